This design comes from an exercise in tuning for small area, a short achievable clock period and few clock cycles on the open sky130 flow, not from production work. In this exercise RTL edits were held to simulation tests only and were not proved equivalent to the original. Runs are listed by start time; runs that overlapped did not see each other's results, and the first one shown may already differ from the original design. The series may have gaps, and a smaller design here may also do less where the tests do not look.

--- config.mk ---
export PLATFORM = sky130hd
export DESIGN_NAME = aptb_acf
export DESIGN_NICKNAME = aptb_acf
export VERILOG_FILES = /design/flow/design.v
export SDC_FILE = /design/flow/constraint.sdc
export NUM_CORES = 4
export LEC_CHECK = 0
export CAP_MARGIN = 20
export CORE_MARGIN = 2
export CORE_UTILIZATION = 30
export SLEW_MARGIN = 20
--- constraint.sdc ---
create_clock -name core_clock -period 15.0 [get_ports {clk}]
set_input_delay 3.0000 -clock core_clock [delete_from_list [all_inputs] [get_ports {clk}]]
set_output_delay 3.0000 -clock core_clock [all_outputs]
set_load 0.01 [all_outputs]
--- design.v ---
module aptb_acf (
    input             clk,
    input             rst,           
    input             cmd_valid,
    output            cmd_ready,
    input      [31:0] cmd_word,      
    input      [31:0] cmd_data,      
    input      [31:0] cfg_fs,        
    input      [31:0] cfg_flo,       
    input      [31:0] cfg_fhi,       
    input      [15:0] cfg_tau,       
    output reg        rsp_valid,
    output reg [31:0] rsp_result,
    output reg [7:0]  rsp_err
);
    localparam NMAX = 256;
    localparam OP_INIT     = 8'h01;
    localparam OP_PUSH     = 8'h10;
    localparam OP_SIZE     = 8'h11;
    localparam OP_MINP     = 8'h12;
    localparam OP_LAG      = 8'h13;
    localparam OP_MAX      = 8'h14;
    localparam OP_MIN      = 8'h15;
    localparam OP_CORR     = 8'h16;
    localparam OP_PE_FREQ  = 8'h20;
    localparam OP_PE_PRED  = 8'h21;
    localparam OP_PE_HALF  = 8'h22;
    localparam OP_PE_WSIZE = 8'h23;
    localparam E_OK        = 8'h00;
    localparam E_BADCMD    = 8'h01;
    localparam E_NOTCFG    = 8'h02;
    localparam E_LAG       = 8'h03;
    localparam E_CFG_FS    = 8'h10;
    localparam E_CFG_FLO   = 8'h11;
    localparam E_CFG_ORDER = 8'h12;
    localparam E_CFG_DEGEN = 8'h14;
    localparam E_CFG_FRANGE= 8'h15;
    localparam E_CFG_CAP   = 8'h16;
    localparam S_IDLE     = 3'd0;
    localparam S_INIT_MP  = 3'd1;    
    localparam S_INIT_C   = 3'd2;    
    localparam S_SWEEP    = 3'd3;
    localparam S_PE       = 3'd4;
    localparam S_PE_DIV   = 3'd5;    
    reg [2:0] state;
    reg        cfgd;
    reg [31:0] a_fs;
    reg [31:0] a_flo;
    reg [31:0] a_fhi;
    reg [15:0] a_tau;
    reg [8:0]  n;           
    reg [6:0]  mp;          
    reg [NMAX-1:0] win;
    reg [7:0]      cnt;
    reg [1023:0]   corr;         
    reg [6:0] est_lag;
    reg [7:0] est_max;
    reg [7:0] est_min;
    reg [31:0] pe_f;
    reg        pe_hc;
    reg [6:0]  lastlag;
    reg        llv;
    reg [31:0] lastf;
    reg [6:0] sw_lag;
    reg       win_we;
    reg       corr_clr;
    reg       corr_we;
    reg [47:0] init_mp;
    reg         div_start;
    reg  [47:0] div_dividend;
    reg  [31:0] div_divisor;
    wire [47:0] div_q;
    wire [31:0] div_r;
    wire        div_done;
    aptb_div48 u_div (
        .clk      (clk),
        .rst      (rst),
        .start    (div_start),
        .dividend (div_dividend),
        .divisor  (div_divisor),
        .quotient (div_q),
        .remainder(div_r),
        .done     (div_done)
    );
    wire [NMAX-1:0] win_shift = win >> sw_lag;
    wire [8:0]      overlap   = n - {2'b00, sw_lag};
    wire [NMAX-1:0] ov_mask   = ~({NMAX{1'b1}} << overlap);
    wire [NMAX-1:0] diff      = (win ^ win_shift) & ov_mask;
    reg [8:0] lag_dist;
    integer k;
    always @(*) begin
        lag_dist = 9'd0;
        for (k = 0; k < NMAX; k = k + 1)
            lag_dist = lag_dist + {8'd0, diff[k]};
    end
    wire [7:0] half_n_m1 = n[8:1] - 8'd1;
    wire       sweep_last = ({1'b0, sw_lag} == half_n_m1);
    wire [23:0] conf_lhs = {est_max - est_min, 16'd0};
    wire [23:0] conf_rhs = a_tau * est_max;
    wire        confident = (est_max != 8'd0) && (conf_lhs >= conf_rhs);
    wire [7:0]  two_lag = {est_lag, 1'b0};
    wire [7:0]  hc_diff = (two_lag >= {1'b0, lastlag}) ? two_lag - {1'b0, lastlag}
                                                       : {1'b0, lastlag} - two_lag;
    wire        half_cycle = llv && (hc_diff <= 8'd1);
    wire [7:0] opc = cmd_word[7:0];
    wire       b   = cmd_word[8];
    wire       rsv_nz = |cmd_word[31:9];
    reg op_known;
    always @(*) begin
        case (opc)
            OP_INIT, OP_PUSH, OP_SIZE, OP_MINP, OP_LAG, OP_MAX, OP_MIN, OP_CORR,
            OP_PE_FREQ, OP_PE_PRED, OP_PE_HALF, OP_PE_WSIZE: op_known = 1'b1;
            default: op_known = 1'b0;
        endcase
    end
    wire bad_cmd = !op_known || rsv_nz || (b && opc != OP_PUSH);
    wire not_cfg = (opc != OP_INIT) && !cfgd;
    assign cmd_ready = (state == S_IDLE);
    wire   accept    = cmd_valid && cmd_ready;
    wire [47:0] fs_x = {cfg_fs, 16'd0};
    wire [47:0] a_fs_x = {a_fs, 16'd0};
    wire [47:0] c_val = div_q + {47'd0, (div_r != 32'd0)};
    reg  [8:0]  n_new;
    always @(*) begin
        if      (c_val <= 48'd1)  n_new = 9'd2;
        else if (c_val <= 48'd2)  n_new = 9'd4;
        else if (c_val <= 48'd4)  n_new = 9'd8;
        else if (c_val <= 48'd8)  n_new = 9'd16;
        else if (c_val <= 48'd16) n_new = 9'd32;
        else if (c_val <= 48'd32) n_new = 9'd64;
        else if (c_val <= 48'd64) n_new = 9'd128;
        else                      n_new = 9'd256;
    end
    wire [63:0] mp_shift = {init_mp, 16'd0};
    wire [31:0] corr_lag = cmd_data;
    wire        corr_bad = (corr_lag < {25'd0, mp}) || (corr_lag >= {24'd0, n[8:1]});
    always @(*) begin
        win_we   = (state == S_IDLE) && accept && !bad_cmd && !not_cfg &&
                   (opc == OP_PUSH) && !(cnt == 8'd0 && b);
        corr_clr = (state == S_INIT_C) && div_done && (init_mp != 48'd0) &&
                   (c_val <= 48'd128) &&
                   !(({32'd0, a_fs} >= mp_shift) || (a_fs_x < {40'd0, n_new[8:1]}));
        corr_we  = (state == S_SWEEP);
    end
    genvar g;
    generate
        for (g = 0; g < NMAX; g = g + 1) begin : g_win
            always @(posedge clk)
                if (win_we && cnt == g) win[g] <= b;
        end
        for (g = 0; g < 128; g = g + 1) begin : g_corr
            always @(posedge clk)
                if (corr_clr)
                    corr[8*g +: 8] <= 8'd0;
                else if (corr_we && sw_lag == g)
                    corr[8*g +: 8] <= lag_dist[7:0];
        end
    endgenerate
    always @(posedge clk) begin
        div_start <= 1'b0;
        rsp_valid <= 1'b0;
        if (rst) begin
            state     <= S_IDLE;
            cfgd      <= 1'b0;
            cnt       <= 8'd0;
            rsp_result <= 32'd0;
            rsp_err   <= 8'd0;
        end else begin
            case (state)
            S_IDLE: begin
                if (accept) begin
                    rsp_result <= 32'd0;
                    rsp_err    <= E_OK;
                    if (bad_cmd) begin
                        rsp_valid <= 1'b1;
                        rsp_err   <= E_BADCMD;
                    end else if (not_cfg) begin
                        rsp_valid <= 1'b1;
                        rsp_err   <= E_NOTCFG;
                    end else begin
                        case (opc)
                        OP_INIT: begin
                            if (cfg_fs == 32'd0) begin
                                rsp_valid <= 1'b1; rsp_err <= E_CFG_FS; cfgd <= 1'b0;
                            end else if (cfg_flo == 32'd0) begin
                                rsp_valid <= 1'b1; rsp_err <= E_CFG_FLO; cfgd <= 1'b0;
                            end else if (cfg_fhi <= cfg_flo) begin
                                rsp_valid <= 1'b1; rsp_err <= E_CFG_ORDER; cfgd <= 1'b0;
                            end else begin
                                cfgd  <= 1'b0;
                                a_fs  <= cfg_fs;
                                a_flo <= cfg_flo;
                                a_fhi <= cfg_fhi;
                                a_tau <= cfg_tau;
                                div_start    <= 1'b1;
                                div_dividend <= fs_x;
                                div_divisor  <= cfg_fhi;
                                state <= S_INIT_MP;
                            end
                        end
                        OP_PUSH: begin
                            if (cnt == 8'd0 && b) begin
                                rsp_valid <= 1'b1;
                            end else begin
                                if ({1'b0, cnt} + 9'd1 == n) begin
                                    sw_lag <= mp;
                                    state  <= S_SWEEP;
                                end else begin
                                    cnt       <= cnt + 8'd1;
                                    rsp_valid <= 1'b1;
                                end
                            end
                        end
                        OP_SIZE, OP_PE_WSIZE: begin
                            rsp_valid <= 1'b1; rsp_result <= {23'd0, n};
                        end
                        OP_MINP: begin
                            rsp_valid <= 1'b1; rsp_result <= {25'd0, mp};
                        end
                        OP_LAG: begin
                            rsp_valid <= 1'b1; rsp_result <= {25'd0, est_lag};
                        end
                        OP_MAX: begin
                            rsp_valid <= 1'b1; rsp_result <= {24'd0, est_max};
                        end
                        OP_MIN: begin
                            rsp_valid <= 1'b1; rsp_result <= {24'd0, est_min};
                        end
                        OP_CORR: begin
                            rsp_valid <= 1'b1;
                            if (corr_bad) rsp_err <= E_LAG;
                            else          rsp_result <= {24'd0, corr[{corr_lag[6:0], 3'b000} +: 8]};
                        end
                        OP_PE_FREQ: begin
                            rsp_valid <= 1'b1; rsp_result <= pe_f;
                        end
                        OP_PE_PRED: begin
                            rsp_valid <= 1'b1; rsp_result <= lastf;
                        end
                        OP_PE_HALF: begin
                            rsp_valid <= 1'b1; rsp_result <= {31'd0, pe_hc};
                        end
                        default: begin
                            rsp_valid <= 1'b1; rsp_err <= E_BADCMD;
                        end
                        endcase
                    end
                end
            end
            S_INIT_MP: begin
                if (div_done) begin
                    init_mp      <= div_q;
                    div_start    <= 1'b1;
                    div_dividend <= a_fs_x;
                    div_divisor  <= a_flo;
                    state        <= S_INIT_C;
                end
            end
            S_INIT_C: begin
                if (div_done) begin
                    rsp_valid <= 1'b1;
                    state     <= S_IDLE;
                    if (init_mp == 48'd0) begin
                        rsp_err <= E_CFG_DEGEN;
                    end else if (c_val > 48'd128) begin
                        rsp_err <= E_CFG_CAP;
                    end else if (({32'd0, a_fs} >= mp_shift) ||
                                 (a_fs_x < {40'd0, n_new[8:1]})) begin
                        rsp_err <= E_CFG_FRANGE;
                    end else begin
                        cfgd       <= 1'b1;
                        n          <= n_new;
                        mp         <= init_mp[6:0];
                        cnt        <= 8'd0;
                        est_lag    <= init_mp[6:0];
                        est_max    <= 8'd0;
                        est_min    <= 8'd0;
                        pe_f       <= 32'd0;
                        pe_hc      <= 1'b0;
                        lastlag    <= 7'd0;
                        llv        <= 1'b0;
                        lastf      <= 32'd0;
                        rsp_result <= {23'd0, n_new};
                    end
                end
            end
            S_SWEEP: begin
                if (sw_lag == mp) begin
                    est_max <= lag_dist[7:0];
                    est_min <= lag_dist[7:0];
                    est_lag <= sw_lag;
                end else begin
                    if (lag_dist[7:0] > est_max) est_max <= lag_dist[7:0];
                    if (lag_dist[7:0] < est_min) begin
                        est_min <= lag_dist[7:0];
                        est_lag <= sw_lag;
                    end
                end
                if (sweep_last) state <= S_PE;
                else            sw_lag <= sw_lag + 7'd1;
            end
            S_PE: begin
                cnt <= 8'd0;
                if (confident) begin
                    div_start    <= 1'b1;
                    div_dividend <= a_fs_x;
                    div_divisor  <= {25'd0, est_lag};
                    state        <= S_PE_DIV;
                end else begin
                    pe_f       <= 32'd0;
                    pe_hc      <= 1'b0;
                    rsp_valid  <= 1'b1;
                    rsp_result <= 32'd1;
                    state      <= S_IDLE;
                end
            end
            S_PE_DIV: begin
                if (div_done) begin
                    pe_f       <= div_q[31:0];
                    pe_hc      <= half_cycle;
                    lastlag    <= est_lag;
                    llv        <= 1'b1;
                    lastf      <= div_q[31:0];
                    rsp_valid  <= 1'b1;
                    rsp_result <= 32'd1;
                    state      <= S_IDLE;
                end
            end
            default: state <= S_IDLE;
            endcase
        end
    end
endmodule
module aptb_div48 (
    input             clk,
    input             rst,
    input             start,
    input      [47:0] dividend,
    input      [31:0] divisor,
    output reg [47:0] quotient,
    output     [31:0] remainder,
    output reg        done
);
    reg [32:0] rem;
    reg [5:0]  count;
    reg        busy;
    wire [32:0] trial = {rem[31:0], quotient[47]};
    wire [33:0] sub   = {1'b0, trial} - {2'b00, divisor};
    assign remainder = rem[31:0];
    always @(posedge clk) begin
        done <= 1'b0;
        if (rst) begin
            busy <= 1'b0;
        end else if (start) begin
            rem      <= 33'd0;
            quotient <= dividend;
            count    <= 6'd48;
            busy     <= 1'b1;
        end else if (busy) begin
            if (!sub[33]) begin
                rem      <= sub[32:0];
                quotient <= {quotient[46:0], 1'b1};
            end else begin
                rem      <= trial;
                quotient <= {quotient[46:0], 1'b0};
            end
            count <= count - 6'd1;
            if (count == 6'd1) begin
                busy <= 1'b0;
                done <= 1'b1;
            end
        end
    end
endmodule
--- run.sh ---
#!/bin/bash
# synth_recipe.tcl (not shown) runs the flow's synth.tcl, then flattens the netlist and writes it again
# the make line also repeats each setting of config.mk as NAME=value (left out here)
make -C /OpenROAD-flow-scripts/flow DESIGN_CONFIG=/design/flow/config.mk WORK_HOME=/design/flow/orfs CLKGATE_MAP_FILE= SYNTH_SCRIPT=/design/flow/synth_recipe.tcl finish
==> summary.txt, run 1 <==
Status
  – Status: timing/DRC/antenna clean

STA
  – Worst-Margin Slew: 1.33 ns
  – Final setup slack of the worst path: 0.413 ns
  – Minimum clock period after layout: 14.59 ns
  – Setup Skew: 0.144 ns
  – Part of the cycle the worst path needs: 97.2%
  – Unrepaired setup endpoints after global routing: false
  – Highest clock rate: 68.6 MHz
  – Worst hold slack: 0.452 ns
  – Slew Limit Headroom: 11.0%
  – Final setup violation count: 0
  – Sum Neg Setup Slack: 0 ns
  – Slew Limit Fails: 0
  – Final hold vios: 0

Global route
  – Met2 Resource Use GR: 36.7%
  – GRT Max-Usage Layer: met2
  – Global-route wire length before repair: 668000 um
  – Initial antenna violation count: 39
  – Vias in the first global route: 88592
  – Total congestion overflow: 0
  – Routing usage on met3: 4.58%
  – Total GRT Usage: 24.2%
  – GR Layer Usage met1: 32.6%
  – Pin count of the biggest net entering global routing: 196

Drt
  – Routed via count: 93923
  – DRC: 0
  – Iteration count of the initial detailed-routing pass: 8
  – Vias per cell: 5.55
  – Post-Route WL: 475000 um
  – Post-DRT Antenna Nets: 0
  – DRT iter0 DRCs: 11427
  – Drt wl/cell: 28.0 um

Placed design
  – Detailed Place HPWL: 362000 um
  – Place WS: 0.968 ns
  – Area post-placement: 0.120 mm2
  – Final GP Congestion: 1.06
  – Port bufs: 216

CTS
  – H-tree depth: 4
  – Hold-fix buffers, CTS: 0
  – Clk buf depth: 4
  – Total CTS buffers: 191
  – Skew-Pair Late Insertion Delay: 0.91 ns
  – Post-CTS Setup Repair Bufs: 0
  – Clock Sinks: 1728
  – Post-CTS Resized: 0
  – Clk slew on worst S/H paths: 0.07 ns
  – TritonCTS clock tree: done
  – Root Buffer: clkbuf_16

Hold path
  – Hold EP: corr[216]
  – Hold wc startpoint: corr[216]
  – Min-delay worst type: reg2reg
  – Hold Crit Depth: 2

Yosys
  – Yosys reg bits: 1728
  – Post-Syn Instances: 12029
  – Fraction of registers with async set/reset: 0%
  – Post-Syn Area: 0.112 mm2
  – EDFF count, synth: 652
  – Distinct cells, synth: 86
  – Post-synth top flop: dfxtp_1
  – Warning count from the yosys run: 2
  – Seq/Total Area, Yosys: 36.7%
  – Mapped Avg Cell Area: 9.32 um2

Critical path
  – Crit path max fanout: 59
  – Crit-path slowest cell: o21ai_0
  – Critical path class: reg2reg
  – Reg2Reg Capture Point: est_lag[6]
  – Reg2Reg Setup Slack: 0.41 ns
  – Critical path endpoint category: flop
  – CP arrival: 15.12 ns
  – CP most frequent cell: fa_1
  – Slowest stage delay, CP: 1.04 ns
  – Startpoint types: flop
  – FF-to-FF Start: sw_lag[1]
  – CP Data Required Time: 15.53 ns
  – R2R depth: 43
  – Buf/Inv on CP: 10
  – CP delay by family, top: adder cells

Floorplan
  – Die Wd: 615 um
  – I/O pins: 221
  – DIE AREA: 0.379 mm2
  – Row count: 224
  – Initial core utilization: 30.1%
  – Core ar.: 0.372 mm2
  – Chip height: 615 um

Final layout
  – Share of layout cells above drive strength 1: 11.7%
  – Most frequent cells in the layout: 2161 x nor2_1, 1425 x nand2_1, 1138 x a21oi_1
  – Final Cell Area: 0.126 mm2
  – Most common cell after layout, fill and taps aside: nor2_1
  – Layout area overhead: 12.2%
  – Fin nets: 12527

Job
  – Max Cap Viol: 0
==> state kept, by name (all words and copies together), names as in the netlist, 16 cells and up <==
signal	cells
a_flo	32
a_fs	32
a_tau	16
corr	1024
div_dividend	32
div_divisor	32
init_mp	48
lastf	32
pe_f	32
rsp_result	32
u_div.quotient	48
u_div.rem	32
win	256
==> per-layer routing <==
metal / vias to the layer above / wire length, um
met1: 46848 / 198000
met2: 4408 / 207000
li1: 41697 / -
met4: 16 / 29500
met3: 954 / 39800
met5: - / 113
==> how the worst max path moves through the flow <==
stage / startpoint / end / slack, ns / cells past startpoint
after floorplan: sw_lag[4] / est_lag[0] / 0.53 / 47
after global placement: sw_lag[0] / est_lag[2] / 0.85 / 43
after detailed placement: sw_lag[0] / est_lag[0] / 0.97 / 43
after CTS: sw_lag[0] / est_min[0] / 0.92 / 43
after global routing: sw_lag[1] / est_min[0] / 0.21 / 43
final: sw_lag[1] / est_lag[6] / 0.41 / 43
==> Yosys cell counts, types with 46 or more instances <==
library cell	number	area, um2
ha_1	239	2990
buf_1	163	612
fa_1	331	6630
nor4_1	85	532
and2_1	83	519
xor2_1	156	1370
a211oi_1	97	728
a21oi_1	1139	5700
dfxtp_1	1076	21500
mux2_2	79	890
edfxtp_1	652	19600
mux4_2	655	14800
o31ai_1	46	345
a21o_1	53	398
xnor2_1	208	1820
and3_1	55	344
buf_2	85	425
mux2i_1	667	6680
nor3_1	76	380
inv_1	511	1920
nand4_1	59	369
clkbuf_1	632	2370
nor2_1	2192	8230
nand2_1	1441	5410
o21ai_0	485	2430
nand3_1	270	1350
==> metrics by stage <==
step,instances,util (%)
finish,16928,33.8
global route,16918,33.8
CTS,16886,33.7
detailed placement,16554,32.1
global placement,16554,32.1
floorplan,12032,-
==> cell families after synthesis <==
kind of cell,after synthesis,synth area share [%]
simple gates,4415,16.3
compound gates,2111,10.7
flops,1728,36.7
buf+inv,1438,5.06
mux,1401,19.9
fa+ha+maj,570,8.58
xor+xnor,365,2.86
other cells,1,0.00334
==> tightest hold or removal path, cell delays in order, from the launching register on <==
cell	delay (ns)
dfxtp_1	0.31
nand2_1	0.05
a21oi_1	0.05
==> layout make-up <==
class,count,area (um2)
fill,38339,246000
multi-input combinational,8866,65800
sequential,1728,41100
tap,4972,6220
clock buffer,253,5250
timing repair buffer,475,4470
inverter,516,1970
clock inverter,79,846
antenna,39,97.6
Testbench counts, summed over its fixed seeds: cycles 54,308.
Power of run 1 is not shown: the default activity estimate is doubtful for this run.
==> run 2: changes to the inputs <==
==> design.v (replaced) <==
module aptb_acf (
    input             clk,
    input             rst,           
    input             cmd_valid,
    output            cmd_ready,
    input      [31:0] cmd_word,      
    input      [31:0] cmd_data,      
    input      [31:0] cfg_fs,        
    input      [31:0] cfg_flo,       
    input      [31:0] cfg_fhi,       
    input      [15:0] cfg_tau,       
    output reg        rsp_valid,
    output reg [31:0] rsp_result,
    output reg [7:0]  rsp_err
);
    localparam OP_INIT     = 8'h01;
    localparam OP_PUSH     = 8'h10;
    localparam OP_SIZE     = 8'h11;
    localparam OP_MINP     = 8'h12;
    localparam OP_LAG      = 8'h13;
    localparam OP_MAX      = 8'h14;
    localparam OP_MIN      = 8'h15;
    localparam OP_CORR     = 8'h16;
    localparam OP_PE_FREQ  = 8'h20;
    localparam OP_PE_PRED  = 8'h21;
    localparam OP_PE_HALF  = 8'h22;
    localparam OP_PE_WSIZE = 8'h23;
    localparam E_OK        = 8'h00;
    localparam E_BADCMD    = 8'h01;
    localparam E_NOTCFG    = 8'h02;
    localparam E_LAG       = 8'h03;
    localparam E_CFG_FS    = 8'h10;
    localparam E_CFG_FLO   = 8'h11;
    localparam E_CFG_ORDER = 8'h12;
    localparam E_CFG_DEGEN = 8'h14;
    localparam E_CFG_FRANGE= 8'h15;
    localparam E_CFG_CAP   = 8'h16;
    localparam QW = 19;    
    wire [QW-1:0] in_cmd = {(|cmd_data[31:7]), cmd_data[6:0], (|cmd_word[31:9]),
                            cmd_word[8], cmd_word[7:0]};
    reg           q_v, s_v;
    reg  [QW-1:0] q_d, s_d;
    wire          q_free;
    assign cmd_ready = ~s_v;
    wire accept = cmd_valid & ~s_v;
    always @(posedge clk) begin
        if (rst) begin
            q_v <= 1'b0;
            s_v <= 1'b0;
        end else begin
            if (s_v) begin
                if (q_free) begin
                    q_v <= 1'b1;
                    s_v <= 1'b0;
                end
            end else if (accept) begin
                if (q_free) q_v <= 1'b1;
                else        s_v <= 1'b1;
            end else if (q_free) begin
                q_v <= 1'b0;
            end
        end
    end
    always @(posedge clk) begin
        if (q_free) q_d <= s_v ? s_d : in_cmd;
        if (!s_v && !q_free) s_d <= in_cmd;
    end
    wire [7:0] opc   = q_d[7:0];
    wire       qb    = q_d[8];
    wire       rsv   = q_d[9];
    wire [6:0] dlag  = q_d[16:10];
    wire       dhi   = q_d[17];
    reg [31:0] c_flo, c_fhi;
    always @(posedge clk) begin
        c_flo <= cfg_flo;
        c_fhi <= cfg_fhi;
    end
    reg        cfgd;
    reg [8:0]  n;
    reg [7:0]  nm1;         
    reg [6:0]  nh1;         
    reg [6:0]  mp;
    reg [22:0] fs_s;
    reg [15:0] tau_s;
    reg        fs_big;
    reg [7:0]  cnt;
    reg [6:0]  est_lag;
    reg [7:0]  est_max;
    reg [7:0]  est_min;
    reg        pe_v;        
    reg        pe_hc;
    reg [6:0]  lastlag;
    reg        llv;
    reg [31:0] lastf;
    reg        have_win;
    reg        sw_busy;     
    reg [255:0] F;           
    reg [255:0] S;           
    reg [255:0] T;           
    reg op_known;
    always @(*) begin
        case (opc)
            OP_INIT, OP_PUSH, OP_SIZE, OP_MINP, OP_LAG, OP_MAX, OP_MIN, OP_CORR,
            OP_PE_FREQ, OP_PE_PRED, OP_PE_HALF, OP_PE_WSIZE: op_known = 1'b1;
            default: op_known = 1'b0;
        endcase
    end
    wire bad_cmd = !op_known || rsv || (qb && opc != OP_PUSH);
    wire not_cfg = (opc != OP_INIT) && !cfgd;
    wire legal   = q_v && !bad_cmd && !not_cfg;
    wire is_push  = legal && (opc == OP_PUSH);
    wire push_drop = (cnt == 8'd0) && qb;
    wire push_fill = (cnt == nm1);
    wire corr_bad  = dhi || (dlag < mp) || (dlag > nh1);
    reg        in_run;
    reg [3:0]  in_cnt;
    reg [32:0] in_r;         
    reg [6:0]  in_q;         
    reg        in_sat;       
    reg [31:0] in_d;         
    reg        in_dov;       
    reg        in_cap;       
    reg [2:0]  in_k;         
    wire [33:0] in_r2  = {in_r, 1'b0};
    wire [34:0] in_sub = {1'b0, in_r2} - {3'b000, c_fhi};
    wire        in_ge  = !in_sub[34];
    wire [32:0] in_d2  = {in_d, 1'b0};
    wire        in_le  = !in_dov && !in_d2[32] && (in_d2[31:0] <= c_flo);
    wire        fs_zero = !fs_big && (fs_s == 23'd0);
    localparam E_IDLE = 2'd0, E_LOAD = 2'd1, E_POS = 2'd2, E_DRAIN = 2'd3;
    reg [1:0]  e_st;
    reg        e_rd;         
    reg [6:0]  e_tgt;
    reg [7:0]  off;
    reg [8:0]  vv;           
    reg        rd_run;
    wire [7:0] e_rem  = {1'b0, e_tgt} - off;
    wire       e_feed = (e_st == E_POS) && (off >= {1'b0, e_tgt});
    wire       e_last = e_rd || (off[6:0] == nh1);
    wire [15:0] m_hgt, m_heq, m_lgt;
    genvar gj;
    generate
        for (gj = 0; gj < 16; gj = gj + 1) begin : g_md
            assign m_hgt[gj] = (vv[7:4] > gj);
            assign m_heq[gj] = (vv[7:4] == gj);
            assign m_lgt[gj] = (vv[3:0] > gj);
        end
    endgenerate
    wire [255:0] df;
    generate
        for (gj = 0; gj < 256; gj = gj + 1) begin : g_df
            assign df[gj] = (S[gj] ^ T[gj]) & (m_hgt[gj / 16] | (m_heq[gj / 16] & m_lgt[gj % 16]));
        end
    endgenerate
    wire [4:0] ga [0:15];
    reg  [4:0] gq [0:15];
    wire [8:0] sb;
    reg        pa_v, pa_rd, pa_first, pa_last;
    reg [6:0]  pa_lag;
    reg        pb_v, pb_rd, pb_first, pb_last;
    reg [6:0]  pb_lag;
    reg [7:0]  pb_d;
    wire pa0_0,
         pa0_1,
         pa0_2,
         pa0_3,
         pa0_4,
         pa0_5,
         pa0_6,
         pa0_7,
         pa0_8,
         pa0_9,
         pa0_10,
         pa0_11,
         pa0_12,
         pa0_13,
         pa0_14,
         pa0_15,
         pa0_16,
         pa0_17,
         pa0_18,
         pa0_19,
         pa0_20,
         pa0_21,
         pa0_22,
         pa0_23,
         pa0_24,
         pa0_25,
         pa0_26,
         pa0_27,
         pa1_0,
         pa1_1,
         pa1_2,
         pa1_3,
         pa1_4,
         pa1_5,
         pa1_6,
         pa1_7,
         pa1_8,
         pa1_9,
         pa1_10,
         pa1_11,
         pa1_12,
         pa1_13,
         pa1_14,
         pa1_15,
         pa1_16,
         pa1_17,
         pa1_18,
         pa1_19,
         pa1_20,
         pa1_21,
         pa1_22,
         pa1_23,
         pa1_24,
         pa1_25,
         pa1_26,
         pa1_27,
         pa2_0,
         pa2_1,
         pa2_2,
         pa2_3,
         pa2_4,
         pa2_5,
         pa2_6,
         pa2_7,
         pa2_8,
         pa2_9,
         pa2_10,
         pa2_11,
         pa2_12,
         pa2_13,
         pa2_14,
         pa2_15,
         pa2_16,
         pa2_17,
         pa2_18,
         pa2_19,
         pa2_20,
         pa2_21,
         pa2_22,
         pa2_23,
         pa2_24,
         pa2_25,
         pa2_26,
         pa2_27,
         pa3_0,
         pa3_1,
         pa3_2,
         pa3_3,
         pa3_4,
         pa3_5,
         pa3_6,
         pa3_7,
         pa3_8,
         pa3_9,
         pa3_10,
         pa3_11,
         pa3_12,
         pa3_13,
         pa3_14,
         pa3_15,
         pa3_16,
         pa3_17,
         pa3_18,
         pa3_19,
         pa3_20,
         pa3_21,
         pa3_22,
         pa3_23,
         pa3_24,
         pa3_25,
         pa3_26,
         pa3_27,
         pa4_0,
         pa4_1,
         pa4_2,
         pa4_3,
         pa4_4,
         pa4_5,
         pa4_6,
         pa4_7,
         pa4_8,
         pa4_9,
         pa4_10,
         pa4_11,
         pa4_12,
         pa4_13,
         pa4_14,
         pa4_15,
         pa4_16,
         pa4_17,
         pa4_18,
         pa4_19,
         pa4_20,
         pa4_21,
         pa4_22,
         pa4_23,
         pa4_24,
         pa4_25,
         pa4_26,
         pa4_27,
         pa5_0,
         pa5_1,
         pa5_2,
         pa5_3,
         pa5_4,
         pa5_5,
         pa5_6,
         pa5_7,
         pa5_8,
         pa5_9,
         pa5_10,
         pa5_11,
         pa5_12,
         pa5_13,
         pa5_14,
         pa5_15,
         pa5_16,
         pa5_17,
         pa5_18,
         pa5_19,
         pa5_20,
         pa5_21,
         pa5_22,
         pa5_23,
         pa5_24,
         pa5_25,
         pa5_26,
         pa5_27,
         pa6_0,
         pa6_1,
         pa6_2,
         pa6_3,
         pa6_4,
         pa6_5,
         pa6_6,
         pa6_7,
         pa6_8,
         pa6_9,
         pa6_10,
         pa6_11,
         pa6_12,
         pa6_13,
         pa6_14,
         pa6_15,
         pa6_16,
         pa6_17,
         pa6_18,
         pa6_19,
         pa6_20,
         pa6_21,
         pa6_22,
         pa6_23,
         pa6_24,
         pa6_25,
         pa6_26,
         pa6_27,
         pa7_0,
         pa7_1,
         pa7_2,
         pa7_3,
         pa7_4,
         pa7_5,
         pa7_6,
         pa7_7,
         pa7_8,
         pa7_9,
         pa7_10,
         pa7_11,
         pa7_12,
         pa7_13,
         pa7_14,
         pa7_15,
         pa7_16,
         pa7_17,
         pa7_18,
         pa7_19,
         pa7_20,
         pa7_21,
         pa7_22,
         pa7_23,
         pa7_24,
         pa7_25,
         pa7_26,
         pa7_27,
         pa8_0,
         pa8_1,
         pa8_2,
         pa8_3,
         pa8_4,
         pa8_5,
         pa8_6,
         pa8_7,
         pa8_8,
         pa8_9,
         pa8_10,
         pa8_11,
         pa8_12,
         pa8_13,
         pa8_14,
         pa8_15,
         pa8_16,
         pa8_17,
         pa8_18,
         pa8_19,
         pa8_20,
         pa8_21,
         pa8_22,
         pa8_23,
         pa8_24,
         pa8_25,
         pa8_26,
         pa8_27,
         pa9_0,
         pa9_1,
         pa9_2,
         pa9_3,
         pa9_4,
         pa9_5,
         pa9_6,
         pa9_7,
         pa9_8,
         pa9_9,
         pa9_10,
         pa9_11,
         pa9_12,
         pa9_13,
         pa9_14,
         pa9_15,
         pa9_16,
         pa9_17,
         pa9_18,
         pa9_19,
         pa9_20,
         pa9_21,
         pa9_22,
         pa9_23,
         pa9_24,
         pa9_25,
         pa9_26,
         pa9_27,
         pa10_0,
         pa10_1,
         pa10_2,
         pa10_3,
         pa10_4,
         pa10_5,
         pa10_6,
         pa10_7,
         pa10_8,
         pa10_9,
         pa10_10,
         pa10_11,
         pa10_12,
         pa10_13,
         pa10_14,
         pa10_15,
         pa10_16,
         pa10_17,
         pa10_18,
         pa10_19,
         pa10_20,
         pa10_21,
         pa10_22,
         pa10_23,
         pa10_24,
         pa10_25,
         pa10_26,
         pa10_27,
         pa11_0,
         pa11_1,
         pa11_2,
         pa11_3,
         pa11_4,
         pa11_5,
         pa11_6,
         pa11_7,
         pa11_8,
         pa11_9,
         pa11_10,
         pa11_11,
         pa11_12,
         pa11_13,
         pa11_14,
         pa11_15,
         pa11_16,
         pa11_17,
         pa11_18,
         pa11_19,
         pa11_20,
         pa11_21,
         pa11_22,
         pa11_23,
         pa11_24,
         pa11_25,
         pa11_26,
         pa11_27,
         pa12_0,
         pa12_1,
         pa12_2,
         pa12_3,
         pa12_4,
         pa12_5,
         pa12_6,
         pa12_7,
         pa12_8,
         pa12_9,
         pa12_10,
         pa12_11,
         pa12_12,
         pa12_13,
         pa12_14,
         pa12_15,
         pa12_16,
         pa12_17,
         pa12_18,
         pa12_19,
         pa12_20,
         pa12_21,
         pa12_22,
         pa12_23,
         pa12_24,
         pa12_25,
         pa12_26,
         pa12_27,
         pa13_0,
         pa13_1,
         pa13_2,
         pa13_3,
         pa13_4,
         pa13_5,
         pa13_6,
         pa13_7,
         pa13_8,
         pa13_9,
         pa13_10,
         pa13_11,
         pa13_12,
         pa13_13,
         pa13_14,
         pa13_15,
         pa13_16,
         pa13_17,
         pa13_18,
         pa13_19,
         pa13_20,
         pa13_21,
         pa13_22,
         pa13_23,
         pa13_24,
         pa13_25,
         pa13_26,
         pa13_27,
         pa14_0,
         pa14_1,
         pa14_2,
         pa14_3,
         pa14_4,
         pa14_5,
         pa14_6,
         pa14_7,
         pa14_8,
         pa14_9,
         pa14_10,
         pa14_11,
         pa14_12,
         pa14_13,
         pa14_14,
         pa14_15,
         pa14_16,
         pa14_17,
         pa14_18,
         pa14_19,
         pa14_20,
         pa14_21,
         pa14_22,
         pa14_23,
         pa14_24,
         pa14_25,
         pa14_26,
         pa14_27,
         pa15_0,
         pa15_1,
         pa15_2,
         pa15_3,
         pa15_4,
         pa15_5,
         pa15_6,
         pa15_7,
         pa15_8,
         pa15_9,
         pa15_10,
         pa15_11,
         pa15_12,
         pa15_13,
         pa15_14,
         pa15_15,
         pa15_16,
         pa15_17,
         pa15_18,
         pa15_19,
         pa15_20,
         pa15_21,
         pa15_22,
         pa15_23,
         pa15_24,
         pa15_25,
         pa15_26,
         pa15_27,
         pb_0,
         pb_1,
         pb_2,
         pb_3,
         pb_4,
         pb_5,
         pb_6,
         pb_7,
         pb_8,
         pb_9,
         pb_10,
         pb_11,
         pb_12,
         pb_13,
         pb_14,
         pb_15,
         pb_16,
         pb_17,
         pb_18,
         pb_19,
         pb_20,
         pb_21,
         pb_22,
         pb_23,
         pb_24,
         pb_25,
         pb_26,
         pb_27,
         pb_28,
         pb_29,
         pb_30,
         pb_31,
         pb_32,
         pb_33,
         pb_34,
         pb_35,
         pb_36,
         pb_37,
         pb_38,
         pb_39,
         pb_40,
         pb_41,
         pb_42,
         pb_43,
         pb_44,
         pb_45,
         pb_46,
         pb_47,
         pb_48,
         pb_49,
         pb_50,
         pb_51,
         pb_52,
         pb_53,
         pb_54,
         pb_55,
         pb_56,
         pb_57,
         pb_58,
         pb_59,
         pb_60,
         pb_61,
         pb_62,
         pb_63,
         pb_64,
         pb_65,
         pb_66,
         pb_67,
         pb_68,
         pb_69,
         pb_70,
         pb_71,
         pb_72,
         pb_73,
         pb_74,
         pb_75,
         pb_76,
         pb_77,
         pb_78,
         pb_79,
         pb_80,
         pb_81,
         pb_82,
         pb_83,
         pb_84,
         pb_85,
         pb_86,
         pb_87,
         pb_88,
         pb_89,
         pb_90,
         pb_91,
         pb_92,
         pb_93,
         pb_94,
         pb_95,
         pb_96,
         pb_97,
         pb_98,
         pb_99,
         pb_100,
         pb_101,
         pb_102,
         pb_103,
         pb_104,
         pb_105,
         pb_106,
         pb_107,
         pb_108,
         pb_109,
         pb_110,
         pb_111,
         pb_112,
         pb_113,
         pb_114,
         pb_115,
         pb_116,
         pb_117,
         pb_118,
         pb_119,
         pb_120,
         pb_121,
         pb_122,
         pb_123,
         pb_124,
         pb_125,
         pb_126,
         pb_127,
         pb_128,
         pb_129,
         pb_130,
         pb_131,
         pb_132,
         pb_133,
         pb_134,
         pb_135,
         pb_136,
         pb_137,
         pb_138,
         pb_139,
         pb_140,
         pb_141,
         pb_142,
         pb_143;
    assign pa0_0 = df[0] ^ df[1] ^ df[2];
    assign pa0_1 = (df[0] & df[1]) | (df[0] & df[2]) | (df[1] & df[2]);
    assign pa0_2 = df[3] ^ df[4];
    assign pa0_3 = df[3] & df[4];
    assign pa0_4 = pa0_0 ^ pa0_2 ^ df[5];
    assign pa0_5 = (pa0_0 & pa0_2) | (pa0_0 & df[5]) | (pa0_2 & df[5]);
    assign pa0_6 = df[6] ^ df[7] ^ df[8];
    assign pa0_7 = (df[6] & df[7]) | (df[6] & df[8]) | (df[7] & df[8]);
    assign pa0_8 = pa0_4 ^ pa0_6 ^ df[9];
    assign pa0_9 = (pa0_4 & pa0_6) | (pa0_4 & df[9]) | (pa0_6 & df[9]);
    assign pa0_10 = df[10] ^ df[11];
    assign pa0_11 = df[10] & df[11];
    assign pa0_12 = pa0_8 ^ pa0_10 ^ df[12];
    assign pa0_13 = (pa0_8 & pa0_10) | (pa0_8 & df[12]) | (pa0_10 & df[12]);
    assign pa0_14 = pa0_9 ^ pa0_11 ^ pa0_5;
    assign pa0_15 = (pa0_9 & pa0_11) | (pa0_9 & pa0_5) | (pa0_11 & pa0_5);
    assign pa0_16 = pa0_7 ^ pa0_1;
    assign pa0_17 = pa0_7 & pa0_1;
    assign pa0_18 = pa0_12 ^ df[13];
    assign pa0_19 = pa0_12 & df[13];
    assign pa0_20 = pa0_13 ^ pa0_14 ^ pa0_16;
    assign pa0_21 = (pa0_13 & pa0_14) | (pa0_13 & pa0_16) | (pa0_14 & pa0_16);
    assign pa0_22 = pa0_18 ^ df[14];
    assign pa0_23 = pa0_18 & df[14];
    assign pa0_24 = pa0_19 ^ pa0_20 ^ pa0_3;
    assign pa0_25 = (pa0_19 & pa0_20) | (pa0_19 & pa0_3) | (pa0_20 & pa0_3);
    assign pa0_26 = pa0_21 ^ pa0_15 ^ pa0_17;
    assign pa0_27 = (pa0_21 & pa0_15) | (pa0_21 & pa0_17) | (pa0_15 & pa0_17);
    assign ga[0] = {pa0_27, pa0_25, pa0_23, pa0_22} + {1'b0, pa0_26, pa0_24, df[15]};
    assign pa1_0 = df[16] ^ df[17] ^ df[18];
    assign pa1_1 = (df[16] & df[17]) | (df[16] & df[18]) | (df[17] & df[18]);
    assign pa1_2 = df[19] ^ df[20];
    assign pa1_3 = df[19] & df[20];
    assign pa1_4 = pa1_0 ^ pa1_2 ^ df[21];
    assign pa1_5 = (pa1_0 & pa1_2) | (pa1_0 & df[21]) | (pa1_2 & df[21]);
    assign pa1_6 = df[22] ^ df[23] ^ df[24];
    assign pa1_7 = (df[22] & df[23]) | (df[22] & df[24]) | (df[23] & df[24]);
    assign pa1_8 = pa1_4 ^ pa1_6 ^ df[25];
    assign pa1_9 = (pa1_4 & pa1_6) | (pa1_4 & df[25]) | (pa1_6 & df[25]);
    assign pa1_10 = df[26] ^ df[27];
    assign pa1_11 = df[26] & df[27];
    assign pa1_12 = pa1_8 ^ pa1_10 ^ df[28];
    assign pa1_13 = (pa1_8 & pa1_10) | (pa1_8 & df[28]) | (pa1_10 & df[28]);
    assign pa1_14 = pa1_9 ^ pa1_11 ^ pa1_5;
    assign pa1_15 = (pa1_9 & pa1_11) | (pa1_9 & pa1_5) | (pa1_11 & pa1_5);
    assign pa1_16 = pa1_7 ^ pa1_1;
    assign pa1_17 = pa1_7 & pa1_1;
    assign pa1_18 = pa1_12 ^ df[29];
    assign pa1_19 = pa1_12 & df[29];
    assign pa1_20 = pa1_13 ^ pa1_14 ^ pa1_16;
    assign pa1_21 = (pa1_13 & pa1_14) | (pa1_13 & pa1_16) | (pa1_14 & pa1_16);
    assign pa1_22 = pa1_18 ^ df[30];
    assign pa1_23 = pa1_18 & df[30];
    assign pa1_24 = pa1_19 ^ pa1_20 ^ pa1_3;
    assign pa1_25 = (pa1_19 & pa1_20) | (pa1_19 & pa1_3) | (pa1_20 & pa1_3);
    assign pa1_26 = pa1_21 ^ pa1_15 ^ pa1_17;
    assign pa1_27 = (pa1_21 & pa1_15) | (pa1_21 & pa1_17) | (pa1_15 & pa1_17);
    assign ga[1] = {pa1_27, pa1_25, pa1_23, pa1_22} + {1'b0, pa1_26, pa1_24, df[31]};
    assign pa2_0 = df[32] ^ df[33] ^ df[34];
    assign pa2_1 = (df[32] & df[33]) | (df[32] & df[34]) | (df[33] & df[34]);
    assign pa2_2 = df[35] ^ df[36];
    assign pa2_3 = df[35] & df[36];
    assign pa2_4 = pa2_0 ^ pa2_2 ^ df[37];
    assign pa2_5 = (pa2_0 & pa2_2) | (pa2_0 & df[37]) | (pa2_2 & df[37]);
    assign pa2_6 = df[38] ^ df[39] ^ df[40];
    assign pa2_7 = (df[38] & df[39]) | (df[38] & df[40]) | (df[39] & df[40]);
    assign pa2_8 = pa2_4 ^ pa2_6 ^ df[41];
    assign pa2_9 = (pa2_4 & pa2_6) | (pa2_4 & df[41]) | (pa2_6 & df[41]);
    assign pa2_10 = df[42] ^ df[43];
    assign pa2_11 = df[42] & df[43];
    assign pa2_12 = pa2_8 ^ pa2_10 ^ df[44];
    assign pa2_13 = (pa2_8 & pa2_10) | (pa2_8 & df[44]) | (pa2_10 & df[44]);
    assign pa2_14 = pa2_9 ^ pa2_11 ^ pa2_5;
    assign pa2_15 = (pa2_9 & pa2_11) | (pa2_9 & pa2_5) | (pa2_11 & pa2_5);
    assign pa2_16 = pa2_7 ^ pa2_1;
    assign pa2_17 = pa2_7 & pa2_1;
    assign pa2_18 = pa2_12 ^ df[45];
    assign pa2_19 = pa2_12 & df[45];
    assign pa2_20 = pa2_13 ^ pa2_14 ^ pa2_16;
    assign pa2_21 = (pa2_13 & pa2_14) | (pa2_13 & pa2_16) | (pa2_14 & pa2_16);
    assign pa2_22 = pa2_18 ^ df[46];
    assign pa2_23 = pa2_18 & df[46];
    assign pa2_24 = pa2_19 ^ pa2_20 ^ pa2_3;
    assign pa2_25 = (pa2_19 & pa2_20) | (pa2_19 & pa2_3) | (pa2_20 & pa2_3);
    assign pa2_26 = pa2_21 ^ pa2_15 ^ pa2_17;
    assign pa2_27 = (pa2_21 & pa2_15) | (pa2_21 & pa2_17) | (pa2_15 & pa2_17);
    assign ga[2] = {pa2_27, pa2_25, pa2_23, pa2_22} + {1'b0, pa2_26, pa2_24, df[47]};
    assign pa3_0 = df[48] ^ df[49] ^ df[50];
    assign pa3_1 = (df[48] & df[49]) | (df[48] & df[50]) | (df[49] & df[50]);
    assign pa3_2 = df[51] ^ df[52];
    assign pa3_3 = df[51] & df[52];
    assign pa3_4 = pa3_0 ^ pa3_2 ^ df[53];
    assign pa3_5 = (pa3_0 & pa3_2) | (pa3_0 & df[53]) | (pa3_2 & df[53]);
    assign pa3_6 = df[54] ^ df[55] ^ df[56];
    assign pa3_7 = (df[54] & df[55]) | (df[54] & df[56]) | (df[55] & df[56]);
    assign pa3_8 = pa3_4 ^ pa3_6 ^ df[57];
    assign pa3_9 = (pa3_4 & pa3_6) | (pa3_4 & df[57]) | (pa3_6 & df[57]);
    assign pa3_10 = df[58] ^ df[59];
    assign pa3_11 = df[58] & df[59];
    assign pa3_12 = pa3_8 ^ pa3_10 ^ df[60];
    assign pa3_13 = (pa3_8 & pa3_10) | (pa3_8 & df[60]) | (pa3_10 & df[60]);
    assign pa3_14 = pa3_9 ^ pa3_11 ^ pa3_5;
    assign pa3_15 = (pa3_9 & pa3_11) | (pa3_9 & pa3_5) | (pa3_11 & pa3_5);
    assign pa3_16 = pa3_7 ^ pa3_1;
    assign pa3_17 = pa3_7 & pa3_1;
    assign pa3_18 = pa3_12 ^ df[61];
    assign pa3_19 = pa3_12 & df[61];
    assign pa3_20 = pa3_13 ^ pa3_14 ^ pa3_16;
    assign pa3_21 = (pa3_13 & pa3_14) | (pa3_13 & pa3_16) | (pa3_14 & pa3_16);
    assign pa3_22 = pa3_18 ^ df[62];
    assign pa3_23 = pa3_18 & df[62];
    assign pa3_24 = pa3_19 ^ pa3_20 ^ pa3_3;
    assign pa3_25 = (pa3_19 & pa3_20) | (pa3_19 & pa3_3) | (pa3_20 & pa3_3);
    assign pa3_26 = pa3_21 ^ pa3_15 ^ pa3_17;
    assign pa3_27 = (pa3_21 & pa3_15) | (pa3_21 & pa3_17) | (pa3_15 & pa3_17);
    assign ga[3] = {pa3_27, pa3_25, pa3_23, pa3_22} + {1'b0, pa3_26, pa3_24, df[63]};
    assign pa4_0 = df[64] ^ df[65] ^ df[66];
    assign pa4_1 = (df[64] & df[65]) | (df[64] & df[66]) | (df[65] & df[66]);
    assign pa4_2 = df[67] ^ df[68];
    assign pa4_3 = df[67] & df[68];
    assign pa4_4 = pa4_0 ^ pa4_2 ^ df[69];
    assign pa4_5 = (pa4_0 & pa4_2) | (pa4_0 & df[69]) | (pa4_2 & df[69]);
    assign pa4_6 = df[70] ^ df[71] ^ df[72];
    assign pa4_7 = (df[70] & df[71]) | (df[70] & df[72]) | (df[71] & df[72]);
    assign pa4_8 = pa4_4 ^ pa4_6 ^ df[73];
    assign pa4_9 = (pa4_4 & pa4_6) | (pa4_4 & df[73]) | (pa4_6 & df[73]);
    assign pa4_10 = df[74] ^ df[75];
    assign pa4_11 = df[74] & df[75];
    assign pa4_12 = pa4_8 ^ pa4_10 ^ df[76];
    assign pa4_13 = (pa4_8 & pa4_10) | (pa4_8 & df[76]) | (pa4_10 & df[76]);
    assign pa4_14 = pa4_9 ^ pa4_11 ^ pa4_5;
    assign pa4_15 = (pa4_9 & pa4_11) | (pa4_9 & pa4_5) | (pa4_11 & pa4_5);
    assign pa4_16 = pa4_7 ^ pa4_1;
    assign pa4_17 = pa4_7 & pa4_1;
    assign pa4_18 = pa4_12 ^ df[77];
    assign pa4_19 = pa4_12 & df[77];
    assign pa4_20 = pa4_13 ^ pa4_14 ^ pa4_16;
    assign pa4_21 = (pa4_13 & pa4_14) | (pa4_13 & pa4_16) | (pa4_14 & pa4_16);
    assign pa4_22 = pa4_18 ^ df[78];
    assign pa4_23 = pa4_18 & df[78];
    assign pa4_24 = pa4_19 ^ pa4_20 ^ pa4_3;
    assign pa4_25 = (pa4_19 & pa4_20) | (pa4_19 & pa4_3) | (pa4_20 & pa4_3);
    assign pa4_26 = pa4_21 ^ pa4_15 ^ pa4_17;
    assign pa4_27 = (pa4_21 & pa4_15) | (pa4_21 & pa4_17) | (pa4_15 & pa4_17);
    assign ga[4] = {pa4_27, pa4_25, pa4_23, pa4_22} + {1'b0, pa4_26, pa4_24, df[79]};
    assign pa5_0 = df[80] ^ df[81] ^ df[82];
    assign pa5_1 = (df[80] & df[81]) | (df[80] & df[82]) | (df[81] & df[82]);
    assign pa5_2 = df[83] ^ df[84];
    assign pa5_3 = df[83] & df[84];
    assign pa5_4 = pa5_0 ^ pa5_2 ^ df[85];
    assign pa5_5 = (pa5_0 & pa5_2) | (pa5_0 & df[85]) | (pa5_2 & df[85]);
    assign pa5_6 = df[86] ^ df[87] ^ df[88];
    assign pa5_7 = (df[86] & df[87]) | (df[86] & df[88]) | (df[87] & df[88]);
    assign pa5_8 = pa5_4 ^ pa5_6 ^ df[89];
    assign pa5_9 = (pa5_4 & pa5_6) | (pa5_4 & df[89]) | (pa5_6 & df[89]);
    assign pa5_10 = df[90] ^ df[91];
    assign pa5_11 = df[90] & df[91];
    assign pa5_12 = pa5_8 ^ pa5_10 ^ df[92];
    assign pa5_13 = (pa5_8 & pa5_10) | (pa5_8 & df[92]) | (pa5_10 & df[92]);
    assign pa5_14 = pa5_9 ^ pa5_11 ^ pa5_5;
    assign pa5_15 = (pa5_9 & pa5_11) | (pa5_9 & pa5_5) | (pa5_11 & pa5_5);
    assign pa5_16 = pa5_7 ^ pa5_1;
    assign pa5_17 = pa5_7 & pa5_1;
    assign pa5_18 = pa5_12 ^ df[93];
    assign pa5_19 = pa5_12 & df[93];
    assign pa5_20 = pa5_13 ^ pa5_14 ^ pa5_16;
    assign pa5_21 = (pa5_13 & pa5_14) | (pa5_13 & pa5_16) | (pa5_14 & pa5_16);
    assign pa5_22 = pa5_18 ^ df[94];
    assign pa5_23 = pa5_18 & df[94];
    assign pa5_24 = pa5_19 ^ pa5_20 ^ pa5_3;
    assign pa5_25 = (pa5_19 & pa5_20) | (pa5_19 & pa5_3) | (pa5_20 & pa5_3);
    assign pa5_26 = pa5_21 ^ pa5_15 ^ pa5_17;
    assign pa5_27 = (pa5_21 & pa5_15) | (pa5_21 & pa5_17) | (pa5_15 & pa5_17);
    assign ga[5] = {pa5_27, pa5_25, pa5_23, pa5_22} + {1'b0, pa5_26, pa5_24, df[95]};
    assign pa6_0 = df[96] ^ df[97] ^ df[98];
    assign pa6_1 = (df[96] & df[97]) | (df[96] & df[98]) | (df[97] & df[98]);
    assign pa6_2 = df[99] ^ df[100];
    assign pa6_3 = df[99] & df[100];
    assign pa6_4 = pa6_0 ^ pa6_2 ^ df[101];
    assign pa6_5 = (pa6_0 & pa6_2) | (pa6_0 & df[101]) | (pa6_2 & df[101]);
    assign pa6_6 = df[102] ^ df[103] ^ df[104];
    assign pa6_7 = (df[102] & df[103]) | (df[102] & df[104]) | (df[103] & df[104]);
    assign pa6_8 = pa6_4 ^ pa6_6 ^ df[105];
    assign pa6_9 = (pa6_4 & pa6_6) | (pa6_4 & df[105]) | (pa6_6 & df[105]);
    assign pa6_10 = df[106] ^ df[107];
    assign pa6_11 = df[106] & df[107];
    assign pa6_12 = pa6_8 ^ pa6_10 ^ df[108];
    assign pa6_13 = (pa6_8 & pa6_10) | (pa6_8 & df[108]) | (pa6_10 & df[108]);
    assign pa6_14 = pa6_9 ^ pa6_11 ^ pa6_5;
    assign pa6_15 = (pa6_9 & pa6_11) | (pa6_9 & pa6_5) | (pa6_11 & pa6_5);
    assign pa6_16 = pa6_7 ^ pa6_1;
    assign pa6_17 = pa6_7 & pa6_1;
    assign pa6_18 = pa6_12 ^ df[109];
    assign pa6_19 = pa6_12 & df[109];
    assign pa6_20 = pa6_13 ^ pa6_14 ^ pa6_16;
    assign pa6_21 = (pa6_13 & pa6_14) | (pa6_13 & pa6_16) | (pa6_14 & pa6_16);
    assign pa6_22 = pa6_18 ^ df[110];
    assign pa6_23 = pa6_18 & df[110];
    assign pa6_24 = pa6_19 ^ pa6_20 ^ pa6_3;
    assign pa6_25 = (pa6_19 & pa6_20) | (pa6_19 & pa6_3) | (pa6_20 & pa6_3);
    assign pa6_26 = pa6_21 ^ pa6_15 ^ pa6_17;
    assign pa6_27 = (pa6_21 & pa6_15) | (pa6_21 & pa6_17) | (pa6_15 & pa6_17);
    assign ga[6] = {pa6_27, pa6_25, pa6_23, pa6_22} + {1'b0, pa6_26, pa6_24, df[111]};
    assign pa7_0 = df[112] ^ df[113] ^ df[114];
    assign pa7_1 = (df[112] & df[113]) | (df[112] & df[114]) | (df[113] & df[114]);
    assign pa7_2 = df[115] ^ df[116];
    assign pa7_3 = df[115] & df[116];
    assign pa7_4 = pa7_0 ^ pa7_2 ^ df[117];
    assign pa7_5 = (pa7_0 & pa7_2) | (pa7_0 & df[117]) | (pa7_2 & df[117]);
    assign pa7_6 = df[118] ^ df[119] ^ df[120];
    assign pa7_7 = (df[118] & df[119]) | (df[118] & df[120]) | (df[119] & df[120]);
    assign pa7_8 = pa7_4 ^ pa7_6 ^ df[121];
    assign pa7_9 = (pa7_4 & pa7_6) | (pa7_4 & df[121]) | (pa7_6 & df[121]);
    assign pa7_10 = df[122] ^ df[123];
    assign pa7_11 = df[122] & df[123];
    assign pa7_12 = pa7_8 ^ pa7_10 ^ df[124];
    assign pa7_13 = (pa7_8 & pa7_10) | (pa7_8 & df[124]) | (pa7_10 & df[124]);
    assign pa7_14 = pa7_9 ^ pa7_11 ^ pa7_5;
    assign pa7_15 = (pa7_9 & pa7_11) | (pa7_9 & pa7_5) | (pa7_11 & pa7_5);
    assign pa7_16 = pa7_7 ^ pa7_1;
    assign pa7_17 = pa7_7 & pa7_1;
    assign pa7_18 = pa7_12 ^ df[125];
    assign pa7_19 = pa7_12 & df[125];
    assign pa7_20 = pa7_13 ^ pa7_14 ^ pa7_16;
    assign pa7_21 = (pa7_13 & pa7_14) | (pa7_13 & pa7_16) | (pa7_14 & pa7_16);
    assign pa7_22 = pa7_18 ^ df[126];
    assign pa7_23 = pa7_18 & df[126];
    assign pa7_24 = pa7_19 ^ pa7_20 ^ pa7_3;
    assign pa7_25 = (pa7_19 & pa7_20) | (pa7_19 & pa7_3) | (pa7_20 & pa7_3);
    assign pa7_26 = pa7_21 ^ pa7_15 ^ pa7_17;
    assign pa7_27 = (pa7_21 & pa7_15) | (pa7_21 & pa7_17) | (pa7_15 & pa7_17);
    assign ga[7] = {pa7_27, pa7_25, pa7_23, pa7_22} + {1'b0, pa7_26, pa7_24, df[127]};
    assign pa8_0 = df[128] ^ df[129] ^ df[130];
    assign pa8_1 = (df[128] & df[129]) | (df[128] & df[130]) | (df[129] & df[130]);
    assign pa8_2 = df[131] ^ df[132];
    assign pa8_3 = df[131] & df[132];
    assign pa8_4 = pa8_0 ^ pa8_2 ^ df[133];
    assign pa8_5 = (pa8_0 & pa8_2) | (pa8_0 & df[133]) | (pa8_2 & df[133]);
    assign pa8_6 = df[134] ^ df[135] ^ df[136];
    assign pa8_7 = (df[134] & df[135]) | (df[134] & df[136]) | (df[135] & df[136]);
    assign pa8_8 = pa8_4 ^ pa8_6 ^ df[137];
    assign pa8_9 = (pa8_4 & pa8_6) | (pa8_4 & df[137]) | (pa8_6 & df[137]);
    assign pa8_10 = df[138] ^ df[139];
    assign pa8_11 = df[138] & df[139];
    assign pa8_12 = pa8_8 ^ pa8_10 ^ df[140];
    assign pa8_13 = (pa8_8 & pa8_10) | (pa8_8 & df[140]) | (pa8_10 & df[140]);
    assign pa8_14 = pa8_9 ^ pa8_11 ^ pa8_5;
    assign pa8_15 = (pa8_9 & pa8_11) | (pa8_9 & pa8_5) | (pa8_11 & pa8_5);
    assign pa8_16 = pa8_7 ^ pa8_1;
    assign pa8_17 = pa8_7 & pa8_1;
    assign pa8_18 = pa8_12 ^ df[141];
    assign pa8_19 = pa8_12 & df[141];
    assign pa8_20 = pa8_13 ^ pa8_14 ^ pa8_16;
    assign pa8_21 = (pa8_13 & pa8_14) | (pa8_13 & pa8_16) | (pa8_14 & pa8_16);
    assign pa8_22 = pa8_18 ^ df[142];
    assign pa8_23 = pa8_18 & df[142];
    assign pa8_24 = pa8_19 ^ pa8_20 ^ pa8_3;
    assign pa8_25 = (pa8_19 & pa8_20) | (pa8_19 & pa8_3) | (pa8_20 & pa8_3);
    assign pa8_26 = pa8_21 ^ pa8_15 ^ pa8_17;
    assign pa8_27 = (pa8_21 & pa8_15) | (pa8_21 & pa8_17) | (pa8_15 & pa8_17);
    assign ga[8] = {pa8_27, pa8_25, pa8_23, pa8_22} + {1'b0, pa8_26, pa8_24, df[143]};
    assign pa9_0 = df[144] ^ df[145] ^ df[146];
    assign pa9_1 = (df[144] & df[145]) | (df[144] & df[146]) | (df[145] & df[146]);
    assign pa9_2 = df[147] ^ df[148];
    assign pa9_3 = df[147] & df[148];
    assign pa9_4 = pa9_0 ^ pa9_2 ^ df[149];
    assign pa9_5 = (pa9_0 & pa9_2) | (pa9_0 & df[149]) | (pa9_2 & df[149]);
    assign pa9_6 = df[150] ^ df[151] ^ df[152];
    assign pa9_7 = (df[150] & df[151]) | (df[150] & df[152]) | (df[151] & df[152]);
    assign pa9_8 = pa9_4 ^ pa9_6 ^ df[153];
    assign pa9_9 = (pa9_4 & pa9_6) | (pa9_4 & df[153]) | (pa9_6 & df[153]);
    assign pa9_10 = df[154] ^ df[155];
    assign pa9_11 = df[154] & df[155];
    assign pa9_12 = pa9_8 ^ pa9_10 ^ df[156];
    assign pa9_13 = (pa9_8 & pa9_10) | (pa9_8 & df[156]) | (pa9_10 & df[156]);
    assign pa9_14 = pa9_9 ^ pa9_11 ^ pa9_5;
    assign pa9_15 = (pa9_9 & pa9_11) | (pa9_9 & pa9_5) | (pa9_11 & pa9_5);
    assign pa9_16 = pa9_7 ^ pa9_1;
    assign pa9_17 = pa9_7 & pa9_1;
    assign pa9_18 = pa9_12 ^ df[157];
    assign pa9_19 = pa9_12 & df[157];
    assign pa9_20 = pa9_13 ^ pa9_14 ^ pa9_16;
    assign pa9_21 = (pa9_13 & pa9_14) | (pa9_13 & pa9_16) | (pa9_14 & pa9_16);
    assign pa9_22 = pa9_18 ^ df[158];
    assign pa9_23 = pa9_18 & df[158];
    assign pa9_24 = pa9_19 ^ pa9_20 ^ pa9_3;
    assign pa9_25 = (pa9_19 & pa9_20) | (pa9_19 & pa9_3) | (pa9_20 & pa9_3);
    assign pa9_26 = pa9_21 ^ pa9_15 ^ pa9_17;
    assign pa9_27 = (pa9_21 & pa9_15) | (pa9_21 & pa9_17) | (pa9_15 & pa9_17);
    assign ga[9] = {pa9_27, pa9_25, pa9_23, pa9_22} + {1'b0, pa9_26, pa9_24, df[159]};
    assign pa10_0 = df[160] ^ df[161] ^ df[162];
    assign pa10_1 = (df[160] & df[161]) | (df[160] & df[162]) | (df[161] & df[162]);
    assign pa10_2 = df[163] ^ df[164];
    assign pa10_3 = df[163] & df[164];
    assign pa10_4 = pa10_0 ^ pa10_2 ^ df[165];
    assign pa10_5 = (pa10_0 & pa10_2) | (pa10_0 & df[165]) | (pa10_2 & df[165]);
    assign pa10_6 = df[166] ^ df[167] ^ df[168];
    assign pa10_7 = (df[166] & df[167]) | (df[166] & df[168]) | (df[167] & df[168]);
    assign pa10_8 = pa10_4 ^ pa10_6 ^ df[169];
    assign pa10_9 = (pa10_4 & pa10_6) | (pa10_4 & df[169]) | (pa10_6 & df[169]);
    assign pa10_10 = df[170] ^ df[171];
    assign pa10_11 = df[170] & df[171];
    assign pa10_12 = pa10_8 ^ pa10_10 ^ df[172];
    assign pa10_13 = (pa10_8 & pa10_10) | (pa10_8 & df[172]) | (pa10_10 & df[172]);
    assign pa10_14 = pa10_9 ^ pa10_11 ^ pa10_5;
    assign pa10_15 = (pa10_9 & pa10_11) | (pa10_9 & pa10_5) | (pa10_11 & pa10_5);
    assign pa10_16 = pa10_7 ^ pa10_1;
    assign pa10_17 = pa10_7 & pa10_1;
    assign pa10_18 = pa10_12 ^ df[173];
    assign pa10_19 = pa10_12 & df[173];
    assign pa10_20 = pa10_13 ^ pa10_14 ^ pa10_16;
    assign pa10_21 = (pa10_13 & pa10_14) | (pa10_13 & pa10_16) | (pa10_14 & pa10_16);
    assign pa10_22 = pa10_18 ^ df[174];
    assign pa10_23 = pa10_18 & df[174];
    assign pa10_24 = pa10_19 ^ pa10_20 ^ pa10_3;
    assign pa10_25 = (pa10_19 & pa10_20) | (pa10_19 & pa10_3) | (pa10_20 & pa10_3);
    assign pa10_26 = pa10_21 ^ pa10_15 ^ pa10_17;
    assign pa10_27 = (pa10_21 & pa10_15) | (pa10_21 & pa10_17) | (pa10_15 & pa10_17);
    assign ga[10] = {pa10_27, pa10_25, pa10_23, pa10_22} + {1'b0, pa10_26, pa10_24, df[175]};
    assign pa11_0 = df[176] ^ df[177] ^ df[178];
    assign pa11_1 = (df[176] & df[177]) | (df[176] & df[178]) | (df[177] & df[178]);
    assign pa11_2 = df[179] ^ df[180];
    assign pa11_3 = df[179] & df[180];
    assign pa11_4 = pa11_0 ^ pa11_2 ^ df[181];
    assign pa11_5 = (pa11_0 & pa11_2) | (pa11_0 & df[181]) | (pa11_2 & df[181]);
    assign pa11_6 = df[182] ^ df[183] ^ df[184];
    assign pa11_7 = (df[182] & df[183]) | (df[182] & df[184]) | (df[183] & df[184]);
    assign pa11_8 = pa11_4 ^ pa11_6 ^ df[185];
    assign pa11_9 = (pa11_4 & pa11_6) | (pa11_4 & df[185]) | (pa11_6 & df[185]);
    assign pa11_10 = df[186] ^ df[187];
    assign pa11_11 = df[186] & df[187];
    assign pa11_12 = pa11_8 ^ pa11_10 ^ df[188];
    assign pa11_13 = (pa11_8 & pa11_10) | (pa11_8 & df[188]) | (pa11_10 & df[188]);
    assign pa11_14 = pa11_9 ^ pa11_11 ^ pa11_5;
    assign pa11_15 = (pa11_9 & pa11_11) | (pa11_9 & pa11_5) | (pa11_11 & pa11_5);
    assign pa11_16 = pa11_7 ^ pa11_1;
    assign pa11_17 = pa11_7 & pa11_1;
    assign pa11_18 = pa11_12 ^ df[189];
    assign pa11_19 = pa11_12 & df[189];
    assign pa11_20 = pa11_13 ^ pa11_14 ^ pa11_16;
    assign pa11_21 = (pa11_13 & pa11_14) | (pa11_13 & pa11_16) | (pa11_14 & pa11_16);
    assign pa11_22 = pa11_18 ^ df[190];
    assign pa11_23 = pa11_18 & df[190];
    assign pa11_24 = pa11_19 ^ pa11_20 ^ pa11_3;
    assign pa11_25 = (pa11_19 & pa11_20) | (pa11_19 & pa11_3) | (pa11_20 & pa11_3);
    assign pa11_26 = pa11_21 ^ pa11_15 ^ pa11_17;
    assign pa11_27 = (pa11_21 & pa11_15) | (pa11_21 & pa11_17) | (pa11_15 & pa11_17);
    assign ga[11] = {pa11_27, pa11_25, pa11_23, pa11_22} + {1'b0, pa11_26, pa11_24, df[191]};
    assign pa12_0 = df[192] ^ df[193] ^ df[194];
    assign pa12_1 = (df[192] & df[193]) | (df[192] & df[194]) | (df[193] & df[194]);
    assign pa12_2 = df[195] ^ df[196];
    assign pa12_3 = df[195] & df[196];
    assign pa12_4 = pa12_0 ^ pa12_2 ^ df[197];
    assign pa12_5 = (pa12_0 & pa12_2) | (pa12_0 & df[197]) | (pa12_2 & df[197]);
    assign pa12_6 = df[198] ^ df[199] ^ df[200];
    assign pa12_7 = (df[198] & df[199]) | (df[198] & df[200]) | (df[199] & df[200]);
    assign pa12_8 = pa12_4 ^ pa12_6 ^ df[201];
    assign pa12_9 = (pa12_4 & pa12_6) | (pa12_4 & df[201]) | (pa12_6 & df[201]);
    assign pa12_10 = df[202] ^ df[203];
    assign pa12_11 = df[202] & df[203];
    assign pa12_12 = pa12_8 ^ pa12_10 ^ df[204];
    assign pa12_13 = (pa12_8 & pa12_10) | (pa12_8 & df[204]) | (pa12_10 & df[204]);
    assign pa12_14 = pa12_9 ^ pa12_11 ^ pa12_5;
    assign pa12_15 = (pa12_9 & pa12_11) | (pa12_9 & pa12_5) | (pa12_11 & pa12_5);
    assign pa12_16 = pa12_7 ^ pa12_1;
    assign pa12_17 = pa12_7 & pa12_1;
    assign pa12_18 = pa12_12 ^ df[205];
    assign pa12_19 = pa12_12 & df[205];
    assign pa12_20 = pa12_13 ^ pa12_14 ^ pa12_16;
    assign pa12_21 = (pa12_13 & pa12_14) | (pa12_13 & pa12_16) | (pa12_14 & pa12_16);
    assign pa12_22 = pa12_18 ^ df[206];
    assign pa12_23 = pa12_18 & df[206];
    assign pa12_24 = pa12_19 ^ pa12_20 ^ pa12_3;
    assign pa12_25 = (pa12_19 & pa12_20) | (pa12_19 & pa12_3) | (pa12_20 & pa12_3);
    assign pa12_26 = pa12_21 ^ pa12_15 ^ pa12_17;
    assign pa12_27 = (pa12_21 & pa12_15) | (pa12_21 & pa12_17) | (pa12_15 & pa12_17);
    assign ga[12] = {pa12_27, pa12_25, pa12_23, pa12_22} + {1'b0, pa12_26, pa12_24, df[207]};
    assign pa13_0 = df[208] ^ df[209] ^ df[210];
    assign pa13_1 = (df[208] & df[209]) | (df[208] & df[210]) | (df[209] & df[210]);
    assign pa13_2 = df[211] ^ df[212];
    assign pa13_3 = df[211] & df[212];
    assign pa13_4 = pa13_0 ^ pa13_2 ^ df[213];
    assign pa13_5 = (pa13_0 & pa13_2) | (pa13_0 & df[213]) | (pa13_2 & df[213]);
    assign pa13_6 = df[214] ^ df[215] ^ df[216];
    assign pa13_7 = (df[214] & df[215]) | (df[214] & df[216]) | (df[215] & df[216]);
    assign pa13_8 = pa13_4 ^ pa13_6 ^ df[217];
    assign pa13_9 = (pa13_4 & pa13_6) | (pa13_4 & df[217]) | (pa13_6 & df[217]);
    assign pa13_10 = df[218] ^ df[219];
    assign pa13_11 = df[218] & df[219];
    assign pa13_12 = pa13_8 ^ pa13_10 ^ df[220];
    assign pa13_13 = (pa13_8 & pa13_10) | (pa13_8 & df[220]) | (pa13_10 & df[220]);
    assign pa13_14 = pa13_9 ^ pa13_11 ^ pa13_5;
    assign pa13_15 = (pa13_9 & pa13_11) | (pa13_9 & pa13_5) | (pa13_11 & pa13_5);
    assign pa13_16 = pa13_7 ^ pa13_1;
    assign pa13_17 = pa13_7 & pa13_1;
    assign pa13_18 = pa13_12 ^ df[221];
    assign pa13_19 = pa13_12 & df[221];
    assign pa13_20 = pa13_13 ^ pa13_14 ^ pa13_16;
    assign pa13_21 = (pa13_13 & pa13_14) | (pa13_13 & pa13_16) | (pa13_14 & pa13_16);
    assign pa13_22 = pa13_18 ^ df[222];
    assign pa13_23 = pa13_18 & df[222];
    assign pa13_24 = pa13_19 ^ pa13_20 ^ pa13_3;
    assign pa13_25 = (pa13_19 & pa13_20) | (pa13_19 & pa13_3) | (pa13_20 & pa13_3);
    assign pa13_26 = pa13_21 ^ pa13_15 ^ pa13_17;
    assign pa13_27 = (pa13_21 & pa13_15) | (pa13_21 & pa13_17) | (pa13_15 & pa13_17);
    assign ga[13] = {pa13_27, pa13_25, pa13_23, pa13_22} + {1'b0, pa13_26, pa13_24, df[223]};
    assign pa14_0 = df[224] ^ df[225] ^ df[226];
    assign pa14_1 = (df[224] & df[225]) | (df[224] & df[226]) | (df[225] & df[226]);
    assign pa14_2 = df[227] ^ df[228];
    assign pa14_3 = df[227] & df[228];
    assign pa14_4 = pa14_0 ^ pa14_2 ^ df[229];
    assign pa14_5 = (pa14_0 & pa14_2) | (pa14_0 & df[229]) | (pa14_2 & df[229]);
    assign pa14_6 = df[230] ^ df[231] ^ df[232];
    assign pa14_7 = (df[230] & df[231]) | (df[230] & df[232]) | (df[231] & df[232]);
    assign pa14_8 = pa14_4 ^ pa14_6 ^ df[233];
    assign pa14_9 = (pa14_4 & pa14_6) | (pa14_4 & df[233]) | (pa14_6 & df[233]);
    assign pa14_10 = df[234] ^ df[235];
    assign pa14_11 = df[234] & df[235];
    assign pa14_12 = pa14_8 ^ pa14_10 ^ df[236];
    assign pa14_13 = (pa14_8 & pa14_10) | (pa14_8 & df[236]) | (pa14_10 & df[236]);
    assign pa14_14 = pa14_9 ^ pa14_11 ^ pa14_5;
    assign pa14_15 = (pa14_9 & pa14_11) | (pa14_9 & pa14_5) | (pa14_11 & pa14_5);
    assign pa14_16 = pa14_7 ^ pa14_1;
    assign pa14_17 = pa14_7 & pa14_1;
    assign pa14_18 = pa14_12 ^ df[237];
    assign pa14_19 = pa14_12 & df[237];
    assign pa14_20 = pa14_13 ^ pa14_14 ^ pa14_16;
    assign pa14_21 = (pa14_13 & pa14_14) | (pa14_13 & pa14_16) | (pa14_14 & pa14_16);
    assign pa14_22 = pa14_18 ^ df[238];
    assign pa14_23 = pa14_18 & df[238];
    assign pa14_24 = pa14_19 ^ pa14_20 ^ pa14_3;
    assign pa14_25 = (pa14_19 & pa14_20) | (pa14_19 & pa14_3) | (pa14_20 & pa14_3);
    assign pa14_26 = pa14_21 ^ pa14_15 ^ pa14_17;
    assign pa14_27 = (pa14_21 & pa14_15) | (pa14_21 & pa14_17) | (pa14_15 & pa14_17);
    assign ga[14] = {pa14_27, pa14_25, pa14_23, pa14_22} + {1'b0, pa14_26, pa14_24, df[239]};
    assign pa15_0 = df[240] ^ df[241] ^ df[242];
    assign pa15_1 = (df[240] & df[241]) | (df[240] & df[242]) | (df[241] & df[242]);
    assign pa15_2 = df[243] ^ df[244];
    assign pa15_3 = df[243] & df[244];
    assign pa15_4 = pa15_0 ^ pa15_2 ^ df[245];
    assign pa15_5 = (pa15_0 & pa15_2) | (pa15_0 & df[245]) | (pa15_2 & df[245]);
    assign pa15_6 = df[246] ^ df[247] ^ df[248];
    assign pa15_7 = (df[246] & df[247]) | (df[246] & df[248]) | (df[247] & df[248]);
    assign pa15_8 = pa15_4 ^ pa15_6 ^ df[249];
    assign pa15_9 = (pa15_4 & pa15_6) | (pa15_4 & df[249]) | (pa15_6 & df[249]);
    assign pa15_10 = df[250] ^ df[251];
    assign pa15_11 = df[250] & df[251];
    assign pa15_12 = pa15_8 ^ pa15_10 ^ df[252];
    assign pa15_13 = (pa15_8 & pa15_10) | (pa15_8 & df[252]) | (pa15_10 & df[252]);
    assign pa15_14 = pa15_9 ^ pa15_11 ^ pa15_5;
    assign pa15_15 = (pa15_9 & pa15_11) | (pa15_9 & pa15_5) | (pa15_11 & pa15_5);
    assign pa15_16 = pa15_7 ^ pa15_1;
    assign pa15_17 = pa15_7 & pa15_1;
    assign pa15_18 = pa15_12 ^ df[253];
    assign pa15_19 = pa15_12 & df[253];
    assign pa15_20 = pa15_13 ^ pa15_14 ^ pa15_16;
    assign pa15_21 = (pa15_13 & pa15_14) | (pa15_13 & pa15_16) | (pa15_14 & pa15_16);
    assign pa15_22 = pa15_18 ^ df[254];
    assign pa15_23 = pa15_18 & df[254];
    assign pa15_24 = pa15_19 ^ pa15_20 ^ pa15_3;
    assign pa15_25 = (pa15_19 & pa15_20) | (pa15_19 & pa15_3) | (pa15_20 & pa15_3);
    assign pa15_26 = pa15_21 ^ pa15_15 ^ pa15_17;
    assign pa15_27 = (pa15_21 & pa15_15) | (pa15_21 & pa15_17) | (pa15_15 & pa15_17);
    assign ga[15] = {pa15_27, pa15_25, pa15_23, pa15_22} + {1'b0, pa15_26, pa15_24, df[255]};
    assign pb_0 = gq[0][0] ^ gq[1][0] ^ gq[2][0];
    assign pb_1 = (gq[0][0] & gq[1][0]) | (gq[0][0] & gq[2][0]) | (gq[1][0] & gq[2][0]);
    assign pb_2 = gq[3][0] ^ gq[4][0];
    assign pb_3 = gq[3][0] & gq[4][0];
    assign pb_4 = gq[0][1] ^ gq[1][1] ^ gq[2][1];
    assign pb_5 = (gq[0][1] & gq[1][1]) | (gq[0][1] & gq[2][1]) | (gq[1][1] & gq[2][1]);
    assign pb_6 = gq[3][1] ^ gq[4][1] ^ gq[5][1];
    assign pb_7 = (gq[3][1] & gq[4][1]) | (gq[3][1] & gq[5][1]) | (gq[4][1] & gq[5][1]);
    assign pb_8 = gq[6][1] ^ gq[7][1];
    assign pb_9 = gq[6][1] & gq[7][1];
    assign pb_10 = gq[0][2] ^ gq[1][2] ^ gq[2][2];
    assign pb_11 = (gq[0][2] & gq[1][2]) | (gq[0][2] & gq[2][2]) | (gq[1][2] & gq[2][2]);
    assign pb_12 = gq[3][2] ^ gq[4][2] ^ gq[5][2];
    assign pb_13 = (gq[3][2] & gq[4][2]) | (gq[3][2] & gq[5][2]) | (gq[4][2] & gq[5][2]);
    assign pb_14 = gq[6][2] ^ gq[7][2] ^ gq[8][2];
    assign pb_15 = (gq[6][2] & gq[7][2]) | (gq[6][2] & gq[8][2]) | (gq[7][2] & gq[8][2]);
    assign pb_16 = gq[0][3] ^ gq[1][3] ^ gq[2][3];
    assign pb_17 = (gq[0][3] & gq[1][3]) | (gq[0][3] & gq[2][3]) | (gq[1][3] & gq[2][3]);
    assign pb_18 = gq[3][3] ^ gq[4][3] ^ gq[5][3];
    assign pb_19 = (gq[3][3] & gq[4][3]) | (gq[3][3] & gq[5][3]) | (gq[4][3] & gq[5][3]);
    assign pb_20 = gq[6][3] ^ gq[7][3] ^ gq[8][3];
    assign pb_21 = (gq[6][3] & gq[7][3]) | (gq[6][3] & gq[8][3]) | (gq[7][3] & gq[8][3]);
    assign pb_22 = gq[0][4] ^ gq[1][4] ^ gq[2][4];
    assign pb_23 = (gq[0][4] & gq[1][4]) | (gq[0][4] & gq[2][4]) | (gq[1][4] & gq[2][4]);
    assign pb_24 = gq[3][4] ^ gq[4][4] ^ gq[5][4];
    assign pb_25 = (gq[3][4] & gq[4][4]) | (gq[3][4] & gq[5][4]) | (gq[4][4] & gq[5][4]);
    assign pb_26 = gq[6][4] ^ gq[7][4] ^ gq[8][4];
    assign pb_27 = (gq[6][4] & gq[7][4]) | (gq[6][4] & gq[8][4]) | (gq[7][4] & gq[8][4]);
    assign pb_28 = pb_0 ^ pb_2 ^ gq[5][0];
    assign pb_29 = (pb_0 & pb_2) | (pb_0 & gq[5][0]) | (pb_2 & gq[5][0]);
    assign pb_30 = gq[6][0] ^ gq[7][0] ^ gq[8][0];
    assign pb_31 = (gq[6][0] & gq[7][0]) | (gq[6][0] & gq[8][0]) | (gq[7][0] & gq[8][0]);
    assign pb_32 = pb_1 ^ pb_3 ^ pb_4;
    assign pb_33 = (pb_1 & pb_3) | (pb_1 & pb_4) | (pb_3 & pb_4);
    assign pb_34 = pb_6 ^ pb_8 ^ gq[8][1];
    assign pb_35 = (pb_6 & pb_8) | (pb_6 & gq[8][1]) | (pb_8 & gq[8][1]);
    assign pb_36 = gq[9][1] ^ gq[10][1] ^ gq[11][1];
    assign pb_37 = (gq[9][1] & gq[10][1]) | (gq[9][1] & gq[11][1]) | (gq[10][1] & gq[11][1]);
    assign pb_38 = pb_5 ^ pb_7 ^ pb_9;
    assign pb_39 = (pb_5 & pb_7) | (pb_5 & pb_9) | (pb_7 & pb_9);
    assign pb_40 = pb_10 ^ pb_12 ^ pb_14;
    assign pb_41 = (pb_10 & pb_12) | (pb_10 & pb_14) | (pb_12 & pb_14);
    assign pb_42 = gq[9][2] ^ gq[10][2] ^ gq[11][2];
    assign pb_43 = (gq[9][2] & gq[10][2]) | (gq[9][2] & gq[11][2]) | (gq[10][2] & gq[11][2]);
    assign pb_44 = gq[12][2] ^ gq[13][2];
    assign pb_45 = gq[12][2] & gq[13][2];
    assign pb_46 = pb_11 ^ pb_13 ^ pb_15;
    assign pb_47 = (pb_11 & pb_13) | (pb_11 & pb_15) | (pb_13 & pb_15);
    assign pb_48 = pb_16 ^ pb_18 ^ pb_20;
    assign pb_49 = (pb_16 & pb_18) | (pb_16 & pb_20) | (pb_18 & pb_20);
    assign pb_50 = gq[9][3] ^ gq[10][3] ^ gq[11][3];
    assign pb_51 = (gq[9][3] & gq[10][3]) | (gq[9][3] & gq[11][3]) | (gq[10][3] & gq[11][3]);
    assign pb_52 = gq[12][3] ^ gq[13][3] ^ gq[14][3];
    assign pb_53 = (gq[12][3] & gq[13][3]) | (gq[12][3] & gq[14][3]) | (gq[13][3] & gq[14][3]);
    assign pb_54 = pb_17 ^ pb_19 ^ pb_21;
    assign pb_55 = (pb_17 & pb_19) | (pb_17 & pb_21) | (pb_19 & pb_21);
    assign pb_56 = pb_22 ^ pb_24 ^ pb_26;
    assign pb_57 = (pb_22 & pb_24) | (pb_22 & pb_26) | (pb_24 & pb_26);
    assign pb_58 = gq[9][4] ^ gq[10][4] ^ gq[11][4];
    assign pb_59 = (gq[9][4] & gq[10][4]) | (gq[9][4] & gq[11][4]) | (gq[10][4] & gq[11][4]);
    assign pb_60 = gq[12][4] ^ gq[13][4] ^ gq[14][4];
    assign pb_61 = (gq[12][4] & gq[13][4]) | (gq[12][4] & gq[14][4]) | (gq[13][4] & gq[14][4]);
    assign pb_62 = pb_28 ^ pb_30 ^ gq[9][0];
    assign pb_63 = (pb_28 & pb_30) | (pb_28 & gq[9][0]) | (pb_30 & gq[9][0]);
    assign pb_64 = gq[10][0] ^ gq[11][0];
    assign pb_65 = gq[10][0] & gq[11][0];
    assign pb_66 = pb_29 ^ pb_31 ^ pb_32;
    assign pb_67 = (pb_29 & pb_31) | (pb_29 & pb_32) | (pb_31 & pb_32);
    assign pb_68 = pb_34 ^ pb_36 ^ gq[12][1];
    assign pb_69 = (pb_34 & pb_36) | (pb_34 & gq[12][1]) | (pb_36 & gq[12][1]);
    assign pb_70 = gq[13][1] ^ gq[14][1];
    assign pb_71 = gq[13][1] & gq[14][1];
    assign pb_72 = pb_33 ^ pb_35 ^ pb_37;
    assign pb_73 = (pb_33 & pb_35) | (pb_33 & pb_37) | (pb_35 & pb_37);
    assign pb_74 = pb_38 ^ pb_40 ^ pb_42;
    assign pb_75 = (pb_38 & pb_40) | (pb_38 & pb_42) | (pb_40 & pb_42);
    assign pb_76 = pb_44 ^ gq[14][2] ^ gq[15][2];
    assign pb_77 = (pb_44 & gq[14][2]) | (pb_44 & gq[15][2]) | (gq[14][2] & gq[15][2]);
    assign pb_78 = pb_39 ^ pb_41 ^ pb_43;
    assign pb_79 = (pb_39 & pb_41) | (pb_39 & pb_43) | (pb_41 & pb_43);
    assign pb_80 = pb_45 ^ pb_46 ^ pb_48;
    assign pb_81 = (pb_45 & pb_46) | (pb_45 & pb_48) | (pb_46 & pb_48);
    assign pb_82 = pb_50 ^ pb_52 ^ gq[15][3];
    assign pb_83 = (pb_50 & pb_52) | (pb_50 & gq[15][3]) | (pb_52 & gq[15][3]);
    assign pb_84 = pb_47 ^ pb_49 ^ pb_51;
    assign pb_85 = (pb_47 & pb_49) | (pb_47 & pb_51) | (pb_49 & pb_51);
    assign pb_86 = pb_53 ^ pb_54 ^ pb_56;
    assign pb_87 = (pb_53 & pb_54) | (pb_53 & pb_56) | (pb_54 & pb_56);
    assign pb_88 = pb_58 ^ pb_60 ^ gq[15][4];
    assign pb_89 = (pb_58 & pb_60) | (pb_58 & gq[15][4]) | (pb_60 & gq[15][4]);
    assign pb_90 = pb_55 ^ pb_57 ^ pb_59;
    assign pb_91 = (pb_55 & pb_57) | (pb_55 & pb_59) | (pb_57 & pb_59);
    assign pb_92 = pb_61 ^ pb_23 ^ pb_25;
    assign pb_93 = (pb_61 & pb_23) | (pb_61 & pb_25) | (pb_23 & pb_25);
    assign pb_94 = pb_62 ^ pb_64 ^ gq[12][0];
    assign pb_95 = (pb_62 & pb_64) | (pb_62 & gq[12][0]) | (pb_64 & gq[12][0]);
    assign pb_96 = pb_63 ^ pb_65 ^ pb_66;
    assign pb_97 = (pb_63 & pb_65) | (pb_63 & pb_66) | (pb_65 & pb_66);
    assign pb_98 = pb_68 ^ pb_70;
    assign pb_99 = pb_68 & pb_70;
    assign pb_100 = pb_67 ^ pb_69 ^ pb_71;
    assign pb_101 = (pb_67 & pb_69) | (pb_67 & pb_71) | (pb_69 & pb_71);
    assign pb_102 = pb_72 ^ pb_74 ^ pb_76;
    assign pb_103 = (pb_72 & pb_74) | (pb_72 & pb_76) | (pb_74 & pb_76);
    assign pb_104 = pb_73 ^ pb_75 ^ pb_77;
    assign pb_105 = (pb_73 & pb_75) | (pb_73 & pb_77) | (pb_75 & pb_77);
    assign pb_106 = pb_78 ^ pb_80 ^ pb_82;
    assign pb_107 = (pb_78 & pb_80) | (pb_78 & pb_82) | (pb_80 & pb_82);
    assign pb_108 = pb_79 ^ pb_81 ^ pb_83;
    assign pb_109 = (pb_79 & pb_81) | (pb_79 & pb_83) | (pb_81 & pb_83);
    assign pb_110 = pb_84 ^ pb_86 ^ pb_88;
    assign pb_111 = (pb_84 & pb_86) | (pb_84 & pb_88) | (pb_86 & pb_88);
    assign pb_112 = pb_85 ^ pb_87 ^ pb_89;
    assign pb_113 = (pb_85 & pb_87) | (pb_85 & pb_89) | (pb_87 & pb_89);
    assign pb_114 = pb_90 ^ pb_92 ^ pb_27;
    assign pb_115 = (pb_90 & pb_92) | (pb_90 & pb_27) | (pb_92 & pb_27);
    assign pb_116 = pb_94 ^ gq[13][0];
    assign pb_117 = pb_94 & gq[13][0];
    assign pb_118 = pb_95 ^ pb_96 ^ pb_98;
    assign pb_119 = (pb_95 & pb_96) | (pb_95 & pb_98) | (pb_96 & pb_98);
    assign pb_120 = pb_97 ^ pb_99 ^ pb_100;
    assign pb_121 = (pb_97 & pb_99) | (pb_97 & pb_100) | (pb_99 & pb_100);
    assign pb_122 = pb_101 ^ pb_103 ^ pb_104;
    assign pb_123 = (pb_101 & pb_103) | (pb_101 & pb_104) | (pb_103 & pb_104);
    assign pb_124 = pb_105 ^ pb_107 ^ pb_108;
    assign pb_125 = (pb_105 & pb_107) | (pb_105 & pb_108) | (pb_107 & pb_108);
    assign pb_126 = pb_109 ^ pb_111 ^ pb_112;
    assign pb_127 = (pb_109 & pb_111) | (pb_109 & pb_112) | (pb_111 & pb_112);
    assign pb_128 = pb_113 ^ pb_115 ^ pb_91;
    assign pb_129 = (pb_113 & pb_115) | (pb_113 & pb_91) | (pb_115 & pb_91);
    assign pb_130 = pb_116 ^ gq[14][0];
    assign pb_131 = pb_116 & gq[14][0];
    assign pb_132 = pb_117 ^ pb_118 ^ gq[15][1];
    assign pb_133 = (pb_117 & pb_118) | (pb_117 & gq[15][1]) | (pb_118 & gq[15][1]);
    assign pb_134 = pb_119 ^ pb_120 ^ pb_102;
    assign pb_135 = (pb_119 & pb_120) | (pb_119 & pb_102) | (pb_120 & pb_102);
    assign pb_136 = pb_121 ^ pb_122 ^ pb_106;
    assign pb_137 = (pb_121 & pb_122) | (pb_121 & pb_106) | (pb_122 & pb_106);
    assign pb_138 = pb_123 ^ pb_124 ^ pb_110;
    assign pb_139 = (pb_123 & pb_124) | (pb_123 & pb_110) | (pb_124 & pb_110);
    assign pb_140 = pb_125 ^ pb_126 ^ pb_114;
    assign pb_141 = (pb_125 & pb_126) | (pb_125 & pb_114) | (pb_126 & pb_114);
    assign pb_142 = pb_127 ^ pb_128 ^ pb_93;
    assign pb_143 = (pb_127 & pb_128) | (pb_127 & pb_93) | (pb_128 & pb_93);
    assign sb = {1'b0, pb_143, pb_141, pb_139, pb_137, pb_135, pb_133, pb_131, pb_130} + {1'b0, pb_129, pb_142, pb_140, pb_138, pb_136, pb_134, pb_132, gq[15][0]};
    integer gi;
    always @(posedge clk) begin
        for (gi = 0; gi < 16; gi = gi + 1)
            gq[gi] <= ga[gi];
        pb_d <= sb[7:0];
        pa_rd <= e_rd;
        pa_first <= (off[6:0] == e_tgt);
        pa_last <= e_last;
        pa_lag <= off[6:0];
        pb_rd <= pa_rd;
        pb_first <= pa_first;
        pb_last <= pa_last;
        pb_lag <= pa_lag;
    end
    reg        dv_busy;
    reg [3:0]  dv_cnt;
    reg [6:0]  dv_rem;
    reg [38:0] dv_sh;
    reg        mu_busy;
    reg [3:0]  mu_cnt;
    reg [7:0]  mu_m;
    reg [23:0] mu_acc;
    reg [6:0]  dv_rem_n;
    reg [38:0] dv_sh_n;
    reg [7:0]  dv_t;
    integer di;
    always @(*) begin
        dv_rem_n = dv_rem;
        dv_sh_n  = dv_sh;
        for (di = 0; di < 3; di = di + 1) begin
            dv_t = {dv_rem_n, dv_sh_n[38]};
            if (dv_t >= {1'b0, est_lag}) begin
                dv_rem_n = dv_t[6:0] - est_lag;
                dv_sh_n  = {dv_sh_n[37:0], 1'b1};
            end else begin
                dv_rem_n = dv_t[6:0];
                dv_sh_n  = {dv_sh_n[37:0], 1'b0};
            end
        end
    end
    wire c_sw    = pb_v && !pb_rd;
    wire c_newlag = c_sw && (pb_first || (pb_d < est_min));
    wire c_newmax = c_sw && (pb_first || (pb_d > est_max));
    wire [7:0]  mm       = est_max - est_min;
    wire        confident = (est_max != 8'd0) && ({mm, 16'd0} >= mu_acc);
    wire [7:0]  two_lag  = {est_lag, 1'b0};
    wire [7:0]  hc_diff  = (two_lag >= {1'b0, lastlag}) ? two_lag - {1'b0, lastlag}
                                                        : {1'b0, lastlag} - two_lag;
    wire        half_cycle = llv && (hc_diff <= 8'd1);
    wire        pe_fin = (e_st == E_DRAIN) && !pa_v && !pb_v && !dv_busy && !mu_busy;
    reg        done;         
    reg        r_v;
    reg [31:0] r_res;
    reg [7:0]  r_err;
    reg        do_shift, do_fill, do_init_start, do_rd_start, do_init_ok;
    wire [31:0] pe_f = pe_v ? lastf : 32'd0;
    always @(*) begin
        done = 1'b0;
        r_res = 32'd0;
        r_err = E_OK;
        do_shift = 1'b0;
        do_fill = 1'b0;
        do_init_start = 1'b0;
        do_rd_start = 1'b0;
        do_init_ok = 1'b0;
        if (q_v) begin
            if (bad_cmd) begin
                done = 1'b1; r_err = E_BADCMD;
            end else if (not_cfg) begin
                done = 1'b1; r_err = E_NOTCFG;
            end else begin
                case (opc)
                OP_INIT: begin
                    if (!in_run) begin
                        if (!sw_busy) do_init_start = 1'b1;
                    end else if (in_cnt == 4'd1) begin
                        if (fs_zero) begin
                            done = 1'b1; r_err = E_CFG_FS;
                        end else if (c_flo == 32'd0) begin
                            done = 1'b1; r_err = E_CFG_FLO;
                        end else if (c_fhi <= c_flo) begin
                            done = 1'b1; r_err = E_CFG_ORDER;
                        end
                    end else if (in_cnt == 4'd9) begin
                        done = 1'b1;
                        if (!in_sat && in_q == 7'd0)     r_err = E_CFG_DEGEN;
                        else if (in_sat || in_cap)       r_err = E_CFG_CAP;
                        else if (fs_s[22:16] >= in_q)    r_err = E_CFG_FRANGE;
                        else begin
                            do_init_ok = 1'b1;
                            r_res = {23'd0, 9'd2 << in_k};
                        end
                    end
                end
                OP_PUSH: begin
                    if (push_drop) begin
                        done = 1'b1;
                    end else if (push_fill) begin
                        if (!sw_busy) begin
                            done = 1'b1; do_shift = 1'b1; do_fill = 1'b1;
                            r_res = 32'd1;
                        end
                    end else begin
                        done = 1'b1; do_shift = 1'b1;
                    end
                end
                OP_SIZE, OP_PE_WSIZE: begin
                    done = 1'b1; r_res = {23'd0, n};
                end
                OP_MINP: begin
                    done = 1'b1; r_res = {25'd0, mp};
                end
                OP_LAG: if (!sw_busy) begin
                    done = 1'b1; r_res = {25'd0, est_lag};
                end
                OP_MAX: if (!sw_busy) begin
                    done = 1'b1; r_res = {24'd0, est_max};
                end
                OP_MIN: if (!sw_busy) begin
                    done = 1'b1; r_res = {24'd0, est_min};
                end
                OP_PE_FREQ: if (!sw_busy) begin
                    done = 1'b1; r_res = pe_f;
                end
                OP_PE_PRED: if (!sw_busy) begin
                    done = 1'b1; r_res = lastf;
                end
                OP_PE_HALF: if (!sw_busy) begin
                    done = 1'b1; r_res = {31'd0, pe_hc};
                end
                OP_CORR: begin
                    if (corr_bad) begin
                        done = 1'b1; r_err = E_LAG;
                    end else if (!sw_busy) begin
                        if (!have_win) begin
                            done = 1'b1;
                        end else if (!rd_run) begin
                            do_rd_start = 1'b1;
                        end else if (pb_v && pb_rd) begin
                            done = 1'b1; r_res = {24'd0, pb_d};
                        end
                    end
                end
                default: begin
                    done = 1'b1; r_err = E_BADCMD;
                end
                endcase
            end
        end
    end
    assign q_free = !q_v || done;
    always @(posedge clk) begin
        if (rst) begin
            rsp_valid <= 1'b0;
        end else begin
            rsp_valid <= done;
        end
        rsp_result <= r_res;
        rsp_err    <= r_err;
    end
    always @(posedge clk) begin
        if (do_shift) F <= {F[254:0], qb};
        if (do_fill)  S <= {F[254:0], qb};
    end
    always @(posedge clk) begin
        if (rst) begin
            cfgd    <= 1'b0;
            in_run  <= 1'b0;
            rd_run  <= 1'b0;
            sw_busy <= 1'b0;
        end else begin
            if (do_init_start) begin
                in_run <= 1'b1;
                in_cnt <= 4'd1;
                cfgd   <= 1'b0;
                fs_s   <= cfg_fs[22:0];
                fs_big <= |cfg_fs[31:23];
                tau_s  <= cfg_tau;
                in_r   <= {1'b0, cfg_fs[22:0], 9'd0};
                in_d   <= {cfg_fs[22:0], 9'd0};
                in_dov <= 1'b0;
            end else if (in_run) begin
                in_cnt <= in_cnt + 4'd1;
                if (in_cnt == 4'd1) begin
                    in_sat <= fs_big || (in_r >= {1'b0, c_fhi});
                    in_cap <= fs_big || (in_d > c_flo);
                    in_k   <= 3'd7;
                    in_q   <= 7'd0;
                end else begin
                    if (in_ge) begin
                        in_r <= in_sub[32:0];
                        in_q <= {in_q[5:0], 1'b1};
                    end else begin
                        in_r <= in_r2[32:0];
                        in_q <= {in_q[5:0], 1'b0};
                    end
                    in_d   <= in_d2[31:0];
                    in_dov <= in_dov | in_d2[32];
                    if (in_le) in_k <= in_k - 3'd1;
                end
                if (done) in_run <= 1'b0;
            end
            if (do_init_ok) begin
                cfgd     <= 1'b1;
                n        <= 9'd2 << in_k;
                nm1      <= (9'd2 << in_k) - 9'd1;
                nh1      <= (7'd1 << in_k) - 7'd1;
                mp       <= in_q;
                cnt      <= 8'd0;
                est_lag  <= in_q;
                est_max  <= 8'd0;
                est_min  <= 8'd0;
                pe_v     <= 1'b0;
                pe_hc    <= 1'b0;
                lastlag  <= 7'd0;
                llv      <= 1'b0;
                lastf    <= 32'd0;
                have_win <= 1'b0;
            end
            if (do_shift) cnt <= do_fill ? 8'd0 : cnt + 8'd1;
            if (do_fill) begin
                have_win <= 1'b1;
                sw_busy  <= 1'b1;
            end
            if (do_rd_start) rd_run <= 1'b1;
            else if (done)   rd_run <= 1'b0;
            if (c_sw) begin
                if (c_newmax) est_max <= pb_d;
                if (c_newlag) begin
                    est_min <= pb_d;
                    est_lag <= pb_lag;
                end
            end
            if (pe_fin) begin
                sw_busy <= 1'b0;
                if (confident) begin
                    pe_v    <= 1'b1;
                    pe_hc   <= half_cycle;
                    lastlag <= est_lag;
                    llv     <= 1'b1;
                    lastf   <= dv_sh[31:0];
                end else begin
                    pe_v    <= 1'b0;
                    pe_hc   <= 1'b0;
                end
            end
        end
    end
    always @(posedge clk) begin
        if (rst) begin
            e_st <= E_IDLE;
            pa_v <= 1'b0;
            pb_v <= 1'b0;
            dv_busy <= 1'b0;
            mu_busy <= 1'b0;
        end else begin
            pa_v <= e_feed;
            pb_v <= pa_v;
            case (e_st)
            E_IDLE: begin
                if (do_fill) begin
                    e_st  <= E_LOAD;
                    e_rd  <= 1'b0;
                    e_tgt <= mp;
                end else if (do_rd_start) begin
                    e_st  <= E_LOAD;
                    e_rd  <= 1'b1;
                    e_tgt <= dlag;
                end
            end
            E_LOAD: e_st <= E_POS;
            E_POS: begin
                if (e_feed && e_last)
                    e_st <= e_rd ? E_IDLE : E_DRAIN;
            end
            E_DRAIN: begin
                if (pe_fin) e_st <= E_IDLE;
            end
            endcase
            if (c_newlag) begin
                dv_busy <= 1'b1;
                dv_cnt  <= 4'd13;
                dv_rem  <= 7'd0;
                dv_sh   <= {3'd0, fs_s, 16'd0} << 0;
            end else if (dv_busy) begin
                dv_rem <= dv_rem_n;
                dv_sh  <= dv_sh_n;
                dv_cnt <= dv_cnt - 4'd1;
                if (dv_cnt == 4'd1) dv_busy <= 1'b0;
            end
            if (c_newmax) begin
                mu_busy <= 1'b1;
                mu_cnt  <= 4'd8;
                mu_m    <= pb_d;
                mu_acc  <= 24'd0;
            end else if (mu_busy) begin
                mu_acc <= {mu_acc[22:0], 1'b0} + (mu_m[7] ? {8'd0, tau_s} : 24'd0);
                mu_m   <= {mu_m[6:0], 1'b0};
                mu_cnt <= mu_cnt - 4'd1;
                if (mu_cnt == 4'd1) mu_busy <= 1'b0;
            end
        end
    end
    reg [1:0] t_sel;    
    always @(*) begin
        t_sel = 2'd0;
        if (e_st == E_POS) begin
            if (e_feed)                 t_sel = 2'd1;
            else if (e_rem >= 8'd16)    t_sel = 2'd3;
            else if (e_rem >= 8'd4)     t_sel = 2'd2;
            else                        t_sel = 2'd1;
        end
    end
    always @(posedge clk) begin
        case (t_sel)
        2'd0: begin T <= S;                  off <= 8'd0;          vv <= n;            end
        2'd1: begin T <= {1'b0, T[255:1]};   off <= off + 8'd1;    vv <= vv - 9'd1;    end
        2'd2: begin T <= {4'd0, T[255:4]};   off <= off + 8'd4;    vv <= vv - 9'd4;    end
        default: begin T <= {16'd0, T[255:16]}; off <= off + 8'd16; vv <= vv - 9'd16;  end
        endcase
    end
endmodule
==> summary.txt, run 2 <==
Status
  – Status: timing/DRC/antenna clean

STA
  – Slew Limit Headroom: 13.8% (+2.8 points)
  – Minimum clock period after layout: 7.16 ns (-7.43 ns)
  – Final hold vios: 0 (unchanged)
  – Part of the cycle the worst path needs: 47.7% (-50 points)
  – Slew Limit Fails: 0 (unchanged)
  – Sum Neg Setup Slack: 0 ns (unchanged)
  – Setup Skew: 0.0392 ns (-0.105 ns)
  – Unrepaired setup endpoints after global routing: false
  – Final setup violation count: 0 (unchanged)
  – Worst-Margin Slew: 1.29 ns (-0.0419 ns)
  – Highest clock rate: 140 MHz (+100%)

Yosys
  – Post-synth top flop: edfxtp_1
  – Top cell type's share of synthesized area: 37.9% (+19 points)
  – Yosys reg bits: 1341 (-22%)
  – Distinct cells, synth: 88 (+2.3%)
  – Seq/Total Area, Yosys: 52.1% (+15 points)
  – Warning count from the yosys run: 2 (unchanged)
  – Fraction of registers with async set/reset: 0% (unchanged)
  – Top cells by count, synth: 858 x edfxtp_1, 483 x dfxtp_1, 475 x inv_1
  – Post-Syn Area: 0.0680 mm2 (-39%)
  – Ranking of synthesized cells by area: edfxtp_1 38%, dfxtp_1 14%, ha_1 7.7%
  – Most common cell in the netlist: edfxtp_1
  – Post-Syn Instances: 5900 (-51%)
  – Mapped Avg Cell Area: 11.5 um2 (+24%)
  – EDFF count, synth: 858 (+32%)
  – Area leader, netlist: edfxtp_1

Critical path
  – CP Data Required Time: 15.54 ns (about the same)
  – Crit path max fanout: 10 (-83%)
  – CP arrival: 7.70 ns (-7.42 ns)
  – Slowest stage delay, CP: 0.60 ns (-0.44 ns)
  – CP most frequent cell: a21o_1
  – FF-to-FF Start: est_lag[1]
  – Critical path endpoint category: flop
  – Critical path class: reg2reg
  – Crit-path slowest cell: nor4b_1
  – CP startpoint: est_lag[1]
  – Startpoint types: flop

Placed design
  – Final GP Congestion: 0.929 (-12%)
  – Detailed Place HPWL: 141000 um (-61%)
  – Port bufs: 216 (unchanged)

Floorplan
  – DIE AREA: 0.231 mm2 (-39%)
  – Row count: 174 (-22%)
  – Initial core utilization: 30.2% (+0.089 points)
  – Die Wd: 480 um (-22%)
  – I/O pins: 221 (unchanged)
  – Chip height: 480 um (-22%)
  – Core ar.: 0.225 mm2 (-40%)

CTS
  – Hold-fix buffers, CTS: 0 (unchanged)
  – Post-CTS Setup Repair Bufs: 0 (unchanged)
  – TritonCTS clock tree: done
  – Clock Sinks: 1341 (-22%)
  – Clk slew on worst S/H paths: 0.06 ns (about the same)
  – Root Buffer: clkbuf_16
  – Post-CTS Resized: 0 (unchanged)
  – Total CTS buffers: 151 (-21%)
  – Skew-Pair Late Insertion Delay: 0.81 ns (-0.10 ns)
  – H-tree depth: 4 (unchanged)
  – Clk buf depth: 3 (-1)

Final layout
  – Final core utilization: 35.0% (+1.3 points)
  – Fin nets: 6895 (-45%)
  – Most common cell after layout, fill and taps aside: edfxtp_1
  – Most frequent cells in the layout: 858 x edfxtp_1, 483 x dfxtp_1, 472 x inv_1
  – Layout area overhead: 16.0%
  – Share of layout cells above drive strength 1: 6.94% (-4.8 points)
  – Top flop regs: S: 256 flops, T: 256 flops, F: 255 flops
  – Fillcell total: 22260 (-42%)

Drt
  – DRC: 0 (unchanged)
  – Post-DRT Antenna Nets: 0 (unchanged)
  – Drt wl/cell: 21.4 um (-24%)
  – Routed via count: 48048 (-49%)
  – DRT iter0 DRCs: 5974 (-48%)
  – Iteration count of the initial detailed-routing pass: 13 (+5)
  – Post-Route WL: 196000 um (-59%)
  – Vias per cell: 5.23 (-5.8%)

Hold path
  – Hold wc startpoint: pa_rd
  – Min-delay worst type: reg2reg

Global route
  – Total GRT Usage: 16.7% (-7.5 points)
  – Vias in the first global route: 47769 (-46%)
  – Initial antenna violation count: 12 (-69%)
  – Total congestion overflow: 0 (unchanged)
  – Pin count of the biggest net entering global routing: 102 (-48%)
  – Global-route wire length before repair: 296000 um (-56%)

Job
  – Max Cap Viol: 0 (unchanged)
-- run 2: through the flow --
stage	cells	hold WS [ns]	cell area, um2	setup slack [ns]
2_1_floorplan	5903	0.310	68000	6.28
3_3_place_gp	8902	0.314	73500	7.96
3_5_place_dp	8903	0.314	73600	7.73
4_1_cts	9185	0.321	78800	7.74
5_1_grt	9189	0.332	78900	7.43
6_report	9193	0.323	78900	7.84
-- run 2: cell type report --
| class | instances | area, um2 | area share [%] |
|---|---|---|---|
| multi-input combinational | 3810 | 29900 | 37.9 |
| clock inverter | 77 | 877 | 1.11 |
| clock buffer | 205 | 4390 | 5.57 |
| tap | 2992 | 3740 | 4.74 |
| sequential | 1341 | 35400 | 44.9 |
| timing repair buffer | 285 | 2710 | 3.43 |
| antenna | 6 | 15.0 | 0.0190 |
| inverter | 477 | 1810 | 2.30 |
-- run 2: cells by family after synthesis --
logic type	Yosys count	synth area share, %
DFF	1341	52.1
other	1	0.00551
adders and majority gates	651	14.5
xor gates and xnor gates	360	4.64
and+or+nand+nor	1284	8.86
muxes	107	1.70
AOI/OAI and AO/OA	1404	13.9
buffers and inverters	752	4.22
-- run 2: routing by layer --
| metal | track usage (%) | vias to the layer above | routed length [um] |
|---|---|---|---|
| li1 | - | 21951 | - |
| met1 | 22.7 | 23699 | 85500 |
| met2 | 25.9 | 1986 | 88100 |
| met3 | 3.37 | 406 | 15300 |
| met4 | 6.38 | 6 | 7310 |
| met5 | 0 | - | 30 |
-- run 2: critical path: cells and delay by family (launching register included) --
kind | cells | cell delay (ns)
multiplexers | 3 | 0.97
buffers and inverters | 1 | 0.25
AND/OR/NAND/NOR | 5 | 1.04
flip-flops | 1 | 0.57
AO/OA/AOI/OAI | 14 | 2.90
adder cells (fa/ha/maj) | 3 | 1.15
-- run 2: path summary, 6_finish.rpt --
kind	endpoint	slack (ns)	cells after the start
setup / recovery	dv_rem[5]	7.84	26
hold / removal	pb_rd	0.32	0
setup reg to reg	dv_rem[5]	7.84	26
hold reg to reg	pb_rd	0.32	0
Testbench counts for the RTL of run 2, summed over its fixed seeds: cycles 42,740.
Power of run 2 is not shown: the default activity estimate is doubtful for this run.
==> run 3: changes to the inputs <==
--- a/design.v
+++ b/design.v
@@ -138,11 +138,14 @@
     wire       e_feed = (e_st == E_POS) && (off >= {1'b0, e_tgt});
     wire       e_last = e_rd || (off[6:0] == nh1);
-    wire [15:0] m_hgt, m_heq, m_lgt;
+    reg  [15:0] m_hgt, m_heq, m_lgt;
+    reg  [8:0]  vv_n;
     genvar gj;
     generate
         for (gj = 0; gj < 16; gj = gj + 1) begin : g_md
-            assign m_hgt[gj] = (vv[7:4] > gj);
-            assign m_heq[gj] = (vv[7:4] == gj);
-            assign m_lgt[gj] = (vv[3:0] > gj);
+            always @(posedge clk) begin
+                m_hgt[gj] <= (vv_n[7:4] > gj);
+                m_heq[gj] <= (vv_n[7:4] == gj);
+                m_lgt[gj] <= (vv_n[3:0] > gj);
+            end
         end
     endgenerate
@@ -1500,6 +1503,6 @@
                         end else if (!rd_run) begin
                             do_rd_start = 1'b1;
-                        end else if (pb_v && pb_rd) begin
-                            done = 1'b1; r_res = {24'd0, pb_d};
+                        end else if (pa_v && pa_rd) begin
+                            done = 1'b1; r_res = {24'd0, sb[7:0]};
                         end
                     end
@@ -1627,5 +1630,5 @@
                     e_tgt <= mp;
                 end else if (do_rd_start) begin
-                    e_st  <= E_LOAD;
+                    e_st  <= E_POS;
                     e_rd  <= 1'b1;
                     e_tgt <= dlag;
@@ -1675,10 +1678,19 @@
         end
     end
+    always @(*) begin
+        case (t_sel)
+        2'd0:    vv_n = n;
+        2'd1:    vv_n = vv - 9'd1;
+        2'd2:    vv_n = vv - 9'd4;
+        default: vv_n = vv - 9'd16;
+        endcase
+    end
     always @(posedge clk) begin
+        vv <= vv_n;
         case (t_sel)
-        2'd0: begin T <= S;                  off <= 8'd0;          vv <= n;            end
-        2'd1: begin T <= {1'b0, T[255:1]};   off <= off + 8'd1;    vv <= vv - 9'd1;    end
-        2'd2: begin T <= {4'd0, T[255:4]};   off <= off + 8'd4;    vv <= vv - 9'd4;    end
-        default: begin T <= {16'd0, T[255:16]}; off <= off + 8'd16; vv <= vv - 9'd16;  end
+        2'd0: begin T <= S;                  off <= 8'd0;          end
+        2'd1: begin T <= {1'b0, T[255:1]};   off <= off + 8'd1;    end
+        2'd2: begin T <= {4'd0, T[255:4]};   off <= off + 8'd4;    end
+        default: begin T <= {16'd0, T[255:16]}; off <= off + 8'd16; end
         endcase
     end
==> summary.txt, run 3 <==
CTS
  – Clk slew on worst S/H paths: 0.06 ns (about the same)
  – Post-CTS Setup Repair Bufs: 0 (unchanged)
  – Post-CTS Resized: 0 (unchanged)
  – Total CTS buffers: 153 (+1.3%)
  – H-tree depth: 4 (unchanged)
  – TritonCTS clock tree: done
  – Clock Sinks: 1387 (+3.4%)
  – Clk buf depth: 3 (unchanged)
  – Hold-fix buffers, CTS: 0 (unchanged)
  – Skew-Pair Late Insertion Delay: 0.81 ns (about the same)
  – Root Buffer: clkbuf_16

Final layout
  – Fin nets: 7236 (+4.9%)
  – Layout area overhead: 15.5%
  – Fillcell total: 22668 (+1.8%)
  – Most frequent cells in the layout: 854 x edfxtp_1, 636 x nor2_1, 613 x a21oi_1
  – Final core utilization: 34.9% (-0.16 points)
  – Area of the multi-input gates: 0.0302 mm2 (+1.1%)
  – Share of layout cells above drive strength 1: 6.40% (-0.54 points)
  – Top flop regs: S: 256 flops, T: 256 flops, F: 255 flops
  – FF+latch area: 0.0363 mm2 (+2.5%)
  – Most common cell after layout, fill and taps aside: edfxtp_1

Yosys
  – Seq/Total Area, Yosys: 52.2% (+0.15 points)
  – Top cell type's share of synthesized area: 36.9% (-0.99 points)
  – Most common cell in the netlist: edfxtp_1
  – Post-Syn Instances: 6270 (+6.3%)
  – Fraction of registers with async set/reset: 0% (unchanged)
  – Area leader, netlist: edfxtp_1
  – Yosys reg bits: 1387 (+3.4%)
  – Ranking of synthesized cells by area: edfxtp_1 37%, dfxtp_1 15%, ha_1 7.3%
  – Top cells by count, synth: 854 x edfxtp_1, 642 x nor2_1, 613 x a21oi_1
  – Post-Syn Area: 0.0695 mm2 (+2.2%)
  – Mapped Avg Cell Area: 11.1 um2 (-3.8%)
  – Distinct cells, synth: 90 (+2.3%)
  – Post-synth top flop: edfxtp_1
  – Warning count from the yosys run: 2 (unchanged)
  – EDFF count, synth: 854 (-0.47%)

Drt
  – Drt wl/cell: 19.2 um (-10%)
  – Iteration count of the initial detailed-routing pass: 6 (-7)
  – Vias per cell: 5.01 (-4.1%)
  – DRC: 0 (unchanged)
  – DRT iter0 DRCs: 4776 (-20%)
  – Post-Route WL: 184000 um (-6.3%)
  – Routed via count: 48004 (-0.092%)
  – Post-DRT Antenna Nets: 0 (unchanged)

Critical path
  – Critical path class: reg2reg
  – Startpoint types: flop
  – Crit path max fanout: 10 (unchanged)
  – CP Data Required Time: 15.53 ns (about the same)
  – Critical path endpoint category: flop
  – CP arrival: 7.82 ns (+0.12 ns)

Placed design
  – Detailed Place HPWL: 131000 um (-6.8%)
  – Port bufs: 216 (unchanged)
  – Final GP Congestion: 0.881 (-5.2%)

STA
  – Slew Limit Fails: 0 (unchanged)
  – Final setup violation count: 0 (unchanged)
  – Final hold vios: 0 (unchanged)
  – Slew Limit Headroom: 24.0% (+10 points)
  – Setup Skew: 0.0361 ns (-0.00302 ns)
  – Minimum clock period after layout: 7.30 ns (+0.137 ns)
  – Part of the cycle the worst path needs: 48.6% (+0.91 points)
  – Unrepaired setup endpoints after global routing: false
  – Sum Neg Setup Slack: 0 ns (unchanged)
  – Worst-Margin Slew: 1.13 ns (-0.161 ns)
  – Highest clock rate: 137 MHz (-1.9%)

Global route
  – Pin count of the biggest net entering global routing: 164 (+61%)
  – Vias in the first global route: 48278 (+1.1%)
  – Initial antenna violation count: 4 (-8)
  – Total GRT Usage: 15.3% (-1.4 points)
  – Global-route wire length before repair: 285000 um (-3.9%)
  – Total congestion overflow: 0 (unchanged)

Floorplan
  – Initial core utilization: 30.2% (about the same)
  – Chip height: 485 um (+1.1%)
  – Core ar.: 0.230 mm2 (+2.2%)
  – I/O pins: 221 (unchanged)
  – Row count: 176 (+1.1%)
  – Die Wd: 485 um (+1.1%)
  – DIE AREA: 0.236 mm2 (+2.2%)

Status
  – Status: timing/DRC/antenna clean

Hold path
  – Min-delay worst type: reg2reg

Job
  – Max Cap Viol: 0 (unchanged)
[run 3: cell types whose count changed after synthesis, sizes merged, moves of 46 or more]
cell,delta
nor2,+219
a221oi,+210
a222oi,-189
a21oi,+142
nand2,+135
o21ai,-86
a211oi,-69
xnor2,+52
dfxtp,+50
a22o,+46
inv,+46
o211ai,-46
[run 3: final timing paths]
check | start | endpoint | slack [ns] | cells after the start
hold / removal | pa_lag[1] | pb_lag[1] | 0.33 | 0
setup reg to reg | est_lag[1] | dv_rem[5] | 7.70 | 24
setup / recovery | est_lag[1] | dv_rem[5] | 7.70 | 24
hold reg to reg | pa_lag[1] | pb_lag[1] | 0.33 | 0
[run 3: per-layer routing]
metal  up-vias  routed length, um  share of wire (%)  track usage [%]
met5         -                  0                  0                0
met1     23651              82400                 45             21.1
met4         0               5340                2.9             5.09
met3       288              10900                5.9             2.37
met2      1573              85200                 46             24.5
li1      22492                  -                  -                -
[run 3: final cells by class]
class | instances | share of cell area [%]
Sequential cell | 1387 | 45.2
Multi-Input combinational cell | 4079 | 37.6
Clock buffer | 213 | 5.52
Tap cell | 3026 | 4.72
Timing Repair Buffer | 274 | 3.27
Inverter | 522 | 2.46
Clock inverter | 74 | 1.16
Antenna cell | 1 | 0.00312
[run 3: critical path, cell delays in order, from the launching register on]
cell and delay [ns]:
edfxtp_1 0.57, inv_1 0.25, fa_1 0.51, a21o_1 0.21, a21oi_1 0.24, o21ai_0 0.20, a31oi_2 0.51, mux2_2 0.42
ha_1 0.34, a21o_1 0.18, a21oi_1 0.24, o21ai_0 0.17, o21ai_0 0.36, o311ai_4 0.27, mux2_2 0.35, ha_1 0.33
nor2b_1 0.15, o21ai_0 0.28, a21oi_1 0.12, a211oi_1 0.32, o21ai_0 0.18, a21oi_1 0.21, nand2_1 0.30, mux2i_1 0.26
nor2_1 0.05
[run 3: metrics by stage]
| step | setup WS [ns] | instances | area [um2] | hold slack [ns] |
|---|---|---|---|---|
| CTS | 7.63 | 9574 | 80300 | 0.326 |
| floorplan | 1.58 | 6273 | 69500 | 0.310 |
| finish | 7.70 | 9576 | 80300 | 0.325 |
| global route | 6.99 | 9576 | 80300 | 0.339 |
| global placement | 7.54 | 9287 | 74900 | 0.316 |
| detailed placement | 7.66 | 9287 | 74900 | 0.314 |
[run 3: logic make-up after synthesis]
family / share of synthesized area [%]
AOI/OAI and AO/OA: 12.8
xor gates and xnor gates: 5.04
adders and majority gates: 14.0
buffers and inverters: 4.49
DFF: 52.2
muxes: 1.16
other: 0.00539
and+or+nand+nor: 10.3
Testbench counts for the RTL of run 3, summed over its fixed seeds: cycles 42,204.
Power of run 3 is not shown: the default activity estimate is doubtful for this run.
==> run 4: changes to the inputs <==
==> design.v (replaced) <==
module aptb_acf (
    input             clk,
    input             rst,           
    input             cmd_valid,
    output            cmd_ready,
    input      [31:0] cmd_word,      
    input      [31:0] cmd_data,      
    input      [31:0] cfg_fs,        
    input      [31:0] cfg_flo,       
    input      [31:0] cfg_fhi,       
    input      [15:0] cfg_tau,       
    output reg        rsp_valid,
    output reg [31:0] rsp_result,
    output reg [7:0]  rsp_err
);
    localparam OP_INIT     = 8'h01;
    localparam OP_PUSH     = 8'h10;
    localparam OP_SIZE     = 8'h11;
    localparam OP_MINP     = 8'h12;
    localparam OP_LAG      = 8'h13;
    localparam OP_MAX      = 8'h14;
    localparam OP_MIN      = 8'h15;
    localparam OP_CORR     = 8'h16;
    localparam OP_PE_FREQ  = 8'h20;
    localparam OP_PE_PRED  = 8'h21;
    localparam OP_PE_HALF  = 8'h22;
    localparam OP_PE_WSIZE = 8'h23;
    localparam E_OK        = 8'h00;
    localparam E_BADCMD    = 8'h01;
    localparam E_NOTCFG    = 8'h02;
    localparam E_LAG       = 8'h03;
    localparam E_CFG_FS    = 8'h10;
    localparam E_CFG_FLO   = 8'h11;
    localparam E_CFG_ORDER = 8'h12;
    localparam E_CFG_DEGEN = 8'h14;
    localparam E_CFG_FRANGE= 8'h15;
    localparam E_CFG_CAP   = 8'h16;
    wire [7:0] i_opc = cmd_word[7:0];
    wire       i_b   = cmd_word[8];
    reg  i_known;
    always @(*) begin
        case (i_opc)
            OP_INIT, OP_PUSH, OP_SIZE, OP_MINP, OP_LAG, OP_MAX, OP_MIN, OP_CORR,
            OP_PE_FREQ, OP_PE_PRED, OP_PE_HALF, OP_PE_WSIZE: i_known = 1'b1;
            default: i_known = 1'b0;
        endcase
    end
    wire i_bad = !i_known || (|cmd_word[31:9]) || (i_b && i_opc != OP_PUSH);
    localparam QW = 21;
    wire [QW-1:0] in_cmd = {(|cmd_data[31:7]), cmd_data[6:0], i_b, i_bad,
                            i_opc == OP_INIT, i_opc == OP_PUSH,
                            i_opc == OP_SIZE || i_opc == OP_PE_WSIZE,
                            i_opc == OP_MINP, i_opc == OP_LAG, i_opc == OP_MAX,
                            i_opc == OP_MIN, i_opc == OP_CORR, i_opc == OP_PE_FREQ,
                            i_opc == OP_PE_PRED, i_opc == OP_PE_HALF};
    reg           q_v, s_v, rdy;
    reg  [QW-1:0] q_d, s_d;
    wire          q_free;
    assign cmd_ready = rdy;
    wire accept = cmd_valid & rdy;
    always @(posedge clk) begin
        if (rst) begin
            q_v <= 1'b0;
            s_v <= 1'b0;
            rdy <= 1'b1;
        end else begin
            if (s_v) begin
                if (q_free) begin
                    q_v <= 1'b1;
                    s_v <= 1'b0;
                    rdy <= 1'b1;
                end
            end else if (accept) begin
                if (q_free) q_v <= 1'b1;
                else begin
                    s_v <= 1'b1;
                    rdy <= 1'b0;
                end
            end else if (q_free) begin
                q_v <= 1'b0;
            end
        end
    end
    always @(posedge clk) begin
        if (q_free) q_d <= s_v ? s_d : in_cmd;
        if (!s_v && !q_free) s_d <= in_cmd;
    end
    wire       dhi    = q_d[20];
    wire [6:0] dlag   = q_d[19:13];
    wire       qb     = q_d[12];
    wire       bad_cmd= q_d[11];
    wire       o_init = q_d[10];
    wire       o_push = q_d[9];
    wire       o_size = q_d[8];
    wire       o_minp = q_d[7];
    wire       o_lag  = q_d[6];
    wire       o_max  = q_d[5];
    wire       o_min  = q_d[4];
    wire       o_corr = q_d[3];
    wire       o_freq = q_d[2];
    wire       o_pred = q_d[1];
    wire       o_half = q_d[0];
    reg [31:0] c_flo, c_fhi;
    always @(posedge clk) begin
        c_flo <= cfg_flo;
        c_fhi <= cfg_fhi;
    end
    reg        cfgd;
    reg [8:0]  n;
    reg [7:0]  nm1;         
    reg [6:0]  nh1;         
    reg [6:0]  mp;
    reg [22:0] fs_s;
    reg [15:0] tau_s;
    reg        fs_big;
    reg [7:0]  cnt;
    reg        cnt_zero;    
    reg        cnt_last;    
    reg [6:0]  est_lag;
    reg [7:0]  est_max;
    reg [7:0]  est_min;
    reg        pe_v;        
    reg        pe_hc;
    reg [6:0]  lastlag;
    reg        llv;
    reg [31:0] lastf;
    reg        have_win;
    reg        sw_busy;     
    reg [255:0] F;           
    reg [255:0] S;           
    reg [255:0] T;           
    wire not_cfg   = !o_init && !cfgd;
    wire push_drop = cnt_zero && qb;
    wire push_fill = cnt_last;
    wire corr_bad  = dhi || (dlag < mp) || (dlag > nh1);
    reg        in_run;
    reg [3:0]  in_cnt;
    reg [32:0] in_r;         
    reg [6:0]  in_q;         
    reg        in_sat;       
    reg [31:0] in_d;         
    reg        in_dov;       
    reg        in_cap;       
    reg [2:0]  in_k;         
    wire [33:0] in_r2  = {in_r, 1'b0};
    wire [34:0] in_sub = {1'b0, in_r2} - {3'b000, c_fhi};
    wire        in_ge  = !in_sub[34];
    wire [32:0] in_d2  = {in_d, 1'b0};
    wire        in_le  = !in_dov && !in_d2[32] && (in_d2[31:0] <= c_flo);
    wire        fs_zero = !fs_big && (fs_s == 23'd0);
    localparam E_IDLE = 2'd0, E_LOAD = 2'd1, E_POS = 2'd2, E_DRAIN = 2'd3;
    reg [1:0]  e_st;
    reg        e_rd;         
    reg [6:0]  e_rem;        
    reg        e_run;        
    reg [6:0]  off;
    reg [6:0]  e_tgt;
    reg [8:0]  vv;           
    reg        rd_run;
    wire       e_feed = (e_st == E_POS) && (e_run || e_rem == 7'd0);
    wire       e_last = e_rd || (off == nh1);
    reg  [15:0] m_hgt, m_heq, m_lgt;
    reg  [8:0]  vv_n;
    genvar gj;
    generate
        for (gj = 0; gj < 16; gj = gj + 1) begin : g_md
            always @(posedge clk) begin
                m_hgt[gj] <= (vv_n[7:4] > gj);
                m_heq[gj] <= (vv_n[7:4] == gj);
                m_lgt[gj] <= (vv_n[3:0] > gj);
            end
        end
    endgenerate
    wire [255:0] df;
    generate
        for (gj = 0; gj < 256; gj = gj + 1) begin : g_df
            assign df[gj] = (S[gj] ^ T[gj]) & (m_hgt[gj / 16] | (m_heq[gj / 16] & m_lgt[gj % 16]));
        end
    endgenerate
    wire [8:0] sb;
    reg        pa_v, pa_rd, pa_first, pa_last;
    reg [6:0]  pa_lag;
    reg        pb_v, pb_rd, pb_first, pb_last;
    reg [6:0]  pb_lag;
    reg [7:0]  pb_d;
    localparam NPQ = 20;   
    reg  [NPQ-1:0] pq;
    wire ta_0,
         ta_1,
         ta_2,
         ta_3,
         ta_4,
         ta_5,
         ta_6,
         ta_7,
         ta_8,
         ta_9,
         ta_10,
         ta_11,
         ta_12,
         ta_13,
         ta_14,
         ta_15,
         ta_16,
         ta_17,
         ta_18,
         ta_19,
         ta_20,
         ta_21,
         ta_22,
         ta_23,
         ta_24,
         ta_25,
         ta_26,
         ta_27,
         ta_28,
         ta_29,
         ta_30,
         ta_31,
         ta_32,
         ta_33,
         ta_34,
         ta_35,
         ta_36,
         ta_37,
         ta_38,
         ta_39,
         ta_40,
         ta_41,
         ta_42,
         ta_43,
         ta_44,
         ta_45,
         ta_46,
         ta_47,
         ta_48,
         ta_49,
         ta_50,
         ta_51,
         ta_52,
         ta_53,
         ta_54,
         ta_55,
         ta_56,
         ta_57,
         ta_58,
         ta_59,
         ta_60,
         ta_61,
         ta_62,
         ta_63,
         ta_64,
         ta_65,
         ta_66,
         ta_67,
         ta_68,
         ta_69,
         ta_70,
         ta_71,
         ta_72,
         ta_73,
         ta_74,
         ta_75,
         ta_76,
         ta_77,
         ta_78,
         ta_79,
         ta_80,
         ta_81,
         ta_82,
         ta_83,
         ta_84,
         ta_85,
         ta_86,
         ta_87,
         ta_88,
         ta_89,
         ta_90,
         ta_91,
         ta_92,
         ta_93,
         ta_94,
         ta_95,
         ta_96,
         ta_97,
         ta_98,
         ta_99,
         ta_100,
         ta_101,
         ta_102,
         ta_103,
         ta_104,
         ta_105,
         ta_106,
         ta_107,
         ta_108,
         ta_109,
         ta_110,
         ta_111,
         ta_112,
         ta_113,
         ta_114,
         ta_115,
         ta_116,
         ta_117,
         ta_118,
         ta_119,
         ta_120,
         ta_121,
         ta_122,
         ta_123,
         ta_124,
         ta_125,
         ta_126,
         ta_127,
         ta_128,
         ta_129,
         ta_130,
         ta_131,
         ta_132,
         ta_133,
         ta_134,
         ta_135,
         ta_136,
         ta_137,
         ta_138,
         ta_139,
         ta_140,
         ta_141,
         ta_142,
         ta_143,
         ta_144,
         ta_145,
         ta_146,
         ta_147,
         ta_148,
         ta_149,
         ta_150,
         ta_151,
         ta_152,
         ta_153,
         ta_154,
         ta_155,
         ta_156,
         ta_157,
         ta_158,
         ta_159,
         ta_160,
         ta_161,
         ta_162,
         ta_163,
         ta_164,
         ta_165,
         ta_166,
         ta_167,
         ta_168,
         ta_169,
         ta_170,
         ta_171,
         ta_172,
         ta_173,
         ta_174,
         ta_175,
         ta_176,
         ta_177,
         ta_178,
         ta_179,
         ta_180,
         ta_181,
         ta_182,
         ta_183,
         ta_184,
         ta_185,
         ta_186,
         ta_187,
         ta_188,
         ta_189,
         ta_190,
         ta_191,
         ta_192,
         ta_193,
         ta_194,
         ta_195,
         ta_196,
         ta_197,
         ta_198,
         ta_199,
         ta_200,
         ta_201,
         ta_202,
         ta_203,
         ta_204,
         ta_205,
         ta_206,
         ta_207,
         ta_208,
         ta_209,
         ta_210,
         ta_211,
         ta_212,
         ta_213,
         ta_214,
         ta_215,
         ta_216,
         ta_217,
         ta_218,
         ta_219,
         ta_220,
         ta_221,
         ta_222,
         ta_223,
         ta_224,
         ta_225,
         ta_226,
         ta_227,
         ta_228,
         ta_229,
         ta_230,
         ta_231,
         ta_232,
         ta_233,
         ta_234,
         ta_235,
         ta_236,
         ta_237,
         ta_238,
         ta_239,
         ta_240,
         ta_241,
         ta_242,
         ta_243,
         ta_244,
         ta_245,
         ta_246,
         ta_247,
         ta_248,
         ta_249,
         ta_250,
         ta_251,
         ta_252,
         ta_253,
         ta_254,
         ta_255,
         ta_256,
         ta_257,
         ta_258,
         ta_259,
         ta_260,
         ta_261,
         ta_262,
         ta_263,
         ta_264,
         ta_265,
         ta_266,
         ta_267,
         ta_268,
         ta_269,
         ta_270,
         ta_271,
         ta_272,
         ta_273,
         ta_274,
         ta_275,
         ta_276,
         ta_277,
         ta_278,
         ta_279,
         ta_280,
         ta_281,
         ta_282,
         ta_283,
         ta_284,
         ta_285,
         ta_286,
         ta_287,
         ta_288,
         ta_289,
         ta_290,
         ta_291,
         ta_292,
         ta_293,
         ta_294,
         ta_295,
         ta_296,
         ta_297,
         ta_298,
         ta_299,
         ta_300,
         ta_301,
         ta_302,
         ta_303,
         ta_304,
         ta_305,
         ta_306,
         ta_307,
         ta_308,
         ta_309,
         ta_310,
         ta_311,
         ta_312,
         ta_313,
         ta_314,
         ta_315,
         ta_316,
         ta_317,
         ta_318,
         ta_319,
         ta_320,
         ta_321,
         ta_322,
         ta_323,
         ta_324,
         ta_325,
         ta_326,
         ta_327,
         ta_328,
         ta_329,
         ta_330,
         ta_331,
         ta_332,
         ta_333,
         ta_334,
         ta_335,
         ta_336,
         ta_337,
         ta_338,
         ta_339,
         ta_340,
         ta_341,
         ta_342,
         ta_343,
         ta_344,
         ta_345,
         ta_346,
         ta_347,
         ta_348,
         ta_349,
         ta_350,
         ta_351,
         ta_352,
         ta_353,
         ta_354,
         ta_355,
         ta_356,
         ta_357,
         ta_358,
         ta_359,
         ta_360,
         ta_361,
         ta_362,
         ta_363,
         ta_364,
         ta_365,
         ta_366,
         ta_367,
         ta_368,
         ta_369,
         ta_370,
         ta_371,
         ta_372,
         ta_373,
         ta_374,
         ta_375,
         ta_376,
         ta_377,
         ta_378,
         ta_379,
         ta_380,
         ta_381,
         ta_382,
         ta_383,
         ta_384,
         ta_385,
         ta_386,
         ta_387,
         ta_388,
         ta_389,
         ta_390,
         ta_391,
         ta_392,
         ta_393,
         ta_394,
         ta_395,
         ta_396,
         ta_397,
         ta_398,
         ta_399,
         ta_400,
         ta_401,
         ta_402,
         ta_403,
         ta_404,
         ta_405,
         ta_406,
         ta_407,
         ta_408,
         ta_409,
         ta_410,
         ta_411,
         ta_412,
         ta_413,
         ta_414,
         ta_415,
         ta_416,
         ta_417,
         ta_418,
         ta_419,
         ta_420,
         ta_421,
         ta_422,
         ta_423,
         ta_424,
         ta_425,
         ta_426,
         ta_427,
         ta_428,
         ta_429,
         ta_430,
         ta_431,
         ta_432,
         ta_433,
         ta_434,
         ta_435,
         ta_436,
         ta_437,
         ta_438,
         ta_439,
         ta_440,
         ta_441,
         ta_442,
         ta_443,
         ta_444,
         ta_445,
         ta_446,
         ta_447,
         ta_448,
         ta_449,
         ta_450,
         ta_451,
         ta_452,
         ta_453,
         ta_454,
         ta_455,
         ta_456,
         ta_457,
         ta_458,
         ta_459,
         ta_460,
         ta_461,
         ta_462,
         ta_463,
         ta_464,
         ta_465,
         ta_466,
         ta_467,
         ta_468,
         ta_469,
         ta_470,
         ta_471,
         tb_0,
         tb_1,
         tb_2,
         tb_3,
         tb_4,
         tb_5,
         tb_6,
         tb_7,
         tb_8,
         tb_9,
         tb_10,
         tb_11,
         tb_12,
         tb_13,
         tb_14,
         tb_15,
         tb_16,
         tb_17,
         tb_18,
         tb_19,
         tb_20,
         tb_21;
    assign ta_0 = df[0] ^ df[1] ^ df[2];
    assign ta_1 = (df[0] & df[1]) | (df[0] & df[2]) | (df[1] & df[2]);
    assign ta_2 = df[3] ^ df[4] ^ df[5];
    assign ta_3 = (df[3] & df[4]) | (df[3] & df[5]) | (df[4] & df[5]);
    assign ta_4 = df[6] ^ df[7] ^ df[8];
    assign ta_5 = (df[6] & df[7]) | (df[6] & df[8]) | (df[7] & df[8]);
    assign ta_6 = df[9] ^ df[10] ^ df[11];
    assign ta_7 = (df[9] & df[10]) | (df[9] & df[11]) | (df[10] & df[11]);
    assign ta_8 = df[12] ^ df[13] ^ df[14];
    assign ta_9 = (df[12] & df[13]) | (df[12] & df[14]) | (df[13] & df[14]);
    assign ta_10 = df[15] ^ df[16] ^ df[17];
    assign ta_11 = (df[15] & df[16]) | (df[15] & df[17]) | (df[16] & df[17]);
    assign ta_12 = df[18] ^ df[19] ^ df[20];
    assign ta_13 = (df[18] & df[19]) | (df[18] & df[20]) | (df[19] & df[20]);
    assign ta_14 = df[21] ^ df[22] ^ df[23];
    assign ta_15 = (df[21] & df[22]) | (df[21] & df[23]) | (df[22] & df[23]);
    assign ta_16 = df[24] ^ df[25] ^ df[26];
    assign ta_17 = (df[24] & df[25]) | (df[24] & df[26]) | (df[25] & df[26]);
    assign ta_18 = df[27] ^ df[28] ^ df[29];
    assign ta_19 = (df[27] & df[28]) | (df[27] & df[29]) | (df[28] & df[29]);
    assign ta_20 = df[30] ^ df[31] ^ df[32];
    assign ta_21 = (df[30] & df[31]) | (df[30] & df[32]) | (df[31] & df[32]);
    assign ta_22 = df[33] ^ df[34] ^ df[35];
    assign ta_23 = (df[33] & df[34]) | (df[33] & df[35]) | (df[34] & df[35]);
    assign ta_24 = df[36] ^ df[37] ^ df[38];
    assign ta_25 = (df[36] & df[37]) | (df[36] & df[38]) | (df[37] & df[38]);
    assign ta_26 = df[39] ^ df[40] ^ df[41];
    assign ta_27 = (df[39] & df[40]) | (df[39] & df[41]) | (df[40] & df[41]);
    assign ta_28 = df[42] ^ df[43] ^ df[44];
    assign ta_29 = (df[42] & df[43]) | (df[42] & df[44]) | (df[43] & df[44]);
    assign ta_30 = df[45] ^ df[46] ^ df[47];
    assign ta_31 = (df[45] & df[46]) | (df[45] & df[47]) | (df[46] & df[47]);
    assign ta_32 = df[48] ^ df[49] ^ df[50];
    assign ta_33 = (df[48] & df[49]) | (df[48] & df[50]) | (df[49] & df[50]);
    assign ta_34 = df[51] ^ df[52] ^ df[53];
    assign ta_35 = (df[51] & df[52]) | (df[51] & df[53]) | (df[52] & df[53]);
    assign ta_36 = df[54] ^ df[55] ^ df[56];
    assign ta_37 = (df[54] & df[55]) | (df[54] & df[56]) | (df[55] & df[56]);
    assign ta_38 = df[57] ^ df[58] ^ df[59];
    assign ta_39 = (df[57] & df[58]) | (df[57] & df[59]) | (df[58] & df[59]);
    assign ta_40 = df[60] ^ df[61] ^ df[62];
    assign ta_41 = (df[60] & df[61]) | (df[60] & df[62]) | (df[61] & df[62]);
    assign ta_42 = df[63] ^ df[64] ^ df[65];
    assign ta_43 = (df[63] & df[64]) | (df[63] & df[65]) | (df[64] & df[65]);
    assign ta_44 = df[66] ^ df[67] ^ df[68];
    assign ta_45 = (df[66] & df[67]) | (df[66] & df[68]) | (df[67] & df[68]);
    assign ta_46 = df[69] ^ df[70] ^ df[71];
    assign ta_47 = (df[69] & df[70]) | (df[69] & df[71]) | (df[70] & df[71]);
    assign ta_48 = df[72] ^ df[73] ^ df[74];
    assign ta_49 = (df[72] & df[73]) | (df[72] & df[74]) | (df[73] & df[74]);
    assign ta_50 = df[75] ^ df[76] ^ df[77];
    assign ta_51 = (df[75] & df[76]) | (df[75] & df[77]) | (df[76] & df[77]);
    assign ta_52 = df[78] ^ df[79] ^ df[80];
    assign ta_53 = (df[78] & df[79]) | (df[78] & df[80]) | (df[79] & df[80]);
    assign ta_54 = df[81] ^ df[82] ^ df[83];
    assign ta_55 = (df[81] & df[82]) | (df[81] & df[83]) | (df[82] & df[83]);
    assign ta_56 = df[84] ^ df[85] ^ df[86];
    assign ta_57 = (df[84] & df[85]) | (df[84] & df[86]) | (df[85] & df[86]);
    assign ta_58 = df[87] ^ df[88] ^ df[89];
    assign ta_59 = (df[87] & df[88]) | (df[87] & df[89]) | (df[88] & df[89]);
    assign ta_60 = df[90] ^ df[91] ^ df[92];
    assign ta_61 = (df[90] & df[91]) | (df[90] & df[92]) | (df[91] & df[92]);
    assign ta_62 = df[93] ^ df[94] ^ df[95];
    assign ta_63 = (df[93] & df[94]) | (df[93] & df[95]) | (df[94] & df[95]);
    assign ta_64 = df[96] ^ df[97] ^ df[98];
    assign ta_65 = (df[96] & df[97]) | (df[96] & df[98]) | (df[97] & df[98]);
    assign ta_66 = df[99] ^ df[100] ^ df[101];
    assign ta_67 = (df[99] & df[100]) | (df[99] & df[101]) | (df[100] & df[101]);
    assign ta_68 = df[102] ^ df[103] ^ df[104];
    assign ta_69 = (df[102] & df[103]) | (df[102] & df[104]) | (df[103] & df[104]);
    assign ta_70 = df[105] ^ df[106] ^ df[107];
    assign ta_71 = (df[105] & df[106]) | (df[105] & df[107]) | (df[106] & df[107]);
    assign ta_72 = df[108] ^ df[109] ^ df[110];
    assign ta_73 = (df[108] & df[109]) | (df[108] & df[110]) | (df[109] & df[110]);
    assign ta_74 = df[111] ^ df[112] ^ df[113];
    assign ta_75 = (df[111] & df[112]) | (df[111] & df[113]) | (df[112] & df[113]);
    assign ta_76 = df[114] ^ df[115] ^ df[116];
    assign ta_77 = (df[114] & df[115]) | (df[114] & df[116]) | (df[115] & df[116]);
    assign ta_78 = df[117] ^ df[118] ^ df[119];
    assign ta_79 = (df[117] & df[118]) | (df[117] & df[119]) | (df[118] & df[119]);
    assign ta_80 = df[120] ^ df[121] ^ df[122];
    assign ta_81 = (df[120] & df[121]) | (df[120] & df[122]) | (df[121] & df[122]);
    assign ta_82 = df[123] ^ df[124] ^ df[125];
    assign ta_83 = (df[123] & df[124]) | (df[123] & df[125]) | (df[124] & df[125]);
    assign ta_84 = df[126] ^ df[127] ^ df[128];
    assign ta_85 = (df[126] & df[127]) | (df[126] & df[128]) | (df[127] & df[128]);
    assign ta_86 = df[129] ^ df[130] ^ df[131];
    assign ta_87 = (df[129] & df[130]) | (df[129] & df[131]) | (df[130] & df[131]);
    assign ta_88 = df[132] ^ df[133] ^ df[134];
    assign ta_89 = (df[132] & df[133]) | (df[132] & df[134]) | (df[133] & df[134]);
    assign ta_90 = df[135] ^ df[136] ^ df[137];
    assign ta_91 = (df[135] & df[136]) | (df[135] & df[137]) | (df[136] & df[137]);
    assign ta_92 = df[138] ^ df[139] ^ df[140];
    assign ta_93 = (df[138] & df[139]) | (df[138] & df[140]) | (df[139] & df[140]);
    assign ta_94 = df[141] ^ df[142] ^ df[143];
    assign ta_95 = (df[141] & df[142]) | (df[141] & df[143]) | (df[142] & df[143]);
    assign ta_96 = df[144] ^ df[145] ^ df[146];
    assign ta_97 = (df[144] & df[145]) | (df[144] & df[146]) | (df[145] & df[146]);
    assign ta_98 = df[147] ^ df[148] ^ df[149];
    assign ta_99 = (df[147] & df[148]) | (df[147] & df[149]) | (df[148] & df[149]);
    assign ta_100 = df[150] ^ df[151] ^ df[152];
    assign ta_101 = (df[150] & df[151]) | (df[150] & df[152]) | (df[151] & df[152]);
    assign ta_102 = df[153] ^ df[154] ^ df[155];
    assign ta_103 = (df[153] & df[154]) | (df[153] & df[155]) | (df[154] & df[155]);
    assign ta_104 = df[156] ^ df[157] ^ df[158];
    assign ta_105 = (df[156] & df[157]) | (df[156] & df[158]) | (df[157] & df[158]);
    assign ta_106 = df[159] ^ df[160] ^ df[161];
    assign ta_107 = (df[159] & df[160]) | (df[159] & df[161]) | (df[160] & df[161]);
    assign ta_108 = df[162] ^ df[163] ^ df[164];
    assign ta_109 = (df[162] & df[163]) | (df[162] & df[164]) | (df[163] & df[164]);
    assign ta_110 = df[165] ^ df[166] ^ df[167];
    assign ta_111 = (df[165] & df[166]) | (df[165] & df[167]) | (df[166] & df[167]);
    assign ta_112 = df[168] ^ df[169] ^ df[170];
    assign ta_113 = (df[168] & df[169]) | (df[168] & df[170]) | (df[169] & df[170]);
    assign ta_114 = df[171] ^ df[172] ^ df[173];
    assign ta_115 = (df[171] & df[172]) | (df[171] & df[173]) | (df[172] & df[173]);
    assign ta_116 = df[174] ^ df[175] ^ df[176];
    assign ta_117 = (df[174] & df[175]) | (df[174] & df[176]) | (df[175] & df[176]);
    assign ta_118 = df[177] ^ df[178] ^ df[179];
    assign ta_119 = (df[177] & df[178]) | (df[177] & df[179]) | (df[178] & df[179]);
    assign ta_120 = df[180] ^ df[181] ^ df[182];
    assign ta_121 = (df[180] & df[181]) | (df[180] & df[182]) | (df[181] & df[182]);
    assign ta_122 = df[183] ^ df[184] ^ df[185];
    assign ta_123 = (df[183] & df[184]) | (df[183] & df[185]) | (df[184] & df[185]);
    assign ta_124 = df[186] ^ df[187] ^ df[188];
    assign ta_125 = (df[186] & df[187]) | (df[186] & df[188]) | (df[187] & df[188]);
    assign ta_126 = df[189] ^ df[190] ^ df[191];
    assign ta_127 = (df[189] & df[190]) | (df[189] & df[191]) | (df[190] & df[191]);
    assign ta_128 = df[192] ^ df[193] ^ df[194];
    assign ta_129 = (df[192] & df[193]) | (df[192] & df[194]) | (df[193] & df[194]);
    assign ta_130 = df[195] ^ df[196] ^ df[197];
    assign ta_131 = (df[195] & df[196]) | (df[195] & df[197]) | (df[196] & df[197]);
    assign ta_132 = df[198] ^ df[199] ^ df[200];
    assign ta_133 = (df[198] & df[199]) | (df[198] & df[200]) | (df[199] & df[200]);
    assign ta_134 = df[201] ^ df[202] ^ df[203];
    assign ta_135 = (df[201] & df[202]) | (df[201] & df[203]) | (df[202] & df[203]);
    assign ta_136 = df[204] ^ df[205] ^ df[206];
    assign ta_137 = (df[204] & df[205]) | (df[204] & df[206]) | (df[205] & df[206]);
    assign ta_138 = df[207] ^ df[208] ^ df[209];
    assign ta_139 = (df[207] & df[208]) | (df[207] & df[209]) | (df[208] & df[209]);
    assign ta_140 = df[210] ^ df[211] ^ df[212];
    assign ta_141 = (df[210] & df[211]) | (df[210] & df[212]) | (df[211] & df[212]);
    assign ta_142 = df[213] ^ df[214] ^ df[215];
    assign ta_143 = (df[213] & df[214]) | (df[213] & df[215]) | (df[214] & df[215]);
    assign ta_144 = df[216] ^ df[217] ^ df[218];
    assign ta_145 = (df[216] & df[217]) | (df[216] & df[218]) | (df[217] & df[218]);
    assign ta_146 = df[219] ^ df[220] ^ df[221];
    assign ta_147 = (df[219] & df[220]) | (df[219] & df[221]) | (df[220] & df[221]);
    assign ta_148 = df[222] ^ df[223] ^ df[224];
    assign ta_149 = (df[222] & df[223]) | (df[222] & df[224]) | (df[223] & df[224]);
    assign ta_150 = df[225] ^ df[226] ^ df[227];
    assign ta_151 = (df[225] & df[226]) | (df[225] & df[227]) | (df[226] & df[227]);
    assign ta_152 = df[228] ^ df[229] ^ df[230];
    assign ta_153 = (df[228] & df[229]) | (df[228] & df[230]) | (df[229] & df[230]);
    assign ta_154 = df[231] ^ df[232] ^ df[233];
    assign ta_155 = (df[231] & df[232]) | (df[231] & df[233]) | (df[232] & df[233]);
    assign ta_156 = df[234] ^ df[235] ^ df[236];
    assign ta_157 = (df[234] & df[235]) | (df[234] & df[236]) | (df[235] & df[236]);
    assign ta_158 = df[237] ^ df[238] ^ df[239];
    assign ta_159 = (df[237] & df[238]) | (df[237] & df[239]) | (df[238] & df[239]);
    assign ta_160 = df[240] ^ df[241] ^ df[242];
    assign ta_161 = (df[240] & df[241]) | (df[240] & df[242]) | (df[241] & df[242]);
    assign ta_162 = df[243] ^ df[244] ^ df[245];
    assign ta_163 = (df[243] & df[244]) | (df[243] & df[245]) | (df[244] & df[245]);
    assign ta_164 = df[246] ^ df[247] ^ df[248];
    assign ta_165 = (df[246] & df[247]) | (df[246] & df[248]) | (df[247] & df[248]);
    assign ta_166 = df[249] ^ df[250] ^ df[251];
    assign ta_167 = (df[249] & df[250]) | (df[249] & df[251]) | (df[250] & df[251]);
    assign ta_168 = df[252] ^ df[253] ^ df[254];
    assign ta_169 = (df[252] & df[253]) | (df[252] & df[254]) | (df[253] & df[254]);
    assign ta_170 = ta_0 ^ ta_2 ^ ta_4;
    assign ta_171 = (ta_0 & ta_2) | (ta_0 & ta_4) | (ta_2 & ta_4);
    assign ta_172 = ta_6 ^ ta_8 ^ ta_10;
    assign ta_173 = (ta_6 & ta_8) | (ta_6 & ta_10) | (ta_8 & ta_10);
    assign ta_174 = ta_12 ^ ta_14 ^ ta_16;
    assign ta_175 = (ta_12 & ta_14) | (ta_12 & ta_16) | (ta_14 & ta_16);
    assign ta_176 = ta_18 ^ ta_20 ^ ta_22;
    assign ta_177 = (ta_18 & ta_20) | (ta_18 & ta_22) | (ta_20 & ta_22);
    assign ta_178 = ta_24 ^ ta_26 ^ ta_28;
    assign ta_179 = (ta_24 & ta_26) | (ta_24 & ta_28) | (ta_26 & ta_28);
    assign ta_180 = ta_30 ^ ta_32 ^ ta_34;
    assign ta_181 = (ta_30 & ta_32) | (ta_30 & ta_34) | (ta_32 & ta_34);
    assign ta_182 = ta_36 ^ ta_38 ^ ta_40;
    assign ta_183 = (ta_36 & ta_38) | (ta_36 & ta_40) | (ta_38 & ta_40);
    assign ta_184 = ta_42 ^ ta_44 ^ ta_46;
    assign ta_185 = (ta_42 & ta_44) | (ta_42 & ta_46) | (ta_44 & ta_46);
    assign ta_186 = ta_48 ^ ta_50 ^ ta_52;
    assign ta_187 = (ta_48 & ta_50) | (ta_48 & ta_52) | (ta_50 & ta_52);
    assign ta_188 = ta_54 ^ ta_56 ^ ta_58;
    assign ta_189 = (ta_54 & ta_56) | (ta_54 & ta_58) | (ta_56 & ta_58);
    assign ta_190 = ta_60 ^ ta_62 ^ ta_64;
    assign ta_191 = (ta_60 & ta_62) | (ta_60 & ta_64) | (ta_62 & ta_64);
    assign ta_192 = ta_66 ^ ta_68 ^ ta_70;
    assign ta_193 = (ta_66 & ta_68) | (ta_66 & ta_70) | (ta_68 & ta_70);
    assign ta_194 = ta_72 ^ ta_74 ^ ta_76;
    assign ta_195 = (ta_72 & ta_74) | (ta_72 & ta_76) | (ta_74 & ta_76);
    assign ta_196 = ta_78 ^ ta_80 ^ ta_82;
    assign ta_197 = (ta_78 & ta_80) | (ta_78 & ta_82) | (ta_80 & ta_82);
    assign ta_198 = ta_84 ^ ta_86 ^ ta_88;
    assign ta_199 = (ta_84 & ta_86) | (ta_84 & ta_88) | (ta_86 & ta_88);
    assign ta_200 = ta_90 ^ ta_92 ^ ta_94;
    assign ta_201 = (ta_90 & ta_92) | (ta_90 & ta_94) | (ta_92 & ta_94);
    assign ta_202 = ta_96 ^ ta_98 ^ ta_100;
    assign ta_203 = (ta_96 & ta_98) | (ta_96 & ta_100) | (ta_98 & ta_100);
    assign ta_204 = ta_102 ^ ta_104 ^ ta_106;
    assign ta_205 = (ta_102 & ta_104) | (ta_102 & ta_106) | (ta_104 & ta_106);
    assign ta_206 = ta_108 ^ ta_110 ^ ta_112;
    assign ta_207 = (ta_108 & ta_110) | (ta_108 & ta_112) | (ta_110 & ta_112);
    assign ta_208 = ta_114 ^ ta_116 ^ ta_118;
    assign ta_209 = (ta_114 & ta_116) | (ta_114 & ta_118) | (ta_116 & ta_118);
    assign ta_210 = ta_120 ^ ta_122 ^ ta_124;
    assign ta_211 = (ta_120 & ta_122) | (ta_120 & ta_124) | (ta_122 & ta_124);
    assign ta_212 = ta_126 ^ ta_128 ^ ta_130;
    assign ta_213 = (ta_126 & ta_128) | (ta_126 & ta_130) | (ta_128 & ta_130);
    assign ta_214 = ta_132 ^ ta_134 ^ ta_136;
    assign ta_215 = (ta_132 & ta_134) | (ta_132 & ta_136) | (ta_134 & ta_136);
    assign ta_216 = ta_138 ^ ta_140 ^ ta_142;
    assign ta_217 = (ta_138 & ta_140) | (ta_138 & ta_142) | (ta_140 & ta_142);
    assign ta_218 = ta_144 ^ ta_146 ^ ta_148;
    assign ta_219 = (ta_144 & ta_146) | (ta_144 & ta_148) | (ta_146 & ta_148);
    assign ta_220 = ta_150 ^ ta_152 ^ ta_154;
    assign ta_221 = (ta_150 & ta_152) | (ta_150 & ta_154) | (ta_152 & ta_154);
    assign ta_222 = ta_156 ^ ta_158 ^ ta_160;
    assign ta_223 = (ta_156 & ta_158) | (ta_156 & ta_160) | (ta_158 & ta_160);
    assign ta_224 = ta_162 ^ ta_164 ^ ta_166;
    assign ta_225 = (ta_162 & ta_164) | (ta_162 & ta_166) | (ta_164 & ta_166);
    assign ta_226 = ta_1 ^ ta_3 ^ ta_5;
    assign ta_227 = (ta_1 & ta_3) | (ta_1 & ta_5) | (ta_3 & ta_5);
    assign ta_228 = ta_7 ^ ta_9 ^ ta_11;
    assign ta_229 = (ta_7 & ta_9) | (ta_7 & ta_11) | (ta_9 & ta_11);
    assign ta_230 = ta_13 ^ ta_15 ^ ta_17;
    assign ta_231 = (ta_13 & ta_15) | (ta_13 & ta_17) | (ta_15 & ta_17);
    assign ta_232 = ta_19 ^ ta_21 ^ ta_23;
    assign ta_233 = (ta_19 & ta_21) | (ta_19 & ta_23) | (ta_21 & ta_23);
    assign ta_234 = ta_25 ^ ta_27 ^ ta_29;
    assign ta_235 = (ta_25 & ta_27) | (ta_25 & ta_29) | (ta_27 & ta_29);
    assign ta_236 = ta_31 ^ ta_33 ^ ta_35;
    assign ta_237 = (ta_31 & ta_33) | (ta_31 & ta_35) | (ta_33 & ta_35);
    assign ta_238 = ta_37 ^ ta_39 ^ ta_41;
    assign ta_239 = (ta_37 & ta_39) | (ta_37 & ta_41) | (ta_39 & ta_41);
    assign ta_240 = ta_43 ^ ta_45 ^ ta_47;
    assign ta_241 = (ta_43 & ta_45) | (ta_43 & ta_47) | (ta_45 & ta_47);
    assign ta_242 = ta_49 ^ ta_51 ^ ta_53;
    assign ta_243 = (ta_49 & ta_51) | (ta_49 & ta_53) | (ta_51 & ta_53);
    assign ta_244 = ta_55 ^ ta_57 ^ ta_59;
    assign ta_245 = (ta_55 & ta_57) | (ta_55 & ta_59) | (ta_57 & ta_59);
    assign ta_246 = ta_61 ^ ta_63 ^ ta_65;
    assign ta_247 = (ta_61 & ta_63) | (ta_61 & ta_65) | (ta_63 & ta_65);
    assign ta_248 = ta_67 ^ ta_69 ^ ta_71;
    assign ta_249 = (ta_67 & ta_69) | (ta_67 & ta_71) | (ta_69 & ta_71);
    assign ta_250 = ta_73 ^ ta_75 ^ ta_77;
    assign ta_251 = (ta_73 & ta_75) | (ta_73 & ta_77) | (ta_75 & ta_77);
    assign ta_252 = ta_79 ^ ta_81 ^ ta_83;
    assign ta_253 = (ta_79 & ta_81) | (ta_79 & ta_83) | (ta_81 & ta_83);
    assign ta_254 = ta_85 ^ ta_87 ^ ta_89;
    assign ta_255 = (ta_85 & ta_87) | (ta_85 & ta_89) | (ta_87 & ta_89);
    assign ta_256 = ta_91 ^ ta_93 ^ ta_95;
    assign ta_257 = (ta_91 & ta_93) | (ta_91 & ta_95) | (ta_93 & ta_95);
    assign ta_258 = ta_97 ^ ta_99 ^ ta_101;
    assign ta_259 = (ta_97 & ta_99) | (ta_97 & ta_101) | (ta_99 & ta_101);
    assign ta_260 = ta_103 ^ ta_105 ^ ta_107;
    assign ta_261 = (ta_103 & ta_105) | (ta_103 & ta_107) | (ta_105 & ta_107);
    assign ta_262 = ta_109 ^ ta_111 ^ ta_113;
    assign ta_263 = (ta_109 & ta_111) | (ta_109 & ta_113) | (ta_111 & ta_113);
    assign ta_264 = ta_115 ^ ta_117 ^ ta_119;
    assign ta_265 = (ta_115 & ta_117) | (ta_115 & ta_119) | (ta_117 & ta_119);
    assign ta_266 = ta_121 ^ ta_123 ^ ta_125;
    assign ta_267 = (ta_121 & ta_123) | (ta_121 & ta_125) | (ta_123 & ta_125);
    assign ta_268 = ta_127 ^ ta_129 ^ ta_131;
    assign ta_269 = (ta_127 & ta_129) | (ta_127 & ta_131) | (ta_129 & ta_131);
    assign ta_270 = ta_133 ^ ta_135 ^ ta_137;
    assign ta_271 = (ta_133 & ta_135) | (ta_133 & ta_137) | (ta_135 & ta_137);
    assign ta_272 = ta_139 ^ ta_141 ^ ta_143;
    assign ta_273 = (ta_139 & ta_141) | (ta_139 & ta_143) | (ta_141 & ta_143);
    assign ta_274 = ta_145 ^ ta_147 ^ ta_149;
    assign ta_275 = (ta_145 & ta_147) | (ta_145 & ta_149) | (ta_147 & ta_149);
    assign ta_276 = ta_151 ^ ta_153 ^ ta_155;
    assign ta_277 = (ta_151 & ta_153) | (ta_151 & ta_155) | (ta_153 & ta_155);
    assign ta_278 = ta_157 ^ ta_159 ^ ta_161;
    assign ta_279 = (ta_157 & ta_159) | (ta_157 & ta_161) | (ta_159 & ta_161);
    assign ta_280 = ta_163 ^ ta_165 ^ ta_167;
    assign ta_281 = (ta_163 & ta_165) | (ta_163 & ta_167) | (ta_165 & ta_167);
    assign ta_282 = ta_170 ^ ta_172 ^ ta_174;
    assign ta_283 = (ta_170 & ta_172) | (ta_170 & ta_174) | (ta_172 & ta_174);
    assign ta_284 = ta_176 ^ ta_178 ^ ta_180;
    assign ta_285 = (ta_176 & ta_178) | (ta_176 & ta_180) | (ta_178 & ta_180);
    assign ta_286 = ta_182 ^ ta_184 ^ ta_186;
    assign ta_287 = (ta_182 & ta_184) | (ta_182 & ta_186) | (ta_184 & ta_186);
    assign ta_288 = ta_188 ^ ta_190 ^ ta_192;
    assign ta_289 = (ta_188 & ta_190) | (ta_188 & ta_192) | (ta_190 & ta_192);
    assign ta_290 = ta_194 ^ ta_196 ^ ta_198;
    assign ta_291 = (ta_194 & ta_196) | (ta_194 & ta_198) | (ta_196 & ta_198);
    assign ta_292 = ta_200 ^ ta_202 ^ ta_204;
    assign ta_293 = (ta_200 & ta_202) | (ta_200 & ta_204) | (ta_202 & ta_204);
    assign ta_294 = ta_206 ^ ta_208 ^ ta_210;
    assign ta_295 = (ta_206 & ta_208) | (ta_206 & ta_210) | (ta_208 & ta_210);
    assign ta_296 = ta_212 ^ ta_214 ^ ta_216;
    assign ta_297 = (ta_212 & ta_214) | (ta_212 & ta_216) | (ta_214 & ta_216);
    assign ta_298 = ta_218 ^ ta_220 ^ ta_222;
    assign ta_299 = (ta_218 & ta_220) | (ta_218 & ta_222) | (ta_220 & ta_222);
    assign ta_300 = ta_224 ^ ta_168 ^ df[255];
    assign ta_301 = (ta_224 & ta_168) | (ta_224 & df[255]) | (ta_168 & df[255]);
    assign ta_302 = ta_171 ^ ta_173 ^ ta_175;
    assign ta_303 = (ta_171 & ta_173) | (ta_171 & ta_175) | (ta_173 & ta_175);
    assign ta_304 = ta_177 ^ ta_179 ^ ta_181;
    assign ta_305 = (ta_177 & ta_179) | (ta_177 & ta_181) | (ta_179 & ta_181);
    assign ta_306 = ta_183 ^ ta_185 ^ ta_187;
    assign ta_307 = (ta_183 & ta_185) | (ta_183 & ta_187) | (ta_185 & ta_187);
    assign ta_308 = ta_189 ^ ta_191 ^ ta_193;
    assign ta_309 = (ta_189 & ta_191) | (ta_189 & ta_193) | (ta_191 & ta_193);
    assign ta_310 = ta_195 ^ ta_197 ^ ta_199;
    assign ta_311 = (ta_195 & ta_197) | (ta_195 & ta_199) | (ta_197 & ta_199);
    assign ta_312 = ta_201 ^ ta_203 ^ ta_205;
    assign ta_313 = (ta_201 & ta_203) | (ta_201 & ta_205) | (ta_203 & ta_205);
    assign ta_314 = ta_207 ^ ta_209 ^ ta_211;
    assign ta_315 = (ta_207 & ta_209) | (ta_207 & ta_211) | (ta_209 & ta_211);
    assign ta_316 = ta_213 ^ ta_215 ^ ta_217;
    assign ta_317 = (ta_213 & ta_215) | (ta_213 & ta_217) | (ta_215 & ta_217);
    assign ta_318 = ta_219 ^ ta_221 ^ ta_223;
    assign ta_319 = (ta_219 & ta_221) | (ta_219 & ta_223) | (ta_221 & ta_223);
    assign ta_320 = ta_225 ^ ta_226 ^ ta_228;
    assign ta_321 = (ta_225 & ta_226) | (ta_225 & ta_228) | (ta_226 & ta_228);
    assign ta_322 = ta_230 ^ ta_232 ^ ta_234;
    assign ta_323 = (ta_230 & ta_232) | (ta_230 & ta_234) | (ta_232 & ta_234);
    assign ta_324 = ta_236 ^ ta_238 ^ ta_240;
    assign ta_325 = (ta_236 & ta_238) | (ta_236 & ta_240) | (ta_238 & ta_240);
    assign ta_326 = ta_242 ^ ta_244 ^ ta_246;
    assign ta_327 = (ta_242 & ta_244) | (ta_242 & ta_246) | (ta_244 & ta_246);
    assign ta_328 = ta_248 ^ ta_250 ^ ta_252;
    assign ta_329 = (ta_248 & ta_250) | (ta_248 & ta_252) | (ta_250 & ta_252);
    assign ta_330 = ta_254 ^ ta_256 ^ ta_258;
    assign ta_331 = (ta_254 & ta_256) | (ta_254 & ta_258) | (ta_256 & ta_258);
    assign ta_332 = ta_260 ^ ta_262 ^ ta_264;
    assign ta_333 = (ta_260 & ta_262) | (ta_260 & ta_264) | (ta_262 & ta_264);
    assign ta_334 = ta_266 ^ ta_268 ^ ta_270;
    assign ta_335 = (ta_266 & ta_268) | (ta_266 & ta_270) | (ta_268 & ta_270);
    assign ta_336 = ta_272 ^ ta_274 ^ ta_276;
    assign ta_337 = (ta_272 & ta_274) | (ta_272 & ta_276) | (ta_274 & ta_276);
    assign ta_338 = ta_278 ^ ta_280 ^ ta_169;
    assign ta_339 = (ta_278 & ta_280) | (ta_278 & ta_169) | (ta_280 & ta_169);
    assign ta_340 = ta_227 ^ ta_229 ^ ta_231;
    assign ta_341 = (ta_227 & ta_229) | (ta_227 & ta_231) | (ta_229 & ta_231);
    assign ta_342 = ta_233 ^ ta_235 ^ ta_237;
    assign ta_343 = (ta_233 & ta_235) | (ta_233 & ta_237) | (ta_235 & ta_237);
    assign ta_344 = ta_239 ^ ta_241 ^ ta_243;
    assign ta_345 = (ta_239 & ta_241) | (ta_239 & ta_243) | (ta_241 & ta_243);
    assign ta_346 = ta_245 ^ ta_247 ^ ta_249;
    assign ta_347 = (ta_245 & ta_247) | (ta_245 & ta_249) | (ta_247 & ta_249);
    assign ta_348 = ta_251 ^ ta_253 ^ ta_255;
    assign ta_349 = (ta_251 & ta_253) | (ta_251 & ta_255) | (ta_253 & ta_255);
    assign ta_350 = ta_257 ^ ta_259 ^ ta_261;
    assign ta_351 = (ta_257 & ta_259) | (ta_257 & ta_261) | (ta_259 & ta_261);
    assign ta_352 = ta_263 ^ ta_265 ^ ta_267;
    assign ta_353 = (ta_263 & ta_265) | (ta_263 & ta_267) | (ta_265 & ta_267);
    assign ta_354 = ta_269 ^ ta_271 ^ ta_273;
    assign ta_355 = (ta_269 & ta_271) | (ta_269 & ta_273) | (ta_271 & ta_273);
    assign ta_356 = ta_275 ^ ta_277 ^ ta_279;
    assign ta_357 = (ta_275 & ta_277) | (ta_275 & ta_279) | (ta_277 & ta_279);
    assign ta_358 = ta_282 ^ ta_284 ^ ta_286;
    assign ta_359 = (ta_282 & ta_284) | (ta_282 & ta_286) | (ta_284 & ta_286);
    assign ta_360 = ta_288 ^ ta_290 ^ ta_292;
    assign ta_361 = (ta_288 & ta_290) | (ta_288 & ta_292) | (ta_290 & ta_292);
    assign ta_362 = ta_294 ^ ta_296 ^ ta_298;
    assign ta_363 = (ta_294 & ta_296) | (ta_294 & ta_298) | (ta_296 & ta_298);
    assign ta_364 = ta_283 ^ ta_285 ^ ta_287;
    assign ta_365 = (ta_283 & ta_285) | (ta_283 & ta_287) | (ta_285 & ta_287);
    assign ta_366 = ta_289 ^ ta_291 ^ ta_293;
    assign ta_367 = (ta_289 & ta_291) | (ta_289 & ta_293) | (ta_291 & ta_293);
    assign ta_368 = ta_295 ^ ta_297 ^ ta_299;
    assign ta_369 = (ta_295 & ta_297) | (ta_295 & ta_299) | (ta_297 & ta_299);
    assign ta_370 = ta_301 ^ ta_302 ^ ta_304;
    assign ta_371 = (ta_301 & ta_302) | (ta_301 & ta_304) | (ta_302 & ta_304);
    assign ta_372 = ta_306 ^ ta_308 ^ ta_310;
    assign ta_373 = (ta_306 & ta_308) | (ta_306 & ta_310) | (ta_308 & ta_310);
    assign ta_374 = ta_312 ^ ta_314 ^ ta_316;
    assign ta_375 = (ta_312 & ta_314) | (ta_312 & ta_316) | (ta_314 & ta_316);
    assign ta_376 = ta_318 ^ ta_320 ^ ta_322;
    assign ta_377 = (ta_318 & ta_320) | (ta_318 & ta_322) | (ta_320 & ta_322);
    assign ta_378 = ta_324 ^ ta_326 ^ ta_328;
    assign ta_379 = (ta_324 & ta_326) | (ta_324 & ta_328) | (ta_326 & ta_328);
    assign ta_380 = ta_330 ^ ta_332 ^ ta_334;
    assign ta_381 = (ta_330 & ta_332) | (ta_330 & ta_334) | (ta_332 & ta_334);
    assign ta_382 = ta_303 ^ ta_305 ^ ta_307;
    assign ta_383 = (ta_303 & ta_305) | (ta_303 & ta_307) | (ta_305 & ta_307);
    assign ta_384 = ta_309 ^ ta_311 ^ ta_313;
    assign ta_385 = (ta_309 & ta_311) | (ta_309 & ta_313) | (ta_311 & ta_313);
    assign ta_386 = ta_315 ^ ta_317 ^ ta_319;
    assign ta_387 = (ta_315 & ta_317) | (ta_315 & ta_319) | (ta_317 & ta_319);
    assign ta_388 = ta_321 ^ ta_323 ^ ta_325;
    assign ta_389 = (ta_321 & ta_323) | (ta_321 & ta_325) | (ta_323 & ta_325);
    assign ta_390 = ta_327 ^ ta_329 ^ ta_331;
    assign ta_391 = (ta_327 & ta_329) | (ta_327 & ta_331) | (ta_329 & ta_331);
    assign ta_392 = ta_333 ^ ta_335 ^ ta_337;
    assign ta_393 = (ta_333 & ta_335) | (ta_333 & ta_337) | (ta_335 & ta_337);
    assign ta_394 = ta_339 ^ ta_340 ^ ta_342;
    assign ta_395 = (ta_339 & ta_340) | (ta_339 & ta_342) | (ta_340 & ta_342);
    assign ta_396 = ta_344 ^ ta_346 ^ ta_348;
    assign ta_397 = (ta_344 & ta_346) | (ta_344 & ta_348) | (ta_346 & ta_348);
    assign ta_398 = ta_350 ^ ta_352 ^ ta_354;
    assign ta_399 = (ta_350 & ta_352) | (ta_350 & ta_354) | (ta_352 & ta_354);
    assign ta_400 = ta_341 ^ ta_343 ^ ta_345;
    assign ta_401 = (ta_341 & ta_343) | (ta_341 & ta_345) | (ta_343 & ta_345);
    assign ta_402 = ta_347 ^ ta_349 ^ ta_351;
    assign ta_403 = (ta_347 & ta_349) | (ta_347 & ta_351) | (ta_349 & ta_351);
    assign ta_404 = ta_353 ^ ta_355 ^ ta_357;
    assign ta_405 = (ta_353 & ta_355) | (ta_353 & ta_357) | (ta_355 & ta_357);
    assign ta_406 = ta_358 ^ ta_360 ^ ta_362;
    assign ta_407 = (ta_358 & ta_360) | (ta_358 & ta_362) | (ta_360 & ta_362);
    assign ta_408 = ta_359 ^ ta_361 ^ ta_363;
    assign ta_409 = (ta_359 & ta_361) | (ta_359 & ta_363) | (ta_361 & ta_363);
    assign ta_410 = ta_364 ^ ta_366 ^ ta_368;
    assign ta_411 = (ta_364 & ta_366) | (ta_364 & ta_368) | (ta_366 & ta_368);
    assign ta_412 = ta_370 ^ ta_372 ^ ta_374;
    assign ta_413 = (ta_370 & ta_372) | (ta_370 & ta_374) | (ta_372 & ta_374);
    assign ta_414 = ta_376 ^ ta_378 ^ ta_380;
    assign ta_415 = (ta_376 & ta_378) | (ta_376 & ta_380) | (ta_378 & ta_380);
    assign ta_416 = ta_365 ^ ta_367 ^ ta_369;
    assign ta_417 = (ta_365 & ta_367) | (ta_365 & ta_369) | (ta_367 & ta_369);
    assign ta_418 = ta_371 ^ ta_373 ^ ta_375;
    assign ta_419 = (ta_371 & ta_373) | (ta_371 & ta_375) | (ta_373 & ta_375);
    assign ta_420 = ta_377 ^ ta_379 ^ ta_381;
    assign ta_421 = (ta_377 & ta_379) | (ta_377 & ta_381) | (ta_379 & ta_381);
    assign ta_422 = ta_382 ^ ta_384 ^ ta_386;
    assign ta_423 = (ta_382 & ta_384) | (ta_382 & ta_386) | (ta_384 & ta_386);
    assign ta_424 = ta_388 ^ ta_390 ^ ta_392;
    assign ta_425 = (ta_388 & ta_390) | (ta_388 & ta_392) | (ta_390 & ta_392);
    assign ta_426 = ta_394 ^ ta_396 ^ ta_398;
    assign ta_427 = (ta_394 & ta_396) | (ta_394 & ta_398) | (ta_396 & ta_398);
    assign ta_428 = ta_383 ^ ta_385 ^ ta_387;
    assign ta_429 = (ta_383 & ta_385) | (ta_383 & ta_387) | (ta_385 & ta_387);
    assign ta_430 = ta_389 ^ ta_391 ^ ta_393;
    assign ta_431 = (ta_389 & ta_391) | (ta_389 & ta_393) | (ta_391 & ta_393);
    assign ta_432 = ta_395 ^ ta_397 ^ ta_399;
    assign ta_433 = (ta_395 & ta_397) | (ta_395 & ta_399) | (ta_397 & ta_399);
    assign ta_434 = ta_400 ^ ta_402 ^ ta_404;
    assign ta_435 = (ta_400 & ta_402) | (ta_400 & ta_404) | (ta_402 & ta_404);
    assign ta_436 = ta_401 ^ ta_403 ^ ta_405;
    assign ta_437 = (ta_401 & ta_403) | (ta_401 & ta_405) | (ta_403 & ta_405);
    assign ta_438 = ta_407 ^ ta_408 ^ ta_410;
    assign ta_439 = (ta_407 & ta_408) | (ta_407 & ta_410) | (ta_408 & ta_410);
    assign ta_440 = ta_412 ^ ta_414 ^ ta_336;
    assign ta_441 = (ta_412 & ta_414) | (ta_412 & ta_336) | (ta_414 & ta_336);
    assign ta_442 = ta_409 ^ ta_411 ^ ta_413;
    assign ta_443 = (ta_409 & ta_411) | (ta_409 & ta_413) | (ta_411 & ta_413);
    assign ta_444 = ta_415 ^ ta_416 ^ ta_418;
    assign ta_445 = (ta_415 & ta_416) | (ta_415 & ta_418) | (ta_416 & ta_418);
    assign ta_446 = ta_420 ^ ta_422 ^ ta_424;
    assign ta_447 = (ta_420 & ta_422) | (ta_420 & ta_424) | (ta_422 & ta_424);
    assign ta_448 = ta_426 ^ ta_356 ^ ta_281;
    assign ta_449 = (ta_426 & ta_356) | (ta_426 & ta_281) | (ta_356 & ta_281);
    assign ta_450 = ta_417 ^ ta_419 ^ ta_421;
    assign ta_451 = (ta_417 & ta_419) | (ta_417 & ta_421) | (ta_419 & ta_421);
    assign ta_452 = ta_423 ^ ta_425 ^ ta_427;
    assign ta_453 = (ta_423 & ta_425) | (ta_423 & ta_427) | (ta_425 & ta_427);
    assign ta_454 = ta_428 ^ ta_430 ^ ta_432;
    assign ta_455 = (ta_428 & ta_430) | (ta_428 & ta_432) | (ta_430 & ta_432);
    assign ta_456 = ta_429 ^ ta_431 ^ ta_433;
    assign ta_457 = (ta_429 & ta_431) | (ta_429 & ta_433) | (ta_431 & ta_433);
    assign ta_458 = ta_438 ^ ta_440 ^ ta_338;
    assign ta_459 = (ta_438 & ta_440) | (ta_438 & ta_338) | (ta_440 & ta_338);
    assign ta_460 = ta_439 ^ ta_441 ^ ta_442;
    assign ta_461 = (ta_439 & ta_441) | (ta_439 & ta_442) | (ta_441 & ta_442);
    assign ta_462 = ta_444 ^ ta_446 ^ ta_448;
    assign ta_463 = (ta_444 & ta_446) | (ta_444 & ta_448) | (ta_446 & ta_448);
    assign ta_464 = ta_443 ^ ta_445 ^ ta_447;
    assign ta_465 = (ta_443 & ta_445) | (ta_443 & ta_447) | (ta_445 & ta_447);
    assign ta_466 = ta_449 ^ ta_450 ^ ta_452;
    assign ta_467 = (ta_449 & ta_450) | (ta_449 & ta_452) | (ta_450 & ta_452);
    assign ta_468 = ta_451 ^ ta_453 ^ ta_455;
    assign ta_469 = (ta_451 & ta_453) | (ta_451 & ta_455) | (ta_453 & ta_455);
    assign ta_470 = ta_456 ^ ta_435 ^ ta_436;
    assign ta_471 = (ta_456 & ta_435) | (ta_456 & ta_436) | (ta_435 & ta_436);
    always @(posedge clk) begin
        pq[0] <= ta_406;
        pq[1] <= ta_300;
        pq[2] <= ta_458;
        pq[3] <= ta_459;
        pq[4] <= ta_460;
        pq[5] <= ta_462;
        pq[6] <= ta_461;
        pq[7] <= ta_463;
        pq[8] <= ta_464;
        pq[9] <= ta_466;
        pq[10] <= ta_454;
        pq[11] <= ta_434;
        pq[12] <= ta_465;
        pq[13] <= ta_467;
        pq[14] <= ta_468;
        pq[15] <= ta_470;
        pq[16] <= ta_469;
        pq[17] <= ta_471;
        pq[18] <= ta_457;
        pq[19] <= ta_437;
    end
    assign tb_0 = pq[3] ^ pq[4] ^ pq[5];
    assign tb_1 = (pq[3] & pq[4]) | (pq[3] & pq[5]) | (pq[4] & pq[5]);
    assign tb_2 = pq[6] ^ pq[7] ^ pq[8];
    assign tb_3 = (pq[6] & pq[7]) | (pq[6] & pq[8]) | (pq[7] & pq[8]);
    assign tb_4 = pq[9] ^ pq[10] ^ pq[11];
    assign tb_5 = (pq[9] & pq[10]) | (pq[9] & pq[11]) | (pq[10] & pq[11]);
    assign tb_6 = pq[12] ^ pq[13] ^ pq[14];
    assign tb_7 = (pq[12] & pq[13]) | (pq[12] & pq[14]) | (pq[13] & pq[14]);
    assign tb_8 = pq[16] ^ pq[17] ^ pq[18];
    assign tb_9 = (pq[16] & pq[17]) | (pq[16] & pq[18]) | (pq[17] & pq[18]);
    assign tb_10 = tb_1 ^ tb_2 ^ tb_4;
    assign tb_11 = (tb_1 & tb_2) | (tb_1 & tb_4) | (tb_2 & tb_4);
    assign tb_12 = tb_3 ^ tb_5 ^ tb_6;
    assign tb_13 = (tb_3 & tb_5) | (tb_3 & tb_6) | (tb_5 & tb_6);
    assign tb_14 = tb_7 ^ tb_8 ^ pq[19];
    assign tb_15 = (tb_7 & tb_8) | (tb_7 & pq[19]) | (tb_8 & pq[19]);
    assign tb_16 = tb_11 ^ tb_12 ^ pq[15];
    assign tb_17 = (tb_11 & tb_12) | (tb_11 & pq[15]) | (tb_12 & pq[15]);
    assign tb_18 = tb_17 ^ tb_13 ^ tb_14;
    assign tb_19 = (tb_17 & tb_13) | (tb_17 & tb_14) | (tb_13 & tb_14);
    assign tb_20 = tb_19 ^ tb_15 ^ tb_9;
    assign tb_21 = (tb_19 & tb_15) | (tb_19 & tb_9) | (tb_15 & tb_9);
    assign sb = {1'b0, tb_21, tb_20, tb_18, tb_16, tb_10, tb_0, pq[2], pq[0]} + {1'b0, 1'b0, 1'b0, 1'b0, 1'b0, 1'b0, 1'b0, 1'b0, pq[1]};
    always @(posedge clk) begin
        pb_d <= sb[7:0];
        pa_rd <= e_rd;
        pa_first <= !e_run;
        pa_last <= e_last;
        pa_lag <= off;
        pb_rd <= pa_rd;
        pb_first <= pa_first;
        pb_last <= pa_last;
        pb_lag <= pa_lag;
    end
    reg        dv_busy;
    reg [4:0]  dv_cnt;
    reg [6:0]  dv_rem;
    reg [39:0] dv_sh;
    reg        mu_busy;
    reg [3:0]  mu_cnt;
    reg [7:0]  mu_m;
    reg [23:0] mu_acc;
    reg [6:0]  dv_rem_n;
    reg [39:0] dv_sh_n;
    reg [7:0]  dv_t;
    integer di;
    always @(*) begin
        dv_rem_n = dv_rem;
        dv_sh_n  = dv_sh;
        for (di = 0; di < 2; di = di + 1) begin
            dv_t = {dv_rem_n, dv_sh_n[39]};
            if (dv_t >= {1'b0, est_lag}) begin
                dv_rem_n = dv_t[6:0] - est_lag;
                dv_sh_n  = {dv_sh_n[38:0], 1'b1};
            end else begin
                dv_rem_n = dv_t[6:0];
                dv_sh_n  = {dv_sh_n[38:0], 1'b0};
            end
        end
    end
    wire c_sw    = pb_v && !pb_rd;
    wire c_newlag = c_sw && (pb_first || (pb_d < est_min));
    wire c_newmax = c_sw && (pb_first || (pb_d > est_max));
    wire [7:0]  mm       = est_max - est_min;
    wire        confident = (est_max != 8'd0) && ({mm, 16'd0} >= mu_acc);
    wire [7:0]  two_lag  = {est_lag, 1'b0};
    wire [7:0]  hc_diff  = (two_lag >= {1'b0, lastlag}) ? two_lag - {1'b0, lastlag}
                                                        : {1'b0, lastlag} - two_lag;
    wire        half_cycle = llv && (hc_diff <= 8'd1);
    wire        pe_fin = (e_st == E_DRAIN) && !pa_v && !pb_v && !dv_busy && !mu_busy;
    reg        done;         
    reg [31:0] r_res;
    reg [7:0]  r_err;
    reg        do_shift, do_fill, do_init_start, do_rd_start, do_init_ok;
    wire [31:0] pe_f = pe_v ? lastf : 32'd0;
    always @(*) begin
        done = 1'b0;
        r_res = 32'd0;
        r_err = E_OK;
        do_shift = 1'b0;
        do_fill = 1'b0;
        do_init_start = 1'b0;
        do_rd_start = 1'b0;
        do_init_ok = 1'b0;
        if (q_v) begin
            if (bad_cmd) begin
                done = 1'b1; r_err = E_BADCMD;
            end else if (not_cfg) begin
                done = 1'b1; r_err = E_NOTCFG;
            end else if (o_init) begin
                if (!in_run) begin
                    if (!sw_busy) do_init_start = 1'b1;
                end else if (in_cnt == 4'd1) begin
                    if (fs_zero) begin
                        done = 1'b1; r_err = E_CFG_FS;
                    end else if (c_flo == 32'd0) begin
                        done = 1'b1; r_err = E_CFG_FLO;
                    end else if (c_fhi <= c_flo) begin
                        done = 1'b1; r_err = E_CFG_ORDER;
                    end
                end else if (in_cnt == 4'd9) begin
                    done = 1'b1;
                    if (!in_sat && in_q == 7'd0)     r_err = E_CFG_DEGEN;
                    else if (in_sat || in_cap)       r_err = E_CFG_CAP;
                    else if (fs_s[22:16] >= in_q)    r_err = E_CFG_FRANGE;
                    else begin
                        do_init_ok = 1'b1;
                        r_res = {23'd0, 9'd2 << in_k};
                    end
                end
            end else if (o_push) begin
                if (push_drop) begin
                    done = 1'b1;
                end else if (push_fill) begin
                    if (!sw_busy) begin
                        done = 1'b1; do_shift = 1'b1; do_fill = 1'b1;
                        r_res = 32'd1;
                    end
                end else begin
                    done = 1'b1; do_shift = 1'b1;
                end
            end else if (o_size) begin
                done = 1'b1; r_res = {23'd0, n};
            end else if (o_minp) begin
                done = 1'b1; r_res = {25'd0, mp};
            end else if (o_corr) begin
                if (corr_bad) begin
                    done = 1'b1; r_err = E_LAG;
                end else if (!sw_busy) begin
                    if (!have_win) begin
                        done = 1'b1;
                    end else if (!rd_run) begin
                        do_rd_start = 1'b1;
                    end else if (pa_v && pa_rd) begin
                        done = 1'b1; r_res = {24'd0, sb[7:0]};
                    end
                end
            end else if (!sw_busy) begin
                done = 1'b1;
                if (o_lag)  r_res = {25'd0, est_lag};
                if (o_max)  r_res = {24'd0, est_max};
                if (o_min)  r_res = {24'd0, est_min};
                if (o_freq) r_res = pe_f;
                if (o_pred) r_res = lastf;
                if (o_half) r_res = {31'd0, pe_hc};
            end
        end
    end
    assign q_free = !q_v || done;
    always @(posedge clk) begin
        if (rst) begin
            rsp_valid <= 1'b0;
        end else begin
            rsp_valid <= done;
        end
        rsp_result <= r_res;
        rsp_err    <= r_err;
    end
    always @(posedge clk) begin
        if (do_shift) F <= {F[254:0], qb};
        if (do_fill)  S <= {F[254:0], qb};
    end
    always @(posedge clk) begin
        if (rst) begin
            cfgd    <= 1'b0;
            in_run  <= 1'b0;
            rd_run  <= 1'b0;
            sw_busy <= 1'b0;
        end else begin
            if (do_init_start) begin
                in_run <= 1'b1;
                in_cnt <= 4'd1;
                cfgd   <= 1'b0;
                fs_s   <= cfg_fs[22:0];
                fs_big <= |cfg_fs[31:23];
                tau_s  <= cfg_tau;
                in_r   <= {1'b0, cfg_fs[22:0], 9'd0};
                in_d   <= {cfg_fs[22:0], 9'd0};
                in_dov <= 1'b0;
            end else if (in_run) begin
                in_cnt <= in_cnt + 4'd1;
                if (in_cnt == 4'd1) begin
                    in_sat <= fs_big || (in_r >= {1'b0, c_fhi});
                    in_cap <= fs_big || (in_d > c_flo);
                    in_k   <= 3'd7;
                    in_q   <= 7'd0;
                end else begin
                    if (in_ge) begin
                        in_r <= in_sub[32:0];
                        in_q <= {in_q[5:0], 1'b1};
                    end else begin
                        in_r <= in_r2[32:0];
                        in_q <= {in_q[5:0], 1'b0};
                    end
                    in_d   <= in_d2[31:0];
                    in_dov <= in_dov | in_d2[32];
                    if (in_le) in_k <= in_k - 3'd1;
                end
                if (done) in_run <= 1'b0;
            end
            if (do_init_ok) begin
                cfgd     <= 1'b1;
                n        <= 9'd2 << in_k;
                nm1      <= (9'd2 << in_k) - 9'd1;
                nh1      <= (8'd1 << in_k) - 8'd1;
                mp       <= in_q;
                est_lag  <= in_q;
                est_max  <= 8'd0;
                est_min  <= 8'd0;
                pe_v     <= 1'b0;
                pe_hc    <= 1'b0;
                lastlag  <= 7'd0;
                llv      <= 1'b0;
                lastf    <= 32'd0;
                have_win <= 1'b0;
            end
            if (do_init_ok) begin
                cnt      <= 8'd0;
                cnt_zero <= 1'b1;
                cnt_last <= 1'b0;
            end else if (do_shift) begin
                cnt      <= do_fill ? 8'd0 : cnt + 8'd1;
                cnt_zero <= do_fill;
                cnt_last <= !do_fill && (cnt + 8'd1 == nm1);
            end
            if (do_fill) begin
                have_win <= 1'b1;
                sw_busy  <= 1'b1;
            end
            if (do_rd_start) rd_run <= 1'b1;
            else if (done)   rd_run <= 1'b0;
            if (c_sw) begin
                if (c_newmax) est_max <= pb_d;
                if (c_newlag) begin
                    est_min <= pb_d;
                    est_lag <= pb_lag;
                end
            end
            if (pe_fin) begin
                sw_busy <= 1'b0;
                if (confident) begin
                    pe_v    <= 1'b1;
                    pe_hc   <= half_cycle;
                    lastlag <= est_lag;
                    llv     <= 1'b1;
                    lastf   <= dv_sh[31:0];
                end else begin
                    pe_v    <= 1'b0;
                    pe_hc   <= 1'b0;
                end
            end
        end
    end
    always @(posedge clk) begin
        if (rst) begin
            e_st <= E_IDLE;
            pa_v <= 1'b0;
            pb_v <= 1'b0;
            dv_busy <= 1'b0;
            mu_busy <= 1'b0;
        end else begin
            pa_v <= e_feed;
            pb_v <= pa_v;
            case (e_st)
            E_IDLE: begin
                if (do_fill) begin
                    e_st  <= E_LOAD;
                    e_rd  <= 1'b0;
                    e_tgt <= mp;
                end else if (do_rd_start) begin
                    e_st  <= E_POS;
                    e_rd  <= 1'b1;
                    e_tgt <= dlag;
                end
            end
            E_LOAD: e_st <= E_POS;
            E_POS: begin
                if (e_feed && e_last)
                    e_st <= e_rd ? E_IDLE : E_DRAIN;
            end
            E_DRAIN: begin
                if (pe_fin) e_st <= E_IDLE;
            end
            endcase
            if (c_newlag) begin
                dv_busy <= 1'b1;
                dv_cnt  <= 5'd20;
                dv_rem  <= 7'd0;
                dv_sh   <= {1'b0, fs_s, 16'd0};
            end else if (dv_busy) begin
                dv_rem <= dv_rem_n;
                dv_sh  <= dv_sh_n;
                dv_cnt <= dv_cnt - 5'd1;
                if (dv_cnt == 5'd1) dv_busy <= 1'b0;
            end
            if (c_newmax) begin
                mu_busy <= 1'b1;
                mu_cnt  <= 4'd8;
                mu_m    <= pb_d;
                mu_acc  <= 24'd0;
            end else if (mu_busy) begin
                mu_acc <= {mu_acc[22:0], 1'b0} + (mu_m[7] ? {8'd0, tau_s} : 24'd0);
                mu_m   <= {mu_m[6:0], 1'b0};
                mu_cnt <= mu_cnt - 4'd1;
                if (mu_cnt == 4'd1) mu_busy <= 1'b0;
            end
        end
    end
    reg [1:0] t_sel;    
    always @(*) begin
        t_sel = 2'd0;
        if (e_st == E_POS) begin
            if (e_feed)                 t_sel = 2'd1;
            else if (|e_rem[6:4])       t_sel = 2'd3;
            else if (|e_rem[3:2])       t_sel = 2'd2;
            else                        t_sel = 2'd1;
        end
    end
    always @(*) begin
        case (t_sel)
        2'd0:    vv_n = n;
        2'd1:    vv_n = vv - 9'd1;
        2'd2:    vv_n = vv - 9'd4;
        default: vv_n = vv - 9'd16;
        endcase
    end
    always @(posedge clk) begin
        vv <= vv_n;
        case (t_sel)
        2'd0: begin T <= S;                     off <= 7'd0;        end
        2'd1: begin T <= {1'b0, T[255:1]};      off <= off + 7'd1;  end
        2'd2: begin T <= {4'd0, T[255:4]};      off <= off + 7'd4;  end
        default: begin T <= {16'd0, T[255:16]}; off <= off + 7'd16; end
        endcase
        if (e_st == E_IDLE) begin
            e_rem <= do_fill ? mp : dlag;
            e_run <= 1'b0;
        end else if (e_st == E_POS) begin
            if (e_feed) e_run <= 1'b1;
            else case (t_sel)
                2'd2:    e_rem <= e_rem - 7'd4;
                2'd3:    e_rem <= e_rem - 7'd16;
                default: e_rem <= e_rem - 7'd1;
            endcase
        end
    end
endmodule
==> summary.txt, run 4 <==
Status
  – Status: timing/DRC/antenna clean

Floorplan
  – I/O pins: 221 (unchanged)
  – Initial core utilization: 30.1% (-0.12 points)
  – Die Wd: 473 um (-2.6%)
  – Core ar.: 0.219 mm2 (-4.8%)
  – Row count: 172 (-2.3%)
  – Chip height: 473 um (-2.6%)
  – DIE AREA: 0.223 mm2 (-5.1%)

Yosys
  – Fraction of registers with async set/reset: 0% (unchanged)
  – Ranking of synthesized cells by area: edfxtp_1 39%, dfxtp_1 14%, fa_1 7.7%
  – Distinct cells, synth: 97 (+7.8%)
  – Top cell type's share of synthesized area: 39.4% (+2.5 points)
  – Post-synth top flop: edfxtp_1
  – Post-Syn Area: 0.0659 mm2 (-5.2%)
  – EDFF count, synth: 864 (+1.2%)
  – Most common cell in the netlist: edfxtp_1
  – Top cells by count, synth: 864 x edfxtp_1, 541 x nand2_1, 472 x dfxtp_1
  – Area leader, netlist: edfxtp_1
  – Post-Syn Instances: 5709 (-8.9%)
  – Yosys reg bits: 1336 (-3.7%)
  – Warning count from the yosys run: 1 (-1)
  – Seq/Total Area, Yosys: 53.7% (+1.5 points)
  – Mapped Avg Cell Area: 11.5 um2 (+4.1%)

Critical path
  – Reg2Reg Setup Slack: 9.78 ns (+2.07 ns)
  – Startpoint types: flop
  – R2R depth: 12 (-50%)
  – CP Data Required Time: 15.67 ns (+0.14 ns)
  – FF-to-FF Start: m_lgt[6]
  – Crit path max fanout: 16 (+6)
  – Critical path endpoint category: flop
  – Critical path class: reg2reg
  – CP arrival: 5.90 ns (-1.92 ns)
  – Reg2Reg Capture Point: pq[2]

Drt
  – DRC: 0 (unchanged)
  – Vias per cell: 5.10 (+1.7%)
  – Post-Route WL: 177000 um (-3.7%)
  – Routed via count: 44942 (-6.4%)
  – Drt wl/cell: 20.1 um (+4.7%)
  – DRT iter0 DRCs: 5742 (+20%)
  – Post-DRT Antenna Nets: 0 (unchanged)
  – Iteration count of the initial detailed-routing pass: 17 (+11)

CTS
  – Post-CTS Setup Repair Bufs: 0 (unchanged)
  – H-tree depth: 4 (unchanged)
  – Clk buf depth: 3 (unchanged)
  – Post-CTS Resized: 0 (unchanged)
  – Hold-fix buffers, CTS: 0 (unchanged)
  – Root Buffer: clkbuf_16
  – TritonCTS clock tree: done
  – Skew-Pair Late Insertion Delay: 0.80 ns (about the same)
  – Clk slew on worst S/H paths: 0.06 ns (about the same)
  – Total CTS buffers: 143 (-6.5%)
  – Clock Sinks: 1336 (-3.7%)

Global route
  – Pin count of the biggest net entering global routing: 211 (+29%)
  – Vias in the first global route: 44884 (-7.0%)
  – GR Layer Usage met1: 21.4% (+0.31 points)
  – Global-route wire length before repair: 272000 um (-4.5%)
  – Met2 Resource Use GR: 25.0% (+0.53 points)
  – Total GRT Usage: 15.5% (+0.22 points)
  – Routing usage on met3: 2.35% (-0.019 points)
  – Total congestion overflow: 0 (unchanged)
  – GRT Max-Usage Layer: met2
  – Initial antenna violation count: 6 (+2)

STA
  – Slew Limit Headroom: 20.8% (-3.2 points)
  – Slew Limit Fails: 0 (unchanged)
  – Highest clock rate: 191 MHz (+40%)
  – Setup Skew: 0.0422 ns (+0.00608 ns)
  – Worst-Margin Slew: 1.19 ns (+0.0550 ns)
  – Final hold vios: 0 (unchanged)
  – Final setup violation count: 0 (unchanged)
  – Unrepaired setup endpoints after global routing: false
  – Minimum clock period after layout: 5.22 ns (-2.07 ns)
  – Part of the cycle the worst path needs: 34.8% (-14 points)
  – Sum Neg Setup Slack: 0 ns (unchanged)
  – Final setup slack of the worst path: 9.78 ns (+2.07 ns)

Placed design
  – Place WS: 9.59 ns (+1.93 ns)
  – Detailed Place HPWL: 126000 um (-3.7%)
  – Placed Cells incl. Taps: 8544 (-8.0%)
  – Final GP Congestion: 0.899 (+2.0%)
  – Area post-placement: 0.0710 mm2 (-5.3%)
  – Port bufs: 216 (unchanged)

Final layout
  – Non-Filler Instances: 8812 (-8.0%)
  – Top flop regs: S: 256 flops, T: 256 flops, F: 255 flops
  – Fin nets: 6508 (-10%)
  – Share of layout cells above drive strength 1: 6.45% (+0.052 points)
  – Most frequent cells in the layout: 864 x edfxtp_1, 541 x nand2_1, 472 x dfxtp_1
  – Most common cell after layout, fill and taps aside: edfxtp_1
  – Final Cell Area: 0.0758 mm2 (-5.6%)
  – Layout area overhead: 15.0%

Hold path
  – Min-delay worst type: reg2reg
  – Hold Crit Depth: 0 (unchanged)
  – Hold EP: pb_lag[3]
  – Hold wc startpoint: pa_lag[3]

Job
  – Max Cap Viol: 0 (unchanged)
-- run 4: worst max-delay path, cell delays in order, from the launching register on --
cell	delay, ns
dfxtp_1	1.09
a21o_1	0.21
nand2_1	0.07
fa_1	0.52
fa_1	0.48
fa_1	0.56
inv_1	0.07
fa_1	0.52
inv_1	0.06
fa_1	0.48
fa_1	0.55
inv_1	0.06
fa_1	0.43
-- run 4: layout make-up --
type,count,area (um2)
tap,2871,3590
clock buffer,196,4070
sequential,1336,35400
timing repair buffer,258,2510
clock inverter,68,759
multi-input combinational,3655,27900
inverter,425,1610
antenna,3,7.51
fill,21543,143000
-- run 4: kinds of logic (layout without fill, tap and decap cells) --
| family | Yosys count | after routing | share of synthesized area [%] |
|---|---|---|---|
| flip-flops | 1336 | 1336 | 53.7 |
| multiplexers | 98 | 98 | 1.62 |
| AO/OA/AOI/OAI | 1240 | 1240 | 13.3 |
| adder cells (fa/ha/maj) | 510 | 510 | 12.6 |
| other | 1 | 7 | 0.00569 |
| AND/OR/NAND/NOR | 1444 | 1444 | 9.87 |
| XOR/XNOR | 359 | 359 | 4.77 |
| buffers and inverters | 721 | 947 | 4.19 |
-- run 4: how the worst max path moves through the flow --
stage	from	endpoint	slack, ns	cells after the start
finish	m_lgt[6]	pq[2]	9.78	12
global route	est_lag[1]	dv_rem[5]	9.48	19
CTS	m_lgt[6]	pq[2]	9.81	12
detailed placement	cmd_word[4]	q_d[11]	9.59	7
global placement	cmd_word[4]	q_d[11]	9.66	7
floorplan	q_d[11]	cnt[0]	0.71	5
-- run 4: metal layers --
metal	routed length (um)	vias up
li1	-	20697
met1	78200	22354
met2	83200	1592
met3	10700	295
met4	4960	4
met5	20	-
-- run 4: stage by stage --
stage	util, %	hold WS [ns]
floorplan	-	0.310
detailed placement	32.4	0.312
global placement	32.4	0.313
CTS	34.6	0.314
finish	34.6	0.312
global route	34.6	0.325
Testbench counts for the RTL of run 4, summed over its fixed seeds: cycles 42,491.
Power of run 4 is not shown: the default activity estimate is doubtful for this run.
==> run 5: changes to the inputs <==
--- a/design.v
+++ b/design.v
@@ -1216,21 +1216,16 @@
     reg [7:0]  mu_m;
     reg [23:0] mu_acc;
-    reg [6:0]  dv_rem_n;
-    reg [39:0] dv_sh_n;
-    reg [7:0]  dv_t;
-    integer di;
+    reg  [8:0]  dv_l3;       
+    wire [8:0]  dv_t  = {dv_rem, dv_sh[39:38]};
+    wire [9:0]  dv_d1 = {1'b0, dv_t} - {3'd0, est_lag};
+    wire [9:0]  dv_d2 = {1'b0, dv_t} - {2'd0, est_lag, 1'b0};
+    wire [9:0]  dv_d3 = {1'b0, dv_t} - {1'b0, dv_l3};
+    reg  [6:0]  dv_rem_n;
+    reg  [1:0]  dv_qd;
     always @(*) begin
-        dv_rem_n = dv_rem;
-        dv_sh_n  = dv_sh;
-        for (di = 0; di < 2; di = di + 1) begin
-            dv_t = {dv_rem_n, dv_sh_n[39]};
-            if (dv_t >= {1'b0, est_lag}) begin
-                dv_rem_n = dv_t[6:0] - est_lag;
-                dv_sh_n  = {dv_sh_n[38:0], 1'b1};
-            end else begin
-                dv_rem_n = dv_t[6:0];
-                dv_sh_n  = {dv_sh_n[38:0], 1'b0};
-            end
-        end
+        if (!dv_d3[9])      begin dv_rem_n = dv_d3[6:0]; dv_qd = 2'd3; end
+        else if (!dv_d2[9]) begin dv_rem_n = dv_d2[6:0]; dv_qd = 2'd2; end
+        else if (!dv_d1[9]) begin dv_rem_n = dv_d1[6:0]; dv_qd = 2'd1; end
+        else                begin dv_rem_n = dv_t[6:0];  dv_qd = 2'd0; end
     end
     wire c_sw    = pb_v && !pb_rd;
@@ -1463,7 +1458,8 @@
                 dv_rem  <= 7'd0;
                 dv_sh   <= {1'b0, fs_s, 16'd0};
+                dv_l3   <= {2'd0, pb_lag} + {1'b0, pb_lag, 1'b0};
             end else if (dv_busy) begin
                 dv_rem <= dv_rem_n;
-                dv_sh  <= dv_sh_n;
+                dv_sh  <= {dv_sh[37:0], dv_qd};
                 dv_cnt <= dv_cnt - 5'd1;
                 if (dv_cnt == 5'd1) dv_busy <= 1'b0;
==> summary.txt, run 5 <==
Floorplan
  – Chip height: 475 um (+0.45%)
  – Initial core utilization: 30.2% (+0.15 points)
  – Die Wd: 475 um (+0.45%)
  – Row count: 172 (unchanged)
  – DIE AREA: 0.225 mm2 (+0.89%)
  – Core ar.: 0.220 mm2 (+0.39%)
  – I/O pins: 221 (unchanged)

Yosys
  – Post-synth top flop: edfxtp_1
  – Fraction of registers with async set/reset: 0% (unchanged)
  – Post-Syn Area: 0.0665 mm2 (+0.90%)
  – EDFF count, synth: 873 (+1.0%)
  – Mapped Avg Cell Area: 11.5 um2 (-0.18%)
  – Distinct cells, synth: 84 (-13%)
  – Seq/Total Area, Yosys: 53.7% (about the same)
  – Post-Syn Instances: 5771 (+1.1%)
  – Top cells by count, synth: 873 x edfxtp_1, 498 x nor2_1, 474 x dfxtp_1, 474 x nand2_1, 460 x inv_1
  – Top cell type's share of synthesized area: 39.4% (+0.055 points)
  – Area leader, netlist: edfxtp_1
  – Most common cell in the netlist: edfxtp_1
  – Ranking of synthesized cells by area: edfxtp_1 39%, dfxtp_1 14%, fa_1 7.7%
  – Warning count from the yosys run: 1 (unchanged)
  – Yosys reg bits: 1347 (+0.82%)

Final layout
  – Most common cell after layout, fill and taps aside: edfxtp_1
  – FF+latch area: 0.0357 mm2 (+0.88%)
  – Layout area overhead: 15.4%
  – Most frequent cells in the layout: 873 x edfxtp_1, 491 x nor2_1, 474 x nand2_1
  – Share of layout cells above drive strength 1: 5.67% (-0.78 points)
  – Area of the multi-input gates: 0.0281 mm2 (+0.66%)
  – Fin nets: 6591 (+1.3%)
  – Fillcell total: 21708 (+0.77%)
  – Top flop regs: S: 256 flops, T: 256 flops, F: 255 flops
  – Non-Filler Instances: 8974 (+1.8%)

Critical path
  – Reg2Reg Capture Point: pq[2]
  – Startpoint types: flop
  – CP arrival: 5.97 ns (+0.07 ns)
  – Crit path max fanout: 16 (unchanged)
  – Crit path cell chain: a21o_1 -> nand2_1 -> fa_1 -> fa_1 -> fa_1 -> inv_1 -> fa_1 -> inv_1 -> fa_1 -> fa_1 -> inv_1 -> fa_1
  – CP most frequent cell: fa_1
  – Reg2Reg Setup Slack: 9.72 ns (-0.05 ns)
  – FF-to-FF Start: m_lgt[10]
  – Buf/Inv on CP: 3 (unchanged)
  – CP Data Required Time: 15.69 ns (+0.02 ns)
  – R2R depth: 12 (unchanged)
  – Slowest stage delay, CP: 1.12 ns (+0.03 ns)
  – Critical path endpoint category: flop
  – Critical path class: reg2reg
  – CP delay by family, top: adder cells
  – Crit-path slowest cell: dfxtp_1

CTS
  – Hold-fix buffers, CTS: 0 (unchanged)
  – TritonCTS clock tree: done
  – Total CTS buffers: 149 (+4.2%)
  – Clk buf depth: 3 (unchanged)
  – Skew-Pair Late Insertion Delay: 0.82 ns (+0.02 ns)
  – Post-CTS Setup Repair Bufs: 0 (unchanged)
  – Clock Sinks: 1347 (+0.82%)
  – Clk slew on worst S/H paths: 0.06 ns (about the same)
  – Post-CTS Resized: 0 (unchanged)
  – Root Buffer: clkbuf_16
  – H-tree depth: 4 (unchanged)

Placed design
  – Placed Cells incl. Taps: 8688 (+1.7%)
  – Final GP Congestion: 0.909 (+1.1%)
  – Detailed Place HPWL: 128000 um (+1.6%)
  – Port bufs: 216 (unchanged)
  – Place WS: 9.62 ns (+0.0299 ns)

Global route
  – Pin count of the biggest net entering global routing: 161 (-24%)
  – Total GRT Usage: 15.7% (+0.15 points)
  – Initial antenna violation count: 15 (+9)
  – Total congestion overflow: 0 (unchanged)
  – Global-route wire length before repair: 274000 um (+0.75%)
  – Vias in the first global route: 45117 (+0.52%)

Hold path
  – Hold wc startpoint: pa_lag[6]
  – Hold Crit Depth: 0 (unchanged)
  – Hold EP: pb_lag[6]
  – Min-delay worst type: reg2reg

STA
  – Minimum clock period after layout: 5.28 ns (+0.0549 ns)
  – Sum Neg Setup Slack: 0 ns (unchanged)
  – Part of the cycle the worst path needs: 35.2% (+0.37 points)
  – Slew Limit Headroom: 19.2% (-1.6 points)
  – Worst-Margin Slew: 1.21 ns (+0.0239 ns)
  – Unrepaired setup endpoints after global routing: false
  – Final hold vios: 0 (unchanged)
  – Setup Skew: 0.0400 ns (-0.00223 ns)
  – Final setup violation count: 0 (unchanged)
  – Slew Limit Fails: 0 (unchanged)
  – Final setup slack of the worst path: 9.72 ns (-0.0549 ns)
  – Highest clock rate: 189 MHz (-1.0%)

Drt
  – Vias per cell: 5.08 (-0.39%)
  – Post-Route WL: 181000 um (+2.0%)
  – DRT iter0 DRCs: 5859 (+2.0%)
  – Iteration count of the initial detailed-routing pass: 14 (-3)
  – Post-DRT Antenna Nets: 0 (unchanged)
  – Routed via count: 45591 (+1.4%)
  – Drt wl/cell: 20.1 um (+0.11%)
  – DRC: 0 (unchanged)

Status
  – Status: timing/DRC/antenna clean

Job
  – Max Cap Viol: 0 (unchanged)
## run 5: cell count changes in the layout (fill, tap and decap cells not counted), moves of 14 or more
| cell | previous run | this run |
|---|---|---|
| nand2_1 | 541 | 474 |
| clkbuf_1 | 29 | 45 |
| a221o_1 | 17 | 2 |
| ha_1 | 257 | 275 |
| mux2_2 | 60 | 26 |
| a21oi_1 | 421 | 446 |
| a22o_1 | 8 | 51 |
| nor2b_1 | 48 | 34 |
| inv_1 | 422 | 457 |
| nor2_1 | 446 | 491 |
| nand3_1 | 70 | 46 |
| a21o_1 | 233 | 249 |
## run 5: how the worst max path moves through the flow
stage / from / end / slack (ns) / depth (start not counted)
6_report: m_lgt[10] / pq[2] / 9.72 / 12
5_1_grt: m_lgt[7] / pq[2] / 9.66 / 12
4_1_cts: m_lgt[11] / pq[2] / 9.72 / 12
3_5_place_dp: cmd_data[8] / q_d[20] / 9.62 / 7
3_3_place_gp: cmd_data[8] / q_d[20] / 9.26 / 7
2_1_floorplan: q_d[11] / cnt[0] / 2.43 / 5
## run 5: metrics by stage
step / util, % / area, um2 / hold slack [ns]
3_5_place_dp: 32.6 / 71700 / 0.314
6_report: 34.9 / 76800 / 0.326
3_3_place_gp: 32.6 / 71700 / 0.318
5_1_grt: 34.9 / 76800 / 0.333
2_1_floorplan: - / 66500 / 0.310
4_1_cts: 34.9 / 76700 / 0.326
## run 5: worst reg2reg max path, cell delays in order (launching register included)
cell and delay [ns]:
dfxtp_1 1.12, a21o_1 0.21, nand2_1 0.06, fa_1 0.52, fa_1 0.46, fa_1 0.55
inv_1 0.06, fa_1 0.54, inv_1 0.07, fa_1 0.50, fa_1 0.55, inv_1 0.06
fa_1 0.45
## run 5: area by class of cell
class | count | area share (%)
flip-flops and latches | 1347 | 46.5
multi-input cells | 3667 | 36.6
clock buffers | 208 | 5.41
well taps | 2958 | 4.82
repair buffers | 257 | 3.26
inverters | 460 | 2.27
clock inverters | 70 | 1.16
diodes | 7 | 0.0228
## run 5: cells by family after synthesis
kind of cell | after synthesis | synth area share [%]
xor+xnor | 367 | 4.83
simple gates | 1363 | 9.11
compound gates | 1344 | 14.2
buf+inv | 760 | 4.36
fa+ha+maj | 530 | 12.8
mux | 59 | 0.944
flops | 1347 | 53.7
other cells | 1 | 0.00564
## run 5: layer usage
metal | global-route usage [%] | up-vias | wire length (um) | part of all wire (%)
li1 | - | 21008 | - | -
met1 | 21.8 | 22503 | 80000 | 44
met2 | 24.5 | 1764 | 82400 | 46
met3 | 2.50 | 316 | 12200 | 6.8
met4 | 5.71 | 0 | 5950 | 3.3
met5 | 0 | - | 0 | 0
Testbench counts for the RTL of run 5, summed over its fixed seeds: cycles 42,491.
Power of run 5 is not shown: the default activity estimate is doubtful for this run.
==> run 6: changes to the inputs <==
--- a/design.v
+++ b/design.v
@@ -124,5 +124,5 @@
     reg [6:0]  lastlag;
     reg        llv;
-    reg [31:0] lastf;
+    reg        dv_ok;
     reg        have_win;
     reg        sw_busy;     
@@ -136,11 +136,11 @@
     reg        in_run;
     reg [3:0]  in_cnt;
-    reg [32:0] in_r;         
-    reg [6:0]  in_q;         
-    reg        in_sat;       
-    reg [31:0] in_d;         
+    reg [39:0] dv_sh;
+    reg [31:0] mr;
+    wire [32:0] in_r = dv_sh[32:0];    
+    reg [7:0]  in_q;         
+    wire [31:0] in_d = mr;           
     reg        in_dov;       
-    reg        in_cap;       
-    reg [2:0]  in_k;         
+    reg [3:0]  in_k;         
     wire [33:0] in_r2  = {in_r, 1'b0};
     wire [34:0] in_sub = {1'b0, in_r2} - {3'b000, c_fhi};
@@ -149,6 +149,7 @@
     wire        in_le  = !in_dov && !in_d2[32] && (in_d2[31:0] <= c_flo);
     wire        fs_zero = !fs_big && (fs_s == 23'd0);
-    localparam E_IDLE = 2'd0, E_LOAD = 2'd1, E_POS = 2'd2, E_DRAIN = 2'd3;
-    reg [1:0]  e_st;
+    localparam E_IDLE = 3'd0, E_LOAD = 3'd1, E_POS = 3'd2, E_DRAIN = 3'd3, E_SLOAD = 3'd4;
+    reg [2:0]  e_st;
+    reg        s_ld;         
     reg        e_rd;         
     reg [6:0]  e_rem;        
@@ -158,4 +159,5 @@
     reg [8:0]  vv;           
     reg        rd_run;
+    reg        t_clean;      
     wire       e_feed = (e_st == E_POS) && (e_run || e_rem == 7'd0);
     wire       e_last = e_rd || (off == nh1);
@@ -184,5 +186,5 @@
     reg [6:0]  pb_lag;
     reg [7:0]  pb_d;
-    localparam NPQ = 20;   
+    localparam NPQ = 27;   
     reg  [NPQ-1:0] pq;
     wire ta_0,
@@ -644,18 +646,4 @@
          ta_456,
          ta_457,
-         ta_458,
-         ta_459,
-         ta_460,
-         ta_461,
-         ta_462,
-         ta_463,
-         ta_464,
-         ta_465,
-         ta_466,
-         ta_467,
-         ta_468,
-         ta_469,
-         ta_470,
-         ta_471,
          tb_0,
          tb_1,
@@ -679,5 +667,19 @@
          tb_19,
          tb_20,
-         tb_21;
+         tb_21,
+         tb_22,
+         tb_23,
+         tb_24,
+         tb_25,
+         tb_26,
+         tb_27,
+         tb_28,
+         tb_29,
+         tb_30,
+         tb_31,
+         tb_32,
+         tb_33,
+         tb_34,
+         tb_35;
     assign ta_0 = df[0] ^ df[1] ^ df[2];
     assign ta_1 = (df[0] & df[1]) | (df[0] & df[2]) | (df[1] & df[2]);
@@ -1138,63 +1140,70 @@
     assign ta_456 = ta_429 ^ ta_431 ^ ta_433;
     assign ta_457 = (ta_429 & ta_431) | (ta_429 & ta_433) | (ta_431 & ta_433);
-    assign ta_458 = ta_438 ^ ta_440 ^ ta_338;
-    assign ta_459 = (ta_438 & ta_440) | (ta_438 & ta_338) | (ta_440 & ta_338);
-    assign ta_460 = ta_439 ^ ta_441 ^ ta_442;
-    assign ta_461 = (ta_439 & ta_441) | (ta_439 & ta_442) | (ta_441 & ta_442);
-    assign ta_462 = ta_444 ^ ta_446 ^ ta_448;
-    assign ta_463 = (ta_444 & ta_446) | (ta_444 & ta_448) | (ta_446 & ta_448);
-    assign ta_464 = ta_443 ^ ta_445 ^ ta_447;
-    assign ta_465 = (ta_443 & ta_445) | (ta_443 & ta_447) | (ta_445 & ta_447);
-    assign ta_466 = ta_449 ^ ta_450 ^ ta_452;
-    assign ta_467 = (ta_449 & ta_450) | (ta_449 & ta_452) | (ta_450 & ta_452);
-    assign ta_468 = ta_451 ^ ta_453 ^ ta_455;
-    assign ta_469 = (ta_451 & ta_453) | (ta_451 & ta_455) | (ta_453 & ta_455);
-    assign ta_470 = ta_456 ^ ta_435 ^ ta_436;
-    assign ta_471 = (ta_456 & ta_435) | (ta_456 & ta_436) | (ta_435 & ta_436);
     always @(posedge clk) begin
         pq[0] <= ta_406;
         pq[1] <= ta_300;
-        pq[2] <= ta_458;
-        pq[3] <= ta_459;
-        pq[4] <= ta_460;
-        pq[5] <= ta_462;
-        pq[6] <= ta_461;
-        pq[7] <= ta_463;
-        pq[8] <= ta_464;
-        pq[9] <= ta_466;
-        pq[10] <= ta_454;
-        pq[11] <= ta_434;
-        pq[12] <= ta_465;
-        pq[13] <= ta_467;
-        pq[14] <= ta_468;
-        pq[15] <= ta_470;
-        pq[16] <= ta_469;
-        pq[17] <= ta_471;
-        pq[18] <= ta_457;
-        pq[19] <= ta_437;
+        pq[2] <= ta_438;
+        pq[3] <= ta_440;
+        pq[4] <= ta_338;
+        pq[5] <= ta_439;
+        pq[6] <= ta_441;
+        pq[7] <= ta_442;
+        pq[8] <= ta_444;
+        pq[9] <= ta_446;
+        pq[10] <= ta_448;
+        pq[11] <= ta_443;
+        pq[12] <= ta_445;
+        pq[13] <= ta_447;
+        pq[14] <= ta_449;
+        pq[15] <= ta_450;
+        pq[16] <= ta_452;
+        pq[17] <= ta_454;
+        pq[18] <= ta_434;
+        pq[19] <= ta_451;
+        pq[20] <= ta_453;
+        pq[21] <= ta_455;
+        pq[22] <= ta_456;
+        pq[23] <= ta_435;
+        pq[24] <= ta_436;
+        pq[25] <= ta_457;
+        pq[26] <= ta_437;
     end
-    assign tb_0 = pq[3] ^ pq[4] ^ pq[5];
-    assign tb_1 = (pq[3] & pq[4]) | (pq[3] & pq[5]) | (pq[4] & pq[5]);
-    assign tb_2 = pq[6] ^ pq[7] ^ pq[8];
-    assign tb_3 = (pq[6] & pq[7]) | (pq[6] & pq[8]) | (pq[7] & pq[8]);
-    assign tb_4 = pq[9] ^ pq[10] ^ pq[11];
-    assign tb_5 = (pq[9] & pq[10]) | (pq[9] & pq[11]) | (pq[10] & pq[11]);
-    assign tb_6 = pq[12] ^ pq[13] ^ pq[14];
-    assign tb_7 = (pq[12] & pq[13]) | (pq[12] & pq[14]) | (pq[13] & pq[14]);
-    assign tb_8 = pq[16] ^ pq[17] ^ pq[18];
-    assign tb_9 = (pq[16] & pq[17]) | (pq[16] & pq[18]) | (pq[17] & pq[18]);
-    assign tb_10 = tb_1 ^ tb_2 ^ tb_4;
-    assign tb_11 = (tb_1 & tb_2) | (tb_1 & tb_4) | (tb_2 & tb_4);
-    assign tb_12 = tb_3 ^ tb_5 ^ tb_6;
-    assign tb_13 = (tb_3 & tb_5) | (tb_3 & tb_6) | (tb_5 & tb_6);
-    assign tb_14 = tb_7 ^ tb_8 ^ pq[19];
-    assign tb_15 = (tb_7 & tb_8) | (tb_7 & pq[19]) | (tb_8 & pq[19]);
-    assign tb_16 = tb_11 ^ tb_12 ^ pq[15];
-    assign tb_17 = (tb_11 & tb_12) | (tb_11 & pq[15]) | (tb_12 & pq[15]);
-    assign tb_18 = tb_17 ^ tb_13 ^ tb_14;
-    assign tb_19 = (tb_17 & tb_13) | (tb_17 & tb_14) | (tb_13 & tb_14);
-    assign tb_20 = tb_19 ^ tb_15 ^ tb_9;
-    assign tb_21 = (tb_19 & tb_15) | (tb_19 & tb_9) | (tb_15 & tb_9);
-    assign sb = {1'b0, tb_21, tb_20, tb_18, tb_16, tb_10, tb_0, pq[2], pq[0]} + {1'b0, 1'b0, 1'b0, 1'b0, 1'b0, 1'b0, 1'b0, 1'b0, pq[1]};
+    assign tb_0 = pq[2] ^ pq[3] ^ pq[4];
+    assign tb_1 = (pq[2] & pq[3]) | (pq[2] & pq[4]) | (pq[3] & pq[4]);
+    assign tb_2 = pq[5] ^ pq[6] ^ pq[7];
+    assign tb_3 = (pq[5] & pq[6]) | (pq[5] & pq[7]) | (pq[6] & pq[7]);
+    assign tb_4 = pq[8] ^ pq[9] ^ pq[10];
+    assign tb_5 = (pq[8] & pq[9]) | (pq[8] & pq[10]) | (pq[9] & pq[10]);
+    assign tb_6 = pq[11] ^ pq[12] ^ pq[13];
+    assign tb_7 = (pq[11] & pq[12]) | (pq[11] & pq[13]) | (pq[12] & pq[13]);
+    assign tb_8 = pq[14] ^ pq[15] ^ pq[16];
+    assign tb_9 = (pq[14] & pq[15]) | (pq[14] & pq[16]) | (pq[15] & pq[16]);
+    assign tb_10 = pq[19] ^ pq[20] ^ pq[21];
+    assign tb_11 = (pq[19] & pq[20]) | (pq[19] & pq[21]) | (pq[20] & pq[21]);
+    assign tb_12 = pq[22] ^ pq[23] ^ pq[24];
+    assign tb_13 = (pq[22] & pq[23]) | (pq[22] & pq[24]) | (pq[23] & pq[24]);
+    assign tb_14 = tb_1 ^ tb_2 ^ tb_4;
+    assign tb_15 = (tb_1 & tb_2) | (tb_1 & tb_4) | (tb_2 & tb_4);
+    assign tb_16 = tb_3 ^ tb_5 ^ tb_6;
+    assign tb_17 = (tb_3 & tb_5) | (tb_3 & tb_6) | (tb_5 & tb_6);
+    assign tb_18 = tb_8 ^ pq[17] ^ pq[18];
+    assign tb_19 = (tb_8 & pq[17]) | (tb_8 & pq[18]) | (pq[17] & pq[18]);
+    assign tb_20 = tb_7 ^ tb_9 ^ tb_10;
+    assign tb_21 = (tb_7 & tb_9) | (tb_7 & tb_10) | (tb_9 & tb_10);
+    assign tb_22 = tb_11 ^ tb_13 ^ pq[25];
+    assign tb_23 = (tb_11 & tb_13) | (tb_11 & pq[25]) | (tb_13 & pq[25]);
+    assign tb_24 = tb_15 ^ tb_16 ^ tb_18;
+    assign tb_25 = (tb_15 & tb_16) | (tb_15 & tb_18) | (tb_16 & tb_18);
+    assign tb_26 = tb_17 ^ tb_19 ^ tb_20;
+    assign tb_27 = (tb_17 & tb_19) | (tb_17 & tb_20) | (tb_19 & tb_20);
+    assign tb_28 = tb_21 ^ tb_22 ^ pq[26];
+    assign tb_29 = (tb_21 & tb_22) | (tb_21 & pq[26]) | (tb_22 & pq[26]);
+    assign tb_30 = tb_25 ^ tb_26 ^ tb_12;
+    assign tb_31 = (tb_25 & tb_26) | (tb_25 & tb_12) | (tb_26 & tb_12);
+    assign tb_32 = tb_31 ^ tb_27 ^ tb_28;
+    assign tb_33 = (tb_31 & tb_27) | (tb_31 & tb_28) | (tb_27 & tb_28);
+    assign tb_34 = tb_33 ^ tb_29 ^ tb_23;
+    assign tb_35 = (tb_33 & tb_29) | (tb_33 & tb_23) | (tb_29 & tb_23);
+    assign sb = {1'b0, tb_35, tb_34, tb_32, tb_30, tb_24, tb_14, tb_0, pq[0]} + {1'b0, 1'b0, 1'b0, 1'b0, 1'b0, 1'b0, 1'b0, 1'b0, pq[1]};
     always @(posedge clk) begin
         pb_d <= sb[7:0];
@@ -1211,13 +1220,14 @@
     reg [4:0]  dv_cnt;
     reg [6:0]  dv_rem;
-    reg [39:0] dv_sh;
     reg        mu_busy;
     reg [3:0]  mu_cnt;
-    reg [7:0]  mu_m;
-    reg [23:0] mu_acc;
+    wire [7:0]  mu_m   = mr[31:24];
+    wire [23:0] mu_acc = mr[23:0];
+    reg  [6:0]  dv_dv;       
+    reg         dv_pred;     
     reg  [8:0]  dv_l3;       
     wire [8:0]  dv_t  = {dv_rem, dv_sh[39:38]};
-    wire [9:0]  dv_d1 = {1'b0, dv_t} - {3'd0, est_lag};
-    wire [9:0]  dv_d2 = {1'b0, dv_t} - {2'd0, est_lag, 1'b0};
+    wire [9:0]  dv_d1 = {1'b0, dv_t} - {3'd0, dv_dv};
+    wire [9:0]  dv_d2 = {1'b0, dv_t} - {2'd0, dv_dv, 1'b0};
     wire [9:0]  dv_d3 = {1'b0, dv_t} - {1'b0, dv_l3};
     reg  [6:0]  dv_rem_n;
@@ -1243,5 +1253,6 @@
     reg [7:0]  r_err;
     reg        do_shift, do_fill, do_init_start, do_rd_start, do_init_ok;
-    wire [31:0] pe_f = pe_v ? lastf : 32'd0;
+    wire [31:0] pe_f = pe_v ? dv_sh[31:0] : 32'd0;
+    reg         do_pred_start;
     always @(*) begin
         done = 1'b0;
@@ -1252,4 +1263,5 @@
         do_init_start = 1'b0;
         do_rd_start = 1'b0;
+        do_pred_start = 1'b0;
         do_init_ok = 1'b0;
         if (q_v) begin
@@ -1271,10 +1283,10 @@
                 end else if (in_cnt == 4'd9) begin
                     done = 1'b1;
-                    if (!in_sat && in_q == 7'd0)     r_err = E_CFG_DEGEN;
-                    else if (in_sat || in_cap)       r_err = E_CFG_CAP;
-                    else if (fs_s[22:16] >= in_q)    r_err = E_CFG_FRANGE;
+                    if (!fs_big && in_q == 8'd0)                r_err = E_CFG_DEGEN;
+                    else if (fs_big || in_q[7] || in_k[3])      r_err = E_CFG_CAP;
+                    else if (fs_s[22:16] >= in_q[6:0])          r_err = E_CFG_FRANGE;
                     else begin
                         do_init_ok = 1'b1;
-                        r_res = {23'd0, 9'd2 << in_k};
+                        r_res = {23'd0, 9'd2 << in_k[2:0]};
                     end
                 end
@@ -1301,9 +1313,19 @@
                         done = 1'b1;
                     end else if (!rd_run) begin
-                        do_rd_start = 1'b1;
+                        if (t_clean) do_rd_start = 1'b1;
                     end else if (pa_v && pa_rd) begin
                         done = 1'b1; r_res = {24'd0, sb[7:0]};
                     end
                 end
+            end else if (o_pred) begin
+                if (!sw_busy) begin
+                    if (!llv) begin
+                        done = 1'b1;
+                    end else if (dv_ok) begin
+                        done = 1'b1; r_res = dv_sh[31:0];
+                    end else if (!dv_busy) begin
+                        do_pred_start = 1'b1;
+                    end
+                end
             end else if (!sw_busy) begin
                 done = 1'b1;
@@ -1312,5 +1334,4 @@
                 if (o_min)  r_res = {24'd0, est_min};
                 if (o_freq) r_res = pe_f;
-                if (o_pred) r_res = lastf;
                 if (o_half) r_res = {31'd0, pe_hc};
             end
@@ -1329,5 +1350,5 @@
     always @(posedge clk) begin
         if (do_shift) F <= {F[254:0], qb};
-        if (do_fill)  S <= {F[254:0], qb};
+        if (s_ld)     S <= F;
     end
     always @(posedge clk) begin
@@ -1345,25 +1366,13 @@
                 fs_big <= |cfg_fs[31:23];
                 tau_s  <= cfg_tau;
-                in_r   <= {1'b0, cfg_fs[22:0], 9'd0};
-                in_d   <= {cfg_fs[22:0], 9'd0};
                 in_dov <= 1'b0;
+                in_k   <= 4'd8;
+                in_q   <= 8'd0;
             end else if (in_run) begin
                 in_cnt <= in_cnt + 4'd1;
-                if (in_cnt == 4'd1) begin
-                    in_sat <= fs_big || (in_r >= {1'b0, c_fhi});
-                    in_cap <= fs_big || (in_d > c_flo);
-                    in_k   <= 3'd7;
-                    in_q   <= 7'd0;
-                end else begin
-                    if (in_ge) begin
-                        in_r <= in_sub[32:0];
-                        in_q <= {in_q[5:0], 1'b1};
-                    end else begin
-                        in_r <= in_r2[32:0];
-                        in_q <= {in_q[5:0], 1'b0};
-                    end
-                    in_d   <= in_d2[31:0];
+                begin
+                    in_q   <= {in_q[6:0], in_ge};
                     in_dov <= in_dov | in_d2[32];
-                    if (in_le) in_k <= in_k - 3'd1;
+                    if (in_le) in_k <= in_k - 4'd1;
                 end
                 if (done) in_run <= 1'b0;
@@ -1371,9 +1380,9 @@
             if (do_init_ok) begin
                 cfgd     <= 1'b1;
-                n        <= 9'd2 << in_k;
-                nm1      <= (9'd2 << in_k) - 9'd1;
-                nh1      <= (8'd1 << in_k) - 8'd1;
-                mp       <= in_q;
-                est_lag  <= in_q;
+                n        <= 9'd2 << in_k[2:0];
+                nm1      <= (9'd2 << in_k[2:0]) - 9'd1;
+                nh1      <= (8'd1 << in_k[2:0]) - 8'd1;
+                mp       <= in_q[6:0];
+                est_lag  <= in_q[6:0];
                 est_max  <= 8'd0;
                 est_min  <= 8'd0;
@@ -1382,5 +1391,4 @@
                 lastlag  <= 7'd0;
                 llv      <= 1'b0;
-                lastf    <= 32'd0;
                 have_win <= 1'b0;
             end
@@ -1414,5 +1422,4 @@
                     lastlag <= est_lag;
                     llv     <= 1'b1;
-                    lastf   <= dv_sh[31:0];
                 end else begin
                     pe_v    <= 1'b0;
@@ -1425,4 +1432,5 @@
         if (rst) begin
             e_st <= E_IDLE;
+            s_ld <= 1'b0;
             pa_v <= 1'b0;
             pb_v <= 1'b0;
@@ -1431,9 +1439,10 @@
         end else begin
             pa_v <= e_feed;
+            s_ld <= do_fill;
             pb_v <= pa_v;
             case (e_st)
             E_IDLE: begin
                 if (do_fill) begin
-                    e_st  <= E_LOAD;
+                    e_st  <= E_SLOAD;
                     e_rd  <= 1'b0;
                     e_tgt <= mp;
@@ -1444,4 +1453,5 @@
                 end
             end
+            E_SLOAD: e_st <= E_LOAD;
             E_LOAD: e_st <= E_POS;
             E_POS: begin
@@ -1452,11 +1462,19 @@
                 if (pe_fin) e_st <= E_IDLE;
             end
+            default: e_st <= E_IDLE;
             endcase
-            if (c_newlag) begin
+            if (do_init_start) begin
+                dv_sh[32:0] <= {2'b0, cfg_fs[22:0], 8'd0};
+            end else if (in_run) begin
+                dv_sh[32:0] <= in_ge ? in_sub[32:0] : in_r2[32:0];
+            end else if (c_newlag || do_pred_start) begin
                 dv_busy <= 1'b1;
+                dv_pred <= do_pred_start;
                 dv_cnt  <= 5'd20;
                 dv_rem  <= 7'd0;
                 dv_sh   <= {1'b0, fs_s, 16'd0};
-                dv_l3   <= {2'd0, pb_lag} + {1'b0, pb_lag, 1'b0};
+                dv_dv   <= c_newlag ? pb_lag : lastlag;
+                dv_l3   <= c_newlag ? {2'd0, pb_lag} + {1'b0, pb_lag, 1'b0}
+                                    : {2'd0, lastlag} + {1'b0, lastlag, 1'b0};
             end else if (dv_busy) begin
                 dv_rem <= dv_rem_n;
@@ -1465,12 +1483,18 @@
                 if (dv_cnt == 5'd1) dv_busy <= 1'b0;
             end
-            if (c_newmax) begin
+            if (pe_fin)
+                dv_ok <= confident;
+            else if (dv_busy && dv_pred && dv_cnt == 5'd1)
+                dv_ok <= 1'b1;
+            if (do_init_start) begin
+                mr <= {1'b0, cfg_fs[22:0], 8'd0};
+            end else if (in_run) begin
+                mr <= in_d2[31:0];
+            end else if (c_newmax) begin
                 mu_busy <= 1'b1;
                 mu_cnt  <= 4'd8;
-                mu_m    <= pb_d;
-                mu_acc  <= 24'd0;
+                mr      <= {pb_d, 24'd0};
             end else if (mu_busy) begin
-                mu_acc <= {mu_acc[22:0], 1'b0} + (mu_m[7] ? {8'd0, tau_s} : 24'd0);
-                mu_m   <= {mu_m[6:0], 1'b0};
+                mr <= {mu_m[6:0], 1'b0, {mu_acc[22:0], 1'b0} + (mu_m[7] ? {8'd0, tau_s} : 24'd0)};
                 mu_cnt <= mu_cnt - 4'd1;
                 if (mu_cnt == 4'd1) mu_busy <= 1'b0;
@@ -1479,7 +1503,12 @@
     end
     reg [1:0] t_sel;    
+    wire t_spec = (e_st == E_IDLE) && q_v && o_corr && !rd_run && !sw_busy && t_clean;
     always @(*) begin
         t_sel = 2'd0;
-        if (e_st == E_POS) begin
+        if (t_spec) begin
+            if (|dlag[6:4])             t_sel = 2'd3;
+            else if (|dlag[3:2])        t_sel = 2'd2;
+            else                        t_sel = 2'd1;
+        end else if (e_st == E_POS) begin
             if (e_feed)                 t_sel = 2'd1;
             else if (|e_rem[6:4])       t_sel = 2'd3;
@@ -1498,4 +1527,5 @@
     always @(posedge clk) begin
         vv <= vv_n;
+        t_clean <= (t_sel == 2'd0);
         case (t_sel)
         2'd0: begin T <= S;                     off <= 7'd0;        end
@@ -1505,5 +1535,10 @@
         endcase
         if (e_st == E_IDLE) begin
-            e_rem <= do_fill ? mp : dlag;
+            if (do_fill) e_rem <= mp;
+            else case (t_sel)
+                2'd2:    e_rem <= dlag - 7'd4;
+                2'd3:    e_rem <= dlag - 7'd16;
+                default: e_rem <= dlag - 7'd1;
+            endcase
             e_run <= 1'b0;
         end else if (e_st == E_POS) begin
==> summary.txt, run 6 <==
Status
  – Status: timing/DRC/antenna clean

Critical path
  – CP delay by family, top: buffers and inverters
  – CP Data Required Time: 15.65 ns (-0.04 ns)
  – R2R depth: 10 (-2)
  – CP most frequent cell: buf_4
  – Crit path cell chain: nor3_4 -> nand4_1 -> o32ai_4 -> buf_12 -> buf_4 -> buf_4 -> buf_4 -> nand2b_1 -> o211ai_1 -> o21ai_0
  – Slowest stage delay, CP: 0.92 ns (-0.20 ns)
  – Critical path endpoint category: flop
  – CP arrival: 6.40 ns (+0.43 ns)
  – Crit path max fanout: 214 (+198)
  – Crit-path slowest cell: buf_4
  – Startpoint types: flop
  – CP Depth: 10 (-2)
  – Buf/Inv on CP: 4 (+1)
  – Critical path class: reg2reg

Placed design
  – Detailed Place HPWL: 128000 um (-0.63%)
  – Port bufs: 216 (unchanged)
  – Area post-placement: 0.0702 mm2 (-2.1%)
  – Final GP Congestion: 0.896 (-1.4%)

Floorplan
  – Die Wd: 470 um (-1.1%)
  – DIE AREA: 0.221 mm2 (-2.2%)
  – Chip height: 470 um (-1.1%)
  – Row count: 170 (-1.2%)
  – I/O pins: 221 (unchanged)
  – Core ar.: 0.215 mm2 (-2.2%)
  – Initial core utilization: 30.3% (about the same)

Yosys
  – Distinct cells, synth: 87 (+3.6%)
  – Most common cell in the netlist: edfxtp_1
  – Yosys reg bits: 1276 (-5.3%)
  – Fraction of registers with async set/reset: 0% (unchanged)
  – Top cells by count, synth: 794 x edfxtp_1, 535 x o21ai_0, 482 x dfxtp_1
  – EDFF count, synth: 794 (-9.0%)
  – Post-synth top flop: edfxtp_1
  – Seq/Total Area, Yosys: 51.5% (-2.2 points)
  – Mapped Avg Cell Area: 11.2 um2 (-2.9%)
  – Top cell type's share of synthesized area: 36.6% (-2.8 points)
  – Post-Syn Area: 0.0651 mm2 (-2.2%)
  – Warning count from the yosys run: 1 (unchanged)
  – Ranking of synthesized cells by area: edfxtp_1 37%, dfxtp_1 15%, fa_1 7.9%
  – Post-Syn Instances: 5812 (+0.71%)
  – Area leader, netlist: edfxtp_1

STA
  – Setup Skew: 0.0516 ns (+0.0116 ns)
  – Highest clock rate: 174 MHz (-8.3%)
  – Part of the cycle the worst path needs: 38.4% (+3.2 points)
  – Worst hold slack: 0.296 ns (-0.0298 ns)
  – Slew Limit Fails: 0 (unchanged)
  – Minimum clock period after layout: 5.76 ns (+0.480 ns)
  – Worst-Margin Slew: 1.28 ns (+0.0668 ns)
  – Sum Neg Setup Slack: 0 ns (unchanged)
  – Final hold vios: 0 (unchanged)
  – Final setup violation count: 0 (unchanged)
  – Slew Limit Headroom: 14.8% (-4.3 points)
  – Unrepaired setup endpoints after global routing: false

CTS
  – H-tree depth: 4 (unchanged)
  – Total CTS buffers: 139 (-6.7%)
  – Clk buf depth: 3 (unchanged)
  – Root Buffer: clkbuf_16
  – Hold-fix buffers, CTS: 0 (unchanged)
  – TritonCTS clock tree: done
  – Clk slew on worst S/H paths: 0.06 ns (about the same)
  – Clock Sinks: 1276 (-5.3%)
  – Post-CTS Resized: 0 (unchanged)
  – Skew-Pair Late Insertion Delay: 0.82 ns (about the same)
  – Post-CTS Setup Repair Bufs: 0 (unchanged)

Drt
  – Vias per cell: 5.03 (-1.0%)
  – Post-Route WL: 178000 um (-1.7%)
  – DRT iter0 DRCs: 4156 (-29%)
  – Drt wl/cell: 20.0 um (-0.82%)
  – Iteration count of the initial detailed-routing pass: 6 (-8)
  – Post-DRT Antenna Nets: 0 (unchanged)
  – DRC: 0 (unchanged)
  – Routed via count: 44726 (-1.9%)

Final layout
  – Top flop regs: F: 256 flops, S: 256 flops, T: 256 flops
  – Fin nets: 6611 (+0.30%)
  – Layout area overhead: 15.4% (about the same)
  – Most frequent cells in the layout: 794 x edfxtp_1, 535 x o21ai_0, 480 x dfxtp_1
  – Final Cell Area: 0.0751 mm2 (-2.2%)
  – Share of layout cells above drive strength 1: 6.32% (+0.65 points)
  – Most common cell after layout, fill and taps aside: edfxtp_1

Global route
  – Pin count of the biggest net entering global routing: 215 (+34%)
  – Total GRT Usage: 15.7% (+0.025 points)
  – Total congestion overflow: 0 (unchanged)
  – Initial antenna violation count: 3 (-12)
  – Vias in the first global route: 44063 (-2.3%)
  – Global-route wire length before repair: 270000 um (-1.6%)

Hold path
  – Min-delay worst type: reg2reg
  – Hold Crit Depth: 0 (unchanged)

Job
  – Max Cap Viol: 0 (unchanged)
## run 6: cell types whose count changed after synthesis, sizes merged, moves of 136 or more
cell    delta
o21ai    +415
a222oi   -252
o211ai   +212
nand2b   +201
nor2     -158
nand2    -150
a21oi    -136
## run 6: per-stage QoR
step,std cells,setup WS [ns],utilization [%]
2_1_floorplan,5815,8.29,-
3_3_place_gp,8633,9.60,32.6
3_5_place_dp,8633,9.44,32.6
4_1_cts,8893,9.40,34.9
5_1_grt,8895,8.77,34.9
6_report,8895,9.24,34.9
## run 6: logic make-up after synthesis
group	synth area share, %
flops	51.5
compound gates	13.6
buf+inv	4.45
xor+xnor	5.07
simple gates	9.98
fa+ha+maj	12.5
mux	2.94
other cells	0.00576
## run 6: layout make-up
class,instances,area (um2)
inverters,460,1740
diodes,1,2.50
well taps,2838,3550
repair buffers,275,2640
clock buffers,186,3940
clock inverters,74,910
flip-flops and latches,1276,33500
fillers,21074,140000
multi-input cells,3785,28800
## run 6: worst register-to-register path, delay by kind of cell (launching register included)
kind / cells / cell delay [ns]
AO/OA/AOI/OAI: 3 / 0.50
AND/OR/NAND/NOR: 3 / 1.19
flip-flops: 1 / 0.44
buffers and inverters: 4 / 3.45
## run 6: routing by layer
metal	part of all wire (%)	wire (um)	track usage (%)	up-vias
met3	5.7	10200	2.50	318
li1	-	-	-	20848
met2	46	82100	25.2	1427
met4	3.1	5460	5.28	2
met5	0.0062	11	0	-
met1	45	79800	21.5	22131
## run 6: path summary, 6_finish.rpt
kind | startpoint | end | slack, ns
worst min-delay path | pa_lag[4] | pb_lag[4] | 0.30
worst min register to register | pa_lag[4] | pb_lag[4] | 0.30
worst max register to register | e_st[0] | T[164] | 9.24
worst max-delay path | e_st[0] | T[164] | 9.24
Testbench counts for the RTL of run 6, summed over its fixed seeds: cycles 42,373.
Power of run 6 is not shown: the default activity estimate is doubtful for this run.
==> run 7: changes to the inputs <==
==> flow/run.sh (new file) <==
#!/bin/bash
# The standard layout, with the port buffers made from plain buf_4 cells
# instead of the delay buffer the resizer picks by default.
set -euo pipefail
export BUFFER_PORTS_ARGS="-buffer_cell sky130_fd_sc_hd__buf_4"
bash standard.sh finish > standard_flow.log 2>&1
==> standard.sh (new file) <==
#!/bin/bash
# synth_recipe.tcl (not shown) runs the flow's synth.tcl, then flattens the netlist and writes it again
# the make line also repeats each setting of config.mk as NAME=value (left out here)
make -C /OpenROAD-flow-scripts/flow DESIGN_CONFIG=/design/flow/config.mk WORK_HOME=/design/flow/orfs CLKGATE_MAP_FILE= SYNTH_SCRIPT=/design/flow/synth_recipe.tcl "${@:-finish}"
removed: run.sh
==> summary.txt, run 7 <==
Critical path
  – CP Data Required Time: 15.66 ns (about the same)
  – Critical path endpoint category: flop
  – Critical path class: reg2reg
  – Slowest stage delay, CP: 0.77 ns (-0.15 ns)
  – Crit path cell chain: nor3_4 -> nand4_1 -> o32ai_4 -> buf_4 -> buf_4 -> buf_12 -> nand2b_1 -> o211ai_1 -> o21ai_0
  – CP arrival: 5.63 ns (-0.77 ns)
  – CP most frequent cell: buf_4
  – CP delay by family, top: buffers and inverters
  – Startpoint types: flop
  – Reg2Reg Setup Slack: 10.03 ns (+0.78 ns)
  – Crit-path slowest cell: buf_4
  – Buf/Inv on CP: 3 (-1)
  – Crit path max fanout: 253 (+18%)

CTS
  – H-tree depth: 4 (unchanged)
  – Clock Sinks: 1276 (unchanged)
  – Clk slew on worst S/H paths: 0.07 ns (about the same)
  – Root Buffer: clkbuf_16
  – Hold-fix buffers, CTS: 0 (unchanged)
  – Post-CTS Setup Repair Bufs: 0 (unchanged)
  – Post-CTS Resized: 0 (unchanged)
  – TritonCTS clock tree: done
  – Total CTS buffers: 140 (+0.72%)
  – Clk buf depth: 3 (unchanged)
  – Skew-Pair Late Insertion Delay: 0.81 ns (about the same)

Drt
  – DRT iter0 DRCs: 4366 (+5.1%)
  – Post-Route WL: 174000 um (-1.8%)
  – M1 WL: 77000 um (-3.5%)
  – Vias per cell: 4.99 (-0.82%)
  – Met3 routed WL: 10500 um (+3.1%)
  – Met2 wire len: 81300 um (-0.88%)
  – Post-DRT Antenna Nets: 0 (unchanged)
  – Routed via count: 44341 (-0.86%)
  – Drt wl/cell: 19.6 um (-1.7%)
  – DRC: 0 (unchanged)
  – Iteration count of the initial detailed-routing pass: 6 (unchanged)
  – Max layer used: met4

STA
  – Slew Limit Headroom: 15.9% (+1.1 points)
  – Final setup violation count: 0 (unchanged)
  – Sum Neg Setup Slack: 0 ns (unchanged)
  – Unrepaired setup endpoints after global routing: false
  – Setup Skew: 0.0559 ns (+0.00425 ns)
  – Worst-Margin Slew: 1.26 ns (-0.0177 ns)
  – Final hold vios: 0 (unchanged)
  – Part of the cycle the worst path needs: 33.2% (-5.2 points)
  – Minimum clock period after layout: 4.97 ns (-0.784 ns)
  – Slew Limit Fails: 0 (unchanged)
  – Highest clock rate: 201 MHz (+16%)

Placed design
  – Final GP Congestion: 0.896 (about the same)
  – Placed Cells incl. Taps: 8627 (-0.070%)
  – Port bufs: 216 (unchanged)
  – Area post-placement: 0.0696 mm2 (-0.81%)
  – Detailed Place HPWL: 126000 um (-1.3%)

Yosys
  – Distinct cells, synth: 87 (unchanged)
  – Post-Syn Instances: 5812 (unchanged)
  – Yosys reg bits: 1276 (unchanged)
  – Seq/Total Area, Yosys: 51.5% (unchanged)
  – Fraction of registers with async set/reset: 0% (unchanged)
  – Top cells by count, synth: 794 x edfxtp_1, 535 x o21ai_0, 482 x dfxtp_1
  – Ranking of synthesized cells by area: edfxtp_1 37%, dfxtp_1 15%, fa_1 7.9%
  – Top cell type's share of synthesized area: 36.6% (unchanged)
  – Post-Syn Area: 0.0651 mm2 (unchanged)
  – EDFF count, synth: 794 (unchanged)
  – Most common cell in the netlist: edfxtp_1
  – Area leader, netlist: edfxtp_1
  – Warning count from the yosys run: 1 (unchanged)
  – Post-synth top flop: edfxtp_1
  – Mapped Avg Cell Area: 11.2 um2 (unchanged)

Global route
  – Global-route wire length before repair: 268000 um (-0.70%)
  – Vias in the first global route: 44204 (+0.32%)
  – Pin count of the biggest net entering global routing: 254 (+18%)
  – Initial antenna violation count: 1 (-2)
  – Total congestion overflow: 0 (unchanged)
  – Total GRT Usage: 15.5% (-0.20 points)

Status
  – Status: timing/DRC/antenna clean

Final layout
  – Layout area overhead: 14.7%
  – Non-Filler Instances: 8891 (-0.045%)
  – Most common cell after layout, fill and taps aside: edfxtp_1
  – Top flop regs: F: 256 flops, S: 256 flops, T: 256 flops
  – Share of layout cells above drive strength 1: 9.95% (+3.6 points)
  – Final core utilization: 34.7% (-0.22 points)
  – Most frequent cells in the layout: 794 x edfxtp_1, 535 x o21ai_0, 477 x dfxtp_1
  – Fin nets: 6605 (-0.091%)
  – Final Cell Area: 0.0746 mm2 (-0.63%)

Floorplan
  – Chip height: 470 um (unchanged)
  – I/O pins: 221 (unchanged)
  – DIE AREA: 0.221 mm2 (unchanged)
  – Initial core utilization: 30.3% (unchanged)
  – Core ar.: 0.215 mm2 (unchanged)
  – Row count: 170 (unchanged)
  – Die Wd: 470 um (unchanged)

Hold path
  – Min-delay worst type: reg2reg

Job
  – Max Cap Viol: 0 (unchanged)
## run 7: final cells by class
cell class	count	area (um2)
fillers	21101	140000
flip-flops and latches	1276	33500
multi-input cells	3785	28800
clock buffers	172	3870
well taps	2838	3550
repair buffers	268	2040
inverters	460	1740
clock inverters	90	1100
diodes	2	5.00
## run 7: per-layer routing
metal	track usage [%]	vias up
li1	-	20838
met1	21.0	21757
met2	25.0	1420
met3	2.66	326
met4	5.17	0
met5	0	-
## run 7: worst paths after layout
path	end	start	cells after the start
max	T[156]	e_st[0]	9
min	pb_lag[4]	pa_lag[4]	0
max reg2reg	T[156]	e_st[0]	9
min reg2reg	pb_lag[4]	pa_lag[4]	0
## run 7: cell families after synthesis
group / synth area share [%]
compound gates: 13.6
simple gates: 9.98
flops: 51.5
buf+inv: 4.45
fa+ha+maj: 12.5
xor+xnor: 5.07
mux: 2.94
other cells: 0.00576
## run 7: worst reg2reg max path: stages, from the launching register on
cell and delay [ns]:
dfxtp_1 0.43, nor3_4 0.57, nand4_1 0.37, o32ai_4 0.34, buf_4 0.76, buf_4 0.87
buf_12 0.67, nand2b_1 0.55, o211ai_1 0.16, o21ai_0 0.13
## run 7: stage by stage
stage | worst slack [ns] | hold WS [ns]
floorplan | 8.29 | 0.310
global placement | 10.29 | 0.310
detailed placement | 10.21 | 0.313
CTS | 10.24 | 0.326
global route | 9.69 | 0.333
finish | 10.03 | 0.325
Power of run 7 is not shown: the default activity estimate is doubtful for this run.
==> run 8: changes to the inputs <==
--- a/design.v
+++ b/design.v
@@ -156,8 +156,11 @@
     reg        e_run;        
     reg [6:0]  off;
-    reg [6:0]  e_tgt;
     reg [8:0]  vv;           
     reg        rd_run;
-    reg        t_clean;      
+    reg [1:0]  ts;           
+    reg [2:0]  e_st_n;
+    reg [6:0]  e_rem_n;
+    reg        e_run_n;
+    reg [1:0]  ts_n;
     wire       e_feed = (e_st == E_POS) && (e_run || e_rem == 7'd0);
     wire       e_last = e_rd || (off == nh1);
@@ -1313,5 +1316,5 @@
                         done = 1'b1;
                     end else if (!rd_run) begin
-                        if (t_clean) do_rd_start = 1'b1;
+                        do_rd_start = 1'b1;
                     end else if (pa_v && pa_rd) begin
                         done = 1'b1; r_res = {24'd0, sb[7:0]};
@@ -1432,4 +1435,5 @@
         if (rst) begin
             e_st <= E_IDLE;
+            ts   <= 2'd0;
             s_ld <= 1'b0;
             pa_v <= 1'b0;
@@ -1439,29 +1443,9 @@
         end else begin
             pa_v <= e_feed;
+            ts   <= ts_n;
             s_ld <= do_fill;
             pb_v <= pa_v;
-            case (e_st)
-            E_IDLE: begin
-                if (do_fill) begin
-                    e_st  <= E_SLOAD;
-                    e_rd  <= 1'b0;
-                    e_tgt <= mp;
-                end else if (do_rd_start) begin
-                    e_st  <= E_POS;
-                    e_rd  <= 1'b1;
-                    e_tgt <= dlag;
-                end
-            end
-            E_SLOAD: e_st <= E_LOAD;
-            E_LOAD: e_st <= E_POS;
-            E_POS: begin
-                if (e_feed && e_last)
-                    e_st <= e_rd ? E_IDLE : E_DRAIN;
-            end
-            E_DRAIN: begin
-                if (pe_fin) e_st <= E_IDLE;
-            end
-            default: e_st <= E_IDLE;
-            endcase
+            e_st <= e_st_n;
+            if (e_st == E_IDLE) e_rd <= !do_fill;
             if (do_init_start) begin
                 dv_sh[32:0] <= {2'b0, cfg_fs[22:0], 8'd0};
@@ -1502,21 +1486,36 @@
         end
     end
-    reg [1:0] t_sel;    
-    wire t_spec = (e_st == E_IDLE) && q_v && o_corr && !rd_run && !sw_busy && t_clean;
     always @(*) begin
-        t_sel = 2'd0;
-        if (t_spec) begin
-            if (|dlag[6:4])             t_sel = 2'd3;
-            else if (|dlag[3:2])        t_sel = 2'd2;
-            else                        t_sel = 2'd1;
+        case (e_st)
+        E_IDLE:  e_st_n = do_fill ? E_SLOAD : do_rd_start ? E_POS : E_IDLE;
+        E_SLOAD: e_st_n = E_LOAD;
+        E_LOAD:  e_st_n = E_POS;
+        E_POS:   e_st_n = (e_feed && e_last) ? (e_rd ? E_IDLE : E_DRAIN) : E_POS;
+        E_DRAIN: e_st_n = pe_fin ? E_IDLE : E_DRAIN;
+        default: e_st_n = E_IDLE;
+        endcase
+        e_rem_n = e_rem;
+        e_run_n = e_run;
+        if (e_st == E_IDLE) begin
+            e_rem_n = do_fill ? mp : dlag;
+            e_run_n = 1'b0;
         end else if (e_st == E_POS) begin
-            if (e_feed)                 t_sel = 2'd1;
-            else if (|e_rem[6:4])       t_sel = 2'd3;
-            else if (|e_rem[3:2])       t_sel = 2'd2;
-            else                        t_sel = 2'd1;
+            if (e_feed) e_run_n = 1'b1;
+            else case (ts)
+                2'd2:    e_rem_n = e_rem - 7'd4;
+                2'd3:    e_rem_n = e_rem - 7'd16;
+                default: e_rem_n = e_rem - 7'd1;
+            endcase
+        end
+        ts_n = 2'd0;
+        if (e_st_n == E_POS) begin
+            if (e_run_n || e_rem_n == 7'd0) ts_n = 2'd1;
+            else if (|e_rem_n[6:4])         ts_n = 2'd3;
+            else if (|e_rem_n[3:2])         ts_n = 2'd2;
+            else                            ts_n = 2'd1;
         end
     end
     always @(*) begin
-        case (t_sel)
+        case (ts)
         2'd0:    vv_n = n;
         2'd1:    vv_n = vv - 9'd1;
@@ -1526,7 +1525,8 @@
     end
     always @(posedge clk) begin
-        vv <= vv_n;
-        t_clean <= (t_sel == 2'd0);
-        case (t_sel)
+        vv    <= vv_n;
+        e_rem <= e_rem_n;
+        e_run <= e_run_n;
+        case (ts)
         2'd0: begin T <= S;                     off <= 7'd0;        end
         2'd1: begin T <= {1'b0, T[255:1]};      off <= off + 7'd1;  end
@@ -1534,20 +1534,4 @@
         default: begin T <= {16'd0, T[255:16]}; off <= off + 7'd16; end
         endcase
-        if (e_st == E_IDLE) begin
-            if (do_fill) e_rem <= mp;
-            else case (t_sel)
-                2'd2:    e_rem <= dlag - 7'd4;
-                2'd3:    e_rem <= dlag - 7'd16;
-                default: e_rem <= dlag - 7'd1;
-            endcase
-            e_run <= 1'b0;
-        end else if (e_st == E_POS) begin
-            if (e_feed) e_run <= 1'b1;
-            else case (t_sel)
-                2'd2:    e_rem <= e_rem - 7'd4;
-                2'd3:    e_rem <= e_rem - 7'd16;
-                default: e_rem <= e_rem - 7'd1;
-            endcase
-        end
     end
 endmodule
==> run.sh (new file) <==
#!/bin/bash
# synth_recipe.tcl (not shown) runs the flow's synth.tcl, then flattens the netlist and writes it again
# the make line also repeats each setting of config.mk as NAME=value (left out here)
make -C /OpenROAD-flow-scripts/flow DESIGN_CONFIG=/design/flow/config.mk WORK_HOME=/design/flow/orfs CLKGATE_MAP_FILE= SYNTH_SCRIPT=/design/flow/synth_recipe.tcl finish
removed: flow/run.sh
removed: standard.sh
==> summary.txt, run 8 <==
Status
  – Status: timing/DRC/antenna clean

Critical path
  – Slowest stage delay, CP: 0.66 ns (-0.11 ns)
  – Crit-path slowest cell: clkdlybuf4s50_1
  – Crit path cell chain: clkdlybuf4s50_1
  – Crit path max fanout: 1 (-99.6%)
  – Critical path class: reg2out
  – CP arrival: 1.87 ns (-3.76 ns)
  – Reg2Reg Setup Slack: 10.17 ns (+0.14 ns)
  – Critical path endpoint category: output port
  – Startpoint types: flop
  – R2R depth: 13 (+4)
  – CP delay by family, top: buffers and inverters
  – Reg2Reg Capture Point: rsp_result[7]
  – FF-to-FF Start: pq[19]
  – CP Data Required Time: 12.00 ns (-3.66 ns)
  – Buf/Inv on CP: 1 (-2)

Hold path
  – Hold Crit Depth: 0 (unchanged)
  – Min-delay worst type: reg2reg
  – Hold EP: pb_lag[2]
  – Hold wc startpoint: pa_lag[2]

Drt
  – DRT iter0 DRCs: 3827 (-12%)
  – Drt wl/cell: 20.3 um (+3.6%)
  – Max layer used: met4
  – Routed via count: 40404 (-8.9%)
  – Met3 routed WL: 9730 um (-7.5%)
  – Iteration count of the initial detailed-routing pass: 6 (unchanged)
  – Post-Route WL: 167000 um (-4.2%)
  – Post-DRT Antenna Nets: 0 (unchanged)
  – Vias per cell: 4.92 (-1.4%)
  – M1 WL: 73200 um (-4.9%)
  – DRC: 0 (unchanged)
  – Met2 wire len: 79700 um (-2.1%)

Floorplan
  – Chip height: 467 um (-0.63%)
  – Core ar.: 0.213 mm2 (-1.2%)
  – DIE AREA: 0.218 mm2 (-1.2%)
  – Die Wd: 467 um (-0.63%)
  – Initial core utilization: 30.2% (about the same)
  – Row count: 169 (-0.59%)
  – I/O pins: 221 (unchanged)

Placed design
  – Final GP Congestion: 0.916 (+2.2%)
  – Port bufs: 216 (unchanged)
  – Detailed Place HPWL: 123000 um (-2.5%)

STA
  – Worst-Margin Slew: 1.19 ns (-0.0648 ns)
  – Slew Limit Fails: 0 (unchanged)
  – Sum Neg Setup Slack: 0 ns (unchanged)
  – Slew Limit Headroom: 20.2% (+4.3 points)
  – Final setup violation count: 0 (unchanged)
  – Unrepaired setup endpoints after global routing: false
  – Minimum clock period after layout: 4.87 ns (-0.100 ns)
  – Final hold vios: 0 (unchanged)
  – Part of the cycle the worst path needs: 32.5% (-0.67 points)
  – Setup Skew: 0.0376 ns (-0.0183 ns)
  – Highest clock rate: 205 MHz (+2.1%)

Yosys
  – Yosys reg bits: 1277 (+0.078%)
  – Post-Syn Instances: 5093 (-12%)
  – Warning count from the yosys run: 1 (unchanged)
  – EDFF count, synth: 787 (-0.88%)
  – Post-Syn Area: 0.0643 mm2 (-1.3%)
  – Fraction of registers with async set/reset: 0% (unchanged)
  – Distinct cells, synth: 91 (+4.6%)
  – Post-synth top flop: edfxtp_1
  – Ranking of synthesized cells by area: edfxtp_1 37%, dfxtp_1 15%, mux4_2 8.4%
  – Top cell type's share of synthesized area: 36.8% (+0.14 points)
  – Seq/Total Area, Yosys: 52.0% (+0.58 points)
  – Top cells by count, synth: 787 x edfxtp_1, 490 x dfxtp_1, 468 x inv_1
  – Most common cell in the netlist: edfxtp_1
  – Mapped Avg Cell Area: 12.6 um2 (+13%)
  – Area leader, netlist: edfxtp_1

Final layout
  – Top flop regs: F: 256 flops, S: 256 flops, T: 256 flops
  – Layout area overhead: 15.4%
  – Most frequent cells in the layout: 787 x edfxtp_1, 481 x dfxtp_1, 467 x inv_1
  – Fin nets: 5946 (-10%)
  – Share of layout cells above drive strength 1: 10.9% (+0.98 points)
  – Most common cell after layout, fill and taps aside: edfxtp_1
  – Final core utilization: 34.9% (+0.19 points)
  – Fillcell total: 20553 (-2.6%)

CTS
  – Hold-fix buffers, CTS: 0 (unchanged)
  – TritonCTS clock tree: done
  – Skew-Pair Late Insertion Delay: 0.79 ns (-0.02 ns)
  – Total CTS buffers: 137 (-2.1%)
  – Post-CTS Resized: 0 (unchanged)
  – H-tree depth: 4 (unchanged)
  – Clk slew on worst S/H paths: 0.06 ns (about the same)
  – Root Buffer: clkbuf_16
  – Post-CTS Setup Repair Bufs: 0 (unchanged)
  – Clock Sinks: 1277 (+0.078%)
  – Clk buf depth: 3 (unchanged)

Global route
  – Initial antenna violation count: 5 (+4)
  – Total GRT Usage: 15.1% (-0.35 points)
  – Pin count of the biggest net entering global routing: 143 (-44%)
  – Global-route wire length before repair: 254000 um (-5.0%)
  – Vias in the first global route: 41067 (-7.1%)
  – Total congestion overflow: 0 (unchanged)

Job
  – Max Cap Viol: 0 (unchanged)
run 8: area by class of cell:
cell class              count  area, um2  area share, %
flip-flops and latches   1277      33500           45.1
inverters                 469       1770           2.38
diodes                      4       10.0         0.0135
multi-input cells        3131      28200           38.1
well taps                2821       3530           4.76
clock inverters            82        936           1.26
clock buffers             173       3710           5.00
repair buffers            259       2520           3.39
run 8: per-layer routing:
metal	up-vias	track usage [%]
met4	0	4.46
li1	18541	-
met5	-	0
met1	20334	20.6
met2	1262	24.8
met3	267	2.50
run 8: kinds of logic (layout without fill, tap and decap cells):
family	Yosys count	after routing	synth area share [%]
multiplexers	328	328	9.84
AO/OA/AOI/OAI	842	842	8.32
AND/OR/NAND/NOR	1086	1086	7.87
other	1	8	0.00584
buffers and inverters	688	983	4.17
flip-flops	1277	1277	52.0
adder cells (fa/ha/maj)	492	492	12.6
XOR/XNOR	379	379	5.17
run 8: how the worst max path moves through the flow:
stage / from / end / cells after the start
after floorplan: s_ld / S[0] / 0
after global placement: cmd_word[1] / q_d[11] / 7
after detailed placement: cmd_word[1] / q_d[11] / 7
after CTS: rsp_result[8] / rsp_result[8] / 1
after global routing: pq[11] / rsp_result[7] / 13
final: rsp_err[1] / rsp_err[1] / 1
run 8: per-stage QoR:
stage                     instance area [um2]  hold WS [ns]  setup WS, ns  std cells
after floorplan                         64300         0.310          8.47       5096
after global routing                    74100         0.328         10.04       8214
after CTS                               74100         0.321         10.06       8211
after global placement                  69400         0.315          9.65       7955
after detailed placement                69500         0.313          9.54       7956
final                                   74200         0.325         10.13       8216
Testbench counts for the RTL of run 8, summed over its fixed seeds: cycles 42,630.
Power of run 8 is not shown: the default activity estimate is doubtful for this run.
==> run 9: changes to the inputs <==
==> flow/run.sh (new file) <==
#!/bin/bash
# The standard layout, with the port buffers made from plain buf_4 cells
# instead of the delay buffer the resizer picks by default.
set -euo pipefail
export BUFFER_PORTS_ARGS="-buffer_cell sky130_fd_sc_hd__buf_4"
bash standard.sh finish > standard_flow.log 2>&1
==> standard.sh (new file) <==
#!/bin/bash
# synth_recipe.tcl (not shown) runs the flow's synth.tcl, then flattens the netlist and writes it again
# the make line also repeats each setting of config.mk as NAME=value (left out here)
make -C /OpenROAD-flow-scripts/flow DESIGN_CONFIG=/design/flow/config.mk WORK_HOME=/design/flow/orfs CLKGATE_MAP_FILE= SYNTH_SCRIPT=/design/flow/synth_recipe.tcl "${@:-finish}"
removed: run.sh
==> summary.txt, run 9 <==
Final layout
  – Top flop regs: F: 256 flops, S: 256 flops, T: 256 flops
  – Most common cell after layout, fill and taps aside: edfxtp_1
  – Most frequent cells in the layout: 787 x edfxtp_1, 486 x dfxtp_1, 467 x inv_1
  – Layout area overhead: 14.3%
  – Share of layout cells above drive strength 1: 14.5% (+3.5 points)
  – Final Cell Area: 0.0735 mm2 (-0.94%)
  – Fin nets: 5939 (-0.12%)

Critical path
  – CP most frequent cell: fa_1
  – Reg2Reg Setup Slack: 10.25 ns (+0.08 ns)
  – CP delay by family, top: adder cells
  – FF-to-FF Start: m_lgt[2]
  – Slowest stage delay, CP: 1.11 ns (+0.45 ns)
  – Crit-path slowest cell: dfxtp_1
  – Startpoint types: flop
  – Crit path max fanout: 16 (+15)
  – Critical path class: reg2reg
  – R2R depth: 10 (-3)
  – Buf/Inv on CP: 2 (+1)
  – CP arrival: 5.41 ns (+3.54 ns)
  – CP Data Required Time: 15.66 ns (+3.66 ns)
  – Crit path cell chain: a21oi_1 -> nor2_1 -> fa_1 -> fa_1 -> inv_1 -> fa_1 -> fa_1 -> inv_1 -> fa_1 -> fa_1
  – Reg2Reg Capture Point: pq[2]
  – Critical path endpoint category: flop

STA
  – Slew Limit Headroom: 20.0% (-0.20 points)
  – Highest clock rate: 211 MHz (+2.7%)
  – Slew Limit Fails: 0 (unchanged)
  – Final setup violation count: 0 (unchanged)
  – Unrepaired setup endpoints after global routing: false
  – Minimum clock period after layout: 4.75 ns (-0.128 ns)
  – Worst-Margin Slew: 1.20 ns (+0.00297 ns)
  – Setup Skew: 0.0433 ns (+0.00570 ns)
  – Sum Neg Setup Slack: 0 ns (unchanged)
  – Final hold vios: 0 (unchanged)
  – Part of the cycle the worst path needs: 31.6% (-0.85 points)

CTS
  – TritonCTS clock tree: done
  – Root Buffer: clkbuf_16
  – Skew-Pair Late Insertion Delay: 0.80 ns (about the same)
  – Post-CTS Setup Repair Bufs: 0 (unchanged)
  – Post-CTS Resized: 0 (unchanged)
  – H-tree depth: 4 (unchanged)
  – Total CTS buffers: 136 (-0.73%)
  – Clock Sinks: 1277 (unchanged)
  – Clk slew on worst S/H paths: 0.06 ns (about the same)
  – Clk buf depth: 3 (unchanged)
  – Hold-fix buffers, CTS: 0 (unchanged)

Drt
  – DRT iter0 DRCs: 3811 (-0.42%)
  – Post-Route WL: 165000 um (-1.0%)
  – DRC: 0 (unchanged)
  – Drt wl/cell: 20.2 um (-0.86%)
  – Routed via count: 40567 (+0.40%)
  – Post-DRT Antenna Nets: 0 (unchanged)
  – Vias per cell: 4.94 (+0.54%)
  – Iteration count of the initial detailed-routing pass: 6 (unchanged)

Yosys
  – Fraction of registers with async set/reset: 0% (unchanged)
  – Ranking of synthesized cells by area: edfxtp_1 37%, dfxtp_1 15%, mux4_2 8.4%
  – Warning count from the yosys run: 1 (unchanged)
  – EDFF count, synth: 787 (unchanged)
  – Top cell type's share of synthesized area: 36.8% (unchanged)
  – Area leader, netlist: edfxtp_1
  – Post-Syn Area: 0.0643 mm2 (unchanged)
  – Mapped Avg Cell Area: 12.6 um2 (unchanged)
  – Seq/Total Area, Yosys: 52.0% (unchanged)
  – Post-Syn Instances: 5093 (unchanged)
  – Distinct cells, synth: 91 (unchanged)
  – Most common cell in the netlist: edfxtp_1
  – Post-synth top flop: edfxtp_1
  – Top cells by count, synth: 787 x edfxtp_1, 490 x dfxtp_1, 468 x inv_1
  – Yosys reg bits: 1277 (unchanged)

Placed design
  – Area post-placement: 0.0689 mm2 (-0.83%)
  – Port bufs: 216 (unchanged)
  – Detailed Place HPWL: 122000 um (-0.97%)
  – Final GP Congestion: 0.897 (-2.1%)

Global route
  – Total congestion overflow: 0 (unchanged)
  – Vias in the first global route: 40951 (-0.28%)
  – Global-route wire length before repair: 252000 um (-1.1%)
  – Total GRT Usage: 14.9% (-0.21 points)
  – Initial antenna violation count: 2 (-3)
  – Pin count of the biggest net entering global routing: 117 (-18%)

Job
  – Max Cap Viol: 0 (unchanged)

Floorplan
  – DIE AREA: 0.218 mm2 (unchanged)
  – Initial core utilization: 30.2% (unchanged)
  – Die Wd: 467 um (unchanged)
  – Core ar.: 0.213 mm2 (unchanged)
  – Row count: 169 (unchanged)
  – Chip height: 467 um (unchanged)
  – I/O pins: 221 (unchanged)

Hold path
  – Hold EP: pb_lag[6]
  – Min-delay worst type: reg2reg
  – Hold wc startpoint: pa_lag[6]
  – Hold Crit Depth: 0 (unchanged)

Status
  – Status: timing/DRC/antenna clean
## run 9: cell types whose count changed in the layout (fill, tap and decap cells not counted), moves of 4 or more
| cell | change |
|---|---|
| clkdlybuf4s50_1 | -216 |
| buf_4 | +212 |
| bufinv_16 | -7 |
| clkinv_1 | +7 |
| clkinv_2 | -7 |
| clkbuf_1 | +5 |
| dfxtp_1 | +5 |
| dfxtp_2 | -5 |
| clkbuf_16 | +4 |
| clkinvlp_4 | -4 |
| inv_4 | -4 |
## run 9: kinds of logic after synthesis
kind of cell	synth area share [%]
buffers and inverters	4.17
muxes	9.84
adders and majority gates	12.6
xor gates and xnor gates	5.17
and+or+nand+nor	7.87
other	0.00584
DFF	52.0
AOI/OAI and AO/OA	8.32
## run 9: area by class of cell
cell class | instances | area (um2)
diodes | 2 | 5.00
inverters | 469 | 1770
multi-input cells | 3131 | 28200
clock buffers | 184 | 3850
repair buffers | 253 | 1920
flip-flops and latches | 1277 | 33500
clock inverters | 68 | 696
well taps | 2821 | 3530
fillers | 20594 | 139000
## run 9: per-layer routing
metal / vias to the layer above / part of all wire, % / global-route usage (%)
li1: 18516 / - / -
met1: 20433 / 44 / 20.5
met2: 1331 / 47 / 24.3
met3: 285 / 5.9 / 2.12
met4: 2 / 2.8 / 4.66
met5: - / 0.0042 / 0
## run 9: through the flow
step | cells | utilization, % | hold slack, ns | worst slack (ns)
after global routing | 8205 | 34.6 | 0.335 | 10.08
after detailed placement | 7951 | 32.4 | 0.312 | 10.20
final | 8205 | 34.6 | 0.322 | 10.25
after global placement | 7950 | 32.4 | 0.310 | 10.12
after CTS | 8203 | 34.6 | 0.327 | 10.27
after floorplan | 5096 | - | 0.310 | 8.47
## run 9: worst max path at each step
| stage | from | to | slack, ns | depth (start not counted) |
|---|---|---|---|---|
| floorplan | s_ld | S[0] | 8.47 | 0 |
| global placement | cmd_word[1] | q_d[11] | 10.12 | 9 |
| detailed placement | cmd_word[1] | q_d[11] | 10.20 | 7 |
| CTS | pq[19] | rsp_result[7] | 10.27 | 13 |
| global route | pq[5] | rsp_result[7] | 10.08 | 13 |
| finish | m_lgt[2] | pq[2] | 10.25 | 10 |
Power of run 9 is not shown: the default activity estimate is doubtful for this run.
==> run 10: changes to the inputs <==
--- a/design.v
+++ b/design.v
@@ -186,9 +186,12 @@
     reg        pa_v, pa_rd, pa_first, pa_last;
     reg [6:0]  pa_lag;
+    reg        pr_v, pr_rd, pr_first, pr_last;
+    reg [6:0]  pr_lag;
     reg        pb_v, pb_rd, pb_first, pb_last;
     reg [6:0]  pb_lag;
     reg [7:0]  pb_d;
-    localparam NPQ = 27;   
+    localparam NPQ = 37;   
     reg  [NPQ-1:0] pq;
+    reg  [11:0] pr;
     wire ta_0,
          ta_1,
@@ -629,24 +632,4 @@
          ta_436,
          ta_437,
-         ta_438,
-         ta_439,
-         ta_440,
-         ta_441,
-         ta_442,
-         ta_443,
-         ta_444,
-         ta_445,
-         ta_446,
-         ta_447,
-         ta_448,
-         ta_449,
-         ta_450,
-         ta_451,
-         ta_452,
-         ta_453,
-         ta_454,
-         ta_455,
-         ta_456,
-         ta_457,
          tb_0,
          tb_1,
@@ -684,5 +667,25 @@
          tb_33,
          tb_34,
-         tb_35;
+         tb_35,
+         tb_36,
+         tb_37,
+         tb_38,
+         tb_39,
+         tb_40,
+         tb_41,
+         tb_42,
+         tb_43,
+         tb_44,
+         tb_45,
+         tb_46,
+         tb_47,
+         tb_48,
+         tb_49,
+         tb_50,
+         tb_51,
+         tb_52,
+         tb_53,
+         tb_54,
+         tb_55;
     assign ta_0 = df[0] ^ df[1] ^ df[2];
     assign ta_1 = (df[0] & df[1]) | (df[0] & df[2]) | (df[1] & df[2]);
@@ -1123,52 +1126,42 @@
     assign ta_436 = ta_401 ^ ta_403 ^ ta_405;
     assign ta_437 = (ta_401 & ta_403) | (ta_401 & ta_405) | (ta_403 & ta_405);
-    assign ta_438 = ta_407 ^ ta_408 ^ ta_410;
-    assign ta_439 = (ta_407 & ta_408) | (ta_407 & ta_410) | (ta_408 & ta_410);
-    assign ta_440 = ta_412 ^ ta_414 ^ ta_336;
-    assign ta_441 = (ta_412 & ta_414) | (ta_412 & ta_336) | (ta_414 & ta_336);
-    assign ta_442 = ta_409 ^ ta_411 ^ ta_413;
-    assign ta_443 = (ta_409 & ta_411) | (ta_409 & ta_413) | (ta_411 & ta_413);
-    assign ta_444 = ta_415 ^ ta_416 ^ ta_418;
-    assign ta_445 = (ta_415 & ta_416) | (ta_415 & ta_418) | (ta_416 & ta_418);
-    assign ta_446 = ta_420 ^ ta_422 ^ ta_424;
-    assign ta_447 = (ta_420 & ta_422) | (ta_420 & ta_424) | (ta_422 & ta_424);
-    assign ta_448 = ta_426 ^ ta_356 ^ ta_281;
-    assign ta_449 = (ta_426 & ta_356) | (ta_426 & ta_281) | (ta_356 & ta_281);
-    assign ta_450 = ta_417 ^ ta_419 ^ ta_421;
-    assign ta_451 = (ta_417 & ta_419) | (ta_417 & ta_421) | (ta_419 & ta_421);
-    assign ta_452 = ta_423 ^ ta_425 ^ ta_427;
-    assign ta_453 = (ta_423 & ta_425) | (ta_423 & ta_427) | (ta_425 & ta_427);
-    assign ta_454 = ta_428 ^ ta_430 ^ ta_432;
-    assign ta_455 = (ta_428 & ta_430) | (ta_428 & ta_432) | (ta_430 & ta_432);
-    assign ta_456 = ta_429 ^ ta_431 ^ ta_433;
-    assign ta_457 = (ta_429 & ta_431) | (ta_429 & ta_433) | (ta_431 & ta_433);
     always @(posedge clk) begin
         pq[0] <= ta_406;
         pq[1] <= ta_300;
-        pq[2] <= ta_438;
-        pq[3] <= ta_440;
-        pq[4] <= ta_338;
-        pq[5] <= ta_439;
-        pq[6] <= ta_441;
-        pq[7] <= ta_442;
-        pq[8] <= ta_444;
-        pq[9] <= ta_446;
-        pq[10] <= ta_448;
-        pq[11] <= ta_443;
-        pq[12] <= ta_445;
-        pq[13] <= ta_447;
-        pq[14] <= ta_449;
-        pq[15] <= ta_450;
-        pq[16] <= ta_452;
-        pq[17] <= ta_454;
-        pq[18] <= ta_434;
-        pq[19] <= ta_451;
-        pq[20] <= ta_453;
-        pq[21] <= ta_455;
-        pq[22] <= ta_456;
-        pq[23] <= ta_435;
-        pq[24] <= ta_436;
-        pq[25] <= ta_457;
-        pq[26] <= ta_437;
+        pq[2] <= ta_407;
+        pq[3] <= ta_408;
+        pq[4] <= ta_410;
+        pq[5] <= ta_412;
+        pq[6] <= ta_414;
+        pq[7] <= ta_336;
+        pq[8] <= ta_338;
+        pq[9] <= ta_409;
+        pq[10] <= ta_411;
+        pq[11] <= ta_413;
+        pq[12] <= ta_415;
+        pq[13] <= ta_416;
+        pq[14] <= ta_418;
+        pq[15] <= ta_420;
+        pq[16] <= ta_422;
+        pq[17] <= ta_424;
+        pq[18] <= ta_426;
+        pq[19] <= ta_356;
+        pq[20] <= ta_281;
+        pq[21] <= ta_417;
+        pq[22] <= ta_419;
+        pq[23] <= ta_421;
+        pq[24] <= ta_423;
+        pq[25] <= ta_425;
+        pq[26] <= ta_427;
+        pq[27] <= ta_428;
+        pq[28] <= ta_430;
+        pq[29] <= ta_432;
+        pq[30] <= ta_434;
+        pq[31] <= ta_429;
+        pq[32] <= ta_431;
+        pq[33] <= ta_433;
+        pq[34] <= ta_435;
+        pq[35] <= ta_436;
+        pq[36] <= ta_437;
     end
     assign tb_0 = pq[2] ^ pq[3] ^ pq[4];
@@ -1176,37 +1169,71 @@
     assign tb_2 = pq[5] ^ pq[6] ^ pq[7];
     assign tb_3 = (pq[5] & pq[6]) | (pq[5] & pq[7]) | (pq[6] & pq[7]);
-    assign tb_4 = pq[8] ^ pq[9] ^ pq[10];
-    assign tb_5 = (pq[8] & pq[9]) | (pq[8] & pq[10]) | (pq[9] & pq[10]);
-    assign tb_6 = pq[11] ^ pq[12] ^ pq[13];
-    assign tb_7 = (pq[11] & pq[12]) | (pq[11] & pq[13]) | (pq[12] & pq[13]);
-    assign tb_8 = pq[14] ^ pq[15] ^ pq[16];
-    assign tb_9 = (pq[14] & pq[15]) | (pq[14] & pq[16]) | (pq[15] & pq[16]);
-    assign tb_10 = pq[19] ^ pq[20] ^ pq[21];
-    assign tb_11 = (pq[19] & pq[20]) | (pq[19] & pq[21]) | (pq[20] & pq[21]);
-    assign tb_12 = pq[22] ^ pq[23] ^ pq[24];
-    assign tb_13 = (pq[22] & pq[23]) | (pq[22] & pq[24]) | (pq[23] & pq[24]);
-    assign tb_14 = tb_1 ^ tb_2 ^ tb_4;
-    assign tb_15 = (tb_1 & tb_2) | (tb_1 & tb_4) | (tb_2 & tb_4);
-    assign tb_16 = tb_3 ^ tb_5 ^ tb_6;
-    assign tb_17 = (tb_3 & tb_5) | (tb_3 & tb_6) | (tb_5 & tb_6);
-    assign tb_18 = tb_8 ^ pq[17] ^ pq[18];
-    assign tb_19 = (tb_8 & pq[17]) | (tb_8 & pq[18]) | (pq[17] & pq[18]);
-    assign tb_20 = tb_7 ^ tb_9 ^ tb_10;
-    assign tb_21 = (tb_7 & tb_9) | (tb_7 & tb_10) | (tb_9 & tb_10);
-    assign tb_22 = tb_11 ^ tb_13 ^ pq[25];
-    assign tb_23 = (tb_11 & tb_13) | (tb_11 & pq[25]) | (tb_13 & pq[25]);
-    assign tb_24 = tb_15 ^ tb_16 ^ tb_18;
-    assign tb_25 = (tb_15 & tb_16) | (tb_15 & tb_18) | (tb_16 & tb_18);
-    assign tb_26 = tb_17 ^ tb_19 ^ tb_20;
-    assign tb_27 = (tb_17 & tb_19) | (tb_17 & tb_20) | (tb_19 & tb_20);
-    assign tb_28 = tb_21 ^ tb_22 ^ pq[26];
-    assign tb_29 = (tb_21 & tb_22) | (tb_21 & pq[26]) | (tb_22 & pq[26]);
-    assign tb_30 = tb_25 ^ tb_26 ^ tb_12;
-    assign tb_31 = (tb_25 & tb_26) | (tb_25 & tb_12) | (tb_26 & tb_12);
-    assign tb_32 = tb_31 ^ tb_27 ^ tb_28;
-    assign tb_33 = (tb_31 & tb_27) | (tb_31 & tb_28) | (tb_27 & tb_28);
-    assign tb_34 = tb_33 ^ tb_29 ^ tb_23;
-    assign tb_35 = (tb_33 & tb_29) | (tb_33 & tb_23) | (tb_29 & tb_23);
-    assign sb = {1'b0, tb_35, tb_34, tb_32, tb_30, tb_24, tb_14, tb_0, pq[0]} + {1'b0, 1'b0, 1'b0, 1'b0, 1'b0, 1'b0, 1'b0, 1'b0, pq[1]};
+    assign tb_4 = pq[9] ^ pq[10] ^ pq[11];
+    assign tb_5 = (pq[9] & pq[10]) | (pq[9] & pq[11]) | (pq[10] & pq[11]);
+    assign tb_6 = pq[12] ^ pq[13] ^ pq[14];
+    assign tb_7 = (pq[12] & pq[13]) | (pq[12] & pq[14]) | (pq[13] & pq[14]);
+    assign tb_8 = pq[15] ^ pq[16] ^ pq[17];
+    assign tb_9 = (pq[15] & pq[16]) | (pq[15] & pq[17]) | (pq[16] & pq[17]);
+    assign tb_10 = pq[18] ^ pq[19] ^ pq[20];
+    assign tb_11 = (pq[18] & pq[19]) | (pq[18] & pq[20]) | (pq[19] & pq[20]);
+    assign tb_12 = pq[21] ^ pq[22] ^ pq[23];
+    assign tb_13 = (pq[21] & pq[22]) | (pq[21] & pq[23]) | (pq[22] & pq[23]);
+    assign tb_14 = pq[24] ^ pq[25] ^ pq[26];
+    assign tb_15 = (pq[24] & pq[25]) | (pq[24] & pq[26]) | (pq[25] & pq[26]);
+    assign tb_16 = pq[27] ^ pq[28] ^ pq[29];
+    assign tb_17 = (pq[27] & pq[28]) | (pq[27] & pq[29]) | (pq[28] & pq[29]);
+    assign tb_18 = pq[31] ^ pq[32] ^ pq[33];
+    assign tb_19 = (pq[31] & pq[32]) | (pq[31] & pq[33]) | (pq[32] & pq[33]);
+    assign tb_20 = tb_0 ^ tb_2 ^ pq[8];
+    assign tb_21 = (tb_0 & tb_2) | (tb_0 & pq[8]) | (tb_2 & pq[8]);
+    assign tb_22 = tb_1 ^ tb_3 ^ tb_4;
+    assign tb_23 = (tb_1 & tb_3) | (tb_1 & tb_4) | (tb_3 & tb_4);
+    assign tb_24 = tb_6 ^ tb_8 ^ tb_10;
+    assign tb_25 = (tb_6 & tb_8) | (tb_6 & tb_10) | (tb_8 & tb_10);
+    assign tb_26 = tb_5 ^ tb_7 ^ tb_9;
+    assign tb_27 = (tb_5 & tb_7) | (tb_5 & tb_9) | (tb_7 & tb_9);
+    assign tb_28 = tb_11 ^ tb_12 ^ tb_14;
+    assign tb_29 = (tb_11 & tb_12) | (tb_11 & tb_14) | (tb_12 & tb_14);
+    assign tb_30 = tb_13 ^ tb_15 ^ tb_17;
+    assign tb_31 = (tb_13 & tb_15) | (tb_13 & tb_17) | (tb_15 & tb_17);
+    assign tb_32 = tb_18 ^ pq[34] ^ pq[35];
+    assign tb_33 = (tb_18 & pq[34]) | (tb_18 & pq[35]) | (pq[34] & pq[35]);
+    assign tb_34 = tb_21 ^ tb_22 ^ tb_24;
+    assign tb_35 = (tb_21 & tb_22) | (tb_21 & tb_24) | (tb_22 & tb_24);
+    assign tb_36 = tb_23 ^ tb_25 ^ tb_26;
+    assign tb_37 = (tb_23 & tb_25) | (tb_23 & tb_26) | (tb_25 & tb_26);
+    assign tb_38 = tb_28 ^ tb_16 ^ pq[30];
+    assign tb_39 = (tb_28 & tb_16) | (tb_28 & pq[30]) | (tb_16 & pq[30]);
+    assign tb_40 = tb_27 ^ tb_29 ^ tb_30;
+    assign tb_41 = (tb_27 & tb_29) | (tb_27 & tb_30) | (tb_29 & tb_30);
+    assign tb_42 = tb_31 ^ tb_33 ^ tb_19;
+    assign tb_43 = (tb_31 & tb_33) | (tb_31 & tb_19) | (tb_33 & tb_19);
+    assign tb_44 = tb_35 ^ tb_36 ^ tb_38;
+    assign tb_45 = (tb_35 & tb_36) | (tb_35 & tb_38) | (tb_36 & tb_38);
+    assign tb_46 = tb_37 ^ tb_39 ^ tb_40;
+    assign tb_47 = (tb_37 & tb_39) | (tb_37 & tb_40) | (tb_39 & tb_40);
+    assign tb_48 = tb_41 ^ tb_42 ^ pq[36];
+    assign tb_49 = (tb_41 & tb_42) | (tb_41 & pq[36]) | (tb_42 & pq[36]);
+    always @(posedge clk) begin
+        pr[0] <= pq[0];
+        pr[1] <= pq[1];
+        pr[2] <= tb_20;
+        pr[3] <= tb_34;
+        pr[4] <= tb_44;
+        pr[5] <= tb_45;
+        pr[6] <= tb_46;
+        pr[7] <= tb_32;
+        pr[8] <= tb_47;
+        pr[9] <= tb_48;
+        pr[10] <= tb_49;
+        pr[11] <= tb_43;
+    end
+    assign tb_50 = pr[5] ^ pr[6] ^ pr[7];
+    assign tb_51 = (pr[5] & pr[6]) | (pr[5] & pr[7]) | (pr[6] & pr[7]);
+    assign tb_52 = tb_51 ^ pr[8] ^ pr[9];
+    assign tb_53 = (tb_51 & pr[8]) | (tb_51 & pr[9]) | (pr[8] & pr[9]);
+    assign tb_54 = tb_53 ^ pr[10] ^ pr[11];
+    assign tb_55 = (tb_53 & pr[10]) | (tb_53 & pr[11]) | (pr[10] & pr[11]);
+    assign sb = {1'b0, tb_55, tb_54, tb_52, tb_50, pr[4], pr[3], pr[2], pr[0]} + {1'b0, 1'b0, 1'b0, 1'b0, 1'b0, 1'b0, 1'b0, 1'b0, pr[1]};
     always @(posedge clk) begin
         pb_d <= sb[7:0];
@@ -1215,8 +1242,12 @@
         pa_last <= e_last;
         pa_lag <= off;
-        pb_rd <= pa_rd;
-        pb_first <= pa_first;
-        pb_last <= pa_last;
-        pb_lag <= pa_lag;
+        pr_rd <= pa_rd;
+        pr_first <= pa_first;
+        pr_last <= pa_last;
+        pr_lag <= pa_lag;
+        pb_rd <= pr_rd;
+        pb_first <= pr_first;
+        pb_last <= pr_last;
+        pb_lag <= pr_lag;
     end
     reg        dv_busy;
@@ -1251,5 +1282,5 @@
                                                         : {1'b0, lastlag} - two_lag;
     wire        half_cycle = llv && (hc_diff <= 8'd1);
-    wire        pe_fin = (e_st == E_DRAIN) && !pa_v && !pb_v && !dv_busy && !mu_busy;
+    wire        pe_fin = (e_st == E_DRAIN) && !pa_v && !pr_v && !pb_v && !dv_busy && !mu_busy;
     reg        done;         
     reg [31:0] r_res;
@@ -1317,5 +1348,5 @@
                     end else if (!rd_run) begin
                         do_rd_start = 1'b1;
-                    end else if (pa_v && pa_rd) begin
+                    end else if (pr_v && pr_rd) begin
                         done = 1'b1; r_res = {24'd0, sb[7:0]};
                     end
@@ -1438,4 +1469,5 @@
             s_ld <= 1'b0;
             pa_v <= 1'b0;
+            pr_v <= 1'b0;
             pb_v <= 1'b0;
             dv_busy <= 1'b0;
@@ -1445,5 +1477,6 @@
             ts   <= ts_n;
             s_ld <= do_fill;
-            pb_v <= pa_v;
+            pr_v <= pa_v;
+            pb_v <= pr_v;
             e_st <= e_st_n;
             if (e_st == E_IDLE) e_rd <= !do_fill;
==> summary.txt, run 10 <==
Status
  – Status: timing/DRC/antenna clean

Critical path
  – Critical path endpoint category: flop
  – R2R depth: 19 (+9)
  – CP Data Required Time: 15.59 ns (-0.07 ns)
  – Crit-path slowest cell: and3_1
  – Slowest stage delay, CP: 0.66 ns (-0.45 ns)
  – Reg2Reg Capture Point: pe_hc
  – Crit path max fanout: 18 (+2)
  – Startpoint types: flop
  – Crit path cell chain: inv_1 -> ha_1 -> inv_1 -> fa_1 -> nand2_1 -> nand2_1 -> a21oi_1 -> o21bai_1 -> a21oi_1 -> xnor2_1 -> ha_1 -> nand3_1 -> nor4_1 -> a2111oi_0 -> o21ai_0 -> and3_1 -> nand3_1 -> or4_1 -> a2111oi_2
  – CP arrival: 5.30 ns (-0.11 ns)
  – Critical path class: reg2reg
  – Reg2Reg Setup Slack: 10.30 ns (+0.04 ns)
  – FF-to-FF Start: est_max[0]

CTS
  – Total CTS buffers: 140 (+2.9%)
  – Post-CTS Setup Repair Bufs: 0 (unchanged)
  – Clk slew on worst S/H paths: 0.06 ns (about the same)
  – Clock Sinks: 1310 (+2.6%)
  – H-tree depth: 4 (unchanged)
  – Post-CTS Resized: 0 (unchanged)
  – Root Buffer: clkbuf_16
  – Skew-Pair Late Insertion Delay: 0.82 ns (+0.02 ns)
  – TritonCTS clock tree: done
  – Hold-fix buffers, CTS: 0 (unchanged)
  – Clk buf depth: 3 (unchanged)

Floorplan
  – I/O pins: 221 (unchanged)
  – Core ar.: 0.215 mm2 (+0.99%)
  – DIE AREA: 0.220 mm2 (+0.79%)
  – Initial core utilization: 30.2% (-0.057 points)
  – Row count: 170 (+0.59%)
  – Die Wd: 469 um (+0.40%)
  – Chip height: 469 um (+0.40%)

STA
  – Slew Limit Fails: 0 (unchanged)
  – Slew Limit Headroom: 15.3% (-4.8 points)
  – Part of the cycle the worst path needs: 31.3% (-0.29 points)
  – Final hold vios: 0 (unchanged)
  – Minimum clock period after layout: 4.70 ns (-0.0434 ns)
  – Highest clock rate: 213 MHz (+0.92%)
  – Final setup violation count: 0 (unchanged)
  – Unrepaired setup endpoints after global routing: false
  – Setup Skew: 0.0801 ns (+0.0368 ns)
  – Worst-Margin Slew: 1.27 ns (+0.0713 ns)
  – Sum Neg Setup Slack: 0 ns (unchanged)

Drt
  – DRT iter0 DRCs: 3813 (+0.052%)
  – Post-DRT Antenna Nets: 0 (unchanged)
  – Routed via count: 40923 (+0.88%)
  – Vias per cell: 4.94 (-0.17%)
  – Iteration count of the initial detailed-routing pass: 6 (unchanged)
  – Post-Route WL: 169000 um (+2.1%)
  – Drt wl/cell: 20.4 um (+0.99%)
  – DRC: 0 (unchanged)

Yosys
  – Seq/Total Area, Yosys: 52.7% (+0.61 points)
  – Area leader, netlist: edfxtp_1
  – Warning count from the yosys run: 1 (unchanged)
  – Top cells by count, synth: 787 x edfxtp_1, 523 x dfxtp_1, 503 x inv_1
  – Top cell type's share of synthesized area: 36.5% (-0.29 points)
  – Most common cell in the netlist: edfxtp_1
  – Mapped Avg Cell Area: 12.6 um2 (-0.32%)
  – Post-Syn Instances: 5150 (+1.1%)
  – EDFF count, synth: 787 (unchanged)
  – Distinct cells, synth: 87 (-4.4%)
  – Ranking of synthesized cells by area: edfxtp_1 36%, dfxtp_1 16%, mux4_2 8.3%
  – Post-synth top flop: edfxtp_1
  – Yosys reg bits: 1310 (+2.6%)
  – Fraction of registers with async set/reset: 0% (unchanged)
  – Post-Syn Area: 0.0648 mm2 (+0.80%)

Final layout
  – Most common cell after layout, fill and taps aside: edfxtp_1
  – Final Cell Area: 0.0745 mm2 (+1.4%)
  – Share of layout cells above drive strength 1: 14.5% (+0.056 points)
  – Fillcell total: 20790 (+0.95%)
  – Most frequent cells in the layout: 787 x edfxtp_1, 518 x dfxtp_1, 502 x inv_1
  – Top flop regs: F: 256 flops, S: 256 flops, T: 256 flops
  – Fin nets: 6005 (+1.1%)
  – Layout area overhead: 15.0%

Global route
  – Total congestion overflow: 0 (unchanged)
  – Global-route wire length before repair: 255000 um (+1.2%)
  – Vias in the first global route: 40879 (-0.18%)
  – Initial antenna violation count: 1 (-1)
  – Total GRT Usage: 15.1% (+0.19 points)
  – Pin count of the biggest net entering global routing: 135 (+15%)

Placed design
  – Final GP Congestion: 0.893 (-0.41%)
  – Port bufs: 216 (unchanged)
  – Area post-placement: 0.0695 mm2 (+0.92%)
  – Detailed Place HPWL: 125000 um (+2.6%)

Hold path
  – Hold Crit Depth: 0 (unchanged)
  – Min-delay worst type: reg2reg
  – Hold wc startpoint: pr_lag[1]
  – Hold EP: pb_lag[1]

Job
  – Max Cap Viol: 0 (unchanged)
[run 10: how the worst max path moves through the flow]
stage,from,to,slack (ns),depth (start not counted)
floorplan,s_ld,S[0],8.47,0
global placement,cmd_word[5],q_d[11],9.94,8
detailed placement,cmd_word[5],q_d[11],9.81,8
CTS,est_max[0],pe_hc,10.33,19
global route,est_max[0],pe_hc,9.92,19
finish,est_max[0],pe_hc,10.30,19
[run 10: metrics by stage]
stage / instances / utilization, % / setup WS [ns] / hold WS (ns)
6_report: 8291 / 34.7 / 10.30 / 0.317
5_1_grt: 8289 / 34.7 / 9.92 / 0.322
4_1_cts: 8288 / 34.7 / 10.33 / 0.319
3_5_place_dp: 8029 / 32.4 / 9.81 / 0.312
3_3_place_gp: 8027 / 32.4 / 9.94 / 0.311
2_1_floorplan: 5153 / - / 8.47 / 0.310
[run 10: metal layers]
layer	vias to the layer above	routed length (um)	global-route usage, %
met4	2	4340	4.48
met5	-	8	0
met2	1409	79700	24.7
met3	273	10600	2.38
met1	20562	74000	20.6
li1	18677	-	-
[run 10: worst max-delay path: cells and delay by family (launching register included)]
family | cells | cell delay (ns)
xor gates and xnor gates | 1 | 0.10
and+or+nand+nor | 7 | 1.88
AOI/OAI and AO/OA | 6 | 1.08
buffers and inverters | 2 | 0.16
DFF | 1 | 0.43
adders and majority gates | 3 | 0.84
[run 10: area by class of cell]
class                           count  area (um2)  share of cell area, %
Tap cell                         2838        3550                   4.77
Sequential cell                  1310       34100                   45.8
Clock inverter                     87        1120                   1.50
Clock buffer                      172        3790                   5.09
Multi-Input combinational cell   3120       28000                   37.6
Inverter                          505        1900                   2.56
Antenna cell                        2        5.00                0.00672
Timing Repair Buffer              257        1970                   2.65
[run 10: logic make-up (layout without fill, tap and decap cells)]
kind of cell	count (synthesis)	in the layout	share of synthesized area, %
other cells	1	6	0.00579
compound gates	840	840	7.90
xor+xnor	381	381	5.15
flops	1310	1310	52.7
mux	338	338	9.91
buf+inv	723	1021	4.28
simple gates	1065	1065	7.63
fa+ha+maj	492	492	12.5
Testbench counts for the RTL of run 10, summed over its fixed seeds: cycles 43,037.
Power of run 10 is not shown: the default activity estimate is doubtful for this run.
==> run 11: changes to the inputs <==
--- a/design.v
+++ b/design.v
@@ -101,9 +101,5 @@
     wire       o_pred = q_d[1];
     wire       o_half = q_d[0];
-    reg [31:0] c_flo, c_fhi;
-    always @(posedge clk) begin
-        c_flo <= cfg_flo;
-        c_fhi <= cfg_fhi;
-    end
+    wire [31:0] c_flo, c_fhi;
     reg        cfgd;
     reg [8:0]  n;
@@ -177,4 +173,6 @@
         end
     endgenerate
+    assign c_flo = T[31:0];
+    assign c_fhi = T[63:32];
     wire [255:0] df;
     generate
@@ -1395,5 +1393,5 @@
             if (do_init_start) begin
                 in_run <= 1'b1;
-                in_cnt <= 4'd1;
+                in_cnt <= 4'd0;
                 cfgd   <= 1'b0;
                 fs_s   <= cfg_fs[22:0];
@@ -1405,5 +1403,5 @@
             end else if (in_run) begin
                 in_cnt <= in_cnt + 4'd1;
-                begin
+                if (in_cnt != 4'd0) begin
                     in_q   <= {in_q[6:0], in_ge};
                     in_dov <= in_dov | in_d2[32];
@@ -1484,5 +1482,5 @@
                 dv_sh[32:0] <= {2'b0, cfg_fs[22:0], 8'd0};
             end else if (in_run) begin
-                dv_sh[32:0] <= in_ge ? in_sub[32:0] : in_r2[32:0];
+                if (in_cnt != 4'd0) dv_sh[32:0] <= in_ge ? in_sub[32:0] : in_r2[32:0];
             end else if (c_newlag || do_pred_start) begin
                 dv_busy <= 1'b1;
@@ -1507,5 +1505,5 @@
                 mr <= {1'b0, cfg_fs[22:0], 8'd0};
             end else if (in_run) begin
-                mr <= in_d2[31:0];
+                if (in_cnt != 4'd0) mr <= in_d2[31:0];
             end else if (c_newmax) begin
                 mu_busy <= 1'b1;
@@ -1567,4 +1565,5 @@
         default: begin T <= {16'd0, T[255:16]}; off <= off + 7'd16; end
         endcase
+        if (in_run) T[63:0] <= {cfg_fhi, cfg_flo};
     end
 endmodule
==> summary.txt, run 11 <==
Critical path
  – R2R depth: 13 (-6)
  – FF-to-FF Start: mr[31]
  – CP Data Required Time: 15.53 ns (-0.06 ns)
  – Critical path endpoint category: flop
  – Reg2Reg Capture Point: mr[21]
  – Critical path class: reg2reg
  – Crit path max fanout: 17 (-1)
  – CP arrival: 5.04 ns (-0.26 ns)
  – Reg2Reg Setup Slack: 10.49 ns (+0.19 ns)
  – Startpoint types: flop

Global route
  – Initial antenna violation count: 13 (+12)
  – Total GRT Usage: 16.7% (+1.6 points)
  – Total congestion overflow: 0 (unchanged)
  – Global-route wire length before repair: 274000 um (+7.8%)
  – Pin count of the biggest net entering global routing: 119 (-12%)
  – Vias in the first global route: 42038 (+2.8%)

CTS
  – Post-CTS Setup Repair Bufs: 0 (unchanged)
  – Hold-fix buffers, CTS: 0 (unchanged)
  – TritonCTS clock tree: done
  – Clock Sinks: 1246 (-4.9%)
  – Root Buffer: clkbuf_16
  – Clk buf depth: 3 (unchanged)
  – Total CTS buffers: 139 (-0.71%)
  – Post-CTS Resized: 0 (unchanged)
  – Clk slew on worst S/H paths: 0.06 ns (about the same)
  – H-tree depth: 4 (unchanged)
  – Skew-Pair Late Insertion Delay: 0.80 ns (-0.02 ns)

STA
  – Worst-Margin Slew: 1.17 ns (-0.0997 ns)
  – Final setup slack of the worst path: 10.49 ns (+0.189 ns)
  – Sum Neg Setup Slack: 0 ns (unchanged)
  – Final setup violation count: 0 (unchanged)
  – Minimum clock period after layout: 4.51 ns (-0.189 ns)
  – Unrepaired setup endpoints after global routing: false
  – Highest clock rate: 222 MHz (+4.2%)
  – Setup Skew: 0.0436 ns (-0.0365 ns)
  – Slew Limit Fails: 0 (unchanged)
  – Final hold vios: 0 (unchanged)
  – Part of the cycle the worst path needs: 30.1% (-1.3 points)
  – Slew Limit Headroom: 21.9% (+6.7 points)

Hold path
  – Min-delay worst type: reg2reg
  – Hold wc startpoint: pa_rd
  – Hold Crit Depth: 0 (unchanged)
  – Hold EP: pr_rd

Yosys
  – Multiplexer share of the synthesized area: 10.6% (+0.67 points)
  – Top cell type's share of synthesized area: 36.6% (+0.14 points)
  – Largest family of logic cells by synthesized area: adder cells
  – Xor-xnor portion of the synthesized cell area: 5.01% (-0.14 points)
  – Mapped Avg Cell Area: 12.4 um2 (-1.4%)
  – Top cells by count, synth: 787 x edfxtp_1, 495 x inv_1, 459 x dfxtp_1
  – EDFF count, synth: 787 (unchanged)
  – Post-Syn Instances: 5202 (+1.0%)
  – Post-Syn Area: 0.0645 mm2 (-0.37%)
  – Ranking of synthesized cells by area: edfxtp_1 37%, dfxtp_1 14%, mux4_2 8.4%
  – Seq/Total Area, Yosys: 50.9% (-1.8 points)
  – Compound-cell area share of the yosys netlist: 8.54% (+0.64 points)
  – Warning count from the yosys run: 1 (unchanged)
  – Yosys reg bits: 1246 (-4.9%)
  – Distinct cells, synth: 91 (+4.6%)
  – Adder-Cell Fraction of Synth Area: 12.6% (+0.085 points)
  – Fraction of the mapped netlist area in simple logic gates: 8.08% (+0.45 points)
  – Post-synth top flop: edfxtp_1
  – Fraction of registers with async set/reset: 0% (unchanged)
  – Most common cell in the netlist: edfxtp_1
  – Area leader, netlist: edfxtp_1

Drt
  – Vias per cell: 5.05 (+2.3%)
  – Post-DRT Antenna Nets: 0 (unchanged)
  – Post-Route WL: 186000 um (+10%)
  – DRT iter0 DRCs: 3855 (+1.1%)
  – Iteration count of the initial detailed-routing pass: 5 (-1)
  – Drt wl/cell: 22.2 um (+9.2%)
  – DRC: 0 (unchanged)
  – Routed via count: 42178 (+3.1%)

Final layout
  – Share of layout cells above drive strength 1: 15.6% (+1.1 points)
  – Most common cell after layout, fill and taps aside: edfxtp_1
  – Most frequent cells in the layout: 787 x edfxtp_1, 495 x inv_1, 454 x dfxtp_1
  – Top flop regs: F: 256 flops, S: 256 flops, T: 256 flops
  – Layout area overhead: 14.8%
  – Fin nets: 6067 (+1.0%)

Placed design
  – Detailed Place HPWL: 139000 um (+11%)
  – Place WS: 9.86 ns (+0.0493 ns)
  – Port bufs: 216 (unchanged)
  – Final GP Congestion: 0.930 (+4.2%)

Floorplan
  – Core ar.: 0.214 mm2 (-0.20%)
  – I/O pins: 221 (unchanged)
  – DIE AREA: 0.219 mm2 (-0.37%)
  – Initial core utilization: 30.1% (-0.052 points)
  – Chip height: 468 um (-0.18%)
  – Row count: 170 (unchanged)
  – Die Wd: 468 um (-0.18%)

Status
  – Status: timing/DRC/antenna clean

Job
  – Max Cap Viol: 0 (unchanged)
[run 11: cell count changes in the layout (fill, tap and decap cells not counted), sizes merged, moves of 14 or more]
cell / delta
mux2: +47
dfxtp: -64
clkbuf: +16
buf: +20
xnor2: -14
nor2: +22
o21a: +16
[run 11: layer usage]
layer  wire, um  part of all wire (%)  up-vias  global-route usage [%]
met5          0                     0        -                       0
met4       6480                   3.5        0                    5.81
met3      12500                   6.7      303                    2.89
met2      89100                    48     1541                    27.7
met1      77600                    42    21351                    22.0
li1           -                     -    18983                       -
[run 11: kinds of logic after synthesis]
logic type | after synthesis
xor+xnor | 369
fa+ha+maj | 494
compound gates | 876
mux | 373
flops | 1246
simple gates | 1116
other cells | 1
buf+inv | 727
[run 11: worst max-delay path: stages (launching register included)]
cell and delay, ns:
edfxtp_1 0.82, and2_1 0.24, ha_1 0.17, inv_1 0.05, fa_1 0.39, nor2b_1 0.13, o21a_1 0.13, o21ai_0 0.17
a211o_1 0.33, and4_1 0.23, o21ai_0 0.83, nor2_1 0.16, a211o_1 0.31, a221o_1 0.30
[run 11: area by class of cell]
| class | count | area (um2) |
|---|---|---|
| antenna | 2 | 5.00 |
| inverter | 498 | 1870 |
| timing repair buffer | 277 | 2120 |
| sequential | 1246 | 32800 |
| clock buffer | 188 | 3960 |
| multi-input combinational | 3232 | 29000 |
| clock inverter | 71 | 756 |
| fill | 20742 | 140000 |
| tap | 2838 | 3550 |
[run 11: metrics by stage]
step	area [um2]	hold slack, ns	util [%]	cells
after floorplan	64500	0.310	-	5205
after global placement	69300	0.310	32.3	8089
after detailed placement	69300	0.312	32.3	8089
after CTS	74000	0.312	34.5	8348
after global routing	74100	0.327	34.6	8351
final	74100	0.319	34.6	8352
[run 11: worst max path at each step]
stage / from / to / cells after the start
after global placement: cmd_word[4] / q_d[11] / 7
after detailed placement: cmd_word[4] / q_d[11] / 7
after floorplan: q_d[11] / cnt[0] / 6
final: mr[31] / mr[21] / 13
after CTS: mr[31] / mr[21] / 13
after global routing: mr[31] / mr[21] / 13
Testbench counts for the RTL of run 11, summed over its fixed seeds: cycles 43,069.
Power of run 11 is not shown: the default activity estimate is doubtful for this run.
==> run 12: changes to the inputs <==
--- a/design.v
+++ b/design.v
@@ -1275,10 +1275,17 @@
     wire c_newmax = c_sw && (pb_first || (pb_d > est_max));
     wire [7:0]  mm       = est_max - est_min;
-    wire        confident = (est_max != 8'd0) && ({mm, 16'd0} >= mu_acc);
+    wire        conf_c    = (est_max != 8'd0) && ({mm, 16'd0} >= mu_acc);
     wire [7:0]  two_lag  = {est_lag, 1'b0};
     wire [7:0]  hc_diff  = (two_lag >= {1'b0, lastlag}) ? two_lag - {1'b0, lastlag}
                                                         : {1'b0, lastlag} - two_lag;
-    wire        half_cycle = llv && (hc_diff <= 8'd1);
-    wire        pe_fin = (e_st == E_DRAIN) && !pa_v && !pr_v && !pb_v && !dv_busy && !mu_busy;
+    wire        hc_c      = llv && (hc_diff <= 8'd1);
+    wire        pe_pre = (e_st == E_DRAIN) && !pa_v && !pr_v && !pb_v && !dv_busy && !mu_busy;
+    reg         pe_pre_q, confident, half_cycle;
+    always @(posedge clk) begin
+        pe_pre_q   <= pe_pre;
+        confident  <= conf_c;
+        half_cycle <= hc_c;
+    end
+    wire        pe_fin = pe_pre && pe_pre_q;
     reg        done;         
     reg [31:0] r_res;
==> summary.txt, run 12 <==
CTS
  – Clock Sinks: 1249 (+0.24%)
  – Post-CTS Resized: 0 (unchanged)
  – Post-CTS Setup Repair Bufs: 0 (unchanged)
  – Skew-Pair Late Insertion Delay: 0.79 ns (about the same)
  – H-tree depth: 4 (unchanged)
  – TritonCTS clock tree: done
  – Total CTS buffers: 135 (-2.9%)
  – Clk slew on worst S/H paths: 0.06 ns (about the same)
  – Root Buffer: clkbuf_16
  – Clk buf depth: 3 (unchanged)
  – Hold-fix buffers, CTS: 0 (unchanged)

Drt
  – DRT iter0 DRCs: 4277 (+11%)
  – Met3 routed WL: 12200 um (-2.6%)
  – Post-DRT Antenna Nets: 0 (unchanged)
  – M1 WL: 75600 um (-2.5%)
  – Vias per cell: 5.00 (-0.98%)
  – Drt wl/cell: 21.6 um (-2.7%)
  – Met2 wire len: 85700 um (-3.8%)
  – Post-Route WL: 179000 um (-3.4%)
  – Routed via count: 41466 (-1.7%)
  – DRC: 0 (unchanged)
  – Max layer used: met4
  – Iteration count of the initial detailed-routing pass: 6 (+1)

Placed design
  – Detailed Place HPWL: 135000 um (-2.9%)
  – Final GP Congestion: 0.908 (-2.5%)
  – Port bufs: 216 (unchanged)

Yosys
  – Post-Syn Area: 0.0642 mm2 (-0.52%)
  – Top cell type's share of synthesized area: 36.8% (+0.19 points)
  – Fraction of registers with async set/reset: 0% (unchanged)
  – EDFF count, synth: 787 (unchanged)
  – Ranking of synthesized cells by area: edfxtp_1 37%, dfxtp_1 14%, mux4_2 8.4%
  – Distinct cells, synth: 88 (-3.3%)
  – Post-Syn Instances: 5173 (-0.56%)
  – Area leader, netlist: edfxtp_1
  – Seq/Total Area, Yosys: 51.2% (+0.36 points)
  – Warning count from the yosys run: 1 (unchanged)
  – Mapped Avg Cell Area: 12.4 um2 (about the same)
  – Top cells by count, synth: 787 x edfxtp_1, 505 x inv_1, 462 x dfxtp_1
  – Yosys reg bits: 1249 (+0.24%)
  – Post-synth top flop: edfxtp_1
  – Most common cell in the netlist: edfxtp_1

STA
  – Highest clock rate: 221 MHz (-0.13%)
  – Sum Neg Setup Slack: 0 ns (unchanged)
  – Final setup violation count: 0 (unchanged)
  – Part of the cycle the worst path needs: 30.1% (+0.039 points)
  – Slew Limit Headroom: 14.4% (-7.5 points)
  – Unrepaired setup endpoints after global routing: false
  – Worst-Margin Slew: 1.28 ns (+0.113 ns)
  – Final hold vios: 0 (unchanged)
  – Setup Skew: 0.0393 ns (-0.00423 ns)
  – Minimum clock period after layout: 4.52 ns (+0.00590 ns)
  – Slew Limit Fails: 0 (unchanged)

Final layout
  – Top flop regs: F: 256 flops, S: 256 flops, T: 256 flops
  – FF+latch area: 0.0329 mm2 (+0.19%)
  – Layout area overhead: 14.5%
  – Share of layout cells above drive strength 1: 15.3% (-0.30 points)
  – Area of the multi-input gates: 0.0286 mm2 (-1.3%)
  – Fillcell total: 20791 (+0.24%)
  – Fin nets: 6027 (-0.66%)
  – Most frequent cells in the layout: 787 x edfxtp_1, 504 x inv_1, 456 x dfxtp_1
  – Most common cell after layout, fill and taps aside: edfxtp_1

Global route
  – Global-route wire length before repair: 267000 um (-2.8%)
  – Vias in the first global route: 41332 (-1.7%)
  – Total congestion overflow: 0 (unchanged)
  – Pin count of the biggest net entering global routing: 144 (+21%)
  – Total GRT Usage: 16.2% (-0.49 points)
  – Initial antenna violation count: 2 (-11)

Hold path
  – Hold wc startpoint: pa_lag[1]
  – Hold Crit Depth: 0 (unchanged)
  – Hold EP: pr_lag[1]
  – Min-delay worst type: reg2reg

Critical path
  – FF-to-FF Start: in_q[0]
  – CP Data Required Time: 15.39 ns (-0.14 ns)
  – Buf/Inv on CP: 1 (unchanged)
  – Crit path max fanout: 21 (+4)
  – Crit path cell chain: ha_1 -> nand2b_1 -> a21o_1 -> a21o_1 -> a21o_1 -> a21o_1 -> a21o_1 -> a21oi_1 -> nand3_1 -> buf_4 -> a21oi_1
  – Reg2Reg Setup Slack: 10.48 ns (about the same)
  – Slowest stage delay, CP: 0.75 ns (-0.08 ns)
  – Reg2Reg Capture Point: cnt_zero
  – CP arrival: 4.91 ns (-0.13 ns)
  – Crit-path slowest cell: a21oi_1
  – Critical path class: reg2reg
  – Startpoint types: flop
  – R2R depth: 11 (-2)
  – CP startpoint: in_q[0]
  – CP most frequent cell: a21o_1
  – Critical path endpoint category: flop
  – CP delay by family, top: compound AO/OA/AOI/OAI gates

Floorplan
  – Chip height: 467 um (-0.26%)
  – Initial core utilization: 30.2% (+0.11 points)
  – I/O pins: 221 (unchanged)
  – Die Wd: 467 um (-0.26%)
  – DIE AREA: 0.218 mm2 (-0.52%)
  – Row count: 169 (-0.59%)
  – Core ar.: 0.212 mm2 (-0.88%)

Status
  – Status: timing/DRC/antenna clean

Job
  – Max Cap Viol: 0 (unchanged)
run 12: changes by cell type in the layout (fill, tap and decap cells not counted), sizes merged, moves of 15 or more:
cell	before	now
clkbuf	188	166
o31ai	27	11
a21oi	368	351
a22o	16	1
o21ai	158	178
buf	277	261
nand2	275	319
run 12: worst max-delay path by stage:
stage / end / depth (start not counted)
2_1_floorplan: F[0] / 5
4_1_cts: mp[6] / 11
3_5_place_dp: q_d[11] / 8
6_report: cnt_zero / 11
5_1_grt: cnt_zero / 11
3_3_place_gp: q_d[11] / 8
run 12: final cells by class:
class / instances / share of cell area [%]
diodes: 2 / 0.00681
clock buffers: 166 / 4.97
clock inverters: 86 / 1.30
inverters: 509 / 2.61
multi-input cells: 3198 / 38.9
flip-flops and latches: 1249 / 44.7
well taps: 2821 / 4.80
repair buffers: 261 / 2.68
run 12: worst register-to-register path: stages (launching register included):
cell	delay (ns)
edfxtp_1	0.53
ha_1	0.32
nand2b_1	0.14
a21o_1	0.17
a21o_1	0.17
a21o_1	0.17
a21o_1	0.17
a21o_1	0.17
a21oi_1	0.37
nand3_1	0.66
buf_4	0.50
a21oi_1	0.77
run 12: cell families after synthesis:
kind of cell | after synthesis | synth area share (%)
and+or+nand+nor | 1095 | 7.82
xor gates and xnor gates | 375 | 5.12
DFF | 1249 | 51.2
other | 1 | 0.00584
buffers and inverters | 729 | 4.34
muxes | 388 | 10.9
adders and majority gates | 494 | 12.6
AOI/OAI and AO/OA | 842 | 7.99
run 12: through the flow:
step | worst slack (ns) | hold WS (ns) | cells | area [um2] | utilization (%)
global route | 10.20 | 0.332 | 8290 | 73500 | 34.6
detailed placement | 9.80 | 0.312 | 8038 | 68900 | 32.4
floorplan | 8.19 | 0.310 | 5176 | 64200 | -
finish | 10.48 | 0.319 | 8292 | 73500 | 34.6
CTS | 10.35 | 0.320 | 8290 | 73500 | 34.6
global placement | 9.77 | 0.311 | 8038 | 68900 | 32.4
run 12: per-layer routing:
metal	global-route usage, %	vias up
li1	-	18756
met2	26.6	1544
met5	0	-
met3	2.72	303
met4	5.29	0
met1	21.8	20863
Testbench counts for the RTL of run 12, summed over its fixed seeds: cycles 43,210.
Power of run 12 is not shown: the default activity estimate is doubtful for this run.
==> run 13: changes to the inputs <==
--- a/config.mk
+++ b/config.mk
@@ -9,3 +9,4 @@
 export CORE_MARGIN = 2
 export CORE_UTILIZATION = 30
+export CTS_BUF_LIST = sky130_fd_sc_hd__clkbuf_8
 export SLEW_MARGIN = 20
==> summary.txt, run 13 <==
Global route
  – Vias in the first global route: 41896 (+1.4%)
  – Total GRT Usage: 16.3% (+0.081 points)
  – Total congestion overflow: 0 (unchanged)
  – Global-route wire length before repair: 268000 um (+0.54%)
  – Initial antenna violation count: 4 (+2)
  – Pin count of the biggest net entering global routing: 144 (unchanged)

Final layout
  – Most common cell after layout, fill and taps aside: edfxtp_1
  – Top flop regs: F: 256 flops, S: 256 flops, T: 256 flops
  – Fin nets: 6098 (+1.2%)
  – Final Cell Area: 0.0731 mm2 (-0.54%)
  – Share of layout cells above drive strength 1: 16.2% (+0.87 points)
  – Layout area overhead: 13.9%
  – Most frequent cells in the layout: 787 x edfxtp_1, 572 x inv_1, 456 x dfxtp_1

Floorplan
  – Initial core utilization: 30.2% (unchanged)
  – Chip height: 467 um (unchanged)
  – I/O pins: 221 (unchanged)
  – Die Wd: 467 um (unchanged)
  – DIE AREA: 0.218 mm2 (unchanged)
  – Core ar.: 0.212 mm2 (unchanged)
  – Row count: 169 (unchanged)

Critical path
  – CP arrival: 1.51 ns (-3.40 ns)
  – Slowest stage delay, CP: 0.43 ns (-0.32 ns)
  – Startpoint types: flop
  – Crit-path slowest cell: dfxtp_1
  – Critical path endpoint category: output port
  – Critical path class: reg2out
  – Reg2Reg Setup Slack: 10.51 ns (+0.03 ns)
  – Buf/Inv on CP: 1 (unchanged)
  – Crit path max fanout: 1 (-95%)
  – Crit path cell chain: buf_4
  – CP startpoint: rsp_result[6]
  – FF-to-FF Start: in_q[0]
  – CP delay by family, top: flip-flops
  – CP Data Required Time: 12.00 ns (-3.39 ns)

Yosys
  – Most common cell in the netlist: edfxtp_1
  – Fraction of registers with async set/reset: 0% (unchanged)
  – Ranking of synthesized cells by area: edfxtp_1 37%, dfxtp_1 14%, mux4_2 8.4%
  – Top cells by count, synth: 787 x edfxtp_1, 505 x inv_1, 462 x dfxtp_1
  – EDFF count, synth: 787 (unchanged)
  – Top cell type's share of synthesized area: 36.8% (unchanged)
  – Post-Syn Area: 0.0642 mm2 (unchanged)
  – Post-synth top flop: edfxtp_1
  – Yosys reg bits: 1249 (unchanged)
  – Area leader, netlist: edfxtp_1
  – Mapped Avg Cell Area: 12.4 um2 (unchanged)
  – Distinct cells, synth: 88 (unchanged)
  – Warning count from the yosys run: 1 (unchanged)
  – Post-Syn Instances: 5173 (unchanged)
  – Seq/Total Area, Yosys: 51.2% (unchanged)

Placed design
  – Port bufs: 216 (unchanged)
  – Area post-placement: 0.0689 mm2 (unchanged)
  – Detailed Place HPWL: 135000 um (unchanged)
  – Final GP Congestion: 0.908 (unchanged)

Drt
  – Iteration count of the initial detailed-routing pass: 6 (unchanged)
  – Post-Route WL: 180000 um (+0.54%)
  – Drt wl/cell: 21.4 um (-1.1%)
  – Post-DRT Antenna Nets: 0 (unchanged)
  – Vias per cell: 4.96 (-0.81%)
  – DRC: 0 (unchanged)
  – DRT iter0 DRCs: 3992 (-6.7%)
  – Routed via count: 41830 (+0.88%)

CTS
  – Total CTS buffers: 205 (+52%)
  – Clk buf depth: 3 (unchanged)
  – H-tree depth: 4 (unchanged)
  – Hold-fix buffers, CTS: 0 (unchanged)
  – Root Buffer: clkbuf_8
  – Clk slew on worst S/H paths: 0.06 ns (about the same)
  – Post-CTS Resized: 0 (unchanged)
  – Post-CTS Setup Repair Bufs: 0 (unchanged)
  – Skew-Pair Late Insertion Delay: 0.95 ns (+0.16 ns)
  – TritonCTS clock tree: done
  – Clock Sinks: 1249 (unchanged)

STA
  – Sum Neg Setup Slack: 0 ns (unchanged)
  – Final hold vios: 0 (unchanged)
  – Final setup violation count: 0 (unchanged)
  – Unrepaired setup endpoints after global routing: false
  – Slew Limit Headroom: 13.0% (-1.4 points)
  – Part of the cycle the worst path needs: 30.1% (-0.042 points)
  – Worst-Margin Slew: 1.30 ns (+0.0211 ns)
  – Slew Limit Fails: 0 (unchanged)
  – Highest clock rate: 222 MHz (+0.14%)
  – Setup Skew: 0.0637 ns (+0.0244 ns)
  – Worst hold slack: 0.312 ns (-0.00628 ns)
  – Minimum clock period after layout: 4.51 ns (-0.00630 ns)

Hold path
  – Hold wc startpoint: pa_lag[4]
  – Min-delay worst type: reg2reg

Job
  – Max Cap Viol: 0 (unchanged)

Status
  – Status: timing/DRC/antenna clean
[run 13: worst paths after layout]
path,cells past startpoint,to
worst max-delay path,1,rsp_result[6]
worst min-delay path,0,pr_lag[4]
worst max register to register,11,cnt[6]
worst min register to register,0,pr_lag[4]
[run 13: layout make-up]
cell class / instances / area, um2
fill: 20885 / 139000
antenna: 3 / 7.51
clock buffer: 224 / 3080
clock inverter: 167 / 1120
inverter: 509 / 1920
tap: 2821 / 3530
sequential: 1249 / 32900
timing repair buffer: 262 / 1980
multi-input combinational: 3198 / 28600
[run 13: layer usage]
| metal | wire length, um | part of all wire (%) | global-route usage (%) | vias to the layer above |
|---|---|---|---|---|
| li1 | - | - | - | 18968 |
| met1 | 76100 | 42 | 21.7 | 21022 |
| met2 | 86300 | 48 | 26.8 | 1530 |
| met3 | 12300 | 6.8 | 2.90 | 310 |
| met4 | 5740 | 3.2 | 5.27 | 0 |
| met5 | 0 | 0 | 0 | - |
[run 13: per-stage QoR]
step / cells / utilization (%) / worst slack (ns)
detailed placement: 8038 / 32.4 / 9.80
global placement: 8038 / 32.4 / 9.77
global route: 8432 / 34.4 / 10.20
floorplan: 5176 / - / 8.19
CTS: 8429 / 34.4 / 10.32
finish: 8433 / 34.4 / 10.49
[run 13: logic make-up (layout without fill, tap and decap cells)]
group	Yosys count	in the layout	share of synthesized area, %
DFF	1249	1249	51.2
AOI/OAI and AO/OA	842	842	7.99
and+or+nand+nor	1095	1095	7.82
adders and majority gates	494	494	12.6
buffers and inverters	729	1162	4.34
muxes	388	388	10.9
xor gates and xnor gates	375	375	5.12
other	1	7	0.00584
Power of run 13 is not shown: the default activity estimate is doubtful for this run.
==> run 14: changes to the inputs <==
--- a/design.v
+++ b/design.v
@@ -139,7 +139,8 @@
     reg        in_dov;       
     reg [3:0]  in_k;         
-    wire [33:0] in_r2  = {in_r, 1'b0};
-    wire [34:0] in_sub = {1'b0, in_r2} - {3'b000, c_fhi};
-    wire        in_ge  = !in_sub[34];
+    wire [34:0] in_t   = {in_r[32], in_r, 1'b0};
+    wire [34:0] in_nr  = in_t + ({3'b000, c_fhi} ^ {35{~in_r[32]}}) + {34'd0, ~in_r[32]};
+    wire        in_ge  = !in_nr[34];
+    reg  [2:0]  in_e;        
     wire [32:0] in_d2  = {in_d, 1'b0};
     wire        in_le  = !in_dov && !in_d2[32] && (in_d2[31:0] <= c_flo);
@@ -1274,4 +1275,9 @@
     wire c_newlag = c_sw && (pb_first || (pb_d < est_min));
     wire c_newmax = c_sw && (pb_first || (pb_d > est_max));
+    reg  newlag_q, newmax_q;
+    always @(posedge clk) begin
+        newlag_q <= !rst && c_newlag;
+        newmax_q <= !rst && c_newmax;
+    end
     wire [7:0]  mm       = est_max - est_min;
     wire        conf_c    = (est_max != 8'd0) && ({mm, 16'd0} >= mu_acc);
@@ -1280,5 +1286,6 @@
                                                         : {1'b0, lastlag} - two_lag;
     wire        hc_c      = llv && (hc_diff <= 8'd1);
-    wire        pe_pre = (e_st == E_DRAIN) && !pa_v && !pr_v && !pb_v && !dv_busy && !mu_busy;
+    wire        pe_pre = (e_st == E_DRAIN) && !pa_v && !pr_v && !pb_v && !newlag_q && !newmax_q &&
+                          !dv_busy && !mu_busy;
     reg         pe_pre_q, confident, half_cycle;
     always @(posedge clk) begin
@@ -1312,15 +1319,10 @@
                 if (!in_run) begin
                     if (!sw_busy) do_init_start = 1'b1;
-                end else if (in_cnt == 4'd1) begin
-                    if (fs_zero) begin
-                        done = 1'b1; r_err = E_CFG_FS;
-                    end else if (c_flo == 32'd0) begin
-                        done = 1'b1; r_err = E_CFG_FLO;
-                    end else if (c_fhi <= c_flo) begin
-                        done = 1'b1; r_err = E_CFG_ORDER;
-                    end
                 end else if (in_cnt == 4'd9) begin
                     done = 1'b1;
-                    if (!fs_big && in_q == 8'd0)                r_err = E_CFG_DEGEN;
+                    if (in_e[2])                                r_err = E_CFG_FS;
+                    else if (in_e[1])                           r_err = E_CFG_FLO;
+                    else if (in_e[0])                           r_err = E_CFG_ORDER;
+                    else if (!fs_big && in_q == 8'd0)           r_err = E_CFG_DEGEN;
                     else if (fs_big || in_q[7] || in_k[3])      r_err = E_CFG_CAP;
                     else if (fs_s[22:16] >= in_q[6:0])          r_err = E_CFG_FRANGE;
@@ -1410,4 +1412,6 @@
             end else if (in_run) begin
                 in_cnt <= in_cnt + 4'd1;
+                if (in_cnt == 4'd1)
+                    in_e <= {fs_zero, c_flo == 32'd0, c_fhi <= c_flo};
                 if (in_cnt != 4'd0) begin
                     in_q   <= {in_q[6:0], in_ge};
@@ -1489,6 +1493,6 @@
                 dv_sh[32:0] <= {2'b0, cfg_fs[22:0], 8'd0};
             end else if (in_run) begin
-                if (in_cnt != 4'd0) dv_sh[32:0] <= in_ge ? in_sub[32:0] : in_r2[32:0];
-            end else if (c_newlag || do_pred_start) begin
+                if (in_cnt != 4'd0) dv_sh[32:0] <= in_nr[32:0];
+            end else if (newlag_q || do_pred_start) begin
                 dv_busy <= 1'b1;
                 dv_pred <= do_pred_start;
@@ -1496,6 +1500,6 @@
                 dv_rem  <= 7'd0;
                 dv_sh   <= {1'b0, fs_s, 16'd0};
-                dv_dv   <= c_newlag ? pb_lag : lastlag;
-                dv_l3   <= c_newlag ? {2'd0, pb_lag} + {1'b0, pb_lag, 1'b0}
+                dv_dv   <= newlag_q ? est_lag : lastlag;
+                dv_l3   <= newlag_q ? {2'd0, est_lag} + {1'b0, est_lag, 1'b0}
                                     : {2'd0, lastlag} + {1'b0, lastlag, 1'b0};
             end else if (dv_busy) begin
@@ -1513,8 +1517,8 @@
             end else if (in_run) begin
                 if (in_cnt != 4'd0) mr <= in_d2[31:0];
-            end else if (c_newmax) begin
+            end else if (newmax_q) begin
                 mu_busy <= 1'b1;
                 mu_cnt  <= 4'd8;
-                mr      <= {pb_d, 24'd0};
+                mr      <= {est_max, 24'd0};
             end else if (mu_busy) begin
                 mr <= {mu_m[6:0], 1'b0, {mu_acc[22:0], 1'b0} + (mu_m[7] ? {8'd0, tau_s} : 24'd0)};
--- a/config.mk
+++ b/config.mk
@@ -9,4 +9,3 @@
 export CORE_MARGIN = 2
 export CORE_UTILIZATION = 30
-export CTS_BUF_LIST = sky130_fd_sc_hd__clkbuf_8
 export SLEW_MARGIN = 20
==> summary.txt, run 14 <==
Yosys
  – Distinct cells, synth: 91 (+3.4%)
  – Post-Syn Instances: 5252 (+1.5%)
  – Fraction of registers with async set/reset: 0% (unchanged)
  – Top cells by count, synth: 790 x edfxtp_1, 483 x inv_1, 464 x dfxtp_1
  – Post-Syn Area: 0.0649 mm2 (+1.1%)
  – Yosys reg bits: 1254 (+0.40%)
  – Seq/Total Area, Yosys: 50.9% (-0.33 points)
  – Area leader, netlist: edfxtp_1
  – Ranking of synthesized cells by area: edfxtp_1 37%, dfxtp_1 14%, mux4_2 8.3%
  – Warning count from the yosys run: 1 (unchanged)
  – Mapped Avg Cell Area: 12.4 um2 (-0.47%)
  – Most common cell in the netlist: edfxtp_1
  – Post-synth top flop: edfxtp_1
  – Top cell type's share of synthesized area: 36.6% (-0.24 points)
  – EDFF count, synth: 790 (+0.38%)

STA
  – Slew Limit Headroom: 29.5% (+17 points)
  – Worst-Margin Slew: 1.05 ns (-0.250 ns)
  – Worst hold slack: 0.327 ns (+0.0141 ns)
  – Unrepaired setup endpoints after global routing: false
  – Sum Neg Setup Slack: 0 ns (unchanged)
  – Highest clock rate: 208 MHz (-6.2%)
  – Setup Skew: 0.0776 ns (+0.0139 ns)
  – Final hold vios: 0 (unchanged)
  – Minimum clock period after layout: 4.81 ns (+0.298 ns)
  – Final setup violation count: 0 (unchanged)
  – Slew Limit Fails: 0 (unchanged)
  – Part of the cycle the worst path needs: 32.1% (+2.0 points)

Placed design
  – Final GP Congestion: 0.890 (-1.9%)
  – Detailed Place HPWL: 141000 um (+4.3%)
  – Area post-placement: 0.0697 mm2 (+1.2%)
  – Placed Cells incl. Taps: 8140 (+1.3%)
  – Port bufs: 216 (unchanged)

Drt
  – Drt wl/cell: 22.2 um (+3.7%)
  – Post-Route WL: 186000 um (+3.4%)
  – Routed via count: 42405 (+1.4%)
  – DRC: 0 (unchanged)
  – Vias per cell: 5.04 (+1.7%)
  – Iteration count of the initial detailed-routing pass: 6 (unchanged)
  – Post-DRT Antenna Nets: 0 (unchanged)
  – DRT iter0 DRCs: 3985 (-0.18%)

Critical path
  – Critical path class: in2reg
  – CP Depth: 5 (+4)
  – Buf/Inv on CP: 1 (unchanged)
  – CP arrival: 5.27 ns (+3.76 ns)
  – Critical path endpoint category: flop
  – Startpoint types: primary input
  – FF-to-FF Start: m_lgt[1]
  – R2R depth: 11 (unchanged)
  – CP delay by family, top: compound AO/OA/AOI/OAI gates
  – Crit path cell chain: buf_4 -> a311oi_2 -> o21ai_0 -> or4_1 -> o22ai_1
  – Crit path max fanout: 30 (+29)
  – Crit-path slowest cell: a311oi_2
  – Reg2Reg Capture Point: pq[0]
  – Slowest stage delay, CP: 0.74 ns (+0.31 ns)
  – CP Data Required Time: 15.46 ns (+3.46 ns)
  – Reg2Reg Setup Slack: 10.68 ns (+0.17 ns)

Floorplan
  – DIE AREA: 0.220 mm2 (+1.0%)
  – I/O pins: 221 (unchanged)
  – Die Wd: 469 um (+0.52%)
  – Initial core utilization: 30.2% (-0.042 points)
  – Chip height: 469 um (+0.52%)
  – Core ar.: 0.215 mm2 (+1.2%)
  – Row count: 170 (+0.59%)

Hold path
  – Min-delay worst type: reg2reg
  – Hold wc startpoint: pa_lag[6]
  – Hold Crit Depth: 0 (unchanged)
  – Hold EP: pr_lag[6]

CTS
  – Hold-fix buffers, CTS: 0 (unchanged)
  – Clk buf depth: 3 (unchanged)
  – Post-CTS Setup Repair Bufs: 0 (unchanged)
  – Clock Sinks: 1254 (+0.40%)
  – Post-CTS Resized: 0 (unchanged)
  – Root Buffer: clkbuf_16
  – H-tree depth: 4 (unchanged)
  – Total CTS buffers: 139 (-32%)
  – TritonCTS clock tree: done
  – Skew-Pair Late Insertion Delay: 0.84 ns (-0.11 ns)
  – Clk slew on worst S/H paths: 0.06 ns (about the same)

Global route
  – Vias in the first global route: 42549 (+1.6%)
  – Total congestion overflow: 0 (unchanged)
  – Initial antenna violation count: 6 (+2)
  – Pin count of the biggest net entering global routing: 146 (+1.4%)
  – Global-route wire length before repair: 276000 um (+2.8%)
  – Total GRT Usage: 16.7% (+0.43 points)

Final layout
  – Layout area overhead: 15.0%
  – Fin nets: 6118 (+0.33%)
  – Most frequent cells in the layout: 790 x edfxtp_1, 482 x inv_1, 459 x dfxtp_1
  – Most common cell after layout, fill and taps aside: edfxtp_1
  – Top flop regs: F: 256 flops, S: 256 flops, T: 256 flops
  – Share of layout cells above drive strength 1: 15.4% (-0.74 points)
  – Non-Filler Instances: 8406 (-0.32%)
  – Final Cell Area: 0.0746 mm2 (+2.0%)

Job
  – Max Cap Viol: 0 (unchanged)

Status
  – Status: timing/DRC/antenna clean
run 14: layout make-up:
class	count	area, um2
flip-flops and latches	1254	33000
clock inverters	77	992
diodes	6	15.0
repair buffers	276	2120
well taps	2838	3550
clock buffers	182	3830
multi-input cells	3289	29200
fillers	20855	140000
inverters	484	1820
run 14: stage by stage:
step | utilization [%] | setup WS, ns
floorplan | - | 0.781
global placement | 32.4 | 9.36
detailed placement | 32.4 | 9.33
CTS | 34.7 | 10.20
global route | 34.7 | 9.93
finish | 34.7 | 10.19
run 14: worst register-to-register path, delay by kind of cell, from the launching register on:
kind            cells  cell delay (ns)
fa+ha+maj           5             2.65
simple gates        1             0.07
flops               1             0.82
buf+inv             4             0.54
compound gates      1             0.13
run 14: logic make-up (layout without fill, tap and decap cells):
logic type,count (synthesis),in the layout,synth area share (%)
flip-flops,1254,1254,50.9
AO/OA/AOI/OAI,888,888,8.53
XOR/XNOR,390,390,5.27
multiplexers,361,361,10.4
AND/OR/NAND/NOR,1151,1151,8.22
buffers and inverters,712,1019,4.21
other,1,10,0.00578
adder cells (fa/ha/maj),495,495,12.5
run 14: worst max path at each step:
stage             from      end  slack, ns
4_1_cts            rst  in_k[0]      10.20
3_5_place_dp       rst  in_k[1]       9.33
2_1_floorplan  q_d[11]   cnt[0]       0.78
3_3_place_gp       rst  in_k[0]       9.36
6_report           rst  in_k[2]      10.19
5_1_grt            rst  in_k[3]       9.93
run 14: per-layer routing:
metal	part of all wire, %	GRT usage (%)	vias to the layer above
met3	6.5	2.66	292
met1	41	21.6	21433
li1	-	-	19150
met5	0	0	-
met2	49	28.1	1530
met4	4.0	6.48	0
Testbench counts for the RTL of run 14, summed over its fixed seeds: cycles 43,262.
Power of run 14 is not shown: the default activity estimate is doubtful for this run.
==> run 15: changes to the inputs <==
==> design.v: back to that of run 12 <==
--- a/config.mk
+++ b/config.mk
@@ -9,3 +9,5 @@
 export CORE_MARGIN = 2
 export CORE_UTILIZATION = 30
+export CTS_BUF_LIST = sky130_fd_sc_hd__clkbuf_8
+export CTS_CLUSTER_SIZE = 30
 export SLEW_MARGIN = 20
==> summary.txt, run 15 <==
Yosys
  – Top cells by count, synth: 787 x edfxtp_1, 505 x inv_1, 462 x dfxtp_1
  – Yosys reg bits: 1249 (-0.40%)
  – EDFF count, synth: 787 (-0.38%)
  – Post-Syn Area: 0.0642 mm2 (-1.0%)
  – Top cell type's share of synthesized area: 36.8% (+0.24 points)
  – Post-synth top flop: edfxtp_1
  – Most common cell in the netlist: edfxtp_1
  – Distinct cells, synth: 88 (-3.3%)
  – Area leader, netlist: edfxtp_1
  – Warning count from the yosys run: 1 (unchanged)
  – Post-Syn Instances: 5173 (-1.5%)
  – Fraction of registers with async set/reset: 0% (unchanged)
  – Seq/Total Area, Yosys: 51.2% (+0.33 points)
  – Mapped Avg Cell Area: 12.4 um2 (+0.47%)
  – Ranking of synthesized cells by area: edfxtp_1 37%, dfxtp_1 14%, mux4_2 8.4%

Final layout
  – Layout area overhead: 13.9%
  – Fillcell total: 20885 (+0.14%)
  – Non-Filler Instances: 8433 (+0.32%)
  – Final core utilization: 34.4% (-0.27 points)
  – Share of layout cells above drive strength 1: 16.2% (+0.74 points)
  – Most common cell after layout, fill and taps aside: edfxtp_1
  – Most frequent cells in the layout: 787 x edfxtp_1, 572 x inv_1, 456 x dfxtp_1
  – Fin nets: 6098 (-0.33%)
  – Top flop regs: F: 256 flops, S: 256 flops, T: 256 flops

Critical path
  – Buf/Inv on CP: 1 (unchanged)
  – Startpoint types: flop
  – Crit path cell chain: buf_4
  – CP delay by family, top: flip-flops
  – Crit-path slowest cell: dfxtp_1
  – CP arrival: 1.51 ns (-3.76 ns)
  – Crit path max fanout: 1 (-97%)
  – CP Data Required Time: 12.00 ns (-3.46 ns)
  – Critical path endpoint category: output port
  – Critical path class: reg2out
  – CP Depth: 1 (-4)
  – R2R depth: 11 (unchanged)
  – Slowest stage delay, CP: 0.43 ns (-0.31 ns)

STA
  – Final setup violation count: 0 (unchanged)
  – Slew Limit Headroom: 13.0% (-17 points)
  – Sum Neg Setup Slack: 0 ns (unchanged)
  – Worst-Margin Slew: 1.30 ns (+0.250 ns)
  – Part of the cycle the worst path needs: 30.1% (-2.0 points)
  – Unrepaired setup endpoints after global routing: false
  – Final hold vios: 0 (unchanged)
  – Slew Limit Fails: 0 (unchanged)
  – Worst hold slack: 0.312 ns (-0.0141 ns)
  – Highest clock rate: 222 MHz (+6.6%)
  – Setup Skew: 0.0637 ns (-0.0139 ns)
  – Minimum clock period after layout: 4.51 ns (-0.298 ns)

Placed design
  – Port bufs: 216 (unchanged)
  – Final GP Congestion: 0.908 (+1.9%)
  – Placed Cells incl. Taps: 8038 (-1.3%)
  – Detailed Place HPWL: 135000 um (-4.1%)

CTS
  – H-tree depth: 4 (unchanged)
  – TritonCTS clock tree: done
  – Post-CTS Setup Repair Bufs: 0 (unchanged)
  – Clock Sinks: 1249 (-0.40%)
  – Post-CTS Resized: 0 (unchanged)
  – Clk buf depth: 3 (unchanged)
  – Root Buffer: clkbuf_8
  – Clk slew on worst S/H paths: 0.06 ns (about the same)
  – Total CTS buffers: 205 (+47%)
  – Skew-Pair Late Insertion Delay: 0.95 ns (+0.11 ns)
  – Hold-fix buffers, CTS: 0 (unchanged)

Drt
  – Drt wl/cell: 21.4 um (-3.6%)
  – Routed via count: 41830 (-1.4%)
  – Iteration count of the initial detailed-routing pass: 6 (unchanged)
  – Vias per cell: 4.96 (-1.7%)
  – DRT iter0 DRCs: 3992 (+0.18%)
  – Post-Route WL: 180000 um (-3.3%)
  – Post-DRT Antenna Nets: 0 (unchanged)
  – DRC: 0 (unchanged)

Floorplan
  – I/O pins: 221 (unchanged)
  – Initial core utilization: 30.2% (+0.042 points)
  – DIE AREA: 0.218 mm2 (-1.0%)
  – Row count: 169 (-0.59%)
  – Core ar.: 0.212 mm2 (-1.2%)
  – Die Wd: 467 um (-0.52%)
  – Chip height: 467 um (-0.52%)

Hold path
  – Min-delay worst type: reg2reg
  – Hold Crit Depth: 0 (unchanged)

Global route
  – Pin count of the biggest net entering global routing: 144 (-1.4%)
  – Vias in the first global route: 41896 (-1.5%)
  – Total GRT Usage: 16.3% (-0.43 points)
  – Global-route wire length before repair: 268000 um (-2.7%)
  – Total congestion overflow: 0 (unchanged)
  – Initial antenna violation count: 4 (-2)

Status
  – Status: timing/DRC/antenna clean

Job
  – Max Cap Viol: 0 (unchanged)
run 15: cell types whose count changed in the layout (fill, tap and decap cells not counted), moves of 25 or more:
cell	change
clkbuf_16	-143
inv_1	+90
clkbuf_1	-28
clkinv_1	+25
clkbuf_8	+213
mux2i_1	+28
run 15: cell type report:
class                           instances  area, um2  area share, %
Timing Repair Buffer                  262       1980           2.71
Clock inverter                        167       1120           1.53
Antenna cell                            3       7.51         0.0103
Clock buffer                          224       3080           4.22
Inverter                              509       1920           2.62
Tap cell                             2821       3530           4.83
Sequential cell                      1249      32900           45.0
Multi-Input combinational cell       3198      28600           39.1
run 15: final timing paths:
check / from / to / slack (ns)
setup / recovery: rsp_result[6] / rsp_result[6] / 10.49
hold / removal: pa_lag[4] / pr_lag[4] / 0.31
setup reg to reg: in_q[0] / cnt[6] / 10.51
hold reg to reg: pa_lag[4] / pr_lag[4] / 0.31
run 15: layer usage:
metal	vias up	global-route usage (%)	share of wire, %
li1	18968	-	-
met1	21022	21.7	42
met2	1530	26.8	48
met3	310	2.90	6.8
met4	0	5.27	3.2
met5	-	0	0
run 15: cell families after synthesis:
group | synth area share, %
AOI/OAI and AO/OA | 7.99
xor gates and xnor gates | 5.12
adders and majority gates | 12.6
buffers and inverters | 4.34
DFF | 51.2
muxes | 10.9
other | 0.00584
and+or+nand+nor | 7.82
run 15: metrics by stage:
step / worst slack [ns] / instance area, um2
2_1_floorplan: 8.19 / 64200
3_3_place_gp: 9.77 / 68900
3_5_place_dp: 9.80 / 68900
4_1_cts: 10.32 / 73100
5_1_grt: 10.20 / 73100
6_report: 10.49 / 73100
Testbench counts for the RTL of run 15, summed over its fixed seeds: cycles 43,210.
Power of run 15 is not shown: the default activity estimate is doubtful for this run.
==> run 16: changes to the inputs <==
--- a/design.v
+++ b/design.v
@@ -139,7 +139,8 @@
     reg        in_dov;       
     reg [3:0]  in_k;         
-    wire [33:0] in_r2  = {in_r, 1'b0};
-    wire [34:0] in_sub = {1'b0, in_r2} - {3'b000, c_fhi};
-    wire        in_ge  = !in_sub[34];
+    wire [34:0] in_t   = {in_r[32], in_r, 1'b0};
+    wire [34:0] in_nr  = in_t + ({3'b000, c_fhi} ^ {35{~in_r[32]}}) + {34'd0, ~in_r[32]};
+    wire        in_ge  = !in_nr[34];
+    reg  [2:0]  in_e;        
     wire [32:0] in_d2  = {in_d, 1'b0};
     wire        in_le  = !in_dov && !in_d2[32] && (in_d2[31:0] <= c_flo);
@@ -1274,4 +1275,9 @@
     wire c_newlag = c_sw && (pb_first || (pb_d < est_min));
     wire c_newmax = c_sw && (pb_first || (pb_d > est_max));
+    reg  newlag_q, newmax_q;
+    always @(posedge clk) begin
+        newlag_q <= !rst && c_newlag;
+        newmax_q <= !rst && c_newmax;
+    end
     wire [7:0]  mm       = est_max - est_min;
     wire        conf_c    = (est_max != 8'd0) && ({mm, 16'd0} >= mu_acc);
@@ -1280,5 +1286,6 @@
                                                         : {1'b0, lastlag} - two_lag;
     wire        hc_c      = llv && (hc_diff <= 8'd1);
-    wire        pe_pre = (e_st == E_DRAIN) && !pa_v && !pr_v && !pb_v && !dv_busy && !mu_busy;
+    wire        pe_pre = (e_st == E_DRAIN) && !pa_v && !pr_v && !pb_v && !newlag_q && !newmax_q &&
+                          !dv_busy && !mu_busy;
     reg         pe_pre_q, confident, half_cycle;
     always @(posedge clk) begin
@@ -1312,15 +1319,10 @@
                 if (!in_run) begin
                     if (!sw_busy) do_init_start = 1'b1;
-                end else if (in_cnt == 4'd1) begin
-                    if (fs_zero) begin
-                        done = 1'b1; r_err = E_CFG_FS;
-                    end else if (c_flo == 32'd0) begin
-                        done = 1'b1; r_err = E_CFG_FLO;
-                    end else if (c_fhi <= c_flo) begin
-                        done = 1'b1; r_err = E_CFG_ORDER;
-                    end
                 end else if (in_cnt == 4'd9) begin
                     done = 1'b1;
-                    if (!fs_big && in_q == 8'd0)                r_err = E_CFG_DEGEN;
+                    if (in_e[2])                                r_err = E_CFG_FS;
+                    else if (in_e[1])                           r_err = E_CFG_FLO;
+                    else if (in_e[0])                           r_err = E_CFG_ORDER;
+                    else if (!fs_big && in_q == 8'd0)           r_err = E_CFG_DEGEN;
                     else if (fs_big || in_q[7] || in_k[3])      r_err = E_CFG_CAP;
                     else if (fs_s[22:16] >= in_q[6:0])          r_err = E_CFG_FRANGE;
@@ -1392,10 +1394,4 @@
     end
     always @(posedge clk) begin
-        if (rst) begin
-            cfgd    <= 1'b0;
-            in_run  <= 1'b0;
-            rd_run  <= 1'b0;
-            sw_busy <= 1'b0;
-        end else begin
             if (do_init_start) begin
                 in_run <= 1'b1;
@@ -1410,4 +1406,6 @@
             end else if (in_run) begin
                 in_cnt <= in_cnt + 4'd1;
+                if (in_cnt == 4'd1)
+                    in_e <= {fs_zero, c_flo == 32'd0, c_fhi <= c_flo};
                 if (in_cnt != 4'd0) begin
                     in_q   <= {in_q[6:0], in_ge};
@@ -1466,17 +1464,12 @@
                 end
             end
+        if (rst) begin
+            cfgd    <= 1'b0;
+            in_run  <= 1'b0;
+            rd_run  <= 1'b0;
+            sw_busy <= 1'b0;
         end
     end
     always @(posedge clk) begin
-        if (rst) begin
-            e_st <= E_IDLE;
-            ts   <= 2'd0;
-            s_ld <= 1'b0;
-            pa_v <= 1'b0;
-            pr_v <= 1'b0;
-            pb_v <= 1'b0;
-            dv_busy <= 1'b0;
-            mu_busy <= 1'b0;
-        end else begin
             pa_v <= e_feed;
             ts   <= ts_n;
@@ -1489,6 +1482,6 @@
                 dv_sh[32:0] <= {2'b0, cfg_fs[22:0], 8'd0};
             end else if (in_run) begin
-                if (in_cnt != 4'd0) dv_sh[32:0] <= in_ge ? in_sub[32:0] : in_r2[32:0];
-            end else if (c_newlag || do_pred_start) begin
+                if (in_cnt != 4'd0) dv_sh[32:0] <= in_nr[32:0];
+            end else if (newlag_q || do_pred_start) begin
                 dv_busy <= 1'b1;
                 dv_pred <= do_pred_start;
@@ -1496,6 +1489,6 @@
                 dv_rem  <= 7'd0;
                 dv_sh   <= {1'b0, fs_s, 16'd0};
-                dv_dv   <= c_newlag ? pb_lag : lastlag;
-                dv_l3   <= c_newlag ? {2'd0, pb_lag} + {1'b0, pb_lag, 1'b0}
+                dv_dv   <= newlag_q ? est_lag : lastlag;
+                dv_l3   <= newlag_q ? {2'd0, est_lag} + {1'b0, est_lag, 1'b0}
                                     : {2'd0, lastlag} + {1'b0, lastlag, 1'b0};
             end else if (dv_busy) begin
@@ -1513,8 +1506,8 @@
             end else if (in_run) begin
                 if (in_cnt != 4'd0) mr <= in_d2[31:0];
-            end else if (c_newmax) begin
+            end else if (newmax_q) begin
                 mu_busy <= 1'b1;
                 mu_cnt  <= 4'd8;
-                mr      <= {pb_d, 24'd0};
+                mr      <= {est_max, 24'd0};
             end else if (mu_busy) begin
                 mr <= {mu_m[6:0], 1'b0, {mu_acc[22:0], 1'b0} + (mu_m[7] ? {8'd0, tau_s} : 24'd0)};
@@ -1522,4 +1515,13 @@
                 if (mu_cnt == 4'd1) mu_busy <= 1'b0;
             end
+        if (rst) begin
+            e_st <= E_IDLE;
+            ts   <= 2'd0;
+            s_ld <= 1'b0;
+            pa_v <= 1'b0;
+            pr_v <= 1'b0;
+            pb_v <= 1'b0;
+            dv_busy <= 1'b0;
+            mu_busy <= 1'b0;
         end
     end
--- a/config.mk
+++ b/config.mk
@@ -9,5 +9,3 @@
 export CORE_MARGIN = 2
 export CORE_UTILIZATION = 30
-export CTS_BUF_LIST = sky130_fd_sc_hd__clkbuf_8
-export CTS_CLUSTER_SIZE = 30
 export SLEW_MARGIN = 20
==> summary.txt, run 16 <==
STA
  – Worst hold slack: 0.314 ns (+0.00131 ns)
  – Part of the cycle the worst path needs: 28.9% (-1.2 points)
  – Final hold vios: 0 (unchanged)
  – Slew Limit Fails: 0 (unchanged)
  – Final setup violation count: 0 (unchanged)
  – Worst-Margin Slew: 1.23 ns (-0.0700 ns)
  – Setup Skew: 0.0340 ns (-0.0297 ns)
  – Slew Limit Headroom: 17.6% (+4.7 points)
  – Highest clock rate: 231 MHz (+4.2%)
  – Minimum clock period after layout: 4.33 ns (-0.183 ns)
  – Final setup slack of the worst path: 10.67 ns (+0.183 ns)
  – Unrepaired setup endpoints after global routing: false
  – Sum Neg Setup Slack: 0 ns (unchanged)

Drt
  – Drt wl/cell: 21.9 um (+2.6%)
  – Iteration count of the initial detailed-routing pass: 6 (unchanged)
  – Post-Route WL: 184000 um (+2.0%)
  – DRT iter0 DRCs: 3811 (-4.5%)
  – Post-DRT Antenna Nets: 0 (unchanged)
  – Vias per cell: 5.01 (+1.0%)
  – Routed via count: 42031 (+0.48%)
  – DRC: 0 (unchanged)

CTS
  – Clock Sinks: 1253 (+0.32%)
  – Post-CTS Setup Repair Bufs: 0 (unchanged)
  – H-tree depth: 4 (unchanged)
  – Skew-Pair Late Insertion Delay: 0.79 ns (-0.16 ns)
  – Hold-fix buffers, CTS: 0 (unchanged)
  – Total CTS buffers: 139 (-32%)
  – Clk buf depth: 3 (unchanged)
  – TritonCTS clock tree: done
  – Root Buffer: clkbuf_16
  – Post-CTS Resized: 0 (unchanged)
  – Clk slew on worst S/H paths: 0.06 ns (about the same)

Global route
  – Vias in the first global route: 42211 (+0.75%)
  – Pin count of the biggest net entering global routing: 157 (+9.0%)
  – Total GRT Usage: 16.7% (+0.37 points)
  – Global-route wire length before repair: 273000 um (+1.9%)
  – Initial antenna violation count: 13 (+9)
  – Total congestion overflow: 0 (unchanged)

Yosys
  – Warning count from the yosys run: 1 (unchanged)
  – Top cells by count, synth: 712 x edfxtp_1, 541 x dfxtp_1, 463 x inv_1
  – Post-Syn Instances: 5264 (+1.8%)
  – Most common cell in the netlist: edfxtp_1
  – Distinct cells, synth: 82 (-6.8%)
  – Fraction of registers with async set/reset: 0% (unchanged)
  – Post-Syn Area: 0.0641 mm2 (about the same)
  – Top cell type's share of synthesized area: 33.3% (-3.5 points)
  – Mapped Avg Cell Area: 12.2 um2 (-1.8%)
  – Yosys reg bits: 1253 (+0.32%)
  – EDFF count, synth: 712 (-9.5%)
  – Post-synth top flop: edfxtp_1
  – Area leader, netlist: edfxtp_1
  – Seq/Total Area, Yosys: 50.2% (-1.0 points)
  – Ranking of synthesized cells by area: edfxtp_1 33%, dfxtp_1 17%, mux4_2 8.4%

Hold path
  – Hold Crit Depth: 0 (unchanged)
  – Hold wc startpoint: pr_lag[0]
  – Hold EP: pb_lag[0]
  – Min-delay worst type: reg2reg

Critical path
  – CP Data Required Time: 15.52 ns (+3.52 ns)
  – Reg2Reg Setup Slack: 10.67 ns (+0.16 ns)
  – FF-to-FF Start: mr[31]
  – Critical path endpoint category: flop
  – Crit path max fanout: 20 (+19)
  – Reg2Reg Capture Point: mr[16]
  – R2R depth: 11 (unchanged)
  – Startpoint types: flop
  – CP arrival: 4.85 ns (+3.34 ns)
  – Critical path class: reg2reg

Final layout
  – Top flop regs: F: 256 flops, S: 256 flops, T: 256 flops
  – Most frequent cells in the layout: 712 x edfxtp_1, 532 x dfxtp_1, 462 x inv_1
  – Share of layout cells above drive strength 1: 15.4% (-0.72 points)
  – Fillcell total: 20711 (-0.83%)
  – Most common cell after layout, fill and taps aside: edfxtp_1
  – Layout area overhead: 14.8%
  – Non-Filler Instances: 8390 (-0.51%)
  – Fin nets: 6114 (+0.26%)

Placed design
  – Detailed Place HPWL: 138000 um (+2.6%)
  – Place WS: 9.95 ns (+0.143 ns)
  – Port bufs: 216 (unchanged)
  – Placed Cells incl. Taps: 8120 (+1.0%)
  – Final GP Congestion: 0.884 (-2.6%)

Floorplan
  – DIE AREA: 0.218 mm2 (about the same)
  – Row count: 169 (unchanged)
  – I/O pins: 221 (unchanged)
  – Die Wd: 466 um (about the same)
  – Core ar.: 0.212 mm2 (unchanged)
  – Chip height: 466 um (about the same)
  – Initial core utilization: 30.2% (about the same)

Status
  – Status: timing/DRC/antenna clean

Job
  – Max Cap Viol: 0 (unchanged)
==> run 16: cell count changes in the layout (fill, tap and decap cells not counted), sizes merged, moves of 34 or more <==
cell,delta
clkbuf,-39
edfxtp,-75
a21oi,+34
dfxtp,+79
clkinv,-44
nor2,+38
inv,-105
==> run 16: worst max-delay path by stage <==
stage	start	end	cells past startpoint
after floorplan	q_d[11]	cnt[3]	8
after global placement	cmd_word[2]	q_d[11]	6
after detailed placement	cmd_word[3]	q_d[11]	7
after CTS	rsp_result[0]	rsp_result[0]	1
after global routing	mr[31]	mr[16]	11
final	mr[31]	mr[16]	11
==> run 16: per-layer routing <==
layer	up-vias	routed length [um]	track usage, %
met5	-	0	0
met4	0	8430	7.75
met3	314	11400	2.30
met2	1530	87000	26.9
met1	21140	77300	22.2
li1	19047	-	-
==> run 16: critical path: stages, from the launching register on <==
cell	delay (ns)
dfxtp_1	0.81
and2_1	0.28
ha_1	0.25
a21o_1	0.18
a21o_1	0.20
a21oi_1	0.47
o21ai_0	0.23
a211oi_1	0.29
nor3b_1	0.13
o41ai_2	0.76
nor4b_1	0.12
or3_1	0.38
==> run 16: through the flow <==
stage / instance area [um2] / utilization [%]
after floorplan: 64200 / -
final: 73600 / 34.7
after global placement: 68800 / 32.4
after global routing: 73600 / 34.7
after CTS: 73600 / 34.7
after detailed placement: 68800 / 32.4
==> run 16: cell families (layout without fill, tap and decap cells) <==
family | Yosys count | after routing | share of synthesized area, %
XOR/XNOR | 405 | 405 | 5.53
adder cells (fa/ha/maj) | 494 | 494 | 12.6
AO/OA/AOI/OAI | 870 | 870 | 8.18
flip-flops | 1253 | 1253 | 50.2
multiplexers | 396 | 396 | 11.0
other | 1 | 18 | 0.00585
buffers and inverters | 699 | 987 | 4.18
AND/OR/NAND/NOR | 1146 | 1146 | 8.21
==> run 16: area by class of cell <==
cell class                 count  area [um2]  area share, %
tap                         2821        3530           4.79
timing repair buffer         267        2030           2.76
antenna                       14        35.0         0.0476
clock buffer                 185        3890           5.29
clock inverter                70         847           1.15
multi-input combinational   3315       29300           39.8
inverter                     465        1760           2.39
sequential                  1253       32200           43.8
Testbench counts for the RTL of run 16, summed over its fixed seeds: cycles 43,262.
Power of run 16 is not shown: the default activity estimate is doubtful for this run.
==> run 17: changes to the inputs <==
--- a/config.mk
+++ b/config.mk
@@ -9,3 +9,4 @@
 export CORE_MARGIN = 2
 export CORE_UTILIZATION = 30
+export CTS_BUF_LIST = sky130_fd_sc_hd__clkbuf_8
 export SLEW_MARGIN = 20
==> summary.txt, run 17 <==
Status
  – Status: timing/DRC/antenna clean

STA
  – Highest clock rate: 223 MHz (-3.6%)
  – Final setup violation count: 0 (unchanged)
  – Slew Limit Headroom: 17.9% (+0.28 points)
  – Setup Skew: 0.0598 ns (+0.0257 ns)
  – Minimum clock period after layout: 4.49 ns (+0.163 ns)
  – Slew Limit Fails: 0 (unchanged)
  – Part of the cycle the worst path needs: 30.0% (+1.1 points)
  – Worst-Margin Slew: 1.23 ns (-0.00420 ns)
  – Sum Neg Setup Slack: 0 ns (unchanged)
  – Final hold vios: 0 (unchanged)
  – Unrepaired setup endpoints after global routing: false
  – Worst hold slack: 0.296 ns (-0.0183 ns)

Yosys
  – Xor-xnor portion of the synthesized cell area: 5.53% (unchanged)
  – Post-Syn Instances: 5264 (unchanged)
  – Fraction of registers with async set/reset: 0% (unchanged)
  – Fraction of the mapped netlist area in simple logic gates: 8.21% (unchanged)
  – Post-Syn Area: 0.0641 mm2 (unchanged)
  – Warning count from the yosys run: 1 (unchanged)
  – Top cell type's share of synthesized area: 33.3% (unchanged)
  – Compound-cell area share of the yosys netlist: 8.18% (unchanged)
  – Ranking of synthesized cells by area: edfxtp_1 33%, dfxtp_1 17%, mux4_2 8.4%
  – Area leader, netlist: edfxtp_1
  – Yosys reg bits: 1253 (unchanged)
  – Post-synth top flop: edfxtp_1
  – EDFF count, synth: 712 (unchanged)
  – Most common cell in the netlist: edfxtp_1
  – Distinct cells, synth: 82 (unchanged)
  – Adder-Cell Fraction of Synth Area: 12.6% (unchanged)
  – Mapped Avg Cell Area: 12.2 um2 (unchanged)
  – Seq/Total Area, Yosys: 50.2% (unchanged)
  – Top cells by count, synth: 712 x edfxtp_1, 541 x dfxtp_1, 463 x inv_1
  – Multiplexer share of the synthesized area: 11.0% (unchanged)
  – Largest family of logic cells by synthesized area: adder cells

Hold path
  – Min-delay worst type: reg2reg
  – Hold Crit Depth: 0 (unchanged)

Drt
  – Iteration count of the initial detailed-routing pass: 6 (unchanged)
  – Drt wl/cell: 21.7 um (-1.0%)
  – DRT iter0 DRCs: 3968 (+4.1%)
  – DRC: 0 (unchanged)
  – Post-DRT Antenna Nets: 0 (unchanged)
  – Routed via count: 42565 (+1.3%)
  – Vias per cell: 4.99 (-0.34%)
  – Post-Route WL: 185000 um (+0.61%)

CTS
  – Total CTS buffers: 205 (+47%)
  – H-tree depth: 4 (unchanged)
  – TritonCTS clock tree: done
  – Clk slew on worst S/H paths: 0.06 ns (about the same)
  – Skew-Pair Late Insertion Delay: 0.99 ns (+0.20 ns)
  – Clock Sinks: 1253 (unchanged)
  – Hold-fix buffers, CTS: 0 (unchanged)
  – Root Buffer: clkbuf_8
  – Clk buf depth: 3 (unchanged)
  – Post-CTS Resized: 0 (unchanged)
  – Post-CTS Setup Repair Bufs: 0 (unchanged)

Floorplan
  – Initial core utilization: 30.2% (unchanged)
  – Row count: 169 (unchanged)
  – I/O pins: 221 (unchanged)
  – DIE AREA: 0.218 mm2 (unchanged)
  – Die Wd: 466 um (unchanged)
  – Core ar.: 0.212 mm2 (unchanged)
  – Chip height: 466 um (unchanged)

Critical path
  – Startpoint types: flop
  – Crit-path slowest cell: dfxtp_1
  – R2R depth: 11 (unchanged)
  – Slowest stage delay, CP: 0.40 ns (-0.41 ns)
  – Critical path class: reg2out
  – CP Data Required Time: 12.00 ns (-3.52 ns)
  – CP Depth: 1 (-10)
  – Crit path max fanout: 1 (-95%)
  – Crit path cell chain: buf_4
  – Critical path endpoint category: output port
  – CP arrival: 1.49 ns (-3.36 ns)
  – CP delay by family, top: flip-flops
  – Buf/Inv on CP: 1 (+1)

Global route
  – Pin count of the biggest net entering global routing: 157 (unchanged)
  – Total congestion overflow: 0 (unchanged)
  – Total GRT Usage: 16.8% (+0.095 points)
  – Global-route wire length before repair: 275000 um (+0.82%)
  – Vias in the first global route: 42781 (+1.4%)
  – Initial antenna violation count: 18 (+5)

Final layout
  – Final core utilization: 34.6% (-0.11 points)
  – Most common cell after layout, fill and taps aside: edfxtp_1
  – Top flop regs: F: 256 flops, S: 256 flops, T: 256 flops
  – Fin nets: 6180 (+1.1%)
  – Share of layout cells above drive strength 1: 16.5% (+1.0 points)
  – Most frequent cells in the layout: 712 x edfxtp_1, 532 x dfxtp_1, 518 x inv_1
  – Layout area overhead: 14.4%

Placed design
  – Final GP Congestion: 0.884 (unchanged)
  – Port bufs: 216 (unchanged)
  – Detailed Place HPWL: 138000 um (unchanged)

Job
  – Max Cap Viol: 0 (unchanged)
-- run 17: final timing paths --
| check | startpoint | to | slack (ns) |
|---|---|---|---|
| setup / recovery | rsp_result[0] | rsp_result[0] | 10.51 |
| hold / removal | pa_lag[6] | pr_lag[6] | 0.30 |
| setup reg to reg | mr[31] | mr[16] | 10.65 |
| hold reg to reg | pa_lag[6] | pr_lag[6] | 0.30 |
-- run 17: per-layer routing --
layer	vias up	share of wire, %	GRT usage [%]
met5	-	0.0043	0
met4	2	4.0	7.17
met3	333	6.7	2.70
met2	1715	48	27.2
met1	21303	41	22.1
li1	19212	-	-
-- run 17: area by class of cell --
type,instances,area [um2]
antenna,19,47.5
clock buffer,227,3120
clock inverter,159,1370
fill,20794,139000
inverter,465,1760
multi-input combinational,3315,29300
sequential,1253,32200
tap,2821,3530
timing repair buffer,267,2030
-- run 17: cells by family after synthesis --
family	after synthesis
AND/OR/NAND/NOR	1146
AO/OA/AOI/OAI	870
buffers and inverters	699
other	1
XOR/XNOR	405
multiplexers	396
adder cells (fa/ha/maj)	494
flip-flops	1253
-- run 17: stage by stage --
stage | instances | worst slack, ns | area (um2)
3_5_place_dp | 8120 | 9.95 | 68800
4_1_cts | 8506 | 10.43 | 73300
3_3_place_gp | 8119 | 9.97 | 68800
6_report | 8526 | 10.51 | 73400
5_1_grt | 8524 | 10.40 | 73400
2_1_floorplan | 5267 | 7.66 | 64200
Power of run 17 is not shown: the default activity estimate is doubtful for this run.
==> run 18: changes to the inputs <==
--- a/config.mk
+++ b/config.mk
@@ -8,5 +8,4 @@
 export CAP_MARGIN = 20
 export CORE_MARGIN = 2
-export CORE_UTILIZATION = 30
-export CTS_BUF_LIST = sky130_fd_sc_hd__clkbuf_8
+export CORE_UTILIZATION = 50
 export SLEW_MARGIN = 20
==> summary.txt, run 18 <==
Status
  – Status: timing/DRC/antenna clean

Drt
  – Post-Route WL: 174000 um (-6.1%)
  – Vias per cell: 5.75 (+15%)
  – Drt wl/cell: 24.1 um (+11%)
  – Routed via count: 41518 (-2.5%)
  – Post-DRT Antenna Nets: 0 (unchanged)
  – DRC: 0 (unchanged)
  – DRT iter0 DRCs: 3585 (-9.7%)
  – Iteration count of the initial detailed-routing pass: 6 (unchanged)

Global route
  – Pin count of the biggest net entering global routing: 74 (-53%)
  – Total congestion overflow: 0 (unchanged)
  – Vias in the first global route: 41664 (-2.6%)
  – Total GRT Usage: 26.6% (+9.8 points)
  – GRT Max-Usage Layer: met2
  – GR Layer Usage met1: 36.6% (+15 points)
  – Initial antenna violation count: 4 (-14)
  – Met2 Resource Use GR: 43.0% (+16 points)
  – Routing usage on met3: 4.34% (+1.6 points)
  – Global-route wire length before repair: 262000 um (-5.0%)

Placed design
  – Port bufs: 216 (unchanged)
  – Area post-placement: 0.0674 mm2 (-2.1%)
  – Place WS: 10.25 ns (+0.306 ns)
  – Final GP Congestion: 0.915 (+3.6%)
  – Detailed Place HPWL: 130000 um (-6.4%)

Job
  – Max Cap Viol: 0 (unchanged)

Final layout
  – Share of layout cells above drive strength 1: 15.1% (-1.3 points)
  – Fin nets: 6115 (-1.1%)
  – Final antenna diode count: 0 (-19)
  – Final Cell Area: 0.0720 mm2 (-1.9%)
  – Final core utilization: 56.5% (+22 points)
  – Most common cell after layout, fill and taps aside: edfxtp_1
  – Fillcell total: 10514 (-49%)
  – Most frequent cells in the layout: 712 x edfxtp_1, 535 x dfxtp_1, 462 x inv_1
  – Top flop regs: F: 256 flops, S: 256 flops, T: 256 flops
  – Layout area overhead: 12.2%

STA
  – Slew Limit Fails: 0 (unchanged)
  – Minimum clock period after layout: 4.40 ns (-0.0964 ns)
  – Sum Neg Setup Slack: 0 ns (unchanged)
  – Unrepaired setup endpoints after global routing: false
  – Worst-Margin Slew: 1.17 ns (-0.0578 ns)
  – Setup Skew: 0.0326 ns (-0.0272 ns)
  – Slew Limit Headroom: 21.8% (+3.9 points)
  – Final hold vios: 0 (unchanged)
  – Final setup slack of the worst path: 10.60 ns (+0.0964 ns)
  – Part of the cycle the worst path needs: 29.3% (-0.64 points)
  – Highest clock rate: 227 MHz (+2.2%)
  – Final setup violation count: 0 (unchanged)

Critical path
  – CP delay by family, top: flip-flops
  – Crit path max fanout: 1 (unchanged)
  – Crit-path slowest cell: dfxtp_1
  – Reg2Reg Setup Slack: 10.78 ns (+0.13 ns)
  – R2R depth: 9 (-2)
  – FF-to-FF Start: m_lgt[4]
  – Reg2Reg Capture Point: pq[0]
  – CP Data Required Time: 12.00 ns (about the same)
  – Crit path cell chain: buf_4
  – Startpoint types: flop
  – Buf/Inv on CP: 1 (unchanged)
  – Slowest stage delay, CP: 0.44 ns (+0.04 ns)
  – Critical path endpoint category: output port
  – CP arrival: 1.40 ns (-0.09 ns)
  – Critical path class: reg2out

Floorplan
  – I/O pins: 221 (unchanged)
  – Die Wd: 362 um (-22%)
  – Chip height: 362 um (-22%)
  – Core ar.: 0.128 mm2 (-40%)
  – Row count: 131 (-22%)
  – Initial core utilization: 50.3% (+20 points)
  – DIE AREA: 0.131 mm2 (-40%)

Yosys
  – Top cells by count, synth: 712 x edfxtp_1, 541 x dfxtp_1, 463 x inv_1
  – Post-Syn Area: 0.0641 mm2 (unchanged)
  – Ranking of synthesized cells by area: edfxtp_1 33%, dfxtp_1 17%, mux4_2 8.4%
  – Most common cell in the netlist: edfxtp_1
  – Top cell type's share of synthesized area: 33.3% (unchanged)
  – Post-Syn Instances: 5264 (unchanged)
  – Mapped Avg Cell Area: 12.2 um2 (unchanged)
  – Warning count from the yosys run: 1 (unchanged)
  – EDFF count, synth: 712 (unchanged)
  – Post-synth top flop: edfxtp_1
  – Fraction of registers with async set/reset: 0% (unchanged)
  – Area leader, netlist: edfxtp_1
  – Seq/Total Area, Yosys: 50.2% (unchanged)
  – Yosys reg bits: 1253 (unchanged)
  – Distinct cells, synth: 82 (unchanged)

CTS
  – Post-CTS Resized: 0 (unchanged)
  – TritonCTS clock tree: done
  – Clk slew on worst S/H paths: 0.06 ns (about the same)
  – Clock Sinks: 1253 (unchanged)
  – Clk buf depth: 3 (unchanged)
  – Root Buffer: clkbuf_16
  – H-tree depth: 4 (unchanged)
  – Hold-fix buffers, CTS: 0 (unchanged)
  – Post-CTS Setup Repair Bufs: 0 (unchanged)
  – Total CTS buffers: 138 (-33%)
  – Skew-Pair Late Insertion Delay: 0.78 ns (-0.21 ns)

Hold path
  – Hold Crit Depth: 0 (unchanged)
  – Hold wc startpoint: pr_lag[6]
  – Min-delay worst type: reg2reg
  – Hold EP: pb_lag[6]
-- run 18: cell counts after synthesis --
Identical to the previous run, type by type.
-- run 18: logic make-up (layout without fill, tap and decap cells) --
group	Yosys count	count (layout)	synth area share, %
flip-flops	1253	1253	50.2
AND/OR/NAND/NOR	1146	1146	8.21
AO/OA/AOI/OAI	870	870	8.18
buffers and inverters	699	990	4.18
adder cells (fa/ha/maj)	494	494	12.6
XOR/XNOR	405	405	5.53
multiplexers	396	396	11.0
other	1	4	0.00585
-- run 18: cell type report --
class / count / area (um2) / share of cell area (%)
flip-flops and latches: 1253 / 32200 / 44.8
inverters: 465 / 1760 / 2.44
clock inverters: 70 / 754 / 1.05
clock buffers: 186 / 3840 / 5.34
multi-input cells: 3315 / 29300 / 40.7
well taps: 1662 / 2080 / 2.89
repair buffers: 269 / 2020 / 2.81
-- run 18: per-stage QoR --
| stage | std cells | hold slack (ns) |
|---|---|---|
| CTS | 7220 | 0.310 |
| detailed placement | 6964 | 0.312 |
| finish | 7220 | 0.305 |
| floorplan | 5267 | 0.310 |
| global placement | 6964 | 0.311 |
| global route | 7220 | 0.322 |
-- run 18: metal layers --
layer	up-vias	wire [um]
li1	19030	-
met1	20811	75300
met2	1388	82000
met3	289	10800
met4	0	5920
met5	-	0
-- run 18: worst max-delay path by stage --
stage / end / cells past startpoint / start
after floorplan: cnt[3] / 8 / q_d[11]
after global placement: q_d[11] / 6 / cmd_word[2]
after detailed placement: q_d[11] / 6 / cmd_word[2]
after CTS: rsp_result[2] / 1 / rsp_result[2]
after global routing: T[158] / 4 / ts[1]
final: rsp_result[2] / 1 / rsp_result[2]
Power of run 18 is not shown: the default activity estimate is doubtful for this run.
==> run 19: changes to the inputs <==
--- a/config.mk
+++ b/config.mk
@@ -8,4 +8,4 @@
 export CAP_MARGIN = 20
 export CORE_MARGIN = 2
-export CORE_UTILIZATION = 50
+export CORE_UTILIZATION = 65
 export SLEW_MARGIN = 20
==> summary.txt, run 19 <==
Status
  – Status: timing/DRC/antenna clean

CTS
  – TritonCTS clock tree: done
  – Clk buf depth: 3 (unchanged)
  – Clock Sinks: 1253 (unchanged)
  – Skew-Pair Late Insertion Delay: 0.77 ns (about the same)
  – Clk slew on worst S/H paths: 0.06 ns (about the same)
  – H-tree depth: 4 (unchanged)
  – Post-CTS Setup Repair Bufs: 0 (unchanged)
  – Hold-fix buffers, CTS: 0 (unchanged)
  – Root Buffer: clkbuf_16
  – Post-CTS Resized: 0 (unchanged)
  – Total CTS buffers: 134 (-2.9%)

STA
  – Part of the cycle the worst path needs: 28.9% (-0.45 points)
  – Slew Limit Headroom: 18.2% (-3.6 points)
  – Minimum clock period after layout: 4.33 ns (-0.0671 ns)
  – Setup Skew: 0.0396 ns (+0.00707 ns)
  – Final setup violation count: 0 (unchanged)
  – Final hold vios: 0 (unchanged)
  – Unrepaired setup endpoints after global routing: false
  – Slew Limit Fails: 0 (unchanged)
  – Worst-Margin Slew: 1.23 ns (+0.0537 ns)
  – Sum Neg Setup Slack: 0 ns (unchanged)
  – Highest clock rate: 231 MHz (+1.6%)

Final layout
  – Share of layout cells above drive strength 1: 15.1% (-0.084 points)
  – Final core utilization: 72.7% (+16 points)
  – Layout area overhead: 11.2%
  – Most frequent cells in the layout: 712 x edfxtp_1, 536 x dfxtp_1, 462 x inv_1
  – Final Cell Area: 0.0714 mm2 (-0.89%)
  – Top flop regs: F: 256 flops, S: 256 flops, T: 256 flops
  – Final antenna diode count: 0 (unchanged)
  – Fin nets: 6109 (-0.098%)
  – Most common cell after layout, fill and taps aside: edfxtp_1

Yosys
  – Fraction of registers with async set/reset: 0% (unchanged)
  – Post-Syn Instances: 5264 (unchanged)
  – EDFF count, synth: 712 (unchanged)
  – Ranking of synthesized cells by area: edfxtp_1 33%, dfxtp_1 17%, mux4_2 8.4%
  – Post-synth top flop: edfxtp_1
  – Largest family of logic cells by synthesized area: adder cells
  – Post-Syn Area: 0.0641 mm2 (unchanged)
  – Most common cell in the netlist: edfxtp_1
  – Yosys reg bits: 1253 (unchanged)
  – Xor-xnor portion of the synthesized cell area: 5.53% (unchanged)
  – Compound-cell area share of the yosys netlist: 8.18% (unchanged)
  – Distinct cells, synth: 82 (unchanged)
  – Adder-Cell Fraction of Synth Area: 12.6% (unchanged)
  – Multiplexer share of the synthesized area: 11.0% (unchanged)
  – Top cell type's share of synthesized area: 33.3% (unchanged)
  – Mapped Avg Cell Area: 12.2 um2 (unchanged)
  – Area leader, netlist: edfxtp_1
  – Warning count from the yosys run: 1 (unchanged)
  – Top cells by count, synth: 712 x edfxtp_1, 541 x dfxtp_1, 463 x inv_1
  – Fraction of the mapped netlist area in simple logic gates: 8.21% (unchanged)
  – Seq/Total Area, Yosys: 50.2% (unchanged)

Placed design
  – Detailed Place HPWL: 125000 um (-3.9%)
  – Final GP Congestion: 0.955 (+4.4%)
  – Port bufs: 216 (unchanged)
  – Area post-placement: 0.0669 mm2 (-0.69%)

Global route
  – Global-route wire length before repair: 257000 um (-2.0%)
  – Initial antenna violation count: 2 (-2)
  – Pin count of the biggest net entering global routing: 138 (+86%)
  – Vias in the first global route: 41800 (+0.33%)
  – Total congestion overflow: 0 (unchanged)
  – Total GRT Usage: 33.7% (+7.1 points)

Critical path
  – CP Data Required Time: 12.00 ns (about the same)
  – Slowest stage delay, CP: 0.42 ns (-0.02 ns)
  – Critical path endpoint category: output port
  – FF-to-FF Start: m_lgt[6]
  – CP arrival: 1.33 ns (-0.07 ns)
  – Crit-path slowest cell: dfxtp_1
  – Startpoint types: flop
  – CP delay by family, top: flip-flops
  – Buf/Inv on CP: 1 (unchanged)
  – Crit path max fanout: 1 (unchanged)
  – Critical path class: reg2out
  – Crit path cell chain: buf_4
  – CP startpoint: rsp_result[4]

Drt
  – Vias per cell: 6.18 (+7.4%)
  – Met3 routed WL: 12400 um (+15%)
  – Post-Route WL: 169000 um (-2.9%)
  – DRC: 0 (unchanged)
  – Met2 wire len: 81100 um (-0.99%)
  – Post-DRT Antenna Nets: 0 (unchanged)
  – Iteration count of the initial detailed-routing pass: 6 (unchanged)
  – Drt wl/cell: 24.7 um (+2.5%)
  – Max layer used: met4
  – Routed via count: 42233 (+1.7%)
  – M1 WL: 67700 um (-10%)
  – DRT iter0 DRCs: 4748 (+32%)

Floorplan
  – I/O pins: 221 (unchanged)
  – Row count: 115 (-12%)
  – Die Wd: 318 um (-12%)
  – Core ar.: 0.0981 mm2 (-23%)
  – DIE AREA: 0.101 mm2 (-23%)
  – Chip height: 318 um (-12%)
  – Initial core utilization: 65.4% (+15 points)

Hold path
  – Hold wc startpoint: pa_lag[3]
  – Min-delay worst type: reg2reg

Job
  – Max Cap Viol: 0 (unchanged)
## run 19: cell counts after synthesis
No cell type changed its count.
## run 19: routing by layer
metal / up-vias / GRT usage (%)
li1: 19018 / -
met1: 20932 / 45.7
met2: 1887 / 54.9
met3: 396 / 4.96
met4: 0 / 14.4
met5: - / 0
## run 19: final timing paths
path	end	slack (ns)	depth (start not counted)
max	rsp_result[4]	10.67	1
min	pr_lag[3]	0.32	0
max reg2reg	pq[0]	10.76	9
min reg2reg	pr_lag[3]	0.32	0
## run 19: cells by family (layout without fill, tap and decap cells)
logic type	after synthesis	count (layout)
flops	1253	1253
other cells	1	4
compound gates	870	870
simple gates	1146	1146
buf+inv	699	981
xor+xnor	405	405
fa+ha+maj	494	494
mux	396	396
## run 19: area by class of cell
cell class	count	area, um2
multi-input cells	3315	29300
inverters	465	1760
repair buffers	267	2030
flip-flops and latches	1253	32200
fillers	6697	26800
well taps	1287	1610
clock inverters	79	800
clock buffers	170	3620
## run 19: metrics by stage
| stage | setup WS [ns] | cells | hold slack [ns] |
|---|---|---|---|
| 2_1_floorplan | 7.66 | 5267 | 0.310 |
| 4_1_cts | 10.66 | 6836 | 0.322 |
| 3_5_place_dp | 10.28 | 6587 | 0.312 |
| 3_3_place_gp | 10.26 | 6587 | 0.310 |
| 6_report | 10.67 | 6836 | 0.324 |
| 5_1_grt | 10.61 | 6836 | 0.331 |
Power of run 19 is not shown: the default activity estimate is doubtful for this run.
==> run 20: changes to the inputs <==
--- a/config.mk
+++ b/config.mk
@@ -8,4 +8,4 @@
 export CAP_MARGIN = 20
 export CORE_MARGIN = 2
-export CORE_UTILIZATION = 65
+export CORE_UTILIZATION = 75
 export SLEW_MARGIN = 20
==> summary.txt, run 20 <==
Status
  – Status: timing/DRC/antenna clean

STA
  – Final setup violation count: 0 (unchanged)
  – Highest clock rate: 213 MHz (-7.6%)
  – Slew Limit Headroom: 11.5% (-6.7 points)
  – Sum Neg Setup Slack: 0 ns (unchanged)
  – Worst-Margin Slew: 1.33 ns (+0.100 ns)
  – Slew Limit Fails: 0 (unchanged)
  – Final hold vios: 0 (unchanged)
  – Setup Skew: 0.0610 ns (+0.0213 ns)
  – Part of the cycle the worst path needs: 31.2% (+2.4 points)
  – Unrepaired setup endpoints after global routing: false
  – Minimum clock period after layout: 4.68 ns (+0.354 ns)

Yosys
  – Yosys reg bits: 1253 (unchanged)
  – Most common cell in the netlist: edfxtp_1
  – Fraction of registers with async set/reset: 0% (unchanged)
  – Post-Syn Instances: 5264 (unchanged)
  – Warning count from the yosys run: 1 (unchanged)
  – Post-synth top flop: edfxtp_1
  – Seq/Total Area, Yosys: 50.2% (unchanged)
  – Distinct cells, synth: 82 (unchanged)
  – Ranking of synthesized cells by area: edfxtp_1 33%, dfxtp_1 17%, mux4_2 8.4%
  – Post-Syn Area: 0.0641 mm2 (unchanged)
  – Top cells by count, synth: 712 x edfxtp_1, 541 x dfxtp_1, 463 x inv_1
  – EDFF count, synth: 712 (unchanged)
  – Area leader, netlist: edfxtp_1
  – Top cell type's share of synthesized area: 33.3% (unchanged)
  – Mapped Avg Cell Area: 12.2 um2 (unchanged)

Global route
  – Initial antenna violation count: 7 (+5)
  – Total GRT Usage: 42.4% (+8.7 points)
  – Vias in the first global route: 45321 (+8.4%)
  – Global-route wire length before repair: 276000 um (+7.4%)
  – Pin count of the biggest net entering global routing: 118 (-14%)
  – Total congestion overflow: 0 (unchanged)

CTS
  – TritonCTS clock tree: done
  – Clk buf depth: 3 (unchanged)
  – Post-CTS Resized: 0 (unchanged)
  – Clock Sinks: 1253 (unchanged)
  – Skew-Pair Late Insertion Delay: 0.77 ns (about the same)
  – Clk slew on worst S/H paths: 0.06 ns (about the same)
  – H-tree depth: 3 (-1)
  – Post-CTS Setup Repair Bufs: 0 (unchanged)
  – Total CTS buffers: 119 (-11%)
  – Hold-fix buffers, CTS: 0 (unchanged)
  – Root Buffer: clkbuf_16

Critical path
  – Crit path max fanout: 16 (+15)
  – Critical path endpoint category: flop
  – Critical path class: reg2reg
  – CP Data Required Time: 15.60 ns (+3.60 ns)
  – Crit-path slowest cell: dfxtp_1
  – Buf/Inv on CP: 2 (+1)
  – Slowest stage delay, CP: 1.21 ns (+0.79 ns)
  – Startpoint types: flop
  – CP most frequent cell: fa_1
  – CP delay by family, top: adder cells
  – CP arrival: 5.28 ns (+3.95 ns)
  – Crit path cell chain: a21oi_1 -> nor2_1 -> fa_1 -> fa_1 -> inv_1 -> fa_1 -> fa_1 -> inv_1 -> fa_1

Drt
  – DRC: 0 (unchanged)
  – Drt wl/cell: 27.6 um (+12%)
  – Post-Route WL: 184000 um (+8.9%)
  – Routed via count: 45095 (+6.8%)
  – Vias per cell: 6.76 (+9.4%)
  – DRT iter0 DRCs: 6149 (+30%)
  – Post-DRT Antenna Nets: 0 (unchanged)
  – Iteration count of the initial detailed-routing pass: 10 (+4)

Final layout
  – Top flop regs: F: 256 flops, S: 256 flops, T: 256 flops
  – Layout area overhead: 10.6%
  – Most common cell after layout, fill and taps aside: edfxtp_1
  – Most frequent cells in the layout: 712 x edfxtp_1, 535 x dfxtp_1, 462 x inv_1
  – Share of layout cells above drive strength 1: 15.0% (-0.067 points)
  – Final Cell Area: 0.0710 mm2 (-0.54%)
  – Fin nets: 6094 (-0.25%)
  – Fillcell total: 4355 (-35%)

Job
  – Max Cap Viol: 0 (unchanged)

Floorplan
  – Die Wd: 296 um (-6.8%)
  – I/O pins: 221 (unchanged)
  – Core ar.: 0.0850 mm2 (-13%)
  – DIE AREA: 0.0879 mm2 (-13%)
  – Row count: 107 (-7.0%)
  – Initial core utilization: 75.5% (+10 points)
  – Chip height: 296 um (-6.8%)

Placed design
  – Area post-placement: 0.0667 mm2 (-0.32%)
  – Port bufs: 216 (unchanged)
  – Final GP Congestion: 0.993 (+3.9%)
  – Detailed Place HPWL: 124000 um (-0.85%)

Hold path
  – Min-delay worst type: reg2reg
## run 20: worst register-to-register path, stage by stage (launching register included)
cell,delay [ns]
dfxtp_1,1.21
a21oi_1,0.24
nor2_1,0.27
fa_1,0.48
fa_1,0.50
inv_1,0.06
fa_1,0.52
fa_1,0.71
inv_1,0.10
fa_1,0.46
## run 20: worst paths after layout
kind / startpoint / endpoint / slack, ns / depth (start not counted)
worst max-delay path: m_lgt[9] / pq[0] / 10.32 / 9
worst min-delay path: pr_lag[3] / pb_lag[3] / 0.32 / 0
worst max register to register: m_lgt[9] / pq[0] / 10.32 / 9
worst min register to register: pr_lag[3] / pb_lag[3] / 0.32 / 0
## run 20: cells by family (layout without fill, tap and decap cells)
kind of cell | Yosys count | count (layout) | share of synthesized area, %
simple gates | 1146 | 1146 | 8.21
compound gates | 870 | 870 | 8.18
xor+xnor | 405 | 405 | 5.53
fa+ha+maj | 494 | 494 | 12.6
flops | 1253 | 1253 | 50.2
mux | 396 | 396 | 11.0
buf+inv | 699 | 959 | 4.18
other cells | 1 | 5 | 0.00585
## run 20: cell type report
cell class | instances | area [um2] | area share [%]
flip-flops and latches | 1253 | 32200 | 45.4
multi-input cells | 3315 | 29300 | 41.3
clock buffers | 151 | 3280 | 4.63
repair buffers | 267 | 2010 | 2.83
inverters | 465 | 1760 | 2.47
well taps | 1144 | 1430 | 2.02
clock inverters | 76 | 946 | 1.33
diodes | 1 | 2.50 | 0.00353
## run 20: metal layers
metal | GRT usage [%] | up-vias | wire (um)
met3 | 9.64 | 937 | 21000
met5 | 0 | - | 46
li1 | - | 18971 | -
met1 | 53.5 | 21724 | 63400
met2 | 66.9 | 3457 | 85100
met4 | 27.5 | 6 | 14400
## run 20: stage by stage
stage,util [%],std cells,hold slack [ns],setup WS [ns]
after floorplan,-,5267,0.310,7.66
after global placement,78.5,6444,0.311,10.28
after detailed placement,78.5,6444,0.312,10.29
after CTS,83.4,6671,0.319,10.51
after global routing,83.5,6671,0.331,10.46
final,83.5,6672,0.317,10.32
Power of run 20 is not shown: the default activity estimate is doubtful for this run.
==> run 21: changes to the inputs <==
--- a/design.v
+++ b/design.v
@@ -184,9 +184,8 @@
     wire [8:0] sb;
     reg        pa_v, pa_rd, pa_first, pa_last;
-    reg [6:0]  pa_lag;
     reg        pr_v, pr_rd, pr_first, pr_last;
-    reg [6:0]  pr_lag;
     reg        pb_v, pb_rd, pb_first, pb_last;
-    reg [6:0]  pb_lag;
+    reg [6:0]  c_lag;        
+    wire [6:0] pb_lag = pb_first ? mp : c_lag;
     reg [7:0]  pb_d;
     localparam NPQ = 37;   
@@ -1240,13 +1239,11 @@
         pa_first <= !e_run;
         pa_last <= e_last;
-        pa_lag <= off;
         pr_rd <= pa_rd;
         pr_first <= pa_first;
         pr_last <= pa_last;
-        pr_lag <= pa_lag;
         pb_rd <= pr_rd;
         pb_first <= pr_first;
         pb_last <= pr_last;
-        pb_lag <= pr_lag;
+        if (pb_v) c_lag <= pb_lag + 7'd1;
     end
     reg        dv_busy;
--- a/config.mk
+++ b/config.mk
@@ -8,4 +8,4 @@
 export CAP_MARGIN = 20
 export CORE_MARGIN = 2
-export CORE_UTILIZATION = 75
+export CORE_UTILIZATION = 65
 export SLEW_MARGIN = 20
==> summary.txt, run 21 <==
Global route
  – Pin count of the biggest net entering global routing: 142 (+20%)
  – Global-route wire length before repair: 256000 um (-7.1%)
  – Initial antenna violation count: 4 (-3)
  – GRT Max-Usage Layer: met2
  – Total GRT Usage: 33.7% (-8.8 points)
  – Vias in the first global route: 41852 (-7.7%)
  – Routing usage on met3: 5.82% (-3.8 points)
  – Met2 Resource Use GR: 55.0% (-12 points)
  – GR Layer Usage met1: 45.5% (-8.0 points)
  – Total congestion overflow: 0 (unchanged)

Critical path
  – Crit path max fanout: 4 (-12)
  – Critical path class: reg2out
  – CP Depth: 1 (-8)
  – Reg2Reg Setup Slack: 10.75 ns (+0.43 ns)
  – CP Data Required Time: 12.00 ns (-3.60 ns)
  – Crit path cell chain: buf_4
  – Slowest stage delay, CP: 0.37 ns (-0.84 ns)
  – CP arrival: 1.26 ns (-4.02 ns)
  – Crit-path slowest cell: dfxtp_1
  – Buf/Inv on CP: 1 (-1)
  – Startpoint types: flop
  – CP delay by family, top: flip-flops
  – R2R depth: 10 (+1)
  – Critical path endpoint category: output port

Yosys
  – Mapped Avg Cell Area: 12.2 um2 (+0.19%)
  – Post-Syn Area: 0.0641 mm2 (-0.13%)
  – Distinct cells, synth: 94 (+15%)
  – Fraction of registers with async set/reset: 0% (unchanged)
  – EDFF count, synth: 719 (+0.98%)
  – Area leader, netlist: edfxtp_1
  – Seq/Total Area, Yosys: 50.0% (-0.23 points)
  – Warning count from the yosys run: 1 (unchanged)
  – Ranking of synthesized cells by area: edfxtp_1 34%, dfxtp_1 16%, mux4_2 8.4%
  – Post-synth top flop: edfxtp_1
  – Top cell type's share of synthesized area: 33.7% (+0.37 points)
  – Yosys reg bits: 1240 (-1.0%)
  – Post-Syn Instances: 5247 (-0.32%)
  – Top cells by count, synth: 719 x edfxtp_1, 521 x dfxtp_1, 465 x inv_1
  – Most common cell in the netlist: edfxtp_1

Placed design
  – Port bufs: 216 (unchanged)
  – Area post-placement: 0.0667 mm2 (about the same)
  – Final GP Congestion: 0.949 (-4.5%)
  – Detailed Place HPWL: 124000 um (+0.57%)
  – Placed Cells incl. Taps: 6560 (+1.8%)

Floorplan
  – DIE AREA: 0.101 mm2 (+15%)
  – Core ar.: 0.0980 mm2 (+15%)
  – Chip height: 318 um (+7.2%)
  – Die Wd: 318 um (+7.2%)
  – Row count: 115 (+7.5%)
  – I/O pins: 221 (unchanged)
  – Initial core utilization: 65.4% (-10 points)

Hold path
  – Hold Crit Depth: 0 (unchanged)
  – Min-delay worst type: reg2reg

STA
  – Sum Neg Setup Slack: 0 ns (unchanged)
  – Part of the cycle the worst path needs: 28.4% (-2.8 points)
  – Slew Limit Headroom: 19.9% (+8.4 points)
  – Setup Skew: 0.0221 ns (-0.0389 ns)
  – Final hold vios: 0 (unchanged)
  – Slew Limit Fails: 0 (unchanged)
  – Final setup violation count: 0 (unchanged)
  – Highest clock rate: 235 MHz (+9.9%)
  – Unrepaired setup endpoints after global routing: false
  – Minimum clock period after layout: 4.26 ns (-0.422 ns)
  – Worst-Margin Slew: 1.20 ns (-0.125 ns)

CTS
  – Post-CTS Setup Repair Bufs: 0 (unchanged)
  – Clk slew on worst S/H paths: 0.06 ns (about the same)
  – Skew-Pair Late Insertion Delay: 0.76 ns (about the same)
  – Clock Sinks: 1240 (-1.0%)
  – H-tree depth: 4 (+1)
  – Root Buffer: clkbuf_16
  – Clk buf depth: 3 (unchanged)
  – TritonCTS clock tree: done
  – Total CTS buffers: 131 (+10%)
  – Hold-fix buffers, CTS: 0 (unchanged)
  – Post-CTS Resized: 0 (unchanged)

Drt
  – Vias per cell: 6.21 (-8.2%)
  – Post-DRT Antenna Nets: 0 (unchanged)
  – Post-Route WL: 169000 um (-8.2%)
  – Iteration count of the initial detailed-routing pass: 6 (-4)
  – DRC: 0 (unchanged)
  – Routed via count: 42207 (-6.4%)
  – DRT iter0 DRCs: 4548 (-26%)
  – Drt wl/cell: 24.8 um (-9.9%)

Job
  – Max Cap Viol: 0 (unchanged)

Final layout
  – Most frequent cells in the layout: 719 x edfxtp_1, 514 x dfxtp_1, 463 x inv_1
  – Area of the multi-input gates: 0.0294 mm2 (+0.17%)
  – Share of layout cells above drive strength 1: 14.8% (-0.18 points)
  – Final antenna diode count: 0 (-1)
  – Final core utilization: 72.5% (-11 points)
  – Most common cell after layout, fill and taps aside: edfxtp_1
  – Top flop regs: F: 256 flops, S: 256 flops, T: 256 flops
  – Fin nets: 6079 (-0.25%)
  – Fillcell total: 6812 (+56%)
  – FF+latch area: 0.0320 mm2 (-0.58%)
  – Non-Filler Instances: 6799 (+1.9%)
  – Final Cell Area: 0.0711 mm2 (+0.13%)
  – Layout area overhead: 10.9%

Status
  – Status: timing/DRC/antenna clean
## run 21: cell types whose count changed after synthesis, sizes merged, moves of 12 or more
cell,change
nand2,-30
a31oi,-12
and3,+20
mux2i,+13
mux2,-13
and2,-20
dfxtp,-20
a21o,+16
## run 21: cell type report
cell class / count / area share (%)
multi-input cells: 3305 / 41.3
clock buffers: 175 / 5.02
repair buffers: 260 / 2.76
clock inverters: 64 / 1.05
inverters: 468 / 2.48
flip-flops and latches: 1240 / 45.1
well taps: 1287 / 2.27
## run 21: metrics by stage
stage               setup WS [ns]  hold WS, ns
detailed placement          10.20        0.312
global placement            10.20        0.312
finish                      10.74        0.326
global route                10.50        0.327
floorplan                    7.98        0.310
CTS                         10.70        0.326
## run 21: cells by family after synthesis
group / after synthesis / share of synthesized area (%)
DFF: 1240 / 50.0
and+or+nand+nor: 1137 / 8.29
AOI/OAI and AO/OA: 872 / 8.32
buffers and inverters: 705 / 4.23
adders and majority gates: 494 / 12.6
xor gates and xnor gates: 402 / 5.50
muxes: 396 / 11.0
other: 1 / 0.00585
## run 21: final timing paths
kind,start,endpoint
setup reg to reg,m_lgt[2],pq[0]
hold / removal,pa_rd,pr_rd
setup / recovery,rdy,cmd_ready
hold reg to reg,pa_rd,pr_rd
## run 21: layer usage
| layer | wire length, um | vias up | share of wire [%] |
|---|---|---|---|
| met3 | 12800 | 386 | 7.6 |
| met5 | 12 | - | 0.0071 |
| met1 | 67600 | 20981 | 40 |
| met4 | 7090 | 2 | 4.2 |
| li1 | - | 18976 | - |
| met2 | 81200 | 1862 | 48 |
Testbench counts for the RTL of run 21, summed over its fixed seeds: cycles 43,262.
Power of run 21 is not shown: the default activity estimate is doubtful for this run.
==> run 22: changes to the inputs <==
--- a/config.mk
+++ b/config.mk
@@ -8,4 +8,4 @@
 export CAP_MARGIN = 20
 export CORE_MARGIN = 2
-export CORE_UTILIZATION = 65
+export CORE_UTILIZATION = 58
 export SLEW_MARGIN = 20
==> summary.txt, run 22 <==
Global route
  – Global-route wire length before repair: 257000 um (+0.30%)
  – Total GRT Usage: 30.5% (-3.1 points)
  – Initial antenna violation count: 2 (-2)
  – Vias in the first global route: 41063 (-1.9%)
  – Total congestion overflow: 0 (unchanged)
  – Pin count of the biggest net entering global routing: 148 (+4.2%)

STA
  – Final setup violation count: 0 (unchanged)
  – Final hold vios: 0 (unchanged)
  – Highest clock rate: 234 MHz (-0.17%)
  – Part of the cycle the worst path needs: 28.5% (+0.050 points)
  – Sum Neg Setup Slack: 0 ns (unchanged)
  – Setup Skew: 0.0347 ns (+0.0126 ns)
  – Slew Limit Fails: 0 (unchanged)
  – Minimum clock period after layout: 4.27 ns (+0.00750 ns)
  – Slew Limit Headroom: 17.9% (-2.0 points)
  – Worst hold slack: 0.327 ns (+0.000906 ns)
  – Worst-Margin Slew: 1.23 ns (+0.0301 ns)
  – Unrepaired setup endpoints after global routing: false

Yosys
  – Post-synth top flop: edfxtp_1
  – Distinct cells, synth: 94 (unchanged)
  – Adder-Cell Fraction of Synth Area: 12.6% (unchanged)
  – Largest family of logic cells by synthesized area: adder cells
  – Seq/Total Area, Yosys: 50.0% (unchanged)
  – Area leader, netlist: edfxtp_1
  – Yosys reg bits: 1240 (unchanged)
  – Xor-xnor portion of the synthesized cell area: 5.50% (unchanged)
  – Mapped Avg Cell Area: 12.2 um2 (unchanged)
  – Multiplexer share of the synthesized area: 11.0% (unchanged)
  – Fraction of the mapped netlist area in simple logic gates: 8.29% (unchanged)
  – Ranking of synthesized cells by area: edfxtp_1 34%, dfxtp_1 16%, mux4_2 8.4%
  – Warning count from the yosys run: 1 (unchanged)
  – Most common cell in the netlist: edfxtp_1
  – Top cell type's share of synthesized area: 33.7% (unchanged)
  – Post-Syn Instances: 5247 (unchanged)
  – Fraction of registers with async set/reset: 0% (unchanged)
  – Compound-cell area share of the yosys netlist: 8.32% (unchanged)
  – Top cells by count, synth: 719 x edfxtp_1, 521 x dfxtp_1, 465 x inv_1
  – Post-Syn Area: 0.0641 mm2 (unchanged)
  – EDFF count, synth: 719 (unchanged)

Drt
  – Iteration count of the initial detailed-routing pass: 5 (-1)
  – DRT iter0 DRCs: 4084 (-10%)
  – Drt wl/cell: 24.4 um (-1.9%)
  – Post-Route WL: 171000 um (+1.2%)
  – Routed via count: 41608 (-1.4%)
  – Post-DRT Antenna Nets: 0 (unchanged)
  – DRC: 0 (unchanged)
  – Vias per cell: 5.94 (-4.4%)

Critical path
  – CP startpoint: rdy
  – Crit-path slowest cell: dfxtp_1
  – R2R depth: 9 (-1)
  – FF-to-FF Start: m_lgt[0]
  – Startpoint types: flop
  – Buf/Inv on CP: 1 (unchanged)
  – CP delay by family, top: flip-flops
  – CP Data Required Time: 12.00 ns (about the same)
  – Crit path max fanout: 4 (unchanged)
  – Critical path class: reg2out
  – CP Depth: 1 (unchanged)
  – Slowest stage delay, CP: 0.37 ns (about the same)
  – CP arrival: 1.27 ns (about the same)
  – Crit path cell chain: buf_4
  – Critical path endpoint category: output port

Final layout
  – Most frequent cells in the layout: 719 x edfxtp_1, 516 x dfxtp_1, 463 x inv_1
  – Final Cell Area: 0.0718 mm2 (+0.98%)
  – Fin nets: 6093 (+0.23%)
  – Top flop regs: F: 256 flops, S: 256 flops, T: 256 flops
  – Fillcell total: 8303 (+22%)
  – Layout area overhead: 12.0%
  – Most common cell after layout, fill and taps aside: edfxtp_1
  – Share of layout cells above drive strength 1: 15.2% (+0.41 points)
  – Final antenna diode count: 0 (unchanged)

Hold path
  – Hold Crit Depth: 0 (unchanged)
  – Hold wc startpoint: pr_first
  – Min-delay worst type: reg2reg

Placed design
  – Detailed Place HPWL: 127000 um (+2.5%)
  – Area post-placement: 0.0671 mm2 (+0.50%)
  – Port bufs: 216 (unchanged)
  – Final GP Congestion: 0.939 (-1.1%)

Status
  – Status: timing/DRC/antenna clean

Floorplan
  – Die Wd: 336 um (+5.8%)
  – I/O pins: 221 (unchanged)
  – Core ar.: 0.109 mm2 (+11%)
  – DIE AREA: 0.113 mm2 (+12%)
  – Chip height: 336 um (+5.8%)
  – Initial core utilization: 58.7% (-6.7 points)
  – Row count: 121 (+5.2%)

CTS
  – Post-CTS Setup Repair Bufs: 0 (unchanged)
  – H-tree depth: 4 (unchanged)
  – Total CTS buffers: 136 (+3.8%)
  – Clock Sinks: 1240 (unchanged)
  – Clk buf depth: 3 (unchanged)
  – Root Buffer: clkbuf_16
  – Clk slew on worst S/H paths: 0.06 ns (about the same)
  – Skew-Pair Late Insertion Delay: 0.76 ns (about the same)
  – Post-CTS Resized: 0 (unchanged)
  – Hold-fix buffers, CTS: 0 (unchanged)
  – TritonCTS clock tree: done

Job
  – Max Cap Viol: 0 (unchanged)
[run 22: cell types whose count changed in the layout (fill, tap and decap cells not counted), sizes merged]
cell,before,now
bufinv,10,18
clkbuf,175,174
buf,260,269
clkinvlp,9,7
clkinv,39,44
inv,474,477
[run 22: cell families (layout without fill, tap and decap cells)]
| kind of cell | after synthesis | count (layout) |
|---|---|---|
| adder cells (fa/ha/maj) | 494 | 494 |
| XOR/XNOR | 402 | 402 |
| other | 1 | 4 |
| AND/OR/NAND/NOR | 1137 | 1137 |
| AO/OA/AOI/OAI | 872 | 872 |
| multiplexers | 396 | 396 |
| buffers and inverters | 705 | 989 |
| flip-flops | 1240 | 1240 |
[run 22: routing by layer]
metal | up-vias | GRT usage (%) | share of wire [%] | routed length, um
met2 | 1500 | 50.5 | 49 | 83000
li1 | 18997 | - | - | -
met4 | 0 | 10.4 | 3.4 | 5780
met1 | 20792 | 42.0 | 42 | 71700
met3 | 319 | 3.84 | 6.1 | 10400
met5 | - | 0 | 0 | 0
[run 22: cell type report]
cell class                 instances  area (um2)  area share [%]
sequential                      1240       32000            44.6
multi-input combinational       3305       29400            40.9
clock buffer                     174        3690            5.14
timing repair buffer             269        2060            2.87
tap                             1476        1850            2.57
inverter                         468        1770            2.46
clock inverter                    78         985            1.37
[run 22: through the flow]
| step | util, % | worst slack (ns) | cells |
|---|---|---|---|
| 3_5_place_dp | 61.4 | 10.28 | 6758 |
| 3_3_place_gp | 61.4 | 10.32 | 6757 |
| 5_1_grt | 65.7 | 10.63 | 7010 |
| 6_report | 65.7 | 10.73 | 7010 |
| 2_1_floorplan | - | 7.98 | 5250 |
| 4_1_cts | 65.7 | 10.68 | 7010 |
[run 22: path summary, 6_finish.rpt]
path,endpoint,slack (ns)
worst min-delay path,pb_first,0.33
worst min register to register,pb_first,0.33
worst max-delay path,cmd_ready,10.73
worst max register to register,pq[0],10.80
Power of run 22 is not shown: the default activity estimate is doubtful for this run.
==> run 23: changes to the inputs <==
--- a/design.v
+++ b/design.v
@@ -1483,7 +1483,7 @@
                 dv_busy <= 1'b1;
                 dv_pred <= do_pred_start;
-                dv_cnt  <= 5'd20;
-                dv_rem  <= 7'd0;
-                dv_sh   <= {1'b0, fs_s, 16'd0};
+                dv_cnt  <= 5'd16;
+                dv_rem  <= fs_s[22:16];
+                dv_sh   <= {fs_s[15:0], 24'd0};
                 dv_dv   <= newlag_q ? est_lag : lastlag;
                 dv_l3   <= newlag_q ? {2'd0, est_lag} + {1'b0, est_lag, 1'b0}
--- a/config.mk
+++ b/config.mk
@@ -8,4 +8,4 @@
 export CAP_MARGIN = 20
 export CORE_MARGIN = 2
-export CORE_UTILIZATION = 58
+export CORE_UTILIZATION = 65
 export SLEW_MARGIN = 20
==> summary.txt, run 23 <==
Critical path
  – Slowest stage delay, CP: 0.47 ns (+0.10 ns)
  – Crit path cell chain: buf_4 -> inv_1 -> ha_1 -> fa_1 -> a211oi_1 -> o21ai_0 -> and3_1 -> a211o_1 -> o31ai_1 -> a21oi_1 -> a221oi_1 -> nor2b_1 -> xor2_1 -> a221oi_1
  – CP most frequent cell: a221oi_1
  – Crit-path slowest cell: buf_4
  – Critical path endpoint category: flop
  – Crit path max fanout: 35 (+31)
  – CP Data Required Time: 15.44 ns (+3.44 ns)
  – CP arrival: 5.00 ns (+3.73 ns)
  – Startpoint types: flop
  – Critical path class: reg2reg

CTS
  – TritonCTS clock tree: done
  – Total CTS buffers: 121 (-11%)
  – Clk slew on worst S/H paths: 0.06 ns (about the same)
  – Clk buf depth: 3 (unchanged)
  – Skew-Pair Late Insertion Delay: 0.75 ns (about the same)
  – Clock Sinks: 1240 (unchanged)
  – Post-CTS Setup Repair Bufs: 0 (unchanged)
  – H-tree depth: 3 (-1)
  – Root Buffer: clkbuf_16
  – Hold-fix buffers, CTS: 0 (unchanged)
  – Post-CTS Resized: 0 (unchanged)

Floorplan
  – DIE AREA: 0.101 mm2 (-11%)
  – I/O pins: 221 (unchanged)
  – Initial core utilization: 65.4% (+6.7 points)
  – Die Wd: 318 um (-5.5%)
  – Row count: 115 (-5.0%)
  – Core ar.: 0.0980 mm2 (-10%)
  – Chip height: 318 um (-5.5%)

Yosys
  – Distinct cells, synth: 79 (-16%)
  – Seq/Total Area, Yosys: 50.0% (about the same)
  – Yosys reg bits: 1240 (unchanged)
  – Post-synth top flop: edfxtp_1
  – Top cells by count, synth: 719 x edfxtp_1, 521 x dfxtp_1, 479 x inv_1
  – Post-Syn Area: 0.0641 mm2 (about the same)
  – Top cell type's share of synthesized area: 33.7% (about the same)
  – Post-Syn Instances: 5274 (+0.51%)
  – Most common cell in the netlist: edfxtp_1
  – Ranking of synthesized cells by area: edfxtp_1 34%, dfxtp_1 16%, mux4_2 8.4%
  – Area leader, netlist: edfxtp_1
  – EDFF count, synth: 719 (unchanged)
  – Warning count from the yosys run: 1 (unchanged)
  – Mapped Avg Cell Area: 12.1 um2 (-0.50%)
  – Fraction of registers with async set/reset: 0% (unchanged)

Drt
  – DRT iter0 DRCs: 4910 (+20%)
  – Routed via count: 42491 (+2.1%)
  – Iteration count of the initial detailed-routing pass: 6 (+1)
  – Drt wl/cell: 25.1 um (+2.8%)
  – Vias per cell: 6.22 (+4.9%)
  – DRC: 0 (unchanged)
  – Post-Route WL: 171000 um (+0.15%)
  – Post-DRT Antenna Nets: 0 (unchanged)

Final layout
  – Fin nets: 6107 (+0.23%)
  – Share of layout cells above drive strength 1: 14.9% (-0.36 points)
  – Most common cell after layout, fill and taps aside: edfxtp_1
  – Layout area overhead: 11.0%
  – Most frequent cells in the layout: 719 x edfxtp_1, 516 x dfxtp_1, 476 x inv_1
  – Non-Filler Instances: 6827 (-2.6%)
  – Fillcell total: 6699 (-19%)
  – Top flop regs: F: 256 flops, S: 256 flops, T: 256 flops
  – Final core utilization: 72.6% (+6.8 points)
  – Area of the multi-input gates: 0.0293 mm2 (-0.14%)
  – FF+latch area: 0.0320 mm2 (about the same)

Global route
  – Global-route wire length before repair: 260000 um (+1.4%)
  – Total GRT Usage: 34.2% (+3.6 points)
  – Pin count of the biggest net entering global routing: 113 (-24%)
  – Total congestion overflow: 0 (unchanged)
  – Initial antenna violation count: 3 (+1)
  – Vias in the first global route: 42424 (+3.3%)

STA
  – Final hold vios: 0 (unchanged)
  – Highest clock rate: 219 MHz (-6.4%)
  – Sum Neg Setup Slack: 0 ns (unchanged)
  – Slew Limit Headroom: 27.2% (+9.4 points)
  – Unrepaired setup endpoints after global routing: false
  – Worst hold slack: 0.331 ns (+0.00419 ns)
  – Part of the cycle the worst path needs: 30.4% (+1.9 points)
  – Setup Skew: 0.0613 ns (+0.0266 ns)
  – Minimum clock period after layout: 4.56 ns (+0.291 ns)
  – Slew Limit Fails: 0 (unchanged)
  – Worst-Margin Slew: 1.09 ns (-0.140 ns)
  – Final setup violation count: 0 (unchanged)

Placed design
  – Final GP Congestion: 0.943 (+0.43%)
  – Placed Cells incl. Taps: 6596 (-2.4%)
  – Port bufs: 216 (unchanged)
  – Detailed Place HPWL: 126000 um (-1.3%)

Hold path
  – Min-delay worst type: reg2reg

Status
  – Status: timing/DRC/antenna clean

Job
  – Max Cap Viol: 0 (unchanged)
-- run 23: cell count changes in the layout (fill, tap and decap cells not counted), sizes merged, moves of 14 or more --
cell	change
and3	-28
nand2	+20
a21oi	-20
and2	+14
clkbuf	-20
inv	+18
o31ai	+14
-- run 23: logic make-up after synthesis --
group | count (synthesis) | share of synthesized area (%)
AO/OA/AOI/OAI | 889 | 8.50
XOR/XNOR | 402 | 5.50
adder cells (fa/ha/maj) | 496 | 12.7
buffers and inverters | 723 | 4.29
flip-flops | 1240 | 50.0
multiplexers | 389 | 10.9
other | 1 | 0.00585
AND/OR/NAND/NOR | 1134 | 8.13
-- run 23: layout make-up --
| cell class | instances | share of cell area [%] |
|---|---|---|
| diodes | 1 | 0.00352 |
| clock buffers | 154 | 4.66 |
| clock inverters | 76 | 1.35 |
| well taps | 1287 | 2.26 |
| flip-flops and latches | 1240 | 45.0 |
| inverters | 482 | 2.56 |
| repair buffers | 273 | 2.88 |
| multi-input cells | 3314 | 41.2 |
-- run 23: worst max-delay path, delay by kind of cell, from the launching register on --
family	cells	cell delay, ns
AO/OA/AOI/OAI	7	1.96
XOR/XNOR	1	0.16
buffers and inverters	2	0.66
flip-flops	1	0.31
AND/OR/NAND/NOR	2	0.47
adder cells (fa/ha/maj)	2	0.71
-- run 23: final timing paths --
check,depth (start not counted),to,slack (ns),from
worst max-delay path,14,dv_sh[30],10.44,dv_sh[32]
worst min-delay path,0,pr_first,0.33,pa_first
worst max register to register,14,dv_sh[30],10.44,dv_sh[32]
worst min register to register,0,pr_first,0.33,pa_first
-- run 23: per-layer routing --
metal / wire, um / GRT usage (%)
met1: 67400 / 45.5
met2: 82500 / 56.2
met3: 12400 / 5.01
met4: 8770 / 15.2
met5: 0 / 0
-- run 23: metrics by stage --
step | setup WS, ns | instance area, um2
2_1_floorplan | 8.21 | 64100
3_3_place_gp | 10.01 | 66800
6_report | 10.44 | 71100
4_1_cts | 10.45 | 71100
5_1_grt | 10.08 | 71100
3_5_place_dp | 10.06 | 66800
Testbench counts for the RTL of run 23, summed over its fixed seeds: cycles 43,075.
Power of run 23 is not shown: the default activity estimate is doubtful for this run.
==> run 24: changes to the inputs <==
--- a/config.mk
+++ b/config.mk
@@ -8,4 +8,4 @@
 export CAP_MARGIN = 20
 export CORE_MARGIN = 2
-export CORE_UTILIZATION = 65
+export CORE_UTILIZATION = 58
 export SLEW_MARGIN = 20
==> summary.txt, run 24 <==
Placed design
  – Placed Cells incl. Taps: 6784 (+2.9%)
  – Detailed Place HPWL: 129000 um (+2.6%)
  – Port bufs: 216 (unchanged)
  – Final GP Congestion: 0.941 (-0.18%)

Drt
  – Iteration count of the initial detailed-routing pass: 6 (unchanged)
  – DRT iter0 DRCs: 3738 (-24%)
  – Post-DRT Antenna Nets: 0 (unchanged)
  – Vias per cell: 5.97 (-4.0%)
  – Drt wl/cell: 24.7 um (-1.3%)
  – Routed via count: 41965 (-1.2%)
  – Post-Route WL: 174000 um (+1.6%)
  – DRC: 0 (unchanged)

Critical path
  – Reg2Reg Capture Point: dv_sh[30]
  – FF-to-FF Start: dv_sh[32]
  – Critical path endpoint category: flop
  – R2R depth: 14 (unchanged)
  – Crit path max fanout: 35 (unchanged)
  – CP arrival: 5.19 ns (+0.19 ns)
  – CP Data Required Time: 15.47 ns (+0.03 ns)
  – End point of the critical path: dv_sh[30]
  – Startpoint types: flop
  – Critical path class: reg2reg
  – CP startpoint: dv_sh[32]
  – Reg2Reg Setup Slack: 10.28 ns (-0.16 ns)

CTS
  – Total CTS buffers: 132 (+9.1%)
  – H-tree depth: 4 (+1)
  – Clk buf depth: 3 (unchanged)
  – Hold-fix buffers, CTS: 0 (unchanged)
  – Post-CTS Setup Repair Bufs: 0 (unchanged)
  – Clk slew on worst S/H paths: 0.06 ns (about the same)
  – TritonCTS clock tree: done
  – Root Buffer: clkbuf_16
  – Skew-Pair Late Insertion Delay: 0.75 ns (about the same)
  – Clock Sinks: 1240 (unchanged)
  – Post-CTS Resized: 0 (unchanged)

Yosys
  – Ranking of synthesized cells by area: edfxtp_1 34%, dfxtp_1 16%, mux4_2 8.4%
  – Mapped Avg Cell Area: 12.1 um2 (unchanged)
  – Distinct cells, synth: 79 (unchanged)
  – Post-synth top flop: edfxtp_1
  – Top cells by count, synth: 719 x edfxtp_1, 521 x dfxtp_1, 479 x inv_1
  – Fraction of registers with async set/reset: 0% (unchanged)
  – Most common cell in the netlist: edfxtp_1
  – Yosys reg bits: 1240 (unchanged)
  – Area leader, netlist: edfxtp_1
  – Post-Syn Area: 0.0641 mm2 (unchanged)
  – Post-Syn Instances: 5274 (unchanged)
  – EDFF count, synth: 719 (unchanged)
  – Warning count from the yosys run: 1 (unchanged)
  – Top cell type's share of synthesized area: 33.7% (unchanged)
  – Seq/Total Area, Yosys: 50.0% (unchanged)

Global route
  – Pin count of the biggest net entering global routing: 130 (+15%)
  – Routing usage on met3: 4.42% (-0.58 points)
  – Met2 Resource Use GR: 51.1% (-5.1 points)
  – Vias in the first global route: 41692 (-1.7%)
  – GR Layer Usage met1: 42.3% (-3.2 points)
  – Global-route wire length before repair: 262000 um (+0.45%)
  – GRT Max-Usage Layer: met2
  – Total GRT Usage: 31.1% (-3.1 points)
  – Initial antenna violation count: 1 (-2)
  – Total congestion overflow: 0 (unchanged)

Final layout
  – Share of layout cells above drive strength 1: 14.8% (-0.027 points)
  – Most common cell after layout, fill and taps aside: edfxtp_1
  – Top flop regs: F: 256 flops, S: 256 flops, T: 256 flops
  – Fin nets: 6117 (+0.16%)
  – Layout area overhead: 11.7%
  – Final core utilization: 65.6% (-7.0 points)
  – Final antenna diode count: 0 (-1)
  – Non-Filler Instances: 7025 (+2.9%)
  – Fillcell total: 8334 (+24%)
  – Most frequent cells in the layout: 719 x edfxtp_1, 516 x dfxtp_1, 476 x inv_1

STA
  – Slew Limit Headroom: 26.0% (-1.3 points)
  – Minimum clock period after layout: 4.72 ns (+0.158 ns)
  – Part of the cycle the worst path needs: 31.5% (+1.1 points)
  – Worst-Margin Slew: 1.11 ns (+0.0205 ns)
  – Slew Limit Fails: 0 (unchanged)
  – Final setup violation count: 0 (unchanged)
  – Setup Skew: 0.0270 ns (-0.0343 ns)
  – Highest clock rate: 212 MHz (-3.3%)
  – Final hold vios: 0 (unchanged)
  – Sum Neg Setup Slack: 0 ns (unchanged)
  – Unrepaired setup endpoints after global routing: false

Job
  – Max Cap Viol: 0 (unchanged)

Floorplan
  – Core ar.: 0.109 mm2 (+11%)
  – Die Wd: 336 um (+5.8%)
  – I/O pins: 221 (unchanged)
  – DIE AREA: 0.113 mm2 (+12%)
  – Chip height: 336 um (+5.8%)
  – Row count: 121 (+5.2%)
  – Initial core utilization: 58.7% (-6.7 points)

Status
  – Status: timing/DRC/antenna clean

Hold path
  – Min-delay worst type: reg2reg
run 24: cell types whose count changed in the layout (fill, tap and decap cells not counted), sizes merged:
cell / delta
clkinv: -4
diode: -1
clkbuf: +18
buf: -1
inv: -2
bufinv: -1
run 24: how the worst min path moves through the flow:
| stage | cells past startpoint | slack [ns] | endpoint | start |
|---|---|---|---|---|
| floorplan | 0 | 0.31 | pb_first | pr_first |
| global placement | 0 | 0.31 | pr[1] | pq[1] |
| detailed placement | 0 | 0.31 | pr_first | pa_first |
| CTS | 0 | 0.32 | pr_first | pa_first |
| global route | 0 | 0.32 | pr_first | pa_first |
| finish | 0 | 0.32 | pr_first | pa_first |
run 24: metal layers:
metal  wire [um]  share of wire, %  vias to the layer above
met1       72600                42                    21060
li1            -                 -                    19043
met3       10600               6.1                      352
met5           0                 0                        -
met2       83900                48                     1510
met4        6620               3.8                        0
run 24: critical path, stage by stage, from the launching register on:
cell	delay [ns]
dfxtp_2	0.31
buf_4	0.47
inv_1	0.22
ha_1	0.27
fa_1	0.43
a211oi_1	0.40
o21ai_0	0.33
and3_1	0.26
a211o_1	0.30
o31ai_1	0.37
a21oi_1	0.22
a221oi_1	0.38
nor2b_1	0.21
xor2_1	0.16
a221oi_1	0.09
run 24: metrics by stage:
stage	setup slack, ns	hold slack (ns)	instance area [um2]
floorplan	8.21	0.310	64100
global route	10.04	0.323	71600
global placement	9.94	0.312	67100
CTS	10.42	0.319	71600
finish	10.28	0.321	71600
detailed placement	10.03	0.312	67100
run 24: cells by family after synthesis:
family	after synthesis	synth area share [%]
compound gates	889	8.50
xor+xnor	402	5.50
fa+ha+maj	496	12.7
buf+inv	723	4.29
flops	1240	50.0
mux	389	10.9
other cells	1	0.00585
simple gates	1134	8.13
run 24: layout make-up:
type                       count  area [um2]  area share, %
timing repair buffer         272        2060           2.88
clock inverter                69         797           1.11
sequential                  1240       32000           44.8
tap                         1476        1850           2.58
clock buffer                 172        3670           5.13
inverter                     482        1820           2.54
multi-input combinational   3314       29300           41.0
Power of run 24 is not shown: the default activity estimate is doubtful for this run.
==> run 25: changes to the inputs <==
--- a/design.v
+++ b/design.v
@@ -124,4 +124,5 @@
     reg        sw_busy;     
     reg [255:0] F;           
+    reg         f_sh, f_b;   
     reg [255:0] S;           
     reg [255:0] T;           
@@ -1387,6 +1388,8 @@
     end
     always @(posedge clk) begin
-        if (do_shift) F <= {F[254:0], qb};
-        if (s_ld)     S <= F;
+        f_sh <= do_shift;
+        f_b  <= qb;
+        if (f_sh) F <= {F[254:0], f_b};
+        if (s_ld) S <= {F[254:0], f_b};
     end
     always @(posedge clk) begin
@@ -1483,7 +1486,7 @@
                 dv_busy <= 1'b1;
                 dv_pred <= do_pred_start;
-                dv_cnt  <= 5'd16;
-                dv_rem  <= fs_s[22:16];
-                dv_sh   <= {fs_s[15:0], 24'd0};
+                dv_cnt  <= 5'd20;
+                dv_rem  <= 7'd0;
+                dv_sh   <= {1'b0, fs_s, 16'd0};
                 dv_dv   <= newlag_q ? est_lag : lastlag;
                 dv_l3   <= newlag_q ? {2'd0, est_lag} + {1'b0, est_lag, 1'b0}
==> summary.txt, run 25 <==
Yosys
  – Compound-cell area share of the yosys netlist: 8.57% (+0.066 points)
  – Warning count from the yosys run: 1 (unchanged)
  – Fraction of registers with async set/reset: 0% (unchanged)
  – Seq/Total Area, Yosys: 49.9% (about the same)
  – Adder-Cell Fraction of Synth Area: 12.6% (-0.051 points)
  – Top cells by count, synth: 718 x edfxtp_1, 523 x dfxtp_1, 479 x inv_1
  – Multiplexer share of the synthesized area: 10.9% (-0.046 points)
  – Distinct cells, synth: 91 (+15%)
  – Post-Syn Area: 0.0641 mm2 (about the same)
  – Post-Syn Instances: 5271 (-0.057%)
  – Xor-xnor portion of the synthesized cell area: 5.45% (-0.046 points)
  – Area leader, netlist: edfxtp_1
  – Fraction of the mapped netlist area in simple logic gates: 8.12% (-0.0099 points)
  – Ranking of synthesized cells by area: edfxtp_1 34%, dfxtp_1 16%, mux4_2 8.4%
  – Top cell type's share of synthesized area: 33.6% (-0.080 points)
  – Mapped Avg Cell Area: 12.2 um2 (+0.15%)
  – Most common cell in the netlist: edfxtp_1
  – EDFF count, synth: 718 (-0.14%)
  – Yosys reg bits: 1241 (+0.081%)
  – Post-synth top flop: edfxtp_1
  – Largest family of logic cells by synthesized area: adder cells

Drt
  – Routed via count: 42043 (+0.19%)
  – Post-DRT Antenna Nets: 0 (unchanged)
  – DRC: 0 (unchanged)
  – Vias per cell: 5.99 (+0.23%)
  – Iteration count of the initial detailed-routing pass: 6 (unchanged)
  – Drt wl/cell: 24.8 um (+0.11%)
  – DRT iter0 DRCs: 4099 (+9.7%)
  – Post-Route WL: 174000 um (about the same)

Final layout
  – Top flop regs: S: 256 flops, T: 256 flops, F: 255 flops
  – Share of layout cells above drive strength 1: 15.1% (+0.24 points)
  – Most frequent cells in the layout: 718 x edfxtp_1, 516 x dfxtp_1, 479 x inv_1
  – FF+latch area: 0.0321 mm2 (about the same)
  – Fin nets: 6109 (-0.13%)
  – Fillcell total: 8407 (+0.88%)
  – Most common cell after layout, fill and taps aside: edfxtp_1
  – Layout area overhead: 11.4%
  – Final antenna diode count: 0 (unchanged)
  – Area of the multi-input gates: 0.0293 mm2 (-0.12%)

Global route
  – Pin count of the biggest net entering global routing: 153 (+18%)
  – Initial antenna violation count: 2 (+1)
  – Vias in the first global route: 41126 (-1.4%)
  – Total GRT Usage: 31.0% (-0.096 points)
  – Total congestion overflow: 0 (unchanged)
  – Global-route wire length before repair: 260000 um (-0.55%)

Floorplan
  – Core ar.: 0.109 mm2 (+0.14%)
  – Initial core utilization: 58.7% (about the same)
  – Die Wd: 337 um (about the same)
  – DIE AREA: 0.113 mm2 (about the same)
  – Row count: 121 (unchanged)
  – Chip height: 337 um (about the same)
  – I/O pins: 221 (unchanged)

STA
  – Sum Neg Setup Slack: 0 ns (unchanged)
  – Setup Skew: 0.0193 ns (-0.00773 ns)
  – Final setup violation count: 0 (unchanged)
  – Final hold vios: 0 (unchanged)
  – Minimum clock period after layout: 4.36 ns (-0.362 ns)
  – Worst-Margin Slew: 1.23 ns (+0.119 ns)
  – Slew Limit Headroom: 18.0% (-7.9 points)
  – Highest clock rate: 230 MHz (+8.3%)
  – Slew Limit Fails: 0 (unchanged)
  – Worst hold slack: 0.322 ns (+0.00128 ns)
  – Unrepaired setup endpoints after global routing: false
  – Part of the cycle the worst path needs: 29.0% (-2.4 points)

CTS
  – Hold-fix buffers, CTS: 0 (unchanged)
  – Clk slew on worst S/H paths: 0.06 ns (about the same)
  – Post-CTS Setup Repair Bufs: 0 (unchanged)
  – Skew-Pair Late Insertion Delay: 0.75 ns (about the same)
  – Clock Sinks: 1241 (+0.081%)
  – TritonCTS clock tree: done
  – Root Buffer: clkbuf_16
  – Total CTS buffers: 132 (unchanged)
  – H-tree depth: 4 (unchanged)
  – Post-CTS Resized: 0 (unchanged)
  – Clk buf depth: 3 (unchanged)

Placed design
  – Detailed Place HPWL: 128000 um (-0.35%)
  – Final GP Congestion: 0.910 (-3.3%)
  – Port bufs: 216 (unchanged)

Critical path
  – CP arrival: 4.85 ns (-0.34 ns)
  – Startpoint types: primary input
  – Critical path class: in2reg
  – R2R depth: 11 (-3)
  – Critical path endpoint category: flop
  – FF-to-FF Start: m_lgt[1]
  – Reg2Reg Setup Slack: 10.81 ns (+0.53 ns)
  – Crit path max fanout: 5 (-86%)
  – Crit-path slowest cell: nor4b_1
  – Crit path cell chain: buf_4 -> nor4b_1 -> nor4_1 -> a311oi_1 -> a21oi_1 -> o21ai_0 -> nand4_1 -> mux2_2
  – Reg2Reg Capture Point: pq[0]
  – Slowest stage delay, CP: 0.62 ns (+0.15 ns)
  – CP Data Required Time: 15.50 ns (+0.03 ns)

Hold path
  – Hold wc startpoint: pa_rd
  – Min-delay worst type: reg2reg
  – Hold EP: pr_rd
  – Hold Crit Depth: 0 (unchanged)

Status
  – Status: timing/DRC/antenna clean

Job
  – Max Cap Viol: 0 (unchanged)
run 25: critical path, delay by kind of cell:
family / cells / cell delay, ns
AO/OA/AOI/OAI: 3 / 0.59
multiplexers: 1 / 0.28
AND/OR/NAND/NOR: 3 / 0.85
buffers and inverters: 1 / 0.13
run 25: per-stage QoR:
stage	util (%)	worst slack, ns	area (um2)	instances
3_3_place_gp	61.3	9.94	67000	6778
6_report	65.4	10.64	71400	7022
4_1_cts	65.4	10.65	71400	7022
2_1_floorplan	-	8.47	64100	5274
5_1_grt	65.4	10.52	71400	7022
3_5_place_dp	61.3	9.88	67000	6778
run 25: layer usage:
metal / track usage (%) / routed length (um) / part of all wire, % / vias up
met5: 0 / 13 / 0.0075 / -
li1: - / - / - / 19044
met4: 12.2 / 7120 / 4.1 / 2
met2: 50.6 / 83400 / 48 / 1646
met1: 42.4 / 72100 / 41 / 20985
met3: 4.19 / 11200 / 6.5 / 366
run 25: worst max-delay path by stage:
| stage | from | endpoint | slack (ns) | cells past startpoint |
|---|---|---|---|---|
| after CTS | rsp_result[8] | rsp_result[8] | 10.65 | 1 |
| after detailed placement | cmd_word[4] | q_d[11] | 9.88 | 8 |
| after floorplan | s_ld | S[0] | 8.47 | 0 |
| after global placement | cmd_word[4] | q_d[11] | 9.94 | 8 |
| after global routing | ts[1] | m_heq[3] | 10.52 | 9 |
| final | cmd_word[4] | q_d[11] | 10.64 | 8 |
run 25: cell type report:
| class | instances | share of cell area (%) |
|---|---|---|
| repair buffers | 263 | 2.78 |
| clock inverters | 69 | 1.05 |
| multi-input cells | 3315 | 41.0 |
| clock buffers | 175 | 5.17 |
| flip-flops and latches | 1241 | 44.9 |
| inverters | 483 | 2.54 |
| well taps | 1476 | 2.58 |
run 25: cell families (layout without fill, tap and decap cells):
group / after synthesis / count (layout)
flip-flops: 1241 / 1241
buffers and inverters: 718 / 990
other: 1 / 4
XOR/XNOR: 399 / 399
AO/OA/AOI/OAI: 906 / 906
AND/OR/NAND/NOR: 1126 / 1126
adder cells (fa/ha/maj): 494 / 494
multiplexers: 386 / 386
Testbench counts for the RTL of run 25, summed over its fixed seeds: cycles 43,262.
Power of run 25 is not shown: the default activity estimate is doubtful for this run.
==> run 26: changes to the inputs <==
--- a/config.mk
+++ b/config.mk
@@ -8,4 +8,4 @@
 export CAP_MARGIN = 20
 export CORE_MARGIN = 2
-export CORE_UTILIZATION = 58
+export CORE_UTILIZATION = 65
 export SLEW_MARGIN = 20
==> summary.txt, run 26 <==
Critical path
  – CP Data Required Time: 15.66 ns (+0.16 ns)
  – Buf/Inv on CP: 1 (unchanged)
  – CP most frequent cell: a21o_1
  – CP Depth: 11 (+3)
  – FF-to-FF Start: in_q[0]
  – R2R depth: 11 (unchanged)
  – Slowest stage delay, CP: 1.08 ns (+0.46 ns)
  – Crit-path slowest cell: inv_2
  – Crit path cell chain: ha_1 -> nand2b_1 -> a21o_1 -> a21o_1 -> a21o_1 -> a211o_1 -> a21oi_2 -> nand2_1 -> inv_2 -> a21oi_1 -> mux2i_1
  – Crit path max fanout: 52 (+47)
  – CP delay by family, top: compound AO/OA/AOI/OAI gates
  – Critical path class: reg2reg
  – Startpoint types: flop
  – Critical path endpoint category: flop
  – Reg2Reg Setup Slack: 10.61 ns (-0.20 ns)
  – Reg2Reg Capture Point: est_lag[0]
  – CP arrival: 5.05 ns (+0.20 ns)

Yosys
  – Fraction of registers with async set/reset: 0% (unchanged)
  – Seq/Total Area, Yosys: 49.9% (unchanged)
  – Post-synth top flop: edfxtp_1
  – Top cell type's share of synthesized area: 33.6% (unchanged)
  – Warning count from the yosys run: 1 (unchanged)
  – EDFF count, synth: 718 (unchanged)
  – Top cells by count, synth: 718 x edfxtp_1, 523 x dfxtp_1, 479 x inv_1
  – Mapped Avg Cell Area: 12.2 um2 (unchanged)
  – Distinct cells, synth: 91 (unchanged)
  – Area leader, netlist: edfxtp_1
  – Most common cell in the netlist: edfxtp_1
  – Post-Syn Area: 0.0641 mm2 (unchanged)
  – Ranking of synthesized cells by area: edfxtp_1 34%, dfxtp_1 16%, mux4_2 8.4%
  – Post-Syn Instances: 5271 (unchanged)
  – Yosys reg bits: 1241 (unchanged)

Final layout
  – Final antenna diode count: 0 (unchanged)
  – Top flop regs: S: 256 flops, T: 256 flops, F: 255 flops
  – Share of layout cells above drive strength 1: 15.0% (-0.074 points)
  – Most frequent cells in the layout: 718 x edfxtp_1, 517 x dfxtp_1, 479 x inv_1
  – Layout area overhead: 11.1%
  – Most common cell after layout, fill and taps aside: edfxtp_1
  – Fin nets: 6107 (-0.033%)

Floorplan
  – Row count: 115 (-5.0%)
  – Die Wd: 318 um (-5.5%)
  – Initial core utilization: 65.4% (+6.7 points)
  – DIE AREA: 0.101 mm2 (-11%)
  – Chip height: 318 um (-5.5%)
  – I/O pins: 221 (unchanged)
  – Core ar.: 0.0981 mm2 (-10%)

CTS
  – Post-CTS Setup Repair Bufs: 0 (unchanged)
  – Clk slew on worst S/H paths: 0.06 ns (about the same)
  – Root Buffer: clkbuf_16
  – Total CTS buffers: 130 (-1.5%)
  – Clk buf depth: 3 (unchanged)
  – Hold-fix buffers, CTS: 0 (unchanged)
  – Post-CTS Resized: 0 (unchanged)
  – Skew-Pair Late Insertion Delay: 0.75 ns (about the same)
  – Clock Sinks: 1241 (unchanged)
  – H-tree depth: 4 (unchanged)
  – TritonCTS clock tree: done

Global route
  – Total GRT Usage: 33.9% (+2.9 points)
  – Total congestion overflow: 0 (unchanged)
  – Global-route wire length before repair: 258000 um (-0.62%)
  – Initial antenna violation count: 2 (unchanged)
  – Vias in the first global route: 42325 (+2.9%)
  – Pin count of the biggest net entering global routing: 84 (-45%)

Hold path
  – Hold EP: pr[1]
  – Min-delay worst type: reg2reg
  – Hold Crit Depth: 0 (unchanged)
  – Hold wc startpoint: pq[1]

Job
  – Max Cap Viol: 0 (unchanged)

Drt
  – DRT iter0 DRCs: 4791 (+17%)
  – DRC: 0 (unchanged)
  – Routed via count: 42300 (+0.61%)
  – Post-Route WL: 170000 um (-2.4%)
  – Vias per cell: 6.20 (+3.5%)
  – Drt wl/cell: 24.9 um (+0.40%)
  – Iteration count of the initial detailed-routing pass: 6 (unchanged)
  – Post-DRT Antenna Nets: 0 (unchanged)

STA
  – Slew Limit Headroom: 14.2% (-3.9 points)
  – Setup Skew: 0.0268 ns (+0.00754 ns)
  – Slew Limit Fails: 0 (unchanged)
  – Unrepaired setup endpoints after global routing: false
  – Worst-Margin Slew: 1.29 ns (+0.0562 ns)
  – Part of the cycle the worst path needs: 29.3% (+0.22 points)
  – Sum Neg Setup Slack: 0 ns (unchanged)
  – Final hold vios: 0 (unchanged)
  – Final setup violation count: 0 (unchanged)
  – Highest clock rate: 228 MHz (-0.75%)
  – Minimum clock period after layout: 4.39 ns (+0.0327 ns)

Status
  – Status: timing/DRC/antenna clean

Placed design
  – Detailed Place HPWL: 125000 um (-3.0%)
  – Port bufs: 216 (unchanged)
  – Final GP Congestion: 0.961 (+5.5%)
-- run 26: layout make-up --
cell class / count / area (um2)
tap: 1287 / 1610
inverter: 483 / 1810
fill: 6713 / 26900
multi-input combinational: 3315 / 29300
clock inverter: 66 / 890
timing repair buffer: 263 / 1980
clock buffer: 172 / 3600
sequential: 1241 / 32100
-- run 26: worst max path at each step --
stage	startpoint	to	slack, ns
finish	in_q[0]	est_lag[0]	10.61
floorplan	s_ld	S[0]	8.47
detailed placement	cmd_word[4]	q_d[11]	9.93
CTS	in_q[0]	est_lag[0]	10.62
global placement	cmd_word[4]	q_d[11]	9.93
global route	in_q[0]	est_lag[0]	10.33
-- run 26: worst register-to-register path: cells and delay by family (launching register included) --
family          cells  cell delay [ns]
compound gates      6             1.45
buf+inv             1             1.09
simple gates        2             0.84
flops               1             0.49
fa+ha+maj           1             0.29
mux                 1             0.17
-- run 26: cell families (layout without fill, tap and decap cells) --
family | Yosys count | count (layout) | share of synthesized area, %
AND/OR/NAND/NOR | 1126 | 1126 | 8.12
other | 1 | 4 | 0.00585
buffers and inverters | 718 | 984 | 4.41
flip-flops | 1241 | 1241 | 49.9
AO/OA/AOI/OAI | 906 | 906 | 8.57
XOR/XNOR | 399 | 399 | 5.45
multiplexers | 386 | 386 | 10.9
adder cells (fa/ha/maj) | 494 | 494 | 12.6
-- run 26: metal layers --
| layer | wire length (um) | global-route usage (%) | part of all wire (%) |
|---|---|---|---|
| met5 | 0 | 0 | 0 |
| met4 | 6820 | 12.9 | 4.0 |
| met3 | 13300 | 5.28 | 7.9 |
| met2 | 82200 | 55.8 | 48 |
| met1 | 67300 | 45.9 | 40 |
-- run 26: metrics by stage --
stage	setup WS [ns]	area, um2	utilization [%]	instances	hold slack, ns
after detailed placement	9.93	66700	68.0	6589	0.315
final	10.61	71200	72.6	6827	0.329
after global placement	9.93	66700	68.0	6589	0.312
after CTS	10.62	71200	72.6	6827	0.329
after global routing	10.33	71200	72.6	6827	0.334
after floorplan	8.47	64100	-	5274	0.310
Power of run 26 is not shown: the default activity estimate is doubtful for this run.
==> run 27: changes to the inputs <==
--- a/design.v
+++ b/design.v
@@ -1486,7 +1486,7 @@
                 dv_busy <= 1'b1;
                 dv_pred <= do_pred_start;
-                dv_cnt  <= 5'd20;
-                dv_rem  <= 7'd0;
-                dv_sh   <= {1'b0, fs_s, 16'd0};
+                dv_cnt  <= 5'd16;
+                dv_rem  <= fs_s[22:16];
+                dv_sh   <= {fs_s[15:0], 24'd0};
                 dv_dv   <= newlag_q ? est_lag : lastlag;
                 dv_l3   <= newlag_q ? {2'd0, est_lag} + {1'b0, est_lag, 1'b0}
--- a/config.mk
+++ b/config.mk
@@ -8,4 +8,4 @@
 export CAP_MARGIN = 20
 export CORE_MARGIN = 2
-export CORE_UTILIZATION = 65
+export CORE_UTILIZATION = 58
 export SLEW_MARGIN = 20
==> summary.txt, run 27 <==
Status
  – Status: timing/DRC/antenna clean

STA
  – Final setup violation count: 0 (unchanged)
  – Worst-Margin Slew: 1.22 ns (-0.0683 ns)
  – Unrepaired setup endpoints after global routing: false
  – Slew Limit Fails: 0 (unchanged)
  – Highest clock rate: 233 MHz (+2.4%)
  – Sum Neg Setup Slack: 0 ns (unchanged)
  – Final hold vios: 0 (unchanged)
  – Minimum clock period after layout: 4.29 ns (-0.103 ns)
  – Setup Skew: 0.0232 ns (-0.00356 ns)
  – Slew Limit Headroom: 18.8% (+4.7 points)
  – Part of the cycle the worst path needs: 28.6% (-0.68 points)

Yosys
  – Yosys reg bits: 1241 (unchanged)
  – Top cell type's share of synthesized area: 33.6% (about the same)
  – Mapped Avg Cell Area: 12.1 um2 (-0.36%)
  – EDFF count, synth: 718 (unchanged)
  – Seq/Total Area, Yosys: 49.9% (about the same)
  – Most common cell in the netlist: edfxtp_1
  – Warning count from the yosys run: 1 (unchanged)
  – Ranking of synthesized cells by area: edfxtp_1 34%, dfxtp_1 16%, mux4_2 8.4%
  – Fraction of registers with async set/reset: 0% (unchanged)
  – Post-Syn Instances: 5295 (+0.46%)
  – Top cells by count, synth: 718 x edfxtp_1, 523 x dfxtp_1, 476 x inv_1
  – Post-synth top flop: edfxtp_1
  – Post-Syn Area: 0.0642 mm2 (about the same)
  – Distinct cells, synth: 95 (+4.4%)
  – Area leader, netlist: edfxtp_1

Global route
  – Met2 Resource Use GR: 51.2% (-4.5 points)
  – GR Layer Usage met1: 40.9% (-5.0 points)
  – GRT Max-Usage Layer: met2
  – Routing usage on met3: 4.43% (-0.85 points)
  – Pin count of the biggest net entering global routing: 155 (+85%)
  – Initial antenna violation count: 2 (unchanged)
  – Total congestion overflow: 0 (unchanged)
  – Global-route wire length before repair: 258000 um (about the same)
  – Vias in the first global route: 41448 (-2.1%)
  – Total GRT Usage: 30.6% (-3.3 points)

Final layout
  – Top flop regs: S: 256 flops, T: 256 flops, F: 255 flops
  – Fillcell total: 8601 (+28%)
  – Fin nets: 6142 (+0.57%)
  – Most frequent cells in the layout: 718 x edfxtp_1, 517 x dfxtp_1, 475 x inv_1
  – Final antenna diode count: 0 (unchanged)
  – Final core utilization: 64.9% (-7.6 points)
  – Most common cell after layout, fill and taps aside: edfxtp_1
  – Non-Filler Instances: 7066 (+3.5%)
  – Layout area overhead: 11.5%
  – Share of layout cells above drive strength 1: 14.8% (-0.23 points)

CTS
  – Post-CTS Setup Repair Bufs: 0 (unchanged)
  – Post-CTS Resized: 0 (unchanged)
  – Hold-fix buffers, CTS: 0 (unchanged)
  – Clock Sinks: 1241 (unchanged)
  – TritonCTS clock tree: done
  – Clk buf depth: 3 (unchanged)
  – Clk slew on worst S/H paths: 0.06 ns (about the same)
  – Root Buffer: clkbuf_16
  – Skew-Pair Late Insertion Delay: 0.76 ns (about the same)
  – H-tree depth: 4 (unchanged)
  – Total CTS buffers: 132 (+1.5%)

Critical path
  – CP arrival: 1.29 ns (-3.76 ns)
  – Crit path max fanout: 1 (-98%)
  – End point of the critical path: rsp_result[8]
  – Slowest stage delay, CP: 0.39 ns (-0.69 ns)
  – Reg2Reg Capture Point: pq[0]
  – Buf/Inv on CP: 1 (unchanged)
  – Critical path class: reg2out
  – Crit path cell chain: buf_4
  – FF-to-FF Start: m_lgt[1]
  – CP startpoint: rsp_result[8]
  – Critical path endpoint category: output port
  – CP Depth: 1 (-10)
  – Startpoint types: flop
  – CP Data Required Time: 12.00 ns (-3.66 ns)
  – Crit-path slowest cell: dfxtp_1
  – R2R depth: 11 (unchanged)
  – CP delay by family, top: flip-flops
  – Reg2Reg Setup Slack: 10.88 ns (+0.27 ns)

Placed design
  – Port bufs: 216 (unchanged)
  – Placed Cells incl. Taps: 6821 (+3.5%)
  – Detailed Place HPWL: 128000 um (+2.5%)
  – Final GP Congestion: 0.934 (-2.8%)

Floorplan
  – Chip height: 337 um (+5.8%)
  – Core ar.: 0.110 mm2 (+12%)
  – I/O pins: 221 (unchanged)
  – Row count: 122 (+6.1%)
  – Initial core utilization: 58.2% (-7.1 points)
  – Die Wd: 337 um (+5.8%)
  – DIE AREA: 0.113 mm2 (+12%)

Drt
  – Drt wl/cell: 24.2 um (-2.4%)
  – Vias per cell: 5.93 (-4.3%)
  – Post-Route WL: 171000 um (+0.98%)
  – Iteration count of the initial detailed-routing pass: 8 (+2)
  – Post-DRT Antenna Nets: 0 (unchanged)
  – Routed via count: 41917 (-0.91%)
  – DRC: 0 (unchanged)
  – DRT iter0 DRCs: 3801 (-21%)

Job
  – Max Cap Viol: 0 (unchanged)

Hold path
  – Min-delay worst type: reg2reg
==> run 27: cell types whose count changed after synthesis, sizes merged, moves of 11 or more <==
cell   previous run  this run
buf              86        75
xnor2           305       320
mux2             82        67
a21oi           405       388
mux2i            64        79
nand2           289       339
a21o             87        75
==> run 27: per-layer routing <==
| layer | share of wire (%) | routed length [um] |
|---|---|---|
| met5 | 0 | 0 |
| met4 | 3.6 | 6190 |
| met1 | 41 | 70300 |
| met2 | 49 | 84300 |
| met3 | 6.2 | 10600 |
==> run 27: worst min-delay path by stage <==
stage,startpoint,endpoint,cells after the start
finish,pa_rd,pr_rd,0
global placement,pr_first,pb_first,0
CTS,pa_rd,pr_rd,0
floorplan,pr_first,pb_first,0
global route,pa_rd,pr_rd,0
detailed placement,pa_rd,pr_rd,0
==> run 27: final cells by class <==
class,count,area [um2],share of cell area (%)
repair buffers,269,2050,2.86
clock inverters,73,825,1.15
flip-flops and latches,1241,32000,44.8
clock buffers,172,3610,5.04
inverters,481,1810,2.52
well taps,1488,1860,2.60
multi-input cells,3342,29400,41.0
==> run 27: kinds of logic (layout without fill, tap and decap cells) <==
family                   Yosys count  after routing  share of synthesized area (%)
adder cells (fa/ha/maj)          496            496                           12.7
other                              1              4                        0.00584
flip-flops                      1241           1241                           49.9
XOR/XNOR                         408            408                           5.57
multiplexers                     386            386                           10.8
buffers and inverters            715            995                           4.41
AO/OA/AOI/OAI                    874            874                           8.21
AND/OR/NAND/NOR                 1174           1174                           8.42
==> run 27: per-stage QoR <==
step	setup slack (ns)	area (um2)	hold WS (ns)
2_1_floorplan	8.47	64200	0.310
3_3_place_gp	10.06	67100	0.310
3_5_place_dp	9.99	67100	0.312
4_1_cts	10.68	71600	0.326
5_1_grt	10.58	71600	0.330
6_report	10.71	71600	0.326
Testbench counts for the RTL of run 27, summed over its fixed seeds: cycles 43,075.
Power of run 27 is not shown: the default activity estimate is doubtful for this run.
==> run 28: changes to the inputs <==
--- a/config.mk
+++ b/config.mk
@@ -8,4 +8,4 @@
 export CAP_MARGIN = 20
 export CORE_MARGIN = 2
-export CORE_UTILIZATION = 58
+export CORE_UTILIZATION = 65
 export SLEW_MARGIN = 20
==> summary.txt, run 28 <==
Floorplan
  – Die Wd: 318 um (-5.5%)
  – Initial core utilization: 65.4% (+7.2 points)
  – I/O pins: 221 (unchanged)
  – Chip height: 318 um (-5.5%)
  – Row count: 115 (-5.7%)

Placed design
  – Final GP Congestion: 0.945 (+1.2%)
  – Port bufs: 216 (unchanged)
  – Detailed Place HPWL: 123000 um (-3.5%)

Yosys
  – Warning count from the yosys run: 1 (unchanged)
  – Mapped Avg Cell Area: 12.1 um2 (unchanged)
  – Seq/Total Area, Yosys: 49.9% (unchanged)
  – Area leader, netlist: edfxtp_1
  – Top cell type's share of synthesized area: 33.6% (unchanged)
  – Most common cell in the netlist: edfxtp_1
  – Post-synth top flop: edfxtp_1
  – Post-Syn Instances: 5295 (unchanged)
  – Ranking of synthesized cells by area: edfxtp_1 34%, dfxtp_1 16%, mux4_2 8.4%
  – Yosys reg bits: 1241 (unchanged)
  – Top cells by count, synth: 718 x edfxtp_1, 523 x dfxtp_1, 476 x inv_1
  – EDFF count, synth: 718 (unchanged)
  – Fraction of registers with async set/reset: 0% (unchanged)
  – Distinct cells, synth: 95 (unchanged)
  – Post-Syn Area: 0.0642 mm2 (unchanged)

CTS
  – Clk buf depth: 3 (unchanged)
  – H-tree depth: 4 (unchanged)
  – Total CTS buffers: 131 (-0.76%)
  – Post-CTS Resized: 0 (unchanged)
  – Hold-fix buffers, CTS: 0 (unchanged)
  – Post-CTS Setup Repair Bufs: 0 (unchanged)
  – Clock Sinks: 1241 (unchanged)
  – Root Buffer: clkbuf_16

Global route
  – Initial antenna violation count: 2 (unchanged)
  – Total congestion overflow: 0 (unchanged)
  – Pin count of the biggest net entering global routing: 83 (-46%)
  – Total GRT Usage: 33.7% (+3.0 points)
  – Vias in the first global route: 42277 (+2.0%)
  – Global-route wire length before repair: 257000 um (-0.44%)

Status
  – Tool Error: Error: net283 2 pin not visited #guides = 197
  – Failed at: detailed routing (5_2_route)
  – Status: did not finish
## run 28: cell counts after synthesis
No cell type changed its count.
## run 28: layer usage
metal  track usage (%)
met5                 0
met2              55.3
met1              44.6
met4              14.9
met3              5.46
## run 28: how the worst max path moves through the flow
stage	slack [ns]	to	startpoint	cells past startpoint
floorplan	8.47	S[0]	s_ld	0
global placement	10.07	q_d[11]	cmd_word[4]	8
detailed placement	9.95	q_d[11]	cmd_word[4]	8
CTS	10.69	pq[0]	m_lgt[1]	10
global route	10.42	q_d[11]	cmd_word[4]	8
## run 28: cells by family after synthesis
family / Yosys count / synth area share (%)
simple gates: 1174 / 8.42
buf+inv: 715 / 4.41
compound gates: 874 / 8.21
xor+xnor: 408 / 5.57
fa+ha+maj: 496 / 12.7
mux: 386 / 10.8
flops: 1241 / 49.9
other cells: 1 / 0.00584
## run 28: metrics by stage
stage | worst slack, ns | area [um2] | hold slack, ns | cells
global route | 10.42 | 71300 | 0.348 | 6857
floorplan | 8.47 | 64200 | 0.310 | 5298
global placement | 10.07 | 66800 | 0.311 | 6619
detailed placement | 9.95 | 66800 | 0.312 | 6619
CTS | 10.69 | 71300 | 0.341 | 6857

-- separate check: timing with driven ports --
Ports are ideal in the flow. The routed layouts listed here were re-timed in OpenROAD.
Step 1 sets driving cells, clkbuf_16 on the clock port and buf_2 on the other inputs (assumed; they add their load-dependent delay and slew).
Step 2 adds t to the input delays and takes it off the output delays; t is the mean of the earliest and latest rising clock arrival at the registers after step 1. Input paths then give back, and output paths get back, about the clock's delay inside the block.
Three values: ideal ports, drivers, drivers and shift; two values: the first two.
| run | t, ns | slack for setup (ns) | slew at the worst register clock pin (ns) |
|---|---|---|---|
| run 1 | 0.939 | 0.413 / 0.413 / 0.413 | 0.08 / 0.08 |
| run 2 | 0.884 | 7.840 / 7.840 / 7.840 | 0.07 / 0.07 |
| run 3 | 0.880 | 7.703 / 7.703 / 7.703 | 0.07 / 0.07 |
| run 4 | 0.857 | 9.777 / 9.777 / 9.529 | 0.07 / 0.07 |
| run 5 | 0.894 | 9.722 / 9.722 / 9.656 | 0.07 / 0.07 |
| run 6 | 0.885 | 9.242 / 9.242 / 9.242 | 0.07 / 0.07 |
| run 7 | 0.870 | 10.026 / 10.026 / 10.026 | 0.07 / 0.07 |
| run 8 | 0.865 | 10.126 / 10.040 / 9.435 | 0.07 / 0.07 |
| run 9 | 0.866 | 10.254 / 10.254 / 10.145 | 0.07 / 0.07 |
| run 10 | 0.862 | 10.298 / 10.298 / 9.801 | 0.07 / 0.07 |
| run 11 | 0.860 | 10.487 / 10.487 / 9.854 | 0.07 / 0.07 |
| run 12 | 0.848 | 10.481 / 10.481 / 9.823 | 0.07 / 0.07 |
| run 13 | 1.000 | 10.487 / 10.410 / 9.739 | 0.07 / 0.07 |
| run 14 | 0.877 | 10.189 / 10.220 / 9.343 | 0.07 / 0.07 |
| run 15 | 1.000 | 10.487 / 10.410 / 9.739 | 0.07 / 0.07 |
| run 16 | 0.855 | 10.670 / 10.590 / 9.963 | 0.07 / 0.07 |
| run 17 | 1.034 | 10.507 / 10.434 / 9.962 | 0.07 / 0.07 |
| run 18 | 0.839 | 10.603 / 10.531 / 10.241 | 0.07 / 0.07 |
| run 19 | 0.825 | 10.670 / 10.594 / 10.270 | 0.07 / 0.07 |
| run 20 | 0.816 | 10.316 / 10.316 / 10.184 | 0.10 / 0.10 |
| run 21 | 0.827 | 10.738 / 10.662 / 10.202 | 0.07 / 0.07 |
| run 22 | 0.827 | 10.730 / 10.652 / 10.284 | 0.07 / 0.07 |
| run 23 | 0.798 | 10.440 / 10.440 / 9.992 | 0.08 / 0.08 |
| run 24 | 0.816 | 10.282 / 10.282 / 9.969 | 0.07 / 0.07 |
| run 25 | 0.811 | 10.643 / 10.607 / 9.883 | 0.07 / 0.07 |
| run 26 | 0.816 | 10.611 / 10.611 / 9.906 | 0.07 / 0.07 |
| run 27 | 0.819 | 10.713 / 10.642 / 9.991 | 0.07 / 0.07 |
After both steps every run listed still meets setup and hold. For run 14, which loses most, drivers alone change the setup slack by +0.031 ns; drivers and shift together by -0.846 ns.
